Source: an optimization exercise on an open RTL-to-GDS flow (aim: a short achievable clock period and few clock cycles). Production flows keep margins and buffers that such runs may drop. In this exercise RTL edits were held to simulation tests only and were not proved equivalent to the original. Order is by start time. A run may have started before the one above it ended, and the first run may already hold edits. Some runs may be left out. An edit can pass the tests and still lose a function that they never use. Power figures rest on the tool's default switching activity, not on a simulated workload.

## flow/run.sh

```bash
#!/bin/bash
# synth_recipe.tcl (not shown) runs the flow's synth.tcl, then flattens the netlist and writes it again
# the make line also repeats each setting of config.mk as NAME=value (left out here)
make -C /OpenROAD-flow-scripts/flow DESIGN_CONFIG=/design/flow/config.mk WORK_HOME=/design/flow/orfs CLKGATE_MAP_FILE= SYNTH_SCRIPT=/design/flow/synth_recipe.tcl finish
```

## flow/config.mk

```make
export PLATFORM = sky130hd
export DESIGN_NAME = image_thresholder
export DESIGN_NICKNAME = image_thresholder
export VERILOG_FILES = /design/flow/design.v
export SDC_FILE = /design/flow/constraint.sdc
export NUM_CORES = 4
export LEC_CHECK = 0
export CAP_MARGIN = 20
export CORE_MARGIN = 2
export CORE_UTILIZATION = 40
export SLEW_MARGIN = 20
```

## flow/constraint.sdc

```tcl
create_clock -name core_clock -period 12.0 [get_ports {clk}]
set_input_delay 2.4000 -clock core_clock [delete_from_list [all_inputs] [get_ports {clk}]]
set_output_delay 2.4000 -clock core_clock [all_outputs]
set_load 0.01 [all_outputs]
```

## flow/design.v

```verilog
module image_thresholder (
    input  wire        clk,
    input  wire        rst,           
    input  wire        cmd_valid,
    output wire        cmd_ready,
    input  wire [31:0] cmd_data,
    input  wire [7:0]  rd_idx,
    output reg  [31:0] rd_data,
    output wire        out_valid,
    input  wire        out_ready,
    output reg  [7:0]  out_data,
    output wire        out_last
);
    localparam BUF_BYTES = 256;
    localparam NAME_MAX  = 16;
    localparam [2:0] S_IDLE  = 3'd0;
    localparam [2:0] S_LOAD  = 3'd1;
    localparam [2:0] S_EMIT  = 3'd2;
    localparam [2:0] S_DONE  = 3'd3;
    localparam [2:0] S_ERROR = 3'd4;
    localparam [3:0] ERR_DIM      = 4'd1;
    localparam [3:0] ERR_CAPACITY = 4'd2;
    localparam [3:0] ERR_OVERRUN  = 4'd3;
    localparam [3:0] ERR_UNDERRUN = 4'd4;
    localparam [3:0] ERR_SEQUENCE = 4'd5;
    localparam [3:0] ERR_OPCODE   = 4'd6;
    localparam [3:0] ERR_RESERVED = 4'd7;
    localparam [3:0] ERR_NAME     = 4'd8;
    localparam [7:0] OP_NOP    = 8'h00;
    localparam [7:0] OP_SETW   = 8'h01;
    localparam [7:0] OP_SETH   = 8'h02;
    localparam [7:0] OP_SETF   = 8'h03;
    localparam [7:0] OP_NCLR   = 8'h04;
    localparam [7:0] OP_NBYTE  = 8'h05;
    localparam [7:0] OP_START  = 8'h08;
    localparam [7:0] OP_PIXEL  = 8'h09;
    localparam [7:0] OP_THRESH = 8'h0A;
    localparam [7:0] OP_FINISH = 8'h0B;
    localparam [7:0] OP_ABORT  = 8'h0F;
    localparam [2:0] P_MARK = 3'd0;
    localparam [2:0] P_NAME = 3'd1;
    localparam [2:0] P_C1   = 3'd2;
    localparam [2:0] P_BL   = 3'd3;
    localparam [2:0] P_C2   = 3'd4;
    localparam [2:0] P_RS   = 3'd5;
    localparam [2:0] P_C3   = 3'd6;
    localparam [2:0] P_PAY  = 3'd7;
    reg [2:0]  state;
    reg [3:0]  err;
    reg [23:0] width;
    reg [23:0] height;
    reg        flag_inv;
    reg        flag_lb;
    reg [31:0] name_len;
    reg [31:0] row_stride;
    reg [31:0] byte_length;
    reg [23:0] cur_x;
    reg [23:0] cur_y;
    reg [8:0]  thresh_result;
    reg [31:0] out_count;
    reg [7:0]  buffer [0:BUF_BYTES-1];
    reg [7:0]  name   [0:NAME_MAX-1];
    reg        clearing;         
    reg [8:0]  clr_addr;
    reg        inverting;        
    reg [8:0]  inv_addr;
    reg [8:0]  inv_col;
    reg [8:0]  row_base;         
    reg [2:0]  phase;
    reg [4:0]  e_idx;            
    reg [8:0]  e_addr;           
    reg        e_nib;            
    reg [8:0]  e_col;            
    reg        e_lf;             
    wire [7:0]  op    = cmd_data[31:24];
    wire [23:0] imm   = cmd_data[23:0];
    wire [7:0]  pix_r = cmd_data[23:16];
    wire [7:0]  pix_g = cmd_data[15:8];
    wire [7:0]  pix_b = cmd_data[7:0];
    reg op_known;
    reg op_resv_bits;
    always @(*) begin
        op_known     = 1'b1;
        op_resv_bits = 1'b0;
        case (op)
            OP_NOP, OP_NCLR, OP_START, OP_FINISH, OP_ABORT: op_resv_bits = (imm != 24'd0);
            OP_SETF:                                        op_resv_bits = (imm[23:2] != 22'd0);
            OP_NBYTE:                                       op_resv_bits = (imm[23:8] != 16'd0);
            OP_SETW, OP_SETH, OP_PIXEL, OP_THRESH:          op_resv_bits = 1'b0;
            default:                                        op_known = 1'b0;
        endcase
    end
    wire st_cfg = (state == S_IDLE) || (state == S_DONE) || (state == S_ERROR);
    reg op_legal;
    always @(*) begin
        case (op)
            OP_NOP, OP_THRESH, OP_ABORT:                         op_legal = 1'b1;
            OP_SETW, OP_SETH, OP_SETF, OP_NCLR, OP_NBYTE, OP_START: op_legal = st_cfg;
            OP_PIXEL, OP_FINISH:                                 op_legal = (state == S_LOAD);
            default:                                             op_legal = 1'b0;
        endcase
    end
    wire [9:0] pix_sum   = {2'b00, pix_r} + {2'b00, pix_g} + {2'b00, pix_b};
    wire [9:0] pix_gray  = pix_sum / 10'd3;
    wire       pix_light = (pix_gray >= 10'd127);
    wire [24:0] start_w7 = {1'b0, width} + 25'd7;
    wire [21:0] start_rs = start_w7[24:3];
    wire [45:0] start_bl = height * start_rs;
    wire [7:0]  pix_addr = row_base[7:0] + cur_x[10:3];    
    wire [7:0]  pix_mask = 8'h80 >> cur_x[2:0];
    wire [7:0]  last_mask = (width[2:0] == 3'd0) ? 8'hFF : ~(8'hFF >> width[2:0]);
    assign cmd_ready = !clearing && (state != S_EMIT);
    wire   cmd_fire  = cmd_valid && cmd_ready;
    wire [9:0] bl_v = byte_length[9:0];
    wire [9:0] rs_v = row_stride[9:0];
    wire [9:0] bl_d2 = bl_v / 10'd100;
    wire [9:0] bl_d1 = (bl_v / 10'd10) % 10'd10;
    wire [9:0] bl_d0 = bl_v % 10'd10;
    wire [9:0] rs_d2 = rs_v / 10'd100;
    wire [9:0] rs_d1 = (rs_v / 10'd10) % 10'd10;
    wire [9:0] rs_d0 = rs_v % 10'd10;
    wire [1:0] bl_nd = (bl_v >= 10'd100) ? 2'd3 : (bl_v >= 10'd10) ? 2'd2 : 2'd1;
    wire [1:0] rs_nd = (rs_v >= 10'd100) ? 2'd3 : (rs_v >= 10'd10) ? 2'd2 : 2'd1;
    wire [9:0] bl_dig_w = (e_idx[1:0] == 2'd0) ? bl_d2 : (e_idx[1:0] == 2'd1) ? bl_d1 : bl_d0;
    wire [9:0] rs_dig_w = (e_idx[1:0] == 2'd0) ? rs_d2 : (e_idx[1:0] == 2'd1) ? rs_d1 : rs_d0;
    wire [7:0] pay_byte = buffer[e_addr[7:0]];
    wire [3:0] pay_nib  = e_nib ? pay_byte[3:0] : pay_byte[7:4];
    wire [7:0] pay_hex  = (pay_nib < 4'd10) ? (8'h30 + {4'd0, pay_nib}) : (8'h37 + {4'd0, pay_nib});
    always @(*) begin
        case (phase)
            P_MARK:  out_data = (e_idx == 5'd0) ? 8'h7E : (e_idx == 5'd1) ? 8'h44 : 8'h47;
            P_NAME:  out_data = name[e_idx[3:0]];
            P_C1, P_C2, P_C3: out_data = 8'h2C;
            P_BL:    out_data = {4'h3, bl_dig_w[3:0]};
            P_RS:    out_data = {4'h3, rs_dig_w[3:0]};
            default: out_data = e_lf ? 8'h0A : pay_hex;
        endcase
    end
    wire pay_last = (phase == P_PAY) && !e_lf && e_nib && ({1'b0, e_addr} == bl_v - 10'd1);
    assign out_valid = (state == S_EMIT) && !inverting;
    assign out_last  = out_valid && pay_last;
    wire   out_fire  = out_valid && out_ready;
    always @(*) begin
        case (rd_idx)
            8'h00:   rd_data = {24'd0, err, 1'b0, state};
            8'h01:   rd_data = {8'd0, width};
            8'h02:   rd_data = {8'd0, height};
            8'h03:   rd_data = {30'd0, flag_lb, flag_inv};
            8'h04:   rd_data = name_len;
            8'h05:   rd_data = row_stride;
            8'h06:   rd_data = byte_length;
            8'h07:   rd_data = {8'd0, cur_x};
            8'h08:   rd_data = {8'd0, cur_y};
            8'h09:   rd_data = {23'd0, thresh_result};
            8'h0A:   rd_data = out_count;
            8'h0B:   rd_data = 32'd0;               
            8'h0C:   rd_data = BUF_BYTES;
            8'h0D:   rd_data = NAME_MAX;
            default: rd_data = 32'd0;
        endcase
    end
    always @(posedge clk) begin
        if (rst) begin
            state         <= S_IDLE;
            err           <= 4'd0;
            width         <= 24'd0;
            height        <= 24'd0;
            flag_inv      <= 1'b0;
            flag_lb       <= 1'b0;
            name_len      <= 32'd0;
            row_stride    <= 32'd0;
            byte_length   <= 32'd0;
            cur_x         <= 24'd0;
            cur_y         <= 24'd0;
            thresh_result <= 9'd0;
            out_count     <= 32'd0;
            clearing      <= 1'b0;
            clr_addr      <= 9'd0;
            inverting     <= 1'b0;
            inv_addr      <= 9'd0;
            inv_col       <= 9'd0;
            row_base      <= 9'd0;
            phase         <= P_MARK;
            e_idx         <= 5'd0;
            e_addr        <= 9'd0;
            e_nib         <= 1'b0;
            e_col         <= 9'd0;
            e_lf          <= 1'b0;
        end else if (clearing) begin
            if ({1'b0, clr_addr} == bl_v - 10'd1)
                clearing <= 1'b0;
            clr_addr <= clr_addr + 9'd1;
        end else if (inverting) begin
            if (inv_col == rs_v[8:0] - 9'd1)
                inv_col <= 9'd0;
            else
                inv_col <= inv_col + 9'd1;
            if ({1'b0, inv_addr} == bl_v - 10'd1)
                inverting <= 1'b0;
            inv_addr <= inv_addr + 9'd1;
        end else if (state == S_EMIT) begin
            if (out_fire) begin
                out_count <= out_count + 32'd1;
                case (phase)
                    P_MARK: begin
                        if (e_idx == 5'd2) begin
                            e_idx <= 5'd0;
                            phase <= (name_len == 32'd0) ? P_C1 : P_NAME;
                        end else begin
                            e_idx <= e_idx + 5'd1;
                        end
                    end
                    P_NAME: begin
                        if ({27'd0, e_idx} == name_len - 32'd1) begin
                            e_idx <= 5'd0;
                            phase <= P_C1;
                        end else begin
                            e_idx <= e_idx + 5'd1;
                        end
                    end
                    P_C1: begin
                        phase <= P_BL;
                        e_idx <= {3'd0, 2'd3 - bl_nd};
                    end
                    P_BL: begin
                        if (e_idx == 5'd2) phase <= P_C2;
                        e_idx <= e_idx + 5'd1;
                    end
                    P_C2: begin
                        phase <= P_RS;
                        e_idx <= {3'd0, 2'd3 - rs_nd};
                    end
                    P_RS: begin
                        if (e_idx == 5'd2) phase <= P_C3;
                        e_idx <= e_idx + 5'd1;
                    end
                    P_C3: begin
                        phase  <= P_PAY;
                        e_addr <= 9'd0;
                        e_nib  <= 1'b0;
                        e_col  <= 9'd0;
                        e_lf   <= flag_lb;
                    end
                    default: begin
                        if (e_lf) begin
                            e_lf <= 1'b0;
                        end else if (!e_nib) begin
                            e_nib <= 1'b1;
                        end else begin
                            e_nib  <= 1'b0;
                            e_addr <= e_addr + 9'd1;
                            if (e_col == rs_v[8:0] - 9'd1) begin
                                e_col <= 9'd0;
                                e_lf  <= flag_lb;
                            end else begin
                                e_col <= e_col + 9'd1;
                            end
                            if (pay_last)
                                state <= S_DONE;
                        end
                    end
                endcase
            end
        end else if (cmd_fire) begin
            if (!op_known) begin
                if (state != S_ERROR) begin state <= S_ERROR; err <= ERR_OPCODE; end
            end else if (op_resv_bits) begin
                if (state != S_ERROR) begin state <= S_ERROR; err <= ERR_RESERVED; end
            end else if (!op_legal) begin
                if (state != S_ERROR) begin state <= S_ERROR; err <= ERR_SEQUENCE; end
            end else begin
                case (op)
                    OP_SETW: width  <= imm;
                    OP_SETH: height <= imm;
                    OP_SETF: begin
                        flag_inv <= imm[0];
                        flag_lb  <= imm[1];
                    end
                    OP_NCLR: name_len <= 32'd0;
                    OP_NBYTE: begin
                        if (name_len == NAME_MAX) begin
                            if (state != S_ERROR) begin state <= S_ERROR; err <= ERR_NAME; end
                        end else begin
                            name_len <= name_len + 32'd1;
                        end
                    end
                    OP_START: begin
                        if (width == 24'd0 || height == 24'd0) begin
                            state <= S_ERROR;
                            err   <= ERR_DIM;
                        end else if (start_bl > BUF_BYTES) begin
                            state <= S_ERROR;
                            err   <= ERR_CAPACITY;
                        end else begin
                            state       <= S_LOAD;
                            err         <= 4'd0;
                            row_stride  <= {10'd0, start_rs};
                            byte_length <= start_bl[31:0];
                            cur_x       <= 24'd0;
                            cur_y       <= 24'd0;
                            row_base    <= 9'd0;
                            out_count   <= 32'd0;
                            clearing    <= 1'b1;
                            clr_addr    <= 9'd0;
                        end
                    end
                    OP_PIXEL: begin
                        if (cur_y == height) begin
                            state <= S_ERROR;
                            err   <= ERR_OVERRUN;
                        end else if ({1'b0, cur_x} + 25'd1 < {1'b0, width}) begin
                            cur_x <= cur_x + 24'd1;
                        end else begin
                            cur_x    <= 24'd0;
                            cur_y    <= cur_y + 24'd1;
                            row_base <= row_base + row_stride[8:0];
                        end
                    end
                    OP_THRESH: thresh_result <= {pix_light, pix_gray[7:0]};
                    OP_FINISH: begin
                        if (cur_y != height) begin
                            state <= S_ERROR;
                            err   <= ERR_UNDERRUN;
                        end else begin
                            state     <= S_EMIT;
                            out_count <= 32'd0;
                            inverting <= flag_inv;
                            inv_addr  <= 9'd0;
                            inv_col   <= 9'd0;
                            phase     <= P_MARK;
                            e_idx     <= 5'd0;
                        end
                    end
                    OP_ABORT: begin
                        state <= S_IDLE;
                        err   <= 4'd0;
                    end
                    default: ;
                endcase
            end
        end
    end
    wire pix_set  = cmd_fire && op_known && op_legal && (op == OP_PIXEL)
                    && (cur_y != height) && pix_light;
    wire inv_last = (inv_col == rs_v[8:0] - 9'd1);
    always @(posedge clk) begin
        if (!rst) begin
            if (clearing)
                buffer[clr_addr[7:0]] <= 8'h00;
            else if (inverting)
                buffer[inv_addr[7:0]] <= ~buffer[inv_addr[7:0]] & (inv_last ? last_mask : 8'hFF);
            else if (pix_set)
                buffer[pix_addr] <= buffer[pix_addr] | pix_mask;
        end
    end
    always @(posedge clk) begin
        if (!rst && cmd_fire && op_known && !op_resv_bits && op_legal && (op == OP_NBYTE)
            && (name_len != NAME_MAX))
            name[name_len[3:0]] <= imm[7:0];
    end
endmodule
```

==> results of run 1 <==
## how the worst min path moves through the flow
| stage | slack, ns | to | start |
|---|---|---|---|
| after floorplan | 0.43 | byte_length[13]$_SDFFE_PP0P_ | byte_length[13]$_SDFFE_PP0P_ |
| after global placement | 0.44 | byte_length[18]$_SDFFE_PP0P_ | byte_length[18]$_SDFFE_PP0P_ |
| after detailed placement | 0.44 | byte_length[15]$_SDFFE_PP0P_ | byte_length[15]$_SDFFE_PP0P_ |
| after CTS | 0.46 | byte_length[28]$_SDFFE_PP0P_ | byte_length[28]$_SDFFE_PP0P_ |
| after global routing | 0.47 | byte_length[20]$_SDFFE_PP0P_ | byte_length[20]$_SDFFE_PP0P_ |
| final | 0.46 | byte_length[28]$_SDFFE_PP0P_ | byte_length[28]$_SDFFE_PP0P_ |
## synthesized netlist by cell type (27+ instances only)
cell	instances	area, µm²
edfxtp_1	2176	65300
a31oi_1	32	200
buf_2	38	190
clkbuf_1	579	2170
a21o_1	52	390
mux2i_1	109	1090
nor2_1	599	2250
xnor2_1	177	1550
nand2b_1	46	288
nand3_1	135	676
and3_1	46	288
a22oi_1	27	203
nand2_1	744	2790
nor3_1	196	981
o21ai_0	189	946
nand4_1	56	350
fa_1	448	8970
ha_1	240	3000
a221oi_1	29	254
or3_1	55	344
dfxtp_1	317	6350
a211oi_1	31	233
and2_1	144	901
buf_1	221	830
mux4_2	2071	46600
nor2b_1	81	507
nor4_1	48	300
xor2_1	111	972
o21a_1	28	210
a21oi_1	276	1380
or2_2	29	181
inv_1	599	2250
## critical path, delay by kind of cell, from the launching register on
family                     cells  cell delay, ns
AOI/OAI and AO/OA              3            0.76
xor gates and xnor gates       1            0.14
adders and majority gates      8            3.90
buffers and inverters          8            1.54
DFF                            1            0.32
muxes                          2            0.38
and+or+nand+nor               20            4.13
## routing by layer
metal / GRT usage / up-vias
met5: 0 / -
met4: 0.148 / 16
met3: 0.0594 / 1327
met2: 0.424 / 6369
li1: - / 41364
met1: 0.344 / 54546
## layout make-up
| cell class | count | area share |
|---|---|---|
| multi-input combinational | 6426 | 0.459 |
| sequential | 2493 | 0.410 |
| clock buffer | 339 | 0.0419 |
| tap | 5197 | 0.0372 |
| timing repair buffer | 581 | 0.0299 |
| inverter | 602 | 0.0129 |
| clock inverter | 150 | 0.00863 |
| antenna | 28 | 0.000401 |
## through the flow
stage	hold WS, ns	cells
final	0.461	15816
after global routing	0.469	15789
after CTS	0.463	15788
after detailed placement	0.444	15299
after global placement	0.443	15295
after floorplan	0.429	10362
## sequential cells by signal (all words and copies together) (netlist names), 3 cells and up, named ones only
name and count:
cur_y 24, row_base 8, cur_x 24, phase 3, out_count 32, width 24
err 4, name 128, e_idx 5, byte_length 32, buffer 2048, e_col 9
e_addr 9, name_len 32, row_stride 22, inv_addr 9, inv_col 9, thresh_result 9
clr_addr 9, state 3, height 24
## kinds of logic after synthesis
logic type	Yosys count
xor+xnor	290
mux	2198
fa+ha+maj	693
flops	2493
simple gates	2279
buf+inv	1443
compound gates	966
## what timing repair did
action | 4_1_cts | 5_1_grt
resized for setup | 0 | 11
endpoints found under the hold margin | 0 | 0
endpoints found under the setup margin | 0 | 87
## power groups by stage
stage               Combinational [mW]  Sequential [mW]  Clock (mW)
CTS                              0.497             9.29        8.60
global placement                 0.488             9.48           0
global route                     0.547             9.29        8.93
floorplan                        0.333             9.48           0
finish                           0.505             9.29        8.52
detailed placement               0.493             9.48           0
==> impl_metrics.csv, run 1 <==
group,metric,value,unit
clock_network,clkSinkCount,2493,
power_and_ir_drop,p_sw_frac,0.222,
synth,synth.area.mux_share,0.306,
synth,yosysWarnings,1,
worst_setup_path,endpoint,"row_base[4]$_SDFFE_PP0P_",
routing,drt-pass1-iter-count,9,
power_and_ir_drop,p_int,14.2,mW
worst_setup_path,crit_top_cell,"buf_4",
clock_network,post-cts-setup-buffers,0,
floorplanning,fp.dieH,630,µm
cells_and_area,fin_util,0.449,
routing,remaining_drc_errors,0,
timing,hold_viol_final,0,
timing,relSlewSlack,0.146,
synth,synth_edf_count,2176,
clock_network,cts_tree,"built",
synth,synth-compound-area-share,0.0408,
power_and_ir_drop,switching_power,4.07,mW
synth,yosys.area_share.simple,0.0679,
routing,drt_iter0_drc,13689,
worst_setup_path,cpPeakStageDelay,0.55,ns
worst_setup_path,crit_fanout,22,
synth,syn-mean-instance-area,15.1,µm²
routing,via_per_inst,6.55,
synth,synth_ff_type,"edfxtp_1",
clock_network,numCtsBuffers,278,
power_and_ir_drop,irDropWorstVdd,128,µV
floorplanning,rows,229,
power_and_ir_drop,seqPwrFrac,0.507,
routing,wire_per_inst,34.0,µm
synth,synth-seq-cells,2493,
routing,wl_met2,253000,µm
cells_and_area,final_area,175000,µm²
clock_network,cts-root-buf,"clkbuf_16",
worst_hold_path,holdPathStages,1,
global_routing,grt_antenna_before_repair,33,
synth,synth-async-reset-ratio,0,
worst_setup_path,crit_required,12.74,ns
worst_setup_path,crit_type,"flip-flop to flip-flop",
cells_and_area,final_common_cell,"edfxtp_1",
outcome,outcome,"no timing/DRC/antenna violations",
floorplanning,dieArea,397000,µm²
timing,skew,0.107,ns
timing,fin_crit,11.33,ns
global_routing,grt_util_all_layers,0.268,
clock_network,path_clk_slew,0.06,ns
floorplanning,coreArea,390000,µm²
synth,syn_inst,10362,
routing,wl_met3,56100,µm
clock_network,worstSkewPairLatency,0.96,ns
run,maxCapViolations,0,
power_and_ir_drop,combPwrFrac,0.028,
floorplanning,die_w,630,µm
power_and_ir_drop,power_per_cell_area,105,nW/µm²
worst_setup_path,cp-end-kind,"flip-flop",
worst_setup_path,crit_slowest_cell,"fa_1",
place,port_buffers,86,
timing,final-max-slew-violation-count,0,
routing,highest_layer,"met5",
worst_setup_path,r2r_cells,42,
worst_setup_path,cp.arrival,12.07,ns
global_routing,grt_pass1_vias,104237,
cells_and_area,multiInputGateArea,80300,µm²
clock_network,clock_path_buffers,4,
worst_setup_path,start_kind,"flip-flop",
worst_hold_path,hold_path_class,"flip-flop to flip-flop",
timing,rsz0062_at_grt,"false",
routing,vias,103622,
clock_network,ctsHoldBuffers,0,
synth,synthXorXnorAreaFrac,0.0164,
synth,synthAdderAreaFrac,0.0767,
routing,totalWireLength,538000,µm
floorplanning,ios,87,
cells_and_area,layout-drive-gt1-share,0.297,
timing,timing.final.crit_share,0.944,
floorplanning,start_util,0.402,
global_routing,grt-ovfl-total,0,
power_and_ir_drop,totalPowerFinal,18.3,mW
worst_setup_path,crit_start,"width[1]$_SDFFE_PP0P_",
worst_setup_path,reg2reg_from,"width[1]$_SDFFE_PP0P_",
cells_and_area,fillers,33824,
global_routing,grt_pass1_wl,770000,µm
place,place_congestion,0.945,
place,dp.final_hpwl,371000,µm
place,dpl_cell_area,166000,µm²
timing,setup_ws,0.666,ns
cells_and_area,fin_nets,11114,
worst_setup_path,reg2reg_to,"row_base[4]$_SDFFE_PP0P_",
clock_network,htree_levels,5,
place,dp_slack,0.340,ns
timing,setup_viol,0,
cells_and_area,layout_common_cells,"edfxtp_1 (2176), mux4_2 (2071), nand2_1 (743), inv_1 (599), nor2_1 (584)",
synth,synth_comb_area_leader,"multiplexers",
power_and_ir_drop,clock_power_share,0.465,
timing,max_freq,88.2,MHz
cells_and_area,syn_to_final_growth,11.6,%
synth,synth_area,157000,µm²
synth,seq_area_frac_synth,0.457,
worst_setup_path,ff2ff_setup_slack,0.67,ns
timing,fin_tns_setup,0,ns
synth,ys_types,93,
power_and_ir_drop,cellLeakagePower,61.8,nW
routing,wl_met1,193000,µm
global_routing,grt_max_degree,161,
routing,postRouteAntennaNets,0,
cells_and_area,seq_area,71700,µm²
timing,tightest_slew,1.28,ns
Testbench counts, summed over its fixed seeds: cycles 123,918.
==> run 2: changes to the inputs <==
==> flow/design.v (replaced) <==
module image_thresholder (
    input  wire        clk,
    input  wire        rst,           
    input  wire        cmd_valid,
    output wire        cmd_ready,
    input  wire [31:0] cmd_data,
    input  wire [7:0]  rd_idx,
    output reg  [31:0] rd_data,
    output wire        out_valid,
    input  wire        out_ready,
    output wire [7:0]  out_data,
    output wire        out_last
);
    localparam BUF_BYTES = 256;
    localparam NAME_MAX  = 16;
    localparam [2:0] S_IDLE  = 3'd0;
    localparam [2:0] S_LOAD  = 3'd1;
    localparam [2:0] S_EMIT  = 3'd2;
    localparam [2:0] S_DONE  = 3'd3;
    localparam [2:0] S_ERROR = 3'd4;
    localparam [3:0] ERR_DIM      = 4'd1;
    localparam [3:0] ERR_CAPACITY = 4'd2;
    localparam [3:0] ERR_OVERRUN  = 4'd3;
    localparam [3:0] ERR_UNDERRUN = 4'd4;
    localparam [3:0] ERR_SEQUENCE = 4'd5;
    localparam [3:0] ERR_OPCODE   = 4'd6;
    localparam [3:0] ERR_RESERVED = 4'd7;
    localparam [3:0] ERR_NAME     = 4'd8;
    localparam [7:0] OP_NOP    = 8'h00;
    localparam [7:0] OP_SETW   = 8'h01;
    localparam [7:0] OP_SETH   = 8'h02;
    localparam [7:0] OP_SETF   = 8'h03;
    localparam [7:0] OP_NCLR   = 8'h04;
    localparam [7:0] OP_NBYTE  = 8'h05;
    localparam [7:0] OP_START  = 8'h08;
    localparam [7:0] OP_PIXEL  = 8'h09;
    localparam [7:0] OP_THRESH = 8'h0A;
    localparam [7:0] OP_FINISH = 8'h0B;
    localparam [7:0] OP_ABORT  = 8'h0F;
    localparam [2:0] P_MARK = 3'd0;
    localparam [2:0] P_NAME = 3'd1;
    localparam [2:0] P_C1   = 3'd2;
    localparam [2:0] P_BL   = 3'd3;
    localparam [2:0] P_C2   = 3'd4;
    localparam [2:0] P_RS   = 3'd5;
    localparam [2:0] P_C3   = 3'd6;
    localparam [2:0] P_PAY  = 3'd7;
    reg [2:0]  state;
    reg [3:0]  err;
    reg [23:0] width;
    reg [23:0] height;
    reg        flag_inv;
    reg        flag_lb;
    reg [4:0]  name_len;         
    reg [8:0]  row_stride;       
    reg [8:0]  byte_length;      
    reg [10:0] cur_x;            
    reg [8:0]  cur_y;            
    reg [8:0]  thresh_result;
    reg [9:0]  out_count;        
    reg [7:0]  buffer [0:BUF_BYTES-1];
    reg [7:0]  name   [0:NAME_MAX-1];
    wire [7:0]  op    = cmd_data[31:24];
    wire [23:0] imm   = cmd_data[23:0];
    reg op_known;
    reg op_resv_bits;
    always @(*) begin
        op_known     = 1'b1;
        op_resv_bits = 1'b0;
        case (op)
            OP_NOP, OP_NCLR, OP_START, OP_FINISH, OP_ABORT: op_resv_bits = (imm != 24'd0);
            OP_SETF:                                        op_resv_bits = (imm[23:2] != 22'd0);
            OP_NBYTE:                                       op_resv_bits = (imm[23:8] != 16'd0);
            OP_SETW, OP_SETH, OP_PIXEL, OP_THRESH:          op_resv_bits = 1'b0;
            default:                                        op_known = 1'b0;
        endcase
    end
    wire st_cfg   = (state == S_IDLE) || (state == S_DONE) || (state == S_ERROR);
    wire st_load  = (state == S_LOAD);
    wire st_error = (state == S_ERROR);
    reg op_legal;
    always @(*) begin
        case (op)
            OP_NOP, OP_THRESH, OP_ABORT:                            op_legal = 1'b1;
            OP_SETW, OP_SETH, OP_SETF, OP_NCLR, OP_NBYTE, OP_START: op_legal = st_cfg;
            OP_PIXEL, OP_FINISH:                                    op_legal = st_load;
            default:                                                op_legal = 1'b0;
        endcase
    end
    reg        start_pend;       
    reg [1:0]  thr_busy;         
    reg [1:0]  dims_age;         
    assign cmd_ready = (state != S_EMIT) && !start_pend && (thr_busy == 2'd0);
    wire   cmd_fire  = cmd_valid && cmd_ready;
    wire   cmd_ok    = cmd_fire && op_known && !op_resv_bits && op_legal;
    wire [21:0] w_rs_full = width[23:3] + {20'd0, (width[2:0] != 3'd0)};
    reg  [8:0]  da_rs;
    reg  [8:0]  da_h;
    reg         da_big;
    reg         da_zero;
    always @(posedge clk) begin
        da_rs   <= w_rs_full[8:0];
        da_h    <= height[8:0];
        da_big  <= (w_rs_full > 22'd256) || (height > 24'd256);
        da_zero <= (width == 24'd0) || (height == 24'd0);
    end
    wire [17:0] da_bl = da_h * da_rs;
    reg  [8:0]  db_rs;
    reg  [8:0]  db_bl;
    reg         db_fits;
    reg         db_zero;
    always @(posedge clk) begin
        db_rs   <= da_rs;
        db_bl   <= da_bl[8:0];
        db_fits <= !da_big && (da_bl <= 18'd256);
        db_zero <= da_zero;
    end
    wire dims_ok = (dims_age == 2'd2);
    reg  x_last;
    reg  y_full;
    wire w_is1     = (width == 24'd1);
    wire x_next_ls = ({13'd0, cur_x} + 24'd2 == width);
    wire y_next_fl = ({15'd0, cur_y} + 24'd1 == height);
    reg        p1_v;
    reg [23:0] p1_rgb;
    reg [2:0]  p1_pos;
    reg        p1_flush;
    reg [7:0]  pack;
    reg [7:0]  wq;               
    reg        p2_we;
    reg [7:0]  p2_addr;
    reg [7:0]  gd [0:15];        
    wire [9:0] p1_sum   = {2'b00, p1_rgb[23:16]} + {2'b00, p1_rgb[15:8]} + {2'b00, p1_rgb[7:0]};
    wire       p1_bit   = (p1_sum >= 10'd381) ^ flag_inv;
    wire [7:0] p1_merge = pack | ({7'd0, p1_bit} << (3'd7 - p1_pos));
    reg [23:0] thr_rgb;
    reg [9:0]  thr_sum;
    wire [9:0] thr_gray = thr_sum / 10'd3;
    reg        out_v;
    reg [7:0]  out_r;
    reg        out_l;
    assign out_valid = out_v;
    assign out_data  = out_r;
    assign out_last  = out_l;
    wire   out_fire  = out_v && out_ready;
    reg [2:0]  g_phase;
    reg [4:0]  g_idx;
    reg [7:0]  g_addr;
    reg        g_nib;
    reg        g_lf;
    reg [8:0]  g_col;
    reg [7:0]  g_pb;             
    reg [7:0]  rptr;
    reg [7:0]  s1 [0:15];        
    wire [7:0] rq = s1[rptr[7:4]];
    integer gi;
    always @(posedge clk)
        for (gi = 0; gi < 16; gi = gi + 1)
            s1[gi] <= buffer[{gi[3:0], rptr[3:0]}];
    reg [1:0]  bl_h, rs_h;
    reg [6:0]  bl_r, rs_r;
    reg [3:0]  bl_t, bl_o, rs_t, rs_o;
    reg [1:0]  bl_nd, rs_nd;
    always @(posedge clk) begin
        bl_h  <= (byte_length >= 9'd200) ? 2'd2 : (byte_length >= 9'd100) ? 2'd1 : 2'd0;
        bl_r  <= (byte_length >= 9'd200) ? byte_length - 9'd200 :
                 (byte_length >= 9'd100) ? byte_length - 9'd100 : byte_length;
        rs_h  <= (row_stride >= 9'd200) ? 2'd2 : (row_stride >= 9'd100) ? 2'd1 : 2'd0;
        rs_r  <= (row_stride >= 9'd200) ? row_stride - 9'd200 :
                 (row_stride >= 9'd100) ? row_stride - 9'd100 : row_stride;
        bl_t  <= bl_r / 7'd10;
        bl_o  <= bl_r % 7'd10;
        rs_t  <= rs_r / 7'd10;
        rs_o  <= rs_r % 7'd10;
        bl_nd <= (bl_h != 2'd0) ? 2'd3 : (bl_r >= 7'd10) ? 2'd2 : 2'd1;
        rs_nd <= (rs_h != 2'd0) ? 2'd3 : (rs_r >= 7'd10) ? 2'd2 : 2'd1;
    end
    reg [1:0] bl_h2, rs_h2;
    always @(posedge clk) begin
        bl_h2 <= bl_h;
        rs_h2 <= rs_h;
    end
    wire [3:0] g_nibv = g_nib ? g_pb[3:0] : g_pb[7:4];
    wire [7:0] g_hex  = (g_nibv < 4'd10) ? (8'h30 + {4'd0, g_nibv}) : (8'h37 + {4'd0, g_nibv});
    wire [3:0] bl_dig = (g_idx[1:0] == 2'd0) ? {2'd0, bl_h2} : (g_idx[1:0] == 2'd1) ? bl_t : bl_o;
    wire [3:0] rs_dig = (g_idx[1:0] == 2'd0) ? {2'd0, rs_h2} : (g_idx[1:0] == 2'd1) ? rs_t : rs_o;
    reg [7:0] g_byte;
    always @(*) begin
        case (g_phase)
            P_MARK:           g_byte = (g_idx[1:0] == 2'd1) ? 8'h44 : 8'h47;
            P_NAME:           g_byte = name[g_idx[3:0]];
            P_C1, P_C2, P_C3: g_byte = 8'h2C;
            P_BL:             g_byte = {4'h3, bl_dig};
            P_RS:             g_byte = {4'h3, rs_dig};
            default:          g_byte = g_lf ? 8'h0A : g_hex;
        endcase
    end
    wire g_last = (g_phase == P_PAY) && !g_lf && g_nib && ({1'b0, g_addr} == byte_length - 9'd1);
    always @(*) begin
        case (rd_idx)
            8'h00:   rd_data = {24'd0, err, 1'b0, state};
            8'h01:   rd_data = {8'd0, width};
            8'h02:   rd_data = {8'd0, height};
            8'h03:   rd_data = {30'd0, flag_lb, flag_inv};
            8'h04:   rd_data = {27'd0, name_len};
            8'h05:   rd_data = {23'd0, row_stride};
            8'h06:   rd_data = {23'd0, byte_length};
            8'h07:   rd_data = {21'd0, cur_x};
            8'h08:   rd_data = {23'd0, cur_y};
            8'h09:   rd_data = {23'd0, thresh_result};
            8'h0A:   rd_data = {22'd0, out_count};
            8'h0B:   rd_data = 32'd0;               
            8'h0C:   rd_data = BUF_BYTES;
            8'h0D:   rd_data = NAME_MAX;
            default: rd_data = 32'd0;
        endcase
    end
    wire start_go = (start_pend || (cmd_ok && op == OP_START)) && dims_ok;
    always @(posedge clk) begin
        if (rst) begin
            state         <= S_IDLE;
            err           <= 4'd0;
            width         <= 24'd0;
            height        <= 24'd0;
            flag_inv      <= 1'b0;
            flag_lb       <= 1'b0;
            name_len      <= 5'd0;
            row_stride    <= 9'd0;
            byte_length   <= 9'd0;
            cur_x         <= 11'd0;
            cur_y         <= 9'd0;
            thresh_result <= 9'd0;
            out_count     <= 10'd0;
            start_pend    <= 1'b0;
            thr_busy      <= 2'd0;
            dims_age      <= 2'd0;
            p1_v          <= 1'b0;
            p2_we         <= 1'b0;
            out_v         <= 1'b0;
            out_l         <= 1'b0;
        end else begin
            if (dims_age != 2'd2)
                dims_age <= dims_age + 2'd1;
            if (thr_busy == 2'd1) begin
                thr_sum  <= {2'b00, thr_rgb[23:16]} + {2'b00, thr_rgb[15:8]} + {2'b00, thr_rgb[7:0]};
                thr_busy <= 2'd2;
            end else if (thr_busy == 2'd2) begin
                thresh_result <= {(thr_sum >= 10'd381), thr_gray[7:0]};
                thr_busy      <= 2'd0;
            end
            p1_v  <= 1'b0;
            p2_we <= 1'b0;
            if (p1_v) begin
                if (p1_flush) begin
                    pack    <= 8'h00;
                    p2_we   <= 1'b1;
                    p2_addr <= wq;
                    wq      <= wq + 8'd1;
                end else begin
                    pack    <= p1_merge;
                end
            end
            if (out_fire) begin
                out_count <= out_count + 10'd1;
                if (out_l) begin
                    out_v <= 1'b0;
                    out_l <= 1'b0;
                    state <= S_DONE;
                end else begin
                    out_r <= g_byte;
                    out_l <= g_last;
                    case (g_phase)
                        P_MARK: begin
                            if (g_idx[1:0] == 2'd2) begin
                                g_idx   <= 5'd0;
                                g_phase <= (name_len == 5'd0) ? P_C1 : P_NAME;
                            end else begin
                                g_idx <= g_idx + 5'd1;
                            end
                        end
                        P_NAME: begin
                            if (g_idx == name_len - 5'd1) begin
                                g_idx   <= 5'd0;
                                g_phase <= P_C1;
                            end else begin
                                g_idx <= g_idx + 5'd1;
                            end
                        end
                        P_C1: begin
                            g_phase <= P_BL;
                            g_idx   <= {3'd0, 2'd3 - bl_nd};
                        end
                        P_BL: begin
                            if (g_idx[1:0] == 2'd2) g_phase <= P_C2;
                            g_idx <= g_idx + 5'd1;
                        end
                        P_C2: begin
                            g_phase <= P_RS;
                            g_idx   <= {3'd0, 2'd3 - rs_nd};
                        end
                        P_RS: begin
                            if (g_idx[1:0] == 2'd2) g_phase <= P_C3;
                            g_idx <= g_idx + 5'd1;
                        end
                        P_C3: begin
                            g_phase <= P_PAY;
                            g_addr  <= 8'd0;
                            g_nib   <= 1'b0;
                            g_col   <= 9'd0;
                            g_lf    <= flag_lb;
                            g_pb    <= rq;
                            rptr    <= 8'd1;
                        end
                        default: begin
                            if (g_lf) begin
                                g_lf <= 1'b0;
                            end else if (!g_nib) begin
                                g_nib <= 1'b1;
                            end else begin
                                g_nib  <= 1'b0;
                                g_addr <= g_addr + 8'd1;
                                g_pb   <= rq;
                                rptr   <= rptr + 8'd1;
                                if (g_col == row_stride - 9'd1) begin
                                    g_col <= 9'd0;
                                    g_lf  <= flag_lb;
                                end else begin
                                    g_col <= g_col + 9'd1;
                                end
                            end
                        end
                    endcase
                end
            end
            if (cmd_fire) begin
                if (!op_known) begin
                    if (!st_error) begin state <= S_ERROR; err <= ERR_OPCODE; end
                end else if (op_resv_bits) begin
                    if (!st_error) begin state <= S_ERROR; err <= ERR_RESERVED; end
                end else if (!op_legal) begin
                    if (!st_error) begin state <= S_ERROR; err <= ERR_SEQUENCE; end
                end else begin
                    case (op)
                        OP_SETW: begin
                            width    <= imm;
                            dims_age <= 2'd0;
                        end
                        OP_SETH: begin
                            height   <= imm;
                            dims_age <= 2'd0;
                        end
                        OP_SETF: begin
                            flag_inv <= imm[0];
                            flag_lb  <= imm[1];
                        end
                        OP_NCLR: name_len <= 5'd0;
                        OP_NBYTE: begin
                            if (name_len[4]) begin
                                if (!st_error) begin state <= S_ERROR; err <= ERR_NAME; end
                            end else begin
                                name_len <= name_len + 5'd1;
                            end
                        end
                        OP_START: begin
                            if (!dims_ok)
                                start_pend <= 1'b1;
                        end
                        OP_PIXEL: begin
                            if (y_full) begin
                                state <= S_ERROR;
                                err   <= ERR_OVERRUN;
                            end else begin
                                p1_v     <= 1'b1;
                                p1_rgb   <= imm;
                                p1_pos   <= cur_x[2:0];
                                p1_flush <= (cur_x[2:0] == 3'd7) || x_last;
                                if (x_last) begin
                                    cur_x  <= 11'd0;
                                    cur_y  <= cur_y + 9'd1;
                                    x_last <= w_is1;
                                    y_full <= y_next_fl;
                                end else begin
                                    cur_x  <= cur_x + 11'd1;
                                    x_last <= x_next_ls;
                                end
                            end
                        end
                        OP_THRESH: begin
                            thr_rgb  <= imm;
                            thr_busy <= 2'd1;
                        end
                        OP_FINISH: begin
                            if (!y_full) begin
                                state <= S_ERROR;
                                err   <= ERR_UNDERRUN;
                            end else begin
                                state     <= S_EMIT;
                                out_count <= 10'd0;
                                out_v     <= 1'b1;
                                out_r     <= 8'h7E;
                                out_l     <= 1'b0;
                                g_phase   <= P_MARK;
                                g_idx     <= 5'd1;
                                rptr      <= 8'd0;
                            end
                        end
                        OP_ABORT: begin
                            state <= S_IDLE;
                            err   <= 4'd0;
                        end
                        default: ;
                    endcase
                end
            end
            if (start_go) begin
                start_pend <= 1'b0;
                if (db_zero) begin
                    state <= S_ERROR;
                    err   <= ERR_DIM;
                end else if (!db_fits) begin
                    state <= S_ERROR;
                    err   <= ERR_CAPACITY;
                end else begin
                    state       <= S_LOAD;
                    err         <= 4'd0;
                    row_stride  <= db_rs;
                    byte_length <= db_bl;
                    cur_x       <= 11'd0;
                    cur_y       <= 9'd0;
                    x_last      <= w_is1;
                    y_full      <= 1'b0;
                    out_count   <= 10'd0;
                    pack        <= 8'h00;
                    p1_v        <= 1'b0;
                    p2_we       <= 1'b0;
                    wq          <= 8'd0;
                end
            end
        end
    end
    always @(posedge clk) begin
        if (!rst && p1_v && p1_flush)
            gd[wq[7:4]] <= p1_merge;
    end
    always @(posedge clk) begin
        if (!rst && p2_we)
            buffer[p2_addr] <= gd[p2_addr[7:4]];
    end
    always @(posedge clk) begin
        if (cmd_ok && (op == OP_NBYTE) && !name_len[4])
            name[name_len[3:0]] <= imm[7:0];
    end
endmodule
==> flow/flow/run.sh (new file) <==
#!/bin/bash
set -e
MARGIN=6.5
{
  echo "export SETUP_SLACK_MARGIN = $MARGIN"
  echo "export TNS_END_PERCENT = 100"
} >> config.mk
bash standard.sh > standard.log 2>&1
==> flow/standard.sh (new file) <==
#!/bin/bash
# synth_recipe.tcl (not shown) runs the flow's synth.tcl, then flattens the netlist and writes it again
# the make line also repeats each setting of config.mk as NAME=value (left out here)
make -C /OpenROAD-flow-scripts/flow DESIGN_CONFIG=/design/flow/config.mk WORK_HOME=/design/flow/orfs CLKGATE_MAP_FILE= SYNTH_SCRIPT=/design/flow/synth_recipe.tcl "${@:-finish}"
--- a/flow/config.mk
+++ b/flow/config.mk
@@ -9,3 +9,5 @@
 export CORE_MARGIN = 2
 export CORE_UTILIZATION = 40
 export SLEW_MARGIN = 20
+export SETUP_SLACK_MARGIN = 6.5
+export TNS_END_PERCENT = 100
removed: flow/run.sh
==> run 2 against run 1 <==
Global-route usage down 7.0 points. First-iteration DRC count down 55%. Routed wire length down 47%. Critical path depth down 32. Combinational power up 33%. Utilization up 0.64 points. Worst hold slack worse by 0.13 ns. Final area down 27%. Highest routed layer unchanged.
==> impl_metrics.csv, run 2 <==
group,metric,value,unit
outcome,outcome,"no timing/DRC/antenna violations",
clock_network,htree_levels,5,
synth,synth-seq-cells,2789,
place,dp.final_hpwl,177000,µm
floorplanning,dieArea,287000,µm²
cells_and_area,syn_to_final_growth,13.6,%
place,place_congestion,0.895,
timing,max_freq,145,MHz
power_and_ir_drop,totalPowerFinal,20.4,mW
clock_network,ctsHoldBuffers,0,
worst_setup_path,crit_top_cell,"buf_6",
synth,synth_ff_type,"edfxtp_1",
worst_setup_path,crit_slowest_cell,"or4_4",
timing,rsz0062_at_grt,"true",
power_and_ir_drop,clock_power_share,0.449,
worst_setup_path,crit_start,"rd_idx[7]",
global_routing,grt-ovfl-total,0,
power_and_ir_drop,p_sw_frac,0.204,
power_and_ir_drop,p_int,16.2,mW
synth,yosys.area.top_type,"edfxtp_1",
synth,yosysWarnings,2,
clock_network,cts_tree,"built",
worst_hold_path,hold_path_class,"flip-flop to flip-flop",
global_routing,grt_pass1_wl,418000,µm
power_and_ir_drop,irDropWorstVdd,113,µV
clock_network,path_clk_slew,0.06,ns
clock_network,worstSkewPairLatency,0.87,ns
cells_and_area,largest_register,"buffer",
synth,synth.cells.most_frequent,"edfxtp_1 (2443), mux4_2 (722), nor2_1 (536)",
power_and_ir_drop,switching_power,4.16,mW
routing,totalWireLength,286000,µm
run,maxCapViolations,0,
floorplanning,coreArea,282000,µm²
floorplanning,ios,87,
synth,syn-mean-instance-area,18.1,µm²
power_and_ir_drop,power_per_cell_area,159,nW/µm²
power_and_ir_drop,seqPwrFrac,0.518,
timing,hold_viol_final,0,
clock_network,numCtsBuffers,291,
place,numPlacedInstances,9823,
global_routing,grt_util_all_layers,0.198,
timing,final-max-slew-violation-count,0,
cells_and_area,final_area,128000,µm²
clock_network,clock_path_buffers,4,
timing,relSlewSlack,0.278,
global_routing,grt_pass1_vias,59114,
timing,tightest_slew,1.08,ns
routing,via_per_inst,5.70,
cells_and_area,fillers,23899,
routing,drt-pass1-iter-count,6,
timing,skew,0.0893,ns
worst_setup_path,cp.arrival,4.48,ns
worst_setup_path,crit_type,"input pin to output port",
worst_setup_path,cp-end-kind,"output port",
cells_and_area,largest_reg_flops,2048,
routing,vias,59200,
timing,setup_viol,0,
worst_setup_path,start_kind,"input pin",
timing,fin_tns_setup,0,ns
clock_network,cts-root-buf,"clkbuf_16",
global_routing,grt_antenna_before_repair,10,
global_routing,grt_max_degree,146,
floorplanning,fp.dieH,535,µm
clock_network,clkSinkCount,2789,
worst_setup_path,critical_path_buf_inv_count,4,
routing,remaining_drc_errors,0,
synth,synth-async-reset-ratio,0,
synth,ys_types,90,
worst_setup_path,path_delay_family,"simple AND/OR/NAND/NOR gates",
routing,postRouteAntennaNets,0,
floorplanning,start_util,0.401,
synth,seq_area_frac_synth,0.711,
synth,syn_inst,6231,
synth,synth_area,113000,µm²
cells_and_area,final_common_cell,"edfxtp_1",
cells_and_area,final_cells,10390,
worst_setup_path,cpPeakStageDelay,0.56,ns
synth,synth_top_area_frac,0.650,
power_and_ir_drop,combPwrFrac,0.033,
worst_hold_path,hold_path_startpoint,"da_zero$_DFF_P_",
worst_setup_path,crit_fanout,4,
timing,fin_hold_ws,0.330,ns
floorplanning,rows,195,
routing,drt_iter0_drc,6095,
cells_and_area,layout_common_cells,"edfxtp_1 (2443), mux4_2 (714), nor2_1 (517), dfxtp_1 (344), clkbuf_16 (307)",
worst_setup_path,reg2reg_from,"da_rs[2]$_DFF_P_",
synth,yosysMostFrequentCell,"edfxtp_1",
place,dpl_cell_area,118000,µm²
synth,synth_edf_count,2443,
worst_setup_path,crit_required,9.60,ns
power_and_ir_drop,cellLeakagePower,41.4,nW
timing,fin_crit,6.88,ns
worst_setup_path,crit_path_cell_trace,"buf_6 > or4_4 > or3b_4 > buf_6 > nor2_4 > buf_4 > a22o_1 > a221oi_2 > nand3_1 > buf_2",
cells_and_area,fin_nets,6613,
synth,synthTopCellsByArea,"edfxtp_1 (65%), mux4_2 (14%), dfxtp_1 (6.1%), nor2_1 (1.8%), fa_1 (1.2%)",
timing,timing.final.crit_share,0.573,
cells_and_area,layout-drive-gt1-share,0.214,
place,port_buffers,78,
routing,wire_per_inst,27.6,µm
floorplanning,die_w,535,µm
run 2: path summary, 6_finish.rpt:
path	end	cells past startpoint	slack [ns]
max	rd_data[2]	10	5.12
min	db_zero$_DFF_P_	0	0.33
max reg2reg	db_fits$_DFF_P_	19	7.03
min reg2reg	db_zero$_DFF_P_	0	0.33
run 2: area by class of cell:
cell class                 count  area (µm²)  share of cell area
antenna                        7        17.5            0.000137
clock buffer                 402        8180              0.0638
timing repair buffer         219        1850              0.0144
inverter                     156         586             0.00457
clock inverter               122        1450              0.0113
sequential                  2789       80300               0.626
multi-input combinational   2952       31100               0.243
tap                         3743        4680              0.0365
run 2: power by group through the flow:
stage / clock (mW) / combinational (mW) / sequential [mW]
finish: 9.15 / 0.670 / 10.5
global route: 9.67 / 0.709 / 10.5
CTS: 9.30 / 0.680 / 10.5
detailed placement: 0 / 0.676 / 10.7
global placement: 0 / 0.672 / 10.7
floorplan: 0 / 0.447 / 10.7
run 2: through the flow:
step	setup WS, ns	utilization
finish	5.12	0.455
global route	5.12	0.455
CTS	5.09	0.455
detailed placement	3.87	0.419
global placement	3.95	0.419
floorplan	5.50	-
run 2: metal layers:
| layer | up-vias | part of all wire | global-route usage |
|---|---|---|---|
| met5 | - | 0.000045 | 0 |
| met4 | 2 | 0.032 | 0.0609 |
| met3 | 466 | 0.064 | 0.0270 |
| met2 | 2123 | 0.48 | 0.322 |
| met1 | 31492 | 0.42 | 0.278 |
| li1 | 25117 | - | - |
run 2: kinds of logic (layout without fill, tap and decap cells):
family / Yosys count / count (layout) / share of synthesized area
DFF: 2789 / 2789 / 0.711
and+or+nand+nor: 1280 / 1282 / 0.0532
muxes: 808 / 808 / 0.152
AOI/OAI and AO/OA: 546 / 546 / 0.0327
buffers and inverters: 499 / 899 / 0.0171
adders and majority gates: 161 / 161 / 0.0223
xor gates and xnor gates: 147 / 147 / 0.0116
other: 1 / 15 / 0.0000332
run 2: timing repair:
| item | in CTS | in global routing |
|---|---|---|
| endpoints found under the setup margin | 56 | 158 |
| gates resized for setup | 141 | 36 |
| cloned | 2 | 0 |
| pin swaps | 24 | 14 |
| setup buffers | 33 | 1 |
Testbench counts for the RTL of run 2, summed over its fixed seeds: cycles 107,009.
==> run 3: changes to the inputs <==
==> flow/run.sh (new file) <==
#!/bin/bash
# synth_recipe.tcl (not shown) runs the flow's synth.tcl, then flattens the netlist and writes it again
# the make line also repeats each setting of config.mk as NAME=value (left out here)
make -C /OpenROAD-flow-scripts/flow DESIGN_CONFIG=/design/flow/config.mk WORK_HOME=/design/flow/orfs CLKGATE_MAP_FILE= SYNTH_SCRIPT=/design/flow/synth_recipe.tcl finish
--- a/flow/config.mk
+++ b/flow/config.mk
@@ -8,6 +8,6 @@
 export CAP_MARGIN = 20
 export CORE_MARGIN = 2
 export CORE_UTILIZATION = 40
+export SETUP_SLACK_MARGIN = 5
 export SLEW_MARGIN = 20
-export SETUP_SLACK_MARGIN = 6.5
 export TNS_END_PERCENT = 100
removed: flow/flow/run.sh
removed: flow/standard.sh
==> run 3 against run 2 <==
Final area fell by 0.51%. Worst hold slack worse by 0.0059 ns. Sequential share of layout area rose by 0.32 points. Clock power shrank 4.0%. Utilization shrank 0.23 points. Sequential power is essentially flat. Clock skew hardly changed. Final cell count decreased by 0.22%. Combinational power decreased by 2%. Clock-buffer cell count down 23. Sequential cell count unchanged. Critical endpoint is now rd_data[9]. Highest routed layer is now met4.
==> impl_metrics.csv, run 3 <==
group,metric,value,unit
clock_network,ctsHoldBuffers,0,
timing,timing.final.crit_share,0.578,
worst_hold_path,hold_path_startpoint,"da_zero$_DFF_P_",
outcome,outcome,"no timing/DRC/antenna violations",
cells_and_area,layout-drive-gt1-share,0.209,
clock_network,cts_tree,"built",
cells_and_area,final_area,128000,µm²
timing,tightest_slew,1.13,ns
global_routing,grt_pass1_vias,58761,
routing,via_per_inst,5.68,
routing,postRouteAntennaNets,0,
global_routing,grt_pass1_wl,410000,µm
synth,synthTopCellsByArea,"edfxtp_1 (65%), mux4_2 (14%), dfxtp_1 (6.1%), nor2_1 (1.8%), fa_1 (1.2%)",
place,place_congestion,0.910,
floorplanning,die_w,535,µm
place,port_buffers,78,
synth,synth_edf_count,2443,
synth,yosys.area.top_type,"edfxtp_1",
global_routing,grt_max_degree,209,
power_and_ir_drop,power_per_cell_area,157,nW/µm²
floorplanning,rows,195,
synth,synth_area,113000,µm²
timing,final-max-slew-violation-count,0,
global_routing,grt_antenna_before_repair,12,
synth,yosys.area_share.simple,0.0532,
cells_and_area,largest_reg_flops,2048,
synth,synth-compound-area-share,0.0327,
clock_network,htree_levels,5,
timing,fin_tns_setup,0,ns
synth,synth-seq-cells,2789,
run,maxCapViolations,0,
synth,ys_types,90,
cells_and_area,syn_to_final_growth,13.0,%
cells_and_area,fin_nets,6590,
clock_network,cts-root-buf,"clkbuf_16",
worst_setup_path,crit_type,"input pin to output port",
timing,setup_viol,0,
floorplanning,coreArea,282000,µm²
routing,remaining_drc_errors,0,
routing,drt_iter0_drc,6030,
worst_setup_path,crit_fanout,15,
synth,yosysWarnings,2,
worst_setup_path,cp.arrival,4.53,ns
floorplanning,start_util,0.401,
cells_and_area,layout_common_cells,"edfxtp_1 (2443), mux4_2 (714), nor2_1 (529), dfxtp_1 (344), clkbuf_16 (298)",
timing,skew,0.0897,ns
cells_and_area,largest_register,"buffer",
synth,synth_top_area_frac,0.650,
synth,synth_ff_type,"edfxtp_1",
synth,synth_comb_area_leader,"multiplexers",
floorplanning,ios,87,
cells_and_area,fillers,23914,
synth,seq_area_frac_synth,0.711,
synth,synth-async-reset-ratio,0,
power_and_ir_drop,cellLeakagePower,41.1,nW
routing,drt-pass1-iter-count,6,
synth,syn_inst,6231,
clock_network,numCtsBuffers,294,
routing,vias,58915,
place,dp.final_hpwl,173000,µm
synth,synth.area.mux_share,0.152,
worst_setup_path,crit_start,"rd_idx[6]",
clock_network,path_clk_slew,0.06,ns
timing,fin_crit,6.93,ns
cells_and_area,fin_util,0.453,
floorplanning,fp.dieH,535,µm
worst_setup_path,start_kind,"input pin",
worst_setup_path,crit_required,9.60,ns
clock_network,worstSkewPairLatency,0.88,ns
timing,rsz0062_at_grt,"true",
floorplanning,dieArea,287000,µm²
timing,max_freq,144,MHz
timing,relSlewSlack,0.248,
routing,totalWireLength,281000,µm
routing,wire_per_inst,27.1,µm
cells_and_area,final_common_cell,"edfxtp_1",
global_routing,grt-ovfl-total,0,
clock_network,clkSinkCount,2789,
clock_network,clock_path_buffers,4,
synth,synth.cells.most_frequent,"edfxtp_1 (2443), mux4_2 (722), nor2_1 (536)",
synth,synthXorXnorAreaFrac,0.0116,
power_and_ir_drop,irDropWorstVdd,132,µV
worst_setup_path,cp-end-kind,"output port",
global_routing,grt_util_all_layers,0.194,
worst_hold_path,hold_path_class,"flip-flop to flip-flop",
synth,syn-mean-instance-area,18.1,µm²
synth,yosysMostFrequentCell,"edfxtp_1",
place,dpl_cell_area,118000,µm²
synth,synthAdderAreaFrac,0.0223,
timing,hold_viol_final,0,
-- run 3: metal layers --
layer  routed length [µm]  GRT usage  part of all wire
met5                    0          0                 0
met4                10100     0.0673             0.036
met3                17800     0.0287             0.063
met2               135000      0.313              0.48
met1               118000      0.270              0.42
-- run 3: kinds of logic (layout without fill, tap and decap cells) --
logic type	count (synthesis)	after routing
other	1	16
and+or+nand+nor	1280	1280
DFF	2789	2789
adders and majority gates	161	161
AOI/OAI and AO/OA	546	546
xor gates and xnor gates	147	147
muxes	808	808
buffers and inverters	499	877
-- run 3: what timing repair did --
item | 4_1_cts | 5_1_grt
setup endpoints to repair | 24 | 24
setup buffers | 12 | 4
gates resized for setup | 77 | 25
pin swaps | 13 | 9
-- run 3: final timing paths --
| check | endpoint | slack (ns) | cells past startpoint |
|---|---|---|---|
| max reg2reg | buffer[219][7]$_DFFE_PP_ | 7.28 | 6 |
| max | rd_data[9] | 5.07 | 9 |
| min reg2reg | db_zero$_DFF_P_ | 0.32 | 0 |
| min | db_zero$_DFF_P_ | 0.32 | 0 |
-- run 3: area by class of cell --
cell class | instances | area, µm² | share of cell area
Tap cell | 3743 | 4680 | 0.0367
Inverter | 156 | 586 | 0.00459
Timing Repair Buffer | 195 | 1770 | 0.0139
Clock buffer | 379 | 7960 | 0.0624
Sequential cell | 2789 | 80300 | 0.630
Antenna cell | 8 | 20.0 | 0.000157
Clock inverter | 147 | 1280 | 0.0100
Multi-Input combinational cell | 2950 | 30900 | 0.243
-- run 3: worst max-delay path: stages --
cell and delay [ns]:
dlygate4sd2_1 0.23, or4_4 0.58, or3b_4 0.46, nor3_4 0.18
buf_6 0.13, buf_12 0.12, a22oi_1 0.09, nand2_1 0.11
clkdlybuf4s15_1 0.24
-- run 3: through the flow --
stage                     setup WS (ns)  hold WS, ns  total power [mW]  cells
after floorplan                    5.06        0.310              11.1   6238
final                              5.07        0.324              20.0  10367
after global routing               5.01        0.341              20.5  10360
after global placement             3.96        0.314              11.4   9812
after CTS                          4.94        0.324              20.1  10351
after detailed placement           4.02        0.319              11.4   9813
-- run 3: where the power goes --
group / internal, mW / switching, mW / leakage (nW) / total [mW]
registers: 10.5 / 0.0721 / 24.8 / 10.5
logic: 0.301 / 0.353 / 11.7 / 0.654
clock network: 5.04 / 3.74 / 4.55 / 8.78
==> run 4: changes to the inputs <==
--- a/flow/design.v
+++ b/flow/design.v
@@ -196,25 +196,15 @@
         endcase
     end
     wire g_last = (g_phase == P_PAY) && !g_lf && g_nib && ({1'b0, g_addr} == byte_length - 9'd1);
-    always @(*) begin
-        case (rd_idx)
-            8'h00:   rd_data = {24'd0, err, 1'b0, state};
-            8'h01:   rd_data = {8'd0, width};
-            8'h02:   rd_data = {8'd0, height};
-            8'h03:   rd_data = {30'd0, flag_lb, flag_inv};
-            8'h04:   rd_data = {27'd0, name_len};
-            8'h05:   rd_data = {23'd0, row_stride};
-            8'h06:   rd_data = {23'd0, byte_length};
-            8'h07:   rd_data = {21'd0, cur_x};
-            8'h08:   rd_data = {23'd0, cur_y};
-            8'h09:   rd_data = {23'd0, thresh_result};
-            8'h0A:   rd_data = {22'd0, out_count};
-            8'h0B:   rd_data = 32'd0;               
-            8'h0C:   rd_data = BUF_BYTES;
-            8'h0D:   rd_data = NAME_MAX;
-            default: rd_data = 32'd0;
-        endcase
-    end
+    wire [31:0] rd_q;
+    image_thresholder_rdmux u_rdmux (
+        .idx(rd_idx), .state(state), .err(err), .width(width), .height(height),
+        .flag_inv(flag_inv), .flag_lb(flag_lb), .name_len(name_len),
+        .row_stride(row_stride), .byte_length(byte_length), .cur_x(cur_x),
+        .cur_y(cur_y), .thresh_result(thresh_result), .out_count(out_count),
+        .q(rd_q)
+    );
+    always @(*) rd_data = rd_q;
     wire start_go = (start_pend || (cmd_ok && op == OP_START)) && dims_ok;
     always @(posedge clk) begin
         if (rst) begin
@@ -371,9 +361,6 @@
                                 err   <= ERR_OVERRUN;
                             end else begin
                                 p1_v     <= 1'b1;
-                                p1_rgb   <= imm;
-                                p1_pos   <= cur_x[2:0];
-                                p1_flush <= (cur_x[2:0] == 3'd7) || x_last;
                                 if (x_last) begin
                                     cur_x  <= 11'd0;
                                     cur_y  <= cur_y + 9'd1;
@@ -385,10 +372,7 @@
                                 end
                             end
                         end
-                        OP_THRESH: begin
-                            thr_rgb  <= imm;
-                            thr_busy <= 2'd1;
-                        end
+                        OP_THRESH: thr_busy <= 2'd1;
                         OP_FINISH: begin
                             if (!y_full) begin
                                 state <= S_ERROR;
@@ -447,7 +431,51 @@
             buffer[p2_addr] <= gd[p2_addr[7:4]];
     end
     always @(posedge clk) begin
-        if (cmd_ok && (op == OP_NBYTE) && !name_len[4])
+        if (!name_len[4])
             name[name_len[3:0]] <= imm[7:0];
     end
+    always @(posedge clk) begin
+        p1_rgb   <= imm;
+        p1_pos   <= cur_x[2:0];
+        p1_flush <= (cur_x[2:0] == 3'd7) || x_last;
+        if (thr_busy == 2'd0)
+            thr_rgb <= imm;
+    end
+endmodule
+module image_thresholder_rdmux (
+    input  wire [7:0]  idx,
+    input  wire [2:0]  state,
+    input  wire [3:0]  err,
+    input  wire [23:0] width,
+    input  wire [23:0] height,
+    input  wire        flag_inv,
+    input  wire        flag_lb,
+    input  wire [4:0]  name_len,
+    input  wire [8:0]  row_stride,
+    input  wire [8:0]  byte_length,
+    input  wire [10:0] cur_x,
+    input  wire [8:0]  cur_y,
+    input  wire [8:0]  thresh_result,
+    input  wire [9:0]  out_count,
+    output reg  [31:0] q
+);
+    always @(*) begin
+        case (idx)
+            8'h00:   q = {24'd0, err, 1'b0, state};
+            8'h01:   q = {8'd0, width};
+            8'h02:   q = {8'd0, height};
+            8'h03:   q = {30'd0, flag_lb, flag_inv};
+            8'h04:   q = {27'd0, name_len};
+            8'h05:   q = {23'd0, row_stride};
+            8'h06:   q = {23'd0, byte_length};
+            8'h07:   q = {21'd0, cur_x};
+            8'h08:   q = {23'd0, cur_y};
+            8'h09:   q = {23'd0, thresh_result};
+            8'h0A:   q = {22'd0, out_count};
+            8'h0B:   q = 32'd0;               
+            8'h0C:   q = 32'd256;             
+            8'h0D:   q = 32'd16;              
+            default: q = 32'd0;
+        endcase
+    end
 endmodule
==> flow/flow/run.sh (new file) <==
#!/bin/bash
set -e
MARGIN=6.5
{
  echo "export SETUP_SLACK_MARGIN = $MARGIN"
  echo "export TNS_END_PERCENT = 100"
} >> config.mk
bash standard.sh > standard.log 2>&1
==> flow/standard.sh (new file) <==
#!/bin/bash
# synth_recipe.tcl (not shown) runs the flow's synth.tcl, then flattens the netlist and writes it again
# the make line also repeats each setting of config.mk as NAME=value (left out here)
make -C /OpenROAD-flow-scripts/flow DESIGN_CONFIG=/design/flow/config.mk WORK_HOME=/design/flow/orfs CLKGATE_MAP_FILE= SYNTH_SCRIPT=/design/flow/synth_recipe.tcl "${@:-finish}"
--- a/flow/config.mk
+++ b/flow/config.mk
@@ -5,9 +5,11 @@
 export SDC_FILE = /design/flow/constraint.sdc
 export NUM_CORES = 4
 export LEC_CHECK = 0
+export ABC_CLOCK_PERIOD_IN_PS = 100
 export CAP_MARGIN = 20
 export CORE_MARGIN = 2
 export CORE_UTILIZATION = 40
-export SETUP_SLACK_MARGIN = 5
 export SLEW_MARGIN = 20
+export SYNTH_HIERARCHICAL = 1
+export SETUP_SLACK_MARGIN = 6.5
 export TNS_END_PERCENT = 100
removed: flow/run.sh
==> run 4 against run 3 <==
Still clean on timing, DRC and antenna. Combinational power up 22%. Via count is 0.52% higher. Synthesized area is 0.33% higher. Routed wire length up 2.0%. Register-to-register slack got worse by 0.15 ns.
==> impl_metrics.csv, run 4 <==
group,metric,value,unit
clock_network,clkSinkCount,2789,
clock_network,numCtsBuffers,295,
worst_setup_path,ff2ff_setup_slack,7.13,ns
cells_and_area,layout_common_cells,"edfxtp_1 (2415), mux4_2 (714), nor2_1 (516), dfxtp_1 (372), clkbuf_16 (301)",
power_and_ir_drop,combPwrFrac,0.039,
timing,tightest_slew,1.18,ns
clock_network,worstSkewPairLatency,0.87,ns
floorplanning,dieArea,287000,µm²
synth,synth_ff_type,"edfxtp_1",
timing,setup_viol,0,
worst_setup_path,path_delay_family,"simple AND/OR/NAND/NOR gates",
clock_network,clock_path_buffers,4,
routing,via_per_inst,5.66,
synth,synth_area,113000,µm²
timing,hold_viol_final,0,
global_routing,grt_util_all_layers,0.198,
timing,relSlewSlack,0.214,
worst_hold_path,hold_path_startpoint,"bl_h[0]$_SDFF_PN0_",
worst_hold_path,hold_end,"bl_h2[0]$_DFF_P_",
synth,yosys.area.top_type,"edfxtp_1",
place,place_congestion,0.872,
routing,drt-pass1-iter-count,6,
worst_setup_path,crit_slowest_cell,"or4_4",
global_routing,grt_max_degree,192,
worst_setup_path,crit_type,"input pin to output port",
place,dp.final_hpwl,174000,µm
synth,syn_inst,6286,
routing,vias,59219,
routing,wire_per_inst,27.4,µm
worst_setup_path,crit_top_cell,"buf_6",
floorplanning,start_util,0.402,
timing,max_freq,152,MHz
cells_and_area,syn_to_final_growth,13.8,%
clock_network,ctsHoldBuffers,0,
global_routing,grt_pass1_wl,419000,µm
clock_network,path_clk_slew,0.06,ns
place,port_buffers,78,
worst_setup_path,reg2reg_from,"da_rs[2]$_DFF_P_",
cells_and_area,largest_register,"buffer",
power_and_ir_drop,p_int,16.2,mW
worst_setup_path,critical_path_buf_inv_count,4,
worst_setup_path,r2r_cells,16,
synth,yosysMostFrequentCell,"edfxtp_1",
power_and_ir_drop,irDropWorstVdd,140,µV
timing,rsz0062_at_grt,"true",
synth,synth.cells.most_frequent,"edfxtp_1 (2415), mux4_2 (722), nor2_1 (522)",
power_and_ir_drop,seqPwrFrac,0.516,
routing,postRouteAntennaNets,0,
synth,synth-seq-cells,2789,
synth,ys_types,102,
run,maxCapViolations,0,
power_and_ir_drop,power_per_cell_area,158,nW/µm²
worst_setup_path,cpPeakStageDelay,0.54,ns
cells_and_area,largest_reg_flops,2048,
cells_and_area,fin_util,0.457,
timing,fin_crit,6.56,ns
timing,skew,0.0797,ns
timing,fin_hold_ws,0.325,ns
floorplanning,die_w,536,µm
floorplanning,ios,87,
clock_network,cts_tree,"built",
synth,synth_top_area_frac,0.640,
floorplanning,fp.dieH,536,µm
worst_setup_path,cp.arrival,4.16,ns
worst_setup_path,crit_path_cell_trace,"buf_8 > or4_4 > buf_6 > buf_6 > or3_4 > o22ai_2 > a221o_1 > buf_2",
global_routing,grt_antenna_before_repair,8,
worst_setup_path,crit_fanout,3,
clock_network,htree_levels,5,
worst_setup_path,cp-end-kind,"output port",
worst_setup_path,reg2reg_to,"db_fits$_DFF_P_",
synth,seq_area_frac_synth,0.706,
clock_network,cts-root-buf,"clkbuf_16",
worst_setup_path,start_kind,"input pin",
power_and_ir_drop,p_sw_frac,0.209,
synth,synth_edf_count,2415,
synth,synthTopCellsByArea,"edfxtp_1 (64%), mux4_2 (14%), dfxtp_1 (6.6%), nor2_1 (1.7%), fa_1 (1.2%)",
worst_hold_path,holdPathStages,0,
routing,remaining_drc_errors,0,
worst_setup_path,crit_required,9.60,ns
global_routing,grt_pass1_vias,59347,
power_and_ir_drop,clock_power_share,0.445,
cells_and_area,final_common_cell,"edfxtp_1",
outcome,outcome,"no timing/DRC/antenna violations",
synth,yosysWarnings,9,
cells_and_area,layout-drive-gt1-share,0.223,
cells_and_area,fin_nets,6680,
timing,fin_tns_setup,0,ns
floorplanning,rows,195,
timing,timing.final.crit_share,0.546,
global_routing,grt-ovfl-total,0,
power_and_ir_drop,switching_power,4.27,mW
routing,drt_iter0_drc,6292,
synth,synth-async-reset-ratio,0,
timing,final-max-slew-violation-count,0,
power_and_ir_drop,cellLeakagePower,41.7,nW
routing,totalWireLength,287000,µm
floorplanning,coreArea,282000,µm²
synth,syn-mean-instance-area,18.0,µm²
worst_hold_path,hold_path_class,"flip-flop to flip-flop",
-- run 4: changes by cell type after synthesis, sizes merged, moves of 9 or more --
cell    before   now
mux2i       72   102
dfxtp      346   374
and3        16    30
nand3      112   102
clkbuf     267   258
nand2b      33    44
buf         76    93
a21oi      162   141
nor2       536   526
edfxtp    2443  2415
xor2        68    59
nand2      240   261
xnor2       77    86
inv        156   147
-- run 4: worst max path at each step --
| stage | endpoint | cells past startpoint | from | slack, ns |
|---|---|---|---|---|
| 2_1_floorplan | rd_data[0] | 5 | rd_idx[5] | 5.87 |
| 3_3_place_gp | rd_data[22] | 4 | rd_idx[2] | 4.16 |
| 3_5_place_dp | rd_data[10] | 5 | rd_idx[2] | 4.07 |
| 4_1_cts | rd_data[22] | 10 | rd_idx[6] | 5.45 |
| 5_1_grt | rd_data[1] | 8 | rd_idx[6] | 5.41 |
| 6_report | rd_data[1] | 8 | rd_idx[6] | 5.44 |
-- run 4: layout make-up --
type / instances / area, µm²
inverter: 147 / 556
clock buffer: 403 / 8300
timing repair buffer: 237 / 2390
tap: 3743 / 4680
fill: 23988 / 153000
sequential: 2789 / 80000
clock inverter: 131 / 1330
antenna: 4 / 10.0
multi-input combinational: 3006 / 31700
-- run 4: modules after synthesis, one instance, submodules excluded --
module                   cells inside  cell area, µm²  times used  flops+latches
image_thresholder_rdmux           160            1290           1              0
image_thresholder                6126          112000           1           2789
-- run 4: repair_timing --
action	4_1_cts	5_1_grt
gates cloned	6	0
gates resized for setup	223	16
setup endpoints to repair	28	91
setup buffers	38	13
endpoints found under the hold margin	0	0
pin swaps	27	15
-- run 4: logic make-up (layout without fill, tap and decap cells) --
| group | after synthesis | in the layout | share of synthesized area |
|---|---|---|---|
| flip-flops | 2789 | 2789 | 0.706 |
| AND/OR/NAND/NOR | 1306 | 1307 | 0.0549 |
| multiplexers | 846 | 846 | 0.155 |
| AO/OA/AOI/OAI | 539 | 539 | 0.0323 |
| buffers and inverters | 499 | 918 | 0.0182 |
| adder cells (fa/ha/maj) | 161 | 161 | 0.0223 |
| XOR/XNOR | 145 | 145 | 0.0112 |
| other | 1 | 12 | 0.0000331 |
-- run 4: stage by stage --
stage                     std cells  power (mW)  instance area [µm²]  setup WS, ns
final                         10460        20.4               129000          5.44
after global routing          10458        21.0               129000          5.41
after CTS                     10440        20.6               129000          5.45
after detailed placement       9862        11.5               118000          4.07
after global placement         9861        11.5               118000          4.16
after floorplan                6293        11.2               113000          5.87
-- run 4: power groups by stage --
stage          combinational (mW)  sequential (mW)  clock [mW]
2_1_floorplan               0.528             10.7           0
3_3_place_gp                0.779             10.8           0
3_5_place_dp                0.784             10.8           0
4_1_cts                     0.806             10.5        9.22
5_1_grt                     0.846             10.5        9.60
6_report                    0.797             10.5        9.08
-- run 4: routing by layer --
metal / wire length (µm) / GRT usage / vias up
met5: 34 / 0 / -
met4: 9830 / 0.0645 / 6
li1: - / - / 25380
met1: 122000 / 0.280 / 31233
met2: 136000 / 0.318 / 2140
met3: 18700 / 0.0285 / 460
Testbench counts for the RTL of run 4, summed over its fixed seeds: cycles 107,009.
==> run 5: changes to the inputs <==
--- a/flow/config.mk
+++ b/flow/config.mk
@@ -8,7 +8,7 @@
 export ABC_CLOCK_PERIOD_IN_PS = 100
 export CAP_MARGIN = 20
 export CORE_MARGIN = 2
-export CORE_UTILIZATION = 40
+export CORE_UTILIZATION = 60
 export SLEW_MARGIN = 20
 export SYNTH_HIERARCHICAL = 1
 export SETUP_SLACK_MARGIN = 6.5
==> run 5 against run 4 <==
Setup slack worse by 0.027 ns. Non-clock buffer count down 12. Largest cell class unchanged. Routed wire length down 3.1%. Critical path depth unchanged. Synthesized area unchanged. Clock-buffer cell count up 6. Global-route usage up 9.5 points. Synthesized cell count unchanged. Clock skew down 0.030 ns. Sequential power about the same. Worst hold slack better by 0.0050 ns. Clock power down 7.3%.
==> impl_metrics.csv, run 5 <==
group,metric,value,unit
outcome,outcome,"no timing/DRC/antenna violations",
routing,drt-pass1-iter-count,7,
cells_and_area,fin_util,0.673,
global_routing,grt_max_degree,129,
timing,fin_tns_setup,0,ns
timing,final-max-slew-violation-count,0,
cells_and_area,layout_common_cells,"edfxtp_1 (2415), mux4_2 (714), nor2_1 (516), dfxtp_1 (372), clkbuf_16 (299)",
routing,remaining_drc_errors,0,
synth,synth_edf_count,2415,
clock_network,htree_levels,5,
cells_and_area,largest_reg_flops,2048,
power_and_ir_drop,power_per_cell_area,156,nW/µm²
worst_setup_path,path_delay_family,"simple AND/OR/NAND/NOR gates",
worst_setup_path,crit_top_cell,"buf_6",
clock_network,numCtsBuffers,292,
clock_network,cts_tree,"built",
worst_setup_path,crit_fanout,3,
synth,synthTopCellsByArea,"edfxtp_1 (64%), mux4_2 (14%), dfxtp_1 (6.6%), nor2_1 (1.7%), fa_1 (1.2%)",
global_routing,grt_antenna_before_repair,7,
routing,vias,58980,
timing,setup_viol,0,
floorplanning,coreArea,188000,µm²
timing,skew,0.0499,ns
global_routing,grt_pass1_vias,59119,
clock_network,worstSkewPairLatency,0.93,ns
run,maxCapViolations,0,
timing,timing.final.crit_share,0.549,
floorplanning,die_w,438,µm
routing,wire_per_inst,30.3,µm
power_and_ir_drop,irDropWorstVdd,154,µV
clock_network,cts-root-buf,"clkbuf_16",
worst_setup_path,crit_slowest_cell,"or4_4",
worst_setup_path,crit_required,9.60,ns
timing,fin_crit,6.58,ns
worst_setup_path,endpoint,"rd_data[1]",
synth,synth.cells.most_frequent,"edfxtp_1 (2415), mux4_2 (722), nor2_1 (522)",
timing,relSlewSlack,0.214,
cells_and_area,final_common_cell,"edfxtp_1",
worst_setup_path,r2r_cells,16,
worst_setup_path,cp.arrival,4.18,ns
synth,synth-seq-cells,2789,
timing,tightest_slew,1.17,ns
power_and_ir_drop,p_sw_frac,0.205,
worst_hold_path,hold_path_startpoint,"da_zero$_DFF_P_",
place,dp.final_hpwl,170000,µm
synth,synth_area,113000,µm²
power_and_ir_drop,clock_power_share,0.426,
synth,yosysMostFrequentCell,"edfxtp_1",
clock_network,clock_path_buffers,4,
synth,synth-async-reset-ratio,0,
power_and_ir_drop,switching_power,4.04,mW
cells_and_area,layout-drive-gt1-share,0.212,
worst_setup_path,cp-end-kind,"output port",
place,port_buffers,78,
power_and_ir_drop,seqPwrFrac,0.534,
routing,drt_iter0_drc,5883,
worst_setup_path,cpPeakStageDelay,0.57,ns
timing,fin_hold_ws,0.330,ns
routing,via_per_inst,6.44,
timing,max_freq,152,MHz
floorplanning,fp.dieH,438,µm
worst_setup_path,start_kind,"input pin",
routing,totalWireLength,278000,µm
worst_hold_path,hold_path_class,"flip-flop to flip-flop",
floorplanning,rows,159,
worst_setup_path,ff2ff_setup_slack,7.19,ns
synth,synth_top_area_frac,0.640,
routing,postRouteAntennaNets,0,
global_routing,grt_pass1_wl,408000,µm
timing,rsz0062_at_grt,"true",
power_and_ir_drop,combPwrFrac,0.039,
global_routing,grt_util_all_layers,0.293,
synth,syn-mean-instance-area,18.0,µm²
synth,synth_ff_type,"edfxtp_1",
place,place_congestion,0.931,
power_and_ir_drop,cellLeakagePower,41.1,nW
worst_setup_path,crit_cells,8,
synth,seq_area_frac_synth,0.706,
timing,hold_viol_final,0,
worst_setup_path,reg2reg_to,"db_fits$_DFF_P_",
worst_setup_path,crit_start,"rd_idx[6]",
worst_setup_path,reg2reg_from,"da_h[5]$_DFF_P_",
clock_network,path_clk_slew,0.06,ns
worst_setup_path,critical_path_buf_inv_count,4,
global_routing,grt-ovfl-total,0,
floorplanning,dieArea,192000,µm²
floorplanning,start_util,0.604,
cells_and_area,largest_register,"buffer",
synth,yosysWarnings,9,
cells_and_area,syn_to_final_growth,11.5,%
clock_network,clkSinkCount,2789,
synth,ys_types,102,
cells_and_area,fin_nets,6664,
floorplanning,ios,87,
synth,syn_inst,6286,
power_and_ir_drop,p_int,15.7,mW
worst_setup_path,crit_path_cell_trace,"buf_8 > or4_4 > buf_6 > buf_6 > or3_4 > o22ai_2 > a221o_1 > buf_2",
synth,yosys.area.top_type,"edfxtp_1",
worst_setup_path,crit_type,"input pin to output port",
[run 5: cell count changes in the layout (fill, tap and decap cells not counted), moves of 5 or more]
cell       previous run  this run
clkbuf_1             64        85
bufinv_16            21         7
clkbuf_8             38        25
clkinv_2             43        33
buf_6                41        33
inv_6                14         7
clkinv_4              6         0
buf_4               114       109
clkinv_1             32        37
clkinv_8              7         2
[run 5: routing by layer]
metal  wire, µm  global-route usage  up-vias
met5         16                   0        -
met4       9850               0.100        2
met3      19200              0.0515      477
met2     137000               0.473     2187
met1     112000               0.411    31034
li1           -                   -    25280
[run 5: through the flow]
step                      total power, mW  instances  setup WS, ns  instance area, µm²
after global routing                 20.3       9163          5.36              126000
final                                19.7       9164          5.42              126000
after global placement               11.5       8623          4.17              117000
after floorplan                      11.2       6293          5.87              113000
after detailed placement             11.5       8624          4.19              117000
after CTS                            19.9       9156          5.42              126000
[run 5: area by class of cell]
class / instances / area [µm²]
Sequential cell: 2789 / 80000
Fill cell: 12323 / 61300
Multi-Input combinational cell: 3005 / 31600
Clock buffer: 409 / 8150
Tap cell: 2495 / 3120
Timing Repair Buffer: 225 / 2260
Clock inverter: 91 / 644
Inverter: 147 / 552
Antenna cell: 3 / 7.51
[run 5: power groups by stage]
stage | clock (mW) | sequential [mW] | combinational, mW
floorplan | 0 | 10.7 | 0.528
global placement | 0 | 10.7 | 0.764
detailed placement | 0 | 10.7 | 0.767
CTS | 8.54 | 10.5 | 0.784
global route | 8.89 | 10.5 | 0.827
finish | 8.42 | 10.5 | 0.778
[run 5: logic make-up after synthesis]
kind of cell	count (synthesis)	share of synthesized area
flops	2789	0.706
simple gates	1306	0.0549
mux	846	0.155
compound gates	539	0.0323
buf+inv	499	0.0182
fa+ha+maj	161	0.0223
xor+xnor	145	0.0112
other cells	1	0.0000331
[run 5: timing repair]
| item | 4_1_cts | 5_1_grt |
|---|---|---|
| endpoints found under the setup margin | 25 | 24 |
| setup buffers | 27 | 5 |
| gates resized for setup | 178 | 22 |
| hold buffers | 0 | 0 |
| cloned | 5 | 0 |
| pin swaps | 20 | 13 |
[run 5: Yosys stat by module, one instance, submodules excluded]
module | copies in the design | cells
image_thresholder | 1 | 6126
image_thresholder_rdmux | 1 | 160
[run 5: worst min-delay path by stage]
stage                       to  slack (ns)  depth (start not counted)
5_1_grt        db_zero$_DFF_P_        0.34                          0
3_3_place_gp   db_zero$_DFF_P_        0.32                          0
4_1_cts        db_zero$_DFF_P_        0.33                          0
3_5_place_dp   db_zero$_DFF_P_        0.32                          0
6_report       db_zero$_DFF_P_        0.33                          0
2_1_floorplan  db_zero$_DFF_P_        0.31                          0
[run 5: worst reg2reg max path: stages (launching register included)]
cell,delay [ns]
dfxtp_1,0.56
nand2_1,0.14
fa_1,0.55
inv_1,0.05
fa_1,0.50
inv_1,0.05
fa_1,0.49
fa_1,0.56
inv_1,0.04
ha_1,0.31
o21ai_0,0.13
a21oi_1,0.27
o21bai_1,0.16
o21ai_0,0.25
mux2i_1,0.21
nand3b_1,0.09
a221oi_1,0.32
==> run 6: changes to the inputs <==
--- a/flow/design.v
+++ b/flow/design.v
@@ -197,13 +197,147 @@
     end
     wire g_last = (g_phase == P_PAY) && !g_lf && g_nib && ({1'b0, g_addr} == byte_length - 9'd1);
     wire [31:0] rd_q;
-    image_thresholder_rdmux u_rdmux (
-        .idx(rd_idx), .state(state), .err(err), .width(width), .height(height),
-        .flag_inv(flag_inv), .flag_lb(flag_lb), .name_len(name_len),
-        .row_stride(row_stride), .byte_length(byte_length), .cur_x(cur_x),
-        .cur_y(cur_y), .thresh_result(thresh_result), .out_count(out_count),
-        .q(rd_q)
-    );
+    wire [7:0] v0 = {err, 1'b0, state};
+    wire [23:0] v1 = width;
+    wire [23:0] v2 = height;
+    wire [1:0] v3 = {flag_lb, flag_inv};
+    wire [4:0] v4 = name_len;
+    wire [8:0] v5 = row_stride;
+    wire [8:0] v6 = byte_length;
+    wire [10:0] v7 = cur_x;
+    wire [8:0] v8 = cur_y;
+    wire [8:0] v9 = thresh_result;
+    wire [9:0] v10 = out_count;
+    wire [1:0] rd_hzn;
+    wire [13:0] rd_sel0;
+    image_thresholder_rddec u_rddec0 (.idx(rd_idx[3:0]), .sel(rd_sel0));
+    wire [13:0] rd_sel1;
+    image_thresholder_rddec u_rddec1 (.idx(rd_idx[3:0]), .sel(rd_sel1));
+    wire [13:0] rd_sel2;
+    image_thresholder_rddec u_rddec2 (.idx(rd_idx[3:0]), .sel(rd_sel2));
+    wire [13:0] rd_sel3;
+    image_thresholder_rddec u_rddec3 (.idx(rd_idx[3:0]), .sel(rd_sel3));
+    image_thresholder_rdhzn u_rdhzn0 (.idx(rd_idx[7:4]), .hzn(rd_hzn[0]));
+    image_thresholder_rdhzn u_rdhzn1 (.idx(rd_idx[7:4]), .hzn(rd_hzn[1]));
+    wire rd_x0_0;
+    image_thresholder_aoi222 u_rd_x0_0 (.a1(rd_sel0[0]), .b1(v0[0]), .a2(rd_sel0[1]), .b2(v1[0]), .a3(rd_sel0[2]), .b3(v2[0]), .y(rd_x0_0));
+    wire rd_x0_1;
+    image_thresholder_aoi222 u_rd_x0_1 (.a1(rd_sel0[3]), .b1(v3[0]), .a2(rd_sel0[4]), .b2(v4[0]), .a3(rd_sel0[5]), .b3(v5[0]), .y(rd_x0_1));
+    wire rd_x0_2;
+    image_thresholder_aoi222 u_rd_x0_2 (.a1(rd_sel0[6]), .b1(v6[0]), .a2(rd_sel0[7]), .b2(v7[0]), .a3(rd_sel0[8]), .b3(v8[0]), .y(rd_x0_2));
+    wire rd_x0_3;
+    image_thresholder_aoi222 u_rd_x0_3 (.a1(rd_sel0[9]), .b1(v9[0]), .a2(rd_sel0[10]), .b2(v10[0]), .a3(1'b0), .b3(1'b0), .y(rd_x0_3));
+    image_thresholder_aoi41 u_rd_q0 (.a(rd_x0_0), .b(rd_x0_1), .c(rd_x0_2), .d(rd_x0_3), .e(rd_hzn[0]), .y(rd_q[0]));
+    wire rd_x1_0;
+    image_thresholder_aoi222 u_rd_x1_0 (.a1(rd_sel0[0]), .b1(v0[1]), .a2(rd_sel0[1]), .b2(v1[1]), .a3(rd_sel0[2]), .b3(v2[1]), .y(rd_x1_0));
+    wire rd_x1_1;
+    image_thresholder_aoi222 u_rd_x1_1 (.a1(rd_sel0[3]), .b1(v3[1]), .a2(rd_sel0[4]), .b2(v4[1]), .a3(rd_sel0[5]), .b3(v5[1]), .y(rd_x1_1));
+    wire rd_x1_2;
+    image_thresholder_aoi222 u_rd_x1_2 (.a1(rd_sel0[6]), .b1(v6[1]), .a2(rd_sel0[7]), .b2(v7[1]), .a3(rd_sel0[8]), .b3(v8[1]), .y(rd_x1_2));
+    wire rd_x1_3;
+    image_thresholder_aoi222 u_rd_x1_3 (.a1(rd_sel0[9]), .b1(v9[1]), .a2(rd_sel0[10]), .b2(v10[1]), .a3(1'b0), .b3(1'b0), .y(rd_x1_3));
+    image_thresholder_aoi41 u_rd_q1 (.a(rd_x1_0), .b(rd_x1_1), .c(rd_x1_2), .d(rd_x1_3), .e(rd_hzn[0]), .y(rd_q[1]));
+    wire rd_x2_0;
+    image_thresholder_aoi222 u_rd_x2_0 (.a1(rd_sel0[0]), .b1(v0[2]), .a2(rd_sel0[1]), .b2(v1[2]), .a3(rd_sel0[2]), .b3(v2[2]), .y(rd_x2_0));
+    wire rd_x2_1;
+    image_thresholder_aoi222 u_rd_x2_1 (.a1(rd_sel0[4]), .b1(v4[2]), .a2(rd_sel0[5]), .b2(v5[2]), .a3(rd_sel0[6]), .b3(v6[2]), .y(rd_x2_1));
+    wire rd_x2_2;
+    image_thresholder_aoi222 u_rd_x2_2 (.a1(rd_sel0[7]), .b1(v7[2]), .a2(rd_sel0[8]), .b2(v8[2]), .a3(rd_sel0[9]), .b3(v9[2]), .y(rd_x2_2));
+    wire rd_x2_3;
+    image_thresholder_aoi222 u_rd_x2_3 (.a1(rd_sel0[10]), .b1(v10[2]), .a2(1'b0), .b2(1'b0), .a3(1'b0), .b3(1'b0), .y(rd_x2_3));
+    image_thresholder_aoi41 u_rd_q2 (.a(rd_x2_0), .b(rd_x2_1), .c(rd_x2_2), .d(rd_x2_3), .e(rd_hzn[0]), .y(rd_q[2]));
+    wire rd_x3_0;
+    image_thresholder_aoi222 u_rd_x3_0 (.a1(rd_sel0[1]), .b1(v1[3]), .a2(rd_sel0[2]), .b2(v2[3]), .a3(rd_sel0[4]), .b3(v4[3]), .y(rd_x3_0));
+    wire rd_x3_1;
+    image_thresholder_aoi222 u_rd_x3_1 (.a1(rd_sel0[5]), .b1(v5[3]), .a2(rd_sel0[6]), .b2(v6[3]), .a3(rd_sel0[7]), .b3(v7[3]), .y(rd_x3_1));
+    wire rd_x3_2;
+    image_thresholder_aoi222 u_rd_x3_2 (.a1(rd_sel0[8]), .b1(v8[3]), .a2(rd_sel0[9]), .b2(v9[3]), .a3(rd_sel0[10]), .b3(v10[3]), .y(rd_x3_2));
+    image_thresholder_aoi41 u_rd_q3 (.a(rd_x3_0), .b(rd_x3_1), .c(rd_x3_2), .d(1'b1), .e(rd_hzn[0]), .y(rd_q[3]));
+    wire rd_x4_0;
+    image_thresholder_aoi222 u_rd_x4_0 (.a1(rd_sel0[0]), .b1(v0[4]), .a2(rd_sel0[1]), .b2(v1[4]), .a3(rd_sel0[2]), .b3(v2[4]), .y(rd_x4_0));
+    wire rd_x4_1;
+    image_thresholder_aoi222 u_rd_x4_1 (.a1(rd_sel0[4]), .b1(v4[4]), .a2(rd_sel0[5]), .b2(v5[4]), .a3(rd_sel0[6]), .b3(v6[4]), .y(rd_x4_1));
+    wire rd_x4_2;
+    image_thresholder_aoi222 u_rd_x4_2 (.a1(rd_sel0[7]), .b1(v7[4]), .a2(rd_sel0[8]), .b2(v8[4]), .a3(rd_sel0[9]), .b3(v9[4]), .y(rd_x4_2));
+    wire rd_x4_3;
+    image_thresholder_aoi222 u_rd_x4_3 (.a1(rd_sel0[10]), .b1(v10[4]), .a2(rd_sel0[13]), .b2(1'b1), .a3(1'b0), .b3(1'b0), .y(rd_x4_3));
+    image_thresholder_aoi41 u_rd_q4 (.a(rd_x4_0), .b(rd_x4_1), .c(rd_x4_2), .d(rd_x4_3), .e(rd_hzn[0]), .y(rd_q[4]));
+    wire rd_x5_0;
+    image_thresholder_aoi222 u_rd_x5_0 (.a1(rd_sel0[0]), .b1(v0[5]), .a2(rd_sel0[1]), .b2(v1[5]), .a3(rd_sel0[2]), .b3(v2[5]), .y(rd_x5_0));
+    wire rd_x5_1;
+    image_thresholder_aoi222 u_rd_x5_1 (.a1(rd_sel0[5]), .b1(v5[5]), .a2(rd_sel0[6]), .b2(v6[5]), .a3(rd_sel0[7]), .b3(v7[5]), .y(rd_x5_1));
+    wire rd_x5_2;
+    image_thresholder_aoi222 u_rd_x5_2 (.a1(rd_sel0[8]), .b1(v8[5]), .a2(rd_sel0[9]), .b2(v9[5]), .a3(rd_sel0[10]), .b3(v10[5]), .y(rd_x5_2));
+    image_thresholder_aoi41 u_rd_q5 (.a(rd_x5_0), .b(rd_x5_1), .c(rd_x5_2), .d(1'b1), .e(rd_hzn[0]), .y(rd_q[5]));
+    wire rd_x6_0;
+    image_thresholder_aoi222 u_rd_x6_0 (.a1(rd_sel1[0]), .b1(v0[6]), .a2(rd_sel1[1]), .b2(v1[6]), .a3(rd_sel1[2]), .b3(v2[6]), .y(rd_x6_0));
+    wire rd_x6_1;
+    image_thresholder_aoi222 u_rd_x6_1 (.a1(rd_sel1[5]), .b1(v5[6]), .a2(rd_sel1[6]), .b2(v6[6]), .a3(rd_sel1[7]), .b3(v7[6]), .y(rd_x6_1));
+    wire rd_x6_2;
+    image_thresholder_aoi222 u_rd_x6_2 (.a1(rd_sel1[8]), .b1(v8[6]), .a2(rd_sel1[9]), .b2(v9[6]), .a3(rd_sel1[10]), .b3(v10[6]), .y(rd_x6_2));
+    image_thresholder_aoi41 u_rd_q6 (.a(rd_x6_0), .b(rd_x6_1), .c(rd_x6_2), .d(1'b1), .e(rd_hzn[0]), .y(rd_q[6]));
+    wire rd_x7_0;
+    image_thresholder_aoi222 u_rd_x7_0 (.a1(rd_sel1[0]), .b1(v0[7]), .a2(rd_sel1[1]), .b2(v1[7]), .a3(rd_sel1[2]), .b3(v2[7]), .y(rd_x7_0));
+    wire rd_x7_1;
+    image_thresholder_aoi222 u_rd_x7_1 (.a1(rd_sel1[5]), .b1(v5[7]), .a2(rd_sel1[6]), .b2(v6[7]), .a3(rd_sel1[7]), .b3(v7[7]), .y(rd_x7_1));
+    wire rd_x7_2;
+    image_thresholder_aoi222 u_rd_x7_2 (.a1(rd_sel1[8]), .b1(v8[7]), .a2(rd_sel1[9]), .b2(v9[7]), .a3(rd_sel1[10]), .b3(v10[7]), .y(rd_x7_2));
+    image_thresholder_aoi41 u_rd_q7 (.a(rd_x7_0), .b(rd_x7_1), .c(rd_x7_2), .d(1'b1), .e(rd_hzn[0]), .y(rd_q[7]));
+    wire rd_x8_0;
+    image_thresholder_aoi222 u_rd_x8_0 (.a1(rd_sel1[1]), .b1(v1[8]), .a2(rd_sel1[2]), .b2(v2[8]), .a3(rd_sel1[5]), .b3(v5[8]), .y(rd_x8_0));
+    wire rd_x8_1;
+    image_thresholder_aoi222 u_rd_x8_1 (.a1(rd_sel1[6]), .b1(v6[8]), .a2(rd_sel1[7]), .b2(v7[8]), .a3(rd_sel1[8]), .b3(v8[8]), .y(rd_x8_1));
+    wire rd_x8_2;
+    image_thresholder_aoi222 u_rd_x8_2 (.a1(rd_sel1[9]), .b1(v9[8]), .a2(rd_sel1[10]), .b2(v10[8]), .a3(rd_sel1[12]), .b3(1'b1), .y(rd_x8_2));
+    image_thresholder_aoi41 u_rd_q8 (.a(rd_x8_0), .b(rd_x8_1), .c(rd_x8_2), .d(1'b1), .e(rd_hzn[0]), .y(rd_q[8]));
+    wire rd_x9_0;
+    image_thresholder_aoi222 u_rd_x9_0 (.a1(rd_sel1[1]), .b1(v1[9]), .a2(rd_sel1[2]), .b2(v2[9]), .a3(rd_sel1[7]), .b3(v7[9]), .y(rd_x9_0));
+    wire rd_x9_1;
+    image_thresholder_aoi222 u_rd_x9_1 (.a1(rd_sel1[10]), .b1(v10[9]), .a2(1'b0), .b2(1'b0), .a3(1'b0), .b3(1'b0), .y(rd_x9_1));
+    image_thresholder_aoi41 u_rd_q9 (.a(rd_x9_0), .b(rd_x9_1), .c(1'b1), .d(1'b1), .e(rd_hzn[0]), .y(rd_q[9]));
+    wire rd_x10_0;
+    image_thresholder_aoi222 u_rd_x10_0 (.a1(rd_sel1[1]), .b1(v1[10]), .a2(rd_sel1[2]), .b2(v2[10]), .a3(rd_sel1[7]), .b3(v7[10]), .y(rd_x10_0));
+    image_thresholder_aoi41 u_rd_q10 (.a(rd_x10_0), .b(1'b1), .c(1'b1), .d(1'b1), .e(rd_hzn[0]), .y(rd_q[10]));
+    wire rd_x11_0;
+    image_thresholder_aoi222 u_rd_x11_0 (.a1(rd_sel1[1]), .b1(v1[11]), .a2(rd_sel1[2]), .b2(v2[11]), .a3(1'b0), .b3(1'b0), .y(rd_x11_0));
+    image_thresholder_aoi41 u_rd_q11 (.a(rd_x11_0), .b(1'b1), .c(1'b1), .d(1'b1), .e(rd_hzn[0]), .y(rd_q[11]));
+    wire rd_x12_0;
+    image_thresholder_aoi222 u_rd_x12_0 (.a1(rd_sel2[1]), .b1(v1[12]), .a2(rd_sel2[2]), .b2(v2[12]), .a3(1'b0), .b3(1'b0), .y(rd_x12_0));
+    image_thresholder_aoi41 u_rd_q12 (.a(rd_x12_0), .b(1'b1), .c(1'b1), .d(1'b1), .e(rd_hzn[1]), .y(rd_q[12]));
+    wire rd_x13_0;
+    image_thresholder_aoi222 u_rd_x13_0 (.a1(rd_sel2[1]), .b1(v1[13]), .a2(rd_sel2[2]), .b2(v2[13]), .a3(1'b0), .b3(1'b0), .y(rd_x13_0));
+    image_thresholder_aoi41 u_rd_q13 (.a(rd_x13_0), .b(1'b1), .c(1'b1), .d(1'b1), .e(rd_hzn[1]), .y(rd_q[13]));
+    wire rd_x14_0;
+    image_thresholder_aoi222 u_rd_x14_0 (.a1(rd_sel2[1]), .b1(v1[14]), .a2(rd_sel2[2]), .b2(v2[14]), .a3(1'b0), .b3(1'b0), .y(rd_x14_0));
+    image_thresholder_aoi41 u_rd_q14 (.a(rd_x14_0), .b(1'b1), .c(1'b1), .d(1'b1), .e(rd_hzn[1]), .y(rd_q[14]));
+    wire rd_x15_0;
+    image_thresholder_aoi222 u_rd_x15_0 (.a1(rd_sel2[1]), .b1(v1[15]), .a2(rd_sel2[2]), .b2(v2[15]), .a3(1'b0), .b3(1'b0), .y(rd_x15_0));
+    image_thresholder_aoi41 u_rd_q15 (.a(rd_x15_0), .b(1'b1), .c(1'b1), .d(1'b1), .e(rd_hzn[1]), .y(rd_q[15]));
+    wire rd_x16_0;
+    image_thresholder_aoi222 u_rd_x16_0 (.a1(rd_sel2[1]), .b1(v1[16]), .a2(rd_sel2[2]), .b2(v2[16]), .a3(1'b0), .b3(1'b0), .y(rd_x16_0));
+    image_thresholder_aoi41 u_rd_q16 (.a(rd_x16_0), .b(1'b1), .c(1'b1), .d(1'b1), .e(rd_hzn[1]), .y(rd_q[16]));
+    wire rd_x17_0;
+    image_thresholder_aoi222 u_rd_x17_0 (.a1(rd_sel2[1]), .b1(v1[17]), .a2(rd_sel2[2]), .b2(v2[17]), .a3(1'b0), .b3(1'b0), .y(rd_x17_0));
+    image_thresholder_aoi41 u_rd_q17 (.a(rd_x17_0), .b(1'b1), .c(1'b1), .d(1'b1), .e(rd_hzn[1]), .y(rd_q[17]));
+    wire rd_x18_0;
+    image_thresholder_aoi222 u_rd_x18_0 (.a1(rd_sel3[1]), .b1(v1[18]), .a2(rd_sel3[2]), .b2(v2[18]), .a3(1'b0), .b3(1'b0), .y(rd_x18_0));
+    image_thresholder_aoi41 u_rd_q18 (.a(rd_x18_0), .b(1'b1), .c(1'b1), .d(1'b1), .e(rd_hzn[1]), .y(rd_q[18]));
+    wire rd_x19_0;
+    image_thresholder_aoi222 u_rd_x19_0 (.a1(rd_sel3[1]), .b1(v1[19]), .a2(rd_sel3[2]), .b2(v2[19]), .a3(1'b0), .b3(1'b0), .y(rd_x19_0));
+    image_thresholder_aoi41 u_rd_q19 (.a(rd_x19_0), .b(1'b1), .c(1'b1), .d(1'b1), .e(rd_hzn[1]), .y(rd_q[19]));
+    wire rd_x20_0;
+    image_thresholder_aoi222 u_rd_x20_0 (.a1(rd_sel3[1]), .b1(v1[20]), .a2(rd_sel3[2]), .b2(v2[20]), .a3(1'b0), .b3(1'b0), .y(rd_x20_0));
+    image_thresholder_aoi41 u_rd_q20 (.a(rd_x20_0), .b(1'b1), .c(1'b1), .d(1'b1), .e(rd_hzn[1]), .y(rd_q[20]));
+    wire rd_x21_0;
+    image_thresholder_aoi222 u_rd_x21_0 (.a1(rd_sel3[1]), .b1(v1[21]), .a2(rd_sel3[2]), .b2(v2[21]), .a3(1'b0), .b3(1'b0), .y(rd_x21_0));
+    image_thresholder_aoi41 u_rd_q21 (.a(rd_x21_0), .b(1'b1), .c(1'b1), .d(1'b1), .e(rd_hzn[1]), .y(rd_q[21]));
+    wire rd_x22_0;
+    image_thresholder_aoi222 u_rd_x22_0 (.a1(rd_sel3[1]), .b1(v1[22]), .a2(rd_sel3[2]), .b2(v2[22]), .a3(1'b0), .b3(1'b0), .y(rd_x22_0));
+    image_thresholder_aoi41 u_rd_q22 (.a(rd_x22_0), .b(1'b1), .c(1'b1), .d(1'b1), .e(rd_hzn[1]), .y(rd_q[22]));
+    wire rd_x23_0;
+    image_thresholder_aoi222 u_rd_x23_0 (.a1(rd_sel3[1]), .b1(v1[23]), .a2(rd_sel3[2]), .b2(v2[23]), .a3(1'b0), .b3(1'b0), .y(rd_x23_0));
+    image_thresholder_aoi41 u_rd_q23 (.a(rd_x23_0), .b(1'b1), .c(1'b1), .d(1'b1), .e(rd_hzn[1]), .y(rd_q[23]));
+    assign rd_q[31:24] = 8'd0;
     always @(*) rd_data = rd_q;
     wire start_go = (start_pend || (cmd_ok && op == OP_START)) && dims_ok;
     always @(posedge clk) begin
@@ -442,40 +576,32 @@
             thr_rgb <= imm;
     end
 endmodule
-module image_thresholder_rdmux (
-    input  wire [7:0]  idx,
-    input  wire [2:0]  state,
-    input  wire [3:0]  err,
-    input  wire [23:0] width,
-    input  wire [23:0] height,
-    input  wire        flag_inv,
-    input  wire        flag_lb,
-    input  wire [4:0]  name_len,
-    input  wire [8:0]  row_stride,
-    input  wire [8:0]  byte_length,
-    input  wire [10:0] cur_x,
-    input  wire [8:0]  cur_y,
-    input  wire [8:0]  thresh_result,
-    input  wire [9:0]  out_count,
-    output reg  [31:0] q
+module image_thresholder_rddec (
+    input  wire [3:0]  idx,
+    output wire [13:0] sel
 );
-    always @(*) begin
-        case (idx)
-            8'h00:   q = {24'd0, err, 1'b0, state};
-            8'h01:   q = {8'd0, width};
-            8'h02:   q = {8'd0, height};
-            8'h03:   q = {30'd0, flag_lb, flag_inv};
-            8'h04:   q = {27'd0, name_len};
-            8'h05:   q = {23'd0, row_stride};
-            8'h06:   q = {23'd0, byte_length};
-            8'h07:   q = {21'd0, cur_x};
-            8'h08:   q = {23'd0, cur_y};
-            8'h09:   q = {23'd0, thresh_result};
-            8'h0A:   q = {22'd0, out_count};
-            8'h0B:   q = 32'd0;               
-            8'h0C:   q = 32'd256;             
-            8'h0D:   q = 32'd16;              
-            default: q = 32'd0;
-        endcase
-    end
+    genvar k;
+    generate
+        for (k = 0; k < 14; k = k + 1) begin : g_sel
+            assign sel[k] = (idx == k);
+        end
+    endgenerate
+endmodule
+module image_thresholder_rdhzn (
+    input  wire [3:0] idx,
+    output wire       hzn
+);
+    assign hzn = |idx;
+endmodule
+module image_thresholder_aoi222 (
+    input  wire a1, b1, a2, b2, a3, b3,
+    output wire y
+);
+    assign y = ~((a1 & b1) | (a2 & b2) | (a3 & b3));
+endmodule
+module image_thresholder_aoi41 (
+    input  wire a, b, c, d, e,
+    output wire y
+);
+    assign y = ~((a & b & c & d) | e);
 endmodule
--- a/flow/config.mk
+++ b/flow/config.mk
@@ -8,7 +8,7 @@
 export ABC_CLOCK_PERIOD_IN_PS = 100
 export CAP_MARGIN = 20
 export CORE_MARGIN = 2
-export CORE_UTILIZATION = 60
+export CORE_UTILIZATION = 40
 export SLEW_MARGIN = 20
 export SYNTH_HIERARCHICAL = 1
 export SETUP_SLACK_MARGIN = 6.5
==> run 6 against run 5 <==
Largest cell class unchanged. Global-route usage fell by 9.9 points. Final area grew 2.0%. Fmax grew 4.7%. Register-to-register slack lost 0.31 ns. Critical path type unchanged. Die area increased by 50%. Synthesized cell count down 0.80%. Routed wire length increased by 1.4%. Utilization is 22 points lower.
==> impl_metrics.csv, run 6 <==
group,metric,value,unit
routing,highest_layer,"met4",
routing,wl_met1,118000,µm
routing,postRouteAntennaNets,0,
timing,fin_crit,6.29,ns
global_routing,grt_util_all_layers,0.194,
global_routing,grt_pass1_wl,413000,µm
place,dpl_cell_area,119000,µm²
floorplanning,coreArea,282000,µm²
floorplanning,rows,195,
clock_network,cts-root-buf,"clkbuf_16",
run,maxCapViolations,0,
place,dp.final_hpwl,172000,µm
global_routing,grt_antenna_before_repair,8,
worst_setup_path,crit_type,"input pin to output port",
worst_setup_path,crit_fanout,6,
clock_network,worstSkewPairLatency,0.87,ns
worst_setup_path,cp.arrival,3.89,ns
outcome,outcome,"no timing/DRC/antenna violations",
cells_and_area,syn_to_final_growth,13.4,%
timing,fin_tns_setup,0,ns
worst_setup_path,r2r_cells,17,
clock_network,clkSinkCount,2789,
timing,relSlewSlack,0.220,
clock_network,cts_tree,"built",
power_and_ir_drop,power_per_cell_area,158,nW/µm²
routing,wl_met2,138000,µm
global_routing,grt_pass1_vias,59431,
floorplanning,ios,87,
clock_network,ctsHoldBuffers,0,
synth,syn_inst,6236,
routing,remaining_drc_errors,0,
cells_and_area,final_common_cell,"edfxtp_1",
routing,drt_iter0_drc,6471,
timing,max_freq,159,MHz
timing,skew,0.0872,ns
cells_and_area,layout-drive-gt1-share,0.215,
power_and_ir_drop,irDropWorstVdd,118,µV
synth,syn-mean-instance-area,18.2,µm²
clock_network,clock_path_buffers,4,
global_routing,grt-ovfl-total,0,
cells_and_area,final_area,129000,µm²
cells_and_area,largest_reg_flops,2048,
worst_setup_path,crit_required,9.60,ns
clock_network,path_clk_slew,0.06,ns
timing,rsz0062_at_grt,"true",
routing,vias,59341,
global_routing,grt_max_degree,134,
routing,drt-pass1-iter-count,9,
cells_and_area,fin_nets,6709,
floorplanning,start_util,0.402,
place,place_congestion,0.891,
routing,via_per_inst,5.67,
routing,totalWireLength,282000,µm
timing,tightest_slew,1.17,ns
timing,final-max-slew-violation-count,0,
floorplanning,die_w,537,µm
worst_hold_path,hold_path_class,"flip-flop to flip-flop",
place,port_buffers,78,
worst_setup_path,start_kind,"input pin",
power_and_ir_drop,cellLeakagePower,41.4,nW
worst_hold_path,holdPathStages,0,
cells_and_area,layout_common_cells,"edfxtp_1 (2415), mux4_2 (714), nor2_1 (523), dfxtp_1 (372), clkbuf_16 (304)",
timing,hold_viol_final,0,
worst_setup_path,ff2ff_setup_slack,6.88,ns
floorplanning,dieArea,288000,µm²
timing,timing.final.crit_share,0.524,
routing,wire_per_inst,26.9,µm
synth,synth_area,114000,µm²
cells_and_area,largest_register,"buffer",
synth,yosysWarnings,8,
worst_setup_path,cp-end-kind,"output port",
floorplanning,fp.dieH,537,µm
clock_network,htree_levels,5,
routing,wl_met3,18100,µm
timing,setup_viol,0,
clock_network,numCtsBuffers,292,
run 6: worst paths after layout:
check / from / to
worst min register to register: bl_h[0]$_SDFF_PN0_ / bl_h2[0]$_DFF_P_
worst min-delay path: bl_h[0]$_SDFF_PN0_ / bl_h2[0]$_DFF_P_
worst max-delay path: rd_idx[3] / rd_data[1]
worst max register to register: da_rs[2]$_DFF_P_ / db_fits$_DFF_P_
run 6: layer usage:
layer | global-route usage | up-vias
li1 | - | 25350
met1 | 0.268 | 31411
met2 | 0.322 | 2147
met3 | 0.0281 | 433
met4 | 0.0535 | 0
met5 | 0 | -
run 6: layout make-up:
cell class	instances	area, µm²
Sequential cell	2789	80000
Fill cell	23842	153000
Clock inverter	119	1280
Clock buffer	395	8100
Inverter	144	541
Antenna cell	4	10.0
Tap cell	3743	4680
Timing Repair Buffer	228	2180
Multi-Input combinational cell	3050	32000
run 6: critical path, cell delays in order:
cell and delay (ns):
buf_12 0.10, buf_12 0.12, buf_8 0.12, nor4b_4 0.04, buf_4 0.15, a222oi_1 0.52
a41oi_4 0.24, buf_6 0.18
run 6: per-stage QoR:
stage | util | setup WS (ns) | hold WS, ns | power (mW) | cells
2_1_floorplan | - | 6.29 | 0.310 | 11.2 | 6333
3_3_place_gp | 0.421 | 4.81 | 0.312 | 11.5 | 9905
3_5_place_dp | 0.421 | 4.76 | 0.321 | 11.5 | 9905
4_1_cts | 0.456 | 5.71 | 0.323 | 20.5 | 10462
5_1_grt | 0.456 | 5.68 | 0.322 | 20.9 | 10470
6_report | 0.456 | 5.71 | 0.327 | 20.3 | 10472
run 6: power breakdown:
group          switching [mW]  internal (mW)  total, mW
Sequential             0.0689           10.5       10.5
Combinational           0.428          0.368      0.796
Clock                    3.67           5.29       8.96
run 6: timing repair:
| action | CTS | global route |
|---|---|---|
| resized for setup | 188 | 9 |
| setup buffers | 35 | 5 |
| hold endpoints to repair | 0 | 0 |
| cloned | 8 | 0 |
| endpoints found under the setup margin | 155 | 118 |
| pin swaps | 69 | 21 |
Testbench counts for the RTL of run 6, summed over its fixed seeds: cycles 107,009.
==> run 7: changes to the inputs <==
==> flow/flow/run.sh (replaced) <==
#!/bin/bash
set -e
MARGIN=7.5
{
  echo "export SETUP_SLACK_MARGIN = $MARGIN"
  echo "export TNS_END_PERCENT = 100"
} >> config.mk
bash standard.sh > standard.log 2>&1
--- a/flow/config.mk
+++ b/flow/config.mk
@@ -11,5 +11,5 @@
 export CORE_UTILIZATION = 40
 export SLEW_MARGIN = 20
 export SYNTH_HIERARCHICAL = 1
-export SETUP_SLACK_MARGIN = 6.5
+export SETUP_SLACK_MARGIN = 7.5
 export TNS_END_PERCENT = 100
==> run 7 against run 6 <==
Fmax down 0.53%. Clock skew down 0.016 ns. Total power grew 0.41%. First-iteration DRC count up 5.6%. Register-to-register slack improved by 0.70 ns. Worst hold slack improved by 0.0017 ns. Synthesized area stayed put. Sequential power barely moved. Clock power up 0.6%. Critical endpoint is now rd_data[6]. Largest cell class unchanged. Highest routed layer is now met5.
==> impl_metrics.csv, run 7 <==
group,metric,value,unit
outcome,outcome,"no timing/DRC/antenna violations",
global_routing,grt_util_all_layers,0.194,
worst_setup_path,cpPeakStageDelay,0.55,ns
cells_and_area,fin_nets,6735,
power_and_ir_drop,clock_power_share,0.442,
worst_setup_path,start_kind,"input pin",
timing,rsz0062_at_grt,"true",
clock_network,ctsHoldBuffers,0,
timing,tightest_slew,1.18,ns
timing,fin_crit,6.32,ns
clock_network,htree_levels,5,
floorplanning,ios,87,
timing,skew,0.0710,ns
routing,highest_layer,"met5",
cells_and_area,fillers,23689,
floorplanning,die_w,537,µm
cells_and_area,final_cells,10507,
global_routing,grt_antenna_before_repair,5,
timing,setup_ws,5.68,ns
cells_and_area,final_area,130000,µm²
timing,relSlewSlack,0.208,
clock_network,path_clk_slew,0.06,ns
timing,fin_tns_setup,0,ns
worst_hold_path,hold_path_startpoint,"da_zero$_DFF_P_",
clock_network,cts_tree,"built",
place,dp.final_hpwl,174000,µm
worst_setup_path,crit_required,9.60,ns
cells_and_area,layout_common_cells,"edfxtp_1 (2415), mux4_2 (714), nor2_1 (509), dfxtp_1 (352), clkbuf_16 (304)",
worst_setup_path,path_delay_family,"compound AO/OA/AOI/OAI gates",
place,dpl_cell_area,119000,µm²
power_and_ir_drop,switching_power,4.19,mW
routing,remaining_drc_errors,0,
timing,setup_viol,0,
power_and_ir_drop,combPwrFrac,0.041,
power_and_ir_drop,power_per_cell_area,157,nW/µm²
power_and_ir_drop,cellLeakagePower,42.0,nW
worst_setup_path,crit_fanout,7,
power_and_ir_drop,seqPwrFrac,0.517,
place,place_congestion,0.878,
worst_hold_path,hold_path_class,"flip-flop to flip-flop",
power_and_ir_drop,p_sw_frac,0.206,
power_and_ir_drop,p_int,16.2,mW
timing,max_freq,158,MHz
clock_network,worstSkewPairLatency,0.87,ns
routing,drt-pass1-iter-count,8,
synth,yosysWarnings,8,
cells_and_area,final_common_cell,"edfxtp_1",
routing,via_per_inst,5.67,
routing,postRouteAntennaNets,0,
clock_network,cts-root-buf,"clkbuf_16",
timing,hold_viol_final,0,
routing,drt_iter0_drc,6832,
routing,wl_met2,137000,µm
global_routing,grt_max_degree,189,
worst_setup_path,crit_slowest_cell,"a222oi_1",
timing,final-max-slew-violation-count,0,
place,numPlacedInstances,9893,
synth,synth_area,114000,µm²
routing,wl_met3,18700,µm
cells_and_area,layout-drive-gt1-share,0.239,
worst_setup_path,crit_path_cell_trace,"buf_12 > buf_16 > buf_8 > and4bb_1 > a222oi_1 > a41oi_2 > buf_2",
cells_and_area,largest_reg_flops,2048,
clock_network,clkSinkCount,2789,
worst_setup_path,cp-end-kind,"output port",
run,maxCapViolations,0,
worst_setup_path,crit_type,"input pin to output port",
routing,totalWireLength,284000,µm
global_routing,grt-ovfl-total,0,
clock_network,clock_path_buffers,4,
floorplanning,start_util,0.402,
synth,syn-mean-instance-area,18.2,µm²
cells_and_area,seq_area,80100,µm²
power_and_ir_drop,irDropWorstVdd,139,µV
global_routing,grt_pass1_vias,59504,
routing,vias,59539,
routing,wl_met1,118000,µm
worst_setup_path,critical_path_buf_inv_count,4,
place,port_buffers,78,
cells_and_area,syn_to_final_growth,14.4,%
floorplanning,dieArea,288000,µm²
floorplanning,rows,195,
cells_and_area,largest_register,"buffer",
timing,timing.final.crit_share,0.527,
clock_network,numCtsBuffers,291,
floorplanning,fp.dieH,537,µm
worst_setup_path,reg2reg_from,"da_h[5]$_DFF_P_",
synth,syn_inst,6236,
worst_setup_path,crit_start,"rd_idx[0]",
place,dp_slack,4.77,ns
worst_setup_path,cp.arrival,3.92,ns
cells_and_area,multiInputGateArea,32600,µm²
global_routing,grt_pass1_wl,413000,µm
floorplanning,coreArea,282000,µm²
routing,wire_per_inst,27.0,µm
run 7: final timing paths:
check             slack [ns]  cells after the start         endpoint
setup / recovery        5.68                      7       rd_data[6]
hold / removal          0.33                      0  db_zero$_DFF_P_
setup reg to reg        7.58                     18  db_fits$_DFF_P_
hold reg to reg         0.33                      0  db_zero$_DFF_P_
run 7: repair_timing:
item	4_1_cts	5_1_grt
pin swaps	83	75
setup endpoints to repair	347	337
setup buffers	48	29
cloned	6	3
resized for setup	284	107
run 7: layout make-up:
type                    instances  area share
diodes                          9    0.000173
clock buffers                 387      0.0624
clock inverters               130      0.0106
inverters                     144     0.00418
multi-input cells            3050       0.251
flip-flops and latches       2789       0.616
well taps                    3743      0.0360
repair buffers                255      0.0194
run 7: per-layer routing:
layer	up-vias	global-route usage
met4	2	0.0636
met3	482	0.0279
met5	-	0
met2	2268	0.315
met1	31350	0.271
li1	25437	-
run 7: power by group through the flow:
stage | logic, mW | registers [mW] | clock network, mW
CTS | 0.825 | 10.5 | 9.16
global route | 0.882 | 10.5 | 9.52
floorplan | 0.543 | 10.7 | 0
global placement | 0.787 | 10.8 | 0
detailed placement | 0.795 | 10.8 | 0
finish | 0.832 | 10.5 | 9.01
run 7: per-stage QoR:
| step | power, mW | hold slack [ns] | util |
|---|---|---|---|
| after CTS | 20.5 | 0.331 | 0.458 |
| after floorplan | 11.2 | 0.310 | - |
| after global routing | 20.9 | 0.351 | 0.460 |
| after detailed placement | 11.5 | 0.318 | 0.421 |
| final | 20.4 | 0.328 | 0.460 |
| after global placement | 11.5 | 0.313 | 0.421 |
==> run 8: changes to the inputs <==
--- a/flow/design.v
+++ b/flow/design.v
@@ -208,135 +208,220 @@
     wire [8:0] v8 = cur_y;
     wire [8:0] v9 = thresh_result;
     wire [9:0] v10 = out_count;
-    wire [1:0] rd_hzn;
     wire [13:0] rd_sel0;
+    wire rd_ha0, rd_hb0;
     image_thresholder_rddec u_rddec0 (.idx(rd_idx[3:0]), .sel(rd_sel0));
+    image_thresholder_nor2 u_rdha0 (.a(rd_idx[7]), .b(rd_idx[6]), .y(rd_ha0));
+    image_thresholder_nor2 u_rdhb0 (.a(rd_idx[5]), .b(rd_idx[4]), .y(rd_hb0));
     wire [13:0] rd_sel1;
+    wire rd_ha1, rd_hb1;
     image_thresholder_rddec u_rddec1 (.idx(rd_idx[3:0]), .sel(rd_sel1));
+    image_thresholder_nor2 u_rdha1 (.a(rd_idx[7]), .b(rd_idx[6]), .y(rd_ha1));
+    image_thresholder_nor2 u_rdhb1 (.a(rd_idx[5]), .b(rd_idx[4]), .y(rd_hb1));
     wire [13:0] rd_sel2;
+    wire rd_ha2, rd_hb2;
     image_thresholder_rddec u_rddec2 (.idx(rd_idx[3:0]), .sel(rd_sel2));
+    image_thresholder_nor2 u_rdha2 (.a(rd_idx[7]), .b(rd_idx[6]), .y(rd_ha2));
+    image_thresholder_nor2 u_rdhb2 (.a(rd_idx[5]), .b(rd_idx[4]), .y(rd_hb2));
     wire [13:0] rd_sel3;
+    wire rd_ha3, rd_hb3;
     image_thresholder_rddec u_rddec3 (.idx(rd_idx[3:0]), .sel(rd_sel3));
-    image_thresholder_rdhzn u_rdhzn0 (.idx(rd_idx[7:4]), .hzn(rd_hzn[0]));
-    image_thresholder_rdhzn u_rdhzn1 (.idx(rd_idx[7:4]), .hzn(rd_hzn[1]));
+    image_thresholder_nor2 u_rdha3 (.a(rd_idx[7]), .b(rd_idx[6]), .y(rd_ha3));
+    image_thresholder_nor2 u_rdhb3 (.a(rd_idx[5]), .b(rd_idx[4]), .y(rd_hb3));
     wire rd_x0_0;
-    image_thresholder_aoi222 u_rd_x0_0 (.a1(rd_sel0[0]), .b1(v0[0]), .a2(rd_sel0[1]), .b2(v1[0]), .a3(rd_sel0[2]), .b3(v2[0]), .y(rd_x0_0));
+    image_thresholder_aoi22 u_rd_x0_0 (.a1(rd_sel0[0]), .b1(v0[0]), .a2(rd_sel0[1]), .b2(v1[0]), .y(rd_x0_0));
     wire rd_x0_1;
-    image_thresholder_aoi222 u_rd_x0_1 (.a1(rd_sel0[3]), .b1(v3[0]), .a2(rd_sel0[4]), .b2(v4[0]), .a3(rd_sel0[5]), .b3(v5[0]), .y(rd_x0_1));
+    image_thresholder_aoi22 u_rd_x0_1 (.a1(rd_sel0[2]), .b1(v2[0]), .a2(rd_sel0[3]), .b2(v3[0]), .y(rd_x0_1));
     wire rd_x0_2;
-    image_thresholder_aoi222 u_rd_x0_2 (.a1(rd_sel0[6]), .b1(v6[0]), .a2(rd_sel0[7]), .b2(v7[0]), .a3(rd_sel0[8]), .b3(v8[0]), .y(rd_x0_2));
+    image_thresholder_aoi22 u_rd_x0_2 (.a1(rd_sel0[4]), .b1(v4[0]), .a2(rd_sel0[5]), .b2(v5[0]), .y(rd_x0_2));
     wire rd_x0_3;
-    image_thresholder_aoi222 u_rd_x0_3 (.a1(rd_sel0[9]), .b1(v9[0]), .a2(rd_sel0[10]), .b2(v10[0]), .a3(1'b0), .b3(1'b0), .y(rd_x0_3));
-    image_thresholder_aoi41 u_rd_q0 (.a(rd_x0_0), .b(rd_x0_1), .c(rd_x0_2), .d(rd_x0_3), .e(rd_hzn[0]), .y(rd_q[0]));
+    image_thresholder_aoi22 u_rd_x0_3 (.a1(rd_sel0[6]), .b1(v6[0]), .a2(rd_sel0[7]), .b2(v7[0]), .y(rd_x0_3));
+    wire rd_x0_4;
+    image_thresholder_aoi22 u_rd_x0_4 (.a1(rd_sel0[8]), .b1(v8[0]), .a2(rd_sel0[9]), .b2(v9[0]), .y(rd_x0_4));
+    wire rd_x0_5;
+    image_thresholder_aoi22 u_rd_x0_5 (.a1(rd_sel0[10]), .b1(v10[0]), .a2(1'b0), .b2(1'b0), .y(rd_x0_5));
+    wire rd_y0_0;
+    image_thresholder_nand3 u_rd_y0_0 (.a(rd_x0_0), .b(rd_x0_1), .c(rd_x0_2), .y(rd_y0_0));
+    wire rd_y0_1;
+    image_thresholder_nand3 u_rd_y0_1 (.a(rd_x0_3), .b(rd_x0_4), .c(rd_x0_5), .y(rd_y0_1));
+    image_thresholder_o211a u_rd_q0 (.a1(rd_y0_0), .a2(rd_y0_1), .b(rd_ha0), .c(rd_hb0), .y(rd_q[0]));
     wire rd_x1_0;
-    image_thresholder_aoi222 u_rd_x1_0 (.a1(rd_sel0[0]), .b1(v0[1]), .a2(rd_sel0[1]), .b2(v1[1]), .a3(rd_sel0[2]), .b3(v2[1]), .y(rd_x1_0));
+    image_thresholder_aoi22 u_rd_x1_0 (.a1(rd_sel0[0]), .b1(v0[1]), .a2(rd_sel0[1]), .b2(v1[1]), .y(rd_x1_0));
     wire rd_x1_1;
-    image_thresholder_aoi222 u_rd_x1_1 (.a1(rd_sel0[3]), .b1(v3[1]), .a2(rd_sel0[4]), .b2(v4[1]), .a3(rd_sel0[5]), .b3(v5[1]), .y(rd_x1_1));
+    image_thresholder_aoi22 u_rd_x1_1 (.a1(rd_sel0[2]), .b1(v2[1]), .a2(rd_sel0[3]), .b2(v3[1]), .y(rd_x1_1));
     wire rd_x1_2;
-    image_thresholder_aoi222 u_rd_x1_2 (.a1(rd_sel0[6]), .b1(v6[1]), .a2(rd_sel0[7]), .b2(v7[1]), .a3(rd_sel0[8]), .b3(v8[1]), .y(rd_x1_2));
+    image_thresholder_aoi22 u_rd_x1_2 (.a1(rd_sel0[4]), .b1(v4[1]), .a2(rd_sel0[5]), .b2(v5[1]), .y(rd_x1_2));
     wire rd_x1_3;
-    image_thresholder_aoi222 u_rd_x1_3 (.a1(rd_sel0[9]), .b1(v9[1]), .a2(rd_sel0[10]), .b2(v10[1]), .a3(1'b0), .b3(1'b0), .y(rd_x1_3));
-    image_thresholder_aoi41 u_rd_q1 (.a(rd_x1_0), .b(rd_x1_1), .c(rd_x1_2), .d(rd_x1_3), .e(rd_hzn[0]), .y(rd_q[1]));
+    image_thresholder_aoi22 u_rd_x1_3 (.a1(rd_sel0[6]), .b1(v6[1]), .a2(rd_sel0[7]), .b2(v7[1]), .y(rd_x1_3));
+    wire rd_x1_4;
+    image_thresholder_aoi22 u_rd_x1_4 (.a1(rd_sel0[8]), .b1(v8[1]), .a2(rd_sel0[9]), .b2(v9[1]), .y(rd_x1_4));
+    wire rd_x1_5;
+    image_thresholder_aoi22 u_rd_x1_5 (.a1(rd_sel0[10]), .b1(v10[1]), .a2(1'b0), .b2(1'b0), .y(rd_x1_5));
+    wire rd_y1_0;
+    image_thresholder_nand3 u_rd_y1_0 (.a(rd_x1_0), .b(rd_x1_1), .c(rd_x1_2), .y(rd_y1_0));
+    wire rd_y1_1;
+    image_thresholder_nand3 u_rd_y1_1 (.a(rd_x1_3), .b(rd_x1_4), .c(rd_x1_5), .y(rd_y1_1));
+    image_thresholder_o211a u_rd_q1 (.a1(rd_y1_0), .a2(rd_y1_1), .b(rd_ha0), .c(rd_hb0), .y(rd_q[1]));
     wire rd_x2_0;
-    image_thresholder_aoi222 u_rd_x2_0 (.a1(rd_sel0[0]), .b1(v0[2]), .a2(rd_sel0[1]), .b2(v1[2]), .a3(rd_sel0[2]), .b3(v2[2]), .y(rd_x2_0));
+    image_thresholder_aoi22 u_rd_x2_0 (.a1(rd_sel0[0]), .b1(v0[2]), .a2(rd_sel0[1]), .b2(v1[2]), .y(rd_x2_0));
     wire rd_x2_1;
-    image_thresholder_aoi222 u_rd_x2_1 (.a1(rd_sel0[4]), .b1(v4[2]), .a2(rd_sel0[5]), .b2(v5[2]), .a3(rd_sel0[6]), .b3(v6[2]), .y(rd_x2_1));
+    image_thresholder_aoi22 u_rd_x2_1 (.a1(rd_sel0[2]), .b1(v2[2]), .a2(rd_sel0[4]), .b2(v4[2]), .y(rd_x2_1));
     wire rd_x2_2;
-    image_thresholder_aoi222 u_rd_x2_2 (.a1(rd_sel0[7]), .b1(v7[2]), .a2(rd_sel0[8]), .b2(v8[2]), .a3(rd_sel0[9]), .b3(v9[2]), .y(rd_x2_2));
+    image_thresholder_aoi22 u_rd_x2_2 (.a1(rd_sel0[5]), .b1(v5[2]), .a2(rd_sel0[6]), .b2(v6[2]), .y(rd_x2_2));
     wire rd_x2_3;
-    image_thresholder_aoi222 u_rd_x2_3 (.a1(rd_sel0[10]), .b1(v10[2]), .a2(1'b0), .b2(1'b0), .a3(1'b0), .b3(1'b0), .y(rd_x2_3));
-    image_thresholder_aoi41 u_rd_q2 (.a(rd_x2_0), .b(rd_x2_1), .c(rd_x2_2), .d(rd_x2_3), .e(rd_hzn[0]), .y(rd_q[2]));
+    image_thresholder_aoi22 u_rd_x2_3 (.a1(rd_sel0[7]), .b1(v7[2]), .a2(rd_sel0[8]), .b2(v8[2]), .y(rd_x2_3));
+    wire rd_x2_4;
+    image_thresholder_aoi22 u_rd_x2_4 (.a1(rd_sel0[9]), .b1(v9[2]), .a2(rd_sel0[10]), .b2(v10[2]), .y(rd_x2_4));
+    wire rd_y2_0;
+    image_thresholder_nand3 u_rd_y2_0 (.a(rd_x2_0), .b(rd_x2_1), .c(rd_x2_2), .y(rd_y2_0));
+    wire rd_y2_1;
+    image_thresholder_nand3 u_rd_y2_1 (.a(rd_x2_3), .b(rd_x2_4), .c(1'b1), .y(rd_y2_1));
+    image_thresholder_o211a u_rd_q2 (.a1(rd_y2_0), .a2(rd_y2_1), .b(rd_ha0), .c(rd_hb0), .y(rd_q[2]));
     wire rd_x3_0;
-    image_thresholder_aoi222 u_rd_x3_0 (.a1(rd_sel0[1]), .b1(v1[3]), .a2(rd_sel0[2]), .b2(v2[3]), .a3(rd_sel0[4]), .b3(v4[3]), .y(rd_x3_0));
+    image_thresholder_aoi22 u_rd_x3_0 (.a1(rd_sel0[1]), .b1(v1[3]), .a2(rd_sel0[2]), .b2(v2[3]), .y(rd_x3_0));
     wire rd_x3_1;
-    image_thresholder_aoi222 u_rd_x3_1 (.a1(rd_sel0[5]), .b1(v5[3]), .a2(rd_sel0[6]), .b2(v6[3]), .a3(rd_sel0[7]), .b3(v7[3]), .y(rd_x3_1));
+    image_thresholder_aoi22 u_rd_x3_1 (.a1(rd_sel0[4]), .b1(v4[3]), .a2(rd_sel0[5]), .b2(v5[3]), .y(rd_x3_1));
     wire rd_x3_2;
-    image_thresholder_aoi222 u_rd_x3_2 (.a1(rd_sel0[8]), .b1(v8[3]), .a2(rd_sel0[9]), .b2(v9[3]), .a3(rd_sel0[10]), .b3(v10[3]), .y(rd_x3_2));
-    image_thresholder_aoi41 u_rd_q3 (.a(rd_x3_0), .b(rd_x3_1), .c(rd_x3_2), .d(1'b1), .e(rd_hzn[0]), .y(rd_q[3]));
+    image_thresholder_aoi22 u_rd_x3_2 (.a1(rd_sel0[6]), .b1(v6[3]), .a2(rd_sel0[7]), .b2(v7[3]), .y(rd_x3_2));
+    wire rd_x3_3;
+    image_thresholder_aoi22 u_rd_x3_3 (.a1(rd_sel0[8]), .b1(v8[3]), .a2(rd_sel0[9]), .b2(v9[3]), .y(rd_x3_3));
+    wire rd_x3_4;
+    image_thresholder_aoi22 u_rd_x3_4 (.a1(rd_sel0[10]), .b1(v10[3]), .a2(1'b0), .b2(1'b0), .y(rd_x3_4));
+    wire rd_y3_0;
+    image_thresholder_nand3 u_rd_y3_0 (.a(rd_x3_0), .b(rd_x3_1), .c(rd_x3_2), .y(rd_y3_0));
+    wire rd_y3_1;
+    image_thresholder_nand3 u_rd_y3_1 (.a(rd_x3_3), .b(rd_x3_4), .c(1'b1), .y(rd_y3_1));
+    image_thresholder_o211a u_rd_q3 (.a1(rd_y3_0), .a2(rd_y3_1), .b(rd_ha0), .c(rd_hb0), .y(rd_q[3]));
     wire rd_x4_0;
-    image_thresholder_aoi222 u_rd_x4_0 (.a1(rd_sel0[0]), .b1(v0[4]), .a2(rd_sel0[1]), .b2(v1[4]), .a3(rd_sel0[2]), .b3(v2[4]), .y(rd_x4_0));
+    image_thresholder_aoi22 u_rd_x4_0 (.a1(rd_sel0[0]), .b1(v0[4]), .a2(rd_sel0[1]), .b2(v1[4]), .y(rd_x4_0));
     wire rd_x4_1;
-    image_thresholder_aoi222 u_rd_x4_1 (.a1(rd_sel0[4]), .b1(v4[4]), .a2(rd_sel0[5]), .b2(v5[4]), .a3(rd_sel0[6]), .b3(v6[4]), .y(rd_x4_1));
+    image_thresholder_aoi22 u_rd_x4_1 (.a1(rd_sel0[2]), .b1(v2[4]), .a2(rd_sel0[4]), .b2(v4[4]), .y(rd_x4_1));
     wire rd_x4_2;
-    image_thresholder_aoi222 u_rd_x4_2 (.a1(rd_sel0[7]), .b1(v7[4]), .a2(rd_sel0[8]), .b2(v8[4]), .a3(rd_sel0[9]), .b3(v9[4]), .y(rd_x4_2));
+    image_thresholder_aoi22 u_rd_x4_2 (.a1(rd_sel0[5]), .b1(v5[4]), .a2(rd_sel0[6]), .b2(v6[4]), .y(rd_x4_2));
     wire rd_x4_3;
-    image_thresholder_aoi222 u_rd_x4_3 (.a1(rd_sel0[10]), .b1(v10[4]), .a2(rd_sel0[13]), .b2(1'b1), .a3(1'b0), .b3(1'b0), .y(rd_x4_3));
-    image_thresholder_aoi41 u_rd_q4 (.a(rd_x4_0), .b(rd_x4_1), .c(rd_x4_2), .d(rd_x4_3), .e(rd_hzn[0]), .y(rd_q[4]));
+    image_thresholder_aoi22 u_rd_x4_3 (.a1(rd_sel0[7]), .b1(v7[4]), .a2(rd_sel0[8]), .b2(v8[4]), .y(rd_x4_3));
+    wire rd_x4_4;
+    image_thresholder_aoi22 u_rd_x4_4 (.a1(rd_sel0[9]), .b1(v9[4]), .a2(rd_sel0[10]), .b2(v10[4]), .y(rd_x4_4));
+    wire rd_x4_5;
+    image_thresholder_aoi22 u_rd_x4_5 (.a1(rd_sel0[13]), .b1(1'b1), .a2(1'b0), .b2(1'b0), .y(rd_x4_5));
+    wire rd_y4_0;
+    image_thresholder_nand3 u_rd_y4_0 (.a(rd_x4_0), .b(rd_x4_1), .c(rd_x4_2), .y(rd_y4_0));
+    wire rd_y4_1;
+    image_thresholder_nand3 u_rd_y4_1 (.a(rd_x4_3), .b(rd_x4_4), .c(rd_x4_5), .y(rd_y4_1));
+    image_thresholder_o211a u_rd_q4 (.a1(rd_y4_0), .a2(rd_y4_1), .b(rd_ha0), .c(rd_hb0), .y(rd_q[4]));
     wire rd_x5_0;
-    image_thresholder_aoi222 u_rd_x5_0 (.a1(rd_sel0[0]), .b1(v0[5]), .a2(rd_sel0[1]), .b2(v1[5]), .a3(rd_sel0[2]), .b3(v2[5]), .y(rd_x5_0));
+    image_thresholder_aoi22 u_rd_x5_0 (.a1(rd_sel0[0]), .b1(v0[5]), .a2(rd_sel0[1]), .b2(v1[5]), .y(rd_x5_0));
     wire rd_x5_1;
-    image_thresholder_aoi222 u_rd_x5_1 (.a1(rd_sel0[5]), .b1(v5[5]), .a2(rd_sel0[6]), .b2(v6[5]), .a3(rd_sel0[7]), .b3(v7[5]), .y(rd_x5_1));
+    image_thresholder_aoi22 u_rd_x5_1 (.a1(rd_sel0[2]), .b1(v2[5]), .a2(rd_sel0[5]), .b2(v5[5]), .y(rd_x5_1));
     wire rd_x5_2;
-    image_thresholder_aoi222 u_rd_x5_2 (.a1(rd_sel0[8]), .b1(v8[5]), .a2(rd_sel0[9]), .b2(v9[5]), .a3(rd_sel0[10]), .b3(v10[5]), .y(rd_x5_2));
-    image_thresholder_aoi41 u_rd_q5 (.a(rd_x5_0), .b(rd_x5_1), .c(rd_x5_2), .d(1'b1), .e(rd_hzn[0]), .y(rd_q[5]));
+    image_thresholder_aoi22 u_rd_x5_2 (.a1(rd_sel0[6]), .b1(v6[5]), .a2(rd_sel0[7]), .b2(v7[5]), .y(rd_x5_2));
+    wire rd_x5_3;
+    image_thresholder_aoi22 u_rd_x5_3 (.a1(rd_sel0[8]), .b1(v8[5]), .a2(rd_sel0[9]), .b2(v9[5]), .y(rd_x5_3));
+    wire rd_x5_4;
+    image_thresholder_aoi22 u_rd_x5_4 (.a1(rd_sel0[10]), .b1(v10[5]), .a2(1'b0), .b2(1'b0), .y(rd_x5_4));
+    wire rd_y5_0;
+    image_thresholder_nand3 u_rd_y5_0 (.a(rd_x5_0), .b(rd_x5_1), .c(rd_x5_2), .y(rd_y5_0));
+    wire rd_y5_1;
+    image_thresholder_nand3 u_rd_y5_1 (.a(rd_x5_3), .b(rd_x5_4), .c(1'b1), .y(rd_y5_1));
+    image_thresholder_o211a u_rd_q5 (.a1(rd_y5_0), .a2(rd_y5_1), .b(rd_ha0), .c(rd_hb0), .y(rd_q[5]));
     wire rd_x6_0;
-    image_thresholder_aoi222 u_rd_x6_0 (.a1(rd_sel1[0]), .b1(v0[6]), .a2(rd_sel1[1]), .b2(v1[6]), .a3(rd_sel1[2]), .b3(v2[6]), .y(rd_x6_0));
+    image_thresholder_aoi22 u_rd_x6_0 (.a1(rd_sel1[0]), .b1(v0[6]), .a2(rd_sel1[1]), .b2(v1[6]), .y(rd_x6_0));
     wire rd_x6_1;
-    image_thresholder_aoi222 u_rd_x6_1 (.a1(rd_sel1[5]), .b1(v5[6]), .a2(rd_sel1[6]), .b2(v6[6]), .a3(rd_sel1[7]), .b3(v7[6]), .y(rd_x6_1));
+    image_thresholder_aoi22 u_rd_x6_1 (.a1(rd_sel1[2]), .b1(v2[6]), .a2(rd_sel1[5]), .b2(v5[6]), .y(rd_x6_1));
     wire rd_x6_2;
-    image_thresholder_aoi222 u_rd_x6_2 (.a1(rd_sel1[8]), .b1(v8[6]), .a2(rd_sel1[9]), .b2(v9[6]), .a3(rd_sel1[10]), .b3(v10[6]), .y(rd_x6_2));
-    image_thresholder_aoi41 u_rd_q6 (.a(rd_x6_0), .b(rd_x6_1), .c(rd_x6_2), .d(1'b1), .e(rd_hzn[0]), .y(rd_q[6]));
+    image_thresholder_aoi22 u_rd_x6_2 (.a1(rd_sel1[6]), .b1(v6[6]), .a2(rd_sel1[7]), .b2(v7[6]), .y(rd_x6_2));
+    wire rd_x6_3;
+    image_thresholder_aoi22 u_rd_x6_3 (.a1(rd_sel1[8]), .b1(v8[6]), .a2(rd_sel1[9]), .b2(v9[6]), .y(rd_x6_3));
+    wire rd_x6_4;
+    image_thresholder_aoi22 u_rd_x6_4 (.a1(rd_sel1[10]), .b1(v10[6]), .a2(1'b0), .b2(1'b0), .y(rd_x6_4));
+    wire rd_y6_0;
+    image_thresholder_nand3 u_rd_y6_0 (.a(rd_x6_0), .b(rd_x6_1), .c(rd_x6_2), .y(rd_y6_0));
+    wire rd_y6_1;
+    image_thresholder_nand3 u_rd_y6_1 (.a(rd_x6_3), .b(rd_x6_4), .c(1'b1), .y(rd_y6_1));
+    image_thresholder_o211a u_rd_q6 (.a1(rd_y6_0), .a2(rd_y6_1), .b(rd_ha1), .c(rd_hb1), .y(rd_q[6]));
     wire rd_x7_0;
-    image_thresholder_aoi222 u_rd_x7_0 (.a1(rd_sel1[0]), .b1(v0[7]), .a2(rd_sel1[1]), .b2(v1[7]), .a3(rd_sel1[2]), .b3(v2[7]), .y(rd_x7_0));
+    image_thresholder_aoi22 u_rd_x7_0 (.a1(rd_sel1[0]), .b1(v0[7]), .a2(rd_sel1[1]), .b2(v1[7]), .y(rd_x7_0));
     wire rd_x7_1;
-    image_thresholder_aoi222 u_rd_x7_1 (.a1(rd_sel1[5]), .b1(v5[7]), .a2(rd_sel1[6]), .b2(v6[7]), .a3(rd_sel1[7]), .b3(v7[7]), .y(rd_x7_1));
+    image_thresholder_aoi22 u_rd_x7_1 (.a1(rd_sel1[2]), .b1(v2[7]), .a2(rd_sel1[5]), .b2(v5[7]), .y(rd_x7_1));
     wire rd_x7_2;
-    image_thresholder_aoi222 u_rd_x7_2 (.a1(rd_sel1[8]), .b1(v8[7]), .a2(rd_sel1[9]), .b2(v9[7]), .a3(rd_sel1[10]), .b3(v10[7]), .y(rd_x7_2));
-    image_thresholder_aoi41 u_rd_q7 (.a(rd_x7_0), .b(rd_x7_1), .c(rd_x7_2), .d(1'b1), .e(rd_hzn[0]), .y(rd_q[7]));
+    image_thresholder_aoi22 u_rd_x7_2 (.a1(rd_sel1[6]), .b1(v6[7]), .a2(rd_sel1[7]), .b2(v7[7]), .y(rd_x7_2));
+    wire rd_x7_3;
+    image_thresholder_aoi22 u_rd_x7_3 (.a1(rd_sel1[8]), .b1(v8[7]), .a2(rd_sel1[9]), .b2(v9[7]), .y(rd_x7_3));
+    wire rd_x7_4;
+    image_thresholder_aoi22 u_rd_x7_4 (.a1(rd_sel1[10]), .b1(v10[7]), .a2(1'b0), .b2(1'b0), .y(rd_x7_4));
+    wire rd_y7_0;
+    image_thresholder_nand3 u_rd_y7_0 (.a(rd_x7_0), .b(rd_x7_1), .c(rd_x7_2), .y(rd_y7_0));
+    wire rd_y7_1;
+    image_thresholder_nand3 u_rd_y7_1 (.a(rd_x7_3), .b(rd_x7_4), .c(1'b1), .y(rd_y7_1));
+    image_thresholder_o211a u_rd_q7 (.a1(rd_y7_0), .a2(rd_y7_1), .b(rd_ha1), .c(rd_hb1), .y(rd_q[7]));
     wire rd_x8_0;
-    image_thresholder_aoi222 u_rd_x8_0 (.a1(rd_sel1[1]), .b1(v1[8]), .a2(rd_sel1[2]), .b2(v2[8]), .a3(rd_sel1[5]), .b3(v5[8]), .y(rd_x8_0));
+    image_thresholder_aoi22 u_rd_x8_0 (.a1(rd_sel1[1]), .b1(v1[8]), .a2(rd_sel1[2]), .b2(v2[8]), .y(rd_x8_0));
     wire rd_x8_1;
-    image_thresholder_aoi222 u_rd_x8_1 (.a1(rd_sel1[6]), .b1(v6[8]), .a2(rd_sel1[7]), .b2(v7[8]), .a3(rd_sel1[8]), .b3(v8[8]), .y(rd_x8_1));
+    image_thresholder_aoi22 u_rd_x8_1 (.a1(rd_sel1[5]), .b1(v5[8]), .a2(rd_sel1[6]), .b2(v6[8]), .y(rd_x8_1));
     wire rd_x8_2;
-    image_thresholder_aoi222 u_rd_x8_2 (.a1(rd_sel1[9]), .b1(v9[8]), .a2(rd_sel1[10]), .b2(v10[8]), .a3(rd_sel1[12]), .b3(1'b1), .y(rd_x8_2));
-    image_thresholder_aoi41 u_rd_q8 (.a(rd_x8_0), .b(rd_x8_1), .c(rd_x8_2), .d(1'b1), .e(rd_hzn[0]), .y(rd_q[8]));
+    image_thresholder_aoi22 u_rd_x8_2 (.a1(rd_sel1[7]), .b1(v7[8]), .a2(rd_sel1[8]), .b2(v8[8]), .y(rd_x8_2));
+    wire rd_x8_3;
+    image_thresholder_aoi22 u_rd_x8_3 (.a1(rd_sel1[9]), .b1(v9[8]), .a2(rd_sel1[10]), .b2(v10[8]), .y(rd_x8_3));
+    wire rd_x8_4;
+    image_thresholder_aoi22 u_rd_x8_4 (.a1(rd_sel1[12]), .b1(1'b1), .a2(1'b0), .b2(1'b0), .y(rd_x8_4));
+    wire rd_y8_0;
+    image_thresholder_nand3 u_rd_y8_0 (.a(rd_x8_0), .b(rd_x8_1), .c(rd_x8_2), .y(rd_y8_0));
+    wire rd_y8_1;
+    image_thresholder_nand3 u_rd_y8_1 (.a(rd_x8_3), .b(rd_x8_4), .c(1'b1), .y(rd_y8_1));
+    image_thresholder_o211a u_rd_q8 (.a1(rd_y8_0), .a2(rd_y8_1), .b(rd_ha1), .c(rd_hb1), .y(rd_q[8]));
     wire rd_x9_0;
-    image_thresholder_aoi222 u_rd_x9_0 (.a1(rd_sel1[1]), .b1(v1[9]), .a2(rd_sel1[2]), .b2(v2[9]), .a3(rd_sel1[7]), .b3(v7[9]), .y(rd_x9_0));
+    image_thresholder_aoi22 u_rd_x9_0 (.a1(rd_sel1[1]), .b1(v1[9]), .a2(rd_sel1[2]), .b2(v2[9]), .y(rd_x9_0));
     wire rd_x9_1;
-    image_thresholder_aoi222 u_rd_x9_1 (.a1(rd_sel1[10]), .b1(v10[9]), .a2(1'b0), .b2(1'b0), .a3(1'b0), .b3(1'b0), .y(rd_x9_1));
-    image_thresholder_aoi41 u_rd_q9 (.a(rd_x9_0), .b(rd_x9_1), .c(1'b1), .d(1'b1), .e(rd_hzn[0]), .y(rd_q[9]));
+    image_thresholder_aoi22 u_rd_x9_1 (.a1(rd_sel1[7]), .b1(v7[9]), .a2(rd_sel1[10]), .b2(v10[9]), .y(rd_x9_1));
+    wire rd_y9_0;
+    image_thresholder_nand3 u_rd_y9_0 (.a(rd_x9_0), .b(rd_x9_1), .c(1'b1), .y(rd_y9_0));
+    image_thresholder_o211a u_rd_q9 (.a1(rd_y9_0), .a2(1'b0), .b(rd_ha1), .c(rd_hb1), .y(rd_q[9]));
     wire rd_x10_0;
-    image_thresholder_aoi222 u_rd_x10_0 (.a1(rd_sel1[1]), .b1(v1[10]), .a2(rd_sel1[2]), .b2(v2[10]), .a3(rd_sel1[7]), .b3(v7[10]), .y(rd_x10_0));
-    image_thresholder_aoi41 u_rd_q10 (.a(rd_x10_0), .b(1'b1), .c(1'b1), .d(1'b1), .e(rd_hzn[0]), .y(rd_q[10]));
+    image_thresholder_aoi22 u_rd_x10_0 (.a1(rd_sel1[1]), .b1(v1[10]), .a2(rd_sel1[2]), .b2(v2[10]), .y(rd_x10_0));
+    wire rd_x10_1;
+    image_thresholder_aoi22 u_rd_x10_1 (.a1(rd_sel1[7]), .b1(v7[10]), .a2(1'b0), .b2(1'b0), .y(rd_x10_1));
+    wire rd_y10_0;
+    image_thresholder_nand3 u_rd_y10_0 (.a(rd_x10_0), .b(rd_x10_1), .c(1'b1), .y(rd_y10_0));
+    image_thresholder_o211a u_rd_q10 (.a1(rd_y10_0), .a2(1'b0), .b(rd_ha1), .c(rd_hb1), .y(rd_q[10]));
     wire rd_x11_0;
-    image_thresholder_aoi222 u_rd_x11_0 (.a1(rd_sel1[1]), .b1(v1[11]), .a2(rd_sel1[2]), .b2(v2[11]), .a3(1'b0), .b3(1'b0), .y(rd_x11_0));
-    image_thresholder_aoi41 u_rd_q11 (.a(rd_x11_0), .b(1'b1), .c(1'b1), .d(1'b1), .e(rd_hzn[0]), .y(rd_q[11]));
+    image_thresholder_aoi22 u_rd_x11_0 (.a1(rd_sel1[1]), .b1(v1[11]), .a2(rd_sel1[2]), .b2(v2[11]), .y(rd_x11_0));
+    image_thresholder_and3b u_rd_q11 (.an(rd_x11_0), .b(rd_ha1), .c(rd_hb1), .y(rd_q[11]));
     wire rd_x12_0;
-    image_thresholder_aoi222 u_rd_x12_0 (.a1(rd_sel2[1]), .b1(v1[12]), .a2(rd_sel2[2]), .b2(v2[12]), .a3(1'b0), .b3(1'b0), .y(rd_x12_0));
-    image_thresholder_aoi41 u_rd_q12 (.a(rd_x12_0), .b(1'b1), .c(1'b1), .d(1'b1), .e(rd_hzn[1]), .y(rd_q[12]));
+    image_thresholder_aoi22 u_rd_x12_0 (.a1(rd_sel2[1]), .b1(v1[12]), .a2(rd_sel2[2]), .b2(v2[12]), .y(rd_x12_0));
+    image_thresholder_and3b u_rd_q12 (.an(rd_x12_0), .b(rd_ha2), .c(rd_hb2), .y(rd_q[12]));
     wire rd_x13_0;
-    image_thresholder_aoi222 u_rd_x13_0 (.a1(rd_sel2[1]), .b1(v1[13]), .a2(rd_sel2[2]), .b2(v2[13]), .a3(1'b0), .b3(1'b0), .y(rd_x13_0));
-    image_thresholder_aoi41 u_rd_q13 (.a(rd_x13_0), .b(1'b1), .c(1'b1), .d(1'b1), .e(rd_hzn[1]), .y(rd_q[13]));
+    image_thresholder_aoi22 u_rd_x13_0 (.a1(rd_sel2[1]), .b1(v1[13]), .a2(rd_sel2[2]), .b2(v2[13]), .y(rd_x13_0));
+    image_thresholder_and3b u_rd_q13 (.an(rd_x13_0), .b(rd_ha2), .c(rd_hb2), .y(rd_q[13]));
     wire rd_x14_0;
-    image_thresholder_aoi222 u_rd_x14_0 (.a1(rd_sel2[1]), .b1(v1[14]), .a2(rd_sel2[2]), .b2(v2[14]), .a3(1'b0), .b3(1'b0), .y(rd_x14_0));
-    image_thresholder_aoi41 u_rd_q14 (.a(rd_x14_0), .b(1'b1), .c(1'b1), .d(1'b1), .e(rd_hzn[1]), .y(rd_q[14]));
+    image_thresholder_aoi22 u_rd_x14_0 (.a1(rd_sel2[1]), .b1(v1[14]), .a2(rd_sel2[2]), .b2(v2[14]), .y(rd_x14_0));
+    image_thresholder_and3b u_rd_q14 (.an(rd_x14_0), .b(rd_ha2), .c(rd_hb2), .y(rd_q[14]));
     wire rd_x15_0;
-    image_thresholder_aoi222 u_rd_x15_0 (.a1(rd_sel2[1]), .b1(v1[15]), .a2(rd_sel2[2]), .b2(v2[15]), .a3(1'b0), .b3(1'b0), .y(rd_x15_0));
-    image_thresholder_aoi41 u_rd_q15 (.a(rd_x15_0), .b(1'b1), .c(1'b1), .d(1'b1), .e(rd_hzn[1]), .y(rd_q[15]));
+    image_thresholder_aoi22 u_rd_x15_0 (.a1(rd_sel2[1]), .b1(v1[15]), .a2(rd_sel2[2]), .b2(v2[15]), .y(rd_x15_0));
+    image_thresholder_and3b u_rd_q15 (.an(rd_x15_0), .b(rd_ha2), .c(rd_hb2), .y(rd_q[15]));
     wire rd_x16_0;
-    image_thresholder_aoi222 u_rd_x16_0 (.a1(rd_sel2[1]), .b1(v1[16]), .a2(rd_sel2[2]), .b2(v2[16]), .a3(1'b0), .b3(1'b0), .y(rd_x16_0));
-    image_thresholder_aoi41 u_rd_q16 (.a(rd_x16_0), .b(1'b1), .c(1'b1), .d(1'b1), .e(rd_hzn[1]), .y(rd_q[16]));
+    image_thresholder_aoi22 u_rd_x16_0 (.a1(rd_sel2[1]), .b1(v1[16]), .a2(rd_sel2[2]), .b2(v2[16]), .y(rd_x16_0));
+    image_thresholder_and3b u_rd_q16 (.an(rd_x16_0), .b(rd_ha2), .c(rd_hb2), .y(rd_q[16]));
     wire rd_x17_0;
-    image_thresholder_aoi222 u_rd_x17_0 (.a1(rd_sel2[1]), .b1(v1[17]), .a2(rd_sel2[2]), .b2(v2[17]), .a3(1'b0), .b3(1'b0), .y(rd_x17_0));
-    image_thresholder_aoi41 u_rd_q17 (.a(rd_x17_0), .b(1'b1), .c(1'b1), .d(1'b1), .e(rd_hzn[1]), .y(rd_q[17]));
+    image_thresholder_aoi22 u_rd_x17_0 (.a1(rd_sel2[1]), .b1(v1[17]), .a2(rd_sel2[2]), .b2(v2[17]), .y(rd_x17_0));
+    image_thresholder_and3b u_rd_q17 (.an(rd_x17_0), .b(rd_ha2), .c(rd_hb2), .y(rd_q[17]));
     wire rd_x18_0;
-    image_thresholder_aoi222 u_rd_x18_0 (.a1(rd_sel3[1]), .b1(v1[18]), .a2(rd_sel3[2]), .b2(v2[18]), .a3(1'b0), .b3(1'b0), .y(rd_x18_0));
-    image_thresholder_aoi41 u_rd_q18 (.a(rd_x18_0), .b(1'b1), .c(1'b1), .d(1'b1), .e(rd_hzn[1]), .y(rd_q[18]));
+    image_thresholder_aoi22 u_rd_x18_0 (.a1(rd_sel3[1]), .b1(v1[18]), .a2(rd_sel3[2]), .b2(v2[18]), .y(rd_x18_0));
+    image_thresholder_and3b u_rd_q18 (.an(rd_x18_0), .b(rd_ha3), .c(rd_hb3), .y(rd_q[18]));
     wire rd_x19_0;
-    image_thresholder_aoi222 u_rd_x19_0 (.a1(rd_sel3[1]), .b1(v1[19]), .a2(rd_sel3[2]), .b2(v2[19]), .a3(1'b0), .b3(1'b0), .y(rd_x19_0));
-    image_thresholder_aoi41 u_rd_q19 (.a(rd_x19_0), .b(1'b1), .c(1'b1), .d(1'b1), .e(rd_hzn[1]), .y(rd_q[19]));
+    image_thresholder_aoi22 u_rd_x19_0 (.a1(rd_sel3[1]), .b1(v1[19]), .a2(rd_sel3[2]), .b2(v2[19]), .y(rd_x19_0));
+    image_thresholder_and3b u_rd_q19 (.an(rd_x19_0), .b(rd_ha3), .c(rd_hb3), .y(rd_q[19]));
     wire rd_x20_0;
-    image_thresholder_aoi222 u_rd_x20_0 (.a1(rd_sel3[1]), .b1(v1[20]), .a2(rd_sel3[2]), .b2(v2[20]), .a3(1'b0), .b3(1'b0), .y(rd_x20_0));
-    image_thresholder_aoi41 u_rd_q20 (.a(rd_x20_0), .b(1'b1), .c(1'b1), .d(1'b1), .e(rd_hzn[1]), .y(rd_q[20]));
+    image_thresholder_aoi22 u_rd_x20_0 (.a1(rd_sel3[1]), .b1(v1[20]), .a2(rd_sel3[2]), .b2(v2[20]), .y(rd_x20_0));
+    image_thresholder_and3b u_rd_q20 (.an(rd_x20_0), .b(rd_ha3), .c(rd_hb3), .y(rd_q[20]));
     wire rd_x21_0;
-    image_thresholder_aoi222 u_rd_x21_0 (.a1(rd_sel3[1]), .b1(v1[21]), .a2(rd_sel3[2]), .b2(v2[21]), .a3(1'b0), .b3(1'b0), .y(rd_x21_0));
-    image_thresholder_aoi41 u_rd_q21 (.a(rd_x21_0), .b(1'b1), .c(1'b1), .d(1'b1), .e(rd_hzn[1]), .y(rd_q[21]));
+    image_thresholder_aoi22 u_rd_x21_0 (.a1(rd_sel3[1]), .b1(v1[21]), .a2(rd_sel3[2]), .b2(v2[21]), .y(rd_x21_0));
+    image_thresholder_and3b u_rd_q21 (.an(rd_x21_0), .b(rd_ha3), .c(rd_hb3), .y(rd_q[21]));
     wire rd_x22_0;
-    image_thresholder_aoi222 u_rd_x22_0 (.a1(rd_sel3[1]), .b1(v1[22]), .a2(rd_sel3[2]), .b2(v2[22]), .a3(1'b0), .b3(1'b0), .y(rd_x22_0));
-    image_thresholder_aoi41 u_rd_q22 (.a(rd_x22_0), .b(1'b1), .c(1'b1), .d(1'b1), .e(rd_hzn[1]), .y(rd_q[22]));
+    image_thresholder_aoi22 u_rd_x22_0 (.a1(rd_sel3[1]), .b1(v1[22]), .a2(rd_sel3[2]), .b2(v2[22]), .y(rd_x22_0));
+    image_thresholder_and3b u_rd_q22 (.an(rd_x22_0), .b(rd_ha3), .c(rd_hb3), .y(rd_q[22]));
     wire rd_x23_0;
-    image_thresholder_aoi222 u_rd_x23_0 (.a1(rd_sel3[1]), .b1(v1[23]), .a2(rd_sel3[2]), .b2(v2[23]), .a3(1'b0), .b3(1'b0), .y(rd_x23_0));
-    image_thresholder_aoi41 u_rd_q23 (.a(rd_x23_0), .b(1'b1), .c(1'b1), .d(1'b1), .e(rd_hzn[1]), .y(rd_q[23]));
+    image_thresholder_aoi22 u_rd_x23_0 (.a1(rd_sel3[1]), .b1(v1[23]), .a2(rd_sel3[2]), .b2(v2[23]), .y(rd_x23_0));
+    image_thresholder_and3b u_rd_q23 (.an(rd_x23_0), .b(rd_ha3), .c(rd_hb3), .y(rd_q[23]));
     assign rd_q[31:24] = 8'd0;
     always @(*) rd_data = rd_q;
     wire start_go = (start_pend || (cmd_ok && op == OP_START)) && dims_ok;
@@ -587,21 +672,33 @@
         end
     endgenerate
 endmodule
-module image_thresholder_rdhzn (
-    input  wire [3:0] idx,
-    output wire       hzn
+module image_thresholder_nor2 (
+    input  wire a, b,
+    output wire y
+);
+    assign y = ~(a | b);
+endmodule
+module image_thresholder_aoi22 (
+    input  wire a1, b1, a2, b2,
+    output wire y
+);
+    assign y = ~((a1 & b1) | (a2 & b2));
+endmodule
+module image_thresholder_nand3 (
+    input  wire a, b, c,
+    output wire y
 );
-    assign hzn = |idx;
+    assign y = ~(a & b & c);
 endmodule
-module image_thresholder_aoi222 (
-    input  wire a1, b1, a2, b2, a3, b3,
+module image_thresholder_o211a (
+    input  wire a1, a2, b, c,
     output wire y
 );
-    assign y = ~((a1 & b1) | (a2 & b2) | (a3 & b3));
+    assign y = (a1 | a2) & b & c;
 endmodule
-module image_thresholder_aoi41 (
-    input  wire a, b, c, d, e,
+module image_thresholder_and3b (
+    input  wire an, b, c,
     output wire y
 );
-    assign y = ~((a & b & c & d) | e);
+    assign y = ~an & b & c;
 endmodule
==> flow/flow/run.sh (replaced) <==
#!/bin/bash
set -e
MARGIN=6.5
{
  echo "export SETUP_SLACK_MARGIN = $MARGIN"
  echo "export TNS_END_PERCENT = 100"
} >> config.mk
bash standard.sh > standard.log 2>&1
--- a/flow/config.mk
+++ b/flow/config.mk
@@ -11,5 +11,5 @@
 export CORE_UTILIZATION = 40
 export SLEW_MARGIN = 20
 export SYNTH_HIERARCHICAL = 1
-export SETUP_SLACK_MARGIN = 7.5
+export SETUP_SLACK_MARGIN = 6.5
 export TNS_END_PERCENT = 100
==> run 8 against run 7 <==
Still clean. Die area grew 0.25%. Non-clock buffer count fell by 21. Synthesized cell count rose by 0.71%. Synthesized area is 0.26% higher. Critical path type unchanged. Largest power group unchanged. Highest routed layer is now met4.
==> impl_metrics.csv, run 8 <==
group,metric,value,unit
outcome,outcome,"no timing/DRC/antenna violations",
synth,syn_inst,6280,
worst_setup_path,crit_cells,8,
power_and_ir_drop,cellLeakagePower,41.7,nW
timing,fin_tns_setup,0,ns
place,dp_slack,4.81,ns
worst_setup_path,start_kind,"input pin",
global_routing,grt-ovfl-total,0,
cells_and_area,final_common_cell,"edfxtp_1",
worst_setup_path,crit_type,"input pin to output port",
routing,remaining_drc_errors,0,
clock_network,cts-root-buf,"clkbuf_16",
worst_setup_path,r2r_cells,17,
worst_setup_path,cp.arrival,3.75,ns
timing,max_freq,162,MHz
cells_and_area,largest_register,"buffer",
global_routing,grt_antenna_before_repair,8,
floorplanning,ios,87,
cells_and_area,layout-drive-gt1-share,0.229,
timing,skew,0.0848,ns
place,port_buffers,78,
cells_and_area,syn_to_final_growth,13.4,%
routing,wire_per_inst,27.2,µm
timing,final-max-slew-violation-count,0,
worst_setup_path,reg2reg_to,"db_fits$_DFF_P_",
cells_and_area,fin_util,0.457,
worst_setup_path,reg2reg_from,"da_rs[2]$_DFF_P_",
global_routing,grt_pass1_wl,414000,µm
cells_and_area,fin_nets,6699,
worst_setup_path,crit_fanout,7,
routing,drt_iter0_drc,6132,
cells_and_area,largest_reg_flops,2048,
timing,hold_viol_final,0,
timing,relSlewSlack,0.0945,
worst_setup_path,critical_path_buf_inv_count,4,
clock_network,cts_tree,"built",
worst_setup_path,path_delay_family,"buffers and inverters",
timing,fin_crit,6.15,ns
floorplanning,rows,195,
synth,yosysWarnings,8,
clock_network,path_clk_slew,0.06,ns
run,maxCapViolations,0,
routing,vias,59146,
clock_network,htree_levels,5,
global_routing,grt_pass1_vias,59081,
clock_network,ctsHoldBuffers,0,
worst_setup_path,cp-end-kind,"output port",
timing,setup_viol,0,
routing,postRouteAntennaNets,0,
synth,syn-mean-instance-area,18.1,µm²
worst_setup_path,crit_required,9.60,ns
clock_network,numCtsBuffers,294,
clock_network,clock_path_buffers,4,
worst_setup_path,ff2ff_setup_slack,6.76,ns
worst_setup_path,endpoint,"rd_data[7]",
power_and_ir_drop,power_per_cell_area,157,nW/µm²
timing,tightest_slew,1.36,ns
routing,drt-pass1-iter-count,6,
floorplanning,coreArea,283000,µm²
global_routing,grt_util_all_layers,0.195,
floorplanning,start_util,0.403,
timing,setup_ws,5.85,ns
place,dp.final_hpwl,172000,µm
timing,timing.final.crit_share,0.513,
routing,totalWireLength,284000,µm
synth,synth_area,114000,µm²
place,place_congestion,0.883,
clock_network,worstSkewPairLatency,0.88,ns
clock_network,clkSinkCount,2789,
worst_hold_path,hold_path_class,"flip-flop to flip-flop",
floorplanning,fp.dieH,537,µm
cells_and_area,layout_common_cells,"edfxtp_1 (2415), mux4_2 (714), nor2_1 (525), dfxtp_1 (372), clkbuf_16 (305)",
worst_setup_path,crit_slowest_cell,"and4b_2",
floorplanning,dieArea,289000,µm²
worst_setup_path,cpPeakStageDelay,0.29,ns
floorplanning,die_w,537,µm
worst_setup_path,crit_start,"rd_idx[0]",
power_and_ir_drop,irDropWorstVdd,144,µV
routing,via_per_inst,5.65,
timing,rsz0062_at_grt,"true",
worst_setup_path,crit_path_cell_trace,"buf_12 > buf_12 > and4b_2 > buf_6 > a22oi_2 > nand3_2 > o211a_1 > buf_6",
global_routing,grt_max_degree,198,
[run 8: power by group]
part / total (mW) / switching (mW) / internal, mW
Clock: 8.91 / 3.75 / 5.15
Combinational: 0.814 / 0.442 / 0.372
Sequential: 10.5 / 0.0648 / 10.5
Total: 20.3 / 4.26 / 16.0
[run 8: cell type report]
| cell class | instances | area, µm² |
|---|---|---|
| Tap cell | 3743 | 4680 |
| Multi-Input combinational cell | 3032 | 32100 |
| Antenna cell | 4 | 10.0 |
| Inverter | 144 | 541 |
| Sequential cell | 2789 | 80000 |
| Clock buffer | 381 | 8070 |
| Timing Repair Buffer | 234 | 2440 |
| Fill cell | 23780 | 154000 |
| Clock inverter | 144 | 1300 |
[run 8: worst min-delay path by stage]
| stage | cells after the start | start | to | slack (ns) |
|---|---|---|---|---|
| after floorplan | 0 | da_zero$_DFF_P_ | db_zero$_DFF_P_ | 0.31 |
| after global routing | 0 | da_zero$_DFF_P_ | db_zero$_DFF_P_ | 0.35 |
| after global placement | 0 | da_zero$_DFF_P_ | db_zero$_DFF_P_ | 0.32 |
| after CTS | 0 | da_zero$_DFF_P_ | db_zero$_DFF_P_ | 0.34 |
| final | 0 | da_zero$_DFF_P_ | db_zero$_DFF_P_ | 0.34 |
| after detailed placement | 0 | da_zero$_DFF_P_ | db_zero$_DFF_P_ | 0.32 |
[run 8: repair_timing]
action	CTS	global route
gates cloned	9	0
setup buffers	44	2
pin swaps	57	25
resized for setup	203	24
endpoints found under the setup margin	138	41
[run 8: layer usage]
layer | vias to the layer above | track usage | wire, µm
li1 | 25360 | - | -
met1 | 31204 | 0.272 | 119000
met2 | 2138 | 0.318 | 138000
met3 | 444 | 0.0292 | 18900
met4 | 0 | 0.0572 | 8230
met5 | - | 0 | 0
[run 8: per-stage QoR]
step                hold WS, ns  area, µm²  instances  total power [mW]
finish                    0.338     129000      10471              20.3
global route              0.346     129000      10469              20.8
CTS                       0.341     129000      10462              20.4
detailed placement        0.321     119000       9884              11.5
global placement          0.322     119000       9884              11.5
floorplan                 0.310     114000       6316              11.2
Testbench counts for the RTL of run 8, summed over its fixed seeds: cycles 107,009.
==> run 9: changes to the inputs <==
--- a/flow/design.v
+++ b/flow/design.v
@@ -665,13 +665,31 @@
     input  wire [3:0]  idx,
     output wire [13:0] sel
 );
+    wire [3:0] p0, p1;
+    image_thresholder_dec2 u_p0 (.i(idx[1:0]), .p(p0));
+    image_thresholder_dec2 u_p1 (.i(idx[3:2]), .p(p1));
     genvar k;
     generate
         for (k = 0; k < 14; k = k + 1) begin : g_sel
-            assign sel[k] = (idx == k);
+            image_thresholder_and2 u_and (.a(p1[k / 4]), .b(p0[k % 4]), .y(sel[k]));
         end
     endgenerate
 endmodule
+module image_thresholder_dec2 (
+    input  wire [1:0] i,
+    output wire [3:0] p
+);
+    assign p[0] = ~i[1] & ~i[0];
+    assign p[1] = ~i[1] &  i[0];
+    assign p[2] =  i[1] & ~i[0];
+    assign p[3] =  i[1] &  i[0];
+endmodule
+module image_thresholder_and2 (
+    input  wire a, b,
+    output wire y
+);
+    assign y = a & b;
+endmodule
 module image_thresholder_nor2 (
     input  wire a, b,
     output wire y
==> run 9 against run 8 <==
Total power is 1.5% higher. Sequential power hardly changed. Non-clock buffer count is 35 lower. Global-route usage rose by 0.31 points. First-iteration DRC count decreased by 0.93%. Synthesized area is 0.49% lower. Utilization about the same. Still clean on timing, DRC and antenna. Synthesized cell count shrank 0.49%. Combinational power fell by 2%.
==> impl_metrics.csv, run 9 <==
group,metric,value,unit
cells_and_area,largest_reg_flops,2048,
cells_and_area,syn_to_final_growth,13.8,%
worst_setup_path,crit_fanout,6,
worst_setup_path,reg2reg_to,"db_fits$_DFF_P_",
timing,fin_crit,6.02,ns
power_and_ir_drop,power_per_cell_area,160,nW/µm²
clock_network,cts-root-buf,"clkbuf_16",
routing,totalWireLength,288000,µm
global_routing,grt_max_degree,213,
worst_hold_path,hold_end,"db_zero$_DFF_P_",
global_routing,grt_antenna_before_repair,11,
timing,rsz0062_at_grt,"true",
timing,setup_viol,0,
synth,syn_inst,6249,
clock_network,numCtsBuffers,302,
worst_setup_path,start_kind,"input pin",
place,port_buffers,78,
worst_setup_path,cp-end-kind,"output port",
outcome,outcome,"no timing/DRC/antenna violations",
worst_setup_path,crit_path_cell_trace,"buf_12 > and2b_2 > and2_4 > a22oi_2 > nand3_1 > o211a_1 > buf_6",
timing,skew,0.0709,ns
timing,fin_tns_setup,0,ns
clock_network,worstSkewPairLatency,0.86,ns
routing,wire_per_inst,27.6,µm
routing,via_per_inst,5.66,
cells_and_area,layout-drive-gt1-share,0.229,
synth,synth_area,113000,µm²
timing,relSlewSlack,0.251,
clock_network,clkSinkCount,2789,
cells_and_area,layout_common_cells,"edfxtp_1 (2415), mux4_2 (713), nor2_1 (503), dfxtp_1 (364), clkbuf_16 (306)",
routing,vias,59156,
worst_setup_path,cpPeakStageDelay,0.26,ns
worst_setup_path,path_delay_family,"simple AND/OR/NAND/NOR gates",
worst_hold_path,holdPathStages,0,
routing,drt-pass1-iter-count,6,
clock_network,cts_tree,"built",
global_routing,grt_util_all_layers,0.198,
floorplanning,start_util,0.402,
worst_hold_path,hold_path_class,"flip-flop to flip-flop",
global_routing,grt_pass1_vias,59157,
floorplanning,coreArea,282000,µm²
cells_and_area,final_common_cell,"edfxtp_1",
floorplanning,ios,87,
run,maxCapViolations,0,
clock_network,ctsHoldBuffers,0,
place,place_congestion,0.879,
routing,postRouteAntennaNets,0,
floorplanning,die_w,536,µm
timing,hold_viol_final,0,
timing,tightest_slew,1.09,ns
cells_and_area,final_area,129000,µm²
timing,timing.final.crit_share,0.502,
global_routing,grt_pass1_wl,417000,µm
cells_and_area,fillers,23962,
global_routing,grt-ovfl-total,0,
synth,syn-mean-instance-area,18.1,µm²
worst_setup_path,cp.arrival,3.62,ns
worst_setup_path,r2r_cells,18,
clock_network,htree_levels,5,
cells_and_area,largest_register,"buffer",
routing,drt_iter0_drc,6075,
power_and_ir_drop,cellLeakagePower,41.5,nW
worst_setup_path,crit_type,"input pin to output port",
worst_setup_path,crit_required,9.60,ns
timing,final-max-slew-violation-count,0,
timing,max_freq,166,MHz
place,dpl_cell_area,119000,µm²
floorplanning,fp.dieH,536,µm
floorplanning,dieArea,288000,µm²
clock_network,clock_path_buffers,4,
worst_hold_path,hold_path_startpoint,"da_zero$_DFF_P_",
cells_and_area,fin_nets,6661,
place,dp.final_hpwl,178000,µm
floorplanning,rows,195,
synth,yosysWarnings,8,
worst_setup_path,ff2ff_setup_slack,6.84,ns
worst_setup_path,critical_path_buf_inv_count,2,
routing,remaining_drc_errors,0,
power_and_ir_drop,irDropWorstVdd,120,µV
clock_network,path_clk_slew,0.06,ns
worst_setup_path,crit_slowest_cell,"o211a_1",
worst_setup_path,reg2reg_from,"da_rs[0]$_DFF_P_",
-- run 9: worst max-delay path by stage --
stage	startpoint	end	slack, ns	cells past startpoint
floorplan	rd_idx[3]	rd_data[3]	6.33	5
global placement	cmd_data[2]	out_count[6]$_SDFF_PP0_	4.60	9
detailed placement	cmd_data[2]	out_count[9]$_SDFF_PP0_	4.45	9
CTS	rd_idx[2]	rd_data[1]	6.00	7
global route	rd_idx[3]	rd_data[3]	5.96	7
finish	rd_idx[3]	rd_data[0]	5.98	7
-- run 9: cell type report --
class / count / area, µm² / area share
sequential: 2789 / 80000 / 0.621
tap: 3743 / 4680 / 0.0363
timing repair buffer: 199 / 1950 / 0.0151
inverter: 147 / 552 / 0.00428
multi-input combinational: 3018 / 31900 / 0.247
antenna: 2 / 5.00 / 0.0000388
clock inverter: 142 / 1540 / 0.0120
clock buffer: 406 / 8250 / 0.0640
-- run 9: what timing repair did --
item	in CTS	in global routing
resized for setup	201	22
endpoints found under the hold margin	0	0
cloned	4	1
pin swaps	50	19
setup buffers	3	7
endpoints found under the setup margin	172	104
-- run 9: through the flow --
step	total power, mW	cells	hold WS, ns	util	setup WS [ns]
floorplan	11.2	6285	0.310	-	6.33
global placement	11.5	9877	0.319	0.420	4.60
detailed placement	11.5	9879	0.324	0.421	4.45
CTS	20.7	10434	0.338	0.456	6.00
global route	21.1	10445	0.341	0.457	5.96
finish	20.6	10446	0.340	0.457	5.98
-- run 9: where the power goes --
group / switching [mW] / internal (mW)
logic: 0.442 / 0.357
clock network: 3.79 / 5.44
registers: 0.0643 / 10.5
total: 4.29 / 16.3
-- run 9: worst reg2reg max path: stages (launching register included) --
cell and delay [ns]:
dfxtp_2 0.50, nand2_1 0.12, fa_1 0.48, fa_1 0.51, inv_1 0.04, ha_1 0.26
inv_1 0.05, fa_1 0.61, inv_1 0.06, ha_1 0.29, a21o_1 0.17, a21oi_1 0.22
o21bai_1 0.17, a2111oi_2 0.45, nor2_1 0.17, xor2_1 0.18, o221a_2 0.27, a2111oi_2 0.35
buf_4 0.19
-- run 9: layer usage --
layer	up-vias	part of all wire	track usage
li1	25243	-	-
met5	-	0.000069	0
met2	2147	0.49	0.323
met1	31343	0.42	0.278
met3	421	0.063	0.0275
met4	2	0.027	0.0545
Testbench counts for the RTL of run 9, summed over its fixed seeds: cycles 107,009.
==> run 10: changes to the inputs <==
--- a/flow/design.v
+++ b/flow/design.v
@@ -197,231 +197,253 @@
     end
     wire g_last = (g_phase == P_PAY) && !g_lf && g_nib && ({1'b0, g_addr} == byte_length - 9'd1);
     wire [31:0] rd_q;
-    wire [7:0] v0 = {err, 1'b0, state};
-    wire [23:0] v1 = width;
-    wire [23:0] v2 = height;
-    wire [1:0] v3 = {flag_lb, flag_inv};
-    wire [4:0] v4 = name_len;
-    wire [8:0] v5 = row_stride;
-    wire [8:0] v6 = byte_length;
-    wire [10:0] v7 = cur_x;
-    wire [8:0] v8 = cur_y;
-    wire [8:0] v9 = thresh_result;
-    wire [9:0] v10 = out_count;
-    wire [13:0] rd_sel0;
-    wire rd_ha0, rd_hb0;
-    image_thresholder_rddec u_rddec0 (.idx(rd_idx[3:0]), .sel(rd_sel0));
-    image_thresholder_nor2 u_rdha0 (.a(rd_idx[7]), .b(rd_idx[6]), .y(rd_ha0));
-    image_thresholder_nor2 u_rdhb0 (.a(rd_idx[5]), .b(rd_idx[4]), .y(rd_hb0));
-    wire [13:0] rd_sel1;
-    wire rd_ha1, rd_hb1;
-    image_thresholder_rddec u_rddec1 (.idx(rd_idx[3:0]), .sel(rd_sel1));
-    image_thresholder_nor2 u_rdha1 (.a(rd_idx[7]), .b(rd_idx[6]), .y(rd_ha1));
-    image_thresholder_nor2 u_rdhb1 (.a(rd_idx[5]), .b(rd_idx[4]), .y(rd_hb1));
-    wire [13:0] rd_sel2;
-    wire rd_ha2, rd_hb2;
-    image_thresholder_rddec u_rddec2 (.idx(rd_idx[3:0]), .sel(rd_sel2));
-    image_thresholder_nor2 u_rdha2 (.a(rd_idx[7]), .b(rd_idx[6]), .y(rd_ha2));
-    image_thresholder_nor2 u_rdhb2 (.a(rd_idx[5]), .b(rd_idx[4]), .y(rd_hb2));
-    wire [13:0] rd_sel3;
-    wire rd_ha3, rd_hb3;
-    image_thresholder_rddec u_rddec3 (.idx(rd_idx[3:0]), .sel(rd_sel3));
-    image_thresholder_nor2 u_rdha3 (.a(rd_idx[7]), .b(rd_idx[6]), .y(rd_ha3));
-    image_thresholder_nor2 u_rdhb3 (.a(rd_idx[5]), .b(rd_idx[4]), .y(rd_hb3));
-    wire rd_x0_0;
-    image_thresholder_aoi22 u_rd_x0_0 (.a1(rd_sel0[0]), .b1(v0[0]), .a2(rd_sel0[1]), .b2(v1[0]), .y(rd_x0_0));
-    wire rd_x0_1;
-    image_thresholder_aoi22 u_rd_x0_1 (.a1(rd_sel0[2]), .b1(v2[0]), .a2(rd_sel0[3]), .b2(v3[0]), .y(rd_x0_1));
-    wire rd_x0_2;
-    image_thresholder_aoi22 u_rd_x0_2 (.a1(rd_sel0[4]), .b1(v4[0]), .a2(rd_sel0[5]), .b2(v5[0]), .y(rd_x0_2));
-    wire rd_x0_3;
-    image_thresholder_aoi22 u_rd_x0_3 (.a1(rd_sel0[6]), .b1(v6[0]), .a2(rd_sel0[7]), .b2(v7[0]), .y(rd_x0_3));
-    wire rd_x0_4;
-    image_thresholder_aoi22 u_rd_x0_4 (.a1(rd_sel0[8]), .b1(v8[0]), .a2(rd_sel0[9]), .b2(v9[0]), .y(rd_x0_4));
-    wire rd_x0_5;
-    image_thresholder_aoi22 u_rd_x0_5 (.a1(rd_sel0[10]), .b1(v10[0]), .a2(1'b0), .b2(1'b0), .y(rd_x0_5));
-    wire rd_y0_0;
-    image_thresholder_nand3 u_rd_y0_0 (.a(rd_x0_0), .b(rd_x0_1), .c(rd_x0_2), .y(rd_y0_0));
-    wire rd_y0_1;
-    image_thresholder_nand3 u_rd_y0_1 (.a(rd_x0_3), .b(rd_x0_4), .c(rd_x0_5), .y(rd_y0_1));
-    image_thresholder_o211a u_rd_q0 (.a1(rd_y0_0), .a2(rd_y0_1), .b(rd_ha0), .c(rd_hb0), .y(rd_q[0]));
-    wire rd_x1_0;
-    image_thresholder_aoi22 u_rd_x1_0 (.a1(rd_sel0[0]), .b1(v0[1]), .a2(rd_sel0[1]), .b2(v1[1]), .y(rd_x1_0));
-    wire rd_x1_1;
-    image_thresholder_aoi22 u_rd_x1_1 (.a1(rd_sel0[2]), .b1(v2[1]), .a2(rd_sel0[3]), .b2(v3[1]), .y(rd_x1_1));
-    wire rd_x1_2;
-    image_thresholder_aoi22 u_rd_x1_2 (.a1(rd_sel0[4]), .b1(v4[1]), .a2(rd_sel0[5]), .b2(v5[1]), .y(rd_x1_2));
-    wire rd_x1_3;
-    image_thresholder_aoi22 u_rd_x1_3 (.a1(rd_sel0[6]), .b1(v6[1]), .a2(rd_sel0[7]), .b2(v7[1]), .y(rd_x1_3));
-    wire rd_x1_4;
-    image_thresholder_aoi22 u_rd_x1_4 (.a1(rd_sel0[8]), .b1(v8[1]), .a2(rd_sel0[9]), .b2(v9[1]), .y(rd_x1_4));
-    wire rd_x1_5;
-    image_thresholder_aoi22 u_rd_x1_5 (.a1(rd_sel0[10]), .b1(v10[1]), .a2(1'b0), .b2(1'b0), .y(rd_x1_5));
-    wire rd_y1_0;
-    image_thresholder_nand3 u_rd_y1_0 (.a(rd_x1_0), .b(rd_x1_1), .c(rd_x1_2), .y(rd_y1_0));
-    wire rd_y1_1;
-    image_thresholder_nand3 u_rd_y1_1 (.a(rd_x1_3), .b(rd_x1_4), .c(rd_x1_5), .y(rd_y1_1));
-    image_thresholder_o211a u_rd_q1 (.a1(rd_y1_0), .a2(rd_y1_1), .b(rd_ha0), .c(rd_hb0), .y(rd_q[1]));
-    wire rd_x2_0;
-    image_thresholder_aoi22 u_rd_x2_0 (.a1(rd_sel0[0]), .b1(v0[2]), .a2(rd_sel0[1]), .b2(v1[2]), .y(rd_x2_0));
-    wire rd_x2_1;
-    image_thresholder_aoi22 u_rd_x2_1 (.a1(rd_sel0[2]), .b1(v2[2]), .a2(rd_sel0[4]), .b2(v4[2]), .y(rd_x2_1));
-    wire rd_x2_2;
-    image_thresholder_aoi22 u_rd_x2_2 (.a1(rd_sel0[5]), .b1(v5[2]), .a2(rd_sel0[6]), .b2(v6[2]), .y(rd_x2_2));
-    wire rd_x2_3;
-    image_thresholder_aoi22 u_rd_x2_3 (.a1(rd_sel0[7]), .b1(v7[2]), .a2(rd_sel0[8]), .b2(v8[2]), .y(rd_x2_3));
-    wire rd_x2_4;
-    image_thresholder_aoi22 u_rd_x2_4 (.a1(rd_sel0[9]), .b1(v9[2]), .a2(rd_sel0[10]), .b2(v10[2]), .y(rd_x2_4));
-    wire rd_y2_0;
-    image_thresholder_nand3 u_rd_y2_0 (.a(rd_x2_0), .b(rd_x2_1), .c(rd_x2_2), .y(rd_y2_0));
-    wire rd_y2_1;
-    image_thresholder_nand3 u_rd_y2_1 (.a(rd_x2_3), .b(rd_x2_4), .c(1'b1), .y(rd_y2_1));
-    image_thresholder_o211a u_rd_q2 (.a1(rd_y2_0), .a2(rd_y2_1), .b(rd_ha0), .c(rd_hb0), .y(rd_q[2]));
-    wire rd_x3_0;
-    image_thresholder_aoi22 u_rd_x3_0 (.a1(rd_sel0[1]), .b1(v1[3]), .a2(rd_sel0[2]), .b2(v2[3]), .y(rd_x3_0));
-    wire rd_x3_1;
-    image_thresholder_aoi22 u_rd_x3_1 (.a1(rd_sel0[4]), .b1(v4[3]), .a2(rd_sel0[5]), .b2(v5[3]), .y(rd_x3_1));
-    wire rd_x3_2;
-    image_thresholder_aoi22 u_rd_x3_2 (.a1(rd_sel0[6]), .b1(v6[3]), .a2(rd_sel0[7]), .b2(v7[3]), .y(rd_x3_2));
-    wire rd_x3_3;
-    image_thresholder_aoi22 u_rd_x3_3 (.a1(rd_sel0[8]), .b1(v8[3]), .a2(rd_sel0[9]), .b2(v9[3]), .y(rd_x3_3));
-    wire rd_x3_4;
-    image_thresholder_aoi22 u_rd_x3_4 (.a1(rd_sel0[10]), .b1(v10[3]), .a2(1'b0), .b2(1'b0), .y(rd_x3_4));
-    wire rd_y3_0;
-    image_thresholder_nand3 u_rd_y3_0 (.a(rd_x3_0), .b(rd_x3_1), .c(rd_x3_2), .y(rd_y3_0));
-    wire rd_y3_1;
-    image_thresholder_nand3 u_rd_y3_1 (.a(rd_x3_3), .b(rd_x3_4), .c(1'b1), .y(rd_y3_1));
-    image_thresholder_o211a u_rd_q3 (.a1(rd_y3_0), .a2(rd_y3_1), .b(rd_ha0), .c(rd_hb0), .y(rd_q[3]));
-    wire rd_x4_0;
-    image_thresholder_aoi22 u_rd_x4_0 (.a1(rd_sel0[0]), .b1(v0[4]), .a2(rd_sel0[1]), .b2(v1[4]), .y(rd_x4_0));
-    wire rd_x4_1;
-    image_thresholder_aoi22 u_rd_x4_1 (.a1(rd_sel0[2]), .b1(v2[4]), .a2(rd_sel0[4]), .b2(v4[4]), .y(rd_x4_1));
-    wire rd_x4_2;
-    image_thresholder_aoi22 u_rd_x4_2 (.a1(rd_sel0[5]), .b1(v5[4]), .a2(rd_sel0[6]), .b2(v6[4]), .y(rd_x4_2));
-    wire rd_x4_3;
-    image_thresholder_aoi22 u_rd_x4_3 (.a1(rd_sel0[7]), .b1(v7[4]), .a2(rd_sel0[8]), .b2(v8[4]), .y(rd_x4_3));
-    wire rd_x4_4;
-    image_thresholder_aoi22 u_rd_x4_4 (.a1(rd_sel0[9]), .b1(v9[4]), .a2(rd_sel0[10]), .b2(v10[4]), .y(rd_x4_4));
-    wire rd_x4_5;
-    image_thresholder_aoi22 u_rd_x4_5 (.a1(rd_sel0[13]), .b1(1'b1), .a2(1'b0), .b2(1'b0), .y(rd_x4_5));
-    wire rd_y4_0;
-    image_thresholder_nand3 u_rd_y4_0 (.a(rd_x4_0), .b(rd_x4_1), .c(rd_x4_2), .y(rd_y4_0));
-    wire rd_y4_1;
-    image_thresholder_nand3 u_rd_y4_1 (.a(rd_x4_3), .b(rd_x4_4), .c(rd_x4_5), .y(rd_y4_1));
-    image_thresholder_o211a u_rd_q4 (.a1(rd_y4_0), .a2(rd_y4_1), .b(rd_ha0), .c(rd_hb0), .y(rd_q[4]));
-    wire rd_x5_0;
-    image_thresholder_aoi22 u_rd_x5_0 (.a1(rd_sel0[0]), .b1(v0[5]), .a2(rd_sel0[1]), .b2(v1[5]), .y(rd_x5_0));
-    wire rd_x5_1;
-    image_thresholder_aoi22 u_rd_x5_1 (.a1(rd_sel0[2]), .b1(v2[5]), .a2(rd_sel0[5]), .b2(v5[5]), .y(rd_x5_1));
-    wire rd_x5_2;
-    image_thresholder_aoi22 u_rd_x5_2 (.a1(rd_sel0[6]), .b1(v6[5]), .a2(rd_sel0[7]), .b2(v7[5]), .y(rd_x5_2));
-    wire rd_x5_3;
-    image_thresholder_aoi22 u_rd_x5_3 (.a1(rd_sel0[8]), .b1(v8[5]), .a2(rd_sel0[9]), .b2(v9[5]), .y(rd_x5_3));
-    wire rd_x5_4;
-    image_thresholder_aoi22 u_rd_x5_4 (.a1(rd_sel0[10]), .b1(v10[5]), .a2(1'b0), .b2(1'b0), .y(rd_x5_4));
-    wire rd_y5_0;
-    image_thresholder_nand3 u_rd_y5_0 (.a(rd_x5_0), .b(rd_x5_1), .c(rd_x5_2), .y(rd_y5_0));
-    wire rd_y5_1;
-    image_thresholder_nand3 u_rd_y5_1 (.a(rd_x5_3), .b(rd_x5_4), .c(1'b1), .y(rd_y5_1));
-    image_thresholder_o211a u_rd_q5 (.a1(rd_y5_0), .a2(rd_y5_1), .b(rd_ha0), .c(rd_hb0), .y(rd_q[5]));
-    wire rd_x6_0;
-    image_thresholder_aoi22 u_rd_x6_0 (.a1(rd_sel1[0]), .b1(v0[6]), .a2(rd_sel1[1]), .b2(v1[6]), .y(rd_x6_0));
-    wire rd_x6_1;
-    image_thresholder_aoi22 u_rd_x6_1 (.a1(rd_sel1[2]), .b1(v2[6]), .a2(rd_sel1[5]), .b2(v5[6]), .y(rd_x6_1));
-    wire rd_x6_2;
-    image_thresholder_aoi22 u_rd_x6_2 (.a1(rd_sel1[6]), .b1(v6[6]), .a2(rd_sel1[7]), .b2(v7[6]), .y(rd_x6_2));
-    wire rd_x6_3;
-    image_thresholder_aoi22 u_rd_x6_3 (.a1(rd_sel1[8]), .b1(v8[6]), .a2(rd_sel1[9]), .b2(v9[6]), .y(rd_x6_3));
-    wire rd_x6_4;
-    image_thresholder_aoi22 u_rd_x6_4 (.a1(rd_sel1[10]), .b1(v10[6]), .a2(1'b0), .b2(1'b0), .y(rd_x6_4));
-    wire rd_y6_0;
-    image_thresholder_nand3 u_rd_y6_0 (.a(rd_x6_0), .b(rd_x6_1), .c(rd_x6_2), .y(rd_y6_0));
-    wire rd_y6_1;
-    image_thresholder_nand3 u_rd_y6_1 (.a(rd_x6_3), .b(rd_x6_4), .c(1'b1), .y(rd_y6_1));
-    image_thresholder_o211a u_rd_q6 (.a1(rd_y6_0), .a2(rd_y6_1), .b(rd_ha1), .c(rd_hb1), .y(rd_q[6]));
-    wire rd_x7_0;
-    image_thresholder_aoi22 u_rd_x7_0 (.a1(rd_sel1[0]), .b1(v0[7]), .a2(rd_sel1[1]), .b2(v1[7]), .y(rd_x7_0));
-    wire rd_x7_1;
-    image_thresholder_aoi22 u_rd_x7_1 (.a1(rd_sel1[2]), .b1(v2[7]), .a2(rd_sel1[5]), .b2(v5[7]), .y(rd_x7_1));
-    wire rd_x7_2;
-    image_thresholder_aoi22 u_rd_x7_2 (.a1(rd_sel1[6]), .b1(v6[7]), .a2(rd_sel1[7]), .b2(v7[7]), .y(rd_x7_2));
-    wire rd_x7_3;
-    image_thresholder_aoi22 u_rd_x7_3 (.a1(rd_sel1[8]), .b1(v8[7]), .a2(rd_sel1[9]), .b2(v9[7]), .y(rd_x7_3));
-    wire rd_x7_4;
-    image_thresholder_aoi22 u_rd_x7_4 (.a1(rd_sel1[10]), .b1(v10[7]), .a2(1'b0), .b2(1'b0), .y(rd_x7_4));
-    wire rd_y7_0;
-    image_thresholder_nand3 u_rd_y7_0 (.a(rd_x7_0), .b(rd_x7_1), .c(rd_x7_2), .y(rd_y7_0));
-    wire rd_y7_1;
-    image_thresholder_nand3 u_rd_y7_1 (.a(rd_x7_3), .b(rd_x7_4), .c(1'b1), .y(rd_y7_1));
-    image_thresholder_o211a u_rd_q7 (.a1(rd_y7_0), .a2(rd_y7_1), .b(rd_ha1), .c(rd_hb1), .y(rd_q[7]));
-    wire rd_x8_0;
-    image_thresholder_aoi22 u_rd_x8_0 (.a1(rd_sel1[1]), .b1(v1[8]), .a2(rd_sel1[2]), .b2(v2[8]), .y(rd_x8_0));
-    wire rd_x8_1;
-    image_thresholder_aoi22 u_rd_x8_1 (.a1(rd_sel1[5]), .b1(v5[8]), .a2(rd_sel1[6]), .b2(v6[8]), .y(rd_x8_1));
-    wire rd_x8_2;
-    image_thresholder_aoi22 u_rd_x8_2 (.a1(rd_sel1[7]), .b1(v7[8]), .a2(rd_sel1[8]), .b2(v8[8]), .y(rd_x8_2));
-    wire rd_x8_3;
-    image_thresholder_aoi22 u_rd_x8_3 (.a1(rd_sel1[9]), .b1(v9[8]), .a2(rd_sel1[10]), .b2(v10[8]), .y(rd_x8_3));
-    wire rd_x8_4;
-    image_thresholder_aoi22 u_rd_x8_4 (.a1(rd_sel1[12]), .b1(1'b1), .a2(1'b0), .b2(1'b0), .y(rd_x8_4));
-    wire rd_y8_0;
-    image_thresholder_nand3 u_rd_y8_0 (.a(rd_x8_0), .b(rd_x8_1), .c(rd_x8_2), .y(rd_y8_0));
-    wire rd_y8_1;
-    image_thresholder_nand3 u_rd_y8_1 (.a(rd_x8_3), .b(rd_x8_4), .c(1'b1), .y(rd_y8_1));
-    image_thresholder_o211a u_rd_q8 (.a1(rd_y8_0), .a2(rd_y8_1), .b(rd_ha1), .c(rd_hb1), .y(rd_q[8]));
-    wire rd_x9_0;
-    image_thresholder_aoi22 u_rd_x9_0 (.a1(rd_sel1[1]), .b1(v1[9]), .a2(rd_sel1[2]), .b2(v2[9]), .y(rd_x9_0));
-    wire rd_x9_1;
-    image_thresholder_aoi22 u_rd_x9_1 (.a1(rd_sel1[7]), .b1(v7[9]), .a2(rd_sel1[10]), .b2(v10[9]), .y(rd_x9_1));
-    wire rd_y9_0;
-    image_thresholder_nand3 u_rd_y9_0 (.a(rd_x9_0), .b(rd_x9_1), .c(1'b1), .y(rd_y9_0));
-    image_thresholder_o211a u_rd_q9 (.a1(rd_y9_0), .a2(1'b0), .b(rd_ha1), .c(rd_hb1), .y(rd_q[9]));
-    wire rd_x10_0;
-    image_thresholder_aoi22 u_rd_x10_0 (.a1(rd_sel1[1]), .b1(v1[10]), .a2(rd_sel1[2]), .b2(v2[10]), .y(rd_x10_0));
-    wire rd_x10_1;
-    image_thresholder_aoi22 u_rd_x10_1 (.a1(rd_sel1[7]), .b1(v7[10]), .a2(1'b0), .b2(1'b0), .y(rd_x10_1));
-    wire rd_y10_0;
-    image_thresholder_nand3 u_rd_y10_0 (.a(rd_x10_0), .b(rd_x10_1), .c(1'b1), .y(rd_y10_0));
-    image_thresholder_o211a u_rd_q10 (.a1(rd_y10_0), .a2(1'b0), .b(rd_ha1), .c(rd_hb1), .y(rd_q[10]));
-    wire rd_x11_0;
-    image_thresholder_aoi22 u_rd_x11_0 (.a1(rd_sel1[1]), .b1(v1[11]), .a2(rd_sel1[2]), .b2(v2[11]), .y(rd_x11_0));
-    image_thresholder_and3b u_rd_q11 (.an(rd_x11_0), .b(rd_ha1), .c(rd_hb1), .y(rd_q[11]));
-    wire rd_x12_0;
-    image_thresholder_aoi22 u_rd_x12_0 (.a1(rd_sel2[1]), .b1(v1[12]), .a2(rd_sel2[2]), .b2(v2[12]), .y(rd_x12_0));
-    image_thresholder_and3b u_rd_q12 (.an(rd_x12_0), .b(rd_ha2), .c(rd_hb2), .y(rd_q[12]));
-    wire rd_x13_0;
-    image_thresholder_aoi22 u_rd_x13_0 (.a1(rd_sel2[1]), .b1(v1[13]), .a2(rd_sel2[2]), .b2(v2[13]), .y(rd_x13_0));
-    image_thresholder_and3b u_rd_q13 (.an(rd_x13_0), .b(rd_ha2), .c(rd_hb2), .y(rd_q[13]));
-    wire rd_x14_0;
-    image_thresholder_aoi22 u_rd_x14_0 (.a1(rd_sel2[1]), .b1(v1[14]), .a2(rd_sel2[2]), .b2(v2[14]), .y(rd_x14_0));
-    image_thresholder_and3b u_rd_q14 (.an(rd_x14_0), .b(rd_ha2), .c(rd_hb2), .y(rd_q[14]));
-    wire rd_x15_0;
-    image_thresholder_aoi22 u_rd_x15_0 (.a1(rd_sel2[1]), .b1(v1[15]), .a2(rd_sel2[2]), .b2(v2[15]), .y(rd_x15_0));
-    image_thresholder_and3b u_rd_q15 (.an(rd_x15_0), .b(rd_ha2), .c(rd_hb2), .y(rd_q[15]));
-    wire rd_x16_0;
-    image_thresholder_aoi22 u_rd_x16_0 (.a1(rd_sel2[1]), .b1(v1[16]), .a2(rd_sel2[2]), .b2(v2[16]), .y(rd_x16_0));
-    image_thresholder_and3b u_rd_q16 (.an(rd_x16_0), .b(rd_ha2), .c(rd_hb2), .y(rd_q[16]));
-    wire rd_x17_0;
-    image_thresholder_aoi22 u_rd_x17_0 (.a1(rd_sel2[1]), .b1(v1[17]), .a2(rd_sel2[2]), .b2(v2[17]), .y(rd_x17_0));
-    image_thresholder_and3b u_rd_q17 (.an(rd_x17_0), .b(rd_ha2), .c(rd_hb2), .y(rd_q[17]));
-    wire rd_x18_0;
-    image_thresholder_aoi22 u_rd_x18_0 (.a1(rd_sel3[1]), .b1(v1[18]), .a2(rd_sel3[2]), .b2(v2[18]), .y(rd_x18_0));
-    image_thresholder_and3b u_rd_q18 (.an(rd_x18_0), .b(rd_ha3), .c(rd_hb3), .y(rd_q[18]));
-    wire rd_x19_0;
-    image_thresholder_aoi22 u_rd_x19_0 (.a1(rd_sel3[1]), .b1(v1[19]), .a2(rd_sel3[2]), .b2(v2[19]), .y(rd_x19_0));
-    image_thresholder_and3b u_rd_q19 (.an(rd_x19_0), .b(rd_ha3), .c(rd_hb3), .y(rd_q[19]));
-    wire rd_x20_0;
-    image_thresholder_aoi22 u_rd_x20_0 (.a1(rd_sel3[1]), .b1(v1[20]), .a2(rd_sel3[2]), .b2(v2[20]), .y(rd_x20_0));
-    image_thresholder_and3b u_rd_q20 (.an(rd_x20_0), .b(rd_ha3), .c(rd_hb3), .y(rd_q[20]));
-    wire rd_x21_0;
-    image_thresholder_aoi22 u_rd_x21_0 (.a1(rd_sel3[1]), .b1(v1[21]), .a2(rd_sel3[2]), .b2(v2[21]), .y(rd_x21_0));
-    image_thresholder_and3b u_rd_q21 (.an(rd_x21_0), .b(rd_ha3), .c(rd_hb3), .y(rd_q[21]));
-    wire rd_x22_0;
-    image_thresholder_aoi22 u_rd_x22_0 (.a1(rd_sel3[1]), .b1(v1[22]), .a2(rd_sel3[2]), .b2(v2[22]), .y(rd_x22_0));
-    image_thresholder_and3b u_rd_q22 (.an(rd_x22_0), .b(rd_ha3), .c(rd_hb3), .y(rd_q[22]));
-    wire rd_x23_0;
-    image_thresholder_aoi22 u_rd_x23_0 (.a1(rd_sel3[1]), .b1(v1[23]), .a2(rd_sel3[2]), .b2(v2[23]), .y(rd_x23_0));
-    image_thresholder_and3b u_rd_q23 (.an(rd_x23_0), .b(rd_ha3), .c(rd_hb3), .y(rd_q[23]));
+    wire [7:0] vn0 = ~{err, 1'b0, state};
+    wire [23:0] vn1 = ~width;
+    wire [23:0] vn2 = ~height;
+    wire [1:0] vn3 = ~{flag_lb, flag_inv};
+    wire [4:0] vn4 = ~name_len;
+    wire [8:0] vn5 = ~row_stride;
+    wire [8:0] vn6 = ~byte_length;
+    wire [10:0] vn7 = ~cur_x;
+    wire [8:0] vn8 = ~cur_y;
+    wire [8:0] vn9 = ~thresh_result;
+    wire [9:0] vn10 = ~out_count;
+    wire [13:0] rd_seln0;
+    wire rd_hzn0;
+    image_thresholder_rddec u_rddec0 (.idx(rd_idx[3:0]), .seln(rd_seln0));
+    image_thresholder_rdhzn u_rdhzn0 (.idx(rd_idx[7:4]), .hzn(rd_hzn0));
+    wire [13:0] rd_seln1;
+    wire rd_hzn1;
+    image_thresholder_rddec u_rddec1 (.idx(rd_idx[3:0]), .seln(rd_seln1));
+    image_thresholder_rdhzn u_rdhzn1 (.idx(rd_idx[7:4]), .hzn(rd_hzn1));
+    wire [13:0] rd_seln2;
+    wire rd_hzn2;
+    image_thresholder_rddec u_rddec2 (.idx(rd_idx[3:0]), .seln(rd_seln2));
+    image_thresholder_rdhzn u_rdhzn2 (.idx(rd_idx[7:4]), .hzn(rd_hzn2));
+    wire [13:0] rd_seln3;
+    wire rd_hzn3;
+    image_thresholder_rddec u_rddec3 (.idx(rd_idx[3:0]), .seln(rd_seln3));
+    image_thresholder_rdhzn u_rdhzn3 (.idx(rd_idx[7:4]), .hzn(rd_hzn3));
+    wire rd_u0_0;
+    image_thresholder_oai22 u_rd_u0_0 (.a1(rd_seln0[0]), .a2(vn0[0]), .b1(rd_seln0[1]), .b2(vn1[0]), .y(rd_u0_0));
+    wire rd_u0_1;
+    image_thresholder_oai22 u_rd_u0_1 (.a1(rd_seln0[2]), .a2(vn2[0]), .b1(rd_seln0[3]), .b2(vn3[0]), .y(rd_u0_1));
+    wire rd_u0_2;
+    image_thresholder_oai22 u_rd_u0_2 (.a1(rd_seln0[4]), .a2(vn4[0]), .b1(rd_seln0[5]), .b2(vn5[0]), .y(rd_u0_2));
+    wire rd_u0_3;
+    image_thresholder_oai22 u_rd_u0_3 (.a1(rd_seln0[6]), .a2(vn6[0]), .b1(rd_seln0[7]), .b2(vn7[0]), .y(rd_u0_3));
+    wire rd_u0_4;
+    image_thresholder_oai22 u_rd_u0_4 (.a1(rd_seln0[8]), .a2(vn8[0]), .b1(rd_seln0[9]), .b2(vn9[0]), .y(rd_u0_4));
+    wire rd_u0_5;
+    image_thresholder_oai22 u_rd_u0_5 (.a1(rd_seln0[10]), .a2(vn10[0]), .b1(1'b1), .b2(1'b1), .y(rd_u0_5));
+    wire rd_n0_0;
+    image_thresholder_nor3 u_rd_n0_0 (.a(rd_u0_0), .b(rd_u0_1), .c(rd_u0_2), .y(rd_n0_0));
+    wire rd_n0_1;
+    image_thresholder_nor3 u_rd_n0_1 (.a(rd_u0_3), .b(rd_u0_4), .c(rd_u0_5), .y(rd_n0_1));
+    image_thresholder_aoi21 u_rd_q0 (.a1(rd_n0_0), .a2(rd_n0_1), .b(rd_hzn0), .y(rd_q[0]));
+    wire rd_u1_0;
+    image_thresholder_oai22 u_rd_u1_0 (.a1(rd_seln0[0]), .a2(vn0[1]), .b1(rd_seln0[1]), .b2(vn1[1]), .y(rd_u1_0));
+    wire rd_u1_1;
+    image_thresholder_oai22 u_rd_u1_1 (.a1(rd_seln0[2]), .a2(vn2[1]), .b1(rd_seln0[3]), .b2(vn3[1]), .y(rd_u1_1));
+    wire rd_u1_2;
+    image_thresholder_oai22 u_rd_u1_2 (.a1(rd_seln0[4]), .a2(vn4[1]), .b1(rd_seln0[5]), .b2(vn5[1]), .y(rd_u1_2));
+    wire rd_u1_3;
+    image_thresholder_oai22 u_rd_u1_3 (.a1(rd_seln0[6]), .a2(vn6[1]), .b1(rd_seln0[7]), .b2(vn7[1]), .y(rd_u1_3));
+    wire rd_u1_4;
+    image_thresholder_oai22 u_rd_u1_4 (.a1(rd_seln0[8]), .a2(vn8[1]), .b1(rd_seln0[9]), .b2(vn9[1]), .y(rd_u1_4));
+    wire rd_u1_5;
+    image_thresholder_oai22 u_rd_u1_5 (.a1(rd_seln0[10]), .a2(vn10[1]), .b1(1'b1), .b2(1'b1), .y(rd_u1_5));
+    wire rd_n1_0;
+    image_thresholder_nor3 u_rd_n1_0 (.a(rd_u1_0), .b(rd_u1_1), .c(rd_u1_2), .y(rd_n1_0));
+    wire rd_n1_1;
+    image_thresholder_nor3 u_rd_n1_1 (.a(rd_u1_3), .b(rd_u1_4), .c(rd_u1_5), .y(rd_n1_1));
+    image_thresholder_aoi21 u_rd_q1 (.a1(rd_n1_0), .a2(rd_n1_1), .b(rd_hzn0), .y(rd_q[1]));
+    wire rd_u2_0;
+    image_thresholder_oai22 u_rd_u2_0 (.a1(rd_seln0[0]), .a2(vn0[2]), .b1(rd_seln0[1]), .b2(vn1[2]), .y(rd_u2_0));
+    wire rd_u2_1;
+    image_thresholder_oai22 u_rd_u2_1 (.a1(rd_seln0[2]), .a2(vn2[2]), .b1(rd_seln0[4]), .b2(vn4[2]), .y(rd_u2_1));
+    wire rd_u2_2;
+    image_thresholder_oai22 u_rd_u2_2 (.a1(rd_seln0[5]), .a2(vn5[2]), .b1(rd_seln0[6]), .b2(vn6[2]), .y(rd_u2_2));
+    wire rd_u2_3;
+    image_thresholder_oai22 u_rd_u2_3 (.a1(rd_seln0[7]), .a2(vn7[2]), .b1(rd_seln0[8]), .b2(vn8[2]), .y(rd_u2_3));
+    wire rd_u2_4;
+    image_thresholder_oai22 u_rd_u2_4 (.a1(rd_seln0[9]), .a2(vn9[2]), .b1(rd_seln0[10]), .b2(vn10[2]), .y(rd_u2_4));
+    wire rd_n2_0;
+    image_thresholder_nor3 u_rd_n2_0 (.a(rd_u2_0), .b(rd_u2_1), .c(rd_u2_2), .y(rd_n2_0));
+    wire rd_n2_1;
+    image_thresholder_nor3 u_rd_n2_1 (.a(rd_u2_3), .b(rd_u2_4), .c(1'b0), .y(rd_n2_1));
+    image_thresholder_aoi21 u_rd_q2 (.a1(rd_n2_0), .a2(rd_n2_1), .b(rd_hzn0), .y(rd_q[2]));
+    wire rd_u3_0;
+    image_thresholder_oai22 u_rd_u3_0 (.a1(rd_seln0[1]), .a2(vn1[3]), .b1(rd_seln0[2]), .b2(vn2[3]), .y(rd_u3_0));
+    wire rd_u3_1;
+    image_thresholder_oai22 u_rd_u3_1 (.a1(rd_seln0[4]), .a2(vn4[3]), .b1(rd_seln0[5]), .b2(vn5[3]), .y(rd_u3_1));
+    wire rd_u3_2;
+    image_thresholder_oai22 u_rd_u3_2 (.a1(rd_seln0[6]), .a2(vn6[3]), .b1(rd_seln0[7]), .b2(vn7[3]), .y(rd_u3_2));
+    wire rd_u3_3;
+    image_thresholder_oai22 u_rd_u3_3 (.a1(rd_seln0[8]), .a2(vn8[3]), .b1(rd_seln0[9]), .b2(vn9[3]), .y(rd_u3_3));
+    wire rd_u3_4;
+    image_thresholder_oai22 u_rd_u3_4 (.a1(rd_seln0[10]), .a2(vn10[3]), .b1(1'b1), .b2(1'b1), .y(rd_u3_4));
+    wire rd_n3_0;
+    image_thresholder_nor3 u_rd_n3_0 (.a(rd_u3_0), .b(rd_u3_1), .c(rd_u3_2), .y(rd_n3_0));
+    wire rd_n3_1;
+    image_thresholder_nor3 u_rd_n3_1 (.a(rd_u3_3), .b(rd_u3_4), .c(1'b0), .y(rd_n3_1));
+    image_thresholder_aoi21 u_rd_q3 (.a1(rd_n3_0), .a2(rd_n3_1), .b(rd_hzn0), .y(rd_q[3]));
+    wire rd_u4_0;
+    image_thresholder_oai22 u_rd_u4_0 (.a1(rd_seln0[0]), .a2(vn0[4]), .b1(rd_seln0[1]), .b2(vn1[4]), .y(rd_u4_0));
+    wire rd_u4_1;
+    image_thresholder_oai22 u_rd_u4_1 (.a1(rd_seln0[2]), .a2(vn2[4]), .b1(rd_seln0[4]), .b2(vn4[4]), .y(rd_u4_1));
+    wire rd_u4_2;
+    image_thresholder_oai22 u_rd_u4_2 (.a1(rd_seln0[5]), .a2(vn5[4]), .b1(rd_seln0[6]), .b2(vn6[4]), .y(rd_u4_2));
+    wire rd_u4_3;
+    image_thresholder_oai22 u_rd_u4_3 (.a1(rd_seln0[7]), .a2(vn7[4]), .b1(rd_seln0[8]), .b2(vn8[4]), .y(rd_u4_3));
+    wire rd_u4_4;
+    image_thresholder_oai22 u_rd_u4_4 (.a1(rd_seln0[9]), .a2(vn9[4]), .b1(rd_seln0[10]), .b2(vn10[4]), .y(rd_u4_4));
+    wire rd_u4_5;
+    image_thresholder_oai22 u_rd_u4_5 (.a1(rd_seln0[13]), .a2(1'b0), .b1(1'b1), .b2(1'b1), .y(rd_u4_5));
+    wire rd_n4_0;
+    image_thresholder_nor3 u_rd_n4_0 (.a(rd_u4_0), .b(rd_u4_1), .c(rd_u4_2), .y(rd_n4_0));
+    wire rd_n4_1;
+    image_thresholder_nor3 u_rd_n4_1 (.a(rd_u4_3), .b(rd_u4_4), .c(rd_u4_5), .y(rd_n4_1));
+    image_thresholder_aoi21 u_rd_q4 (.a1(rd_n4_0), .a2(rd_n4_1), .b(rd_hzn0), .y(rd_q[4]));
+    wire rd_u5_0;
+    image_thresholder_oai22 u_rd_u5_0 (.a1(rd_seln0[0]), .a2(vn0[5]), .b1(rd_seln0[1]), .b2(vn1[5]), .y(rd_u5_0));
+    wire rd_u5_1;
+    image_thresholder_oai22 u_rd_u5_1 (.a1(rd_seln0[2]), .a2(vn2[5]), .b1(rd_seln0[5]), .b2(vn5[5]), .y(rd_u5_1));
+    wire rd_u5_2;
+    image_thresholder_oai22 u_rd_u5_2 (.a1(rd_seln0[6]), .a2(vn6[5]), .b1(rd_seln0[7]), .b2(vn7[5]), .y(rd_u5_2));
+    wire rd_u5_3;
+    image_thresholder_oai22 u_rd_u5_3 (.a1(rd_seln0[8]), .a2(vn8[5]), .b1(rd_seln0[9]), .b2(vn9[5]), .y(rd_u5_3));
+    wire rd_u5_4;
+    image_thresholder_oai22 u_rd_u5_4 (.a1(rd_seln0[10]), .a2(vn10[5]), .b1(1'b1), .b2(1'b1), .y(rd_u5_4));
+    wire rd_n5_0;
+    image_thresholder_nor3 u_rd_n5_0 (.a(rd_u5_0), .b(rd_u5_1), .c(rd_u5_2), .y(rd_n5_0));
+    wire rd_n5_1;
+    image_thresholder_nor3 u_rd_n5_1 (.a(rd_u5_3), .b(rd_u5_4), .c(1'b0), .y(rd_n5_1));
+    image_thresholder_aoi21 u_rd_q5 (.a1(rd_n5_0), .a2(rd_n5_1), .b(rd_hzn0), .y(rd_q[5]));
+    wire rd_u6_0;
+    image_thresholder_oai22 u_rd_u6_0 (.a1(rd_seln1[0]), .a2(vn0[6]), .b1(rd_seln1[1]), .b2(vn1[6]), .y(rd_u6_0));
+    wire rd_u6_1;
+    image_thresholder_oai22 u_rd_u6_1 (.a1(rd_seln1[2]), .a2(vn2[6]), .b1(rd_seln1[5]), .b2(vn5[6]), .y(rd_u6_1));
+    wire rd_u6_2;
+    image_thresholder_oai22 u_rd_u6_2 (.a1(rd_seln1[6]), .a2(vn6[6]), .b1(rd_seln1[7]), .b2(vn7[6]), .y(rd_u6_2));
+    wire rd_u6_3;
+    image_thresholder_oai22 u_rd_u6_3 (.a1(rd_seln1[8]), .a2(vn8[6]), .b1(rd_seln1[9]), .b2(vn9[6]), .y(rd_u6_3));
+    wire rd_u6_4;
+    image_thresholder_oai22 u_rd_u6_4 (.a1(rd_seln1[10]), .a2(vn10[6]), .b1(1'b1), .b2(1'b1), .y(rd_u6_4));
+    wire rd_n6_0;
+    image_thresholder_nor3 u_rd_n6_0 (.a(rd_u6_0), .b(rd_u6_1), .c(rd_u6_2), .y(rd_n6_0));
+    wire rd_n6_1;
+    image_thresholder_nor3 u_rd_n6_1 (.a(rd_u6_3), .b(rd_u6_4), .c(1'b0), .y(rd_n6_1));
+    image_thresholder_aoi21 u_rd_q6 (.a1(rd_n6_0), .a2(rd_n6_1), .b(rd_hzn1), .y(rd_q[6]));
+    wire rd_u7_0;
+    image_thresholder_oai22 u_rd_u7_0 (.a1(rd_seln1[0]), .a2(vn0[7]), .b1(rd_seln1[1]), .b2(vn1[7]), .y(rd_u7_0));
+    wire rd_u7_1;
+    image_thresholder_oai22 u_rd_u7_1 (.a1(rd_seln1[2]), .a2(vn2[7]), .b1(rd_seln1[5]), .b2(vn5[7]), .y(rd_u7_1));
+    wire rd_u7_2;
+    image_thresholder_oai22 u_rd_u7_2 (.a1(rd_seln1[6]), .a2(vn6[7]), .b1(rd_seln1[7]), .b2(vn7[7]), .y(rd_u7_2));
+    wire rd_u7_3;
+    image_thresholder_oai22 u_rd_u7_3 (.a1(rd_seln1[8]), .a2(vn8[7]), .b1(rd_seln1[9]), .b2(vn9[7]), .y(rd_u7_3));
+    wire rd_u7_4;
+    image_thresholder_oai22 u_rd_u7_4 (.a1(rd_seln1[10]), .a2(vn10[7]), .b1(1'b1), .b2(1'b1), .y(rd_u7_4));
+    wire rd_n7_0;
+    image_thresholder_nor3 u_rd_n7_0 (.a(rd_u7_0), .b(rd_u7_1), .c(rd_u7_2), .y(rd_n7_0));
+    wire rd_n7_1;
+    image_thresholder_nor3 u_rd_n7_1 (.a(rd_u7_3), .b(rd_u7_4), .c(1'b0), .y(rd_n7_1));
+    image_thresholder_aoi21 u_rd_q7 (.a1(rd_n7_0), .a2(rd_n7_1), .b(rd_hzn1), .y(rd_q[7]));
+    wire rd_u8_0;
+    image_thresholder_oai22 u_rd_u8_0 (.a1(rd_seln1[1]), .a2(vn1[8]), .b1(rd_seln1[2]), .b2(vn2[8]), .y(rd_u8_0));
+    wire rd_u8_1;
+    image_thresholder_oai22 u_rd_u8_1 (.a1(rd_seln1[5]), .a2(vn5[8]), .b1(rd_seln1[6]), .b2(vn6[8]), .y(rd_u8_1));
+    wire rd_u8_2;
+    image_thresholder_oai22 u_rd_u8_2 (.a1(rd_seln1[7]), .a2(vn7[8]), .b1(rd_seln1[8]), .b2(vn8[8]), .y(rd_u8_2));
+    wire rd_u8_3;
+    image_thresholder_oai22 u_rd_u8_3 (.a1(rd_seln1[9]), .a2(vn9[8]), .b1(rd_seln1[10]), .b2(vn10[8]), .y(rd_u8_3));
+    wire rd_u8_4;
+    image_thresholder_oai22 u_rd_u8_4 (.a1(rd_seln1[12]), .a2(1'b0), .b1(1'b1), .b2(1'b1), .y(rd_u8_4));
+    wire rd_n8_0;
+    image_thresholder_nor3 u_rd_n8_0 (.a(rd_u8_0), .b(rd_u8_1), .c(rd_u8_2), .y(rd_n8_0));
+    wire rd_n8_1;
+    image_thresholder_nor3 u_rd_n8_1 (.a(rd_u8_3), .b(rd_u8_4), .c(1'b0), .y(rd_n8_1));
+    image_thresholder_aoi21 u_rd_q8 (.a1(rd_n8_0), .a2(rd_n8_1), .b(rd_hzn1), .y(rd_q[8]));
+    wire rd_u9_0;
+    image_thresholder_oai22 u_rd_u9_0 (.a1(rd_seln1[1]), .a2(vn1[9]), .b1(rd_seln1[2]), .b2(vn2[9]), .y(rd_u9_0));
+    wire rd_u9_1;
+    image_thresholder_oai22 u_rd_u9_1 (.a1(rd_seln1[7]), .a2(vn7[9]), .b1(rd_seln1[10]), .b2(vn10[9]), .y(rd_u9_1));
+    wire rd_n9_0;
+    image_thresholder_nor3 u_rd_n9_0 (.a(rd_u9_0), .b(rd_u9_1), .c(1'b0), .y(rd_n9_0));
+    image_thresholder_aoi21 u_rd_q9 (.a1(rd_n9_0), .a2(1'b1), .b(rd_hzn1), .y(rd_q[9]));
+    wire rd_u10_0;
+    image_thresholder_oai22 u_rd_u10_0 (.a1(rd_seln1[1]), .a2(vn1[10]), .b1(rd_seln1[2]), .b2(vn2[10]), .y(rd_u10_0));
+    wire rd_u10_1;
+    image_thresholder_oai22 u_rd_u10_1 (.a1(rd_seln1[7]), .a2(vn7[10]), .b1(1'b1), .b2(1'b1), .y(rd_u10_1));
+    wire rd_n10_0;
+    image_thresholder_nor3 u_rd_n10_0 (.a(rd_u10_0), .b(rd_u10_1), .c(1'b0), .y(rd_n10_0));
+    image_thresholder_aoi21 u_rd_q10 (.a1(rd_n10_0), .a2(1'b1), .b(rd_hzn1), .y(rd_q[10]));
+    wire rd_u11_0;
+    image_thresholder_oai22 u_rd_u11_0 (.a1(rd_seln1[1]), .a2(vn1[11]), .b1(rd_seln1[2]), .b2(vn2[11]), .y(rd_u11_0));
+    wire rd_n11_0;
+    image_thresholder_nor3 u_rd_n11_0 (.a(rd_u11_0), .b(1'b0), .c(1'b0), .y(rd_n11_0));
+    image_thresholder_aoi21 u_rd_q11 (.a1(rd_n11_0), .a2(1'b1), .b(rd_hzn1), .y(rd_q[11]));
+    wire rd_u12_0;
+    image_thresholder_oai22 u_rd_u12_0 (.a1(rd_seln2[1]), .a2(vn1[12]), .b1(rd_seln2[2]), .b2(vn2[12]), .y(rd_u12_0));
+    wire rd_n12_0;
+    image_thresholder_nor3 u_rd_n12_0 (.a(rd_u12_0), .b(1'b0), .c(1'b0), .y(rd_n12_0));
+    image_thresholder_aoi21 u_rd_q12 (.a1(rd_n12_0), .a2(1'b1), .b(rd_hzn2), .y(rd_q[12]));
+    wire rd_u13_0;
+    image_thresholder_oai22 u_rd_u13_0 (.a1(rd_seln2[1]), .a2(vn1[13]), .b1(rd_seln2[2]), .b2(vn2[13]), .y(rd_u13_0));
+    wire rd_n13_0;
+    image_thresholder_nor3 u_rd_n13_0 (.a(rd_u13_0), .b(1'b0), .c(1'b0), .y(rd_n13_0));
+    image_thresholder_aoi21 u_rd_q13 (.a1(rd_n13_0), .a2(1'b1), .b(rd_hzn2), .y(rd_q[13]));
+    wire rd_u14_0;
+    image_thresholder_oai22 u_rd_u14_0 (.a1(rd_seln2[1]), .a2(vn1[14]), .b1(rd_seln2[2]), .b2(vn2[14]), .y(rd_u14_0));
+    wire rd_n14_0;
+    image_thresholder_nor3 u_rd_n14_0 (.a(rd_u14_0), .b(1'b0), .c(1'b0), .y(rd_n14_0));
+    image_thresholder_aoi21 u_rd_q14 (.a1(rd_n14_0), .a2(1'b1), .b(rd_hzn2), .y(rd_q[14]));
+    wire rd_u15_0;
+    image_thresholder_oai22 u_rd_u15_0 (.a1(rd_seln2[1]), .a2(vn1[15]), .b1(rd_seln2[2]), .b2(vn2[15]), .y(rd_u15_0));
+    wire rd_n15_0;
+    image_thresholder_nor3 u_rd_n15_0 (.a(rd_u15_0), .b(1'b0), .c(1'b0), .y(rd_n15_0));
+    image_thresholder_aoi21 u_rd_q15 (.a1(rd_n15_0), .a2(1'b1), .b(rd_hzn2), .y(rd_q[15]));
+    wire rd_u16_0;
+    image_thresholder_oai22 u_rd_u16_0 (.a1(rd_seln2[1]), .a2(vn1[16]), .b1(rd_seln2[2]), .b2(vn2[16]), .y(rd_u16_0));
+    wire rd_n16_0;
+    image_thresholder_nor3 u_rd_n16_0 (.a(rd_u16_0), .b(1'b0), .c(1'b0), .y(rd_n16_0));
+    image_thresholder_aoi21 u_rd_q16 (.a1(rd_n16_0), .a2(1'b1), .b(rd_hzn2), .y(rd_q[16]));
+    wire rd_u17_0;
+    image_thresholder_oai22 u_rd_u17_0 (.a1(rd_seln2[1]), .a2(vn1[17]), .b1(rd_seln2[2]), .b2(vn2[17]), .y(rd_u17_0));
+    wire rd_n17_0;
+    image_thresholder_nor3 u_rd_n17_0 (.a(rd_u17_0), .b(1'b0), .c(1'b0), .y(rd_n17_0));
+    image_thresholder_aoi21 u_rd_q17 (.a1(rd_n17_0), .a2(1'b1), .b(rd_hzn2), .y(rd_q[17]));
+    wire rd_u18_0;
+    image_thresholder_oai22 u_rd_u18_0 (.a1(rd_seln3[1]), .a2(vn1[18]), .b1(rd_seln3[2]), .b2(vn2[18]), .y(rd_u18_0));
+    wire rd_n18_0;
+    image_thresholder_nor3 u_rd_n18_0 (.a(rd_u18_0), .b(1'b0), .c(1'b0), .y(rd_n18_0));
+    image_thresholder_aoi21 u_rd_q18 (.a1(rd_n18_0), .a2(1'b1), .b(rd_hzn3), .y(rd_q[18]));
+    wire rd_u19_0;
+    image_thresholder_oai22 u_rd_u19_0 (.a1(rd_seln3[1]), .a2(vn1[19]), .b1(rd_seln3[2]), .b2(vn2[19]), .y(rd_u19_0));
+    wire rd_n19_0;
+    image_thresholder_nor3 u_rd_n19_0 (.a(rd_u19_0), .b(1'b0), .c(1'b0), .y(rd_n19_0));
+    image_thresholder_aoi21 u_rd_q19 (.a1(rd_n19_0), .a2(1'b1), .b(rd_hzn3), .y(rd_q[19]));
+    wire rd_u20_0;
+    image_thresholder_oai22 u_rd_u20_0 (.a1(rd_seln3[1]), .a2(vn1[20]), .b1(rd_seln3[2]), .b2(vn2[20]), .y(rd_u20_0));
+    wire rd_n20_0;
+    image_thresholder_nor3 u_rd_n20_0 (.a(rd_u20_0), .b(1'b0), .c(1'b0), .y(rd_n20_0));
+    image_thresholder_aoi21 u_rd_q20 (.a1(rd_n20_0), .a2(1'b1), .b(rd_hzn3), .y(rd_q[20]));
+    wire rd_u21_0;
+    image_thresholder_oai22 u_rd_u21_0 (.a1(rd_seln3[1]), .a2(vn1[21]), .b1(rd_seln3[2]), .b2(vn2[21]), .y(rd_u21_0));
+    wire rd_n21_0;
+    image_thresholder_nor3 u_rd_n21_0 (.a(rd_u21_0), .b(1'b0), .c(1'b0), .y(rd_n21_0));
+    image_thresholder_aoi21 u_rd_q21 (.a1(rd_n21_0), .a2(1'b1), .b(rd_hzn3), .y(rd_q[21]));
+    wire rd_u22_0;
+    image_thresholder_oai22 u_rd_u22_0 (.a1(rd_seln3[1]), .a2(vn1[22]), .b1(rd_seln3[2]), .b2(vn2[22]), .y(rd_u22_0));
+    wire rd_n22_0;
+    image_thresholder_nor3 u_rd_n22_0 (.a(rd_u22_0), .b(1'b0), .c(1'b0), .y(rd_n22_0));
+    image_thresholder_aoi21 u_rd_q22 (.a1(rd_n22_0), .a2(1'b1), .b(rd_hzn3), .y(rd_q[22]));
+    wire rd_u23_0;
+    image_thresholder_oai22 u_rd_u23_0 (.a1(rd_seln3[1]), .a2(vn1[23]), .b1(rd_seln3[2]), .b2(vn2[23]), .y(rd_u23_0));
+    wire rd_n23_0;
+    image_thresholder_nor3 u_rd_n23_0 (.a(rd_u23_0), .b(1'b0), .c(1'b0), .y(rd_n23_0));
+    image_thresholder_aoi21 u_rd_q23 (.a1(rd_n23_0), .a2(1'b1), .b(rd_hzn3), .y(rd_q[23]));
     assign rd_q[31:24] = 8'd0;
     always @(*) rd_data = rd_q;
     wire start_go = (start_pend || (cmd_ok && op == OP_START)) && dims_ok;
@@ -663,32 +685,46 @@
 endmodule
 module image_thresholder_rddec (
     input  wire [3:0]  idx,
-    output wire [13:0] sel
+    output wire [13:0] seln
 );
-    wire [3:0] p0, p1;
-    image_thresholder_dec2 u_p0 (.i(idx[1:0]), .p(p0));
-    image_thresholder_dec2 u_p1 (.i(idx[3:2]), .p(p1));
+    wire [3:0] idxn;
+    image_thresholder_inv4 u_inv (.a(idx), .y(idxn));
     genvar k;
     generate
         for (k = 0; k < 14; k = k + 1) begin : g_sel
-            image_thresholder_and2 u_and (.a(p1[k / 4]), .b(p0[k % 4]), .y(sel[k]));
+            image_thresholder_nand4 u_nand (
+                .a(k[3] ? idx[3] : idxn[3]), .b(k[2] ? idx[2] : idxn[2]),
+                .c(k[1] ? idx[1] : idxn[1]), .d(k[0] ? idx[0] : idxn[0]),
+                .y(seln[k]));
         end
     endgenerate
 endmodule
-module image_thresholder_dec2 (
-    input  wire [1:0] i,
-    output wire [3:0] p
+module image_thresholder_rdhzn (
+    input  wire [3:0] idx,
+    output wire       hzn
 );
-    assign p[0] = ~i[1] & ~i[0];
-    assign p[1] = ~i[1] &  i[0];
-    assign p[2] =  i[1] & ~i[0];
-    assign p[3] =  i[1] &  i[0];
+    wire ha, hb;
+    image_thresholder_nor2 u_ha (.a(idx[3]), .b(idx[2]), .y(ha));
+    image_thresholder_nor2 u_hb (.a(idx[1]), .b(idx[0]), .y(hb));
+    image_thresholder_nand2 u_hz (.a(ha), .b(hb), .y(hzn));
 endmodule
-module image_thresholder_and2 (
+module image_thresholder_inv4 (
+    input  wire [3:0] a,
+    output wire [3:0] y
+);
+    assign y = ~a;
+endmodule
+module image_thresholder_nand4 (
+    input  wire a, b, c, d,
+    output wire y
+);
+    assign y = ~(a & b & c & d);
+endmodule
+module image_thresholder_nand2 (
     input  wire a, b,
     output wire y
 );
-    assign y = a & b;
+    assign y = ~(a & b);
 endmodule
 module image_thresholder_nor2 (
     input  wire a, b,
@@ -696,27 +732,21 @@
 );
     assign y = ~(a | b);
 endmodule
-module image_thresholder_aoi22 (
-    input  wire a1, b1, a2, b2,
+module image_thresholder_oai22 (
+    input  wire a1, a2, b1, b2,
     output wire y
 );
-    assign y = ~((a1 & b1) | (a2 & b2));
+    assign y = ~((a1 | a2) & (b1 | b2));
 endmodule
-module image_thresholder_nand3 (
+module image_thresholder_nor3 (
     input  wire a, b, c,
     output wire y
 );
-    assign y = ~(a & b & c);
-endmodule
-module image_thresholder_o211a (
-    input  wire a1, a2, b, c,
-    output wire y
-);
-    assign y = (a1 | a2) & b & c;
+    assign y = ~(a | b | c);
 endmodule
-module image_thresholder_and3b (
-    input  wire an, b, c,
+module image_thresholder_aoi21 (
+    input  wire a1, a2, b,
     output wire y
 );
-    assign y = ~an & b & c;
+    assign y = ~((a1 & a2) | b);
 endmodule
==> run 10 against run 9 <==
Routed wire length shrank 1.3%. Synthesized cell count grew 1.1%. Critical path type unchanged. Global-route usage shrank 0.18 points. Still clean. Worst hold slack lost 0.013 ns. Total power shrank 0.16%. Via count grew 0.77%. Largest power group unchanged. Critical endpoint is now rd_data[4].
==> impl_metrics.csv, run 10 <==
group,metric,value,unit
outcome,outcome,"no timing/DRC/antenna violations",
worst_setup_path,start_kind,"input pin",
place,dpl_cell_area,119000,µm²
synth,synth_area,113000,µm²
timing,relSlewSlack,0.230,
routing,drt_iter0_drc,6806,
power_and_ir_drop,irDropWorstVdd,127,µV
global_routing,grt_util_all_layers,0.196,
place,place_congestion,0.903,
timing,hold_viol_final,0,
routing,wl_met2,132000,µm
timing,timing.final.crit_share,0.502,
global_routing,grt_max_degree,105,
worst_setup_path,crit_type,"input pin to output port",
place,dp.final_hpwl,178000,µm
timing,rsz0062_at_grt,"true",
power_and_ir_drop,power_per_cell_area,159,nW/µm²
cells_and_area,syn_to_final_growth,14.3,%
timing,max_freq,166,MHz
cells_and_area,fillers,23697,
clock_network,htree_levels,5,
place,port_buffers,78,
timing,fin_tns_setup,0,ns
floorplanning,start_util,0.402,
clock_network,cts_tree,"built",
floorplanning,ios,87,
worst_setup_path,crit_required,9.60,ns
timing,final-max-slew-violation-count,0,
clock_network,path_clk_slew,0.06,ns
routing,drt-pass1-iter-count,8,
worst_setup_path,ff2ff_setup_slack,6.96,ns
clock_network,clock_path_buffers,4,
routing,highest_layer,"met4",
clock_network,cts-root-buf,"clkbuf_16",
timing,tightest_slew,1.15,ns
cells_and_area,fin_nets,6810,
worst_hold_path,holdPathStages,0,
synth,yosysWarnings,8,
worst_setup_path,reg2reg_to,"db_fits$_DFF_P_",
clock_network,clkSinkCount,2789,
floorplanning,die_w,536,µm
run,maxCapViolations,0,
worst_setup_path,reg2reg_from,"da_rs[2]$_DFF_P_",
floorplanning,rows,195,
global_routing,grt-ovfl-total,0,
timing,fin_crit,6.02,ns
clock_network,ctsHoldBuffers,0,
cells_and_area,final_common_cell,"edfxtp_1",
floorplanning,fp.dieH,536,µm
timing,fin_hold_ws,0.327,ns
global_routing,grt_pass1_vias,59341,
power_and_ir_drop,cellLeakagePower,41.8,nW
worst_hold_path,hold_path_startpoint,"da_zero$_DFF_P_",
synth,syn_inst,6317,
timing,skew,0.0895,ns
routing,postRouteAntennaNets,0,
clock_network,numCtsBuffers,300,
worst_setup_path,cp.arrival,3.62,ns
routing,wl_met1,125000,µm
worst_setup_path,cp-end-kind,"output port",
worst_hold_path,hold_end,"db_zero$_DFF_P_",
routing,via_per_inst,5.63,
routing,totalWireLength,285000,µm
worst_hold_path,hold_path_class,"flip-flop to flip-flop",
clock_network,worstSkewPairLatency,0.92,ns
worst_setup_path,r2r_cells,16,
cells_and_area,final_area,129000,µm²
global_routing,grt_pass1_wl,416000,µm
cells_and_area,layout_common_cells,"edfxtp_1 (2415), mux4_2 (716), nor2_1 (509), dfxtp_1 (372), clkbuf_16 (308)",
floorplanning,dieArea,287000,µm²
cells_and_area,largest_register,"buffer",
routing,remaining_drc_errors,0,
cells_and_area,largest_reg_flops,2048,
worst_setup_path,crit_fanout,10,
timing,setup_viol,0,
routing,wl_met3,20800,µm
power_and_ir_drop,totalPowerFinal,20.5,mW
routing,vias,59613,
synth,syn-mean-instance-area,17.9,µm²
global_routing,grt_antenna_before_repair,10,
routing,wire_per_inst,26.9,µm
floorplanning,coreArea,282000,µm²
cells_and_area,layout-drive-gt1-share,0.227,
[run 10: changes by cell type in the layout (fill, tap and decap cells not counted), moves of 25 or more]
| cell | before | now |
|---|---|---|
| conb_1 | 38 | 77 |
| and2_4 | 25 | 0 |
| a22oi_2 | 65 | 0 |
| inv_1 | 145 | 263 |
| xor2_1 | 65 | 36 |
| nor3_2 | 1 | 32 |
| o22ai_2 | 0 | 31 |
| a21oi_2 | 1 | 27 |
| buf_4 | 101 | 129 |
[run 10: report_power, final]
part | switching, mW | leakage, nW | internal, mW | total [mW]
combinational | 0.456 | 12.1 | 0.366 | 0.822
sequential | 0.0648 | 24.9 | 10.5 | 10.5
clock | 3.84 | 4.80 | 5.33 | 9.17
[run 10: cell type report]
type                    instances  area [µm²]  share of cell area
repair buffers                233        2130              0.0164
diodes                          3        7.51           0.0000580
flip-flops and latches       2789       80000               0.619
well taps                    3743        4680              0.0362
multi-input cells            3007       31700               0.245
clock inverters               152        1520              0.0117
inverters                     275        1070             0.00828
clock buffers                 394        8260              0.0639
[run 10: stage by stage]
step / std cells / utilization / worst slack [ns]
finish: 10596 / 0.459 / 5.98
global route: 10594 / 0.459 / 5.93
CTS: 10586 / 0.458 / 6.01
detailed placement: 9990 / 0.421 / 4.24
global placement: 9990 / 0.421 / 4.27
floorplan: 6392 / - / 6.46
[run 10: worst max-delay path, cell delays in order]
cell and delay, ns:
buf_16 0.14, clkinvlp_4 0.17, nand4_1 0.14, buf_6 0.15
o22ai_2 0.12, nor3_4 0.26, a21oi_2 0.08, buf_2 0.15
[run 10: metal layers]
| layer | track usage | up-vias |
|---|---|---|
| li1 | - | 25496 |
| met1 | 0.287 | 31527 |
| met2 | 0.304 | 2209 |
| met3 | 0.0359 | 381 |
| met4 | 0.0482 | 0 |
| met5 | 0 | - |
[run 10: timing repair]
item                       4_1_cts  5_1_grt
setup buffers                   48        3
pin swaps                       54       20
gates resized for setup        203       46
cloned                           2        0
setup endpoints to repair       74       64
[run 10: worst max path at each step]
| stage | start | end | slack [ns] | cells past startpoint |
|---|---|---|---|---|
| 2_1_floorplan | rd_idx[3] | rd_data[3] | 6.46 | 5 |
| 3_3_place_gp | rd_idx[1] | rd_data[4] | 4.27 | 7 |
| 3_5_place_dp | rd_idx[1] | rd_data[4] | 4.24 | 7 |
| 4_1_cts | rd_idx[1] | rd_data[1] | 6.01 | 9 |
| 5_1_grt | rd_idx[2] | rd_data[1] | 5.93 | 9 |
| 6_report | rd_idx[2] | rd_data[4] | 5.98 | 8 |
Testbench counts for the RTL of run 10, summed over its fixed seeds: cycles 107,009.
==> run 11: changes to the inputs <==
--- a/flow/config.mk
+++ b/flow/config.mk
@@ -8,7 +8,7 @@
 export ABC_CLOCK_PERIOD_IN_PS = 100
 export CAP_MARGIN = 20
 export CORE_MARGIN = 2
-export CORE_UTILIZATION = 40
+export CORE_UTILIZATION = 55
 export SLEW_MARGIN = 20
 export SYNTH_HIERARCHICAL = 1
 export SETUP_SLACK_MARGIN = 6.5
==> run 11 against run 10 <==
Still clean on timing, DRC and antenna. Clock skew shrank 0.031 ns. Setup slack gained 0.020 ns. Clock power shrank 3.3%. Routed wire length shrank 1.5%. Final cell count shrank 10%. Global-route usage grew 7.3 points. Die area shrank 27%. Synthesized cell count is the same. Fmax grew 0.33%. Via count shrank 0.80%. Largest power group unchanged.
==> impl_metrics.csv, run 11 <==
group,metric,value,unit
worst_setup_path,r2r_cells,16,
routing,remaining_drc_errors,0,
worst_setup_path,crit_top_cell,"buf_6",
cells_and_area,final_common_cell,"edfxtp_1",
clock_network,cts-root-buf,"clkbuf_16",
place,port_buffers,78,
synth,yosysWarnings,8,
worst_setup_path,cp.arrival,3.60,ns
cells_and_area,layout_common_cells,"edfxtp_1 (2415), mux4_2 (716), nor2_1 (505), dfxtp_1 (372), clkbuf_16 (310)",
floorplanning,dieArea,209000,µm²
worst_setup_path,reg2reg_to,"db_fits$_DFF_P_",
cells_and_area,largest_register,"buffer",
global_routing,grt_pass1_wl,409000,µm
place,dp.final_hpwl,174000,µm
timing,rsz0062_at_grt,"true",
worst_setup_path,endpoint,"rd_data[0]",
cells_and_area,fin_nets,6813,
run,maxCapViolations,0,
place,place_congestion,0.865,
cells_and_area,fin_util,0.624,
cells_and_area,final_area,128000,µm²
worst_setup_path,start_kind,"input pin",
synth,synth_area,113000,µm²
clock_network,cts_tree,"built",
outcome,outcome,"no timing/DRC/antenna violations",
timing,setup_ws,6.00,ns
timing,timing.final.crit_share,0.500,
place,dpl_cell_area,117000,µm²
power_and_ir_drop,totalPowerFinal,20.2,mW
timing,tightest_slew,1.30,ns
global_routing,grt_max_degree,225,
floorplanning,coreArea,205000,µm²
cells_and_area,largest_reg_flops,2048,
timing,hold_viol_final,0,
clock_network,path_clk_slew,0.06,ns
worst_setup_path,cp-end-kind,"output port",
timing,fin_tns_setup,0,ns
worst_setup_path,cpPeakStageDelay,0.18,ns
floorplanning,start_util,0.553,
worst_setup_path,crit_required,9.60,ns
worst_setup_path,crit_slowest_cell,"a21oi_2",
place,numPlacedInstances,8936,
timing,fin_crit,6.00,ns
timing,relSlewSlack,0.135,
clock_network,numCtsBuffers,302,
worst_setup_path,crit_start,"rd_idx[2]",
clock_network,clkSinkCount,2789,
synth,syn-mean-instance-area,17.9,µm²
cells_and_area,final_cells,9521,
routing,postRouteAntennaNets,0,
power_and_ir_drop,cellLeakagePower,41.6,nW
clock_network,worstSkewPairLatency,0.92,ns
timing,skew,0.0581,ns
timing,setup_viol,0,
worst_hold_path,hold_path_class,"flip-flop to flip-flop",
worst_setup_path,crit_type,"input pin to output port",
floorplanning,fp.dieH,458,µm
routing,via_per_inst,6.21,
worst_setup_path,crit_path_cell_trace,"buf_12 > clkinvlp_4 > nand4_1 > buf_6 > buf_6 > o22ai_2 > nor3_2 > a21oi_2 > buf_2",
global_routing,grt-ovfl-total,0,
clock_network,htree_levels,5,
synth,syn_inst,6317,
cells_and_area,layout-drive-gt1-share,0.221,
worst_setup_path,crit_fanout,7,
worst_setup_path,crit_cells,9,
global_routing,grt_antenna_before_repair,8,
floorplanning,die_w,458,µm
worst_setup_path,path_delay_family,"buffers and inverters",
global_routing,grt_pass1_vias,58641,
timing,final-max-slew-violation-count,0,
place,dp_slack,4.65,ns
global_routing,grt_util_all_layers,0.269,
routing,totalWireLength,281000,µm
routing,wire_per_inst,29.5,µm
power_and_ir_drop,irDropWorstVdd,150,µV
cells_and_area,syn_to_final_growth,12.8,%
routing,vias,59137,
floorplanning,rows,166,
clock_network,clock_path_buffers,4,
routing,drt_iter0_drc,5973,
worst_setup_path,reg2reg_from,"da_rs[2]$_DFF_P_",
worst_setup_path,critical_path_buf_inv_count,5,
routing,drt-pass1-iter-count,5,
power_and_ir_drop,power_per_cell_area,158,nW/µm²
floorplanning,ios,87,
worst_setup_path,ff2ff_setup_slack,7.18,ns
timing,fin_hold_ws,0.328,ns
timing,max_freq,167,MHz
clock_network,ctsHoldBuffers,0,
==> run 11: layout make-up <==
type / count / area (µm²)
Inverter: 275 / 1060
Timing Repair Buffer: 234 / 2210
Fill cell: 14543 / 76900
Multi-Input combinational cell: 3007 / 31700
Tap cell: 2688 / 3360
Clock buffer: 425 / 8450
Antenna cell: 2 / 5.00
Sequential cell: 2789 / 80000
Clock inverter: 101 / 907
==> run 11: worst min path at each step <==
stage | start | end | slack [ns] | cells after the start
floorplan | da_zero$_DFF_P_ | db_zero$_DFF_P_ | 0.31 | 0
global placement | da_zero$_DFF_P_ | db_zero$_DFF_P_ | 0.31 | 0
detailed placement | da_zero$_DFF_P_ | db_zero$_DFF_P_ | 0.31 | 0
CTS | da_zero$_DFF_P_ | db_zero$_DFF_P_ | 0.33 | 0
global route | da_zero$_DFF_P_ | db_zero$_DFF_P_ | 0.33 | 0
finish | da_zero$_DFF_P_ | db_zero$_DFF_P_ | 0.33 | 0
==> run 11: what timing repair did <==
action,CTS,global route
resized for setup,202,28
pin swaps,50,36
setup buffers,42,8
cloned,1,2
endpoints found under the setup margin,24,24
==> run 11: per-layer routing <==
metal  up-vias  global-route usage  wire length [µm]
met5         -                   0                 0
met4         0              0.0790              8550
met3       435              0.0370             17400
met2      2043               0.430            136000
met1     31193               0.393            118000
li1      25466                   -                 -
==> run 11: report_power, final <==
| group | total [mW] | leakage, nW | internal [mW] | switching, mW |
|---|---|---|---|---|
| clock network | 8.87 | 4.57 | 5.22 | 3.65 |
| registers | 10.6 | 24.9 | 10.5 | 0.0783 |
| logic | 0.816 | 12.2 | 0.369 | 0.446 |
==> run 12: changes to the inputs <==
--- a/flow/design.v
+++ b/flow/design.v
@@ -208,22 +208,30 @@
     wire [8:0] vn8 = ~cur_y;
     wire [8:0] vn9 = ~thresh_result;
     wire [9:0] vn10 = ~out_count;
-    wire [13:0] rd_seln0;
     wire rd_hzn0;
-    image_thresholder_rddec u_rddec0 (.idx(rd_idx[3:0]), .seln(rd_seln0));
     image_thresholder_rdhzn u_rdhzn0 (.idx(rd_idx[7:4]), .hzn(rd_hzn0));
-    wire [13:0] rd_seln1;
     wire rd_hzn1;
-    image_thresholder_rddec u_rddec1 (.idx(rd_idx[3:0]), .seln(rd_seln1));
     image_thresholder_rdhzn u_rdhzn1 (.idx(rd_idx[7:4]), .hzn(rd_hzn1));
-    wire [13:0] rd_seln2;
     wire rd_hzn2;
-    image_thresholder_rddec u_rddec2 (.idx(rd_idx[3:0]), .seln(rd_seln2));
     image_thresholder_rdhzn u_rdhzn2 (.idx(rd_idx[7:4]), .hzn(rd_hzn2));
-    wire [13:0] rd_seln3;
     wire rd_hzn3;
-    image_thresholder_rddec u_rddec3 (.idx(rd_idx[3:0]), .seln(rd_seln3));
     image_thresholder_rdhzn u_rdhzn3 (.idx(rd_idx[7:4]), .hzn(rd_hzn3));
+    wire [13:0] rd_seln0;
+    image_thresholder_rddec u_rddec0 (.idx(rd_idx[3:0]), .seln(rd_seln0));
+    wire [13:0] rd_seln1;
+    image_thresholder_rddec u_rddec1 (.idx(rd_idx[3:0]), .seln(rd_seln1));
+    wire [13:0] rd_seln2;
+    image_thresholder_rddec u_rddec2 (.idx(rd_idx[3:0]), .seln(rd_seln2));
+    wire [13:0] rd_seln3;
+    image_thresholder_rddec u_rddec3 (.idx(rd_idx[3:0]), .seln(rd_seln3));
+    wire [13:0] rd_seln4;
+    image_thresholder_rddec u_rddec4 (.idx(rd_idx[3:0]), .seln(rd_seln4));
+    wire [13:0] rd_seln5;
+    image_thresholder_rddec u_rddec5 (.idx(rd_idx[3:0]), .seln(rd_seln5));
+    wire [13:0] rd_seln6;
+    image_thresholder_rddec u_rddec6 (.idx(rd_idx[3:0]), .seln(rd_seln6));
+    wire [13:0] rd_seln7;
+    image_thresholder_rddec u_rddec7 (.idx(rd_idx[3:0]), .seln(rd_seln7));
     wire rd_u0_0;
     image_thresholder_oai22 u_rd_u0_0 (.a1(rd_seln0[0]), .a2(vn0[0]), .b1(rd_seln0[1]), .b2(vn1[0]), .y(rd_u0_0));
     wire rd_u0_1;
@@ -259,188 +267,188 @@
     image_thresholder_nor3 u_rd_n1_1 (.a(rd_u1_3), .b(rd_u1_4), .c(rd_u1_5), .y(rd_n1_1));
     image_thresholder_aoi21 u_rd_q1 (.a1(rd_n1_0), .a2(rd_n1_1), .b(rd_hzn0), .y(rd_q[1]));
     wire rd_u2_0;
-    image_thresholder_oai22 u_rd_u2_0 (.a1(rd_seln0[0]), .a2(vn0[2]), .b1(rd_seln0[1]), .b2(vn1[2]), .y(rd_u2_0));
+    image_thresholder_oai22 u_rd_u2_0 (.a1(rd_seln1[0]), .a2(vn0[2]), .b1(rd_seln1[1]), .b2(vn1[2]), .y(rd_u2_0));
     wire rd_u2_1;
-    image_thresholder_oai22 u_rd_u2_1 (.a1(rd_seln0[2]), .a2(vn2[2]), .b1(rd_seln0[4]), .b2(vn4[2]), .y(rd_u2_1));
+    image_thresholder_oai22 u_rd_u2_1 (.a1(rd_seln1[2]), .a2(vn2[2]), .b1(rd_seln1[4]), .b2(vn4[2]), .y(rd_u2_1));
     wire rd_u2_2;
-    image_thresholder_oai22 u_rd_u2_2 (.a1(rd_seln0[5]), .a2(vn5[2]), .b1(rd_seln0[6]), .b2(vn6[2]), .y(rd_u2_2));
+    image_thresholder_oai22 u_rd_u2_2 (.a1(rd_seln1[5]), .a2(vn5[2]), .b1(rd_seln1[6]), .b2(vn6[2]), .y(rd_u2_2));
     wire rd_u2_3;
-    image_thresholder_oai22 u_rd_u2_3 (.a1(rd_seln0[7]), .a2(vn7[2]), .b1(rd_seln0[8]), .b2(vn8[2]), .y(rd_u2_3));
+    image_thresholder_oai22 u_rd_u2_3 (.a1(rd_seln1[7]), .a2(vn7[2]), .b1(rd_seln1[8]), .b2(vn8[2]), .y(rd_u2_3));
     wire rd_u2_4;
-    image_thresholder_oai22 u_rd_u2_4 (.a1(rd_seln0[9]), .a2(vn9[2]), .b1(rd_seln0[10]), .b2(vn10[2]), .y(rd_u2_4));
+    image_thresholder_oai22 u_rd_u2_4 (.a1(rd_seln1[9]), .a2(vn9[2]), .b1(rd_seln1[10]), .b2(vn10[2]), .y(rd_u2_4));
     wire rd_n2_0;
     image_thresholder_nor3 u_rd_n2_0 (.a(rd_u2_0), .b(rd_u2_1), .c(rd_u2_2), .y(rd_n2_0));
     wire rd_n2_1;
     image_thresholder_nor3 u_rd_n2_1 (.a(rd_u2_3), .b(rd_u2_4), .c(1'b0), .y(rd_n2_1));
     image_thresholder_aoi21 u_rd_q2 (.a1(rd_n2_0), .a2(rd_n2_1), .b(rd_hzn0), .y(rd_q[2]));
     wire rd_u3_0;
-    image_thresholder_oai22 u_rd_u3_0 (.a1(rd_seln0[1]), .a2(vn1[3]), .b1(rd_seln0[2]), .b2(vn2[3]), .y(rd_u3_0));
+    image_thresholder_oai22 u_rd_u3_0 (.a1(rd_seln1[1]), .a2(vn1[3]), .b1(rd_seln1[2]), .b2(vn2[3]), .y(rd_u3_0));
     wire rd_u3_1;
-    image_thresholder_oai22 u_rd_u3_1 (.a1(rd_seln0[4]), .a2(vn4[3]), .b1(rd_seln0[5]), .b2(vn5[3]), .y(rd_u3_1));
+    image_thresholder_oai22 u_rd_u3_1 (.a1(rd_seln1[4]), .a2(vn4[3]), .b1(rd_seln1[5]), .b2(vn5[3]), .y(rd_u3_1));
     wire rd_u3_2;
-    image_thresholder_oai22 u_rd_u3_2 (.a1(rd_seln0[6]), .a2(vn6[3]), .b1(rd_seln0[7]), .b2(vn7[3]), .y(rd_u3_2));
+    image_thresholder_oai22 u_rd_u3_2 (.a1(rd_seln1[6]), .a2(vn6[3]), .b1(rd_seln1[7]), .b2(vn7[3]), .y(rd_u3_2));
     wire rd_u3_3;
-    image_thresholder_oai22 u_rd_u3_3 (.a1(rd_seln0[8]), .a2(vn8[3]), .b1(rd_seln0[9]), .b2(vn9[3]), .y(rd_u3_3));
+    image_thresholder_oai22 u_rd_u3_3 (.a1(rd_seln1[8]), .a2(vn8[3]), .b1(rd_seln1[9]), .b2(vn9[3]), .y(rd_u3_3));
     wire rd_u3_4;
-    image_thresholder_oai22 u_rd_u3_4 (.a1(rd_seln0[10]), .a2(vn10[3]), .b1(1'b1), .b2(1'b1), .y(rd_u3_4));
+    image_thresholder_oai22 u_rd_u3_4 (.a1(rd_seln1[10]), .a2(vn10[3]), .b1(1'b1), .b2(1'b1), .y(rd_u3_4));
     wire rd_n3_0;
     image_thresholder_nor3 u_rd_n3_0 (.a(rd_u3_0), .b(rd_u3_1), .c(rd_u3_2), .y(rd_n3_0));
     wire rd_n3_1;
     image_thresholder_nor3 u_rd_n3_1 (.a(rd_u3_3), .b(rd_u3_4), .c(1'b0), .y(rd_n3_1));
     image_thresholder_aoi21 u_rd_q3 (.a1(rd_n3_0), .a2(rd_n3_1), .b(rd_hzn0), .y(rd_q[3]));
     wire rd_u4_0;
-    image_thresholder_oai22 u_rd_u4_0 (.a1(rd_seln0[0]), .a2(vn0[4]), .b1(rd_seln0[1]), .b2(vn1[4]), .y(rd_u4_0));
+    image_thresholder_oai22 u_rd_u4_0 (.a1(rd_seln2[0]), .a2(vn0[4]), .b1(rd_seln2[1]), .b2(vn1[4]), .y(rd_u4_0));
     wire rd_u4_1;
-    image_thresholder_oai22 u_rd_u4_1 (.a1(rd_seln0[2]), .a2(vn2[4]), .b1(rd_seln0[4]), .b2(vn4[4]), .y(rd_u4_1));
+    image_thresholder_oai22 u_rd_u4_1 (.a1(rd_seln2[2]), .a2(vn2[4]), .b1(rd_seln2[4]), .b2(vn4[4]), .y(rd_u4_1));
     wire rd_u4_2;
-    image_thresholder_oai22 u_rd_u4_2 (.a1(rd_seln0[5]), .a2(vn5[4]), .b1(rd_seln0[6]), .b2(vn6[4]), .y(rd_u4_2));
+    image_thresholder_oai22 u_rd_u4_2 (.a1(rd_seln2[5]), .a2(vn5[4]), .b1(rd_seln2[6]), .b2(vn6[4]), .y(rd_u4_2));
     wire rd_u4_3;
-    image_thresholder_oai22 u_rd_u4_3 (.a1(rd_seln0[7]), .a2(vn7[4]), .b1(rd_seln0[8]), .b2(vn8[4]), .y(rd_u4_3));
+    image_thresholder_oai22 u_rd_u4_3 (.a1(rd_seln2[7]), .a2(vn7[4]), .b1(rd_seln2[8]), .b2(vn8[4]), .y(rd_u4_3));
     wire rd_u4_4;
-    image_thresholder_oai22 u_rd_u4_4 (.a1(rd_seln0[9]), .a2(vn9[4]), .b1(rd_seln0[10]), .b2(vn10[4]), .y(rd_u4_4));
+    image_thresholder_oai22 u_rd_u4_4 (.a1(rd_seln2[9]), .a2(vn9[4]), .b1(rd_seln2[10]), .b2(vn10[4]), .y(rd_u4_4));
     wire rd_u4_5;
-    image_thresholder_oai22 u_rd_u4_5 (.a1(rd_seln0[13]), .a2(1'b0), .b1(1'b1), .b2(1'b1), .y(rd_u4_5));
+    image_thresholder_oai22 u_rd_u4_5 (.a1(rd_seln2[13]), .a2(1'b0), .b1(1'b1), .b2(1'b1), .y(rd_u4_5));
     wire rd_n4_0;
     image_thresholder_nor3 u_rd_n4_0 (.a(rd_u4_0), .b(rd_u4_1), .c(rd_u4_2), .y(rd_n4_0));
     wire rd_n4_1;
     image_thresholder_nor3 u_rd_n4_1 (.a(rd_u4_3), .b(rd_u4_4), .c(rd_u4_5), .y(rd_n4_1));
     image_thresholder_aoi21 u_rd_q4 (.a1(rd_n4_0), .a2(rd_n4_1), .b(rd_hzn0), .y(rd_q[4]));
     wire rd_u5_0;
-    image_thresholder_oai22 u_rd_u5_0 (.a1(rd_seln0[0]), .a2(vn0[5]), .b1(rd_seln0[1]), .b2(vn1[5]), .y(rd_u5_0));
+    image_thresholder_oai22 u_rd_u5_0 (.a1(rd_seln2[0]), .a2(vn0[5]), .b1(rd_seln2[1]), .b2(vn1[5]), .y(rd_u5_0));
     wire rd_u5_1;
-    image_thresholder_oai22 u_rd_u5_1 (.a1(rd_seln0[2]), .a2(vn2[5]), .b1(rd_seln0[5]), .b2(vn5[5]), .y(rd_u5_1));
+    image_thresholder_oai22 u_rd_u5_1 (.a1(rd_seln2[2]), .a2(vn2[5]), .b1(rd_seln2[5]), .b2(vn5[5]), .y(rd_u5_1));
     wire rd_u5_2;
-    image_thresholder_oai22 u_rd_u5_2 (.a1(rd_seln0[6]), .a2(vn6[5]), .b1(rd_seln0[7]), .b2(vn7[5]), .y(rd_u5_2));
+    image_thresholder_oai22 u_rd_u5_2 (.a1(rd_seln2[6]), .a2(vn6[5]), .b1(rd_seln2[7]), .b2(vn7[5]), .y(rd_u5_2));
     wire rd_u5_3;
-    image_thresholder_oai22 u_rd_u5_3 (.a1(rd_seln0[8]), .a2(vn8[5]), .b1(rd_seln0[9]), .b2(vn9[5]), .y(rd_u5_3));
+    image_thresholder_oai22 u_rd_u5_3 (.a1(rd_seln2[8]), .a2(vn8[5]), .b1(rd_seln2[9]), .b2(vn9[5]), .y(rd_u5_3));
     wire rd_u5_4;
-    image_thresholder_oai22 u_rd_u5_4 (.a1(rd_seln0[10]), .a2(vn10[5]), .b1(1'b1), .b2(1'b1), .y(rd_u5_4));
+    image_thresholder_oai22 u_rd_u5_4 (.a1(rd_seln2[10]), .a2(vn10[5]), .b1(1'b1), .b2(1'b1), .y(rd_u5_4));
     wire rd_n5_0;
     image_thresholder_nor3 u_rd_n5_0 (.a(rd_u5_0), .b(rd_u5_1), .c(rd_u5_2), .y(rd_n5_0));
     wire rd_n5_1;
     image_thresholder_nor3 u_rd_n5_1 (.a(rd_u5_3), .b(rd_u5_4), .c(1'b0), .y(rd_n5_1));
     image_thresholder_aoi21 u_rd_q5 (.a1(rd_n5_0), .a2(rd_n5_1), .b(rd_hzn0), .y(rd_q[5]));
     wire rd_u6_0;
-    image_thresholder_oai22 u_rd_u6_0 (.a1(rd_seln1[0]), .a2(vn0[6]), .b1(rd_seln1[1]), .b2(vn1[6]), .y(rd_u6_0));
+    image_thresholder_oai22 u_rd_u6_0 (.a1(rd_seln3[0]), .a2(vn0[6]), .b1(rd_seln3[1]), .b2(vn1[6]), .y(rd_u6_0));
     wire rd_u6_1;
-    image_thresholder_oai22 u_rd_u6_1 (.a1(rd_seln1[2]), .a2(vn2[6]), .b1(rd_seln1[5]), .b2(vn5[6]), .y(rd_u6_1));
+    image_thresholder_oai22 u_rd_u6_1 (.a1(rd_seln3[2]), .a2(vn2[6]), .b1(rd_seln3[5]), .b2(vn5[6]), .y(rd_u6_1));
     wire rd_u6_2;
-    image_thresholder_oai22 u_rd_u6_2 (.a1(rd_seln1[6]), .a2(vn6[6]), .b1(rd_seln1[7]), .b2(vn7[6]), .y(rd_u6_2));
+    image_thresholder_oai22 u_rd_u6_2 (.a1(rd_seln3[6]), .a2(vn6[6]), .b1(rd_seln3[7]), .b2(vn7[6]), .y(rd_u6_2));
     wire rd_u6_3;
-    image_thresholder_oai22 u_rd_u6_3 (.a1(rd_seln1[8]), .a2(vn8[6]), .b1(rd_seln1[9]), .b2(vn9[6]), .y(rd_u6_3));
+    image_thresholder_oai22 u_rd_u6_3 (.a1(rd_seln3[8]), .a2(vn8[6]), .b1(rd_seln3[9]), .b2(vn9[6]), .y(rd_u6_3));
     wire rd_u6_4;
-    image_thresholder_oai22 u_rd_u6_4 (.a1(rd_seln1[10]), .a2(vn10[6]), .b1(1'b1), .b2(1'b1), .y(rd_u6_4));
+    image_thresholder_oai22 u_rd_u6_4 (.a1(rd_seln3[10]), .a2(vn10[6]), .b1(1'b1), .b2(1'b1), .y(rd_u6_4));
     wire rd_n6_0;
     image_thresholder_nor3 u_rd_n6_0 (.a(rd_u6_0), .b(rd_u6_1), .c(rd_u6_2), .y(rd_n6_0));
     wire rd_n6_1;
     image_thresholder_nor3 u_rd_n6_1 (.a(rd_u6_3), .b(rd_u6_4), .c(1'b0), .y(rd_n6_1));
     image_thresholder_aoi21 u_rd_q6 (.a1(rd_n6_0), .a2(rd_n6_1), .b(rd_hzn1), .y(rd_q[6]));
     wire rd_u7_0;
-    image_thresholder_oai22 u_rd_u7_0 (.a1(rd_seln1[0]), .a2(vn0[7]), .b1(rd_seln1[1]), .b2(vn1[7]), .y(rd_u7_0));
+    image_thresholder_oai22 u_rd_u7_0 (.a1(rd_seln3[0]), .a2(vn0[7]), .b1(rd_seln3[1]), .b2(vn1[7]), .y(rd_u7_0));
     wire rd_u7_1;
-    image_thresholder_oai22 u_rd_u7_1 (.a1(rd_seln1[2]), .a2(vn2[7]), .b1(rd_seln1[5]), .b2(vn5[7]), .y(rd_u7_1));
+    image_thresholder_oai22 u_rd_u7_1 (.a1(rd_seln3[2]), .a2(vn2[7]), .b1(rd_seln3[5]), .b2(vn5[7]), .y(rd_u7_1));
     wire rd_u7_2;
-    image_thresholder_oai22 u_rd_u7_2 (.a1(rd_seln1[6]), .a2(vn6[7]), .b1(rd_seln1[7]), .b2(vn7[7]), .y(rd_u7_2));
+    image_thresholder_oai22 u_rd_u7_2 (.a1(rd_seln3[6]), .a2(vn6[7]), .b1(rd_seln3[7]), .b2(vn7[7]), .y(rd_u7_2));
     wire rd_u7_3;
-    image_thresholder_oai22 u_rd_u7_3 (.a1(rd_seln1[8]), .a2(vn8[7]), .b1(rd_seln1[9]), .b2(vn9[7]), .y(rd_u7_3));
+    image_thresholder_oai22 u_rd_u7_3 (.a1(rd_seln3[8]), .a2(vn8[7]), .b1(rd_seln3[9]), .b2(vn9[7]), .y(rd_u7_3));
     wire rd_u7_4;
-    image_thresholder_oai22 u_rd_u7_4 (.a1(rd_seln1[10]), .a2(vn10[7]), .b1(1'b1), .b2(1'b1), .y(rd_u7_4));
+    image_thresholder_oai22 u_rd_u7_4 (.a1(rd_seln3[10]), .a2(vn10[7]), .b1(1'b1), .b2(1'b1), .y(rd_u7_4));
     wire rd_n7_0;
     image_thresholder_nor3 u_rd_n7_0 (.a(rd_u7_0), .b(rd_u7_1), .c(rd_u7_2), .y(rd_n7_0));
     wire rd_n7_1;
     image_thresholder_nor3 u_rd_n7_1 (.a(rd_u7_3), .b(rd_u7_4), .c(1'b0), .y(rd_n7_1));
     image_thresholder_aoi21 u_rd_q7 (.a1(rd_n7_0), .a2(rd_n7_1), .b(rd_hzn1), .y(rd_q[7]));
     wire rd_u8_0;
-    image_thresholder_oai22 u_rd_u8_0 (.a1(rd_seln1[1]), .a2(vn1[8]), .b1(rd_seln1[2]), .b2(vn2[8]), .y(rd_u8_0));
+    image_thresholder_oai22 u_rd_u8_0 (.a1(rd_seln4[1]), .a2(vn1[8]), .b1(rd_seln4[2]), .b2(vn2[8]), .y(rd_u8_0));
     wire rd_u8_1;
-    image_thresholder_oai22 u_rd_u8_1 (.a1(rd_seln1[5]), .a2(vn5[8]), .b1(rd_seln1[6]), .b2(vn6[8]), .y(rd_u8_1));
+    image_thresholder_oai22 u_rd_u8_1 (.a1(rd_seln4[5]), .a2(vn5[8]), .b1(rd_seln4[6]), .b2(vn6[8]), .y(rd_u8_1));
     wire rd_u8_2;
-    image_thresholder_oai22 u_rd_u8_2 (.a1(rd_seln1[7]), .a2(vn7[8]), .b1(rd_seln1[8]), .b2(vn8[8]), .y(rd_u8_2));
+    image_thresholder_oai22 u_rd_u8_2 (.a1(rd_seln4[7]), .a2(vn7[8]), .b1(rd_seln4[8]), .b2(vn8[8]), .y(rd_u8_2));
     wire rd_u8_3;
-    image_thresholder_oai22 u_rd_u8_3 (.a1(rd_seln1[9]), .a2(vn9[8]), .b1(rd_seln1[10]), .b2(vn10[8]), .y(rd_u8_3));
+    image_thresholder_oai22 u_rd_u8_3 (.a1(rd_seln4[9]), .a2(vn9[8]), .b1(rd_seln4[10]), .b2(vn10[8]), .y(rd_u8_3));
     wire rd_u8_4;
-    image_thresholder_oai22 u_rd_u8_4 (.a1(rd_seln1[12]), .a2(1'b0), .b1(1'b1), .b2(1'b1), .y(rd_u8_4));
+    image_thresholder_oai22 u_rd_u8_4 (.a1(rd_seln4[12]), .a2(1'b0), .b1(1'b1), .b2(1'b1), .y(rd_u8_4));
     wire rd_n8_0;
     image_thresholder_nor3 u_rd_n8_0 (.a(rd_u8_0), .b(rd_u8_1), .c(rd_u8_2), .y(rd_n8_0));
     wire rd_n8_1;
     image_thresholder_nor3 u_rd_n8_1 (.a(rd_u8_3), .b(rd_u8_4), .c(1'b0), .y(rd_n8_1));
     image_thresholder_aoi21 u_rd_q8 (.a1(rd_n8_0), .a2(rd_n8_1), .b(rd_hzn1), .y(rd_q[8]));
     wire rd_u9_0;
-    image_thresholder_oai22 u_rd_u9_0 (.a1(rd_seln1[1]), .a2(vn1[9]), .b1(rd_seln1[2]), .b2(vn2[9]), .y(rd_u9_0));
+    image_thresholder_oai22 u_rd_u9_0 (.a1(rd_seln4[1]), .a2(vn1[9]), .b1(rd_seln4[2]), .b2(vn2[9]), .y(rd_u9_0));
     wire rd_u9_1;
-    image_thresholder_oai22 u_rd_u9_1 (.a1(rd_seln1[7]), .a2(vn7[9]), .b1(rd_seln1[10]), .b2(vn10[9]), .y(rd_u9_1));
+    image_thresholder_oai22 u_rd_u9_1 (.a1(rd_seln4[7]), .a2(vn7[9]), .b1(rd_seln4[10]), .b2(vn10[9]), .y(rd_u9_1));
     wire rd_n9_0;
     image_thresholder_nor3 u_rd_n9_0 (.a(rd_u9_0), .b(rd_u9_1), .c(1'b0), .y(rd_n9_0));
     image_thresholder_aoi21 u_rd_q9 (.a1(rd_n9_0), .a2(1'b1), .b(rd_hzn1), .y(rd_q[9]));
     wire rd_u10_0;
-    image_thresholder_oai22 u_rd_u10_0 (.a1(rd_seln1[1]), .a2(vn1[10]), .b1(rd_seln1[2]), .b2(vn2[10]), .y(rd_u10_0));
+    image_thresholder_oai22 u_rd_u10_0 (.a1(rd_seln5[1]), .a2(vn1[10]), .b1(rd_seln5[2]), .b2(vn2[10]), .y(rd_u10_0));
     wire rd_u10_1;
-    image_thresholder_oai22 u_rd_u10_1 (.a1(rd_seln1[7]), .a2(vn7[10]), .b1(1'b1), .b2(1'b1), .y(rd_u10_1));
+    image_thresholder_oai22 u_rd_u10_1 (.a1(rd_seln5[7]), .a2(vn7[10]), .b1(1'b1), .b2(1'b1), .y(rd_u10_1));
     wire rd_n10_0;
     image_thresholder_nor3 u_rd_n10_0 (.a(rd_u10_0), .b(rd_u10_1), .c(1'b0), .y(rd_n10_0));
     image_thresholder_aoi21 u_rd_q10 (.a1(rd_n10_0), .a2(1'b1), .b(rd_hzn1), .y(rd_q[10]));
     wire rd_u11_0;
-    image_thresholder_oai22 u_rd_u11_0 (.a1(rd_seln1[1]), .a2(vn1[11]), .b1(rd_seln1[2]), .b2(vn2[11]), .y(rd_u11_0));
+    image_thresholder_oai22 u_rd_u11_0 (.a1(rd_seln5[1]), .a2(vn1[11]), .b1(rd_seln5[2]), .b2(vn2[11]), .y(rd_u11_0));
     wire rd_n11_0;
     image_thresholder_nor3 u_rd_n11_0 (.a(rd_u11_0), .b(1'b0), .c(1'b0), .y(rd_n11_0));
     image_thresholder_aoi21 u_rd_q11 (.a1(rd_n11_0), .a2(1'b1), .b(rd_hzn1), .y(rd_q[11]));
     wire rd_u12_0;
-    image_thresholder_oai22 u_rd_u12_0 (.a1(rd_seln2[1]), .a2(vn1[12]), .b1(rd_seln2[2]), .b2(vn2[12]), .y(rd_u12_0));
+    image_thresholder_oai22 u_rd_u12_0 (.a1(rd_seln6[1]), .a2(vn1[12]), .b1(rd_seln6[2]), .b2(vn2[12]), .y(rd_u12_0));
     wire rd_n12_0;
     image_thresholder_nor3 u_rd_n12_0 (.a(rd_u12_0), .b(1'b0), .c(1'b0), .y(rd_n12_0));
     image_thresholder_aoi21 u_rd_q12 (.a1(rd_n12_0), .a2(1'b1), .b(rd_hzn2), .y(rd_q[12]));
     wire rd_u13_0;
-    image_thresholder_oai22 u_rd_u13_0 (.a1(rd_seln2[1]), .a2(vn1[13]), .b1(rd_seln2[2]), .b2(vn2[13]), .y(rd_u13_0));
+    image_thresholder_oai22 u_rd_u13_0 (.a1(rd_seln6[1]), .a2(vn1[13]), .b1(rd_seln6[2]), .b2(vn2[13]), .y(rd_u13_0));
     wire rd_n13_0;
     image_thresholder_nor3 u_rd_n13_0 (.a(rd_u13_0), .b(1'b0), .c(1'b0), .y(rd_n13_0));
     image_thresholder_aoi21 u_rd_q13 (.a1(rd_n13_0), .a2(1'b1), .b(rd_hzn2), .y(rd_q[13]));
     wire rd_u14_0;
-    image_thresholder_oai22 u_rd_u14_0 (.a1(rd_seln2[1]), .a2(vn1[14]), .b1(rd_seln2[2]), .b2(vn2[14]), .y(rd_u14_0));
+    image_thresholder_oai22 u_rd_u14_0 (.a1(rd_seln6[1]), .a2(vn1[14]), .b1(rd_seln6[2]), .b2(vn2[14]), .y(rd_u14_0));
     wire rd_n14_0;
     image_thresholder_nor3 u_rd_n14_0 (.a(rd_u14_0), .b(1'b0), .c(1'b0), .y(rd_n14_0));
     image_thresholder_aoi21 u_rd_q14 (.a1(rd_n14_0), .a2(1'b1), .b(rd_hzn2), .y(rd_q[14]));
     wire rd_u15_0;
-    image_thresholder_oai22 u_rd_u15_0 (.a1(rd_seln2[1]), .a2(vn1[15]), .b1(rd_seln2[2]), .b2(vn2[15]), .y(rd_u15_0));
+    image_thresholder_oai22 u_rd_u15_0 (.a1(rd_seln6[1]), .a2(vn1[15]), .b1(rd_seln6[2]), .b2(vn2[15]), .y(rd_u15_0));
     wire rd_n15_0;
     image_thresholder_nor3 u_rd_n15_0 (.a(rd_u15_0), .b(1'b0), .c(1'b0), .y(rd_n15_0));
     image_thresholder_aoi21 u_rd_q15 (.a1(rd_n15_0), .a2(1'b1), .b(rd_hzn2), .y(rd_q[15]));
     wire rd_u16_0;
-    image_thresholder_oai22 u_rd_u16_0 (.a1(rd_seln2[1]), .a2(vn1[16]), .b1(rd_seln2[2]), .b2(vn2[16]), .y(rd_u16_0));
+    image_thresholder_oai22 u_rd_u16_0 (.a1(rd_seln6[1]), .a2(vn1[16]), .b1(rd_seln6[2]), .b2(vn2[16]), .y(rd_u16_0));
     wire rd_n16_0;
     image_thresholder_nor3 u_rd_n16_0 (.a(rd_u16_0), .b(1'b0), .c(1'b0), .y(rd_n16_0));
     image_thresholder_aoi21 u_rd_q16 (.a1(rd_n16_0), .a2(1'b1), .b(rd_hzn2), .y(rd_q[16]));
     wire rd_u17_0;
-    image_thresholder_oai22 u_rd_u17_0 (.a1(rd_seln2[1]), .a2(vn1[17]), .b1(rd_seln2[2]), .b2(vn2[17]), .y(rd_u17_0));
+    image_thresholder_oai22 u_rd_u17_0 (.a1(rd_seln6[1]), .a2(vn1[17]), .b1(rd_seln6[2]), .b2(vn2[17]), .y(rd_u17_0));
     wire rd_n17_0;
     image_thresholder_nor3 u_rd_n17_0 (.a(rd_u17_0), .b(1'b0), .c(1'b0), .y(rd_n17_0));
     image_thresholder_aoi21 u_rd_q17 (.a1(rd_n17_0), .a2(1'b1), .b(rd_hzn2), .y(rd_q[17]));
     wire rd_u18_0;
-    image_thresholder_oai22 u_rd_u18_0 (.a1(rd_seln3[1]), .a2(vn1[18]), .b1(rd_seln3[2]), .b2(vn2[18]), .y(rd_u18_0));
+    image_thresholder_oai22 u_rd_u18_0 (.a1(rd_seln7[1]), .a2(vn1[18]), .b1(rd_seln7[2]), .b2(vn2[18]), .y(rd_u18_0));
     wire rd_n18_0;
     image_thresholder_nor3 u_rd_n18_0 (.a(rd_u18_0), .b(1'b0), .c(1'b0), .y(rd_n18_0));
     image_thresholder_aoi21 u_rd_q18 (.a1(rd_n18_0), .a2(1'b1), .b(rd_hzn3), .y(rd_q[18]));
     wire rd_u19_0;
-    image_thresholder_oai22 u_rd_u19_0 (.a1(rd_seln3[1]), .a2(vn1[19]), .b1(rd_seln3[2]), .b2(vn2[19]), .y(rd_u19_0));
+    image_thresholder_oai22 u_rd_u19_0 (.a1(rd_seln7[1]), .a2(vn1[19]), .b1(rd_seln7[2]), .b2(vn2[19]), .y(rd_u19_0));
     wire rd_n19_0;
     image_thresholder_nor3 u_rd_n19_0 (.a(rd_u19_0), .b(1'b0), .c(1'b0), .y(rd_n19_0));
     image_thresholder_aoi21 u_rd_q19 (.a1(rd_n19_0), .a2(1'b1), .b(rd_hzn3), .y(rd_q[19]));
     wire rd_u20_0;
-    image_thresholder_oai22 u_rd_u20_0 (.a1(rd_seln3[1]), .a2(vn1[20]), .b1(rd_seln3[2]), .b2(vn2[20]), .y(rd_u20_0));
+    image_thresholder_oai22 u_rd_u20_0 (.a1(rd_seln7[1]), .a2(vn1[20]), .b1(rd_seln7[2]), .b2(vn2[20]), .y(rd_u20_0));
     wire rd_n20_0;
     image_thresholder_nor3 u_rd_n20_0 (.a(rd_u20_0), .b(1'b0), .c(1'b0), .y(rd_n20_0));
     image_thresholder_aoi21 u_rd_q20 (.a1(rd_n20_0), .a2(1'b1), .b(rd_hzn3), .y(rd_q[20]));
     wire rd_u21_0;
-    image_thresholder_oai22 u_rd_u21_0 (.a1(rd_seln3[1]), .a2(vn1[21]), .b1(rd_seln3[2]), .b2(vn2[21]), .y(rd_u21_0));
+    image_thresholder_oai22 u_rd_u21_0 (.a1(rd_seln7[1]), .a2(vn1[21]), .b1(rd_seln7[2]), .b2(vn2[21]), .y(rd_u21_0));
     wire rd_n21_0;
     image_thresholder_nor3 u_rd_n21_0 (.a(rd_u21_0), .b(1'b0), .c(1'b0), .y(rd_n21_0));
     image_thresholder_aoi21 u_rd_q21 (.a1(rd_n21_0), .a2(1'b1), .b(rd_hzn3), .y(rd_q[21]));
     wire rd_u22_0;
-    image_thresholder_oai22 u_rd_u22_0 (.a1(rd_seln3[1]), .a2(vn1[22]), .b1(rd_seln3[2]), .b2(vn2[22]), .y(rd_u22_0));
+    image_thresholder_oai22 u_rd_u22_0 (.a1(rd_seln7[1]), .a2(vn1[22]), .b1(rd_seln7[2]), .b2(vn2[22]), .y(rd_u22_0));
     wire rd_n22_0;
     image_thresholder_nor3 u_rd_n22_0 (.a(rd_u22_0), .b(1'b0), .c(1'b0), .y(rd_n22_0));
     image_thresholder_aoi21 u_rd_q22 (.a1(rd_n22_0), .a2(1'b1), .b(rd_hzn3), .y(rd_q[22]));
     wire rd_u23_0;
-    image_thresholder_oai22 u_rd_u23_0 (.a1(rd_seln3[1]), .a2(vn1[23]), .b1(rd_seln3[2]), .b2(vn2[23]), .y(rd_u23_0));
+    image_thresholder_oai22 u_rd_u23_0 (.a1(rd_seln7[1]), .a2(vn1[23]), .b1(rd_seln7[2]), .b2(vn2[23]), .y(rd_u23_0));
     wire rd_n23_0;
     image_thresholder_nor3 u_rd_n23_0 (.a(rd_u23_0), .b(1'b0), .c(1'b0), .y(rd_n23_0));
     image_thresholder_aoi21 u_rd_q23 (.a1(rd_n23_0), .a2(1'b1), .b(rd_hzn3), .y(rd_q[23]));
==> run 12 against run 11 <==
Still clean. Sequential power hardly changed. Fmax is 1.4% lower. Sequential cell count unchanged. Combinational power grew 2%. Global-route usage decreased by 0.12 points. First-iteration DRC count barely moved. Synthesized cell count increased by 0.74%. Largest power group unchanged.
==> impl_metrics.csv, run 12 <==
group,metric,value,unit
routing,wire_per_inst,29.3,µm
worst_setup_path,crit_type,"input pin to output port",
place,port_buffers,78,
cells_and_area,layout_common_cells,"edfxtp_1 (2415), mux4_2 (716), nor2_1 (509), dfxtp_1 (372), clkbuf_16 (315)",
timing,setup_ws,5.91,ns
worst_setup_path,crit_required,9.60,ns
floorplanning,dieArea,210000,µm²
clock_network,clkSinkCount,2789,
routing,drt-pass1-iter-count,6,
routing,vias,59387,
floorplanning,rows,166,
clock_network,worstSkewPairLatency,0.93,ns
global_routing,grt_pass1_vias,59327,
routing,drt_iter0_drc,5978,
worst_setup_path,cp-end-kind,"output port",
power_and_ir_drop,cellLeakagePower,41.6,nW
routing,remaining_drc_errors,0,
routing,totalWireLength,280000,µm
floorplanning,fp.dieH,458,µm
global_routing,grt_max_degree,231,
floorplanning,ios,87,
timing,fin_tns_setup,0,ns
clock_network,ctsHoldBuffers,0,
clock_network,cts_tree,"built",
run,maxCapViolations,0,
power_and_ir_drop,clock_power_share,0.437,
synth,syn_inst,6364,
clock_network,clock_path_buffers,4,
synth,syn-mean-instance-area,17.8,µm²
clock_network,path_clk_slew,0.06,ns
power_and_ir_drop,switching_power,4.19,mW
cells_and_area,largest_reg_flops,2048,
global_routing,grt_pass1_wl,410000,µm
timing,setup_viol,0,
cells_and_area,largest_register,"buffer",
cells_and_area,final_area,128000,µm²
power_and_ir_drop,power_per_cell_area,158,nW/µm²
power_and_ir_drop,p_sw_frac,0.207,
cells_and_area,syn_to_final_growth,12.6,%
outcome,outcome,"no timing/DRC/antenna violations",
cells_and_area,fin_nets,6836,
power_and_ir_drop,seqPwrFrac,0.522,
worst_setup_path,start_kind,"input pin",
routing,postRouteAntennaNets,0,
global_routing,grt-ovfl-total,0,
clock_network,numCtsBuffers,303,
floorplanning,start_util,0.554,
place,dp_slack,4.88,ns
timing,fin_crit,6.09,ns
place,dp.final_hpwl,171000,µm
place,place_congestion,0.887,
place,dpl_cell_area,118000,µm²
power_and_ir_drop,p_int,16.0,mW
timing,max_freq,164,MHz
timing,relSlewSlack,0.211,
power_and_ir_drop,combPwrFrac,0.041,
global_routing,grt_util_all_layers,0.268,
timing,hold_viol_final,0,
timing,rsz0062_at_grt,"true",
power_and_ir_drop,irDropWorstVdd,168,µV
timing,final-max-slew-violation-count,0,
synth,yosysWarnings,8,
cells_and_area,final_common_cell,"edfxtp_1",
routing,via_per_inst,6.22,
floorplanning,die_w,458,µm
timing,tightest_slew,1.18,ns
timing,timing.final.crit_share,0.508,
synth,synth_area,113000,µm²
worst_hold_path,hold_path_class,"flip-flop to flip-flop",
cells_and_area,layout-drive-gt1-share,0.217,
worst_setup_path,cp.arrival,3.69,ns
global_routing,grt_antenna_before_repair,5,
cells_and_area,fin_util,0.624,
clock_network,cts-root-buf,"clkbuf_16",
floorplanning,coreArea,205000,µm²
timing,skew,0.0509,ns
timing,fin_hold_ws,0.340,ns
clock_network,htree_levels,5,
worst_setup_path,crit_fanout,7,
==> run 12: what timing repair did <==
action | in CTS | in global routing
pin swaps | 70 | 45
setup buffers | 21 | 5
cloned | 6 | 2
setup endpoints to repair | 51 | 44
resized for setup | 223 | 35
==> run 12: stage by stage <==
| step | instances | power (mW) |
|---|---|---|
| global placement | 8979 | 11.6 |
| global route | 9542 | 20.8 |
| detailed placement | 8979 | 11.6 |
| CTS | 9530 | 20.4 |
| floorplan | 6439 | 11.3 |
| finish | 9544 | 20.2 |
==> run 12: cell type report <==
class	instances	area, µm²
Timing Repair Buffer	208	2100
Multi-Input combinational cell	3039	31900
Inverter	291	1150
Clock buffer	416	8450
Sequential cell	2789	80000
Tap cell	2688	3360
Antenna cell	5	12.5
Fill cell	14589	77000
Clock inverter	108	873
==> run 12: worst max-delay path, stage by stage <==
cell and delay, ns:
buf_12 0.12, buf_12 0.14, buf_8 0.13, clkinvlp_4 0.11
nand4_1 0.16, o22ai_2 0.21, nor3_2 0.07, a21oi_2 0.17
buf_2 0.16
==> run 12: final timing paths <==
path / depth (start not counted) / from / endpoint / slack (ns)
worst min-delay path: 0 / da_zero$_DFF_P_ / db_zero$_DFF_P_ / 0.34
worst max register to register: 14 / da_rs[2]$_DFF_P_ / db_fits$_DFF_P_ / 7.18
worst min register to register: 0 / da_zero$_DFF_P_ / db_zero$_DFF_P_ / 0.34
worst max-delay path: 9 / rd_idx[1] / rd_data[4] / 5.91
==> run 12: per-layer routing <==
metal  wire, µm  global-route usage  up-vias
li1           -                   -    25607
met1     118000               0.385    31290
met2     138000               0.435     2099
met3      18000              0.0420      389
met4       6450              0.0679        2
met5         93             0.00321        -
==> run 12: power by group through the flow <==
stage / clock, mW / sequential, mW / combinational, mW
4_1_cts: 8.98 / 10.5 / 0.835
6_report: 8.83 / 10.5 / 0.833
5_1_grt: 9.35 / 10.5 / 0.888
3_3_place_gp: 0 / 10.8 / 0.807
2_1_floorplan: 0 / 10.7 / 0.555
3_5_place_dp: 0 / 10.8 / 0.810
Testbench counts for the RTL of run 12, summed over its fixed seeds: cycles 107,009.
==> run 13: changes to the inputs <==
--- a/flow/design.v
+++ b/flow/design.v
@@ -58,7 +58,7 @@
     reg [8:0]  cur_y;            
     reg [8:0]  thresh_result;
     reg [9:0]  out_count;        
-    reg [7:0]  buffer [0:BUF_BYTES-1];
+    reg [8*BUF_BYTES-1:0] buffer;    
     reg [7:0]  name   [0:NAME_MAX-1];
     wire [7:0]  op    = cmd_data[31:24];
     wire [23:0] imm   = cmd_data[23:0];
@@ -156,7 +156,7 @@
     integer gi;
     always @(posedge clk)
         for (gi = 0; gi < 16; gi = gi + 1)
-            s1[gi] <= buffer[{gi[3:0], rptr[3:0]}];
+            s1[gi] <= buffer[{gi[3:0], rptr[3:0], 3'd0} +: 8];
     reg [1:0]  bl_h, rs_h;
     reg [6:0]  bl_r, rs_r;
     reg [3:0]  bl_t, bl_o, rs_t, rs_o;
@@ -208,30 +208,22 @@
     wire [8:0] vn8 = ~cur_y;
     wire [8:0] vn9 = ~thresh_result;
     wire [9:0] vn10 = ~out_count;
-    wire rd_hzn0;
-    image_thresholder_rdhzn u_rdhzn0 (.idx(rd_idx[7:4]), .hzn(rd_hzn0));
-    wire rd_hzn1;
-    image_thresholder_rdhzn u_rdhzn1 (.idx(rd_idx[7:4]), .hzn(rd_hzn1));
-    wire rd_hzn2;
-    image_thresholder_rdhzn u_rdhzn2 (.idx(rd_idx[7:4]), .hzn(rd_hzn2));
-    wire rd_hzn3;
-    image_thresholder_rdhzn u_rdhzn3 (.idx(rd_idx[7:4]), .hzn(rd_hzn3));
     wire [13:0] rd_seln0;
+    wire rd_hzn0;
     image_thresholder_rddec u_rddec0 (.idx(rd_idx[3:0]), .seln(rd_seln0));
+    image_thresholder_rdhzn u_rdhzn0 (.idx(rd_idx[7:4]), .hzn(rd_hzn0));
     wire [13:0] rd_seln1;
+    wire rd_hzn1;
     image_thresholder_rddec u_rddec1 (.idx(rd_idx[3:0]), .seln(rd_seln1));
+    image_thresholder_rdhzn u_rdhzn1 (.idx(rd_idx[7:4]), .hzn(rd_hzn1));
     wire [13:0] rd_seln2;
+    wire rd_hzn2;
     image_thresholder_rddec u_rddec2 (.idx(rd_idx[3:0]), .seln(rd_seln2));
+    image_thresholder_rdhzn u_rdhzn2 (.idx(rd_idx[7:4]), .hzn(rd_hzn2));
     wire [13:0] rd_seln3;
+    wire rd_hzn3;
     image_thresholder_rddec u_rddec3 (.idx(rd_idx[3:0]), .seln(rd_seln3));
-    wire [13:0] rd_seln4;
-    image_thresholder_rddec u_rddec4 (.idx(rd_idx[3:0]), .seln(rd_seln4));
-    wire [13:0] rd_seln5;
-    image_thresholder_rddec u_rddec5 (.idx(rd_idx[3:0]), .seln(rd_seln5));
-    wire [13:0] rd_seln6;
-    image_thresholder_rddec u_rddec6 (.idx(rd_idx[3:0]), .seln(rd_seln6));
-    wire [13:0] rd_seln7;
-    image_thresholder_rddec u_rddec7 (.idx(rd_idx[3:0]), .seln(rd_seln7));
+    image_thresholder_rdhzn u_rdhzn3 (.idx(rd_idx[7:4]), .hzn(rd_hzn3));
     wire rd_u0_0;
     image_thresholder_oai22 u_rd_u0_0 (.a1(rd_seln0[0]), .a2(vn0[0]), .b1(rd_seln0[1]), .b2(vn1[0]), .y(rd_u0_0));
     wire rd_u0_1;
@@ -267,188 +259,188 @@
     image_thresholder_nor3 u_rd_n1_1 (.a(rd_u1_3), .b(rd_u1_4), .c(rd_u1_5), .y(rd_n1_1));
     image_thresholder_aoi21 u_rd_q1 (.a1(rd_n1_0), .a2(rd_n1_1), .b(rd_hzn0), .y(rd_q[1]));
     wire rd_u2_0;
-    image_thresholder_oai22 u_rd_u2_0 (.a1(rd_seln1[0]), .a2(vn0[2]), .b1(rd_seln1[1]), .b2(vn1[2]), .y(rd_u2_0));
+    image_thresholder_oai22 u_rd_u2_0 (.a1(rd_seln0[0]), .a2(vn0[2]), .b1(rd_seln0[1]), .b2(vn1[2]), .y(rd_u2_0));
     wire rd_u2_1;
-    image_thresholder_oai22 u_rd_u2_1 (.a1(rd_seln1[2]), .a2(vn2[2]), .b1(rd_seln1[4]), .b2(vn4[2]), .y(rd_u2_1));
+    image_thresholder_oai22 u_rd_u2_1 (.a1(rd_seln0[2]), .a2(vn2[2]), .b1(rd_seln0[4]), .b2(vn4[2]), .y(rd_u2_1));
     wire rd_u2_2;
-    image_thresholder_oai22 u_rd_u2_2 (.a1(rd_seln1[5]), .a2(vn5[2]), .b1(rd_seln1[6]), .b2(vn6[2]), .y(rd_u2_2));
+    image_thresholder_oai22 u_rd_u2_2 (.a1(rd_seln0[5]), .a2(vn5[2]), .b1(rd_seln0[6]), .b2(vn6[2]), .y(rd_u2_2));
     wire rd_u2_3;
-    image_thresholder_oai22 u_rd_u2_3 (.a1(rd_seln1[7]), .a2(vn7[2]), .b1(rd_seln1[8]), .b2(vn8[2]), .y(rd_u2_3));
+    image_thresholder_oai22 u_rd_u2_3 (.a1(rd_seln0[7]), .a2(vn7[2]), .b1(rd_seln0[8]), .b2(vn8[2]), .y(rd_u2_3));
     wire rd_u2_4;
-    image_thresholder_oai22 u_rd_u2_4 (.a1(rd_seln1[9]), .a2(vn9[2]), .b1(rd_seln1[10]), .b2(vn10[2]), .y(rd_u2_4));
+    image_thresholder_oai22 u_rd_u2_4 (.a1(rd_seln0[9]), .a2(vn9[2]), .b1(rd_seln0[10]), .b2(vn10[2]), .y(rd_u2_4));
     wire rd_n2_0;
     image_thresholder_nor3 u_rd_n2_0 (.a(rd_u2_0), .b(rd_u2_1), .c(rd_u2_2), .y(rd_n2_0));
     wire rd_n2_1;
     image_thresholder_nor3 u_rd_n2_1 (.a(rd_u2_3), .b(rd_u2_4), .c(1'b0), .y(rd_n2_1));
     image_thresholder_aoi21 u_rd_q2 (.a1(rd_n2_0), .a2(rd_n2_1), .b(rd_hzn0), .y(rd_q[2]));
     wire rd_u3_0;
-    image_thresholder_oai22 u_rd_u3_0 (.a1(rd_seln1[1]), .a2(vn1[3]), .b1(rd_seln1[2]), .b2(vn2[3]), .y(rd_u3_0));
+    image_thresholder_oai22 u_rd_u3_0 (.a1(rd_seln0[1]), .a2(vn1[3]), .b1(rd_seln0[2]), .b2(vn2[3]), .y(rd_u3_0));
     wire rd_u3_1;
-    image_thresholder_oai22 u_rd_u3_1 (.a1(rd_seln1[4]), .a2(vn4[3]), .b1(rd_seln1[5]), .b2(vn5[3]), .y(rd_u3_1));
+    image_thresholder_oai22 u_rd_u3_1 (.a1(rd_seln0[4]), .a2(vn4[3]), .b1(rd_seln0[5]), .b2(vn5[3]), .y(rd_u3_1));
     wire rd_u3_2;
-    image_thresholder_oai22 u_rd_u3_2 (.a1(rd_seln1[6]), .a2(vn6[3]), .b1(rd_seln1[7]), .b2(vn7[3]), .y(rd_u3_2));
+    image_thresholder_oai22 u_rd_u3_2 (.a1(rd_seln0[6]), .a2(vn6[3]), .b1(rd_seln0[7]), .b2(vn7[3]), .y(rd_u3_2));
     wire rd_u3_3;
-    image_thresholder_oai22 u_rd_u3_3 (.a1(rd_seln1[8]), .a2(vn8[3]), .b1(rd_seln1[9]), .b2(vn9[3]), .y(rd_u3_3));
+    image_thresholder_oai22 u_rd_u3_3 (.a1(rd_seln0[8]), .a2(vn8[3]), .b1(rd_seln0[9]), .b2(vn9[3]), .y(rd_u3_3));
     wire rd_u3_4;
-    image_thresholder_oai22 u_rd_u3_4 (.a1(rd_seln1[10]), .a2(vn10[3]), .b1(1'b1), .b2(1'b1), .y(rd_u3_4));
+    image_thresholder_oai22 u_rd_u3_4 (.a1(rd_seln0[10]), .a2(vn10[3]), .b1(1'b1), .b2(1'b1), .y(rd_u3_4));
     wire rd_n3_0;
     image_thresholder_nor3 u_rd_n3_0 (.a(rd_u3_0), .b(rd_u3_1), .c(rd_u3_2), .y(rd_n3_0));
     wire rd_n3_1;
     image_thresholder_nor3 u_rd_n3_1 (.a(rd_u3_3), .b(rd_u3_4), .c(1'b0), .y(rd_n3_1));
     image_thresholder_aoi21 u_rd_q3 (.a1(rd_n3_0), .a2(rd_n3_1), .b(rd_hzn0), .y(rd_q[3]));
     wire rd_u4_0;
-    image_thresholder_oai22 u_rd_u4_0 (.a1(rd_seln2[0]), .a2(vn0[4]), .b1(rd_seln2[1]), .b2(vn1[4]), .y(rd_u4_0));
+    image_thresholder_oai22 u_rd_u4_0 (.a1(rd_seln0[0]), .a2(vn0[4]), .b1(rd_seln0[1]), .b2(vn1[4]), .y(rd_u4_0));
     wire rd_u4_1;
-    image_thresholder_oai22 u_rd_u4_1 (.a1(rd_seln2[2]), .a2(vn2[4]), .b1(rd_seln2[4]), .b2(vn4[4]), .y(rd_u4_1));
+    image_thresholder_oai22 u_rd_u4_1 (.a1(rd_seln0[2]), .a2(vn2[4]), .b1(rd_seln0[4]), .b2(vn4[4]), .y(rd_u4_1));
     wire rd_u4_2;
-    image_thresholder_oai22 u_rd_u4_2 (.a1(rd_seln2[5]), .a2(vn5[4]), .b1(rd_seln2[6]), .b2(vn6[4]), .y(rd_u4_2));
+    image_thresholder_oai22 u_rd_u4_2 (.a1(rd_seln0[5]), .a2(vn5[4]), .b1(rd_seln0[6]), .b2(vn6[4]), .y(rd_u4_2));
     wire rd_u4_3;
-    image_thresholder_oai22 u_rd_u4_3 (.a1(rd_seln2[7]), .a2(vn7[4]), .b1(rd_seln2[8]), .b2(vn8[4]), .y(rd_u4_3));
+    image_thresholder_oai22 u_rd_u4_3 (.a1(rd_seln0[7]), .a2(vn7[4]), .b1(rd_seln0[8]), .b2(vn8[4]), .y(rd_u4_3));
     wire rd_u4_4;
-    image_thresholder_oai22 u_rd_u4_4 (.a1(rd_seln2[9]), .a2(vn9[4]), .b1(rd_seln2[10]), .b2(vn10[4]), .y(rd_u4_4));
+    image_thresholder_oai22 u_rd_u4_4 (.a1(rd_seln0[9]), .a2(vn9[4]), .b1(rd_seln0[10]), .b2(vn10[4]), .y(rd_u4_4));
     wire rd_u4_5;
-    image_thresholder_oai22 u_rd_u4_5 (.a1(rd_seln2[13]), .a2(1'b0), .b1(1'b1), .b2(1'b1), .y(rd_u4_5));
+    image_thresholder_oai22 u_rd_u4_5 (.a1(rd_seln0[13]), .a2(1'b0), .b1(1'b1), .b2(1'b1), .y(rd_u4_5));
     wire rd_n4_0;
     image_thresholder_nor3 u_rd_n4_0 (.a(rd_u4_0), .b(rd_u4_1), .c(rd_u4_2), .y(rd_n4_0));
     wire rd_n4_1;
     image_thresholder_nor3 u_rd_n4_1 (.a(rd_u4_3), .b(rd_u4_4), .c(rd_u4_5), .y(rd_n4_1));
     image_thresholder_aoi21 u_rd_q4 (.a1(rd_n4_0), .a2(rd_n4_1), .b(rd_hzn0), .y(rd_q[4]));
     wire rd_u5_0;
-    image_thresholder_oai22 u_rd_u5_0 (.a1(rd_seln2[0]), .a2(vn0[5]), .b1(rd_seln2[1]), .b2(vn1[5]), .y(rd_u5_0));
+    image_thresholder_oai22 u_rd_u5_0 (.a1(rd_seln0[0]), .a2(vn0[5]), .b1(rd_seln0[1]), .b2(vn1[5]), .y(rd_u5_0));
     wire rd_u5_1;
-    image_thresholder_oai22 u_rd_u5_1 (.a1(rd_seln2[2]), .a2(vn2[5]), .b1(rd_seln2[5]), .b2(vn5[5]), .y(rd_u5_1));
+    image_thresholder_oai22 u_rd_u5_1 (.a1(rd_seln0[2]), .a2(vn2[5]), .b1(rd_seln0[5]), .b2(vn5[5]), .y(rd_u5_1));
     wire rd_u5_2;
-    image_thresholder_oai22 u_rd_u5_2 (.a1(rd_seln2[6]), .a2(vn6[5]), .b1(rd_seln2[7]), .b2(vn7[5]), .y(rd_u5_2));
+    image_thresholder_oai22 u_rd_u5_2 (.a1(rd_seln0[6]), .a2(vn6[5]), .b1(rd_seln0[7]), .b2(vn7[5]), .y(rd_u5_2));
     wire rd_u5_3;
-    image_thresholder_oai22 u_rd_u5_3 (.a1(rd_seln2[8]), .a2(vn8[5]), .b1(rd_seln2[9]), .b2(vn9[5]), .y(rd_u5_3));
+    image_thresholder_oai22 u_rd_u5_3 (.a1(rd_seln0[8]), .a2(vn8[5]), .b1(rd_seln0[9]), .b2(vn9[5]), .y(rd_u5_3));
     wire rd_u5_4;
-    image_thresholder_oai22 u_rd_u5_4 (.a1(rd_seln2[10]), .a2(vn10[5]), .b1(1'b1), .b2(1'b1), .y(rd_u5_4));
+    image_thresholder_oai22 u_rd_u5_4 (.a1(rd_seln0[10]), .a2(vn10[5]), .b1(1'b1), .b2(1'b1), .y(rd_u5_4));
     wire rd_n5_0;
     image_thresholder_nor3 u_rd_n5_0 (.a(rd_u5_0), .b(rd_u5_1), .c(rd_u5_2), .y(rd_n5_0));
     wire rd_n5_1;
     image_thresholder_nor3 u_rd_n5_1 (.a(rd_u5_3), .b(rd_u5_4), .c(1'b0), .y(rd_n5_1));
     image_thresholder_aoi21 u_rd_q5 (.a1(rd_n5_0), .a2(rd_n5_1), .b(rd_hzn0), .y(rd_q[5]));
     wire rd_u6_0;
-    image_thresholder_oai22 u_rd_u6_0 (.a1(rd_seln3[0]), .a2(vn0[6]), .b1(rd_seln3[1]), .b2(vn1[6]), .y(rd_u6_0));
+    image_thresholder_oai22 u_rd_u6_0 (.a1(rd_seln1[0]), .a2(vn0[6]), .b1(rd_seln1[1]), .b2(vn1[6]), .y(rd_u6_0));
     wire rd_u6_1;
-    image_thresholder_oai22 u_rd_u6_1 (.a1(rd_seln3[2]), .a2(vn2[6]), .b1(rd_seln3[5]), .b2(vn5[6]), .y(rd_u6_1));
+    image_thresholder_oai22 u_rd_u6_1 (.a1(rd_seln1[2]), .a2(vn2[6]), .b1(rd_seln1[5]), .b2(vn5[6]), .y(rd_u6_1));
     wire rd_u6_2;
-    image_thresholder_oai22 u_rd_u6_2 (.a1(rd_seln3[6]), .a2(vn6[6]), .b1(rd_seln3[7]), .b2(vn7[6]), .y(rd_u6_2));
+    image_thresholder_oai22 u_rd_u6_2 (.a1(rd_seln1[6]), .a2(vn6[6]), .b1(rd_seln1[7]), .b2(vn7[6]), .y(rd_u6_2));
     wire rd_u6_3;
-    image_thresholder_oai22 u_rd_u6_3 (.a1(rd_seln3[8]), .a2(vn8[6]), .b1(rd_seln3[9]), .b2(vn9[6]), .y(rd_u6_3));
+    image_thresholder_oai22 u_rd_u6_3 (.a1(rd_seln1[8]), .a2(vn8[6]), .b1(rd_seln1[9]), .b2(vn9[6]), .y(rd_u6_3));
     wire rd_u6_4;
-    image_thresholder_oai22 u_rd_u6_4 (.a1(rd_seln3[10]), .a2(vn10[6]), .b1(1'b1), .b2(1'b1), .y(rd_u6_4));
+    image_thresholder_oai22 u_rd_u6_4 (.a1(rd_seln1[10]), .a2(vn10[6]), .b1(1'b1), .b2(1'b1), .y(rd_u6_4));
     wire rd_n6_0;
     image_thresholder_nor3 u_rd_n6_0 (.a(rd_u6_0), .b(rd_u6_1), .c(rd_u6_2), .y(rd_n6_0));
     wire rd_n6_1;
     image_thresholder_nor3 u_rd_n6_1 (.a(rd_u6_3), .b(rd_u6_4), .c(1'b0), .y(rd_n6_1));
     image_thresholder_aoi21 u_rd_q6 (.a1(rd_n6_0), .a2(rd_n6_1), .b(rd_hzn1), .y(rd_q[6]));
     wire rd_u7_0;
-    image_thresholder_oai22 u_rd_u7_0 (.a1(rd_seln3[0]), .a2(vn0[7]), .b1(rd_seln3[1]), .b2(vn1[7]), .y(rd_u7_0));
+    image_thresholder_oai22 u_rd_u7_0 (.a1(rd_seln1[0]), .a2(vn0[7]), .b1(rd_seln1[1]), .b2(vn1[7]), .y(rd_u7_0));
     wire rd_u7_1;
-    image_thresholder_oai22 u_rd_u7_1 (.a1(rd_seln3[2]), .a2(vn2[7]), .b1(rd_seln3[5]), .b2(vn5[7]), .y(rd_u7_1));
+    image_thresholder_oai22 u_rd_u7_1 (.a1(rd_seln1[2]), .a2(vn2[7]), .b1(rd_seln1[5]), .b2(vn5[7]), .y(rd_u7_1));
     wire rd_u7_2;
-    image_thresholder_oai22 u_rd_u7_2 (.a1(rd_seln3[6]), .a2(vn6[7]), .b1(rd_seln3[7]), .b2(vn7[7]), .y(rd_u7_2));
+    image_thresholder_oai22 u_rd_u7_2 (.a1(rd_seln1[6]), .a2(vn6[7]), .b1(rd_seln1[7]), .b2(vn7[7]), .y(rd_u7_2));
     wire rd_u7_3;
-    image_thresholder_oai22 u_rd_u7_3 (.a1(rd_seln3[8]), .a2(vn8[7]), .b1(rd_seln3[9]), .b2(vn9[7]), .y(rd_u7_3));
+    image_thresholder_oai22 u_rd_u7_3 (.a1(rd_seln1[8]), .a2(vn8[7]), .b1(rd_seln1[9]), .b2(vn9[7]), .y(rd_u7_3));
     wire rd_u7_4;
-    image_thresholder_oai22 u_rd_u7_4 (.a1(rd_seln3[10]), .a2(vn10[7]), .b1(1'b1), .b2(1'b1), .y(rd_u7_4));
+    image_thresholder_oai22 u_rd_u7_4 (.a1(rd_seln1[10]), .a2(vn10[7]), .b1(1'b1), .b2(1'b1), .y(rd_u7_4));
     wire rd_n7_0;
     image_thresholder_nor3 u_rd_n7_0 (.a(rd_u7_0), .b(rd_u7_1), .c(rd_u7_2), .y(rd_n7_0));
     wire rd_n7_1;
     image_thresholder_nor3 u_rd_n7_1 (.a(rd_u7_3), .b(rd_u7_4), .c(1'b0), .y(rd_n7_1));
     image_thresholder_aoi21 u_rd_q7 (.a1(rd_n7_0), .a2(rd_n7_1), .b(rd_hzn1), .y(rd_q[7]));
     wire rd_u8_0;
-    image_thresholder_oai22 u_rd_u8_0 (.a1(rd_seln4[1]), .a2(vn1[8]), .b1(rd_seln4[2]), .b2(vn2[8]), .y(rd_u8_0));
+    image_thresholder_oai22 u_rd_u8_0 (.a1(rd_seln1[1]), .a2(vn1[8]), .b1(rd_seln1[2]), .b2(vn2[8]), .y(rd_u8_0));
     wire rd_u8_1;
-    image_thresholder_oai22 u_rd_u8_1 (.a1(rd_seln4[5]), .a2(vn5[8]), .b1(rd_seln4[6]), .b2(vn6[8]), .y(rd_u8_1));
+    image_thresholder_oai22 u_rd_u8_1 (.a1(rd_seln1[5]), .a2(vn5[8]), .b1(rd_seln1[6]), .b2(vn6[8]), .y(rd_u8_1));
     wire rd_u8_2;
-    image_thresholder_oai22 u_rd_u8_2 (.a1(rd_seln4[7]), .a2(vn7[8]), .b1(rd_seln4[8]), .b2(vn8[8]), .y(rd_u8_2));
+    image_thresholder_oai22 u_rd_u8_2 (.a1(rd_seln1[7]), .a2(vn7[8]), .b1(rd_seln1[8]), .b2(vn8[8]), .y(rd_u8_2));
     wire rd_u8_3;
-    image_thresholder_oai22 u_rd_u8_3 (.a1(rd_seln4[9]), .a2(vn9[8]), .b1(rd_seln4[10]), .b2(vn10[8]), .y(rd_u8_3));
+    image_thresholder_oai22 u_rd_u8_3 (.a1(rd_seln1[9]), .a2(vn9[8]), .b1(rd_seln1[10]), .b2(vn10[8]), .y(rd_u8_3));
     wire rd_u8_4;
-    image_thresholder_oai22 u_rd_u8_4 (.a1(rd_seln4[12]), .a2(1'b0), .b1(1'b1), .b2(1'b1), .y(rd_u8_4));
+    image_thresholder_oai22 u_rd_u8_4 (.a1(rd_seln1[12]), .a2(1'b0), .b1(1'b1), .b2(1'b1), .y(rd_u8_4));
     wire rd_n8_0;
     image_thresholder_nor3 u_rd_n8_0 (.a(rd_u8_0), .b(rd_u8_1), .c(rd_u8_2), .y(rd_n8_0));
     wire rd_n8_1;
     image_thresholder_nor3 u_rd_n8_1 (.a(rd_u8_3), .b(rd_u8_4), .c(1'b0), .y(rd_n8_1));
     image_thresholder_aoi21 u_rd_q8 (.a1(rd_n8_0), .a2(rd_n8_1), .b(rd_hzn1), .y(rd_q[8]));
     wire rd_u9_0;
-    image_thresholder_oai22 u_rd_u9_0 (.a1(rd_seln4[1]), .a2(vn1[9]), .b1(rd_seln4[2]), .b2(vn2[9]), .y(rd_u9_0));
+    image_thresholder_oai22 u_rd_u9_0 (.a1(rd_seln1[1]), .a2(vn1[9]), .b1(rd_seln1[2]), .b2(vn2[9]), .y(rd_u9_0));
     wire rd_u9_1;
-    image_thresholder_oai22 u_rd_u9_1 (.a1(rd_seln4[7]), .a2(vn7[9]), .b1(rd_seln4[10]), .b2(vn10[9]), .y(rd_u9_1));
+    image_thresholder_oai22 u_rd_u9_1 (.a1(rd_seln1[7]), .a2(vn7[9]), .b1(rd_seln1[10]), .b2(vn10[9]), .y(rd_u9_1));
     wire rd_n9_0;
     image_thresholder_nor3 u_rd_n9_0 (.a(rd_u9_0), .b(rd_u9_1), .c(1'b0), .y(rd_n9_0));
     image_thresholder_aoi21 u_rd_q9 (.a1(rd_n9_0), .a2(1'b1), .b(rd_hzn1), .y(rd_q[9]));
     wire rd_u10_0;
-    image_thresholder_oai22 u_rd_u10_0 (.a1(rd_seln5[1]), .a2(vn1[10]), .b1(rd_seln5[2]), .b2(vn2[10]), .y(rd_u10_0));
+    image_thresholder_oai22 u_rd_u10_0 (.a1(rd_seln1[1]), .a2(vn1[10]), .b1(rd_seln1[2]), .b2(vn2[10]), .y(rd_u10_0));
     wire rd_u10_1;
-    image_thresholder_oai22 u_rd_u10_1 (.a1(rd_seln5[7]), .a2(vn7[10]), .b1(1'b1), .b2(1'b1), .y(rd_u10_1));
+    image_thresholder_oai22 u_rd_u10_1 (.a1(rd_seln1[7]), .a2(vn7[10]), .b1(1'b1), .b2(1'b1), .y(rd_u10_1));
     wire rd_n10_0;
     image_thresholder_nor3 u_rd_n10_0 (.a(rd_u10_0), .b(rd_u10_1), .c(1'b0), .y(rd_n10_0));
     image_thresholder_aoi21 u_rd_q10 (.a1(rd_n10_0), .a2(1'b1), .b(rd_hzn1), .y(rd_q[10]));
     wire rd_u11_0;
-    image_thresholder_oai22 u_rd_u11_0 (.a1(rd_seln5[1]), .a2(vn1[11]), .b1(rd_seln5[2]), .b2(vn2[11]), .y(rd_u11_0));
+    image_thresholder_oai22 u_rd_u11_0 (.a1(rd_seln1[1]), .a2(vn1[11]), .b1(rd_seln1[2]), .b2(vn2[11]), .y(rd_u11_0));
     wire rd_n11_0;
     image_thresholder_nor3 u_rd_n11_0 (.a(rd_u11_0), .b(1'b0), .c(1'b0), .y(rd_n11_0));
     image_thresholder_aoi21 u_rd_q11 (.a1(rd_n11_0), .a2(1'b1), .b(rd_hzn1), .y(rd_q[11]));
     wire rd_u12_0;
-    image_thresholder_oai22 u_rd_u12_0 (.a1(rd_seln6[1]), .a2(vn1[12]), .b1(rd_seln6[2]), .b2(vn2[12]), .y(rd_u12_0));
+    image_thresholder_oai22 u_rd_u12_0 (.a1(rd_seln2[1]), .a2(vn1[12]), .b1(rd_seln2[2]), .b2(vn2[12]), .y(rd_u12_0));
     wire rd_n12_0;
     image_thresholder_nor3 u_rd_n12_0 (.a(rd_u12_0), .b(1'b0), .c(1'b0), .y(rd_n12_0));
     image_thresholder_aoi21 u_rd_q12 (.a1(rd_n12_0), .a2(1'b1), .b(rd_hzn2), .y(rd_q[12]));
     wire rd_u13_0;
-    image_thresholder_oai22 u_rd_u13_0 (.a1(rd_seln6[1]), .a2(vn1[13]), .b1(rd_seln6[2]), .b2(vn2[13]), .y(rd_u13_0));
+    image_thresholder_oai22 u_rd_u13_0 (.a1(rd_seln2[1]), .a2(vn1[13]), .b1(rd_seln2[2]), .b2(vn2[13]), .y(rd_u13_0));
     wire rd_n13_0;
     image_thresholder_nor3 u_rd_n13_0 (.a(rd_u13_0), .b(1'b0), .c(1'b0), .y(rd_n13_0));
     image_thresholder_aoi21 u_rd_q13 (.a1(rd_n13_0), .a2(1'b1), .b(rd_hzn2), .y(rd_q[13]));
     wire rd_u14_0;
-    image_thresholder_oai22 u_rd_u14_0 (.a1(rd_seln6[1]), .a2(vn1[14]), .b1(rd_seln6[2]), .b2(vn2[14]), .y(rd_u14_0));
+    image_thresholder_oai22 u_rd_u14_0 (.a1(rd_seln2[1]), .a2(vn1[14]), .b1(rd_seln2[2]), .b2(vn2[14]), .y(rd_u14_0));
     wire rd_n14_0;
     image_thresholder_nor3 u_rd_n14_0 (.a(rd_u14_0), .b(1'b0), .c(1'b0), .y(rd_n14_0));
     image_thresholder_aoi21 u_rd_q14 (.a1(rd_n14_0), .a2(1'b1), .b(rd_hzn2), .y(rd_q[14]));
     wire rd_u15_0;
-    image_thresholder_oai22 u_rd_u15_0 (.a1(rd_seln6[1]), .a2(vn1[15]), .b1(rd_seln6[2]), .b2(vn2[15]), .y(rd_u15_0));
+    image_thresholder_oai22 u_rd_u15_0 (.a1(rd_seln2[1]), .a2(vn1[15]), .b1(rd_seln2[2]), .b2(vn2[15]), .y(rd_u15_0));
     wire rd_n15_0;
     image_thresholder_nor3 u_rd_n15_0 (.a(rd_u15_0), .b(1'b0), .c(1'b0), .y(rd_n15_0));
     image_thresholder_aoi21 u_rd_q15 (.a1(rd_n15_0), .a2(1'b1), .b(rd_hzn2), .y(rd_q[15]));
     wire rd_u16_0;
-    image_thresholder_oai22 u_rd_u16_0 (.a1(rd_seln6[1]), .a2(vn1[16]), .b1(rd_seln6[2]), .b2(vn2[16]), .y(rd_u16_0));
+    image_thresholder_oai22 u_rd_u16_0 (.a1(rd_seln2[1]), .a2(vn1[16]), .b1(rd_seln2[2]), .b2(vn2[16]), .y(rd_u16_0));
     wire rd_n16_0;
     image_thresholder_nor3 u_rd_n16_0 (.a(rd_u16_0), .b(1'b0), .c(1'b0), .y(rd_n16_0));
     image_thresholder_aoi21 u_rd_q16 (.a1(rd_n16_0), .a2(1'b1), .b(rd_hzn2), .y(rd_q[16]));
     wire rd_u17_0;
-    image_thresholder_oai22 u_rd_u17_0 (.a1(rd_seln6[1]), .a2(vn1[17]), .b1(rd_seln6[2]), .b2(vn2[17]), .y(rd_u17_0));
+    image_thresholder_oai22 u_rd_u17_0 (.a1(rd_seln2[1]), .a2(vn1[17]), .b1(rd_seln2[2]), .b2(vn2[17]), .y(rd_u17_0));
     wire rd_n17_0;
     image_thresholder_nor3 u_rd_n17_0 (.a(rd_u17_0), .b(1'b0), .c(1'b0), .y(rd_n17_0));
     image_thresholder_aoi21 u_rd_q17 (.a1(rd_n17_0), .a2(1'b1), .b(rd_hzn2), .y(rd_q[17]));
     wire rd_u18_0;
-    image_thresholder_oai22 u_rd_u18_0 (.a1(rd_seln7[1]), .a2(vn1[18]), .b1(rd_seln7[2]), .b2(vn2[18]), .y(rd_u18_0));
+    image_thresholder_oai22 u_rd_u18_0 (.a1(rd_seln3[1]), .a2(vn1[18]), .b1(rd_seln3[2]), .b2(vn2[18]), .y(rd_u18_0));
     wire rd_n18_0;
     image_thresholder_nor3 u_rd_n18_0 (.a(rd_u18_0), .b(1'b0), .c(1'b0), .y(rd_n18_0));
     image_thresholder_aoi21 u_rd_q18 (.a1(rd_n18_0), .a2(1'b1), .b(rd_hzn3), .y(rd_q[18]));
     wire rd_u19_0;
-    image_thresholder_oai22 u_rd_u19_0 (.a1(rd_seln7[1]), .a2(vn1[19]), .b1(rd_seln7[2]), .b2(vn2[19]), .y(rd_u19_0));
+    image_thresholder_oai22 u_rd_u19_0 (.a1(rd_seln3[1]), .a2(vn1[19]), .b1(rd_seln3[2]), .b2(vn2[19]), .y(rd_u19_0));
     wire rd_n19_0;
     image_thresholder_nor3 u_rd_n19_0 (.a(rd_u19_0), .b(1'b0), .c(1'b0), .y(rd_n19_0));
     image_thresholder_aoi21 u_rd_q19 (.a1(rd_n19_0), .a2(1'b1), .b(rd_hzn3), .y(rd_q[19]));
     wire rd_u20_0;
-    image_thresholder_oai22 u_rd_u20_0 (.a1(rd_seln7[1]), .a2(vn1[20]), .b1(rd_seln7[2]), .b2(vn2[20]), .y(rd_u20_0));
+    image_thresholder_oai22 u_rd_u20_0 (.a1(rd_seln3[1]), .a2(vn1[20]), .b1(rd_seln3[2]), .b2(vn2[20]), .y(rd_u20_0));
     wire rd_n20_0;
     image_thresholder_nor3 u_rd_n20_0 (.a(rd_u20_0), .b(1'b0), .c(1'b0), .y(rd_n20_0));
     image_thresholder_aoi21 u_rd_q20 (.a1(rd_n20_0), .a2(1'b1), .b(rd_hzn3), .y(rd_q[20]));
     wire rd_u21_0;
-    image_thresholder_oai22 u_rd_u21_0 (.a1(rd_seln7[1]), .a2(vn1[21]), .b1(rd_seln7[2]), .b2(vn2[21]), .y(rd_u21_0));
+    image_thresholder_oai22 u_rd_u21_0 (.a1(rd_seln3[1]), .a2(vn1[21]), .b1(rd_seln3[2]), .b2(vn2[21]), .y(rd_u21_0));
     wire rd_n21_0;
     image_thresholder_nor3 u_rd_n21_0 (.a(rd_u21_0), .b(1'b0), .c(1'b0), .y(rd_n21_0));
     image_thresholder_aoi21 u_rd_q21 (.a1(rd_n21_0), .a2(1'b1), .b(rd_hzn3), .y(rd_q[21]));
     wire rd_u22_0;
-    image_thresholder_oai22 u_rd_u22_0 (.a1(rd_seln7[1]), .a2(vn1[22]), .b1(rd_seln7[2]), .b2(vn2[22]), .y(rd_u22_0));
+    image_thresholder_oai22 u_rd_u22_0 (.a1(rd_seln3[1]), .a2(vn1[22]), .b1(rd_seln3[2]), .b2(vn2[22]), .y(rd_u22_0));
     wire rd_n22_0;
     image_thresholder_nor3 u_rd_n22_0 (.a(rd_u22_0), .b(1'b0), .c(1'b0), .y(rd_n22_0));
     image_thresholder_aoi21 u_rd_q22 (.a1(rd_n22_0), .a2(1'b1), .b(rd_hzn3), .y(rd_q[22]));
     wire rd_u23_0;
-    image_thresholder_oai22 u_rd_u23_0 (.a1(rd_seln7[1]), .a2(vn1[23]), .b1(rd_seln7[2]), .b2(vn2[23]), .y(rd_u23_0));
+    image_thresholder_oai22 u_rd_u23_0 (.a1(rd_seln3[1]), .a2(vn1[23]), .b1(rd_seln3[2]), .b2(vn2[23]), .y(rd_u23_0));
     wire rd_n23_0;
     image_thresholder_nor3 u_rd_n23_0 (.a(rd_u23_0), .b(1'b0), .c(1'b0), .y(rd_n23_0));
     image_thresholder_aoi21 u_rd_q23 (.a1(rd_n23_0), .a2(1'b1), .b(rd_hzn3), .y(rd_q[23]));
@@ -675,9 +667,11 @@
         if (!rst && p1_v && p1_flush)
             gd[wq[7:4]] <= p1_merge;
     end
+    integer bi;
     always @(posedge clk) begin
-        if (!rst && p2_we)
-            buffer[p2_addr] <= gd[p2_addr[7:4]];
+        for (bi = 0; bi < BUF_BYTES; bi = bi + 1)
+            if (!rst && p2_we && (p2_addr == bi))
+                buffer[8*bi +: 8] <= gd[bi / 16];
     end
     always @(posedge clk) begin
         if (!name_len[4])
==> run 13 against run 12 <==
Sequential share of layout area increased by 0.57 points. Combinational power is essentially flat. Final area shrank 1.0%. Still clean. Final cell count is 1.1% lower. Highest routed layer is now met4. Clock skew grew 0.0065 ns. Die area is 1.2% lower. Sequential cell count decreased by 4. Utilization is 0.13 points higher. Total power about the same. Critical path type unchanged. Via count is 2.5% lower. Non-clock buffer count increased by 12. Critical path depth fell by 1.
==> impl_metrics.csv, run 13 <==
group,metric,value,unit
timing,fin_crit,5.99,ns
timing,max_freq,167,MHz
worst_setup_path,path_delay_family,"buffers and inverters",
floorplanning,rows,165,
worst_setup_path,start_kind,"input pin",
global_routing,grt_max_degree,148,
global_routing,grt_util_all_layers,0.272,
global_routing,grt_pass1_wl,408000,µm
worst_setup_path,crit_path_cell_trace,"bufbuf_16 > buf_6 > nand4_1 > buf_4 > o22ai_1 > nor3_2 > a21oi_2 > buf_2",
timing,relSlewSlack,0.173,
clock_network,clock_path_buffers,4,
cells_and_area,final_area,127000,µm²
worst_hold_path,holdPathStages,0,
timing,rsz0062_at_grt,"true",
worst_setup_path,ff2ff_setup_slack,7.13,ns
cells_and_area,final_common_cell,"edfxtp_1",
power_and_ir_drop,irDropWorstVdd,160,µV
worst_setup_path,cpPeakStageDelay,0.23,ns
floorplanning,die_w,455,µm
routing,drt_iter0_drc,6300,
cells_and_area,largest_reg_flops,2048,
worst_hold_path,hold_path_class,"flip-flop to flip-flop",
cells_and_area,fillers,14367,
worst_setup_path,r2r_cells,17,
clock_network,cts-root-buf,"clkbuf_16",
timing,tightest_slew,1.24,ns
worst_setup_path,reg2reg_from,"da_h[5]$_DFF_P_",
timing,fin_tns_setup,0,ns
routing,via_per_inst,6.14,
synth,syn_inst,6246,
place,place_congestion,0.905,
cells_and_area,layout-drive-gt1-share,0.221,
place,port_buffers,78,
routing,remaining_drc_errors,0,
timing,setup_viol,0,
worst_setup_path,cp-end-kind,"output port",
routing,vias,57913,
global_routing,grt_pass1_vias,57964,
floorplanning,coreArea,202000,µm²
run,maxCapViolations,0,
timing,skew,0.0574,ns
clock_network,path_clk_slew,0.06,ns
routing,drt-pass1-iter-count,7,
worst_hold_path,hold_path_startpoint,"da_zero$_DFF_P_",
floorplanning,dieArea,207000,µm²
routing,wire_per_inst,29.7,µm
cells_and_area,syn_to_final_growth,12.9,%
timing,setup_ws,6.01,ns
clock_network,ctsHoldBuffers,0,
worst_setup_path,crit_slowest_cell,"o22ai_1",
cells_and_area,fin_util,0.625,
global_routing,grt_antenna_before_repair,12,
outcome,outcome,"no timing/DRC/antenna violations",
clock_network,clkSinkCount,2785,
place,dp.final_hpwl,177000,µm
worst_setup_path,crit_required,9.60,ns
worst_hold_path,hold_end,"db_zero$_DFF_P_",
cells_and_area,fin_nets,6740,
global_routing,grt-ovfl-total,0,
worst_setup_path,reg2reg_to,"db_fits$_DFF_P_",
worst_setup_path,crit_type,"input pin to output port",
floorplanning,fp.dieH,455,µm
power_and_ir_drop,cellLeakagePower,40.8,nW
place,dp_slack,4.61,ns
worst_setup_path,critical_path_buf_inv_count,4,
timing,hold_viol_final,0,
synth,yosysWarnings,8,
cells_and_area,layout_common_cells,"edfxtp_1 (2415), mux4_2 (685), nor2_1 (480), dfxtp_1 (369), clkbuf_16 (312)",
synth,synth_area,112000,µm²
place,dpl_cell_area,116000,µm²
worst_setup_path,crit_fanout,4,
routing,postRouteAntennaNets,0,
clock_network,worstSkewPairLatency,0.94,ns
power_and_ir_drop,power_per_cell_area,160,nW/µm²
routing,totalWireLength,281000,µm
timing,timing.final.crit_share,0.499,
worst_setup_path,cp.arrival,3.59,ns
floorplanning,start_util,0.554,
cells_and_area,largest_register,"buffer",
timing,final-max-slew-violation-count,0,
clock_network,numCtsBuffers,300,
synth,syn-mean-instance-area,17.9,µm²
clock_network,htree_levels,5,
clock_network,cts_tree,"built",
floorplanning,ios,87,
[run 13: power breakdown]
group | internal [mW] | switching (mW)
sequential | 10.5 | 0.0717
combinational | 0.360 | 0.475
clock | 5.23 | 3.62
total | 16.1 | 4.17
[run 13: worst max path at each step]
stage / start / to / slack [ns] / cells after the start
global placement: rd_idx[1] / rd_data[3] / 4.62 / 7
floorplan: rd_idx[3] / rd_data[3] / 6.46 / 5
detailed placement: rd_idx[1] / rd_data[3] / 4.61 / 7
finish: rd_idx[3] / rd_data[4] / 6.01 / 8
CTS: rd_idx[3] / rd_data[4] / 6.04 / 10
global route: rd_idx[3] / rd_data[4] / 5.95 / 10
[run 13: cell type report]
type / count / area (µm²) / share of cell area
clock inverters: 76 / 634 / 0.00501
diodes: 2 / 5.00 / 0.0000395
inverters: 274 / 1060 / 0.00839
well taps: 2672 / 3340 / 0.0264
clock buffers: 452 / 8770 / 0.0693
flip-flops and latches: 2785 / 79900 / 0.632
multi-input cells: 2955 / 30800 / 0.243
repair buffers: 220 / 2040 / 0.0162
[run 13: routing by layer]
| layer | part of all wire | up-vias | track usage |
|---|---|---|---|
| met4 | 0.035 | 0 | 0.0901 |
| met1 | 0.40 | 30107 | 0.377 |
| met2 | 0.49 | 2229 | 0.439 |
| met5 | 0 | - | 0 |
| met3 | 0.075 | 469 | 0.0521 |
| li1 | - | 25108 | - |
[run 13: what timing repair did]
action	4_1_cts	5_1_grt
setup endpoints to repair	95	123
resized for setup	209	30
pin swaps	63	30
setup buffers	55	5
gates cloned	4	1
[run 13: metrics by stage]
step / cells / hold slack, ns / power [mW]
2_1_floorplan: 6321 / 0.310 / 11.2
3_3_place_gp: 8834 / 0.320 / 11.6
3_5_place_dp: 8837 / 0.322 / 11.6
4_1_cts: 9424 / 0.329 / 20.4
5_1_grt: 9435 / 0.347 / 20.8
6_report: 9436 / 0.329 / 20.2
Testbench counts for the RTL of run 13, summed over its fixed seeds: cycles 107,009.
==> run 14: changes to the inputs <==
--- a/flow/design.v
+++ b/flow/design.v
@@ -208,22 +208,22 @@
     wire [8:0] vn8 = ~cur_y;
     wire [8:0] vn9 = ~thresh_result;
     wire [9:0] vn10 = ~out_count;
-    wire [13:0] rd_seln0;
     wire rd_hzn0;
-    image_thresholder_rddec u_rddec0 (.idx(rd_idx[3:0]), .seln(rd_seln0));
     image_thresholder_rdhzn u_rdhzn0 (.idx(rd_idx[7:4]), .hzn(rd_hzn0));
-    wire [13:0] rd_seln1;
     wire rd_hzn1;
-    image_thresholder_rddec u_rddec1 (.idx(rd_idx[3:0]), .seln(rd_seln1));
     image_thresholder_rdhzn u_rdhzn1 (.idx(rd_idx[7:4]), .hzn(rd_hzn1));
-    wire [13:0] rd_seln2;
     wire rd_hzn2;
-    image_thresholder_rddec u_rddec2 (.idx(rd_idx[3:0]), .seln(rd_seln2));
     image_thresholder_rdhzn u_rdhzn2 (.idx(rd_idx[7:4]), .hzn(rd_hzn2));
-    wire [13:0] rd_seln3;
     wire rd_hzn3;
-    image_thresholder_rddec u_rddec3 (.idx(rd_idx[3:0]), .seln(rd_seln3));
     image_thresholder_rdhzn u_rdhzn3 (.idx(rd_idx[7:4]), .hzn(rd_hzn3));
+    wire [13:0] rd_seln0;
+    image_thresholder_rddec u_rddec0 (.idx(rd_idx[3:0]), .seln(rd_seln0));
+    wire [13:0] rd_seln1;
+    image_thresholder_rddec u_rddec1 (.idx(rd_idx[3:0]), .seln(rd_seln1));
+    wire [13:0] rd_seln2;
+    image_thresholder_rddec u_rddec2 (.idx(rd_idx[3:0]), .seln(rd_seln2));
+    wire [13:0] rd_seln3;
+    image_thresholder_rddec u_rddec3 (.idx(rd_idx[3:0]), .seln(rd_seln3));
     wire rd_u0_0;
     image_thresholder_oai22 u_rd_u0_0 (.a1(rd_seln0[0]), .a2(vn0[0]), .b1(rd_seln0[1]), .b2(vn1[0]), .y(rd_u0_0));
     wire rd_u0_1;
@@ -289,32 +289,32 @@
     image_thresholder_nor3 u_rd_n3_1 (.a(rd_u3_3), .b(rd_u3_4), .c(1'b0), .y(rd_n3_1));
     image_thresholder_aoi21 u_rd_q3 (.a1(rd_n3_0), .a2(rd_n3_1), .b(rd_hzn0), .y(rd_q[3]));
     wire rd_u4_0;
-    image_thresholder_oai22 u_rd_u4_0 (.a1(rd_seln0[0]), .a2(vn0[4]), .b1(rd_seln0[1]), .b2(vn1[4]), .y(rd_u4_0));
+    image_thresholder_oai22 u_rd_u4_0 (.a1(rd_seln1[0]), .a2(vn0[4]), .b1(rd_seln1[1]), .b2(vn1[4]), .y(rd_u4_0));
     wire rd_u4_1;
-    image_thresholder_oai22 u_rd_u4_1 (.a1(rd_seln0[2]), .a2(vn2[4]), .b1(rd_seln0[4]), .b2(vn4[4]), .y(rd_u4_1));
+    image_thresholder_oai22 u_rd_u4_1 (.a1(rd_seln1[2]), .a2(vn2[4]), .b1(rd_seln1[4]), .b2(vn4[4]), .y(rd_u4_1));
     wire rd_u4_2;
-    image_thresholder_oai22 u_rd_u4_2 (.a1(rd_seln0[5]), .a2(vn5[4]), .b1(rd_seln0[6]), .b2(vn6[4]), .y(rd_u4_2));
+    image_thresholder_oai22 u_rd_u4_2 (.a1(rd_seln1[5]), .a2(vn5[4]), .b1(rd_seln1[6]), .b2(vn6[4]), .y(rd_u4_2));
     wire rd_u4_3;
-    image_thresholder_oai22 u_rd_u4_3 (.a1(rd_seln0[7]), .a2(vn7[4]), .b1(rd_seln0[8]), .b2(vn8[4]), .y(rd_u4_3));
+    image_thresholder_oai22 u_rd_u4_3 (.a1(rd_seln1[7]), .a2(vn7[4]), .b1(rd_seln1[8]), .b2(vn8[4]), .y(rd_u4_3));
     wire rd_u4_4;
-    image_thresholder_oai22 u_rd_u4_4 (.a1(rd_seln0[9]), .a2(vn9[4]), .b1(rd_seln0[10]), .b2(vn10[4]), .y(rd_u4_4));
+    image_thresholder_oai22 u_rd_u4_4 (.a1(rd_seln1[9]), .a2(vn9[4]), .b1(rd_seln1[10]), .b2(vn10[4]), .y(rd_u4_4));
     wire rd_u4_5;
-    image_thresholder_oai22 u_rd_u4_5 (.a1(rd_seln0[13]), .a2(1'b0), .b1(1'b1), .b2(1'b1), .y(rd_u4_5));
+    image_thresholder_oai22 u_rd_u4_5 (.a1(rd_seln1[13]), .a2(1'b0), .b1(1'b1), .b2(1'b1), .y(rd_u4_5));
     wire rd_n4_0;
     image_thresholder_nor3 u_rd_n4_0 (.a(rd_u4_0), .b(rd_u4_1), .c(rd_u4_2), .y(rd_n4_0));
     wire rd_n4_1;
     image_thresholder_nor3 u_rd_n4_1 (.a(rd_u4_3), .b(rd_u4_4), .c(rd_u4_5), .y(rd_n4_1));
     image_thresholder_aoi21 u_rd_q4 (.a1(rd_n4_0), .a2(rd_n4_1), .b(rd_hzn0), .y(rd_q[4]));
     wire rd_u5_0;
-    image_thresholder_oai22 u_rd_u5_0 (.a1(rd_seln0[0]), .a2(vn0[5]), .b1(rd_seln0[1]), .b2(vn1[5]), .y(rd_u5_0));
+    image_thresholder_oai22 u_rd_u5_0 (.a1(rd_seln1[0]), .a2(vn0[5]), .b1(rd_seln1[1]), .b2(vn1[5]), .y(rd_u5_0));
     wire rd_u5_1;
-    image_thresholder_oai22 u_rd_u5_1 (.a1(rd_seln0[2]), .a2(vn2[5]), .b1(rd_seln0[5]), .b2(vn5[5]), .y(rd_u5_1));
+    image_thresholder_oai22 u_rd_u5_1 (.a1(rd_seln1[2]), .a2(vn2[5]), .b1(rd_seln1[5]), .b2(vn5[5]), .y(rd_u5_1));
     wire rd_u5_2;
-    image_thresholder_oai22 u_rd_u5_2 (.a1(rd_seln0[6]), .a2(vn6[5]), .b1(rd_seln0[7]), .b2(vn7[5]), .y(rd_u5_2));
+    image_thresholder_oai22 u_rd_u5_2 (.a1(rd_seln1[6]), .a2(vn6[5]), .b1(rd_seln1[7]), .b2(vn7[5]), .y(rd_u5_2));
     wire rd_u5_3;
-    image_thresholder_oai22 u_rd_u5_3 (.a1(rd_seln0[8]), .a2(vn8[5]), .b1(rd_seln0[9]), .b2(vn9[5]), .y(rd_u5_3));
+    image_thresholder_oai22 u_rd_u5_3 (.a1(rd_seln1[8]), .a2(vn8[5]), .b1(rd_seln1[9]), .b2(vn9[5]), .y(rd_u5_3));
     wire rd_u5_4;
-    image_thresholder_oai22 u_rd_u5_4 (.a1(rd_seln0[10]), .a2(vn10[5]), .b1(1'b1), .b2(1'b1), .y(rd_u5_4));
+    image_thresholder_oai22 u_rd_u5_4 (.a1(rd_seln1[10]), .a2(vn10[5]), .b1(1'b1), .b2(1'b1), .y(rd_u5_4));
     wire rd_n5_0;
     image_thresholder_nor3 u_rd_n5_0 (.a(rd_u5_0), .b(rd_u5_1), .c(rd_u5_2), .y(rd_n5_0));
     wire rd_n5_1;
@@ -351,66 +351,66 @@
     image_thresholder_nor3 u_rd_n7_1 (.a(rd_u7_3), .b(rd_u7_4), .c(1'b0), .y(rd_n7_1));
     image_thresholder_aoi21 u_rd_q7 (.a1(rd_n7_0), .a2(rd_n7_1), .b(rd_hzn1), .y(rd_q[7]));
     wire rd_u8_0;
-    image_thresholder_oai22 u_rd_u8_0 (.a1(rd_seln1[1]), .a2(vn1[8]), .b1(rd_seln1[2]), .b2(vn2[8]), .y(rd_u8_0));
+    image_thresholder_oai22 u_rd_u8_0 (.a1(rd_seln2[1]), .a2(vn1[8]), .b1(rd_seln2[2]), .b2(vn2[8]), .y(rd_u8_0));
     wire rd_u8_1;
-    image_thresholder_oai22 u_rd_u8_1 (.a1(rd_seln1[5]), .a2(vn5[8]), .b1(rd_seln1[6]), .b2(vn6[8]), .y(rd_u8_1));
+    image_thresholder_oai22 u_rd_u8_1 (.a1(rd_seln2[5]), .a2(vn5[8]), .b1(rd_seln2[6]), .b2(vn6[8]), .y(rd_u8_1));
     wire rd_u8_2;
-    image_thresholder_oai22 u_rd_u8_2 (.a1(rd_seln1[7]), .a2(vn7[8]), .b1(rd_seln1[8]), .b2(vn8[8]), .y(rd_u8_2));
+    image_thresholder_oai22 u_rd_u8_2 (.a1(rd_seln2[7]), .a2(vn7[8]), .b1(rd_seln2[8]), .b2(vn8[8]), .y(rd_u8_2));
     wire rd_u8_3;
-    image_thresholder_oai22 u_rd_u8_3 (.a1(rd_seln1[9]), .a2(vn9[8]), .b1(rd_seln1[10]), .b2(vn10[8]), .y(rd_u8_3));
+    image_thresholder_oai22 u_rd_u8_3 (.a1(rd_seln2[9]), .a2(vn9[8]), .b1(rd_seln2[10]), .b2(vn10[8]), .y(rd_u8_3));
     wire rd_u8_4;
-    image_thresholder_oai22 u_rd_u8_4 (.a1(rd_seln1[12]), .a2(1'b0), .b1(1'b1), .b2(1'b1), .y(rd_u8_4));
+    image_thresholder_oai22 u_rd_u8_4 (.a1(rd_seln2[12]), .a2(1'b0), .b1(1'b1), .b2(1'b1), .y(rd_u8_4));
     wire rd_n8_0;
     image_thresholder_nor3 u_rd_n8_0 (.a(rd_u8_0), .b(rd_u8_1), .c(rd_u8_2), .y(rd_n8_0));
     wire rd_n8_1;
     image_thresholder_nor3 u_rd_n8_1 (.a(rd_u8_3), .b(rd_u8_4), .c(1'b0), .y(rd_n8_1));
     image_thresholder_aoi21 u_rd_q8 (.a1(rd_n8_0), .a2(rd_n8_1), .b(rd_hzn1), .y(rd_q[8]));
     wire rd_u9_0;
-    image_thresholder_oai22 u_rd_u9_0 (.a1(rd_seln1[1]), .a2(vn1[9]), .b1(rd_seln1[2]), .b2(vn2[9]), .y(rd_u9_0));
+    image_thresholder_oai22 u_rd_u9_0 (.a1(rd_seln2[1]), .a2(vn1[9]), .b1(rd_seln2[2]), .b2(vn2[9]), .y(rd_u9_0));
     wire rd_u9_1;
-    image_thresholder_oai22 u_rd_u9_1 (.a1(rd_seln1[7]), .a2(vn7[9]), .b1(rd_seln1[10]), .b2(vn10[9]), .y(rd_u9_1));
+    image_thresholder_oai22 u_rd_u9_1 (.a1(rd_seln2[7]), .a2(vn7[9]), .b1(rd_seln2[10]), .b2(vn10[9]), .y(rd_u9_1));
     wire rd_n9_0;
     image_thresholder_nor3 u_rd_n9_0 (.a(rd_u9_0), .b(rd_u9_1), .c(1'b0), .y(rd_n9_0));
     image_thresholder_aoi21 u_rd_q9 (.a1(rd_n9_0), .a2(1'b1), .b(rd_hzn1), .y(rd_q[9]));
     wire rd_u10_0;
-    image_thresholder_oai22 u_rd_u10_0 (.a1(rd_seln1[1]), .a2(vn1[10]), .b1(rd_seln1[2]), .b2(vn2[10]), .y(rd_u10_0));
+    image_thresholder_oai22 u_rd_u10_0 (.a1(rd_seln2[1]), .a2(vn1[10]), .b1(rd_seln2[2]), .b2(vn2[10]), .y(rd_u10_0));
     wire rd_u10_1;
-    image_thresholder_oai22 u_rd_u10_1 (.a1(rd_seln1[7]), .a2(vn7[10]), .b1(1'b1), .b2(1'b1), .y(rd_u10_1));
+    image_thresholder_oai22 u_rd_u10_1 (.a1(rd_seln2[7]), .a2(vn7[10]), .b1(1'b1), .b2(1'b1), .y(rd_u10_1));
     wire rd_n10_0;
     image_thresholder_nor3 u_rd_n10_0 (.a(rd_u10_0), .b(rd_u10_1), .c(1'b0), .y(rd_n10_0));
     image_thresholder_aoi21 u_rd_q10 (.a1(rd_n10_0), .a2(1'b1), .b(rd_hzn1), .y(rd_q[10]));
     wire rd_u11_0;
-    image_thresholder_oai22 u_rd_u11_0 (.a1(rd_seln1[1]), .a2(vn1[11]), .b1(rd_seln1[2]), .b2(vn2[11]), .y(rd_u11_0));
+    image_thresholder_oai22 u_rd_u11_0 (.a1(rd_seln2[1]), .a2(vn1[11]), .b1(rd_seln2[2]), .b2(vn2[11]), .y(rd_u11_0));
     wire rd_n11_0;
     image_thresholder_nor3 u_rd_n11_0 (.a(rd_u11_0), .b(1'b0), .c(1'b0), .y(rd_n11_0));
     image_thresholder_aoi21 u_rd_q11 (.a1(rd_n11_0), .a2(1'b1), .b(rd_hzn1), .y(rd_q[11]));
     wire rd_u12_0;
-    image_thresholder_oai22 u_rd_u12_0 (.a1(rd_seln2[1]), .a2(vn1[12]), .b1(rd_seln2[2]), .b2(vn2[12]), .y(rd_u12_0));
+    image_thresholder_oai22 u_rd_u12_0 (.a1(rd_seln3[1]), .a2(vn1[12]), .b1(rd_seln3[2]), .b2(vn2[12]), .y(rd_u12_0));
     wire rd_n12_0;
     image_thresholder_nor3 u_rd_n12_0 (.a(rd_u12_0), .b(1'b0), .c(1'b0), .y(rd_n12_0));
     image_thresholder_aoi21 u_rd_q12 (.a1(rd_n12_0), .a2(1'b1), .b(rd_hzn2), .y(rd_q[12]));
     wire rd_u13_0;
-    image_thresholder_oai22 u_rd_u13_0 (.a1(rd_seln2[1]), .a2(vn1[13]), .b1(rd_seln2[2]), .b2(vn2[13]), .y(rd_u13_0));
+    image_thresholder_oai22 u_rd_u13_0 (.a1(rd_seln3[1]), .a2(vn1[13]), .b1(rd_seln3[2]), .b2(vn2[13]), .y(rd_u13_0));
     wire rd_n13_0;
     image_thresholder_nor3 u_rd_n13_0 (.a(rd_u13_0), .b(1'b0), .c(1'b0), .y(rd_n13_0));
     image_thresholder_aoi21 u_rd_q13 (.a1(rd_n13_0), .a2(1'b1), .b(rd_hzn2), .y(rd_q[13]));
     wire rd_u14_0;
-    image_thresholder_oai22 u_rd_u14_0 (.a1(rd_seln2[1]), .a2(vn1[14]), .b1(rd_seln2[2]), .b2(vn2[14]), .y(rd_u14_0));
+    image_thresholder_oai22 u_rd_u14_0 (.a1(rd_seln3[1]), .a2(vn1[14]), .b1(rd_seln3[2]), .b2(vn2[14]), .y(rd_u14_0));
     wire rd_n14_0;
     image_thresholder_nor3 u_rd_n14_0 (.a(rd_u14_0), .b(1'b0), .c(1'b0), .y(rd_n14_0));
     image_thresholder_aoi21 u_rd_q14 (.a1(rd_n14_0), .a2(1'b1), .b(rd_hzn2), .y(rd_q[14]));
     wire rd_u15_0;
-    image_thresholder_oai22 u_rd_u15_0 (.a1(rd_seln2[1]), .a2(vn1[15]), .b1(rd_seln2[2]), .b2(vn2[15]), .y(rd_u15_0));
+    image_thresholder_oai22 u_rd_u15_0 (.a1(rd_seln3[1]), .a2(vn1[15]), .b1(rd_seln3[2]), .b2(vn2[15]), .y(rd_u15_0));
     wire rd_n15_0;
     image_thresholder_nor3 u_rd_n15_0 (.a(rd_u15_0), .b(1'b0), .c(1'b0), .y(rd_n15_0));
     image_thresholder_aoi21 u_rd_q15 (.a1(rd_n15_0), .a2(1'b1), .b(rd_hzn2), .y(rd_q[15]));
     wire rd_u16_0;
-    image_thresholder_oai22 u_rd_u16_0 (.a1(rd_seln2[1]), .a2(vn1[16]), .b1(rd_seln2[2]), .b2(vn2[16]), .y(rd_u16_0));
+    image_thresholder_oai22 u_rd_u16_0 (.a1(rd_seln3[1]), .a2(vn1[16]), .b1(rd_seln3[2]), .b2(vn2[16]), .y(rd_u16_0));
     wire rd_n16_0;
     image_thresholder_nor3 u_rd_n16_0 (.a(rd_u16_0), .b(1'b0), .c(1'b0), .y(rd_n16_0));
     image_thresholder_aoi21 u_rd_q16 (.a1(rd_n16_0), .a2(1'b1), .b(rd_hzn2), .y(rd_q[16]));
     wire rd_u17_0;
-    image_thresholder_oai22 u_rd_u17_0 (.a1(rd_seln2[1]), .a2(vn1[17]), .b1(rd_seln2[2]), .b2(vn2[17]), .y(rd_u17_0));
+    image_thresholder_oai22 u_rd_u17_0 (.a1(rd_seln3[1]), .a2(vn1[17]), .b1(rd_seln3[2]), .b2(vn2[17]), .y(rd_u17_0));
     wire rd_n17_0;
     image_thresholder_nor3 u_rd_n17_0 (.a(rd_u17_0), .b(1'b0), .c(1'b0), .y(rd_n17_0));
     image_thresholder_aoi21 u_rd_q17 (.a1(rd_n17_0), .a2(1'b1), .b(rd_hzn2), .y(rd_q[17]));
==> run 14 against run 13 <==
Still clean on timing, DRC and antenna. Sequential share of layout area grew 0.13 points. Die area about the same. Final cell count is 0.29% higher. Global-route usage is 0.051 points lower. Setup slack better by 0.019 ns. Utilization decreased by 0.13 points. Critical path type unchanged. Critical endpoint is now rd_data[3]. Highest routed layer is now met5.
==> impl_metrics.csv, run 14 <==
group,metric,value,unit
outcome,outcome,"no timing/DRC/antenna violations",
global_routing,grt-ovfl-total,0,
routing,remaining_drc_errors,0,
floorplanning,die_w,456,µm
timing,hold_viol_final,0,
global_routing,grt_antenna_before_repair,11,
worst_hold_path,hold_path_class,"flip-flop to flip-flop",
clock_network,worstSkewPairLatency,0.94,ns
timing,skew,0.0647,ns
worst_setup_path,ff2ff_setup_slack,6.89,ns
timing,fin_crit,5.97,ns
routing,wire_per_inst,29.7,µm
clock_network,cts-root-buf,"clkbuf_16",
cells_and_area,largest_reg_flops,2048,
place,dp_slack,4.49,ns
global_routing,grt_pass1_vias,57945,
worst_hold_path,holdPathStages,0,
place,port_buffers,78,
power_and_ir_drop,switching_power,4.15,mW
synth,synth_area,112000,µm²
place,dp.final_hpwl,176000,µm
clock_network,clock_path_buffers,4,
timing,relSlewSlack,0.183,
routing,drt_iter0_drc,6232,
floorplanning,fp.dieH,456,µm
clock_network,htree_levels,5,
cells_and_area,fin_nets,6763,
power_and_ir_drop,p_sw_frac,0.207,
power_and_ir_drop,seqPwrFrac,0.525,
synth,syn-mean-instance-area,17.9,µm²
cells_and_area,syn_to_final_growth,12.6,%
power_and_ir_drop,p_int,15.9,mW
clock_network,clkSinkCount,2785,
power_and_ir_drop,cellLeakagePower,40.7,nW
routing,totalWireLength,281000,µm
power_and_ir_drop,power_per_cell_area,159,nW/µm²
worst_setup_path,crit_type,"input pin to output port",
routing,drt-pass1-iter-count,6,
worst_setup_path,reg2reg_from,"p1_rgb[1]$_DFF_P_",
worst_setup_path,reg2reg_to,"gd[15][4]$_DFFE_PP_",
place,place_congestion,0.876,
cells_and_area,final_common_cell,"edfxtp_1",
clock_network,path_clk_slew,0.06,ns
cells_and_area,layout-drive-gt1-share,0.217,
worst_setup_path,cp-end-kind,"output port",
synth,yosysWarnings,8,
floorplanning,coreArea,202000,µm²
worst_setup_path,cp.arrival,3.57,ns
synth,syn_inst,6253,
power_and_ir_drop,irDropWorstVdd,156,µV
timing,tightest_slew,1.22,ns
timing,rsz0062_at_grt,"true",
floorplanning,dieArea,208000,µm²
global_routing,grt_pass1_wl,409000,µm
floorplanning,start_util,0.554,
cells_and_area,fillers,14467,
timing,setup_ws,6.03,ns
global_routing,grt_util_all_layers,0.272,
worst_setup_path,start_kind,"input pin",
worst_hold_path,hold_path_startpoint,"da_zero$_DFF_P_",
routing,via_per_inst,6.18,
clock_network,cts_tree,"built",
worst_setup_path,crit_required,9.60,ns
timing,final-max-slew-violation-count,0,
power_and_ir_drop,clock_power_share,0.434,
cells_and_area,largest_register,"buffer",
floorplanning,rows,165,
cells_and_area,layout_common_cells,"edfxtp_1 (2415), mux4_2 (685), nor2_1 (485), dfxtp_1 (369), clkbuf_16 (311)",
global_routing,grt_max_degree,139,
worst_hold_path,hold_end,"db_zero$_DFF_P_",
timing,fin_hold_ws,0.328,ns
clock_network,ctsHoldBuffers,0,
timing,timing.final.crit_share,0.497,
routing,postRouteAntennaNets,0,
routing,vias,58474,
timing,setup_viol,0,
run,maxCapViolations,0,
timing,fin_tns_setup,0,ns
power_and_ir_drop,combPwrFrac,0.041,
worst_setup_path,r2r_cells,13,
worst_setup_path,crit_fanout,8,
floorplanning,ios,87,
timing,max_freq,168,MHz
clock_network,numCtsBuffers,300,
## run 14: critical path, cell delays in order
cell and delay, ns:
buf_12 0.11, clkinvlp_4 0.14, nand4_1 0.16, buf_4 0.14, o22ai_1 0.08, nor3_2 0.30, a21oi_2 0.08, buf_2 0.15
## run 14: layout make-up
type,count,area (µm²),share of cell area
Antenna cell,7,17.5,0.000139
Inverter,274,1050,0.00834
Sequential cell,2785,79900,0.633
Multi-Input combinational cell,2962,30700,0.243
Clock inverter,86,708,0.00561
Timing Repair Buffer,236,2100,0.0166
Clock buffer,441,8430,0.0667
Tap cell,2672,3340,0.0265
## run 14: worst max-delay path by stage
stage	start	to	slack, ns	depth (start not counted)
6_report	rd_idx[3]	rd_data[3]	6.03	8
4_1_cts	rd_idx[3]	rd_data[3]	6.10	8
3_3_place_gp	rd_idx[0]	rd_data[23]	4.64	6
5_1_grt	rd_idx[3]	rd_data[3]	5.96	8
3_5_place_dp	rd_idx[0]	rd_data[14]	4.49	6
2_1_floorplan	rd_idx[2]	rd_data[12]	6.34	5
## run 14: what timing repair did
item | in CTS | in global routing
gates resized for setup | 197 | 20
setup buffers | 50 | 6
cloned | 4 | 2
pin swaps | 63 | 28
endpoints found under the setup margin | 95 | 125
## run 14: power by group through the flow
stage | sequential (mW) | combinational (mW) | clock, mW
2_1_floorplan | 10.7 | 0.528 | 0
3_3_place_gp | 10.7 | 0.802 | 0
3_5_place_dp | 10.7 | 0.806 | 0
4_1_cts | 10.5 | 0.821 | 8.85
5_1_grt | 10.5 | 0.868 | 9.22
6_report | 10.5 | 0.816 | 8.70
## run 14: metrics by stage
stage	power, mW	instance area (µm²)	cells	utilization
2_1_floorplan	11.2	112000	6328	-
3_3_place_gp	11.5	116000	8860	0.574
3_5_place_dp	11.5	116000	8862	0.574
4_1_cts	20.2	126000	9443	0.623
5_1_grt	20.6	126000	9456	0.624
6_report	20.0	126000	9463	0.624
## run 14: routing by layer
metal,up-vias,routed length [µm],track usage
met3,479,20900,0.0537
li1,25207,-,-
met1,30562,115000,0.382
met5,-,40,0
met2,2220,136000,0.435
met4,6,8770,0.0816
Testbench counts for the RTL of run 14, summed over its fixed seeds: cycles 107,009.

## separate check: timing with driven ports
In the flow no input, the clock included, has a driving cell. The finished layouts below were timed again as built, in two steps. Step 1: set_driving_cell puts a clkbuf_16 on clk and a buf_2 on each other input, an assumption about the parent block. Step 2 moves the port delays by t, midway between the first and last clock arrival at a register: inputs arrive t later, outputs are due t later. That takes back most of the time a late clock gives input paths. a / b / c = no drivers / after step 1 / after step 2; a / b = the first two.
run | shift t [ns] | slack for setup (ns) | worst register clock-pin slew, ns
run 1 | 1.011 | 0.666 / 0.666 / 0.227 | 0.07 / 0.07
run 2 | 0.920 | 5.123 / 5.088 / 5.088 | 0.07 / 0.07
run 3 | 0.931 | 5.065 / 5.047 / 4.600 | 0.07 / 0.07
run 4 | 0.927 | 5.442 / 5.393 / 5.393 | 0.07 / 0.07
run 5 | 0.985 | 5.415 / 5.375 / 5.375 | 0.07 / 0.07
run 6 | 0.914 | 5.709 / 5.637 / 5.637 | 0.07 / 0.07
run 7 | 0.910 | 5.676 / 5.608 / 5.608 | 0.07 / 0.07
run 8 | 0.932 | 5.845 / 5.797 / 5.797 | 0.07 / 0.07
run 9 | 0.923 | 5.977 / 5.840 / 5.732 | 0.07 / 0.07
run 10 | 0.962 | 5.975 / 5.852 / 5.646 | 0.07 / 0.07
run 11 | 0.978 | 5.995 / 5.904 / 5.904 | 0.07 / 0.07
run 12 | 0.999 | 5.908 / 5.854 / 5.854 | 0.07 / 0.07
run 13 | 1.014 | 6.014 / 5.859 / 5.735 | 0.06 / 0.06
run 14 | 0.999 | 6.034 / 5.912 / 5.901 | 0.07 / 0.07
After both steps every run listed still meets setup and hold. For run 3, which loses most, drivers alone change the setup slack by -0.018 ns; drivers and shift together by -0.465 ns.
